This design comes from an exercise in tuning for small area, a short achievable clock period and few clock cycles on the open sky130 flow, not from production work. At most, simulation tests tie the RTL to the original design; equivalence was not proved. Runs are listed by start time; runs that overlapped did not see each other's results, and the first one shown may already differ from the original design. The series may have gaps, and a smaller design here may also do less where the tests do not look. Only the layout flow was run in run 1; the RTL was not checked for function there. No activity file was given, so power comes from the tool's default toggle rates.

### flow/config.mk
export PLATFORM = sky130hd
export DESIGN_NAME = rudp_codec
export DESIGN_NICKNAME = rudp_codec
export VERILOG_FILES = /design/flow/design.v
export SDC_FILE = /design/flow/constraint.sdc
export NUM_CORES = 4
export LEC_CHECK = 0
export CAP_MARGIN = 20
export CORE_MARGIN = 2
export CORE_UTILIZATION = 35
export SLEW_MARGIN = 20
### flow/constraint.sdc
create_clock -name core_clock -period 10.0 [get_ports {clk}]
set_input_delay 2.0000 -clock core_clock [delete_from_list [all_inputs] [get_ports {clk}]]
set_output_delay 2.0000 -clock core_clock [all_outputs]
set_load 0.01 [all_outputs]
### flow/design.v
module rudp_codec (
    input  wire        clk,
    input  wire        rst,
    input  wire [11:0] hb_addr,
    input  wire [31:0] hb_wdata,
    input  wire        hb_we,
    input  wire        hb_re,
    output reg  [31:0] hb_rdata,
    output wire        irq
);
    localparam integer MAX_PAYLOAD = 60;
    localparam integer TX_BYTES    = MAX_PAYLOAD;       
    localparam integer CB_BYTES    = MAX_PAYLOAD + 4;   
    localparam integer TX_WORDS    = TX_BYTES / 4;
    localparam integer CB_WORDS    = CB_BYTES / 4;
    localparam [9:0] A_ID          = 10'h000;
    localparam [9:0] A_PARAM       = 10'h001;
    localparam [9:0] A_CMD         = 10'h006;
    localparam [9:0] A_STATUS      = 10'h007;
    localparam [9:0] A_IRQ_ENABLE  = 10'h008;
    localparam [9:0] A_IRQ_PENDING = 10'h009;
    localparam [9:0] A_CBUF_LEN    = 10'h016;
    localparam [9:0] A_DEC_RESULT  = 10'h017;
    localparam [9:0] A_DEC_SEQ     = 10'h018;
    localparam [3:0] ERR_OK        = 4'd0;
    localparam [3:0] ERR_OPCODE    = 4'd1;
    localparam [3:0] ERR_RESERVED  = 4'd2;
    localparam [3:0] ERR_FLAG      = 4'd3;
    localparam [3:0] ERR_LENGTH    = 4'd4;
    localparam [3:0] ERR_MALFORMED = 4'd5;
    wire [8*TX_BYTES-1:0] txbuf;
    wire [8*CB_BYTES-1:0] cbuf;
    reg [9:0]  cbuf_len;
    reg [7:0]  dec_rcv;
    reg [7:0]  dec_exp;
    reg        dec_match;
    reg [7:0]  dec_flag;
    reg [15:0] dec_seqno;
    reg [9:0]  dec_plen;
    reg [3:0]  err;
    reg [4:0]  irq_en;
    reg [4:0]  irq_pend;
    reg        busy;        
    reg        is_dec;      
    reg [6:0]  idx;         
    reg [6:0]  cnt;         
    reg [7:0]  sum;
    reg [15:0] seq;
    reg [1:0]  flag;
    wire [9:0] wa = hb_addr[11:2];
    wire       in_tx = (wa[9:8] == 2'b01);
    wire       in_cb = (wa[9:8] == 2'b10);
    wire [7:0] wk  = wa[7:0];
    always @(*) begin
        hb_rdata = 32'd0;
        if (in_tx) begin
            if (wk < TX_WORDS) hb_rdata = txbuf[32*wk +: 32];
        end else if (in_cb) begin
            if (wk < CB_WORDS) hb_rdata = cbuf[32*wk +: 32];
        end else begin
            case (wa)
                A_ID:          hb_rdata = 32'h52554450;
                A_PARAM:       hb_rdata = {16'd0 + MAX_PAYLOAD[15:0], 16'd0};
                A_STATUS:      hb_rdata = {16'd0, err, 1'b0, 2'b00, busy, 7'd0, busy};
                A_IRQ_ENABLE:  hb_rdata = {27'd0, irq_en};
                A_IRQ_PENDING: hb_rdata = {27'd0, irq_pend};
                A_CBUF_LEN:    hb_rdata = {22'd0, cbuf_len};
                A_DEC_RESULT:  hb_rdata = {dec_flag, 7'd0, dec_match, dec_exp, dec_rcv};
                A_DEC_SEQ:     hb_rdata = {6'd0, dec_plen, dec_seqno};
                default:       hb_rdata = 32'd0;
            endcase
        end
    end
    assign irq = |(irq_pend & irq_en);
    wire [3:0] c_op   = hb_wdata[3:0];
    wire [1:0] c_flag = hb_wdata[5:4];
    wire [9:0] c_len  = hb_wdata[15:6];
    wire [15:0] c_seq = hb_wdata[31:16];
    reg [3:0] c_code;
    always @(*) begin
        if (c_op != 4'd1 && c_op != 4'd2)
            c_code = ERR_OPCODE;
        else if (c_op == 4'd2 && hb_wdata[31:4] != 28'd0)
            c_code = ERR_RESERVED;
        else if (c_op == 4'd1 && c_flag == 2'd3)
            c_code = ERR_FLAG;
        else if (c_op == 4'd1 && c_len > MAX_PAYLOAD)
            c_code = ERR_LENGTH;
        else if (c_op == 4'd2 && (cbuf_len < 10'd4 || cbuf_len > CB_BYTES))
            c_code = ERR_MALFORMED;
        else
            c_code = ERR_OK;
    end
    wire wr_cmd     = hb_we && wa == A_CMD;
    wire cmd_start  = wr_cmd && !busy;
    wire cmd_accept = cmd_start && c_code == ERR_OK;
    wire cmd_refuse = cmd_start && c_code != ERR_OK;
    wire [7:0] tx_byte = txbuf[8*idx +: 8];
    wire [7:0] cb_byte = cbuf[8*idx +: 8];
    wire       enc_step = busy && !is_dec && idx < cnt;
    wire       dec_step = busy &&  is_dec && idx < cnt;
    wire       finish   = busy && idx >= cnt;
    wire tx_host_we = !rst && hb_we && in_tx && !busy;
    wire cb_host_we = !rst && hb_we && in_cb && !busy;
    wire [7:0] hdr_byte [0:3];
    assign hdr_byte[0] = sum;
    assign hdr_byte[1] = seq[15:8];
    assign hdr_byte[2] = seq[7:0];
    assign hdr_byte[3] = {6'd0, flag};
    genvar g;
    generate
        for (g = 0; g < TX_WORDS; g = g + 1) begin : g_tx
            reg [31:0] q;
            always @(posedge clk)
                if (tx_host_we && wk == g)
                    q <= hb_wdata;
            assign txbuf[32*g +: 32] = q;
        end
        for (g = 0; g < CB_BYTES; g = g + 1) begin : g_cb
            reg [7:0] q;
            always @(posedge clk) begin
                if (cb_host_we && wk == g / 4)
                    q <= hb_wdata[8*(g % 4) +: 8];
                else if (!rst && enc_step && {1'b0, idx} + 8'd4 == g)
                    q <= tx_byte;
                else if (!rst && finish && !is_dec && g < 4)
                    q <= hdr_byte[g % 4];
            end
            assign cbuf[8*g +: 8] = q;
        end
    endgenerate
    reg [4:0] pend_set;
    always @(posedge clk) begin
        if (rst) begin
            busy      <= 1'b0;
            err       <= 4'd0;
            irq_en    <= 5'd0;
            irq_pend  <= 5'd0;
            cbuf_len  <= 10'd0;
            dec_rcv   <= 8'd0;
            dec_exp   <= 8'd0;
            dec_match <= 1'b0;
            dec_flag  <= 8'd0;
            dec_seqno <= 16'd0;
            dec_plen  <= 10'd0;
        end else begin
            pend_set = 5'd0;
            if (hb_we) begin
                if (in_tx || in_cb) begin
                    if (busy) pend_set[4] = 1'b1;
                end else begin
                    case (wa)
                        A_CMD: if (busy) pend_set[3] = 1'b1;
                        A_IRQ_ENABLE: irq_en <= hb_wdata[4:0];
                        A_CBUF_LEN: begin
                            if (busy) pend_set[4] = 1'b1;
                            else cbuf_len <= hb_wdata[9:0];
                        end
                        default: ;
                    endcase
                end
            end
            if (cmd_refuse) begin
                err <= c_code;
                pend_set[1:0] = 2'b11;
            end
            if (cmd_accept) begin
                busy   <= 1'b1;
                err    <= ERR_OK;
                is_dec <= (c_op == 4'd2);
                seq    <= c_seq;
                flag   <= c_flag;
                if (c_op == 4'd2) begin
                    idx <= 7'd1;
                    cnt <= cbuf_len[6:0];
                    sum <= 8'd0;
                end else begin
                    idx <= 7'd0;
                    cnt <= c_len[6:0];
                    sum <= c_seq[15:8] + c_seq[7:0] + {6'd0, c_flag};
                end
            end
            if (enc_step) begin
                sum <= sum + tx_byte;
                idx <= idx + 7'd1;
            end
            if (dec_step) begin
                sum <= sum + cb_byte;
                idx <= idx + 7'd1;
            end
            if (finish) begin
                busy <= 1'b0;
                pend_set[0] = 1'b1;
                if (is_dec) begin
                    dec_rcv   <= cbuf[7:0];
                    dec_exp   <= sum;
                    dec_match <= (sum == cbuf[7:0]);
                    dec_flag  <= cbuf[31:24];
                    dec_seqno <= {cbuf[15:8], cbuf[23:16]};
                    dec_plen  <= {3'd0, cnt} - 10'd4;
                end else begin
                    cbuf_len    <= {3'd0, cnt} + 10'd4;
                end
            end
            if (hb_we && wa == A_IRQ_PENDING)
                irq_pend <= (irq_pend & ~hb_wdata[4:0]) | pend_set;
            else
                irq_pend <= irq_pend | pend_set;
        end
    end
endmodule
### flow/run.sh
#!/bin/bash
# synth_recipe.tcl (not shown) runs the flow's synth.tcl, then flattens the netlist and writes it again
# the make line also repeats each setting of config.mk as NAME=value (left out here)
make -C /OpenROAD-flow-scripts/flow DESIGN_CONFIG=/design/flow/config.mk WORK_HOME=/design/flow/orfs CLKGATE_MAP_FILE= SYNTH_SCRIPT=/design/flow/synth_recipe.tcl finish
==> flow_metrics.tcl, run 1 <==
set metrics [dict create \
    holdWs_ps 458 \
    path_max_fanout 38 \
    syn_area_sq_um 57700 \
    fin_crit_ps 8070 \
    syn-instance-count 3747 \
    synth-seq-cells 1106 \
    dpl_cell_area_sq_um 61400 \
    power.density_nw_per_um2 156 \
    drv_slew 0 \
    cts_tree "done" \
    setup_viol 0 \
    fin_tns_setup_ps 0 \
    die_w_um 410 \
    grt_overflow 0 \
    h-tree-depth 3 \
    numPlacedInstances 5864 \
    max-slew-margin-rel 0.241 \
    fin_area_sq_um 65400 \
    place_ws_ps 2110 \
    worst_pin_slew_ps 1140 \
    fin_util 0.398 \
    vias 38300 \
    start_util 0.351 \
    critPathCaptureType "primary output" \
    hold_viol 0 \
    cts_sinks 1106 \
    syn_area_per_cell_sq_um 15.4 \
    final_cell_mix "1033 x edfxtp_1, 596 x mux4_2, 432 x a21o_1" \
    area_growth_pct 13.2 \
    ys_seq_area_frac 0.563 \
    period_share 0.807 \
    cts_buffers 117 \
    cts_setup_buffers 0 \
    final_common_cell "edfxtp_1" \
    antenna_found_initial 19 \
    grt_pass1_vias 37300 \
    io_buffers 77 \
    ctsRootBufferMaster "clkbuf_16" \
    required_ps 8000 \
    synth_edf_count 1033 \
    synth_ff_type "edfxtp_1" \
    startpoint_type "input pin" \
    rsz0062_at_grt "no" \
    vias_per_cell 6.30 \
    postRouteAntennaNets 0 \
    drt_iter0_drc 6250 \
    post_drt_wl_per_cell_um 34.9 \
    clkTransAtPathRegs_ps 60 \
    die_h_um 410 \
    place_hpwl_mm 142 \
    irDropWorstVdd_uv 145 \
    cts_hold_buf 0 \
    max_clock_freq_mhz 124 \
    drive_above_1_share 0.273 \
    fin_skew_ps 66.9 \
    status "timing/DRC/antenna clean" \
    drc 0 \
    firstDrtPassIters 7 \
    leakage_nw 24.0 \
    cp.arrival_ps 6070 \
    worst_slack_ps 1930 \
    cts_resized 0 \
    synth_fp_nets 3841 \
    async_flop_share 0 \
    finalPower_mw 10.2 \
    drt-total-wl_mm 212 \
    gp_congestion 0.968 \
    clk_latency_ps 790 \
    grt_max_degree 125 \
    synth_warnings 1 \
    final_nets 3888 \
    die_area_sq_um 168000 \
    grtUsageTotal 0.249 \
    clock_path_buffers 3 \
    grt_first_pass_wirelength_mm 294 \
    rows 149 \
    worstHoldPathType "flop to flop" \
    pin_count 81 \
    core_area_sq_um 164000 \
    instances_no_fill 6087 \
    synth_cell_types 58 \
    critPathKind "input pin to primary output" \
    maxCapViolCount 0 \
]
where the power goes:
part | switching [mW] | internal, mW | total, mW
clock network | 1.95 | 2.64 | 4.59
logic | 0.395 | 0.179 | 0.574
registers | 0.000390 | 5.02 | 5.02
cell families (layout without fill, tap and decap cells):
kind of cell,count (synthesis),count (layout),share of synthesized area
flip-flops,1106,1106,0.563
AO/OA/AOI/OAI,837,837,0.0996
multiplexers,659,659,0.244
AND/OR/NAND/NOR,651,651,0.0476
buffers and inverters,409,557,0.0301
adder cells (fa/ha/maj),46,46,0.0106
XOR/XNOR,39,39,0.00592
other,0,3,0
critical path, cell delays in order:
cell             delay (ps)
buf_4                   580
nor2b_1                 650
nand2_1                 650
nor2_1                  740
a22oi_1                 140
a31oi_1                 210
a21oi_1                 130
o22ai_1                 290
clkdlybuf4s50_1         590
synth_stat cells (3+ instances only):
library cell | number | area (sq um)
a211o_1 | 3 | 26.3
a211oi_1 | 19 | 143
a21o_1 | 432 | 3240
a21oi_1 | 102 | 510
a221oi_1 | 6 | 52.6
a222oi_1 | 13 | 130
a22oi_1 | 18 | 135
a31oi_1 | 3 | 18.8
and2_0 | 3 | 18.8
and2_1 | 4 | 25.0
and3_1 | 8 | 50.1
buf_1 | 52 | 195
buf_2 | 46 | 230
buf_4 | 3 | 22.5
buf_6 | 13 | 146
clkbuf_1 | 231 | 867
dfxtp_1 | 73 | 1460
edfxtp_1 | 1033 | 31000
fa_1 | 5 | 100
ha_1 | 41 | 513
inv_1 | 61 | 229
mux2_2 | 5 | 56.3
mux2i_1 | 58 | 581
mux4_2 | 596 | 13400
nand2_1 | 298 | 1120
nand2b_1 | 19 | 119
nand3_1 | 42 | 210
nand4_1 | 9 | 56.3
nor2_1 | 212 | 796
nor2b_1 | 21 | 131
nor3_1 | 17 | 85.1
nor4_1 | 8 | 50.1
o211ai_1 | 3 | 22.5
o21a_1 | 61 | 458
o21ai_0 | 126 | 631
o21bai_1 | 3 | 22.5
o22ai_1 | 34 | 213
o32ai_1 | 4 | 35.0
or3_1 | 3 | 18.8
xnor2_1 | 32 | 280
xor2_1 | 7 | 61.3
final timing paths:
kind                  from       endpoint  slack [ps]  cells past startpoint
min reg2reg  dec_seqno[10]  dec_seqno[10]         460                      2
max reg2reg         idx[0]         sum[7]        4060                     16
min          dec_seqno[10]  dec_seqno[10]         460                      2
max             hb_addr[5]    hb_rdata[0]        1930                      9
state kept, by name, indices dropped and copies added (netlist names), 8 cells and up:
name	cells
dec_exp	8
seq	16
dec_flag	8
g_cb.q	512
cbuf_len	10
dec_seqno	16
sum	8
g_tx.q	480
dec_rcv	8
dec_plen	8
final cells by class:
class,count,area [sq um]
Clock buffer,146,3090
Clock inverter,74,921
Tap cell,2189,2740
Multi-Input combinational cell,2232,23700
Timing Repair Buffer,276,2220
Antenna cell,3,7.51
Fill cell,15000,99000
Sequential cell,1106,32500
Inverter,61,229
per-layer routing:
| layer | routed length [um] | track usage |
|---|---|---|
| met3 | 29000 | 0.0832 |
| met5 | 178 | 0 |
| met1 | 77100 | 0.323 |
| met2 | 94800 | 0.377 |
| met4 | 11400 | 0.117 |
==> run 2: changes to the inputs <==
==> flow/design.v (replaced) <==
module rudp_codec (
    input  wire        clk,
    input  wire        rst,
    input  wire [11:0] hb_addr,
    input  wire [31:0] hb_wdata,
    input  wire        hb_we,
    input  wire        hb_re,
    output reg  [31:0] hb_rdata,
    output wire        irq
);
    localparam integer MAX_PAYLOAD = 60;
    localparam integer TX_BYTES    = MAX_PAYLOAD;       
    localparam integer CB_BYTES    = MAX_PAYLOAD + 4;   
    localparam integer TX_WORDS    = TX_BYTES / 4;
    localparam integer CB_WORDS    = CB_BYTES / 4;
    localparam [9:0] A_ID          = 10'h000;
    localparam [9:0] A_PARAM       = 10'h001;
    localparam [9:0] A_CMD         = 10'h006;
    localparam [9:0] A_STATUS      = 10'h007;
    localparam [9:0] A_IRQ_ENABLE  = 10'h008;
    localparam [9:0] A_IRQ_PENDING = 10'h009;
    localparam [9:0] A_CBUF_LEN    = 10'h016;
    localparam [9:0] A_DEC_RESULT  = 10'h017;
    localparam [9:0] A_DEC_SEQ     = 10'h018;
    localparam [3:0] ERR_OK        = 4'd0;
    localparam [3:0] ERR_OPCODE    = 4'd1;
    localparam [3:0] ERR_RESERVED  = 4'd2;
    localparam [3:0] ERR_FLAG      = 4'd3;
    localparam [3:0] ERR_LENGTH    = 4'd4;
    localparam [3:0] ERR_MALFORMED = 4'd5;
    wire [8*TX_BYTES-1:0] txbuf;
    wire [8*CB_BYTES-1:0] cbuf;
    reg [9:0]  cbuf_len;
    reg [7:0]  dec_rcv;
    reg [7:0]  dec_exp;
    reg        dec_valid;   
    reg [7:0]  dec_flag;
    reg [15:0] dec_seqno;
    reg [5:0]  dec_plen;    
    reg [3:0]  err;
    reg [4:0]  irq_en;
    reg [4:0]  irq_pend;    
    reg        busy;        
    wire [9:0] wa = hb_addr[11:2];
    wire       in_tx = (wa[9:8] == 2'b01);
    wire       in_cb = (wa[9:8] == 2'b10);
    wire [7:0] wk  = wa[7:0];
    always @(*) begin
        hb_rdata = 32'd0;
        if (in_tx) begin
            if (wk < TX_WORDS) hb_rdata = txbuf[32*wk +: 32];
        end else if (in_cb) begin
            if (wk < CB_WORDS) hb_rdata = cbuf[32*wk +: 32];
        end else begin
            case (wa)
                A_ID:          hb_rdata = 32'h52554450;
                A_PARAM:       hb_rdata = {16'd0 + MAX_PAYLOAD[15:0], 16'd0};
                A_STATUS:      hb_rdata = {16'd0, err, 1'b0, 2'b00, busy, 7'd0, busy};
                A_IRQ_ENABLE:  hb_rdata = {27'd0, irq_en};
                A_IRQ_PENDING: hb_rdata = {27'd0, irq_pend};
                A_CBUF_LEN:    hb_rdata = {22'd0, cbuf_len};
                A_DEC_RESULT:  hb_rdata = {dec_flag, 7'd0, dec_valid && dec_exp == dec_rcv, dec_exp, dec_rcv};
                A_DEC_SEQ:     hb_rdata = {6'd0, 4'd0, dec_plen, dec_seqno};
                default:       hb_rdata = 32'd0;
            endcase
        end
    end
    assign irq = |(irq_pend & irq_en);
    wire [3:0] c_op   = hb_wdata[3:0];
    wire [1:0] c_flag = hb_wdata[5:4];
    wire [9:0] c_len  = hb_wdata[15:6];
    wire [15:0] c_seq = hb_wdata[31:16];
    reg [3:0] c_code;
    always @(*) begin
        if (c_op != 4'd1 && c_op != 4'd2)
            c_code = ERR_OPCODE;
        else if (c_op == 4'd2 && hb_wdata[31:4] != 28'd0)
            c_code = ERR_RESERVED;
        else if (c_op == 4'd1 && c_flag == 2'd3)
            c_code = ERR_FLAG;
        else if (c_op == 4'd1 && c_len > MAX_PAYLOAD)
            c_code = ERR_LENGTH;
        else if (c_op == 4'd2 && (cbuf_len < 10'd4 || cbuf_len > CB_BYTES))
            c_code = ERR_MALFORMED;
        else
            c_code = ERR_OK;
    end
    wire wr_cmd     = !rst && hb_we && wa == A_CMD;
    wire cmd_start  = wr_cmd && !busy;
    wire cmd_accept = cmd_start && c_code == ERR_OK;
    wire cmd_refuse = cmd_start && c_code != ERR_OK;
    wire enc_go     = cmd_accept && !c_op[1];
    wire dec_go     = cmd_accept &&  c_op[1];
    wire enc_done   = !rst && busy;
    wire [8*CB_BYTES-1:0] mb;
    assign mb[7:0] = 8'd0;
    genvar m;
    generate
        for (m = 1; m < CB_BYTES; m = m + 1) begin : g_mask
            assign mb[8*m +: 8] = (cbuf_len > m) ? cbuf[8*m +: 8] : 8'd0;
        end
    endgenerate
    wire ts1, tc2, ts3, tc4, ts5, tc6, ts7, tc8, ts9, tc10, ts11, tc12, ts13, tc14, ts15, tc16, ts17, tc18, ts19, tc20, ts21, tc22, ts23, tc24, ts25, tc26, ts27, tc28, ts29, tc30, ts31, tc32, ts33, tc34, ts35, tc36, ts37, tc38, ts39, tc40, ts41, tc42, ts43, tc44, ts45, tc46, ts47, tc48, ts49, tc50, ts51, tc52, ts53, tc54, ts55, tc56, ts57, tc58, ts59, tc60, ts61, tc62, ts63, tc64, ts65, tc66, ts67, tc68, ts69, tc70, ts71, tc72, ts73, tc74, ts75, tc76, ts77, tc78, ts79, tc80, ts81, tc82, ts83, tc84, ts85, tc86, ts87, tc88, ts89, tc90, ts91, tc92, ts93, tc94, ts95, tc96, ts97, tc98, ts99, tc100, ts101, tc102, ts103, tc104, ts105, tc106, ts107, tc108, ts109, tc110, ts111, tc112, ts113, tc114, ts115, tc116, ts117, tc118, ts119, tc120, ts121, tc122, ts123, tc124, ts125, tc126, ts127, tc128, ts129, tc130, ts131, tc132, ts133, tc134, ts135, tc136, ts137, tc138, ts139, tc140, ts141, tc142, ts143, tc144, ts145, tc146, ts147, tc148, ts149, tc150, ts151, tc152, ts153, tc154, ts155, tc156, ts157, tc158, ts159, tc160, ts161, tc162, ts163, tc164, ts165, tc166, ts167, tc168, ts169, tc170, ts171, tc172, ts173, tc174, ts175, tc176, ts177, tc178, ts179, tc180, ts181, tc182, ts183, tc184, ts185, tc186, ts187, tc188, ts189, tc190, ts191, tc192, ts193, tc194, ts195, tc196, ts197, tc198, ts199, tc200, ts201, tc202, ts203, tc204, ts205, tc206, ts207, tc208, ts209, tc210, ts211, tc212, ts213, tc214, ts215, tc216, ts217, tc218, ts219, tc220, ts221, tc222, ts223, tc224, ts225, tc226, ts227, tc228, ts229, tc230, ts231, tc232, ts233, tc234, ts235, tc236, ts237, tc238, ts239, tc240, ts241, tc242, ts243, tc244, ts245, tc246, ts247, tc248, ts249, tc250, ts251, tc252, ts253, tc254, ts255, tc256, ts257, tc258, ts259, ts260, ts261, ts262, ts263, ts264, ts265, ts266, ts267, ts268, ts269, ts270, ts271, ts272, ts273, ts274, ts275, ts276, ts277, ts278, ts279, ts280, tc281, ts282, tc283, ts284, tc285, ts286, tc287, ts288, tc289, ts290, tc291, ts292, tc293, ts294, tc295, ts296, tc297, ts298, tc299, ts300, tc301, ts302, tc303, ts304, tc305, ts306, tc307, ts308, tc309, ts310, tc311, ts312, tc313, ts314, tc315, ts316, tc317, ts318, tc319, ts320, tc321, ts322, tc323, ts324, tc325, ts326, tc327, ts328, tc329, ts330, tc331, ts332, tc333, ts334, tc335, ts336, tc337, ts338, tc339, ts340, tc341, ts342, tc343, ts344, tc345, ts346, tc347, ts348, tc349, ts350, tc351, ts352, tc353, ts354, tc355, ts356, tc357, ts358, tc359, ts360, tc361, ts362, tc363, ts364, tc365, ts366, tc367, ts368, tc369, ts370, tc371, ts372, tc373, ts374, tc375, ts376, tc377, ts378, tc379, ts380, tc381, ts382, tc383, ts384, tc385, ts386, tc387, ts388, tc389, ts390, tc391, ts392, tc393, ts394, tc395, ts396, tc397, ts398, tc399, ts400, tc401, ts402, tc403, ts404, tc405, ts406, tc407, ts408, tc409, ts410, tc411, ts412, tc413, ts414, tc415, ts416, tc417, ts418, tc419, ts420, tc421, ts422, tc423, ts424, tc425, ts426, tc427, ts428, tc429, ts430, tc431, ts432, tc433, ts434, tc435, ts436, tc437, ts438, tc439, ts440, tc441, ts442, tc443, ts444, tc445, ts446, tc447, ts448, tc449, ts450, tc451, ts452, tc453, ts454, ts455, ts456, ts457, ts458, ts459, ts460, ts461, ts462, ts463, ts464, ts465, ts466, ts467, ts468, tc469, ts470, tc471, ts472, tc473, ts474, tc475, ts476, tc477, ts478, tc479, ts480, tc481, ts482, tc483, ts484, tc485, ts486, tc487, ts488, tc489, ts490, tc491, ts492, tc493, ts494, tc495, ts496, tc497, ts498, tc499, ts500, tc501, ts502, tc503, ts504, tc505, ts506, tc507, ts508, tc509, ts510, tc511, ts512, tc513, ts514, tc515, ts516, tc517, ts518, tc519, ts520, tc521, ts522, tc523, ts524, tc525, ts526, tc527, ts528, tc529, ts530, tc531, ts532, tc533, ts534, tc535, ts536, tc537, ts538, tc539, ts540, tc541, ts542, tc543, ts544, tc545, ts546, tc547, ts548, tc549, ts550, tc551, ts552, tc553, ts554, tc555, ts556, tc557, ts558, tc559, ts560, tc561, ts562, tc563, ts564, tc565, ts566, tc567, ts568, tc569, ts570, tc571, ts572, tc573, ts574, tc575, ts576, tc577, ts578, tc579, ts580, ts581, ts582, ts583, ts584, ts585, ts586, ts587, ts588, ts589, tc590, ts591, tc592, ts593, tc594, ts595, tc596, ts597, tc598, ts599, tc600, ts601, tc602, ts603, tc604, ts605, tc606, ts607, tc608, ts609, tc610, ts611, tc612, ts613, tc614, ts615, tc616, ts617, tc618, ts619, tc620, ts621, tc622, ts623, tc624, ts625, tc626, ts627, tc628, ts629, tc630, ts631, tc632, ts633, tc634, ts635, tc636, ts637, tc638, ts639, tc640, ts641, tc642, ts643, tc644, ts645, tc646, ts647, tc648, ts649, tc650, ts651, tc652, ts653, tc654, ts655, tc656, ts657, tc658, ts659, tc660, ts661, tc662, ts663, tc664, ts665, ts666, ts667, ts668, ts669, ts670, ts671, tc672, ts673, tc674, ts675, tc676, ts677, tc678, ts679, tc680, ts681, tc682, ts683, tc684, ts685, tc686, ts687, tc688, ts689, tc690, ts691, tc692, ts693, tc694, ts695, tc696, ts697, tc698, ts699, tc700, ts701, tc702, ts703, tc704, ts705, tc706, ts707, tc708, ts709, tc710, ts711, tc712, ts713, tc714, ts715, tc716, ts717, tc718, ts719, tc720, ts721, ts722, ts723, ts724, ts725, tc726, ts727, tc728, ts729, tc730, ts731, tc732, ts733, tc734, ts735, tc736, ts737, tc738, ts739, tc740, ts741, tc742, ts743, tc744, ts745, tc746, ts747, tc748, ts749, tc750, ts751, tc752, ts753, tc754, ts755, tc756, ts757, tc758, ts759, tc760, ts761, tc762, ts763, tc764, ts765, ts766, ts767, ts768, tc769, ts770, tc771, ts772, tc773, ts774, tc775, ts776, tc777, ts778, tc779, ts780, tc781, ts782, tc783, ts784, tc785, ts786, tc787, ts788, tc789, ts790, tc791, ts792, tc793, ts794, ts795, ts796, tc797, ts798, tc799, ts800, tc801, ts802, tc803, ts804, tc805, ts806, tc807, ts808, tc809, ts810, ts811, tc812, ts813, tc814, ts815, tc816, ts817, tc818, ts819, tc820, ts821, tc822, ts823, tc824, ts825;
    assign ts1 = mb[8] ^ mb[16] ^ mb[24];
    assign tc2 = (mb[8] & mb[16]) | (mb[8] & mb[24]) | (mb[16] & mb[24]);
    assign ts3 = mb[32] ^ mb[40] ^ mb[48];
    assign tc4 = (mb[32] & mb[40]) | (mb[32] & mb[48]) | (mb[40] & mb[48]);
    assign ts5 = mb[56] ^ mb[64] ^ mb[72];
    assign tc6 = (mb[56] & mb[64]) | (mb[56] & mb[72]) | (mb[64] & mb[72]);
    assign ts7 = mb[80] ^ mb[88] ^ mb[96];
    assign tc8 = (mb[80] & mb[88]) | (mb[80] & mb[96]) | (mb[88] & mb[96]);
    assign ts9 = mb[104] ^ mb[112] ^ mb[120];
    assign tc10 = (mb[104] & mb[112]) | (mb[104] & mb[120]) | (mb[112] & mb[120]);
    assign ts11 = mb[128] ^ mb[136] ^ mb[144];
    assign tc12 = (mb[128] & mb[136]) | (mb[128] & mb[144]) | (mb[136] & mb[144]);
    assign ts13 = mb[152] ^ mb[160] ^ mb[168];
    assign tc14 = (mb[152] & mb[160]) | (mb[152] & mb[168]) | (mb[160] & mb[168]);
    assign ts15 = mb[176] ^ mb[184] ^ mb[192];
    assign tc16 = (mb[176] & mb[184]) | (mb[176] & mb[192]) | (mb[184] & mb[192]);
    assign ts17 = mb[200] ^ mb[208] ^ mb[216];
    assign tc18 = (mb[200] & mb[208]) | (mb[200] & mb[216]) | (mb[208] & mb[216]);
    assign ts19 = mb[224] ^ mb[232] ^ mb[240];
    assign tc20 = (mb[224] & mb[232]) | (mb[224] & mb[240]) | (mb[232] & mb[240]);
    assign ts21 = mb[248] ^ mb[256];
    assign tc22 = mb[248] & mb[256];
    assign ts23 = mb[9] ^ mb[17] ^ mb[25];
    assign tc24 = (mb[9] & mb[17]) | (mb[9] & mb[25]) | (mb[17] & mb[25]);
    assign ts25 = mb[33] ^ mb[41] ^ mb[49];
    assign tc26 = (mb[33] & mb[41]) | (mb[33] & mb[49]) | (mb[41] & mb[49]);
    assign ts27 = mb[57] ^ mb[65] ^ mb[73];
    assign tc28 = (mb[57] & mb[65]) | (mb[57] & mb[73]) | (mb[65] & mb[73]);
    assign ts29 = mb[81] ^ mb[89] ^ mb[97];
    assign tc30 = (mb[81] & mb[89]) | (mb[81] & mb[97]) | (mb[89] & mb[97]);
    assign ts31 = mb[105] ^ mb[113] ^ mb[121];
    assign tc32 = (mb[105] & mb[113]) | (mb[105] & mb[121]) | (mb[113] & mb[121]);
    assign ts33 = mb[129] ^ mb[137] ^ mb[145];
    assign tc34 = (mb[129] & mb[137]) | (mb[129] & mb[145]) | (mb[137] & mb[145]);
    assign ts35 = mb[153] ^ mb[161] ^ mb[169];
    assign tc36 = (mb[153] & mb[161]) | (mb[153] & mb[169]) | (mb[161] & mb[169]);
    assign ts37 = mb[177] ^ mb[185] ^ mb[193];
    assign tc38 = (mb[177] & mb[185]) | (mb[177] & mb[193]) | (mb[185] & mb[193]);
    assign ts39 = mb[201] ^ mb[209] ^ mb[217];
    assign tc40 = (mb[201] & mb[209]) | (mb[201] & mb[217]) | (mb[209] & mb[217]);
    assign ts41 = mb[225] ^ mb[233] ^ mb[241];
    assign tc42 = (mb[225] & mb[233]) | (mb[225] & mb[241]) | (mb[233] & mb[241]);
    assign ts43 = mb[249] ^ mb[257] ^ mb[265];
    assign tc44 = (mb[249] & mb[257]) | (mb[249] & mb[265]) | (mb[257] & mb[265]);
    assign ts45 = mb[273] ^ mb[281] ^ mb[289];
    assign tc46 = (mb[273] & mb[281]) | (mb[273] & mb[289]) | (mb[281] & mb[289]);
    assign ts47 = mb[297] ^ mb[305] ^ mb[313];
    assign tc48 = (mb[297] & mb[305]) | (mb[297] & mb[313]) | (mb[305] & mb[313]);
    assign ts49 = mb[321] ^ mb[329] ^ mb[337];
    assign tc50 = (mb[321] & mb[329]) | (mb[321] & mb[337]) | (mb[329] & mb[337]);
    assign ts51 = mb[345] ^ mb[353] ^ mb[361];
    assign tc52 = (mb[345] & mb[353]) | (mb[345] & mb[361]) | (mb[353] & mb[361]);
    assign ts53 = mb[369] ^ mb[377] ^ mb[385];
    assign tc54 = (mb[369] & mb[377]) | (mb[369] & mb[385]) | (mb[377] & mb[385]);
    assign ts55 = mb[10] ^ mb[18] ^ mb[26];
    assign tc56 = (mb[10] & mb[18]) | (mb[10] & mb[26]) | (mb[18] & mb[26]);
    assign ts57 = mb[34] ^ mb[42] ^ mb[50];
    assign tc58 = (mb[34] & mb[42]) | (mb[34] & mb[50]) | (mb[42] & mb[50]);
    assign ts59 = mb[58] ^ mb[66] ^ mb[74];
    assign tc60 = (mb[58] & mb[66]) | (mb[58] & mb[74]) | (mb[66] & mb[74]);
    assign ts61 = mb[82] ^ mb[90] ^ mb[98];
    assign tc62 = (mb[82] & mb[90]) | (mb[82] & mb[98]) | (mb[90] & mb[98]);
    assign ts63 = mb[106] ^ mb[114] ^ mb[122];
    assign tc64 = (mb[106] & mb[114]) | (mb[106] & mb[122]) | (mb[114] & mb[122]);
    assign ts65 = mb[130] ^ mb[138] ^ mb[146];
    assign tc66 = (mb[130] & mb[138]) | (mb[130] & mb[146]) | (mb[138] & mb[146]);
    assign ts67 = mb[154] ^ mb[162] ^ mb[170];
    assign tc68 = (mb[154] & mb[162]) | (mb[154] & mb[170]) | (mb[162] & mb[170]);
    assign ts69 = mb[178] ^ mb[186] ^ mb[194];
    assign tc70 = (mb[178] & mb[186]) | (mb[178] & mb[194]) | (mb[186] & mb[194]);
    assign ts71 = mb[202] ^ mb[210] ^ mb[218];
    assign tc72 = (mb[202] & mb[210]) | (mb[202] & mb[218]) | (mb[210] & mb[218]);
    assign ts73 = mb[226] ^ mb[234] ^ mb[242];
    assign tc74 = (mb[226] & mb[234]) | (mb[226] & mb[242]) | (mb[234] & mb[242]);
    assign ts75 = mb[250] ^ mb[258] ^ mb[266];
    assign tc76 = (mb[250] & mb[258]) | (mb[250] & mb[266]) | (mb[258] & mb[266]);
    assign ts77 = mb[274] ^ mb[282] ^ mb[290];
    assign tc78 = (mb[274] & mb[282]) | (mb[274] & mb[290]) | (mb[282] & mb[290]);
    assign ts79 = mb[298] ^ mb[306] ^ mb[314];
    assign tc80 = (mb[298] & mb[306]) | (mb[298] & mb[314]) | (mb[306] & mb[314]);
    assign ts81 = mb[322] ^ mb[330] ^ mb[338];
    assign tc82 = (mb[322] & mb[330]) | (mb[322] & mb[338]) | (mb[330] & mb[338]);
    assign ts83 = mb[346] ^ mb[354] ^ mb[362];
    assign tc84 = (mb[346] & mb[354]) | (mb[346] & mb[362]) | (mb[354] & mb[362]);
    assign ts85 = mb[370] ^ mb[378] ^ mb[386];
    assign tc86 = (mb[370] & mb[378]) | (mb[370] & mb[386]) | (mb[378] & mb[386]);
    assign ts87 = mb[394] ^ mb[402] ^ mb[410];
    assign tc88 = (mb[394] & mb[402]) | (mb[394] & mb[410]) | (mb[402] & mb[410]);
    assign ts89 = mb[418] ^ mb[426] ^ mb[434];
    assign tc90 = (mb[418] & mb[426]) | (mb[418] & mb[434]) | (mb[426] & mb[434]);
    assign ts91 = mb[442] ^ mb[450];
    assign tc92 = mb[442] & mb[450];
    assign ts93 = mb[11] ^ mb[19] ^ mb[27];
    assign tc94 = (mb[11] & mb[19]) | (mb[11] & mb[27]) | (mb[19] & mb[27]);
    assign ts95 = mb[35] ^ mb[43] ^ mb[51];
    assign tc96 = (mb[35] & mb[43]) | (mb[35] & mb[51]) | (mb[43] & mb[51]);
    assign ts97 = mb[59] ^ mb[67] ^ mb[75];
    assign tc98 = (mb[59] & mb[67]) | (mb[59] & mb[75]) | (mb[67] & mb[75]);
    assign ts99 = mb[83] ^ mb[91] ^ mb[99];
    assign tc100 = (mb[83] & mb[91]) | (mb[83] & mb[99]) | (mb[91] & mb[99]);
    assign ts101 = mb[107] ^ mb[115] ^ mb[123];
    assign tc102 = (mb[107] & mb[115]) | (mb[107] & mb[123]) | (mb[115] & mb[123]);
    assign ts103 = mb[131] ^ mb[139] ^ mb[147];
    assign tc104 = (mb[131] & mb[139]) | (mb[131] & mb[147]) | (mb[139] & mb[147]);
    assign ts105 = mb[155] ^ mb[163] ^ mb[171];
    assign tc106 = (mb[155] & mb[163]) | (mb[155] & mb[171]) | (mb[163] & mb[171]);
    assign ts107 = mb[179] ^ mb[187] ^ mb[195];
    assign tc108 = (mb[179] & mb[187]) | (mb[179] & mb[195]) | (mb[187] & mb[195]);
    assign ts109 = mb[203] ^ mb[211] ^ mb[219];
    assign tc110 = (mb[203] & mb[211]) | (mb[203] & mb[219]) | (mb[211] & mb[219]);
    assign ts111 = mb[227] ^ mb[235] ^ mb[243];
    assign tc112 = (mb[227] & mb[235]) | (mb[227] & mb[243]) | (mb[235] & mb[243]);
    assign ts113 = mb[251] ^ mb[259] ^ mb[267];
    assign tc114 = (mb[251] & mb[259]) | (mb[251] & mb[267]) | (mb[259] & mb[267]);
    assign ts115 = mb[275] ^ mb[283] ^ mb[291];
    assign tc116 = (mb[275] & mb[283]) | (mb[275] & mb[291]) | (mb[283] & mb[291]);
    assign ts117 = mb[299] ^ mb[307] ^ mb[315];
    assign tc118 = (mb[299] & mb[307]) | (mb[299] & mb[315]) | (mb[307] & mb[315]);
    assign ts119 = mb[323] ^ mb[331] ^ mb[339];
    assign tc120 = (mb[323] & mb[331]) | (mb[323] & mb[339]) | (mb[331] & mb[339]);
    assign ts121 = mb[347] ^ mb[355] ^ mb[363];
    assign tc122 = (mb[347] & mb[355]) | (mb[347] & mb[363]) | (mb[355] & mb[363]);
    assign ts123 = mb[371] ^ mb[379] ^ mb[387];
    assign tc124 = (mb[371] & mb[379]) | (mb[371] & mb[387]) | (mb[379] & mb[387]);
    assign ts125 = mb[395] ^ mb[403] ^ mb[411];
    assign tc126 = (mb[395] & mb[403]) | (mb[395] & mb[411]) | (mb[403] & mb[411]);
    assign ts127 = mb[419] ^ mb[427] ^ mb[435];
    assign tc128 = (mb[419] & mb[427]) | (mb[419] & mb[435]) | (mb[427] & mb[435]);
    assign ts129 = mb[443] ^ mb[451] ^ mb[459];
    assign tc130 = (mb[443] & mb[451]) | (mb[443] & mb[459]) | (mb[451] & mb[459]);
    assign ts131 = mb[467] ^ mb[475] ^ mb[483];
    assign tc132 = (mb[467] & mb[475]) | (mb[467] & mb[483]) | (mb[475] & mb[483]);
    assign ts133 = mb[12] ^ mb[20] ^ mb[28];
    assign tc134 = (mb[12] & mb[20]) | (mb[12] & mb[28]) | (mb[20] & mb[28]);
    assign ts135 = mb[36] ^ mb[44] ^ mb[52];
    assign tc136 = (mb[36] & mb[44]) | (mb[36] & mb[52]) | (mb[44] & mb[52]);
    assign ts137 = mb[60] ^ mb[68] ^ mb[76];
    assign tc138 = (mb[60] & mb[68]) | (mb[60] & mb[76]) | (mb[68] & mb[76]);
    assign ts139 = mb[84] ^ mb[92] ^ mb[100];
    assign tc140 = (mb[84] & mb[92]) | (mb[84] & mb[100]) | (mb[92] & mb[100]);
    assign ts141 = mb[108] ^ mb[116] ^ mb[124];
    assign tc142 = (mb[108] & mb[116]) | (mb[108] & mb[124]) | (mb[116] & mb[124]);
    assign ts143 = mb[132] ^ mb[140] ^ mb[148];
    assign tc144 = (mb[132] & mb[140]) | (mb[132] & mb[148]) | (mb[140] & mb[148]);
    assign ts145 = mb[156] ^ mb[164] ^ mb[172];
    assign tc146 = (mb[156] & mb[164]) | (mb[156] & mb[172]) | (mb[164] & mb[172]);
    assign ts147 = mb[180] ^ mb[188] ^ mb[196];
    assign tc148 = (mb[180] & mb[188]) | (mb[180] & mb[196]) | (mb[188] & mb[196]);
    assign ts149 = mb[204] ^ mb[212] ^ mb[220];
    assign tc150 = (mb[204] & mb[212]) | (mb[204] & mb[220]) | (mb[212] & mb[220]);
    assign ts151 = mb[228] ^ mb[236] ^ mb[244];
    assign tc152 = (mb[228] & mb[236]) | (mb[228] & mb[244]) | (mb[236] & mb[244]);
    assign ts153 = mb[252] ^ mb[260] ^ mb[268];
    assign tc154 = (mb[252] & mb[260]) | (mb[252] & mb[268]) | (mb[260] & mb[268]);
    assign ts155 = mb[276] ^ mb[284] ^ mb[292];
    assign tc156 = (mb[276] & mb[284]) | (mb[276] & mb[292]) | (mb[284] & mb[292]);
    assign ts157 = mb[300] ^ mb[308] ^ mb[316];
    assign tc158 = (mb[300] & mb[308]) | (mb[300] & mb[316]) | (mb[308] & mb[316]);
    assign ts159 = mb[324] ^ mb[332] ^ mb[340];
    assign tc160 = (mb[324] & mb[332]) | (mb[324] & mb[340]) | (mb[332] & mb[340]);
    assign ts161 = mb[348] ^ mb[356] ^ mb[364];
    assign tc162 = (mb[348] & mb[356]) | (mb[348] & mb[364]) | (mb[356] & mb[364]);
    assign ts163 = mb[372] ^ mb[380] ^ mb[388];
    assign tc164 = (mb[372] & mb[380]) | (mb[372] & mb[388]) | (mb[380] & mb[388]);
    assign ts165 = mb[396] ^ mb[404] ^ mb[412];
    assign tc166 = (mb[396] & mb[404]) | (mb[396] & mb[412]) | (mb[404] & mb[412]);
    assign ts167 = mb[420] ^ mb[428] ^ mb[436];
    assign tc168 = (mb[420] & mb[428]) | (mb[420] & mb[436]) | (mb[428] & mb[436]);
    assign ts169 = mb[444] ^ mb[452] ^ mb[460];
    assign tc170 = (mb[444] & mb[452]) | (mb[444] & mb[460]) | (mb[452] & mb[460]);
    assign ts171 = mb[468] ^ mb[476] ^ mb[484];
    assign tc172 = (mb[468] & mb[476]) | (mb[468] & mb[484]) | (mb[476] & mb[484]);
    assign ts173 = mb[492] ^ mb[500];
    assign tc174 = mb[492] & mb[500];
    assign ts175 = mb[13] ^ mb[21] ^ mb[29];
    assign tc176 = (mb[13] & mb[21]) | (mb[13] & mb[29]) | (mb[21] & mb[29]);
    assign ts177 = mb[37] ^ mb[45] ^ mb[53];
    assign tc178 = (mb[37] & mb[45]) | (mb[37] & mb[53]) | (mb[45] & mb[53]);
    assign ts179 = mb[61] ^ mb[69] ^ mb[77];
    assign tc180 = (mb[61] & mb[69]) | (mb[61] & mb[77]) | (mb[69] & mb[77]);
    assign ts181 = mb[85] ^ mb[93] ^ mb[101];
    assign tc182 = (mb[85] & mb[93]) | (mb[85] & mb[101]) | (mb[93] & mb[101]);
    assign ts183 = mb[109] ^ mb[117] ^ mb[125];
    assign tc184 = (mb[109] & mb[117]) | (mb[109] & mb[125]) | (mb[117] & mb[125]);
    assign ts185 = mb[133] ^ mb[141] ^ mb[149];
    assign tc186 = (mb[133] & mb[141]) | (mb[133] & mb[149]) | (mb[141] & mb[149]);
    assign ts187 = mb[157] ^ mb[165] ^ mb[173];
    assign tc188 = (mb[157] & mb[165]) | (mb[157] & mb[173]) | (mb[165] & mb[173]);
    assign ts189 = mb[181] ^ mb[189] ^ mb[197];
    assign tc190 = (mb[181] & mb[189]) | (mb[181] & mb[197]) | (mb[189] & mb[197]);
    assign ts191 = mb[205] ^ mb[213] ^ mb[221];
    assign tc192 = (mb[205] & mb[213]) | (mb[205] & mb[221]) | (mb[213] & mb[221]);
    assign ts193 = mb[229] ^ mb[237] ^ mb[245];
    assign tc194 = (mb[229] & mb[237]) | (mb[229] & mb[245]) | (mb[237] & mb[245]);
    assign ts195 = mb[253] ^ mb[261] ^ mb[269];
    assign tc196 = (mb[253] & mb[261]) | (mb[253] & mb[269]) | (mb[261] & mb[269]);
    assign ts197 = mb[277] ^ mb[285] ^ mb[293];
    assign tc198 = (mb[277] & mb[285]) | (mb[277] & mb[293]) | (mb[285] & mb[293]);
    assign ts199 = mb[301] ^ mb[309] ^ mb[317];
    assign tc200 = (mb[301] & mb[309]) | (mb[301] & mb[317]) | (mb[309] & mb[317]);
    assign ts201 = mb[325] ^ mb[333] ^ mb[341];
    assign tc202 = (mb[325] & mb[333]) | (mb[325] & mb[341]) | (mb[333] & mb[341]);
    assign ts203 = mb[349] ^ mb[357] ^ mb[365];
    assign tc204 = (mb[349] & mb[357]) | (mb[349] & mb[365]) | (mb[357] & mb[365]);
    assign ts205 = mb[373] ^ mb[381] ^ mb[389];
    assign tc206 = (mb[373] & mb[381]) | (mb[373] & mb[389]) | (mb[381] & mb[389]);
    assign ts207 = mb[397] ^ mb[405] ^ mb[413];
    assign tc208 = (mb[397] & mb[405]) | (mb[397] & mb[413]) | (mb[405] & mb[413]);
    assign ts209 = mb[421] ^ mb[429] ^ mb[437];
    assign tc210 = (mb[421] & mb[429]) | (mb[421] & mb[437]) | (mb[429] & mb[437]);
    assign ts211 = mb[445] ^ mb[453] ^ mb[461];
    assign tc212 = (mb[445] & mb[453]) | (mb[445] & mb[461]) | (mb[453] & mb[461]);
    assign ts213 = mb[469] ^ mb[477] ^ mb[485];
    assign tc214 = (mb[469] & mb[477]) | (mb[469] & mb[485]) | (mb[477] & mb[485]);
    assign ts215 = mb[493] ^ mb[501] ^ mb[509];
    assign tc216 = (mb[493] & mb[501]) | (mb[493] & mb[509]) | (mb[501] & mb[509]);
    assign ts217 = mb[14] ^ mb[22] ^ mb[30];
    assign tc218 = (mb[14] & mb[22]) | (mb[14] & mb[30]) | (mb[22] & mb[30]);
    assign ts219 = mb[38] ^ mb[46] ^ mb[54];
    assign tc220 = (mb[38] & mb[46]) | (mb[38] & mb[54]) | (mb[46] & mb[54]);
    assign ts221 = mb[62] ^ mb[70] ^ mb[78];
    assign tc222 = (mb[62] & mb[70]) | (mb[62] & mb[78]) | (mb[70] & mb[78]);
    assign ts223 = mb[86] ^ mb[94] ^ mb[102];
    assign tc224 = (mb[86] & mb[94]) | (mb[86] & mb[102]) | (mb[94] & mb[102]);
    assign ts225 = mb[110] ^ mb[118] ^ mb[126];
    assign tc226 = (mb[110] & mb[118]) | (mb[110] & mb[126]) | (mb[118] & mb[126]);
    assign ts227 = mb[134] ^ mb[142] ^ mb[150];
    assign tc228 = (mb[134] & mb[142]) | (mb[134] & mb[150]) | (mb[142] & mb[150]);
    assign ts229 = mb[158] ^ mb[166] ^ mb[174];
    assign tc230 = (mb[158] & mb[166]) | (mb[158] & mb[174]) | (mb[166] & mb[174]);
    assign ts231 = mb[182] ^ mb[190] ^ mb[198];
    assign tc232 = (mb[182] & mb[190]) | (mb[182] & mb[198]) | (mb[190] & mb[198]);
    assign ts233 = mb[206] ^ mb[214] ^ mb[222];
    assign tc234 = (mb[206] & mb[214]) | (mb[206] & mb[222]) | (mb[214] & mb[222]);
    assign ts235 = mb[230] ^ mb[238] ^ mb[246];
    assign tc236 = (mb[230] & mb[238]) | (mb[230] & mb[246]) | (mb[238] & mb[246]);
    assign ts237 = mb[254] ^ mb[262] ^ mb[270];
    assign tc238 = (mb[254] & mb[262]) | (mb[254] & mb[270]) | (mb[262] & mb[270]);
    assign ts239 = mb[278] ^ mb[286] ^ mb[294];
    assign tc240 = (mb[278] & mb[286]) | (mb[278] & mb[294]) | (mb[286] & mb[294]);
    assign ts241 = mb[302] ^ mb[310] ^ mb[318];
    assign tc242 = (mb[302] & mb[310]) | (mb[302] & mb[318]) | (mb[310] & mb[318]);
    assign ts243 = mb[326] ^ mb[334] ^ mb[342];
    assign tc244 = (mb[326] & mb[334]) | (mb[326] & mb[342]) | (mb[334] & mb[342]);
    assign ts245 = mb[350] ^ mb[358] ^ mb[366];
    assign tc246 = (mb[350] & mb[358]) | (mb[350] & mb[366]) | (mb[358] & mb[366]);
    assign ts247 = mb[374] ^ mb[382] ^ mb[390];
    assign tc248 = (mb[374] & mb[382]) | (mb[374] & mb[390]) | (mb[382] & mb[390]);
    assign ts249 = mb[398] ^ mb[406] ^ mb[414];
    assign tc250 = (mb[398] & mb[406]) | (mb[398] & mb[414]) | (mb[406] & mb[414]);
    assign ts251 = mb[422] ^ mb[430] ^ mb[438];
    assign tc252 = (mb[422] & mb[430]) | (mb[422] & mb[438]) | (mb[430] & mb[438]);
    assign ts253 = mb[446] ^ mb[454] ^ mb[462];
    assign tc254 = (mb[446] & mb[454]) | (mb[446] & mb[462]) | (mb[454] & mb[462]);
    assign ts255 = mb[470] ^ mb[478] ^ mb[486];
    assign tc256 = (mb[470] & mb[478]) | (mb[470] & mb[486]) | (mb[478] & mb[486]);
    assign ts257 = mb[494] ^ mb[502] ^ mb[510];
    assign tc258 = (mb[494] & mb[502]) | (mb[494] & mb[510]) | (mb[502] & mb[510]);
    assign ts259 = mb[15] ^ mb[23] ^ mb[31];
    assign ts260 = mb[39] ^ mb[47] ^ mb[55];
    assign ts261 = mb[63] ^ mb[71] ^ mb[79];
    assign ts262 = mb[87] ^ mb[95] ^ mb[103];
    assign ts263 = mb[111] ^ mb[119] ^ mb[127];
    assign ts264 = mb[135] ^ mb[143] ^ mb[151];
    assign ts265 = mb[159] ^ mb[167] ^ mb[175];
    assign ts266 = mb[183] ^ mb[191] ^ mb[199];
    assign ts267 = mb[207] ^ mb[215] ^ mb[223];
    assign ts268 = mb[231] ^ mb[239] ^ mb[247];
    assign ts269 = mb[255] ^ mb[263] ^ mb[271];
    assign ts270 = mb[279] ^ mb[287] ^ mb[295];
    assign ts271 = mb[303] ^ mb[311] ^ mb[319];
    assign ts272 = mb[327] ^ mb[335] ^ mb[343];
    assign ts273 = mb[351] ^ mb[359] ^ mb[367];
    assign ts274 = mb[375] ^ mb[383] ^ mb[391];
    assign ts275 = mb[399] ^ mb[407] ^ mb[415];
    assign ts276 = mb[423] ^ mb[431] ^ mb[439];
    assign ts277 = mb[447] ^ mb[455] ^ mb[463];
    assign ts278 = mb[471] ^ mb[479] ^ mb[487];
    assign ts279 = mb[495] ^ mb[503] ^ mb[511];
    assign ts280 = mb[264] ^ mb[272] ^ mb[280];
    assign tc281 = (mb[264] & mb[272]) | (mb[264] & mb[280]) | (mb[272] & mb[280]);
    assign ts282 = mb[288] ^ mb[296] ^ mb[304];
    assign tc283 = (mb[288] & mb[296]) | (mb[288] & mb[304]) | (mb[296] & mb[304]);
    assign ts284 = mb[312] ^ mb[320] ^ mb[328];
    assign tc285 = (mb[312] & mb[320]) | (mb[312] & mb[328]) | (mb[320] & mb[328]);
    assign ts286 = mb[336] ^ mb[344] ^ mb[352];
    assign tc287 = (mb[336] & mb[344]) | (mb[336] & mb[352]) | (mb[344] & mb[352]);
    assign ts288 = mb[360] ^ mb[368] ^ mb[376];
    assign tc289 = (mb[360] & mb[368]) | (mb[360] & mb[376]) | (mb[368] & mb[376]);
    assign ts290 = mb[384] ^ mb[392] ^ mb[400];
    assign tc291 = (mb[384] & mb[392]) | (mb[384] & mb[400]) | (mb[392] & mb[400]);
    assign ts292 = mb[408] ^ mb[416] ^ mb[424];
    assign tc293 = (mb[408] & mb[416]) | (mb[408] & mb[424]) | (mb[416] & mb[424]);
    assign ts294 = mb[393] ^ mb[401] ^ mb[409];
    assign tc295 = (mb[393] & mb[401]) | (mb[393] & mb[409]) | (mb[401] & mb[409]);
    assign ts296 = mb[417] ^ mb[425] ^ mb[433];
    assign tc297 = (mb[417] & mb[425]) | (mb[417] & mb[433]) | (mb[425] & mb[433]);
    assign ts298 = mb[441] ^ mb[449] ^ mb[457];
    assign tc299 = (mb[441] & mb[449]) | (mb[441] & mb[457]) | (mb[449] & mb[457]);
    assign ts300 = mb[465] ^ mb[473] ^ mb[481];
    assign tc301 = (mb[465] & mb[473]) | (mb[465] & mb[481]) | (mb[473] & mb[481]);
    assign ts302 = mb[489] ^ mb[497] ^ mb[505];
    assign tc303 = (mb[489] & mb[497]) | (mb[489] & mb[505]) | (mb[497] & mb[505]);
    assign ts304 = tc2 ^ tc4 ^ tc6;
    assign tc305 = (tc2 & tc4) | (tc2 & tc6) | (tc4 & tc6);
    assign ts306 = tc8 ^ tc10 ^ tc12;
    assign tc307 = (tc8 & tc10) | (tc8 & tc12) | (tc10 & tc12);
    assign ts308 = tc14 ^ tc16 ^ tc18;
    assign tc309 = (tc14 & tc16) | (tc14 & tc18) | (tc16 & tc18);
    assign ts310 = tc20 ^ tc22 ^ ts23;
    assign tc311 = (tc20 & tc22) | (tc20 & ts23) | (tc22 & ts23);
    assign ts312 = ts25 ^ ts27 ^ ts29;
    assign tc313 = (ts25 & ts27) | (ts25 & ts29) | (ts27 & ts29);
    assign ts314 = ts31 ^ ts33;
    assign tc315 = ts31 & ts33;
    assign ts316 = mb[458] ^ mb[466] ^ mb[474];
    assign tc317 = (mb[458] & mb[466]) | (mb[458] & mb[474]) | (mb[466] & mb[474]);
    assign ts318 = mb[482] ^ mb[490] ^ mb[498];
    assign tc319 = (mb[482] & mb[490]) | (mb[482] & mb[498]) | (mb[490] & mb[498]);
    assign ts320 = mb[506] ^ tc24 ^ tc26;
    assign tc321 = (mb[506] & tc24) | (mb[506] & tc26) | (tc24 & tc26);
    assign ts322 = tc28 ^ tc30 ^ tc32;
    assign tc323 = (tc28 & tc30) | (tc28 & tc32) | (tc30 & tc32);
    assign ts324 = tc34 ^ tc36 ^ tc38;
    assign tc325 = (tc34 & tc36) | (tc34 & tc38) | (tc36 & tc38);
    assign ts326 = tc40 ^ tc42 ^ tc44;
    assign tc327 = (tc40 & tc42) | (tc40 & tc44) | (tc42 & tc44);
    assign ts328 = tc46 ^ tc48 ^ tc50;
    assign tc329 = (tc46 & tc48) | (tc46 & tc50) | (tc48 & tc50);
    assign ts330 = tc52 ^ tc54 ^ ts55;
    assign tc331 = (tc52 & tc54) | (tc52 & ts55) | (tc54 & ts55);
    assign ts332 = ts57 ^ ts59 ^ ts61;
    assign tc333 = (ts57 & ts59) | (ts57 & ts61) | (ts59 & ts61);
    assign ts334 = ts63 ^ ts65 ^ ts67;
    assign tc335 = (ts63 & ts65) | (ts63 & ts67) | (ts65 & ts67);
    assign ts336 = ts69 ^ ts71 ^ ts73;
    assign tc337 = (ts69 & ts71) | (ts69 & ts73) | (ts71 & ts73);
    assign ts338 = ts75 ^ ts77 ^ ts79;
    assign tc339 = (ts75 & ts77) | (ts75 & ts79) | (ts77 & ts79);
    assign ts340 = ts81 ^ ts83;
    assign tc341 = ts81 & ts83;
    assign ts342 = mb[491] ^ mb[499] ^ mb[507];
    assign tc343 = (mb[491] & mb[499]) | (mb[491] & mb[507]) | (mb[499] & mb[507]);
    assign ts344 = tc56 ^ tc58 ^ tc60;
    assign tc345 = (tc56 & tc58) | (tc56 & tc60) | (tc58 & tc60);
    assign ts346 = tc62 ^ tc64 ^ tc66;
    assign tc347 = (tc62 & tc64) | (tc62 & tc66) | (tc64 & tc66);
    assign ts348 = tc68 ^ tc70 ^ tc72;
    assign tc349 = (tc68 & tc70) | (tc68 & tc72) | (tc70 & tc72);
    assign ts350 = tc74 ^ tc76 ^ tc78;
    assign tc351 = (tc74 & tc76) | (tc74 & tc78) | (tc76 & tc78);
    assign ts352 = tc80 ^ tc82 ^ tc84;
    assign tc353 = (tc80 & tc82) | (tc80 & tc84) | (tc82 & tc84);
    assign ts354 = tc86 ^ tc88 ^ tc90;
    assign tc355 = (tc86 & tc88) | (tc86 & tc90) | (tc88 & tc90);
    assign ts356 = tc92 ^ ts93 ^ ts95;
    assign tc357 = (tc92 & ts93) | (tc92 & ts95) | (ts93 & ts95);
    assign ts358 = ts97 ^ ts99 ^ ts101;
    assign tc359 = (ts97 & ts99) | (ts97 & ts101) | (ts99 & ts101);
    assign ts360 = ts103 ^ ts105 ^ ts107;
    assign tc361 = (ts103 & ts105) | (ts103 & ts107) | (ts105 & ts107);
    assign ts362 = ts109 ^ ts111 ^ ts113;
    assign tc363 = (ts109 & ts111) | (ts109 & ts113) | (ts111 & ts113);
    assign ts364 = ts115 ^ ts117 ^ ts119;
    assign tc365 = (ts115 & ts117) | (ts115 & ts119) | (ts117 & ts119);
    assign ts366 = ts121 ^ ts123 ^ ts125;
    assign tc367 = (ts121 & ts123) | (ts121 & ts125) | (ts123 & ts125);
    assign ts368 = ts127 ^ ts129;
    assign tc369 = ts127 & ts129;
    assign ts370 = mb[508] ^ tc94 ^ tc96;
    assign tc371 = (mb[508] & tc94) | (mb[508] & tc96) | (tc94 & tc96);
    assign ts372 = tc98 ^ tc100 ^ tc102;
    assign tc373 = (tc98 & tc100) | (tc98 & tc102) | (tc100 & tc102);
    assign ts374 = tc104 ^ tc106 ^ tc108;
    assign tc375 = (tc104 & tc106) | (tc104 & tc108) | (tc106 & tc108);
    assign ts376 = tc110 ^ tc112 ^ tc114;
    assign tc377 = (tc110 & tc112) | (tc110 & tc114) | (tc112 & tc114);
    assign ts378 = tc116 ^ tc118 ^ tc120;
    assign tc379 = (tc116 & tc118) | (tc116 & tc120) | (tc118 & tc120);
    assign ts380 = tc122 ^ tc124 ^ tc126;
    assign tc381 = (tc122 & tc124) | (tc122 & tc126) | (tc124 & tc126);
    assign ts382 = tc128 ^ tc130 ^ tc132;
    assign tc383 = (tc128 & tc130) | (tc128 & tc132) | (tc130 & tc132);
    assign ts384 = ts133 ^ ts135 ^ ts137;
    assign tc385 = (ts133 & ts135) | (ts133 & ts137) | (ts135 & ts137);
    assign ts386 = ts139 ^ ts141 ^ ts143;
    assign tc387 = (ts139 & ts141) | (ts139 & ts143) | (ts141 & ts143);
    assign ts388 = ts145 ^ ts147 ^ ts149;
    assign tc389 = (ts145 & ts147) | (ts145 & ts149) | (ts147 & ts149);
    assign ts390 = ts151 ^ ts153 ^ ts155;
    assign tc391 = (ts151 & ts153) | (ts151 & ts155) | (ts153 & ts155);
    assign ts392 = ts157 ^ ts159 ^ ts161;
    assign tc393 = (ts157 & ts159) | (ts157 & ts161) | (ts159 & ts161);
    assign ts394 = ts163 ^ ts165 ^ ts167;
    assign tc395 = (ts163 & ts165) | (ts163 & ts167) | (ts165 & ts167);
    assign ts396 = ts169 ^ ts171 ^ ts173;
    assign tc397 = (ts169 & ts171) | (ts169 & ts173) | (ts171 & ts173);
    assign ts398 = tc134 ^ tc136 ^ tc138;
    assign tc399 = (tc134 & tc136) | (tc134 & tc138) | (tc136 & tc138);
    assign ts400 = tc140 ^ tc142 ^ tc144;
    assign tc401 = (tc140 & tc142) | (tc140 & tc144) | (tc142 & tc144);
    assign ts402 = tc146 ^ tc148 ^ tc150;
    assign tc403 = (tc146 & tc148) | (tc146 & tc150) | (tc148 & tc150);
    assign ts404 = tc152 ^ tc154 ^ tc156;
    assign tc405 = (tc152 & tc154) | (tc152 & tc156) | (tc154 & tc156);
    assign ts406 = tc158 ^ tc160 ^ tc162;
    assign tc407 = (tc158 & tc160) | (tc158 & tc162) | (tc160 & tc162);
    assign ts408 = tc164 ^ tc166 ^ tc168;
    assign tc409 = (tc164 & tc166) | (tc164 & tc168) | (tc166 & tc168);
    assign ts410 = tc170 ^ tc172 ^ tc174;
    assign tc411 = (tc170 & tc172) | (tc170 & tc174) | (tc172 & tc174);
    assign ts412 = ts175 ^ ts177 ^ ts179;
    assign tc413 = (ts175 & ts177) | (ts175 & ts179) | (ts177 & ts179);
    assign ts414 = ts181 ^ ts183 ^ ts185;
    assign tc415 = (ts181 & ts183) | (ts181 & ts185) | (ts183 & ts185);
    assign ts416 = ts187 ^ ts189 ^ ts191;
    assign tc417 = (ts187 & ts189) | (ts187 & ts191) | (ts189 & ts191);
    assign ts418 = ts193 ^ ts195 ^ ts197;
    assign tc419 = (ts193 & ts195) | (ts193 & ts197) | (ts195 & ts197);
    assign ts420 = ts199 ^ ts201 ^ ts203;
    assign tc421 = (ts199 & ts201) | (ts199 & ts203) | (ts201 & ts203);
    assign ts422 = ts205 ^ ts207 ^ ts209;
    assign tc423 = (ts205 & ts207) | (ts205 & ts209) | (ts207 & ts209);
    assign ts424 = ts211 ^ ts213 ^ ts215;
    assign tc425 = (ts211 & ts213) | (ts211 & ts215) | (ts213 & ts215);
    assign ts426 = tc176 ^ tc178 ^ tc180;
    assign tc427 = (tc176 & tc178) | (tc176 & tc180) | (tc178 & tc180);
    assign ts428 = tc182 ^ tc184 ^ tc186;
    assign tc429 = (tc182 & tc184) | (tc182 & tc186) | (tc184 & tc186);
    assign ts430 = tc188 ^ tc190 ^ tc192;
    assign tc431 = (tc188 & tc190) | (tc188 & tc192) | (tc190 & tc192);
    assign ts432 = tc194 ^ tc196 ^ tc198;
    assign tc433 = (tc194 & tc196) | (tc194 & tc198) | (tc196 & tc198);
    assign ts434 = tc200 ^ tc202 ^ tc204;
    assign tc435 = (tc200 & tc202) | (tc200 & tc204) | (tc202 & tc204);
    assign ts436 = tc206 ^ tc208 ^ tc210;
    assign tc437 = (tc206 & tc208) | (tc206 & tc210) | (tc208 & tc210);
    assign ts438 = tc212 ^ tc214 ^ tc216;
    assign tc439 = (tc212 & tc214) | (tc212 & tc216) | (tc214 & tc216);
    assign ts440 = ts217 ^ ts219 ^ ts221;
    assign tc441 = (ts217 & ts219) | (ts217 & ts221) | (ts219 & ts221);
    assign ts442 = ts223 ^ ts225 ^ ts227;
    assign tc443 = (ts223 & ts225) | (ts223 & ts227) | (ts225 & ts227);
    assign ts444 = ts229 ^ ts231 ^ ts233;
    assign tc445 = (ts229 & ts231) | (ts229 & ts233) | (ts231 & ts233);
    assign ts446 = ts235 ^ ts237 ^ ts239;
    assign tc447 = (ts235 & ts237) | (ts235 & ts239) | (ts237 & ts239);
    assign ts448 = ts241 ^ ts243 ^ ts245;
    assign tc449 = (ts241 & ts243) | (ts241 & ts245) | (ts243 & ts245);
    assign ts450 = ts247 ^ ts249 ^ ts251;
    assign tc451 = (ts247 & ts249) | (ts247 & ts251) | (ts249 & ts251);
    assign ts452 = ts253 ^ ts255 ^ ts257;
    assign tc453 = (ts253 & ts255) | (ts253 & ts257) | (ts255 & ts257);
    assign ts454 = tc218 ^ tc220 ^ tc222;
    assign ts455 = tc224 ^ tc226 ^ tc228;
    assign ts456 = tc230 ^ tc232 ^ tc234;
    assign ts457 = tc236 ^ tc238 ^ tc240;
    assign ts458 = tc242 ^ tc244 ^ tc246;
    assign ts459 = tc248 ^ tc250 ^ tc252;
    assign ts460 = tc254 ^ tc256 ^ tc258;
    assign ts461 = ts259 ^ ts260 ^ ts261;
    assign ts462 = ts262 ^ ts263 ^ ts264;
    assign ts463 = ts265 ^ ts266 ^ ts267;
    assign ts464 = ts268 ^ ts269 ^ ts270;
    assign ts465 = ts271 ^ ts272 ^ ts273;
    assign ts466 = ts274 ^ ts275 ^ ts276;
    assign ts467 = ts277 ^ ts278 ^ ts279;
    assign ts468 = mb[432] ^ mb[440] ^ mb[448];
    assign tc469 = (mb[432] & mb[440]) | (mb[432] & mb[448]) | (mb[440] & mb[448]);
    assign ts470 = mb[456] ^ mb[464] ^ mb[472];
    assign tc471 = (mb[456] & mb[464]) | (mb[456] & mb[472]) | (mb[464] & mb[472]);
    assign ts472 = mb[480] ^ mb[488] ^ mb[496];
    assign tc473 = (mb[480] & mb[488]) | (mb[480] & mb[496]) | (mb[488] & mb[496]);
    assign ts474 = mb[504] ^ ts1 ^ ts3;
    assign tc475 = (mb[504] & ts1) | (mb[504] & ts3) | (ts1 & ts3);
    assign ts476 = ts5 ^ ts7;
    assign tc477 = ts5 & ts7;
    assign ts478 = ts35 ^ ts37 ^ ts39;
    assign tc479 = (ts35 & ts37) | (ts35 & ts39) | (ts37 & ts39);
    assign ts480 = ts41 ^ ts43 ^ ts45;
    assign tc481 = (ts41 & ts43) | (ts41 & ts45) | (ts43 & ts45);
    assign ts482 = ts47 ^ ts49 ^ ts51;
    assign tc483 = (ts47 & ts49) | (ts47 & ts51) | (ts49 & ts51);
    assign ts484 = ts53 ^ tc281 ^ tc283;
    assign tc485 = (ts53 & tc281) | (ts53 & tc283) | (tc281 & tc283);
    assign ts486 = tc285 ^ tc287 ^ tc289;
    assign tc487 = (tc285 & tc287) | (tc285 & tc289) | (tc287 & tc289);
    assign ts488 = tc291 ^ tc293 ^ ts294;
    assign tc489 = (tc291 & tc293) | (tc291 & ts294) | (tc293 & ts294);
    assign ts490 = ts296 ^ ts298 ^ ts300;
    assign tc491 = (ts296 & ts298) | (ts296 & ts300) | (ts298 & ts300);
    assign ts492 = ts85 ^ ts87 ^ ts89;
    assign tc493 = (ts85 & ts87) | (ts85 & ts89) | (ts87 & ts89);
    assign ts494 = ts91 ^ tc295 ^ tc297;
    assign tc495 = (ts91 & tc295) | (ts91 & tc297) | (tc295 & tc297);
    assign ts496 = tc299 ^ tc301 ^ tc303;
    assign tc497 = (tc299 & tc301) | (tc299 & tc303) | (tc301 & tc303);
    assign ts498 = tc305 ^ tc307 ^ tc309;
    assign tc499 = (tc305 & tc307) | (tc305 & tc309) | (tc307 & tc309);
    assign ts500 = tc311 ^ tc313 ^ tc315;
    assign tc501 = (tc311 & tc313) | (tc311 & tc315) | (tc313 & tc315);
    assign ts502 = ts316 ^ ts318 ^ ts320;
    assign tc503 = (ts316 & ts318) | (ts316 & ts320) | (ts318 & ts320);
    assign ts504 = ts322 ^ ts324 ^ ts326;
    assign tc505 = (ts322 & ts324) | (ts322 & ts326) | (ts324 & ts326);
    assign ts506 = ts328 ^ ts330 ^ ts332;
    assign tc507 = (ts328 & ts330) | (ts328 & ts332) | (ts330 & ts332);
    assign ts508 = ts131 ^ tc317 ^ tc319;
    assign tc509 = (ts131 & tc317) | (ts131 & tc319) | (tc317 & tc319);
    assign ts510 = tc321 ^ tc323 ^ tc325;
    assign tc511 = (tc321 & tc323) | (tc321 & tc325) | (tc323 & tc325);
    assign ts512 = tc327 ^ tc329 ^ tc331;
    assign tc513 = (tc327 & tc329) | (tc327 & tc331) | (tc329 & tc331);
    assign ts514 = tc333 ^ tc335 ^ tc337;
    assign tc515 = (tc333 & tc335) | (tc333 & tc337) | (tc335 & tc337);
    assign ts516 = tc339 ^ tc341 ^ ts342;
    assign tc517 = (tc339 & tc341) | (tc339 & ts342) | (tc341 & ts342);
    assign ts518 = ts344 ^ ts346 ^ ts348;
    assign tc519 = (ts344 & ts346) | (ts344 & ts348) | (ts346 & ts348);
    assign ts520 = ts350 ^ ts352 ^ ts354;
    assign tc521 = (ts350 & ts352) | (ts350 & ts354) | (ts352 & ts354);
    assign ts522 = ts356 ^ ts358 ^ ts360;
    assign tc523 = (ts356 & ts358) | (ts356 & ts360) | (ts358 & ts360);
    assign ts524 = ts362 ^ ts364;
    assign tc525 = ts362 & ts364;
    assign ts526 = tc343 ^ tc345 ^ tc347;
    assign tc527 = (tc343 & tc345) | (tc343 & tc347) | (tc345 & tc347);
    assign ts528 = tc349 ^ tc351 ^ tc353;
    assign tc529 = (tc349 & tc351) | (tc349 & tc353) | (tc351 & tc353);
    assign ts530 = tc355 ^ tc357 ^ tc359;
    assign tc531 = (tc355 & tc357) | (tc355 & tc359) | (tc357 & tc359);
    assign ts532 = tc361 ^ tc363 ^ tc365;
    assign tc533 = (tc361 & tc363) | (tc361 & tc365) | (tc363 & tc365);
    assign ts534 = tc367 ^ tc369 ^ ts370;
    assign tc535 = (tc367 & tc369) | (tc367 & ts370) | (tc369 & ts370);
    assign ts536 = ts372 ^ ts374 ^ ts376;
    assign tc537 = (ts372 & ts374) | (ts372 & ts376) | (ts374 & ts376);
    assign ts538 = ts378 ^ ts380 ^ ts382;
    assign tc539 = (ts378 & ts380) | (ts378 & ts382) | (ts380 & ts382);
    assign ts540 = ts384 ^ ts386 ^ ts388;
    assign tc541 = (ts384 & ts386) | (ts384 & ts388) | (ts386 & ts388);
    assign ts542 = ts390 ^ ts392 ^ ts394;
    assign tc543 = (ts390 & ts392) | (ts390 & ts394) | (ts392 & ts394);
    assign ts544 = tc371 ^ tc373 ^ tc375;
    assign tc545 = (tc371 & tc373) | (tc371 & tc375) | (tc373 & tc375);
    assign ts546 = tc377 ^ tc379 ^ tc381;
    assign tc547 = (tc377 & tc379) | (tc377 & tc381) | (tc379 & tc381);
    assign ts548 = tc383 ^ tc385 ^ tc387;
    assign tc549 = (tc383 & tc385) | (tc383 & tc387) | (tc385 & tc387);
    assign ts550 = tc389 ^ tc391 ^ tc393;
    assign tc551 = (tc389 & tc391) | (tc389 & tc393) | (tc391 & tc393);
    assign ts552 = tc395 ^ tc397 ^ ts398;
    assign tc553 = (tc395 & tc397) | (tc395 & ts398) | (tc397 & ts398);
    assign ts554 = ts400 ^ ts402 ^ ts404;
    assign tc555 = (ts400 & ts402) | (ts400 & ts404) | (ts402 & ts404);
    assign ts556 = ts406 ^ ts408 ^ ts410;
    assign tc557 = (ts406 & ts408) | (ts406 & ts410) | (ts408 & ts410);
    assign ts558 = ts412 ^ ts414 ^ ts416;
    assign tc559 = (ts412 & ts414) | (ts412 & ts416) | (ts414 & ts416);
    assign ts560 = ts418 ^ ts420 ^ ts422;
    assign tc561 = (ts418 & ts420) | (ts418 & ts422) | (ts420 & ts422);
    assign ts562 = tc399 ^ tc401 ^ tc403;
    assign tc563 = (tc399 & tc401) | (tc399 & tc403) | (tc401 & tc403);
    assign ts564 = tc405 ^ tc407 ^ tc409;
    assign tc565 = (tc405 & tc407) | (tc405 & tc409) | (tc407 & tc409);
    assign ts566 = tc411 ^ tc413 ^ tc415;
    assign tc567 = (tc411 & tc413) | (tc411 & tc415) | (tc413 & tc415);
    assign ts568 = tc417 ^ tc419 ^ tc421;
    assign tc569 = (tc417 & tc419) | (tc417 & tc421) | (tc419 & tc421);
    assign ts570 = tc423 ^ tc425 ^ ts426;
    assign tc571 = (tc423 & tc425) | (tc423 & ts426) | (tc425 & ts426);
    assign ts572 = ts428 ^ ts430 ^ ts432;
    assign tc573 = (ts428 & ts430) | (ts428 & ts432) | (ts430 & ts432);
    assign ts574 = ts434 ^ ts436 ^ ts438;
    assign tc575 = (ts434 & ts436) | (ts434 & ts438) | (ts436 & ts438);
    assign ts576 = ts440 ^ ts442 ^ ts444;
    assign tc577 = (ts440 & ts442) | (ts440 & ts444) | (ts442 & ts444);
    assign ts578 = ts446 ^ ts448 ^ ts450;
    assign tc579 = (ts446 & ts448) | (ts446 & ts450) | (ts448 & ts450);
    assign ts580 = tc427 ^ tc429 ^ tc431;
    assign ts581 = tc433 ^ tc435 ^ tc437;
    assign ts582 = tc439 ^ tc441 ^ tc443;
    assign ts583 = tc445 ^ tc447 ^ tc449;
    assign ts584 = tc451 ^ tc453 ^ ts454;
    assign ts585 = ts455 ^ ts456 ^ ts457;
    assign ts586 = ts458 ^ ts459 ^ ts460;
    assign ts587 = ts461 ^ ts462 ^ ts463;
    assign ts588 = ts464 ^ ts465 ^ ts466;
    assign ts589 = ts9 ^ ts11 ^ ts13;
    assign tc590 = (ts9 & ts11) | (ts9 & ts13) | (ts11 & ts13);
    assign ts591 = ts15 ^ ts17 ^ ts19;
    assign tc592 = (ts15 & ts17) | (ts15 & ts19) | (ts17 & ts19);
    assign ts593 = ts21 ^ ts280 ^ ts282;
    assign tc594 = (ts21 & ts280) | (ts21 & ts282) | (ts280 & ts282);
    assign ts595 = ts302 ^ ts304 ^ ts306;
    assign tc596 = (ts302 & ts304) | (ts302 & ts306) | (ts304 & ts306);
    assign ts597 = ts308 ^ ts310 ^ ts312;
    assign tc598 = (ts308 & ts310) | (ts308 & ts312) | (ts310 & ts312);
    assign ts599 = ts314 ^ tc469 ^ tc471;
    assign tc600 = (ts314 & tc469) | (ts314 & tc471) | (tc469 & tc471);
    assign ts601 = tc473 ^ tc475 ^ tc477;
    assign tc602 = (tc473 & tc475) | (tc473 & tc477) | (tc475 & tc477);
    assign ts603 = ts478 ^ ts480;
    assign tc604 = ts478 & ts480;
    assign ts605 = ts334 ^ ts336 ^ ts338;
    assign tc606 = (ts334 & ts336) | (ts334 & ts338) | (ts336 & ts338);
    assign ts607 = ts340 ^ tc479 ^ tc481;
    assign tc608 = (ts340 & tc479) | (ts340 & tc481) | (tc479 & tc481);
    assign ts609 = tc483 ^ tc485 ^ tc487;
    assign tc610 = (tc483 & tc485) | (tc483 & tc487) | (tc485 & tc487);
    assign ts611 = tc489 ^ tc491 ^ ts492;
    assign tc612 = (tc489 & tc491) | (tc489 & ts492) | (tc491 & ts492);
    assign ts613 = ts494 ^ ts496 ^ ts498;
    assign tc614 = (ts494 & ts496) | (ts494 & ts498) | (ts496 & ts498);
    assign ts615 = ts500 ^ ts502;
    assign tc616 = ts500 & ts502;
    assign ts617 = ts366 ^ ts368 ^ tc493;
    assign tc618 = (ts366 & ts368) | (ts366 & tc493) | (ts368 & tc493);
    assign ts619 = tc495 ^ tc497 ^ tc499;
    assign tc620 = (tc495 & tc497) | (tc495 & tc499) | (tc497 & tc499);
    assign ts621 = tc501 ^ tc503 ^ tc505;
    assign tc622 = (tc501 & tc503) | (tc501 & tc505) | (tc503 & tc505);
    assign ts623 = tc507 ^ ts508 ^ ts510;
    assign tc624 = (tc507 & ts508) | (tc507 & ts510) | (ts508 & ts510);
    assign ts625 = ts512 ^ ts514 ^ ts516;
    assign tc626 = (ts512 & ts514) | (ts512 & ts516) | (ts514 & ts516);
    assign ts627 = ts518 ^ ts520 ^ ts522;
    assign tc628 = (ts518 & ts520) | (ts518 & ts522) | (ts520 & ts522);
    assign ts629 = ts396 ^ tc509 ^ tc511;
    assign tc630 = (ts396 & tc509) | (ts396 & tc511) | (tc509 & tc511);
    assign ts631 = tc513 ^ tc515 ^ tc517;
    assign tc632 = (tc513 & tc515) | (tc513 & tc517) | (tc515 & tc517);
    assign ts633 = tc519 ^ tc521 ^ tc523;
    assign tc634 = (tc519 & tc521) | (tc519 & tc523) | (tc521 & tc523);
    assign ts635 = tc525 ^ ts526 ^ ts528;
    assign tc636 = (tc525 & ts526) | (tc525 & ts528) | (ts526 & ts528);
    assign ts637 = ts530 ^ ts532 ^ ts534;
    assign tc638 = (ts530 & ts532) | (ts530 & ts534) | (ts532 & ts534);
    assign ts639 = ts536 ^ ts538 ^ ts540;
    assign tc640 = (ts536 & ts538) | (ts536 & ts540) | (ts538 & ts540);
    assign ts641 = ts424 ^ tc527 ^ tc529;
    assign tc642 = (ts424 & tc527) | (ts424 & tc529) | (tc527 & tc529);
    assign ts643 = tc531 ^ tc533 ^ tc535;
    assign tc644 = (tc531 & tc533) | (tc531 & tc535) | (tc533 & tc535);
    assign ts645 = tc537 ^ tc539 ^ tc541;
    assign tc646 = (tc537 & tc539) | (tc537 & tc541) | (tc539 & tc541);
    assign ts647 = tc543 ^ ts544 ^ ts546;
    assign tc648 = (tc543 & ts544) | (tc543 & ts546) | (ts544 & ts546);
    assign ts649 = ts548 ^ ts550 ^ ts552;
    assign tc650 = (ts548 & ts550) | (ts548 & ts552) | (ts550 & ts552);
    assign ts651 = ts554 ^ ts556 ^ ts558;
    assign tc652 = (ts554 & ts556) | (ts554 & ts558) | (ts556 & ts558);
    assign ts653 = ts452 ^ tc545 ^ tc547;
    assign tc654 = (ts452 & tc545) | (ts452 & tc547) | (tc545 & tc547);
    assign ts655 = tc549 ^ tc551 ^ tc553;
    assign tc656 = (tc549 & tc551) | (tc549 & tc553) | (tc551 & tc553);
    assign ts657 = tc555 ^ tc557 ^ tc559;
    assign tc658 = (tc555 & tc557) | (tc555 & tc559) | (tc557 & tc559);
    assign ts659 = tc561 ^ ts562 ^ ts564;
    assign tc660 = (tc561 & ts562) | (tc561 & ts564) | (ts562 & ts564);
    assign ts661 = ts566 ^ ts568 ^ ts570;
    assign tc662 = (ts566 & ts568) | (ts566 & ts570) | (ts568 & ts570);
    assign ts663 = ts572 ^ ts574 ^ ts576;
    assign tc664 = (ts572 & ts574) | (ts572 & ts576) | (ts574 & ts576);
    assign ts665 = ts467 ^ tc563 ^ tc565;
    assign ts666 = tc567 ^ tc569 ^ tc571;
    assign ts667 = tc573 ^ tc575 ^ tc577;
    assign ts668 = tc579 ^ ts580 ^ ts581;
    assign ts669 = ts582 ^ ts583 ^ ts584;
    assign ts670 = ts585 ^ ts586 ^ ts587;
    assign ts671 = ts284 ^ ts286 ^ ts288;
    assign tc672 = (ts284 & ts286) | (ts284 & ts288) | (ts286 & ts288);
    assign ts673 = ts290 ^ ts292 ^ ts468;
    assign tc674 = (ts290 & ts292) | (ts290 & ts468) | (ts292 & ts468);
    assign ts675 = ts482 ^ ts484 ^ ts486;
    assign tc676 = (ts482 & ts484) | (ts482 & ts486) | (ts484 & ts486);
    assign ts677 = ts488 ^ ts490 ^ tc590;
    assign tc678 = (ts488 & ts490) | (ts488 & tc590) | (ts490 & tc590);
    assign ts679 = tc592 ^ tc594 ^ ts595;
    assign tc680 = (tc592 & tc594) | (tc592 & ts595) | (tc594 & ts595);
    assign ts681 = ts504 ^ ts506 ^ tc596;
    assign tc682 = (ts504 & ts506) | (ts504 & tc596) | (ts506 & tc596);
    assign ts683 = tc598 ^ tc600 ^ tc602;
    assign tc684 = (tc598 & tc600) | (tc598 & tc602) | (tc600 & tc602);
    assign ts685 = tc604 ^ ts605 ^ ts607;
    assign tc686 = (tc604 & ts605) | (tc604 & ts607) | (ts605 & ts607);
    assign ts687 = ts609 ^ ts611;
    assign tc688 = ts609 & ts611;
    assign ts689 = ts524 ^ tc606 ^ tc608;
    assign tc690 = (ts524 & tc606) | (ts524 & tc608) | (tc606 & tc608);
    assign ts691 = tc610 ^ tc612 ^ tc614;
    assign tc692 = (tc610 & tc612) | (tc610 & tc614) | (tc612 & tc614);
    assign ts693 = tc616 ^ ts617 ^ ts619;
    assign tc694 = (tc616 & ts617) | (tc616 & ts619) | (ts617 & ts619);
    assign ts695 = ts621 ^ ts623 ^ ts625;
    assign tc696 = (ts621 & ts623) | (ts621 & ts625) | (ts623 & ts625);
    assign ts697 = ts542 ^ tc618 ^ tc620;
    assign tc698 = (ts542 & tc618) | (ts542 & tc620) | (tc618 & tc620);
    assign ts699 = tc622 ^ tc624 ^ tc626;
    assign tc700 = (tc622 & tc624) | (tc622 & tc626) | (tc624 & tc626);
    assign ts701 = tc628 ^ ts629 ^ ts631;
    assign tc702 = (tc628 & ts629) | (tc628 & ts631) | (ts629 & ts631);
    assign ts703 = ts633 ^ ts635 ^ ts637;
    assign tc704 = (ts633 & ts635) | (ts633 & ts637) | (ts635 & ts637);
    assign ts705 = ts560 ^ tc630 ^ tc632;
    assign tc706 = (ts560 & tc630) | (ts560 & tc632) | (tc630 & tc632);
    assign ts707 = tc634 ^ tc636 ^ tc638;
    assign tc708 = (tc634 & tc636) | (tc634 & tc638) | (tc636 & tc638);
    assign ts709 = tc640 ^ ts641 ^ ts643;
    assign tc710 = (tc640 & ts641) | (tc640 & ts643) | (ts641 & ts643);
    assign ts711 = ts645 ^ ts647 ^ ts649;
    assign tc712 = (ts645 & ts647) | (ts645 & ts649) | (ts647 & ts649);
    assign ts713 = ts578 ^ tc642 ^ tc644;
    assign tc714 = (ts578 & tc642) | (ts578 & tc644) | (tc642 & tc644);
    assign ts715 = tc646 ^ tc648 ^ tc650;
    assign tc716 = (tc646 & tc648) | (tc646 & tc650) | (tc648 & tc650);
    assign ts717 = tc652 ^ ts653 ^ ts655;
    assign tc718 = (tc652 & ts653) | (tc652 & ts655) | (ts653 & ts655);
    assign ts719 = ts657 ^ ts659 ^ ts661;
    assign tc720 = (ts657 & ts659) | (ts657 & ts661) | (ts659 & ts661);
    assign ts721 = ts588 ^ tc654 ^ tc656;
    assign ts722 = tc658 ^ tc660 ^ tc662;
    assign ts723 = tc664 ^ ts665 ^ ts666;
    assign ts724 = ts667 ^ ts668 ^ ts669;
    assign ts725 = ts470 ^ ts472 ^ ts474;
    assign tc726 = (ts470 & ts472) | (ts470 & ts474) | (ts472 & ts474);
    assign ts727 = ts476 ^ ts589;
    assign tc728 = ts476 & ts589;
    assign ts729 = ts597 ^ ts599 ^ ts601;
    assign tc730 = (ts597 & ts599) | (ts597 & ts601) | (ts599 & ts601);
    assign ts731 = ts603 ^ tc672 ^ tc674;
    assign tc732 = (ts603 & tc672) | (ts603 & tc674) | (tc672 & tc674);
    assign ts733 = ts675 ^ ts677;
    assign tc734 = ts675 & ts677;
    assign ts735 = ts613 ^ ts615 ^ tc676;
    assign tc736 = (ts613 & ts615) | (ts613 & tc676) | (ts615 & tc676);
    assign ts737 = tc678 ^ tc680 ^ ts681;
    assign tc738 = (tc678 & tc680) | (tc678 & ts681) | (tc680 & ts681);
    assign ts739 = ts683 ^ ts685 ^ ts687;
    assign tc740 = (ts683 & ts685) | (ts683 & ts687) | (ts685 & ts687);
    assign ts741 = ts627 ^ tc682 ^ tc684;
    assign tc742 = (ts627 & tc682) | (ts627 & tc684) | (tc682 & tc684);
    assign ts743 = tc686 ^ tc688 ^ ts689;
    assign tc744 = (tc686 & tc688) | (tc686 & ts689) | (tc688 & ts689);
    assign ts745 = ts691 ^ ts693 ^ ts695;
    assign tc746 = (ts691 & ts693) | (ts691 & ts695) | (ts693 & ts695);
    assign ts747 = ts639 ^ tc690 ^ tc692;
    assign tc748 = (ts639 & tc690) | (ts639 & tc692) | (tc690 & tc692);
    assign ts749 = tc694 ^ tc696 ^ ts697;
    assign tc750 = (tc694 & tc696) | (tc694 & ts697) | (tc696 & ts697);
    assign ts751 = ts699 ^ ts701 ^ ts703;
    assign tc752 = (ts699 & ts701) | (ts699 & ts703) | (ts701 & ts703);
    assign ts753 = ts651 ^ tc698 ^ tc700;
    assign tc754 = (ts651 & tc698) | (ts651 & tc700) | (tc698 & tc700);
    assign ts755 = tc702 ^ tc704 ^ ts705;
    assign tc756 = (tc702 & tc704) | (tc702 & ts705) | (tc704 & ts705);
    assign ts757 = ts707 ^ ts709 ^ ts711;
    assign tc758 = (ts707 & ts709) | (ts707 & ts711) | (ts709 & ts711);
    assign ts759 = ts663 ^ tc706 ^ tc708;
    assign tc760 = (ts663 & tc706) | (ts663 & tc708) | (tc706 & tc708);
    assign ts761 = tc710 ^ tc712 ^ ts713;
    assign tc762 = (tc710 & tc712) | (tc710 & ts713) | (tc712 & ts713);
    assign ts763 = ts715 ^ ts717 ^ ts719;
    assign tc764 = (ts715 & ts717) | (ts715 & ts719) | (ts717 & ts719);
    assign ts765 = ts670 ^ tc714 ^ tc716;
    assign ts766 = tc718 ^ tc720 ^ ts721;
    assign ts767 = ts722 ^ ts723 ^ ts724;
    assign ts768 = ts591 ^ ts593 ^ ts671;
    assign tc769 = (ts591 & ts593) | (ts591 & ts671) | (ts593 & ts671);
    assign ts770 = ts679 ^ tc726 ^ tc728;
    assign tc771 = (ts679 & tc726) | (ts679 & tc728) | (tc726 & tc728);
    assign ts772 = ts729 ^ ts731;
    assign tc773 = ts729 & ts731;
    assign ts774 = tc730 ^ tc732 ^ tc734;
    assign tc775 = (tc730 & tc732) | (tc730 & tc734) | (tc732 & tc734);
    assign ts776 = ts735 ^ ts737 ^ ts739;
    assign tc777 = (ts735 & ts737) | (ts735 & ts739) | (ts737 & ts739);
    assign ts778 = tc736 ^ tc738 ^ tc740;
    assign tc779 = (tc736 & tc738) | (tc736 & tc740) | (tc738 & tc740);
    assign ts780 = ts741 ^ ts743 ^ ts745;
    assign tc781 = (ts741 & ts743) | (ts741 & ts745) | (ts743 & ts745);
    assign ts782 = tc742 ^ tc744 ^ tc746;
    assign tc783 = (tc742 & tc744) | (tc742 & tc746) | (tc744 & tc746);
    assign ts784 = ts747 ^ ts749 ^ ts751;
    assign tc785 = (ts747 & ts749) | (ts747 & ts751) | (ts749 & ts751);
    assign ts786 = tc748 ^ tc750 ^ tc752;
    assign tc787 = (tc748 & tc750) | (tc748 & tc752) | (tc750 & tc752);
    assign ts788 = ts753 ^ ts755 ^ ts757;
    assign tc789 = (ts753 & ts755) | (ts753 & ts757) | (ts755 & ts757);
    assign ts790 = tc754 ^ tc756 ^ tc758;
    assign tc791 = (tc754 & tc756) | (tc754 & tc758) | (tc756 & tc758);
    assign ts792 = ts759 ^ ts761 ^ ts763;
    assign tc793 = (ts759 & ts761) | (ts759 & ts763) | (ts761 & ts763);
    assign ts794 = tc760 ^ tc762 ^ tc764;
    assign ts795 = ts765 ^ ts766 ^ ts767;
    assign ts796 = ts673 ^ ts725;
    assign tc797 = ts673 & ts725;
    assign ts798 = ts733 ^ tc769 ^ ts770;
    assign tc799 = (ts733 & tc769) | (ts733 & ts770) | (tc769 & ts770);
    assign ts800 = tc771 ^ tc773 ^ ts774;
    assign tc801 = (tc771 & tc773) | (tc771 & ts774) | (tc773 & ts774);
    assign ts802 = tc775 ^ tc777 ^ ts778;
    assign tc803 = (tc775 & tc777) | (tc775 & ts778) | (tc777 & ts778);
    assign ts804 = tc779 ^ tc781 ^ ts782;
    assign tc805 = (tc779 & tc781) | (tc779 & ts782) | (tc781 & ts782);
    assign ts806 = tc783 ^ tc785 ^ ts786;
    assign tc807 = (tc783 & tc785) | (tc783 & ts786) | (tc785 & ts786);
    assign ts808 = tc787 ^ tc789 ^ ts790;
    assign tc809 = (tc787 & tc789) | (tc787 & ts790) | (tc789 & ts790);
    assign ts810 = tc791 ^ tc793 ^ ts794;
    assign ts811 = ts727 ^ ts768;
    assign tc812 = ts727 & ts768;
    assign ts813 = ts772 ^ tc797 ^ ts798;
    assign tc814 = (ts772 & tc797) | (ts772 & ts798) | (tc797 & ts798);
    assign ts815 = ts776 ^ tc799 ^ ts800;
    assign tc816 = (ts776 & tc799) | (ts776 & ts800) | (tc799 & ts800);
    assign ts817 = ts780 ^ tc801 ^ ts802;
    assign tc818 = (ts780 & tc801) | (ts780 & ts802) | (tc801 & ts802);
    assign ts819 = ts784 ^ tc803 ^ ts804;
    assign tc820 = (ts784 & tc803) | (ts784 & ts804) | (tc803 & ts804);
    assign ts821 = ts788 ^ tc805 ^ ts806;
    assign tc822 = (ts788 & tc805) | (ts788 & ts806) | (tc805 & ts806);
    assign ts823 = ts792 ^ tc807 ^ ts808;
    assign tc824 = (ts792 & tc807) | (ts792 & ts808) | (tc807 & ts808);
    assign ts825 = ts795 ^ tc809 ^ ts810;
    wire [7:0] fs_a = {tc824, tc822, tc820, tc818, tc816, tc814, tc812, ts796};
    wire [7:0] fs_b = {ts825, ts823, ts821, ts819, ts817, ts815, ts813, ts811};
    wire [7:0] fsum = fs_a + fs_b;
    wire tx_host_we = !rst && hb_we && in_tx && !busy;
    wire cb_host_we = !rst && hb_we && in_cb && !busy;
    wire [7:0] hdr_byte [1:3];
    assign hdr_byte[1] = c_seq[15:8];
    assign hdr_byte[2] = c_seq[7:0];
    assign hdr_byte[3] = {6'd0, c_flag};
    genvar g;
    generate
        for (g = 0; g < TX_WORDS; g = g + 1) begin : g_tx
            reg [31:0] q;
            always @(posedge clk)
                if (tx_host_we && wk == g)
                    q <= hb_wdata;
            assign txbuf[32*g +: 32] = q;
        end
        for (g = 0; g < CB_BYTES; g = g + 1) begin : g_cb
            reg [7:0] q;
            if (g == 0) begin : g_sum
                always @(posedge clk)
                    if (enc_done)
                        q <= fsum;
                    else if (cb_host_we && wk == 0)
                        q <= hb_wdata[7:0];
            end else if (g < 4) begin : g_hdr
                always @(posedge clk)
                    if (cb_host_we && wk == 0)
                        q <= hb_wdata[8*g +: 8];
                    else if (enc_go)
                        q <= hdr_byte[g];
            end else begin : g_pay
                always @(posedge clk)
                    if (cb_host_we && wk == g / 4)
                        q <= hb_wdata[8*(g % 4) +: 8];
                    else if (enc_go && c_len[5:0] > g - 4)
                        q <= txbuf[8*(g-4) +: 8];
            end
            assign cbuf[8*g +: 8] = q;
        end
    endgenerate
    reg [4:0] pend_set;
    always @(posedge clk) begin
        if (rst) begin
            busy      <= 1'b0;
            err       <= 4'd0;
            irq_en    <= 5'd0;
            irq_pend  <= 5'd0;
            cbuf_len  <= 10'd0;
            dec_rcv   <= 8'd0;
            dec_exp   <= 8'd0;
            dec_valid <= 1'b0;
            dec_flag  <= 8'd0;
            dec_seqno <= 16'd0;
            dec_plen  <= 6'd0;
        end else begin
            pend_set = 5'd0;
            if (hb_we) begin
                if (in_tx || in_cb) begin
                    if (busy) pend_set[4] = 1'b1;
                end else begin
                    case (wa)
                        A_CMD: if (busy) pend_set[3] = 1'b1;
                        A_IRQ_ENABLE: irq_en <= hb_wdata[4:0];
                        A_CBUF_LEN: begin
                            if (busy) pend_set[4] = 1'b1;
                            else cbuf_len <= hb_wdata[9:0];
                        end
                        default: ;
                    endcase
                end
            end
            if (cmd_refuse) begin
                err <= c_code;
                pend_set[1:0] = 2'b11;
            end
            if (cmd_accept)
                err <= ERR_OK;
            if (enc_go) begin
                busy     <= 1'b1;
                cbuf_len <= {4'd0, c_len[5:0]} + 10'd4;
            end
            if (dec_go) begin
                pend_set[0] = 1'b1;
                dec_rcv   <= cbuf[7:0];
                dec_exp   <= fsum;
                dec_valid <= 1'b1;
                dec_flag  <= cbuf[31:24];
                dec_seqno <= {cbuf[15:8], cbuf[23:16]};
                dec_plen  <= cbuf_len[5:0] - 6'd4;
            end
            if (busy) begin
                busy <= 1'b0;
                pend_set[0] = 1'b1;
            end
            if (hb_we && wa == A_IRQ_PENDING)
                irq_pend <= (irq_pend & ~hb_wdata[4:0]) | pend_set;
            else
                irq_pend <= irq_pend | pend_set;
            irq_pend[2] <= 1'b0;
        end
    end
endmodule
==> run 2 against run 1 <==
Critical endpoint is now g_cb[0].q[7]; clock power rose by 8.9%; power rose by 1.7%; critical path depth rose by 23; worst hold slack got worse by 3.6 ps; clock-buffer cell count rose by 7; synthesized cell count rose by 27%; still clean on timing, DRC and antenna; critical path type is now flop to flop; utilization rose by 2.3 points.
==> flow_metrics.tcl, run 2 <==
set metrics [dict create \
    status "timing/DRC/antenna clean" \
    ys_top_cells_by_area "edfxtp_1 48%, fa_1 12%, mux4_2 10%" \
    reg.largest.list "g_cb.q: 512 flops, g_tx.q: 480 flops, dec_seqno: 16 flops" \
    start_util 0.351 \
    clk_latency_ps 810 \
    async_flop_share 0 \
    final_nets 5663 \
    r2r_start "cbuf_len[3]" \
    rsz0062_at_grt "no" \
    cp.arrival_ps 10220 \
    synth_edf_count 992 \
    leakage_nw 27.1 \
    syn_area_per_cell_sq_um 13.1 \
    crit_slowest_cell "fa_1" \
    critPathKind "flop to flop" \
    critical_path.most_common_cell "fa_1" \
    die_h_um 427 \
    max_clock_freq_mhz 103 \
    critPathCaptureType "flop" \
    post_drt_wl_per_cell_um 44.5 \
    switching_share 0.234 \
    ys_seq_area_frac 0.499 \
    final_cell_mix "992 x edfxtp_1, 747 x nand2_1, 451 x buf_4" \
    die_area_sq_um 182000 \
    vias 46200 \
    grtUsageTotal 0.374 \
    vias_per_cell 6.02 \
    irDropWorstVdd_uv 159 \
    max_flop_register "g_cb.q" \
    place_hpwl_mm 260 \
    syn_area_sq_um 62600 \
    grt_max_degree 77 \
    core_area_sq_um 178000 \
    cts_hold_buf 0 \
    cts_resized 0 \
    drv_slew 0 \
    startpoint_type "flop" \
    synth_largest_area_cell "edfxtp_1" \
    gp_congestion 1.08 \
    instances_no_fill 7683 \
    cts_tree "done" \
    drt-total-wl_mm 342 \
    firstDrtPassIters 8 \
    drive_above_1_share 0.271 \
    clkTransAtPathRegs_ps 60 \
    drc 0 \
    h-tree-depth 4 \
    startpoint "cbuf_len[3]" \
    hold_viol 0 \
    combPwrFrac 0.051 \
    rows 155 \
    switchingPower_mw 2.43 \
    critical-path-max-stage-delay_ps 570 \
    ctsRootBufferMaster "clkbuf_16" \
    drt_iter0_drc 8539 \
    maxCapViolCount 0 \
    synth_fp_nets 5223 \
    largest_reg_flops 512 \
    syn-instance-count 4773 \
    fin_tns_setup_ps 0 \
    cts_setup_buffers 0 \
    cts_sinks 1062 \
    synth.top_cell.area_share 0.476 \
    synth_commonest_cells "992 x edfxtp_1, 764 x nand2_1, 375 x inv_1" \
    min_from "dec_seqno[14]" \
    numPlacedInstances 7435 \
    p_int_mw 7.92 \
    synth_most_common_cell "edfxtp_1" \
    final_common_cell "edfxtp_1" \
    max-slew-margin-rel 0.0891 \
    synth_ff_type "edfxtp_1" \
    setup_viol 0 \
    fillers 16600 \
    period_share 0.970 \
    synth-seq-cells 1062 \
    synth_warnings 1 \
    fin_skew_ps 28.8 \
    clkPwrFrac 0.483 \
    grt_first_pass_wirelength_mm 438 \
    worst_pin_slew_ps 1350 \
    postRouteAntennaNets 0 \
    clock_path_buffers 3 \
    grt_pass1_vias 44400 \
    die_w_um 427 \
    power_frac_seq 0.466 \
    worstHoldPathType "flop to flop" \
    antenna_found_initial 27 \
    cts_buffers 131 \
    pin_count 81 \
    io_buffers 77 \
    power.density_nw_per_um2 138 \
    path_max_fanout 6 \
    fin_crit_ps 9700 \
    area_growth_pct 19.6 \
    synth_cell_types 86 \
    grt_overflow 0 \
    required_ps 10520 \
]
run 2: cell count changes after synthesis, moves of 60 or more:
| cell | change |
|---|---|
| a21o_1 | -420 |
| and2_1 | +250 |
| fa_1 | +362 |
| inv_1 | +314 |
| mux2_2 | +338 |
| mux4_2 | -317 |
| nand2_1 | +466 |
| nor2_1 | -98 |
| xnor2_1 | +60 |
run 2: power by group through the flow:
stage               combinational, mW  clock, mW  sequential, mW
floorplan                       0.268          0            4.91
global placement                0.510          0            4.91
detailed placement              0.512          0            4.91
CTS                             0.514       4.99            4.82
global route                    0.534       5.14            4.82
finish                          0.530       5.00            4.82
run 2: final timing paths:
| path | to | slack [ps] | depth (start not counted) |
|---|---|---|---|
| max reg2reg | g_cb[0].q[7] | 300 | 32 |
| min reg2reg | dec_seqno[14] | 450 | 2 |
| min | dec_seqno[14] | 450 | 2 |
| max | g_cb[0].q[7] | 300 | 32 |
run 2: cell type report:
cell class | count | area, sq um | area share
clock inverter | 85 | 902 | 0.0121
inverter | 377 | 1420 | 0.0189
timing repair buffer | 609 | 5770 | 0.0771
multi-input combinational | 3032 | 29100 | 0.389
tap | 2355 | 2950 | 0.0394
clock buffer | 153 | 3490 | 0.0466
sequential | 1062 | 31200 | 0.417
antenna | 10 | 25.0 | 0.000334
run 2: critical path: cells and delay by family (launching register included):
kind | cells | cell delay (ps)
fa+ha+maj | 10 | 4310
flops | 1 | 470
xor+xnor | 9 | 1920
simple gates | 1 | 550
compound gates | 2 | 470
buf+inv | 10 | 1640
run 2: per-layer routing:
| metal | global-route usage | vias to the layer above | part of all wire |
|---|---|---|---|
| li1 | - | 17900 | - |
| met1 | 0.474 | 24100 | 0.37 |
| met2 | 0.531 | 3614 | 0.41 |
| met3 | 0.148 | 693 | 0.14 |
| met4 | 0.237 | 10 | 0.078 |
| met5 | 0.00767 | - | 0.00070 |
run 2: through the flow:
stage	setup slack [ps]	instance area, sq um	power (mW)	hold slack (ps)	util
6_report	303	74800	10.3	455	0.420
5_1_grt	3.89	74800	10.5	474	0.420
4_1_cts	145	74800	10.3	457	0.420
3_5_place_dp	166	70400	5.43	449	0.395
3_3_place_gp	200	70400	5.42	442	0.395
2_1_floorplan	1770	62600	5.18	436	-
run 2: cell families (layout without fill, tap and decap cells):
family,count (synthesis),in the layout,share of synthesized area
and+or+nand+nor,1363,1363,0.101
DFF,1062,1062,0.499
buffers and inverters,679,1224,0.0412
muxes,669,669,0.170
AOI/OAI and AO/OA,478,478,0.0466
adders and majority gates,402,402,0.124
xor gates and xnor gates,120,120,0.0181
other,0,10,0
Testbench counts for the RTL of run 2, summed over its fixed seeds: cycles 12,033.
==> run 3: changes to the inputs <==
==> flow/design.v (replaced) <==
module rudp_codec (
    input  wire        clk,
    input  wire        rst,
    input  wire [11:0] hb_addr,
    input  wire [31:0] hb_wdata,
    input  wire        hb_we,
    input  wire        hb_re,
    output reg  [31:0] hb_rdata,
    output wire        irq
);
    localparam integer MAX_PAYLOAD = 60;
    localparam integer TX_BYTES    = MAX_PAYLOAD;       
    localparam integer CB_BYTES    = MAX_PAYLOAD + 4;   
    localparam integer TX_WORDS    = TX_BYTES / 4;
    localparam integer CB_WORDS    = CB_BYTES / 4;
    localparam [9:0] A_ID          = 10'h000;
    localparam [9:0] A_PARAM       = 10'h001;
    localparam [9:0] A_CMD         = 10'h006;
    localparam [9:0] A_STATUS      = 10'h007;
    localparam [9:0] A_IRQ_ENABLE  = 10'h008;
    localparam [9:0] A_IRQ_PENDING = 10'h009;
    localparam [9:0] A_CBUF_LEN    = 10'h016;
    localparam [9:0] A_DEC_RESULT  = 10'h017;
    localparam [9:0] A_DEC_SEQ     = 10'h018;
    localparam [3:0] ERR_OK        = 4'd0;
    localparam [3:0] ERR_OPCODE    = 4'd1;
    localparam [3:0] ERR_RESERVED  = 4'd2;
    localparam [3:0] ERR_FLAG      = 4'd3;
    localparam [3:0] ERR_LENGTH    = 4'd4;
    localparam [3:0] ERR_MALFORMED = 4'd5;
    wire [8*TX_BYTES-1:0] txbuf;
    wire [8*CB_BYTES-1:0] cbuf;
    reg [9:0]  cbuf_len;
    reg [7:0]  dec_rcv;
    reg [7:0]  dec_exp;
    reg        dec_valid;   
    reg [7:0]  dec_flag;
    reg [15:0] dec_seqno;
    reg [5:0]  dec_plen;    
    reg [3:0]  err;
    reg [4:0]  irq_en;
    reg [4:0]  irq_pend;    
    reg        busy;        
    reg        is_dec;      
    reg        fs_ok;       
    wire [9:0] wa = hb_addr[11:2];
    wire       in_tx = (wa[9:8] == 2'b01);
    wire       in_cb = (wa[9:8] == 2'b10);
    wire [7:0] wk  = wa[7:0];
    always @(*) begin
        hb_rdata = 32'd0;
        if (in_tx) begin
            if (wk < TX_WORDS) hb_rdata = txbuf[32*wk +: 32];
        end else if (in_cb) begin
            if (wk < CB_WORDS) hb_rdata = cbuf[32*wk +: 32];
        end else begin
            case (wa)
                A_ID:          hb_rdata = 32'h52554450;
                A_PARAM:       hb_rdata = {16'd0 + MAX_PAYLOAD[15:0], 16'd0};
                A_STATUS:      hb_rdata = {16'd0, err, 1'b0, 2'b00, busy, 7'd0, busy};
                A_IRQ_ENABLE:  hb_rdata = {27'd0, irq_en};
                A_IRQ_PENDING: hb_rdata = {27'd0, irq_pend};
                A_CBUF_LEN:    hb_rdata = {22'd0, cbuf_len};
                A_DEC_RESULT:  hb_rdata = {dec_flag, 7'd0, dec_valid && dec_exp == dec_rcv, dec_exp, dec_rcv};
                A_DEC_SEQ:     hb_rdata = {6'd0, 4'd0, dec_plen, dec_seqno};
                default:       hb_rdata = 32'd0;
            endcase
        end
    end
    assign irq = |(irq_pend & irq_en);
    wire [3:0] c_op   = hb_wdata[3:0];
    wire [1:0] c_flag = hb_wdata[5:4];
    wire [9:0] c_len  = hb_wdata[15:6];
    wire [15:0] c_seq = hb_wdata[31:16];
    reg [3:0] c_code;
    always @(*) begin
        if (c_op != 4'd1 && c_op != 4'd2)
            c_code = ERR_OPCODE;
        else if (c_op == 4'd2 && hb_wdata[31:4] != 28'd0)
            c_code = ERR_RESERVED;
        else if (c_op == 4'd1 && c_flag == 2'd3)
            c_code = ERR_FLAG;
        else if (c_op == 4'd1 && c_len > MAX_PAYLOAD)
            c_code = ERR_LENGTH;
        else if (c_op == 4'd2 && (cbuf_len < 10'd4 || cbuf_len > CB_BYTES))
            c_code = ERR_MALFORMED;
        else
            c_code = ERR_OK;
    end
    wire wr_cmd     = !rst && hb_we && wa == A_CMD;
    wire cmd_start  = wr_cmd && !busy;
    wire cmd_accept = cmd_start && c_code == ERR_OK;
    wire cmd_refuse = cmd_start && c_code != ERR_OK;
    wire enc_go     = cmd_accept && !c_op[1];
    wire dec_go     = cmd_accept &&  c_op[1];
    wire dec_now    = dec_go && fs_ok;
    wire finish     = !rst && busy && fs_ok;
    wire enc_done   = finish && !is_dec;
    wire dec_done   = dec_now || (finish && is_dec);
    reg [7:0] len_hi_gt, len_hi_eq, len_lo_gt;
    integer t;
    always @(*) begin
        for (t = 0; t < 8; t = t + 1) begin
            len_hi_gt[t] = (cbuf_len[5:3] > t);
            len_hi_eq[t] = (cbuf_len[5:3] == t);
            len_lo_gt[t] = (cbuf_len[2:0] > t);
        end
    end
    wire len_big = |cbuf_len[9:6];
    wire [8*CB_BYTES-1:0] mb;
    assign mb[7:0] = 8'd0;
    genvar m;
    generate
        for (m = 1; m < CB_BYTES; m = m + 1) begin : g_mask
            wire keep = len_big | len_hi_gt[m / 8] | (len_hi_eq[m / 8] & len_lo_gt[m % 8]);
            assign mb[8*m +: 8] = keep ? cbuf[8*m +: 8] : 8'd0;
        end
    endgenerate
    wire ts1, tc2, ts3, tc4, ts5, tc6, ts7, tc8, ts9, tc10, ts11, tc12, ts13, tc14, ts15, tc16, ts17, tc18, ts19, tc20, ts21, tc22, ts23, tc24, ts25, tc26, ts27, tc28, ts29, tc30, ts31, tc32, ts33, tc34, ts35, tc36, ts37, tc38, ts39, tc40, ts41, tc42, ts43, tc44, ts45, tc46, ts47, tc48, ts49, tc50, ts51, tc52, ts53, tc54, ts55, tc56, ts57, tc58, ts59, tc60, ts61, tc62, ts63, tc64, ts65, tc66, ts67, tc68, ts69, tc70, ts71, tc72, ts73, tc74, ts75, tc76, ts77, tc78, ts79, tc80, ts81, tc82, ts83, tc84, ts85, tc86, ts87, tc88, ts89, tc90, ts91, tc92, ts93, tc94, ts95, tc96, ts97, tc98, ts99, tc100, ts101, tc102, ts103, tc104, ts105, tc106, ts107, tc108, ts109, tc110, ts111, tc112, ts113, tc114, ts115, tc116, ts117, tc118, ts119, tc120, ts121, tc122, ts123, tc124, ts125, tc126, ts127, tc128, ts129, tc130, ts131, tc132, ts133, tc134, ts135, tc136, ts137, tc138, ts139, tc140, ts141, tc142, ts143, tc144, ts145, tc146, ts147, tc148, ts149, tc150, ts151, tc152, ts153, tc154, ts155, tc156, ts157, tc158, ts159, tc160, ts161, tc162, ts163, tc164, ts165, tc166, ts167, tc168, ts169, tc170, ts171, tc172, ts173, tc174, ts175, tc176, ts177, tc178, ts179, tc180, ts181, tc182, ts183, tc184, ts185, tc186, ts187, tc188, ts189, tc190, ts191, tc192, ts193, tc194, ts195, tc196, ts197, tc198, ts199, tc200, ts201, tc202, ts203, tc204, ts205, tc206, ts207, tc208, ts209, tc210, ts211, tc212, ts213, tc214, ts215, tc216, ts217, tc218, ts219, tc220, ts221, tc222, ts223, tc224, ts225, tc226, ts227, tc228, ts229, tc230, ts231, tc232, ts233, tc234, ts235, tc236, ts237, tc238, ts239, tc240, ts241, tc242, ts243, tc244, ts245, tc246, ts247, tc248, ts249, tc250, ts251, tc252, ts253, tc254, ts255, tc256, ts257, tc258, ts259, tc260, ts261, tc262, ts263, tc264, ts265, tc266, ts267, tc268, ts269, tc270, ts271, tc272, ts273, tc274, ts275, tc276, ts277, tc278, ts279, tc280, ts281, tc282, ts283, tc284, ts285, tc286, ts287, tc288, ts289, tc290, ts291, tc292, ts293, tc294, ts295, tc296, ts297, tc298, ts299, tc300, ts301, tc302, ts303, tc304, ts305, tc306, ts307, tc308, ts309, tc310, ts311, tc312, ts313, tc314, ts315, tc316, ts317, tc318, ts319, tc320, ts321, tc322, ts323, tc324, ts325, tc326, ts327, tc328, ts329, tc330, ts331, tc332, ts333, tc334, ts335, tc336, ts337, tc338, ts339, tc340, ts341, tc342, ts343, tc344, ts345, tc346, ts347, tc348, ts349, tc350, ts351, tc352, ts353, tc354, ts355, tc356, ts357, tc358, ts359, tc360, ts361, tc362, ts363, tc364, ts365, tc366, ts367, tc368, ts369, tc370, ts371, tc372, ts373, tc374, ts375, tc376, ts377, tc378, ts379, tc380, ts381, tc382, ts383, tc384, ts385, tc386, ts387, tc388, ts389, tc390, ts391, tc392, ts393, tc394, ts395, tc396, ts397, tc398, ts399, tc400, ts401, tc402, ts403, tc404, ts405, tc406, ts407, tc408, ts409, tc410, ts411, tc412, ts413, tc414, ts415, tc416, ts417, tc418, ts419, tc420, ts421, tc422, ts423, tc424, ts425, tc426, ts427, tc428, ts429, tc430, ts431, tc432, ts433, tc434, ts435, tc436, ts437, tc438, ts439, tc440, ts441, tc442, ts443, tc444, ts445, tc446, ts447, tc448, ts449, tc450, ts451, tc452, ts453, tc454, ts455, tc456, ts457, tc458, ts459, tc460, ts461, tc462, ts463, tc464, ts465, tc466, ts467, tc468, ts469, tc470, ts471, tc472, ts473, tc474, ts475, tc476, ts477, tc478, ts479, tc480, ts481, tc482, ts483, tc484, ts485, tc486, ts487, tc488, ts489, tc490, ts491, tc492, ts493, tc494, ts495, tc496, ts497, tc498, ts499, tc500, ts501, tc502, ts503, tc504, ts505, tc506, ts507, tc508, ts509, tc510, ts511, tc512, ts513, tc514, ts515, tc516, ts517, tc518, ts519, tc520, ts521, tc522, ts523, tc524, ts525, tc526, ts527, tc528, ts529, tc530, ts531, tc532, ts533, tc534, ts535, tc536, ts537, tc538, ts539, tc540, ts541, tc542, ts543, tc544, ts545, tc546, ts547, tc548, ts549, tc550, ts551, tc552, ts553, tc554, ts555, tc556, ts557, tc558, ts559, tc560, ts561, tc562, ts563, tc564, ts565, tc566, ts567, tc568, ts569, tc570, ts571, tc572, ts573, tc574, ts575, tc576, ts577, tc578, ts579, tc580, ts581, tc582, ts583, tc584, ts585, tc586, ts587, tc588, ts589, tc590, ts591, tc592, ts593, tc594, ts595, tc596, ts597, tc598, ts599, tc600, ts601, tc602, ts603, tc604, ts605, tc606, ts607, tc608, ts609, tc610, ts611, tc612, ts613, tc614, ts615, tc616, ts617, tc618, ts619, tc620, ts621, tc622, ts623, tc624, ts625, tc626, ts627, tc628, ts629, tc630, ts631, tc632, ts633, tc634, ts635, tc636, ts637, tc638, ts639, tc640, ts641, tc642, ts643, tc644, ts645, tc646, ts647, tc648, ts649, tc650, ts651, tc652, ts653, tc654, ts655, tc656, ts657, tc658, ts659, tc660, ts661, tc662, ts663, tc664, ts665, tc666, ts667, tc668, ts669, tc670, ts671, tc672, ts673, tc674, ts675, tc676, ts677, tc678, ts679, tc680, ts681, tc682, ts683, tc684, ts685, tc686, ts687, tc688, ts689, tc690, ts691, ts692, ts693, ts694, ts695, ts696, ts697, ts698, ts699, ts700, ts701, ts702, ts703, ts704, ts705, ts706, ts707, ts708, ts709, ts710, ts711, ts712, ts713, ts714, ts715, ts716, ts717, ts718, ts719, ts720, ts721, ts722, ts723, ts724, ts725, ts726, ts727, ts728, ts729, ts730, ts731, ts732, ts733, ts734, ts735, ts736, ts737, ts738, ts739, ts740, ts741, ts742, ts743, ts744;
    assign ts1 = mb[8] ^ mb[16] ^ mb[24];
    assign tc2 = (mb[8] & mb[16]) | (mb[8] & mb[24]) | (mb[16] & mb[24]);
    assign ts3 = mb[32] ^ mb[40] ^ mb[48];
    assign tc4 = (mb[32] & mb[40]) | (mb[32] & mb[48]) | (mb[40] & mb[48]);
    assign ts5 = mb[56] ^ mb[64] ^ mb[72];
    assign tc6 = (mb[56] & mb[64]) | (mb[56] & mb[72]) | (mb[64] & mb[72]);
    assign ts7 = mb[80] ^ mb[88] ^ mb[96];
    assign tc8 = (mb[80] & mb[88]) | (mb[80] & mb[96]) | (mb[88] & mb[96]);
    assign ts9 = mb[104] ^ mb[112] ^ mb[120];
    assign tc10 = (mb[104] & mb[112]) | (mb[104] & mb[120]) | (mb[112] & mb[120]);
    assign ts11 = mb[128] ^ mb[136] ^ mb[144];
    assign tc12 = (mb[128] & mb[136]) | (mb[128] & mb[144]) | (mb[136] & mb[144]);
    assign ts13 = mb[152] ^ mb[160] ^ mb[168];
    assign tc14 = (mb[152] & mb[160]) | (mb[152] & mb[168]) | (mb[160] & mb[168]);
    assign ts15 = mb[176] ^ mb[184] ^ mb[192];
    assign tc16 = (mb[176] & mb[184]) | (mb[176] & mb[192]) | (mb[184] & mb[192]);
    assign ts17 = mb[200] ^ mb[208] ^ mb[216];
    assign tc18 = (mb[200] & mb[208]) | (mb[200] & mb[216]) | (mb[208] & mb[216]);
    assign ts19 = mb[224] ^ mb[232] ^ mb[240];
    assign tc20 = (mb[224] & mb[232]) | (mb[224] & mb[240]) | (mb[232] & mb[240]);
    assign ts21 = mb[248] ^ mb[256] ^ mb[264];
    assign tc22 = (mb[248] & mb[256]) | (mb[248] & mb[264]) | (mb[256] & mb[264]);
    assign ts23 = mb[272] ^ mb[280] ^ mb[288];
    assign tc24 = (mb[272] & mb[280]) | (mb[272] & mb[288]) | (mb[280] & mb[288]);
    assign ts25 = mb[296] ^ mb[304] ^ mb[312];
    assign tc26 = (mb[296] & mb[304]) | (mb[296] & mb[312]) | (mb[304] & mb[312]);
    assign ts27 = mb[320] ^ mb[328] ^ mb[336];
    assign tc28 = (mb[320] & mb[328]) | (mb[320] & mb[336]) | (mb[328] & mb[336]);
    assign ts29 = mb[344] ^ mb[352] ^ mb[360];
    assign tc30 = (mb[344] & mb[352]) | (mb[344] & mb[360]) | (mb[352] & mb[360]);
    assign ts31 = mb[368] ^ mb[376] ^ mb[384];
    assign tc32 = (mb[368] & mb[376]) | (mb[368] & mb[384]) | (mb[376] & mb[384]);
    assign ts33 = mb[392] ^ mb[400] ^ mb[408];
    assign tc34 = (mb[392] & mb[400]) | (mb[392] & mb[408]) | (mb[400] & mb[408]);
    assign ts35 = mb[416] ^ mb[424] ^ mb[432];
    assign tc36 = (mb[416] & mb[424]) | (mb[416] & mb[432]) | (mb[424] & mb[432]);
    assign ts37 = mb[440] ^ mb[448] ^ mb[456];
    assign tc38 = (mb[440] & mb[448]) | (mb[440] & mb[456]) | (mb[448] & mb[456]);
    assign ts39 = mb[464] ^ mb[472] ^ mb[480];
    assign tc40 = (mb[464] & mb[472]) | (mb[464] & mb[480]) | (mb[472] & mb[480]);
    assign ts41 = mb[488] ^ mb[496] ^ mb[504];
    assign tc42 = (mb[488] & mb[496]) | (mb[488] & mb[504]) | (mb[496] & mb[504]);
    assign ts43 = ts1 ^ ts3 ^ ts5;
    assign tc44 = (ts1 & ts3) | (ts1 & ts5) | (ts3 & ts5);
    assign ts45 = ts7 ^ ts9 ^ ts11;
    assign tc46 = (ts7 & ts9) | (ts7 & ts11) | (ts9 & ts11);
    assign ts47 = ts13 ^ ts15 ^ ts17;
    assign tc48 = (ts13 & ts15) | (ts13 & ts17) | (ts15 & ts17);
    assign ts49 = ts19 ^ ts21 ^ ts23;
    assign tc50 = (ts19 & ts21) | (ts19 & ts23) | (ts21 & ts23);
    assign ts51 = ts25 ^ ts27 ^ ts29;
    assign tc52 = (ts25 & ts27) | (ts25 & ts29) | (ts27 & ts29);
    assign ts53 = ts31 ^ ts33 ^ ts35;
    assign tc54 = (ts31 & ts33) | (ts31 & ts35) | (ts33 & ts35);
    assign ts55 = ts37 ^ ts39 ^ ts41;
    assign tc56 = (ts37 & ts39) | (ts37 & ts41) | (ts39 & ts41);
    assign ts57 = ts43 ^ ts45 ^ ts47;
    assign tc58 = (ts43 & ts45) | (ts43 & ts47) | (ts45 & ts47);
    assign ts59 = ts49 ^ ts51 ^ ts53;
    assign tc60 = (ts49 & ts51) | (ts49 & ts53) | (ts51 & ts53);
    assign ts61 = ts55 ^ ts57;
    assign tc62 = ts55 & ts57;
    assign ts63 = mb[9] ^ mb[17] ^ mb[25];
    assign tc64 = (mb[9] & mb[17]) | (mb[9] & mb[25]) | (mb[17] & mb[25]);
    assign ts65 = mb[33] ^ mb[41] ^ mb[49];
    assign tc66 = (mb[33] & mb[41]) | (mb[33] & mb[49]) | (mb[41] & mb[49]);
    assign ts67 = mb[57] ^ mb[65] ^ mb[73];
    assign tc68 = (mb[57] & mb[65]) | (mb[57] & mb[73]) | (mb[65] & mb[73]);
    assign ts69 = mb[81] ^ mb[89] ^ mb[97];
    assign tc70 = (mb[81] & mb[89]) | (mb[81] & mb[97]) | (mb[89] & mb[97]);
    assign ts71 = mb[105] ^ mb[113] ^ mb[121];
    assign tc72 = (mb[105] & mb[113]) | (mb[105] & mb[121]) | (mb[113] & mb[121]);
    assign ts73 = mb[129] ^ mb[137] ^ mb[145];
    assign tc74 = (mb[129] & mb[137]) | (mb[129] & mb[145]) | (mb[137] & mb[145]);
    assign ts75 = mb[153] ^ mb[161] ^ mb[169];
    assign tc76 = (mb[153] & mb[161]) | (mb[153] & mb[169]) | (mb[161] & mb[169]);
    assign ts77 = mb[177] ^ mb[185] ^ mb[193];
    assign tc78 = (mb[177] & mb[185]) | (mb[177] & mb[193]) | (mb[185] & mb[193]);
    assign ts79 = mb[201] ^ mb[209] ^ mb[217];
    assign tc80 = (mb[201] & mb[209]) | (mb[201] & mb[217]) | (mb[209] & mb[217]);
    assign ts81 = mb[225] ^ mb[233] ^ mb[241];
    assign tc82 = (mb[225] & mb[233]) | (mb[225] & mb[241]) | (mb[233] & mb[241]);
    assign ts83 = mb[249] ^ mb[257] ^ mb[265];
    assign tc84 = (mb[249] & mb[257]) | (mb[249] & mb[265]) | (mb[257] & mb[265]);
    assign ts85 = mb[273] ^ mb[281] ^ mb[289];
    assign tc86 = (mb[273] & mb[281]) | (mb[273] & mb[289]) | (mb[281] & mb[289]);
    assign ts87 = mb[297] ^ mb[305] ^ mb[313];
    assign tc88 = (mb[297] & mb[305]) | (mb[297] & mb[313]) | (mb[305] & mb[313]);
    assign ts89 = mb[321] ^ mb[329] ^ mb[337];
    assign tc90 = (mb[321] & mb[329]) | (mb[321] & mb[337]) | (mb[329] & mb[337]);
    assign ts91 = mb[345] ^ mb[353] ^ mb[361];
    assign tc92 = (mb[345] & mb[353]) | (mb[345] & mb[361]) | (mb[353] & mb[361]);
    assign ts93 = mb[369] ^ mb[377] ^ mb[385];
    assign tc94 = (mb[369] & mb[377]) | (mb[369] & mb[385]) | (mb[377] & mb[385]);
    assign ts95 = mb[393] ^ mb[401] ^ mb[409];
    assign tc96 = (mb[393] & mb[401]) | (mb[393] & mb[409]) | (mb[401] & mb[409]);
    assign ts97 = mb[417] ^ mb[425] ^ mb[433];
    assign tc98 = (mb[417] & mb[425]) | (mb[417] & mb[433]) | (mb[425] & mb[433]);
    assign ts99 = mb[441] ^ mb[449] ^ mb[457];
    assign tc100 = (mb[441] & mb[449]) | (mb[441] & mb[457]) | (mb[449] & mb[457]);
    assign ts101 = mb[465] ^ mb[473] ^ mb[481];
    assign tc102 = (mb[465] & mb[473]) | (mb[465] & mb[481]) | (mb[473] & mb[481]);
    assign ts103 = mb[489] ^ mb[497] ^ mb[505];
    assign tc104 = (mb[489] & mb[497]) | (mb[489] & mb[505]) | (mb[497] & mb[505]);
    assign ts105 = tc2 ^ tc4 ^ tc6;
    assign tc106 = (tc2 & tc4) | (tc2 & tc6) | (tc4 & tc6);
    assign ts107 = tc8 ^ tc10 ^ tc12;
    assign tc108 = (tc8 & tc10) | (tc8 & tc12) | (tc10 & tc12);
    assign ts109 = tc14 ^ tc16 ^ tc18;
    assign tc110 = (tc14 & tc16) | (tc14 & tc18) | (tc16 & tc18);
    assign ts111 = tc20 ^ tc22 ^ tc24;
    assign tc112 = (tc20 & tc22) | (tc20 & tc24) | (tc22 & tc24);
    assign ts113 = tc26 ^ tc28 ^ tc30;
    assign tc114 = (tc26 & tc28) | (tc26 & tc30) | (tc28 & tc30);
    assign ts115 = tc32 ^ tc34 ^ tc36;
    assign tc116 = (tc32 & tc34) | (tc32 & tc36) | (tc34 & tc36);
    assign ts117 = tc38 ^ tc40 ^ tc42;
    assign tc118 = (tc38 & tc40) | (tc38 & tc42) | (tc40 & tc42);
    assign ts119 = ts63 ^ ts65 ^ ts67;
    assign tc120 = (ts63 & ts65) | (ts63 & ts67) | (ts65 & ts67);
    assign ts121 = ts69 ^ ts71 ^ ts73;
    assign tc122 = (ts69 & ts71) | (ts69 & ts73) | (ts71 & ts73);
    assign ts123 = ts75 ^ ts77 ^ ts79;
    assign tc124 = (ts75 & ts77) | (ts75 & ts79) | (ts77 & ts79);
    assign ts125 = ts81 ^ ts83 ^ ts85;
    assign tc126 = (ts81 & ts83) | (ts81 & ts85) | (ts83 & ts85);
    assign ts127 = ts87 ^ ts89 ^ ts91;
    assign tc128 = (ts87 & ts89) | (ts87 & ts91) | (ts89 & ts91);
    assign ts129 = ts93 ^ ts95 ^ ts97;
    assign tc130 = (ts93 & ts95) | (ts93 & ts97) | (ts95 & ts97);
    assign ts131 = ts99 ^ ts101 ^ ts103;
    assign tc132 = (ts99 & ts101) | (ts99 & ts103) | (ts101 & ts103);
    assign ts133 = tc44 ^ tc46 ^ tc48;
    assign tc134 = (tc44 & tc46) | (tc44 & tc48) | (tc46 & tc48);
    assign ts135 = tc50 ^ tc52 ^ tc54;
    assign tc136 = (tc50 & tc52) | (tc50 & tc54) | (tc52 & tc54);
    assign ts137 = tc56 ^ ts105 ^ ts107;
    assign tc138 = (tc56 & ts105) | (tc56 & ts107) | (ts105 & ts107);
    assign ts139 = ts109 ^ ts111 ^ ts113;
    assign tc140 = (ts109 & ts111) | (ts109 & ts113) | (ts111 & ts113);
    assign ts141 = ts115 ^ ts117 ^ ts119;
    assign tc142 = (ts115 & ts117) | (ts115 & ts119) | (ts117 & ts119);
    assign ts143 = ts121 ^ ts123 ^ ts125;
    assign tc144 = (ts121 & ts123) | (ts121 & ts125) | (ts123 & ts125);
    assign ts145 = ts127 ^ ts129 ^ ts131;
    assign tc146 = (ts127 & ts129) | (ts127 & ts131) | (ts129 & ts131);
    assign ts147 = ts133 ^ ts135 ^ ts137;
    assign tc148 = (ts133 & ts135) | (ts133 & ts137) | (ts135 & ts137);
    assign ts149 = ts139 ^ tc58 ^ tc60;
    assign tc150 = (ts139 & tc58) | (ts139 & tc60) | (tc58 & tc60);
    assign ts151 = ts141 ^ ts143 ^ ts145;
    assign tc152 = (ts141 & ts143) | (ts141 & ts145) | (ts143 & ts145);
    assign ts153 = tc62 ^ ts147 ^ ts149;
    assign tc154 = (tc62 & ts147) | (tc62 & ts149) | (ts147 & ts149);
    assign ts155 = mb[10] ^ mb[18] ^ mb[26];
    assign tc156 = (mb[10] & mb[18]) | (mb[10] & mb[26]) | (mb[18] & mb[26]);
    assign ts157 = mb[34] ^ mb[42] ^ mb[50];
    assign tc158 = (mb[34] & mb[42]) | (mb[34] & mb[50]) | (mb[42] & mb[50]);
    assign ts159 = mb[58] ^ mb[66] ^ mb[74];
    assign tc160 = (mb[58] & mb[66]) | (mb[58] & mb[74]) | (mb[66] & mb[74]);
    assign ts161 = mb[82] ^ mb[90] ^ mb[98];
    assign tc162 = (mb[82] & mb[90]) | (mb[82] & mb[98]) | (mb[90] & mb[98]);
    assign ts163 = mb[106] ^ mb[114] ^ mb[122];
    assign tc164 = (mb[106] & mb[114]) | (mb[106] & mb[122]) | (mb[114] & mb[122]);
    assign ts165 = mb[130] ^ mb[138] ^ mb[146];
    assign tc166 = (mb[130] & mb[138]) | (mb[130] & mb[146]) | (mb[138] & mb[146]);
    assign ts167 = mb[154] ^ mb[162] ^ mb[170];
    assign tc168 = (mb[154] & mb[162]) | (mb[154] & mb[170]) | (mb[162] & mb[170]);
    assign ts169 = mb[178] ^ mb[186] ^ mb[194];
    assign tc170 = (mb[178] & mb[186]) | (mb[178] & mb[194]) | (mb[186] & mb[194]);
    assign ts171 = mb[202] ^ mb[210] ^ mb[218];
    assign tc172 = (mb[202] & mb[210]) | (mb[202] & mb[218]) | (mb[210] & mb[218]);
    assign ts173 = mb[226] ^ mb[234] ^ mb[242];
    assign tc174 = (mb[226] & mb[234]) | (mb[226] & mb[242]) | (mb[234] & mb[242]);
    assign ts175 = mb[250] ^ mb[258] ^ mb[266];
    assign tc176 = (mb[250] & mb[258]) | (mb[250] & mb[266]) | (mb[258] & mb[266]);
    assign ts177 = mb[274] ^ mb[282] ^ mb[290];
    assign tc178 = (mb[274] & mb[282]) | (mb[274] & mb[290]) | (mb[282] & mb[290]);
    assign ts179 = mb[298] ^ mb[306] ^ mb[314];
    assign tc180 = (mb[298] & mb[306]) | (mb[298] & mb[314]) | (mb[306] & mb[314]);
    assign ts181 = mb[322] ^ mb[330] ^ mb[338];
    assign tc182 = (mb[322] & mb[330]) | (mb[322] & mb[338]) | (mb[330] & mb[338]);
    assign ts183 = mb[346] ^ mb[354] ^ mb[362];
    assign tc184 = (mb[346] & mb[354]) | (mb[346] & mb[362]) | (mb[354] & mb[362]);
    assign ts185 = mb[370] ^ mb[378] ^ mb[386];
    assign tc186 = (mb[370] & mb[378]) | (mb[370] & mb[386]) | (mb[378] & mb[386]);
    assign ts187 = mb[394] ^ mb[402] ^ mb[410];
    assign tc188 = (mb[394] & mb[402]) | (mb[394] & mb[410]) | (mb[402] & mb[410]);
    assign ts189 = mb[418] ^ mb[426] ^ mb[434];
    assign tc190 = (mb[418] & mb[426]) | (mb[418] & mb[434]) | (mb[426] & mb[434]);
    assign ts191 = mb[442] ^ mb[450] ^ mb[458];
    assign tc192 = (mb[442] & mb[450]) | (mb[442] & mb[458]) | (mb[450] & mb[458]);
    assign ts193 = mb[466] ^ mb[474] ^ mb[482];
    assign tc194 = (mb[466] & mb[474]) | (mb[466] & mb[482]) | (mb[474] & mb[482]);
    assign ts195 = mb[490] ^ mb[498] ^ mb[506];
    assign tc196 = (mb[490] & mb[498]) | (mb[490] & mb[506]) | (mb[498] & mb[506]);
    assign ts197 = tc64 ^ tc66 ^ tc68;
    assign tc198 = (tc64 & tc66) | (tc64 & tc68) | (tc66 & tc68);
    assign ts199 = tc70 ^ tc72 ^ tc74;
    assign tc200 = (tc70 & tc72) | (tc70 & tc74) | (tc72 & tc74);
    assign ts201 = tc76 ^ tc78 ^ tc80;
    assign tc202 = (tc76 & tc78) | (tc76 & tc80) | (tc78 & tc80);
    assign ts203 = tc82 ^ tc84 ^ tc86;
    assign tc204 = (tc82 & tc84) | (tc82 & tc86) | (tc84 & tc86);
    assign ts205 = tc88 ^ tc90 ^ tc92;
    assign tc206 = (tc88 & tc90) | (tc88 & tc92) | (tc90 & tc92);
    assign ts207 = tc94 ^ tc96 ^ tc98;
    assign tc208 = (tc94 & tc96) | (tc94 & tc98) | (tc96 & tc98);
    assign ts209 = tc100 ^ tc102 ^ tc104;
    assign tc210 = (tc100 & tc102) | (tc100 & tc104) | (tc102 & tc104);
    assign ts211 = ts155 ^ ts157 ^ ts159;
    assign tc212 = (ts155 & ts157) | (ts155 & ts159) | (ts157 & ts159);
    assign ts213 = ts161 ^ ts163 ^ ts165;
    assign tc214 = (ts161 & ts163) | (ts161 & ts165) | (ts163 & ts165);
    assign ts215 = ts167 ^ ts169 ^ ts171;
    assign tc216 = (ts167 & ts169) | (ts167 & ts171) | (ts169 & ts171);
    assign ts217 = ts173 ^ ts175 ^ ts177;
    assign tc218 = (ts173 & ts175) | (ts173 & ts177) | (ts175 & ts177);
    assign ts219 = ts179 ^ ts181 ^ ts183;
    assign tc220 = (ts179 & ts181) | (ts179 & ts183) | (ts181 & ts183);
    assign ts221 = ts185 ^ ts187 ^ ts189;
    assign tc222 = (ts185 & ts187) | (ts185 & ts189) | (ts187 & ts189);
    assign ts223 = ts191 ^ ts193 ^ ts195;
    assign tc224 = (ts191 & ts193) | (ts191 & ts195) | (ts193 & ts195);
    assign ts225 = tc106 ^ tc108 ^ tc110;
    assign tc226 = (tc106 & tc108) | (tc106 & tc110) | (tc108 & tc110);
    assign ts227 = tc112 ^ tc114 ^ tc116;
    assign tc228 = (tc112 & tc114) | (tc112 & tc116) | (tc114 & tc116);
    assign ts229 = tc118 ^ tc120 ^ tc122;
    assign tc230 = (tc118 & tc120) | (tc118 & tc122) | (tc120 & tc122);
    assign ts231 = tc124 ^ tc126 ^ tc128;
    assign tc232 = (tc124 & tc126) | (tc124 & tc128) | (tc126 & tc128);
    assign ts233 = tc130 ^ tc132 ^ ts197;
    assign tc234 = (tc130 & tc132) | (tc130 & ts197) | (tc132 & ts197);
    assign ts235 = ts199 ^ ts201 ^ ts203;
    assign tc236 = (ts199 & ts201) | (ts199 & ts203) | (ts201 & ts203);
    assign ts237 = ts205 ^ ts207 ^ ts209;
    assign tc238 = (ts205 & ts207) | (ts205 & ts209) | (ts207 & ts209);
    assign ts239 = ts211 ^ ts213 ^ ts215;
    assign tc240 = (ts211 & ts213) | (ts211 & ts215) | (ts213 & ts215);
    assign ts241 = ts217 ^ ts219 ^ ts221;
    assign tc242 = (ts217 & ts219) | (ts217 & ts221) | (ts219 & ts221);
    assign ts243 = ts223 ^ ts225 ^ ts227;
    assign tc244 = (ts223 & ts225) | (ts223 & ts227) | (ts225 & ts227);
    assign ts245 = tc134 ^ tc136 ^ tc138;
    assign tc246 = (tc134 & tc136) | (tc134 & tc138) | (tc136 & tc138);
    assign ts247 = tc140 ^ ts229 ^ ts231;
    assign tc248 = (tc140 & ts229) | (tc140 & ts231) | (ts229 & ts231);
    assign ts249 = ts233 ^ ts235 ^ ts237;
    assign tc250 = (ts233 & ts235) | (ts233 & ts237) | (ts235 & ts237);
    assign ts251 = tc142 ^ tc144 ^ tc146;
    assign tc252 = (tc142 & tc144) | (tc142 & tc146) | (tc144 & tc146);
    assign ts253 = ts239 ^ ts241 ^ tc148;
    assign tc254 = (ts239 & ts241) | (ts239 & tc148) | (ts241 & tc148);
    assign ts255 = ts243 ^ tc150 ^ ts245;
    assign tc256 = (ts243 & tc150) | (ts243 & ts245) | (tc150 & ts245);
    assign ts257 = tc152 ^ ts247 ^ ts249;
    assign tc258 = (tc152 & ts247) | (tc152 & ts249) | (ts247 & ts249);
    assign ts259 = mb[11] ^ mb[19] ^ mb[27];
    assign tc260 = (mb[11] & mb[19]) | (mb[11] & mb[27]) | (mb[19] & mb[27]);
    assign ts261 = mb[35] ^ mb[43] ^ mb[51];
    assign tc262 = (mb[35] & mb[43]) | (mb[35] & mb[51]) | (mb[43] & mb[51]);
    assign ts263 = mb[59] ^ mb[67] ^ mb[75];
    assign tc264 = (mb[59] & mb[67]) | (mb[59] & mb[75]) | (mb[67] & mb[75]);
    assign ts265 = mb[83] ^ mb[91] ^ mb[99];
    assign tc266 = (mb[83] & mb[91]) | (mb[83] & mb[99]) | (mb[91] & mb[99]);
    assign ts267 = mb[107] ^ mb[115] ^ mb[123];
    assign tc268 = (mb[107] & mb[115]) | (mb[107] & mb[123]) | (mb[115] & mb[123]);
    assign ts269 = mb[131] ^ mb[139] ^ mb[147];
    assign tc270 = (mb[131] & mb[139]) | (mb[131] & mb[147]) | (mb[139] & mb[147]);
    assign ts271 = mb[155] ^ mb[163] ^ mb[171];
    assign tc272 = (mb[155] & mb[163]) | (mb[155] & mb[171]) | (mb[163] & mb[171]);
    assign ts273 = mb[179] ^ mb[187] ^ mb[195];
    assign tc274 = (mb[179] & mb[187]) | (mb[179] & mb[195]) | (mb[187] & mb[195]);
    assign ts275 = mb[203] ^ mb[211] ^ mb[219];
    assign tc276 = (mb[203] & mb[211]) | (mb[203] & mb[219]) | (mb[211] & mb[219]);
    assign ts277 = mb[227] ^ mb[235] ^ mb[243];
    assign tc278 = (mb[227] & mb[235]) | (mb[227] & mb[243]) | (mb[235] & mb[243]);
    assign ts279 = mb[251] ^ mb[259] ^ mb[267];
    assign tc280 = (mb[251] & mb[259]) | (mb[251] & mb[267]) | (mb[259] & mb[267]);
    assign ts281 = mb[275] ^ mb[283] ^ mb[291];
    assign tc282 = (mb[275] & mb[283]) | (mb[275] & mb[291]) | (mb[283] & mb[291]);
    assign ts283 = mb[299] ^ mb[307] ^ mb[315];
    assign tc284 = (mb[299] & mb[307]) | (mb[299] & mb[315]) | (mb[307] & mb[315]);
    assign ts285 = mb[323] ^ mb[331] ^ mb[339];
    assign tc286 = (mb[323] & mb[331]) | (mb[323] & mb[339]) | (mb[331] & mb[339]);
    assign ts287 = mb[347] ^ mb[355] ^ mb[363];
    assign tc288 = (mb[347] & mb[355]) | (mb[347] & mb[363]) | (mb[355] & mb[363]);
    assign ts289 = mb[371] ^ mb[379] ^ mb[387];
    assign tc290 = (mb[371] & mb[379]) | (mb[371] & mb[387]) | (mb[379] & mb[387]);
    assign ts291 = mb[395] ^ mb[403] ^ mb[411];
    assign tc292 = (mb[395] & mb[403]) | (mb[395] & mb[411]) | (mb[403] & mb[411]);
    assign ts293 = mb[419] ^ mb[427] ^ mb[435];
    assign tc294 = (mb[419] & mb[427]) | (mb[419] & mb[435]) | (mb[427] & mb[435]);
    assign ts295 = mb[443] ^ mb[451] ^ mb[459];
    assign tc296 = (mb[443] & mb[451]) | (mb[443] & mb[459]) | (mb[451] & mb[459]);
    assign ts297 = mb[467] ^ mb[475] ^ mb[483];
    assign tc298 = (mb[467] & mb[475]) | (mb[467] & mb[483]) | (mb[475] & mb[483]);
    assign ts299 = mb[491] ^ mb[499] ^ mb[507];
    assign tc300 = (mb[491] & mb[499]) | (mb[491] & mb[507]) | (mb[499] & mb[507]);
    assign ts301 = tc156 ^ tc158 ^ tc160;
    assign tc302 = (tc156 & tc158) | (tc156 & tc160) | (tc158 & tc160);
    assign ts303 = tc162 ^ tc164 ^ tc166;
    assign tc304 = (tc162 & tc164) | (tc162 & tc166) | (tc164 & tc166);
    assign ts305 = tc168 ^ tc170 ^ tc172;
    assign tc306 = (tc168 & tc170) | (tc168 & tc172) | (tc170 & tc172);
    assign ts307 = tc174 ^ tc176 ^ tc178;
    assign tc308 = (tc174 & tc176) | (tc174 & tc178) | (tc176 & tc178);
    assign ts309 = tc180 ^ tc182 ^ tc184;
    assign tc310 = (tc180 & tc182) | (tc180 & tc184) | (tc182 & tc184);
    assign ts311 = tc186 ^ tc188 ^ tc190;
    assign tc312 = (tc186 & tc188) | (tc186 & tc190) | (tc188 & tc190);
    assign ts313 = tc192 ^ tc194 ^ tc196;
    assign tc314 = (tc192 & tc194) | (tc192 & tc196) | (tc194 & tc196);
    assign ts315 = ts259 ^ ts261 ^ ts263;
    assign tc316 = (ts259 & ts261) | (ts259 & ts263) | (ts261 & ts263);
    assign ts317 = ts265 ^ ts267 ^ ts269;
    assign tc318 = (ts265 & ts267) | (ts265 & ts269) | (ts267 & ts269);
    assign ts319 = ts271 ^ ts273 ^ ts275;
    assign tc320 = (ts271 & ts273) | (ts271 & ts275) | (ts273 & ts275);
    assign ts321 = ts277 ^ ts279 ^ ts281;
    assign tc322 = (ts277 & ts279) | (ts277 & ts281) | (ts279 & ts281);
    assign ts323 = ts283 ^ ts285 ^ ts287;
    assign tc324 = (ts283 & ts285) | (ts283 & ts287) | (ts285 & ts287);
    assign ts325 = ts289 ^ ts291 ^ ts293;
    assign tc326 = (ts289 & ts291) | (ts289 & ts293) | (ts291 & ts293);
    assign ts327 = ts295 ^ ts297 ^ ts299;
    assign tc328 = (ts295 & ts297) | (ts295 & ts299) | (ts297 & ts299);
    assign ts329 = tc198 ^ tc200 ^ tc202;
    assign tc330 = (tc198 & tc200) | (tc198 & tc202) | (tc200 & tc202);
    assign ts331 = tc204 ^ tc206 ^ tc208;
    assign tc332 = (tc204 & tc206) | (tc204 & tc208) | (tc206 & tc208);
    assign ts333 = tc210 ^ tc212 ^ tc214;
    assign tc334 = (tc210 & tc212) | (tc210 & tc214) | (tc212 & tc214);
    assign ts335 = tc216 ^ tc218 ^ tc220;
    assign tc336 = (tc216 & tc218) | (tc216 & tc220) | (tc218 & tc220);
    assign ts337 = tc222 ^ tc224 ^ ts301;
    assign tc338 = (tc222 & tc224) | (tc222 & ts301) | (tc224 & ts301);
    assign ts339 = ts303 ^ ts305 ^ ts307;
    assign tc340 = (ts303 & ts305) | (ts303 & ts307) | (ts305 & ts307);
    assign ts341 = ts309 ^ ts311 ^ ts313;
    assign tc342 = (ts309 & ts311) | (ts309 & ts313) | (ts311 & ts313);
    assign ts343 = ts315 ^ ts317 ^ ts319;
    assign tc344 = (ts315 & ts317) | (ts315 & ts319) | (ts317 & ts319);
    assign ts345 = ts321 ^ ts323 ^ ts325;
    assign tc346 = (ts321 & ts323) | (ts321 & ts325) | (ts323 & ts325);
    assign ts347 = ts327 ^ tc226 ^ tc228;
    assign tc348 = (ts327 & tc226) | (ts327 & tc228) | (tc226 & tc228);
    assign ts349 = ts329 ^ ts331 ^ tc230;
    assign tc350 = (ts329 & ts331) | (ts329 & tc230) | (ts331 & tc230);
    assign ts351 = tc232 ^ tc234 ^ tc236;
    assign tc352 = (tc232 & tc234) | (tc232 & tc236) | (tc234 & tc236);
    assign ts353 = tc238 ^ ts333 ^ ts335;
    assign tc354 = (tc238 & ts333) | (tc238 & ts335) | (ts333 & ts335);
    assign ts355 = ts337 ^ ts339 ^ ts341;
    assign tc356 = (ts337 & ts339) | (ts337 & ts341) | (ts339 & ts341);
    assign ts357 = tc240 ^ tc242 ^ ts343;
    assign tc358 = (tc240 & tc242) | (tc240 & ts343) | (tc242 & ts343);
    assign ts359 = ts345 ^ tc244 ^ tc246;
    assign tc360 = (ts345 & tc244) | (ts345 & tc246) | (tc244 & tc246);
    assign ts361 = ts347 ^ tc248 ^ tc250;
    assign tc362 = (ts347 & tc248) | (ts347 & tc250) | (tc248 & tc250);
    assign ts363 = tc252 ^ ts349 ^ ts351;
    assign tc364 = (tc252 & ts349) | (tc252 & ts351) | (ts349 & ts351);
    assign ts365 = ts353 ^ ts355 ^ ts357;
    assign tc366 = (ts353 & ts355) | (ts353 & ts357) | (ts355 & ts357);
    assign ts367 = mb[12] ^ mb[20] ^ mb[28];
    assign tc368 = (mb[12] & mb[20]) | (mb[12] & mb[28]) | (mb[20] & mb[28]);
    assign ts369 = mb[36] ^ mb[44] ^ mb[52];
    assign tc370 = (mb[36] & mb[44]) | (mb[36] & mb[52]) | (mb[44] & mb[52]);
    assign ts371 = mb[60] ^ mb[68] ^ mb[76];
    assign tc372 = (mb[60] & mb[68]) | (mb[60] & mb[76]) | (mb[68] & mb[76]);
    assign ts373 = mb[84] ^ mb[92] ^ mb[100];
    assign tc374 = (mb[84] & mb[92]) | (mb[84] & mb[100]) | (mb[92] & mb[100]);
    assign ts375 = mb[108] ^ mb[116] ^ mb[124];
    assign tc376 = (mb[108] & mb[116]) | (mb[108] & mb[124]) | (mb[116] & mb[124]);
    assign ts377 = mb[132] ^ mb[140] ^ mb[148];
    assign tc378 = (mb[132] & mb[140]) | (mb[132] & mb[148]) | (mb[140] & mb[148]);
    assign ts379 = mb[156] ^ mb[164] ^ mb[172];
    assign tc380 = (mb[156] & mb[164]) | (mb[156] & mb[172]) | (mb[164] & mb[172]);
    assign ts381 = mb[180] ^ mb[188] ^ mb[196];
    assign tc382 = (mb[180] & mb[188]) | (mb[180] & mb[196]) | (mb[188] & mb[196]);
    assign ts383 = mb[204] ^ mb[212] ^ mb[220];
    assign tc384 = (mb[204] & mb[212]) | (mb[204] & mb[220]) | (mb[212] & mb[220]);
    assign ts385 = mb[228] ^ mb[236] ^ mb[244];
    assign tc386 = (mb[228] & mb[236]) | (mb[228] & mb[244]) | (mb[236] & mb[244]);
    assign ts387 = mb[252] ^ mb[260] ^ mb[268];
    assign tc388 = (mb[252] & mb[260]) | (mb[252] & mb[268]) | (mb[260] & mb[268]);
    assign ts389 = mb[276] ^ mb[284] ^ mb[292];
    assign tc390 = (mb[276] & mb[284]) | (mb[276] & mb[292]) | (mb[284] & mb[292]);
    assign ts391 = mb[300] ^ mb[308] ^ mb[316];
    assign tc392 = (mb[300] & mb[308]) | (mb[300] & mb[316]) | (mb[308] & mb[316]);
    assign ts393 = mb[324] ^ mb[332] ^ mb[340];
    assign tc394 = (mb[324] & mb[332]) | (mb[324] & mb[340]) | (mb[332] & mb[340]);
    assign ts395 = mb[348] ^ mb[356] ^ mb[364];
    assign tc396 = (mb[348] & mb[356]) | (mb[348] & mb[364]) | (mb[356] & mb[364]);
    assign ts397 = mb[372] ^ mb[380] ^ mb[388];
    assign tc398 = (mb[372] & mb[380]) | (mb[372] & mb[388]) | (mb[380] & mb[388]);
    assign ts399 = mb[396] ^ mb[404] ^ mb[412];
    assign tc400 = (mb[396] & mb[404]) | (mb[396] & mb[412]) | (mb[404] & mb[412]);
    assign ts401 = mb[420] ^ mb[428] ^ mb[436];
    assign tc402 = (mb[420] & mb[428]) | (mb[420] & mb[436]) | (mb[428] & mb[436]);
    assign ts403 = mb[444] ^ mb[452] ^ mb[460];
    assign tc404 = (mb[444] & mb[452]) | (mb[444] & mb[460]) | (mb[452] & mb[460]);
    assign ts405 = mb[468] ^ mb[476] ^ mb[484];
    assign tc406 = (mb[468] & mb[476]) | (mb[468] & mb[484]) | (mb[476] & mb[484]);
    assign ts407 = mb[492] ^ mb[500] ^ mb[508];
    assign tc408 = (mb[492] & mb[500]) | (mb[492] & mb[508]) | (mb[500] & mb[508]);
    assign ts409 = tc260 ^ tc262 ^ tc264;
    assign tc410 = (tc260 & tc262) | (tc260 & tc264) | (tc262 & tc264);
    assign ts411 = tc266 ^ tc268 ^ tc270;
    assign tc412 = (tc266 & tc268) | (tc266 & tc270) | (tc268 & tc270);
    assign ts413 = tc272 ^ tc274 ^ tc276;
    assign tc414 = (tc272 & tc274) | (tc272 & tc276) | (tc274 & tc276);
    assign ts415 = tc278 ^ tc280 ^ tc282;
    assign tc416 = (tc278 & tc280) | (tc278 & tc282) | (tc280 & tc282);
    assign ts417 = tc284 ^ tc286 ^ tc288;
    assign tc418 = (tc284 & tc286) | (tc284 & tc288) | (tc286 & tc288);
    assign ts419 = tc290 ^ tc292 ^ tc294;
    assign tc420 = (tc290 & tc292) | (tc290 & tc294) | (tc292 & tc294);
    assign ts421 = tc296 ^ tc298 ^ tc300;
    assign tc422 = (tc296 & tc298) | (tc296 & tc300) | (tc298 & tc300);
    assign ts423 = ts367 ^ ts369 ^ ts371;
    assign tc424 = (ts367 & ts369) | (ts367 & ts371) | (ts369 & ts371);
    assign ts425 = ts373 ^ ts375 ^ ts377;
    assign tc426 = (ts373 & ts375) | (ts373 & ts377) | (ts375 & ts377);
    assign ts427 = ts379 ^ ts381 ^ ts383;
    assign tc428 = (ts379 & ts381) | (ts379 & ts383) | (ts381 & ts383);
    assign ts429 = ts385 ^ ts387 ^ ts389;
    assign tc430 = (ts385 & ts387) | (ts385 & ts389) | (ts387 & ts389);
    assign ts431 = ts391 ^ ts393 ^ ts395;
    assign tc432 = (ts391 & ts393) | (ts391 & ts395) | (ts393 & ts395);
    assign ts433 = ts397 ^ ts399 ^ ts401;
    assign tc434 = (ts397 & ts399) | (ts397 & ts401) | (ts399 & ts401);
    assign ts435 = ts403 ^ ts405 ^ ts407;
    assign tc436 = (ts403 & ts405) | (ts403 & ts407) | (ts405 & ts407);
    assign ts437 = tc302 ^ tc304 ^ tc306;
    assign tc438 = (tc302 & tc304) | (tc302 & tc306) | (tc304 & tc306);
    assign ts439 = tc308 ^ tc310 ^ tc312;
    assign tc440 = (tc308 & tc310) | (tc308 & tc312) | (tc310 & tc312);
    assign ts441 = tc314 ^ tc316 ^ tc318;
    assign tc442 = (tc314 & tc316) | (tc314 & tc318) | (tc316 & tc318);
    assign ts443 = tc320 ^ tc322 ^ tc324;
    assign tc444 = (tc320 & tc322) | (tc320 & tc324) | (tc322 & tc324);
    assign ts445 = tc326 ^ tc328 ^ ts409;
    assign tc446 = (tc326 & tc328) | (tc326 & ts409) | (tc328 & ts409);
    assign ts447 = ts411 ^ ts413 ^ ts415;
    assign tc448 = (ts411 & ts413) | (ts411 & ts415) | (ts413 & ts415);
    assign ts449 = ts417 ^ ts419 ^ ts421;
    assign tc450 = (ts417 & ts419) | (ts417 & ts421) | (ts419 & ts421);
    assign ts451 = ts423 ^ ts425 ^ ts427;
    assign tc452 = (ts423 & ts425) | (ts423 & ts427) | (ts425 & ts427);
    assign ts453 = ts429 ^ ts431 ^ ts433;
    assign tc454 = (ts429 & ts431) | (ts429 & ts433) | (ts431 & ts433);
    assign ts455 = ts435 ^ tc330 ^ tc332;
    assign tc456 = (ts435 & tc330) | (ts435 & tc332) | (tc330 & tc332);
    assign ts457 = ts437 ^ ts439 ^ tc334;
    assign tc458 = (ts437 & ts439) | (ts437 & tc334) | (ts439 & tc334);
    assign ts459 = tc336 ^ tc338 ^ tc340;
    assign tc460 = (tc336 & tc338) | (tc336 & tc340) | (tc338 & tc340);
    assign ts461 = tc342 ^ ts441 ^ ts443;
    assign tc462 = (tc342 & ts441) | (tc342 & ts443) | (ts441 & ts443);
    assign ts463 = ts445 ^ ts447 ^ ts449;
    assign tc464 = (ts445 & ts447) | (ts445 & ts449) | (ts447 & ts449);
    assign ts465 = tc344 ^ tc346 ^ ts451;
    assign tc466 = (tc344 & tc346) | (tc344 & ts451) | (tc346 & ts451);
    assign ts467 = ts453 ^ tc348 ^ tc350;
    assign tc468 = (ts453 & tc348) | (ts453 & tc350) | (tc348 & tc350);
    assign ts469 = tc352 ^ ts455 ^ tc354;
    assign tc470 = (tc352 & ts455) | (tc352 & tc354) | (ts455 & tc354);
    assign ts471 = tc356 ^ ts457 ^ ts459;
    assign tc472 = (tc356 & ts457) | (tc356 & ts459) | (ts457 & ts459);
    assign ts473 = tc358 ^ ts461 ^ ts463;
    assign tc474 = (tc358 & ts461) | (tc358 & ts463) | (ts461 & ts463);
    assign ts475 = mb[13] ^ mb[21] ^ mb[29];
    assign tc476 = (mb[13] & mb[21]) | (mb[13] & mb[29]) | (mb[21] & mb[29]);
    assign ts477 = mb[37] ^ mb[45] ^ mb[53];
    assign tc478 = (mb[37] & mb[45]) | (mb[37] & mb[53]) | (mb[45] & mb[53]);
    assign ts479 = mb[61] ^ mb[69] ^ mb[77];
    assign tc480 = (mb[61] & mb[69]) | (mb[61] & mb[77]) | (mb[69] & mb[77]);
    assign ts481 = mb[85] ^ mb[93] ^ mb[101];
    assign tc482 = (mb[85] & mb[93]) | (mb[85] & mb[101]) | (mb[93] & mb[101]);
    assign ts483 = mb[109] ^ mb[117] ^ mb[125];
    assign tc484 = (mb[109] & mb[117]) | (mb[109] & mb[125]) | (mb[117] & mb[125]);
    assign ts485 = mb[133] ^ mb[141] ^ mb[149];
    assign tc486 = (mb[133] & mb[141]) | (mb[133] & mb[149]) | (mb[141] & mb[149]);
    assign ts487 = mb[157] ^ mb[165] ^ mb[173];
    assign tc488 = (mb[157] & mb[165]) | (mb[157] & mb[173]) | (mb[165] & mb[173]);
    assign ts489 = mb[181] ^ mb[189] ^ mb[197];
    assign tc490 = (mb[181] & mb[189]) | (mb[181] & mb[197]) | (mb[189] & mb[197]);
    assign ts491 = mb[205] ^ mb[213] ^ mb[221];
    assign tc492 = (mb[205] & mb[213]) | (mb[205] & mb[221]) | (mb[213] & mb[221]);
    assign ts493 = mb[229] ^ mb[237] ^ mb[245];
    assign tc494 = (mb[229] & mb[237]) | (mb[229] & mb[245]) | (mb[237] & mb[245]);
    assign ts495 = mb[253] ^ mb[261] ^ mb[269];
    assign tc496 = (mb[253] & mb[261]) | (mb[253] & mb[269]) | (mb[261] & mb[269]);
    assign ts497 = mb[277] ^ mb[285] ^ mb[293];
    assign tc498 = (mb[277] & mb[285]) | (mb[277] & mb[293]) | (mb[285] & mb[293]);
    assign ts499 = mb[301] ^ mb[309] ^ mb[317];
    assign tc500 = (mb[301] & mb[309]) | (mb[301] & mb[317]) | (mb[309] & mb[317]);
    assign ts501 = mb[325] ^ mb[333] ^ mb[341];
    assign tc502 = (mb[325] & mb[333]) | (mb[325] & mb[341]) | (mb[333] & mb[341]);
    assign ts503 = mb[349] ^ mb[357] ^ mb[365];
    assign tc504 = (mb[349] & mb[357]) | (mb[349] & mb[365]) | (mb[357] & mb[365]);
    assign ts505 = mb[373] ^ mb[381] ^ mb[389];
    assign tc506 = (mb[373] & mb[381]) | (mb[373] & mb[389]) | (mb[381] & mb[389]);
    assign ts507 = mb[397] ^ mb[405] ^ mb[413];
    assign tc508 = (mb[397] & mb[405]) | (mb[397] & mb[413]) | (mb[405] & mb[413]);
    assign ts509 = mb[421] ^ mb[429] ^ mb[437];
    assign tc510 = (mb[421] & mb[429]) | (mb[421] & mb[437]) | (mb[429] & mb[437]);
    assign ts511 = mb[445] ^ mb[453] ^ mb[461];
    assign tc512 = (mb[445] & mb[453]) | (mb[445] & mb[461]) | (mb[453] & mb[461]);
    assign ts513 = mb[469] ^ mb[477] ^ mb[485];
    assign tc514 = (mb[469] & mb[477]) | (mb[469] & mb[485]) | (mb[477] & mb[485]);
    assign ts515 = mb[493] ^ mb[501] ^ mb[509];
    assign tc516 = (mb[493] & mb[501]) | (mb[493] & mb[509]) | (mb[501] & mb[509]);
    assign ts517 = tc368 ^ tc370 ^ tc372;
    assign tc518 = (tc368 & tc370) | (tc368 & tc372) | (tc370 & tc372);
    assign ts519 = tc374 ^ tc376 ^ tc378;
    assign tc520 = (tc374 & tc376) | (tc374 & tc378) | (tc376 & tc378);
    assign ts521 = tc380 ^ tc382 ^ tc384;
    assign tc522 = (tc380 & tc382) | (tc380 & tc384) | (tc382 & tc384);
    assign ts523 = tc386 ^ tc388 ^ tc390;
    assign tc524 = (tc386 & tc388) | (tc386 & tc390) | (tc388 & tc390);
    assign ts525 = tc392 ^ tc394 ^ tc396;
    assign tc526 = (tc392 & tc394) | (tc392 & tc396) | (tc394 & tc396);
    assign ts527 = tc398 ^ tc400 ^ tc402;
    assign tc528 = (tc398 & tc400) | (tc398 & tc402) | (tc400 & tc402);
    assign ts529 = tc404 ^ tc406 ^ tc408;
    assign tc530 = (tc404 & tc406) | (tc404 & tc408) | (tc406 & tc408);
    assign ts531 = ts475 ^ ts477 ^ ts479;
    assign tc532 = (ts475 & ts477) | (ts475 & ts479) | (ts477 & ts479);
    assign ts533 = ts481 ^ ts483 ^ ts485;
    assign tc534 = (ts481 & ts483) | (ts481 & ts485) | (ts483 & ts485);
    assign ts535 = ts487 ^ ts489 ^ ts491;
    assign tc536 = (ts487 & ts489) | (ts487 & ts491) | (ts489 & ts491);
    assign ts537 = ts493 ^ ts495 ^ ts497;
    assign tc538 = (ts493 & ts495) | (ts493 & ts497) | (ts495 & ts497);
    assign ts539 = ts499 ^ ts501 ^ ts503;
    assign tc540 = (ts499 & ts501) | (ts499 & ts503) | (ts501 & ts503);
    assign ts541 = ts505 ^ ts507 ^ ts509;
    assign tc542 = (ts505 & ts507) | (ts505 & ts509) | (ts507 & ts509);
    assign ts543 = ts511 ^ ts513 ^ ts515;
    assign tc544 = (ts511 & ts513) | (ts511 & ts515) | (ts513 & ts515);
    assign ts545 = tc410 ^ tc412 ^ tc414;
    assign tc546 = (tc410 & tc412) | (tc410 & tc414) | (tc412 & tc414);
    assign ts547 = tc416 ^ tc418 ^ tc420;
    assign tc548 = (tc416 & tc418) | (tc416 & tc420) | (tc418 & tc420);
    assign ts549 = tc422 ^ tc424 ^ tc426;
    assign tc550 = (tc422 & tc424) | (tc422 & tc426) | (tc424 & tc426);
    assign ts551 = tc428 ^ tc430 ^ tc432;
    assign tc552 = (tc428 & tc430) | (tc428 & tc432) | (tc430 & tc432);
    assign ts553 = tc434 ^ tc436 ^ ts517;
    assign tc554 = (tc434 & tc436) | (tc434 & ts517) | (tc436 & ts517);
    assign ts555 = ts519 ^ ts521 ^ ts523;
    assign tc556 = (ts519 & ts521) | (ts519 & ts523) | (ts521 & ts523);
    assign ts557 = ts525 ^ ts527 ^ ts529;
    assign tc558 = (ts525 & ts527) | (ts525 & ts529) | (ts527 & ts529);
    assign ts559 = ts531 ^ ts533 ^ ts535;
    assign tc560 = (ts531 & ts533) | (ts531 & ts535) | (ts533 & ts535);
    assign ts561 = ts537 ^ ts539 ^ ts541;
    assign tc562 = (ts537 & ts539) | (ts537 & ts541) | (ts539 & ts541);
    assign ts563 = ts543 ^ tc438 ^ tc440;
    assign tc564 = (ts543 & tc438) | (ts543 & tc440) | (tc438 & tc440);
    assign ts565 = ts545 ^ ts547 ^ tc442;
    assign tc566 = (ts545 & ts547) | (ts545 & tc442) | (ts547 & tc442);
    assign ts567 = tc444 ^ tc446 ^ tc448;
    assign tc568 = (tc444 & tc446) | (tc444 & tc448) | (tc446 & tc448);
    assign ts569 = tc450 ^ ts549 ^ ts551;
    assign tc570 = (tc450 & ts549) | (tc450 & ts551) | (ts549 & ts551);
    assign ts571 = ts553 ^ ts555 ^ ts557;
    assign tc572 = (ts553 & ts555) | (ts553 & ts557) | (ts555 & ts557);
    assign ts573 = tc452 ^ tc454 ^ ts559;
    assign tc574 = (tc452 & tc454) | (tc452 & ts559) | (tc454 & ts559);
    assign ts575 = ts561 ^ tc456 ^ tc458;
    assign tc576 = (ts561 & tc456) | (ts561 & tc458) | (tc456 & tc458);
    assign ts577 = tc460 ^ ts563 ^ tc462;
    assign tc578 = (tc460 & ts563) | (tc460 & tc462) | (ts563 & tc462);
    assign ts579 = tc464 ^ ts565 ^ ts567;
    assign tc580 = (tc464 & ts565) | (tc464 & ts567) | (ts565 & ts567);
    assign ts581 = tc466 ^ ts569 ^ ts571;
    assign tc582 = (tc466 & ts569) | (tc466 & ts571) | (ts569 & ts571);
    assign ts583 = mb[14] ^ mb[22] ^ mb[30];
    assign tc584 = (mb[14] & mb[22]) | (mb[14] & mb[30]) | (mb[22] & mb[30]);
    assign ts585 = mb[38] ^ mb[46] ^ mb[54];
    assign tc586 = (mb[38] & mb[46]) | (mb[38] & mb[54]) | (mb[46] & mb[54]);
    assign ts587 = mb[62] ^ mb[70] ^ mb[78];
    assign tc588 = (mb[62] & mb[70]) | (mb[62] & mb[78]) | (mb[70] & mb[78]);
    assign ts589 = mb[86] ^ mb[94] ^ mb[102];
    assign tc590 = (mb[86] & mb[94]) | (mb[86] & mb[102]) | (mb[94] & mb[102]);
    assign ts591 = mb[110] ^ mb[118] ^ mb[126];
    assign tc592 = (mb[110] & mb[118]) | (mb[110] & mb[126]) | (mb[118] & mb[126]);
    assign ts593 = mb[134] ^ mb[142] ^ mb[150];
    assign tc594 = (mb[134] & mb[142]) | (mb[134] & mb[150]) | (mb[142] & mb[150]);
    assign ts595 = mb[158] ^ mb[166] ^ mb[174];
    assign tc596 = (mb[158] & mb[166]) | (mb[158] & mb[174]) | (mb[166] & mb[174]);
    assign ts597 = mb[182] ^ mb[190] ^ mb[198];
    assign tc598 = (mb[182] & mb[190]) | (mb[182] & mb[198]) | (mb[190] & mb[198]);
    assign ts599 = mb[206] ^ mb[214] ^ mb[222];
    assign tc600 = (mb[206] & mb[214]) | (mb[206] & mb[222]) | (mb[214] & mb[222]);
    assign ts601 = mb[230] ^ mb[238] ^ mb[246];
    assign tc602 = (mb[230] & mb[238]) | (mb[230] & mb[246]) | (mb[238] & mb[246]);
    assign ts603 = mb[254] ^ mb[262] ^ mb[270];
    assign tc604 = (mb[254] & mb[262]) | (mb[254] & mb[270]) | (mb[262] & mb[270]);
    assign ts605 = mb[278] ^ mb[286] ^ mb[294];
    assign tc606 = (mb[278] & mb[286]) | (mb[278] & mb[294]) | (mb[286] & mb[294]);
    assign ts607 = mb[302] ^ mb[310] ^ mb[318];
    assign tc608 = (mb[302] & mb[310]) | (mb[302] & mb[318]) | (mb[310] & mb[318]);
    assign ts609 = mb[326] ^ mb[334] ^ mb[342];
    assign tc610 = (mb[326] & mb[334]) | (mb[326] & mb[342]) | (mb[334] & mb[342]);
    assign ts611 = mb[350] ^ mb[358] ^ mb[366];
    assign tc612 = (mb[350] & mb[358]) | (mb[350] & mb[366]) | (mb[358] & mb[366]);
    assign ts613 = mb[374] ^ mb[382] ^ mb[390];
    assign tc614 = (mb[374] & mb[382]) | (mb[374] & mb[390]) | (mb[382] & mb[390]);
    assign ts615 = mb[398] ^ mb[406] ^ mb[414];
    assign tc616 = (mb[398] & mb[406]) | (mb[398] & mb[414]) | (mb[406] & mb[414]);
    assign ts617 = mb[422] ^ mb[430] ^ mb[438];
    assign tc618 = (mb[422] & mb[430]) | (mb[422] & mb[438]) | (mb[430] & mb[438]);
    assign ts619 = mb[446] ^ mb[454] ^ mb[462];
    assign tc620 = (mb[446] & mb[454]) | (mb[446] & mb[462]) | (mb[454] & mb[462]);
    assign ts621 = mb[470] ^ mb[478] ^ mb[486];
    assign tc622 = (mb[470] & mb[478]) | (mb[470] & mb[486]) | (mb[478] & mb[486]);
    assign ts623 = mb[494] ^ mb[502] ^ mb[510];
    assign tc624 = (mb[494] & mb[502]) | (mb[494] & mb[510]) | (mb[502] & mb[510]);
    assign ts625 = tc476 ^ tc478 ^ tc480;
    assign tc626 = (tc476 & tc478) | (tc476 & tc480) | (tc478 & tc480);
    assign ts627 = tc482 ^ tc484 ^ tc486;
    assign tc628 = (tc482 & tc484) | (tc482 & tc486) | (tc484 & tc486);
    assign ts629 = tc488 ^ tc490 ^ tc492;
    assign tc630 = (tc488 & tc490) | (tc488 & tc492) | (tc490 & tc492);
    assign ts631 = tc494 ^ tc496 ^ tc498;
    assign tc632 = (tc494 & tc496) | (tc494 & tc498) | (tc496 & tc498);
    assign ts633 = tc500 ^ tc502 ^ tc504;
    assign tc634 = (tc500 & tc502) | (tc500 & tc504) | (tc502 & tc504);
    assign ts635 = tc506 ^ tc508 ^ tc510;
    assign tc636 = (tc506 & tc508) | (tc506 & tc510) | (tc508 & tc510);
    assign ts637 = tc512 ^ tc514 ^ tc516;
    assign tc638 = (tc512 & tc514) | (tc512 & tc516) | (tc514 & tc516);
    assign ts639 = ts583 ^ ts585 ^ ts587;
    assign tc640 = (ts583 & ts585) | (ts583 & ts587) | (ts585 & ts587);
    assign ts641 = ts589 ^ ts591 ^ ts593;
    assign tc642 = (ts589 & ts591) | (ts589 & ts593) | (ts591 & ts593);
    assign ts643 = ts595 ^ ts597 ^ ts599;
    assign tc644 = (ts595 & ts597) | (ts595 & ts599) | (ts597 & ts599);
    assign ts645 = ts601 ^ ts603 ^ ts605;
    assign tc646 = (ts601 & ts603) | (ts601 & ts605) | (ts603 & ts605);
    assign ts647 = ts607 ^ ts609 ^ ts611;
    assign tc648 = (ts607 & ts609) | (ts607 & ts611) | (ts609 & ts611);
    assign ts649 = ts613 ^ ts615 ^ ts617;
    assign tc650 = (ts613 & ts615) | (ts613 & ts617) | (ts615 & ts617);
    assign ts651 = ts619 ^ ts621 ^ ts623;
    assign tc652 = (ts619 & ts621) | (ts619 & ts623) | (ts621 & ts623);
    assign ts653 = tc518 ^ tc520 ^ tc522;
    assign tc654 = (tc518 & tc520) | (tc518 & tc522) | (tc520 & tc522);
    assign ts655 = tc524 ^ tc526 ^ tc528;
    assign tc656 = (tc524 & tc526) | (tc524 & tc528) | (tc526 & tc528);
    assign ts657 = tc530 ^ tc532 ^ tc534;
    assign tc658 = (tc530 & tc532) | (tc530 & tc534) | (tc532 & tc534);
    assign ts659 = tc536 ^ tc538 ^ tc540;
    assign tc660 = (tc536 & tc538) | (tc536 & tc540) | (tc538 & tc540);
    assign ts661 = tc542 ^ tc544 ^ ts625;
    assign tc662 = (tc542 & tc544) | (tc542 & ts625) | (tc544 & ts625);
    assign ts663 = ts627 ^ ts629 ^ ts631;
    assign tc664 = (ts627 & ts629) | (ts627 & ts631) | (ts629 & ts631);
    assign ts665 = ts633 ^ ts635 ^ ts637;
    assign tc666 = (ts633 & ts635) | (ts633 & ts637) | (ts635 & ts637);
    assign ts667 = ts639 ^ ts641 ^ ts643;
    assign tc668 = (ts639 & ts641) | (ts639 & ts643) | (ts641 & ts643);
    assign ts669 = ts645 ^ ts647 ^ ts649;
    assign tc670 = (ts645 & ts647) | (ts645 & ts649) | (ts647 & ts649);
    assign ts671 = ts651 ^ tc546 ^ tc548;
    assign tc672 = (ts651 & tc546) | (ts651 & tc548) | (tc546 & tc548);
    assign ts673 = ts653 ^ ts655 ^ tc550;
    assign tc674 = (ts653 & ts655) | (ts653 & tc550) | (ts655 & tc550);
    assign ts675 = tc552 ^ tc554 ^ tc556;
    assign tc676 = (tc552 & tc554) | (tc552 & tc556) | (tc554 & tc556);
    assign ts677 = tc558 ^ ts657 ^ ts659;
    assign tc678 = (tc558 & ts657) | (tc558 & ts659) | (ts657 & ts659);
    assign ts679 = ts661 ^ ts663 ^ ts665;
    assign tc680 = (ts661 & ts663) | (ts661 & ts665) | (ts663 & ts665);
    assign ts681 = tc560 ^ tc562 ^ ts667;
    assign tc682 = (tc560 & tc562) | (tc560 & ts667) | (tc562 & ts667);
    assign ts683 = ts669 ^ tc564 ^ tc566;
    assign tc684 = (ts669 & tc564) | (ts669 & tc566) | (tc564 & tc566);
    assign ts685 = tc568 ^ ts671 ^ tc570;
    assign tc686 = (tc568 & ts671) | (tc568 & tc570) | (ts671 & tc570);
    assign ts687 = tc572 ^ ts673 ^ ts675;
    assign tc688 = (tc572 & ts673) | (tc572 & ts675) | (ts673 & ts675);
    assign ts689 = tc574 ^ ts677 ^ ts679;
    assign tc690 = (tc574 & ts677) | (tc574 & ts679) | (ts677 & ts679);
    assign ts691 = mb[15] ^ mb[23] ^ mb[31];
    assign ts692 = mb[39] ^ mb[47] ^ mb[55];
    assign ts693 = mb[63] ^ mb[71] ^ mb[79];
    assign ts694 = mb[87] ^ mb[95] ^ mb[103];
    assign ts695 = mb[111] ^ mb[119] ^ mb[127];
    assign ts696 = mb[135] ^ mb[143] ^ mb[151];
    assign ts697 = mb[159] ^ mb[167] ^ mb[175];
    assign ts698 = mb[183] ^ mb[191] ^ mb[199];
    assign ts699 = mb[207] ^ mb[215] ^ mb[223];
    assign ts700 = mb[231] ^ mb[239] ^ mb[247];
    assign ts701 = mb[255] ^ mb[263] ^ mb[271];
    assign ts702 = mb[279] ^ mb[287] ^ mb[295];
    assign ts703 = mb[303] ^ mb[311] ^ mb[319];
    assign ts704 = mb[327] ^ mb[335] ^ mb[343];
    assign ts705 = mb[351] ^ mb[359] ^ mb[367];
    assign ts706 = mb[375] ^ mb[383] ^ mb[391];
    assign ts707 = mb[399] ^ mb[407] ^ mb[415];
    assign ts708 = mb[423] ^ mb[431] ^ mb[439];
    assign ts709 = mb[447] ^ mb[455] ^ mb[463];
    assign ts710 = mb[471] ^ mb[479] ^ mb[487];
    assign ts711 = mb[495] ^ mb[503] ^ mb[511];
    assign ts712 = tc584 ^ tc586 ^ tc588;
    assign ts713 = tc590 ^ tc592 ^ tc594;
    assign ts714 = tc596 ^ tc598 ^ tc600;
    assign ts715 = tc602 ^ tc604 ^ tc606;
    assign ts716 = tc608 ^ tc610 ^ tc612;
    assign ts717 = tc614 ^ tc616 ^ tc618;
    assign ts718 = tc620 ^ tc622 ^ tc624;
    assign ts719 = ts691 ^ ts692 ^ ts693;
    assign ts720 = ts694 ^ ts695 ^ ts696;
    assign ts721 = ts697 ^ ts698 ^ ts699;
    assign ts722 = ts700 ^ ts701 ^ ts702;
    assign ts723 = ts703 ^ ts704 ^ ts705;
    assign ts724 = ts706 ^ ts707 ^ ts708;
    assign ts725 = ts709 ^ ts710 ^ ts711;
    assign ts726 = tc626 ^ tc628 ^ tc630;
    assign ts727 = tc632 ^ tc634 ^ tc636;
    assign ts728 = tc638 ^ tc640 ^ tc642;
    assign ts729 = tc644 ^ tc646 ^ tc648;
    assign ts730 = tc650 ^ tc652 ^ ts712;
    assign ts731 = ts713 ^ ts714 ^ ts715;
    assign ts732 = ts716 ^ ts717 ^ ts718;
    assign ts733 = ts719 ^ ts720 ^ ts721;
    assign ts734 = ts722 ^ ts723 ^ ts724;
    assign ts735 = ts725 ^ tc654 ^ tc656;
    assign ts736 = ts726 ^ ts727 ^ tc658;
    assign ts737 = tc660 ^ tc662 ^ tc664;
    assign ts738 = tc666 ^ ts728 ^ ts729;
    assign ts739 = ts730 ^ ts731 ^ ts732;
    assign ts740 = tc668 ^ tc670 ^ ts733;
    assign ts741 = ts734 ^ tc672 ^ tc674;
    assign ts742 = tc676 ^ ts735 ^ tc678;
    assign ts743 = tc680 ^ ts736 ^ ts737;
    assign ts744 = tc682 ^ ts738 ^ ts739;
    wire [51:0] fs_s1;
    assign fs_s1[0] = ts59;    
    assign fs_s1[1] = ts61;    
    assign fs_s1[2] = ts151;    
    assign fs_s1[3] = ts153;    
    assign fs_s1[4] = ts251;    
    assign fs_s1[5] = ts253;    
    assign fs_s1[6] = tc154;    
    assign fs_s1[7] = ts255;    
    assign fs_s1[8] = ts257;    
    assign fs_s1[9] = tc254;    
    assign fs_s1[10] = tc256;    
    assign fs_s1[11] = ts359;    
    assign fs_s1[12] = tc258;    
    assign fs_s1[13] = ts361;    
    assign fs_s1[14] = ts363;    
    assign fs_s1[15] = ts365;    
    assign fs_s1[16] = ts465;    
    assign fs_s1[17] = tc360;    
    assign fs_s1[18] = tc362;    
    assign fs_s1[19] = tc364;    
    assign fs_s1[20] = ts467;    
    assign fs_s1[21] = ts469;    
    assign fs_s1[22] = ts471;    
    assign fs_s1[23] = tc366;    
    assign fs_s1[24] = ts473;    
    assign fs_s1[25] = ts573;    
    assign fs_s1[26] = tc468;    
    assign fs_s1[27] = tc470;    
    assign fs_s1[28] = tc472;    
    assign fs_s1[29] = ts575;    
    assign fs_s1[30] = tc474;    
    assign fs_s1[31] = ts577;    
    assign fs_s1[32] = ts579;    
    assign fs_s1[33] = ts581;    
    assign fs_s1[34] = ts681;    
    assign fs_s1[35] = tc576;    
    assign fs_s1[36] = tc578;    
    assign fs_s1[37] = tc580;    
    assign fs_s1[38] = ts683;    
    assign fs_s1[39] = tc582;    
    assign fs_s1[40] = ts685;    
    assign fs_s1[41] = ts687;    
    assign fs_s1[42] = ts689;    
    assign fs_s1[43] = ts740;    
    assign fs_s1[44] = tc684;    
    assign fs_s1[45] = tc686;    
    assign fs_s1[46] = tc688;    
    assign fs_s1[47] = ts741;    
    assign fs_s1[48] = tc690;    
    assign fs_s1[49] = ts742;    
    assign fs_s1[50] = ts743;    
    assign fs_s1[51] = ts744;    
    reg [52-1:0] fs_r;
    always @(posedge clk)
        fs_r <= fs_s1;
    wire ts745, tc746, ts747, tc748, ts749, tc750, ts751, tc752, ts753, tc754, ts755, tc756, ts757, tc758, ts759, tc760, ts761, tc762, ts763, tc764, ts765, tc766, ts767, tc768, ts769, tc770, ts771, tc772, ts773, tc774, ts775, tc776, ts777, tc778, ts779, tc780, ts781, tc782, ts783, tc784, ts785, tc786, ts787, tc788, ts789, tc790, ts791, tc792, ts793, tc794, ts795, tc796, ts797, ts798, ts799, ts800, ts801, ts802, ts803;
    assign ts745 = fs_r[4] ^ fs_r[5] ^ fs_r[6];
    assign tc746 = (fs_r[4] & fs_r[5]) | (fs_r[4] & fs_r[6]) | (fs_r[5] & fs_r[6]);
    assign ts747 = fs_r[7] ^ fs_r[8];
    assign tc748 = fs_r[7] & fs_r[8];
    assign ts749 = fs_r[9] ^ fs_r[10] ^ fs_r[11];
    assign tc750 = (fs_r[9] & fs_r[10]) | (fs_r[9] & fs_r[11]) | (fs_r[10] & fs_r[11]);
    assign ts751 = fs_r[12] ^ fs_r[13] ^ fs_r[14];
    assign tc752 = (fs_r[12] & fs_r[13]) | (fs_r[12] & fs_r[14]) | (fs_r[13] & fs_r[14]);
    assign ts753 = fs_r[15] ^ tc748 ^ tc746;
    assign tc754 = (fs_r[15] & tc748) | (fs_r[15] & tc746) | (tc748 & tc746);
    assign ts755 = ts749 ^ ts751;
    assign tc756 = ts749 & ts751;
    assign ts757 = fs_r[16] ^ fs_r[17] ^ fs_r[18];
    assign tc758 = (fs_r[16] & fs_r[17]) | (fs_r[16] & fs_r[18]) | (fs_r[17] & fs_r[18]);
    assign ts759 = fs_r[19] ^ fs_r[20] ^ fs_r[21];
    assign tc760 = (fs_r[19] & fs_r[20]) | (fs_r[19] & fs_r[21]) | (fs_r[20] & fs_r[21]);
    assign ts761 = fs_r[22] ^ fs_r[23] ^ fs_r[24];
    assign tc762 = (fs_r[22] & fs_r[23]) | (fs_r[22] & fs_r[24]) | (fs_r[23] & fs_r[24]);
    assign ts763 = tc750 ^ tc752 ^ ts757;
    assign tc764 = (tc750 & tc752) | (tc750 & ts757) | (tc752 & ts757);
    assign ts765 = ts759 ^ ts761 ^ tc756;
    assign tc766 = (ts759 & ts761) | (ts759 & tc756) | (ts761 & tc756);
    assign ts767 = tc754 ^ ts763;
    assign tc768 = tc754 & ts763;
    assign ts769 = fs_r[25] ^ fs_r[26] ^ fs_r[27];
    assign tc770 = (fs_r[25] & fs_r[26]) | (fs_r[25] & fs_r[27]) | (fs_r[26] & fs_r[27]);
    assign ts771 = fs_r[28] ^ fs_r[29] ^ fs_r[30];
    assign tc772 = (fs_r[28] & fs_r[29]) | (fs_r[28] & fs_r[30]) | (fs_r[29] & fs_r[30]);
    assign ts773 = fs_r[31] ^ fs_r[32] ^ fs_r[33];
    assign tc774 = (fs_r[31] & fs_r[32]) | (fs_r[31] & fs_r[33]) | (fs_r[32] & fs_r[33]);
    assign ts775 = tc758 ^ tc760 ^ tc762;
    assign tc776 = (tc758 & tc760) | (tc758 & tc762) | (tc760 & tc762);
    assign ts777 = ts769 ^ ts771 ^ ts773;
    assign tc778 = (ts769 & ts771) | (ts769 & ts773) | (ts771 & ts773);
    assign ts779 = tc764 ^ ts775 ^ ts777;
    assign tc780 = (tc764 & ts775) | (tc764 & ts777) | (ts775 & ts777);
    assign ts781 = tc766 ^ tc768;
    assign tc782 = tc766 & tc768;
    assign ts783 = fs_r[34] ^ fs_r[35] ^ fs_r[36];
    assign tc784 = (fs_r[34] & fs_r[35]) | (fs_r[34] & fs_r[36]) | (fs_r[35] & fs_r[36]);
    assign ts785 = fs_r[37] ^ fs_r[38] ^ fs_r[39];
    assign tc786 = (fs_r[37] & fs_r[38]) | (fs_r[37] & fs_r[39]) | (fs_r[38] & fs_r[39]);
    assign ts787 = fs_r[40] ^ fs_r[41] ^ fs_r[42];
    assign tc788 = (fs_r[40] & fs_r[41]) | (fs_r[40] & fs_r[42]) | (fs_r[41] & fs_r[42]);
    assign ts789 = tc770 ^ tc772 ^ tc774;
    assign tc790 = (tc770 & tc772) | (tc770 & tc774) | (tc772 & tc774);
    assign ts791 = ts783 ^ ts785 ^ ts787;
    assign tc792 = (ts783 & ts785) | (ts783 & ts787) | (ts785 & ts787);
    assign ts793 = tc776 ^ tc778 ^ ts789;
    assign tc794 = (tc776 & tc778) | (tc776 & ts789) | (tc778 & ts789);
    assign ts795 = ts791 ^ tc782 ^ tc780;
    assign tc796 = (ts791 & tc782) | (ts791 & tc780) | (tc782 & tc780);
    assign ts797 = fs_r[43] ^ fs_r[44] ^ fs_r[45];
    assign ts798 = fs_r[46] ^ fs_r[47] ^ fs_r[48];
    assign ts799 = fs_r[49] ^ fs_r[50] ^ fs_r[51];
    assign ts800 = tc784 ^ tc786 ^ tc788;
    assign ts801 = ts797 ^ ts798 ^ ts799;
    assign ts802 = tc790 ^ tc792 ^ ts800;
    assign ts803 = ts801 ^ tc794 ^ ts802;
    wire [7:0] fs_a = {tc796, ts793, ts781, ts765, ts755, ts747, fs_r[2], fs_r[0]};
    wire [7:0] fs_b = {ts803, ts795, ts779, ts767, ts753, ts745, fs_r[3], fs_r[1]};
    wire [7:0] ks_g0 = fs_a & fs_b;
    wire [7:0] ks_p0 = fs_a ^ fs_b;
    wire [7:0] ks_g1, ks_p1;
    assign ks_g1[0] = ks_g0[0];
    assign ks_p1[0] = ks_p0[0];
    assign ks_g1[1] = ks_g0[1] | (ks_p0[1] & ks_g0[0]);
    assign ks_p1[1] = ks_p0[1] & ks_p0[0];
    assign ks_g1[2] = ks_g0[2] | (ks_p0[2] & ks_g0[1]);
    assign ks_p1[2] = ks_p0[2] & ks_p0[1];
    assign ks_g1[3] = ks_g0[3] | (ks_p0[3] & ks_g0[2]);
    assign ks_p1[3] = ks_p0[3] & ks_p0[2];
    assign ks_g1[4] = ks_g0[4] | (ks_p0[4] & ks_g0[3]);
    assign ks_p1[4] = ks_p0[4] & ks_p0[3];
    assign ks_g1[5] = ks_g0[5] | (ks_p0[5] & ks_g0[4]);
    assign ks_p1[5] = ks_p0[5] & ks_p0[4];
    assign ks_g1[6] = ks_g0[6] | (ks_p0[6] & ks_g0[5]);
    assign ks_p1[6] = ks_p0[6] & ks_p0[5];
    assign ks_g1[7] = ks_g0[7] | (ks_p0[7] & ks_g0[6]);
    assign ks_p1[7] = ks_p0[7] & ks_p0[6];
    wire [7:0] ks_g2, ks_p2;
    assign ks_g2[0] = ks_g1[0];
    assign ks_p2[0] = ks_p1[0];
    assign ks_g2[1] = ks_g1[1];
    assign ks_p2[1] = ks_p1[1];
    assign ks_g2[2] = ks_g1[2] | (ks_p1[2] & ks_g1[0]);
    assign ks_p2[2] = ks_p1[2] & ks_p1[0];
    assign ks_g2[3] = ks_g1[3] | (ks_p1[3] & ks_g1[1]);
    assign ks_p2[3] = ks_p1[3] & ks_p1[1];
    assign ks_g2[4] = ks_g1[4] | (ks_p1[4] & ks_g1[2]);
    assign ks_p2[4] = ks_p1[4] & ks_p1[2];
    assign ks_g2[5] = ks_g1[5] | (ks_p1[5] & ks_g1[3]);
    assign ks_p2[5] = ks_p1[5] & ks_p1[3];
    assign ks_g2[6] = ks_g1[6] | (ks_p1[6] & ks_g1[4]);
    assign ks_p2[6] = ks_p1[6] & ks_p1[4];
    assign ks_g2[7] = ks_g1[7] | (ks_p1[7] & ks_g1[5]);
    assign ks_p2[7] = ks_p1[7] & ks_p1[5];
    wire [7:0] ks_g3, ks_p3;
    assign ks_g3[0] = ks_g2[0];
    assign ks_p3[0] = ks_p2[0];
    assign ks_g3[1] = ks_g2[1];
    assign ks_p3[1] = ks_p2[1];
    assign ks_g3[2] = ks_g2[2];
    assign ks_p3[2] = ks_p2[2];
    assign ks_g3[3] = ks_g2[3];
    assign ks_p3[3] = ks_p2[3];
    assign ks_g3[4] = ks_g2[4] | (ks_p2[4] & ks_g2[0]);
    assign ks_p3[4] = ks_p2[4] & ks_p2[0];
    assign ks_g3[5] = ks_g2[5] | (ks_p2[5] & ks_g2[1]);
    assign ks_p3[5] = ks_p2[5] & ks_p2[1];
    assign ks_g3[6] = ks_g2[6] | (ks_p2[6] & ks_g2[2]);
    assign ks_p3[6] = ks_p2[6] & ks_p2[2];
    assign ks_g3[7] = ks_g2[7] | (ks_p2[7] & ks_g2[3]);
    assign ks_p3[7] = ks_p2[7] & ks_p2[3];
    wire [7:0] fsum = ks_p0 ^ {ks_g3[6:0], 1'b0};
    wire tx_host_we = !rst && hb_we && in_tx && !busy;
    wire cb_host_we = !rst && hb_we && in_cb && !busy;
    wire [7:0] hdr_byte [1:3];
    assign hdr_byte[1] = c_seq[15:8];
    assign hdr_byte[2] = c_seq[7:0];
    assign hdr_byte[3] = {6'd0, c_flag};
    genvar g;
    generate
        for (g = 0; g < TX_WORDS; g = g + 1) begin : g_tx
            reg [31:0] q;
            always @(posedge clk)
                if (tx_host_we && wk == g)
                    q <= hb_wdata;
            assign txbuf[32*g +: 32] = q;
        end
        for (g = 0; g < CB_BYTES; g = g + 1) begin : g_cb
            reg [7:0] q;
            if (g == 0) begin : g_sum
                always @(posedge clk)
                    if (enc_done)
                        q <= fsum;
                    else if (cb_host_we && wk == 0)
                        q <= hb_wdata[7:0];
            end else if (g < 4) begin : g_hdr
                always @(posedge clk)
                    if (cb_host_we && wk == 0)
                        q <= hb_wdata[8*g +: 8];
                    else if (enc_go)
                        q <= hdr_byte[g];
            end else begin : g_pay
                always @(posedge clk)
                    if (cb_host_we && wk == g / 4)
                        q <= hb_wdata[8*(g % 4) +: 8];
                    else if (enc_go && c_len[5:0] > g - 4)
                        q <= txbuf[8*(g-4) +: 8];
            end
            assign cbuf[8*g +: 8] = q;
        end
    endgenerate
    wire len_host_we = !rst && hb_we && wa == A_CBUF_LEN && !busy;
    always @(posedge clk)
        fs_ok <= !(rst || cb_host_we || len_host_we || enc_go);
    reg [4:0] pend_set;
    always @(posedge clk) begin
        if (rst) begin
            busy      <= 1'b0;
            err       <= 4'd0;
            irq_en    <= 5'd0;
            irq_pend  <= 5'd0;
            cbuf_len  <= 10'd0;
            dec_rcv   <= 8'd0;
            dec_exp   <= 8'd0;
            dec_valid <= 1'b0;
            dec_flag  <= 8'd0;
            dec_seqno <= 16'd0;
            dec_plen  <= 6'd0;
        end else begin
            pend_set = 5'd0;
            if (hb_we) begin
                if (in_tx || in_cb) begin
                    if (busy) pend_set[4] = 1'b1;
                end else begin
                    case (wa)
                        A_CMD: if (busy) pend_set[3] = 1'b1;
                        A_IRQ_ENABLE: irq_en <= hb_wdata[4:0];
                        A_CBUF_LEN: begin
                            if (busy) pend_set[4] = 1'b1;
                            else cbuf_len <= hb_wdata[9:0];
                        end
                        default: ;
                    endcase
                end
            end
            if (cmd_refuse) begin
                err <= c_code;
                pend_set[1:0] = 2'b11;
            end
            if (cmd_accept)
                err <= ERR_OK;
            if (enc_go) begin
                busy     <= 1'b1;
                is_dec   <= 1'b0;
                cbuf_len <= {4'd0, c_len[5:0]} + 10'd4;
            end
            if (dec_go && !fs_ok) begin
                busy     <= 1'b1;
                is_dec   <= 1'b1;
            end
            if (dec_done) begin
                pend_set[0] = 1'b1;
                dec_rcv   <= cbuf[7:0];
                dec_exp   <= fsum;
                dec_valid <= 1'b1;
                dec_flag  <= cbuf[31:24];
                dec_seqno <= {cbuf[15:8], cbuf[23:16]};
                dec_plen  <= cbuf_len[5:0] - 6'd4;
            end
            if (finish) begin
                busy <= 1'b0;
                pend_set[0] = 1'b1;
            end
            if (hb_we && wa == A_IRQ_PENDING)
                irq_pend <= (irq_pend & ~hb_wdata[4:0]) | pend_set;
            else
                irq_pend <= irq_pend | pend_set;
            irq_pend[2] <= 1'b0;
        end
    end
endmodule
==> run 3 against run 2 <==
Routed wire length down 6.8%; combinational power down 5.7%; cell area down 4.6%; largest power group is now sequential cells; utilization down 1.9 points.
==> flow_metrics.tcl, run 3 <==
set metrics [dict create \
    critPathCaptureType "primary output" \
    antenna_found_initial 27 \
    final_common_cell "edfxtp_1" \
    synth_commonest_cells "993 x edfxtp_1, 550 x nand2_1, 448 x mux2_2" \
    synth_fp_nets 4938 \
    cts_tree "done" \
    synth_edf_count 993 \
    h-tree-depth 4 \
    async_flop_share 0 \
    grtUsageTotal 0.350 \
    clock_path_buffers 3 \
    fillers 16500 \
    reg.largest.list "g_cb.q: 512 flops, g_tx.q: 480 flops, fs_r: 52 flops" \
    place_hpwl_mm 236 \
    grt_max_degree 84 \
    syn-instance-count 4501 \
    grt_pass1_vias 42300 \
    gp_congestion 1.12 \
    setup_viol 0 \
    cts_resized 0 \
    die_w_um 426 \
    syn_area_sq_um 62400 \
    max_flop_register "g_cb.q" \
    cts_hold_buf 0 \
    max-slew-margin-rel 0.227 \
    synth_ff_type "edfxtp_1" \
    core_area_sq_um 178000 \
    ys_seq_area_frac 0.517 \
    vias_per_cell 6.20 \
    fin_tns_setup_ps 0 \
    synth-seq-cells 1116 \
    rows 155 \
    cp.arrival_ps 6440 \
    power.density_nw_per_um2 145 \
    drt_iter0_drc 8182 \
    period_share 0.844 \
    start_util 0.351 \
    fin_skew_ps 35.2 \
    leakage_nw 24.8 \
    grt_overflow 0 \
    synth_cell_types 71 \
    clk_latency_ps 840 \
    critPathKind "input pin to primary output" \
    r2r_setup_slack_ps 3250 \
    io_buffers 77 \
    worst_slack_ps 1560 \
    hold_viol 0 \
    cts_buffers 130 \
    post_drt_wl_per_cell_um 44.8 \
    vias 44200 \
    largest_reg_flops 512 \
    rsz0062_at_grt "no" \
    path_max_fanout 9 \
    firstDrtPassIters 8 \
    drt-total-wl_mm 319 \
    irDropWorstVdd_uv 152 \
    startpoint_type "input pin" \
    pin_count 81 \
    critical_path.most_common_cell "clkdlybuf4s50_1" \
    ctsRootBufferMaster "clkbuf_16" \
    worst_pin_slew_ps 1150 \
    ys_top_cells_by_area "edfxtp_1 48%, fa_1 12%, mux4_2 9.4%" \
    required_ps 8000 \
    syn_area_per_cell_sq_um 13.9 \
    drv_slew 0 \
    place_ws_ps 1810 \
    die_h_um 426 \
    area_growth_pct 14.3 \
    drc 0 \
    max_clock_freq_mhz 119 \
    cts_setup_buffers 0 \
    grt_first_pass_wirelength_mm 413 \
    status "timing/DRC/antenna clean" \
    crit_slowest_cell "or4_1" \
    postRouteAntennaNets 0 \
    path_cells "clkdlybuf4s50_1 -> or4_1 -> nor3_1 -> nand2_1 -> nor3_4 -> a221oi_1 -> o21a_1 -> o21ai_0 -> buf_4 -> clkdlybuf4s50_1" \
    worstHoldPathType "flop to flop" \
    die_area_sq_um 182000 \
    synth_largest_area_cell "edfxtp_1" \
    synth_most_common_cell "edfxtp_1" \
    synth_warnings 1 \
    synth.top_cell.area_share 0.478 \
    clkTransAtPathRegs_ps 70 \
    final_nets 5083 \
    instances_no_fill 7122 \
    numPlacedInstances 6869 \
    maxCapViolCount 0 \
    fin_crit_ps 8440 \
    final_cell_mix "993 x edfxtp_1, 535 x nand2_1, 448 x mux2_2" \
    cts_sinks 1116 \
    drive_above_1_share 0.249 \
    critical-path-max-stage-delay_ps 800 \
]
run 3: cell count changes in the layout (fill, tap and decap cells not counted), moves of 20 or more:
cell	previous run	this run
a211oi_1	14	34
and2_1	253	193
buf_12	83	5
buf_4	451	209
dfxtp_1	70	123
inv_1	375	344
mux2_2	343	448
nand2_1	747	535
nand2b_1	26	6
nor2_1	102	57
nor2b_1	76	38
run 3: where the power goes:
group | switching (mW) | internal [mW] | leakage [nW]
Clock | 2.12 | 2.72 | 2.02
Combinational | 0.326 | 0.174 | 12.9
Sequential | 0.00135 | 5.04 | 9.90
Total | 2.45 | 7.93 | 24.8
run 3: through the flow:
step | utilization | instance area (sq um) | total power [mW] | hold slack, ps
6_report | 0.401 | 71400 | 10.4 | 454
3_3_place_gp | 0.376 | 67000 | 5.62 | 438
5_1_grt | 0.401 | 71300 | 10.6 | 479
3_5_place_dp | 0.377 | 67100 | 5.62 | 446
4_1_cts | 0.401 | 71300 | 10.4 | 455
2_1_floorplan | - | 62400 | 5.40 | 431
run 3: final cells by class:
cell class                 instances  area (sq um)  share of cell area
tap                             2355          2950              0.0413
timing repair buffer             292          2480              0.0348
antenna                           24          60.1            0.000842
sequential                      1116         32300               0.452
inverter                         346          1300              0.0182
multi-input combinational       2760         28100               0.394
clock inverter                    61           689             0.00966
clock buffer                     168          3520              0.0493
run 3: cell families after synthesis:
| group | count (synthesis) | synth area share |
|---|---|---|
| DFF | 1116 | 0.517 |
| and+or+nand+nor | 994 | 0.0742 |
| muxes | 753 | 0.182 |
| buffers and inverters | 625 | 0.0382 |
| AOI/OAI and AO/OA | 502 | 0.0476 |
| adders and majority gates | 389 | 0.122 |
| xor gates and xnor gates | 122 | 0.0189 |
run 3: critical path: cells and delay by family:
family / cells / cell delay (ps)
compound gates: 3 / 1020
simple gates: 4 / 2090
buf+inv: 3 / 1310
run 3: final timing paths:
check                             startpoint  cells past startpoint           end
worst max register to register   cbuf_len[4]                     12      fs_r[47]
worst max-delay path              hb_addr[7]                     10  hb_rdata[16]
worst min register to register  dec_seqno[9]                      2  dec_seqno[9]
worst min-delay path            dec_seqno[9]                      2  dec_seqno[9]
run 3: routing by layer:
metal,GRT usage,share of wire,vias up
met5,0,0.00039,-
met4,0.235,0.084,14
met3,0.118,0.13,795
met2,0.497,0.42,3642
met1,0.453,0.37,23100
li1,-,-,16600
Testbench counts for the RTL of run 3, summed over its fixed seeds: cycles 12,675.
==> run 4: changes to the inputs <==
--- a/flow/config.mk
+++ b/flow/config.mk
@@ -7,5 +7,6 @@
 export LEC_CHECK = 0
 export CAP_MARGIN = 20
 export CORE_MARGIN = 2
-export CORE_UTILIZATION = 35
+export CORE_UTILIZATION = 45
+export SETUP_SLACK_MARGIN = 4
 export SLEW_MARGIN = 20
==> run 4 against run 3 <==
Cell count down 5.9%; sequential share of layout area down 1.7 points; maximum frequency up 31%; register-to-register slack better by 630 ps; synthesized cell count unchanged; clock-buffer cell count up 11; first-iteration DRC count down 7.6%; largest cell class unchanged.
==> flow_metrics.tcl, run 4 <==
set metrics [dict create \
    synth.top_cell.area_share 0.478 \
    async_flop_share 0 \
    fin_crit_ps 6450 \
    drt_iter0_drc 7564 \
    synth.area.mux_share 0.182 \
    rsz0062_at_grt "yes" \
    drc 0 \
    max_flop_register "g_cb.q" \
    critical_path.most_common_cell "buf_12" \
    synth_most_common_cell "edfxtp_1" \
    largest_reg_flops 512 \
    synth_warnings 1 \
    start_util 0.454 \
    crit_family "multiplexers" \
    firstDrtPassIters 10 \
    clk_latency_ps 830 \
    power.density_nw_per_um2 145 \
    place_hpwl_mm 217 \
    synth-simple-area-share 0.0742 \
    grt_overflow 0 \
    vias_per_cell 6.57 \
    area_growth_pct 18.8 \
    grtUsageTotal 0.415 \
    ys_seq_area_frac 0.517 \
    synth_commonest_cells "993 x edfxtp_1, 550 x nand2_1, 448 x mux2_2" \
    finalPower_mw 10.8 \
    worstHoldPathType "flop to flop" \
    synth_fp_nets 4938 \
    syn_area_sq_um 62400 \
    clkTransAtPathRegs_ps 60 \
    hold_viol 0 \
    critical-path-max-stage-delay_ps 610 \
    irDropWorstVdd_uv 172 \
    core_area_sq_um 138000 \
    clock_path_buffers 3 \
    worst_pin_slew_ps 1290 \
    synth_edf_count 993 \
    multi_input_area_sq_um 29100 \
    rows 136 \
    critPathKind "input pin to primary output" \
    place_ws_ps 1540 \
    startpoint_type "input pin" \
    synth_largest_area_cell "edfxtp_1" \
    worst-path-buf-inv 6 \
    synth_cell_types 71 \
    h-tree-depth 4 \
    status "timing/DRC/antenna clean" \
    grt_first_pass_wirelength_mm 384 \
    cts_hold_buf 0 \
    final_cell_mix "993 x edfxtp_1, 524 x nand2_1, 448 x mux2_2" \
    required_ps 8000 \
    ys_top_cells_by_area "edfxtp_1 48%, fa_1 12%, mux4_2 9.4%" \
    synth-seq-cells 1116 \
    grt_max_degree 57 \
    period_share 0.645 \
    cts_buffers 132 \
    antenna_found_initial 26 \
    ctsRootBufferMaster "clkbuf_16" \
    drv_slew 0 \
    gp_congestion 1.08 \
    leakage_nw 26.5 \
    path_cells "buf_16 -> buf_12 -> buf_16 -> buf_12 -> buf_12 -> mux4_2 -> mux4_2 -> a21oi_4 -> o21ai_4 -> buf_6" \
    final_common_cell "edfxtp_1" \
    cp.arrival_ps 4450 \
    synth_comb_area_leader "multiplexers" \
    max_clock_freq_mhz 155 \
    drive_above_1_share 0.309 \
    syn_area_per_cell_sq_um 13.9 \
    io_buffers 77 \
    worst_slack_ps 3550 \
    fillers 11400 \
    fin_skew_ps 37.3 \
    final_nets 5229 \
    die_area_sq_um 142000 \
    synth_compound_area_frac 0.0476 \
    cts_sinks 1116 \
    die_h_um 377 \
    syn-instance-count 4501 \
    cts_tree "done" \
    crit_slowest_cell "mux4_2" \
    synth_ff_type "edfxtp_1" \
    grt_pass1_vias 41800 \
    synthAdderAreaFrac 0.122 \
    setup_viol 0 \
    drt-total-wl_mm 295 \
    vias 44100 \
    seq_area_sq_um 32300 \
    die_w_um 377 \
    post_drt_wl_per_cell_um 44.0 \
    fin_tns_setup_ps 0 \
    max-slew-margin-rel 0.138 \
    postRouteAntennaNets 0 \
    path_max_fanout 5 \
    critPathCaptureType "primary output" \
    maxCapViolCount 0 \
    synth_xor_area_frac 0.0189 \
    pin_count 81 \
    reg.largest.list "g_cb.q: 512 flops, g_tx.q: 480 flops, fs_r: 52 flops" \
]
## run 4: repair_timing
action                     in CTS  in global routing
gates resized for setup       430                120
setup endpoints to repair     120                 59
hold endpoints to repair        0                  0
setup buffers                  93                 48
pin swaps                      60                 45
cloned                         27                  8
## run 4: where the power goes
group	internal, mW	leakage [nW]	total (mW)	switching [mW]
Clock	2.83	2.13	5.01	2.18
Combinational	0.272	14.5	0.713	0.441
Sequential	5.04	9.90	5.04	0.00149
Total	8.14	26.5	10.8	2.62
## run 4: tightest hold or removal path, stage by stage, from the launching register on
cell and delay, ps:
dfxtp_1 310, nand2_1 50, a21oi_1 50
## run 4: path summary, 6_finish.rpt
| check | to | startpoint | depth (start not counted) | slack, ps |
|---|---|---|---|---|
| min reg2reg | dec_seqno[13] | dec_seqno[13] | 2 | 460 |
| min | dec_seqno[13] | dec_seqno[13] | 2 | 460 |
| max | hb_rdata[19] | hb_addr[2] | 10 | 3550 |
| max reg2reg | fs_r[47] | cbuf_len[5] | 13 | 3880 |
## run 4: cell families after synthesis
logic type / after synthesis
and+or+nand+nor: 994
buffers and inverters: 625
muxes: 753
DFF: 1116
AOI/OAI and AO/OA: 502
adders and majority gates: 389
xor gates and xnor gates: 122
## run 4: layer usage
metal	wire length (um)	vias up	track usage
met2	123000	3718	0.587
met1	107000	22800	0.551
met3	42100	689	0.143
met5	56	-	0
met4	22200	8	0.250
li1	-	16900	-
## run 4: through the flow
step	utilization	hold WS (ps)	instances	instance area [sq um]
after floorplan	-	431	4501	62500
after global placement	0.479	439	6274	66000
after detailed placement	0.479	445	6275	66000
after CTS	0.531	451	6637	73100
after global routing	0.539	483	6694	74100
final	0.539	462	6705	74200
## run 4: cell type report
cell class | instances | share of cell area
tap | 1794 | 0.0303
sequential | 1116 | 0.435
antenna | 11 | 0.000371
inverter | 346 | 0.0176
clock buffer | 179 | 0.0482
timing repair buffer | 434 | 0.0643
clock inverter | 63 | 0.0119
multi-input combinational | 2762 | 0.392
## Run 5: large edit since run 4, in outline
flow/design.v: 1144 -> 1168 lines; modules unchanged: 0
  rudp_codec: edited, 1144 -> 1168 lines, shown in part
==> module rudp_codec, changes in run 5, first 40 of 1682 lines <==
@@ -40,32 +40,37 @@
     reg [3:0]  err;
     reg [4:0]  irq_en;
     reg [4:0]  irq_pend;    
-    reg        busy;        
-    reg        is_dec;      
-    reg        fs_ok;       
+    reg        ck_pend;     
+    wire       busy = 1'b0;
     wire [9:0] wa = hb_addr[11:2];
     wire       in_tx = (wa[9:8] == 2'b01);
     wire       in_cb = (wa[9:8] == 2'b10);
     wire [7:0] wk  = wa[7:0];
+    wire [3:0] rk = hb_addr[5:2];
+    wire rd_tx = (hb_addr[11:10] == 2'b01) && (hb_addr[9:6] == 4'd0) && (rk != 4'd15);
+    wire rd_cb = (hb_addr[11:10] == 2'b10) && (hb_addr[9:6] == 4'd0);
+    wire rd_rg = (hb_addr[11:7] == 5'd0);
+    wire [31:0] tx_word = txbuf[32*rk +: 32];
+    wire [31:0] cb_word = cbuf[32*rk +: 32];
+    reg  [31:0] rg_word;
     always @(*) begin
-        hb_rdata = 32'd0;
-        if (in_tx) begin
-            if (wk < TX_WORDS) hb_rdata = txbuf[32*wk +: 32];
-        end else if (in_cb) begin
-            if (wk < CB_WORDS) hb_rdata = cbuf[32*wk +: 32];
-        end else begin
-            case (wa)
-                A_ID:          hb_rdata = 32'h52554450;
-                A_PARAM:       hb_rdata = {16'd0 + MAX_PAYLOAD[15:0], 16'd0};
-                A_STATUS:      hb_rdata = {16'd0, err, 1'b0, 2'b00, busy, 7'd0, busy};
-                A_IRQ_ENABLE:  hb_rdata = {27'd0, irq_en};
-                A_IRQ_PENDING: hb_rdata = {27'd0, irq_pend};
-                A_CBUF_LEN:    hb_rdata = {22'd0, cbuf_len};
-                A_DEC_RESULT:  hb_rdata = {dec_flag, 7'd0, dec_valid && dec_exp == dec_rcv, dec_exp, dec_rcv};
-                A_DEC_SEQ:     hb_rdata = {6'd0, 4'd0, dec_plen, dec_seqno};
-                default:       hb_rdata = 32'd0;
-            endcase
-        end
+        case (hb_addr[6:2])
--- a/flow/config.mk
+++ b/flow/config.mk
@@ -8,5 +8,6 @@
 export CAP_MARGIN = 20
 export CORE_MARGIN = 2
 export CORE_UTILIZATION = 45
-export SETUP_SLACK_MARGIN = 4
+export CTS_BUF_LIST = sky130_fd_sc_hd__clkbuf_4 sky130_fd_sc_hd__clkbuf_8
+export SETUP_SLACK_MARGIN = 3.5
 export SLEW_MARGIN = 20
==> run 5 against run 4 <==
Cell area grew 3.1%; worst setup slack lost 850 ps; die area shrank 1.9%; still clean on timing, DRC and antenna; critical path type is now flop to primary output; combinational power shrank 2%; area after synthesis shrank 1.9%; routed wire length grew 12%; maximum frequency shrank 12%; register-to-register slack lost 230 ps; sequential cell count grew 24; critical path depth grew 6; largest cell class is now multi-input combinational cells; global-route usage grew 4.8 points; power shrank 2.7%.
==> flow_metrics.tcl, run 5 <==
set metrics [dict create \
    syn_area_per_cell_sq_um 10.8 \
    pin_count 81 \
    synth_ff_type "dfxtp_1" \
    cts_buffers 197 \
    vias_per_cell 6.57 \
    max_clock_freq_mhz 137 \
    place_ws_ps 1060 \
    die_area_sq_um 139000 \
    clk_latency_ps 1000 \
    synth.top_cell.area_share 0.235 \
    path_max_fanout 2 \
    rsz0062_at_grt "yes" \
    gp_congestion 1.10 \
    drv_slew 0 \
    crit_family "adder cells" \
    die_w_um 373 \
    io_buffers 77 \
    clock_path_buffers 3 \
    required_ps 8000 \
    core_area_sq_um 135000 \
    cp.arrival_ps 5300 \
    synth_most_common_cell "nand2_1" \
    max-slew-margin-rel 0.225 \
    grt_overflow 0 \
    post_drt_wl_per_cell_um 40.4 \
    critPathKind "flop to primary output" \
    irDropWorstVdd_uv 122 \
    setup_viol 0 \
    h-tree-depth 4 \
    final_cell_mix "1403 x nand2_1, 658 x dfxtp_1, 480 x edfxtp_1" \
    synth_fp_nets 6093 \
    synth_commonest_cells "1459 x nand2_1, 660 x dfxtp_1, 480 x edfxtp_1" \
    largest_reg_flops 512 \
    final_common_cell "nand2_1" \
    final_nets 6615 \
    period_share 0.730 \
    ys_top_cells_by_area "edfxtp_1 24%, dfxtp_1 22%, fa_1 12%" \
    max_flop_register "g_cb.q" \
    status "timing/DRC/antenna clean" \
    start_util 0.453 \
    drive_above_1_share 0.292 \
    crit_slowest_cell "fa_2" \
    critPathCaptureType "primary output" \
    hold_viol 0 \
    synth_warnings 1 \
    firstDrtPassIters 7 \
    rows 135 \
    die_h_um 373 \
    antenna_found_initial 39 \
    clkTransAtPathRegs_ps 60 \
    async_flop_share 0 \
    ys_seq_area_frac 0.451 \
    syn_area_sq_um 61200 \
    leakage_nw 30.3 \
    reg.largest.list "g_cb.q: 512 flops, g_tx.q: 480 flops, fs_r: 80 flops" \
    power.density_nw_per_um2 137 \
    fin_crit_ps 7300 \
    worst_slack_ps 2700 \
    cts_hold_buf 0 \
    drc 0 \
    synth_largest_area_cell "edfxtp_1" \
    ctsRootBufferMaster "clkbuf_8" \
    grtUsageTotal 0.463 \
    postRouteAntennaNets 0 \
    critical_path.most_common_cell "xnor2_2" \
    critical-path-max-stage-delay_ps 560 \
    grt_pass1_vias 49800 \
    path_cells "fa_1 -> inv_1 -> fa_2 -> inv_1 -> ha_2 -> fa_2 -> ha_4 -> fa_2 -> xnor2_2 -> xnor2_2 -> xnor2_2 -> xnor2_2 -> xnor2_2 -> xnor2_2 -> a21o_1 -> buf_2" \
    grt_max_degree 53 \
    worstHoldPathType "flop to flop" \
    synth_cell_types 84 \
    use_met1 0.580 \
    worst_pin_slew_ps 1150 \
    synth_edf_count 480 \
    vias 53500 \
    drt-total-wl_mm 329 \
    cts_tree "done" \
    startpoint_type "flop" \
    area_growth_pct 24.9 \
    fin_skew_ps 54.9 \
    maxCapViolCount 0 \
    grt_first_pass_wirelength_mm 431 \
    grt_use_met2 0.649 \
    synth-seq-cells 1140 \
    grt_busiest_layer "met2" \
    worst-path-buf-inv 3 \
    drt_iter0_drc 8574 \
    cts_sinks 1140 \
    place_hpwl_mm 243 \
    met3_usage 0.167 \
    syn-instance-count 5656 \
    fin_tns_setup_ps 0 \
]
-- run 5: area by class of cell --
type                            instances  area [sq um]
Fill cell                           11700         58800
Multi-Input combinational cell       3881         34200
Sequential cell                      1140         27600
Timing Repair Buffer                  610          6560
Clock buffer                          299          3730
Tap cell                             1781          2230
Inverter                              348          1360
Clock inverter                         75           737
Antenna cell                           13          32.5
-- run 5: what timing repair did --
item                       4_1_cts  5_1_grt
setup endpoints to repair      112       90
setup buffers                  190      104
gates cloned                    36        1
resized for setup              565      320
pin swaps                      116      146
-- run 5: logic make-up after synthesis --
logic type | Yosys count | synth area share
and+or+nand+nor | 2043 | 0.142
DFF | 1140 | 0.451
AOI/OAI and AO/OA | 976 | 0.108
buffers and inverters | 640 | 0.0401
adders and majority gates | 389 | 0.124
muxes | 342 | 0.115
xor gates and xnor gates | 126 | 0.0203
-- run 5: through the flow --
stage / utilization / total power [mW] / hold WS, ps / instances / area (sq um)
2_1_floorplan: - / 5.23 / 423 / 5656 / 61800
3_3_place_gp: 0.482 / 5.46 / 441 / 7428 / 65300
3_5_place_dp: 0.483 / 5.47 / 446 / 7429 / 65300
4_1_cts: 0.551 / 10.4 / 455 / 8029 / 74600
5_1_grt: 0.565 / 10.6 / 472 / 8135 / 76500
6_report: 0.565 / 10.5 / 454 / 8147 / 76500
-- run 5: final timing paths --
| path | startpoint | end | slack [ps] | cells after the start |
|---|---|---|---|---|
| worst max register to register | cbuf_len[3] | fs_r[79] | 3650 | 25 |
| worst max-delay path | fs_r[16] | hb_rdata[7] | 2700 | 16 |
| worst min register to register | dec_flag[7] | dec_flag[7] | 450 | 2 |
| worst min-delay path | dec_flag[7] | dec_flag[7] | 450 | 2 |
-- run 5: report_power, final --
group          internal [mW]  switching (mW)
clock network           2.68            2.22
registers               4.86          0.0131
logic                  0.246           0.450
total                   7.78            2.68
-- run 5: metal layers --
layer / routed length [um] / part of all wire
met4: 32500 / 0.099
met2: 134000 / 0.41
met3: 46800 / 0.14
met1: 115000 / 0.35
met5: 145 / 0.00044
-- run 5: tightest hold or removal path: stages (launching register included) --
cell,delay [ps]
dfxtp_1,310
nand2_1,50
a21oi_1,50
Testbench counts for the RTL of run 5, summed over its fixed seeds: cycles 11,553.
==> run 6: changes to the inputs <==
--- a/flow/config.mk
+++ b/flow/config.mk
@@ -8,6 +8,5 @@
 export CAP_MARGIN = 20
 export CORE_MARGIN = 2
 export CORE_UTILIZATION = 45
-export CTS_BUF_LIST = sky130_fd_sc_hd__clkbuf_4 sky130_fd_sc_hd__clkbuf_8
-export SETUP_SLACK_MARGIN = 3.5
+export SETUP_SLACK_MARGIN = 4
 export SLEW_MARGIN = 20
==> run 6 against run 5 <==
Clock power is 3% higher; critical path depth stayed put; clock-buffer cell count is 96 lower; sequential power hardly changed; maximum frequency is 3.8% higher; first-iteration DRC count is 6.4% higher; power is 2.4% higher; critical path type unchanged; largest cell class unchanged; largest power group unchanged.
==> flow_metrics.tcl, run 6 <==
set metrics [dict create \
    grt_max_degree 59 \
    post_drt_wl_per_cell_um 42.6 \
    switching_share 0.255 \
    core_area_sq_um 135000 \
    ctsRootBufferMaster "clkbuf_16" \
    max_clock_freq_mhz 142 \
    final_common_cell "nand2_1" \
    holdPathEnd "dec_flag[6]" \
    drt_iter0_drc 9126 \
    synth_largest_area_cell "edfxtp_1" \
    p_int_mw 7.98 \
    clock_path_buffers 3 \
    cts_buffers 137 \
    clkTransAtPathRegs_ps 60 \
    die_w_um 373 \
    setup_viol 0 \
    fin_skew_ps 34.0 \
    min_from "dec_flag[6]" \
    max_flop_register "g_cb.q" \
    ys_seq_area_frac 0.451 \
    drive_above_1_share 0.325 \
    seq_area_sq_um 27600 \
    grt_pass1_vias 50500 \
    irDropWorstVdd_uv 141 \
    h-tree-depth 4 \
    synth_ff_type "dfxtp_1" \
    rows 135 \
    drc 0 \
    fillers 11400 \
    fin_tns_setup_ps 0 \
    io_buffers 77 \
    synth_cell_types 84 \
    firstDrtPassIters 9 \
    r2r_start "cbuf_len[3]" \
    regToRegEndpoint "fs_r[79]" \
    postRouteAntennaNets 0 \
    vias 53800 \
    gp_congestion 1.06 \
    grtUsageTotal 0.493 \
    die_h_um 373 \
    period_share 0.703 \
    synth_commonest_cells "1459 x nand2_1, 660 x dfxtp_1, 480 x edfxtp_1" \
    path_max_fanout 2 \
    syn_area_sq_um 61200 \
    hold_viol 0 \
    combPwrFrac 0.072 \
    switchingPower_mw 2.74 \
    startpoint_type "flop" \
    syn_area_per_cell_sq_um 10.8 \
    area_growth_pct 29.6 \
    synth.top_cell.area_share 0.235 \
    final_cell_mix "1363 x nand2_1, 657 x dfxtp_1, 480 x edfxtp_1" \
    clk_latency_ps 800 \
    rr_worst_depth 26 \
    antenna_found_initial 38 \
    clkPwrFrac 0.473 \
    reg.largest.list "g_cb.q: 512 flops, g_tx.q: 480 flops, fs_r: 80 flops" \
    final_nets 6718 \
    cp.arrival_ps 5030 \
    rsz0062_at_grt "yes" \
    leakage_nw 30.8 \
    cts_sinks 1140 \
    multi_input_area_sq_um 35100 \
    critPathKind "flop to primary output" \
    finalPower_mw 10.7 \
    synth_fp_nets 6093 \
    required_ps 8000 \
    syn-instance-count 5656 \
    fin_crit_ps 7030 \
    place_hpwl_mm 256 \
    grt_overflow 0 \
    cts_hold_buf 0 \
    grt_first_pass_wirelength_mm 455 \
    drt-total-wl_mm 348 \
    async_flop_share 0 \
    status "timing/DRC/antenna clean" \
    synth_edf_count 480 \
    cts_tree "done" \
    ys_top_cells_by_area "edfxtp_1 24%, dfxtp_1 22%, fa_1 12%" \
    drv_slew 0 \
    worst_pin_slew_ps 1220 \
    die_area_sq_um 139000 \
    max-slew-margin-rel 0.187 \
    synth_warnings 1 \
    maxCapViolCount 0 \
    vias_per_cell 6.58 \
    largest_reg_flops 512 \
    r2r_setup_slack_ps 3720 \
    synth_most_common_cell "nand2_1" \
    synth-seq-cells 1140 \
    power_frac_seq 0.455 \
    critPathCaptureType "primary output" \
    hold-path-cell-count 2 \
    worstHoldPathType "flop to flop" \
    pin_count 81 \
    power.density_nw_per_um2 135 \
    start_util 0.453 \
]
-- run 6: worst max-delay path, cell delays in order (launching register included) --
cell and delay, ps:
dfxtp_1 310, fa_1 550, inv_2 60, fa_1 480
fa_1 580, fa_2 220, inv_2 40, fa_2 410
xnor2_2 150, xnor2_1 190, xnor2_1 170, xnor2_1 200
xnor2_2 150, xnor2_2 240, buf_12 170, a21o_1 170
buf_2 150
-- run 6: metrics by stage --
step / utilization / std cells / hold WS (ps) / cell area [sq um] / setup slack, ps
final: 0.587 / 8186 / 456 / 79400 / 2970
after global routing: 0.586 / 8178 / 473 / 79300 / 2900
after floorplan: - / 5656 / 423 / 62100 / 2950
after CTS: 0.575 / 8075 / 454 / 77800 / 2990
after global placement: 0.487 / 7472 / 436 / 65800 / 924
after detailed placement: 0.487 / 7472 / 446 / 65800 / 941
-- run 6: timing repair --
item,CTS,global route
setup endpoints to repair,112,112
setup buffers,307,100
gates resized for setup,1126,227
pin swaps,261,188
cloned,42,2
-- run 6: worst max-delay path by stage --
stage	from	to	depth (start not counted)	slack, ps
after floorplan	hb_addr[7]	fs_r[79]	22	2950
after global placement	hb_addr[7]	fs_r[5]	17	920
after global routing	fs_r[48]	hb_rdata[7]	16	2900
after CTS	fs_r[17]	hb_rdata[7]	17	2990
after detailed placement	hb_addr[7]	fs_r[5]	17	940
final	fs_r[49]	hb_rdata[7]	16	2970
-- run 6: area by class of cell --
cell class              count  area share
clock inverters            51     0.00739
clock buffers             203      0.0488
diodes                      9    0.000284
inverters                 348      0.0175
multi-input cells        3881       0.442
repair buffers            772       0.107
well taps                1781      0.0281
flip-flops and latches   1140       0.348
repair inverters            1    0.000142
-- run 6: per-layer routing --
metal  GRT usage  part of all wire  routed length, um
met5           0           0.00033                115
met1       0.620              0.36             125000
met3       0.171              0.13              46800
met4       0.384             0.098              34000
met2       0.694              0.41             143000
-- run 6: logic make-up (layout without fill, tap and decap cells) --
kind of cell,Yosys count,after routing,synth area share
flip-flops,1140,1140,0.451
other,0,9,0
adder cells (fa/ha/maj),389,389,0.124
multiplexers,342,344,0.115
AND/OR/NAND/NOR,2043,2046,0.142
AO/OA/AOI/OAI,976,976,0.108
XOR/XNOR,126,126,0.0203
buffers and inverters,640,1375,0.0401
-- run 6: power by group through the flow --
stage / logic, mW / registers (mW) / clock network (mW)
final: 0.773 / 4.87 / 5.07
after global routing: 0.765 / 4.87 / 5.23
after CTS: 0.696 / 4.87 / 5.05
after detailed placement: 0.506 / 4.97 / 0
after global placement: 0.503 / 4.97 / 0
after floorplan: 0.264 / 4.97 / 0
==> run 7: changes to the inputs <==
==> flow/design.v (replaced) <==
module rudp_codec (
    input  wire        clk,
    input  wire        rst,
    input  wire [11:0] hb_addr,
    input  wire [31:0] hb_wdata,
    input  wire        hb_we,
    input  wire        hb_re,
    output reg  [31:0] hb_rdata,
    output wire        irq
);
    localparam integer MAX_PAYLOAD = 60;
    localparam integer TX_BYTES    = MAX_PAYLOAD;       
    localparam integer CB_BYTES    = MAX_PAYLOAD + 4;   
    localparam integer TX_WORDS    = TX_BYTES / 4;
    localparam integer CB_WORDS    = CB_BYTES / 4;
    localparam [9:0] A_ID          = 10'h000;
    localparam [9:0] A_PARAM       = 10'h001;
    localparam [9:0] A_CMD         = 10'h006;
    localparam [9:0] A_STATUS      = 10'h007;
    localparam [9:0] A_IRQ_ENABLE  = 10'h008;
    localparam [9:0] A_IRQ_PENDING = 10'h009;
    localparam [9:0] A_CBUF_LEN    = 10'h016;
    localparam [9:0] A_DEC_RESULT  = 10'h017;
    localparam [9:0] A_DEC_SEQ     = 10'h018;
    localparam [3:0] ERR_OK        = 4'd0;
    localparam [3:0] ERR_OPCODE    = 4'd1;
    localparam [3:0] ERR_RESERVED  = 4'd2;
    localparam [3:0] ERR_FLAG      = 4'd3;
    localparam [3:0] ERR_LENGTH    = 4'd4;
    localparam [3:0] ERR_MALFORMED = 4'd5;
    wire [8*TX_BYTES-1:0] txbuf;
    wire [8*CB_BYTES-1:0] cbuf;
    reg [9:0]  cbuf_len;
    reg [7:0]  dec_rcv;
    reg [7:0]  dec_exp;
    reg        dec_valid;   
    reg [7:0]  dec_flag;
    reg [15:0] dec_seqno;
    reg [5:0]  dec_plen;    
    reg [3:0]  err;
    reg [4:0]  irq_en;
    reg [4:0]  irq_pend;    
    reg        busy;        
    reg        is_dec;      
    reg        fs_ok;       
    wire [9:0] wa = hb_addr[11:2];
    wire       in_tx = (wa[9:8] == 2'b01);
    wire       in_cb = (wa[9:8] == 2'b10);
    wire [7:0] wk  = wa[7:0];
    always @(*) begin
        hb_rdata = 32'd0;
        if (in_tx) begin
            if (wk < TX_WORDS) hb_rdata = txbuf[32*wk +: 32];
        end else if (in_cb) begin
            if (wk < CB_WORDS) hb_rdata = cbuf[32*wk +: 32];
        end else begin
            case (wa)
                A_ID:          hb_rdata = 32'h52554450;
                A_PARAM:       hb_rdata = {16'd0 + MAX_PAYLOAD[15:0], 16'd0};
                A_STATUS:      hb_rdata = {16'd0, err, 1'b0, 2'b00, busy, 7'd0, busy};
                A_IRQ_ENABLE:  hb_rdata = {27'd0, irq_en};
                A_IRQ_PENDING: hb_rdata = {27'd0, irq_pend};
                A_CBUF_LEN:    hb_rdata = {22'd0, cbuf_len};
                A_DEC_RESULT:  hb_rdata = {dec_flag, 7'd0, dec_valid && dec_exp == dec_rcv, dec_exp, dec_rcv};
                A_DEC_SEQ:     hb_rdata = {6'd0, 4'd0, dec_plen, dec_seqno};
                default:       hb_rdata = 32'd0;
            endcase
        end
    end
    assign irq = |(irq_pend & irq_en);
    wire [3:0] c_op   = hb_wdata[3:0];
    wire [1:0] c_flag = hb_wdata[5:4];
    wire [9:0] c_len  = hb_wdata[15:6];
    wire [15:0] c_seq = hb_wdata[31:16];
    reg [3:0] c_code;
    always @(*) begin
        if (c_op != 4'd1 && c_op != 4'd2)
            c_code = ERR_OPCODE;
        else if (c_op == 4'd2 && hb_wdata[31:4] != 28'd0)
            c_code = ERR_RESERVED;
        else if (c_op == 4'd1 && c_flag == 2'd3)
            c_code = ERR_FLAG;
        else if (c_op == 4'd1 && c_len > MAX_PAYLOAD)
            c_code = ERR_LENGTH;
        else if (c_op == 4'd2 && (cbuf_len < 10'd4 || cbuf_len > CB_BYTES))
            c_code = ERR_MALFORMED;
        else
            c_code = ERR_OK;
    end
    wire wr_cmd     = !rst && hb_we && wa == A_CMD;
    wire cmd_start  = wr_cmd && !busy;
    wire cmd_accept = cmd_start && c_code == ERR_OK;
    wire cmd_refuse = cmd_start && c_code != ERR_OK;
    wire enc_go     = cmd_accept && !c_op[1];
    wire dec_go     = cmd_accept &&  c_op[1];
    wire dec_now    = dec_go && fs_ok;
    wire finish     = !rst && busy && fs_ok;
    wire enc_done   = finish && !is_dec;
    wire dec_done   = dec_now || (finish && is_dec);
    reg [7:0] len_hi_gt, len_hi_eq, len_lo_gt;
    integer t;
    always @(*) begin
        for (t = 0; t < 8; t = t + 1) begin
            len_hi_gt[t] = (cbuf_len[5:3] > t);
            len_hi_eq[t] = (cbuf_len[5:3] == t);
            len_lo_gt[t] = (cbuf_len[2:0] > t);
        end
    end
    wire len_big = |cbuf_len[9:6];
    wire [8*CB_BYTES-1:0] mb;
    assign mb[7:0] = 8'd0;
    genvar m;
    generate
        for (m = 1; m < CB_BYTES; m = m + 1) begin : g_mask
            wire keep = len_big | len_hi_gt[m / 8] | (len_hi_eq[m / 8] & len_lo_gt[m % 8]);
            assign mb[8*m +: 8] = keep ? cbuf[8*m +: 8] : 8'd0;
        end
    endgenerate
    wire ts1, tc2, ts3, tc4, ts5, tc6, ts7, tc8, ts9, tc10, ts11, tc12, ts13, tc14, ts15, tc16, ts17, tc18, ts19, tc20, ts21, tc22, ts23, tc24, ts25, tc26, ts27, tc28, ts29, tc30, ts31, tc32, ts33, tc34, ts35, tc36, ts37, tc38, ts39, tc40, ts41, tc42, ts43, tc44, ts45, tc46, ts47, tc48, ts49, tc50, ts51, tc52, ts53, tc54, ts55, tc56, ts57, tc58, ts59, tc60, ts61, tc62, ts63, tc64, ts65, tc66, ts67, tc68, ts69, tc70, ts71, tc72, ts73, tc74, ts75, tc76, ts77, tc78, ts79, tc80, ts81, tc82, ts83, tc84, ts85, tc86, ts87, tc88, ts89, tc90, ts91, tc92, ts93, tc94, ts95, tc96, ts97, tc98, ts99, tc100, ts101, tc102, ts103, tc104, ts105, tc106, ts107, tc108, ts109, tc110, ts111, tc112, ts113, tc114, ts115, tc116, ts117, tc118, ts119, tc120, ts121, tc122, ts123, tc124, ts125, tc126, ts127, tc128, ts129, tc130, ts131, tc132, ts133, tc134, ts135, tc136, ts137, tc138, ts139, tc140, ts141, tc142, ts143, tc144, ts145, tc146, ts147, tc148, ts149, tc150, ts151, tc152, ts153, tc154, ts155, tc156, ts157, tc158, ts159, tc160, ts161, tc162, ts163, tc164, ts165, tc166, ts167, tc168, ts169, tc170, ts171, tc172, ts173, tc174, ts175, tc176, ts177, tc178, ts179, tc180, ts181, tc182, ts183, tc184, ts185, tc186, ts187, tc188, ts189, tc190, ts191, tc192, ts193, tc194, ts195, tc196, ts197, tc198, ts199, tc200, ts201, tc202, ts203, tc204, ts205, tc206, ts207, tc208, ts209, tc210, ts211, tc212, ts213, tc214, ts215, tc216, ts217, tc218, ts219, tc220, ts221, tc222, ts223, tc224, ts225, tc226, ts227, tc228, ts229, tc230, ts231, tc232, ts233, tc234, ts235, tc236, ts237, tc238, ts239, tc240, ts241, tc242, ts243, tc244, ts245, tc246, ts247, tc248, ts249, tc250, ts251, tc252, ts253, tc254, ts255, tc256, ts257, tc258, ts259, tc260, ts261, tc262, ts263, tc264, ts265, tc266, ts267, tc268, ts269, tc270, ts271, tc272, ts273, tc274, ts275, tc276, ts277, tc278, ts279, tc280, ts281, tc282, ts283, tc284, ts285, tc286, ts287, tc288, ts289, tc290, ts291, tc292, ts293, tc294, ts295, tc296, ts297, tc298, ts299, tc300, ts301, tc302, ts303, tc304, ts305, tc306, ts307, tc308, ts309, tc310, ts311, tc312, ts313, tc314, ts315, tc316, ts317, tc318, ts319, tc320, ts321, tc322, ts323, tc324, ts325, tc326, ts327, tc328, ts329, tc330, ts331, tc332, ts333, tc334, ts335, tc336, ts337, tc338, ts339, tc340, ts341, tc342, ts343, tc344, ts345, tc346, ts347, tc348, ts349, tc350, ts351, tc352, ts353, tc354, ts355, tc356, ts357, tc358, ts359, tc360, ts361, tc362, ts363, tc364, ts365, tc366, ts367, tc368, ts369, tc370, ts371, tc372, ts373, tc374, ts375, tc376, ts377, tc378, ts379, tc380, ts381, tc382, ts383, tc384, ts385, tc386, ts387, tc388, ts389, tc390, ts391, tc392, ts393, tc394, ts395, tc396, ts397, tc398, ts399, tc400, ts401, tc402, ts403, tc404, ts405, tc406, ts407, tc408, ts409, tc410, ts411, tc412, ts413, tc414, ts415, tc416, ts417, tc418, ts419, tc420, ts421, tc422, ts423, tc424, ts425, tc426, ts427, tc428, ts429, tc430, ts431, tc432, ts433, tc434, ts435, tc436, ts437, tc438, ts439, tc440, ts441, tc442, ts443, tc444, ts445, tc446, ts447, tc448, ts449, tc450, ts451, tc452, ts453, tc454, ts455, tc456, ts457, tc458, ts459, tc460, ts461, tc462, ts463, tc464, ts465, tc466, ts467, tc468, ts469, tc470, ts471, tc472, ts473, tc474, ts475, tc476, ts477, tc478, ts479, tc480, ts481, tc482, ts483, tc484, ts485, tc486, ts487, tc488, ts489, tc490, ts491, tc492, ts493, tc494, ts495, tc496, ts497, tc498, ts499, tc500, ts501, tc502, ts503, tc504, ts505, tc506, ts507, tc508, ts509, tc510, ts511, tc512, ts513, tc514, ts515, tc516, ts517, tc518, ts519, tc520, ts521, tc522, ts523, tc524, ts525, tc526, ts527, tc528, ts529, tc530, ts531, tc532, ts533, tc534, ts535, tc536, ts537, tc538, ts539, tc540, ts541, tc542, ts543, tc544, ts545, tc546, ts547, tc548, ts549, tc550, ts551, tc552, ts553, tc554, ts555, tc556, ts557, tc558, ts559, tc560, ts561, tc562, ts563, tc564, ts565, tc566, ts567, tc568, ts569, tc570, ts571, tc572, ts573, tc574, ts575, tc576, ts577, tc578, ts579, tc580, ts581, tc582, ts583, tc584, ts585, tc586, ts587, tc588, ts589, tc590, ts591, tc592, ts593, tc594, ts595, tc596, ts597, tc598, ts599, tc600, ts601, tc602, ts603, tc604, ts605, tc606, ts607, tc608, ts609, tc610, ts611, tc612, ts613, tc614, ts615, tc616, ts617, tc618, ts619, tc620, ts621, tc622, ts623, tc624, ts625, tc626, ts627, tc628, ts629, tc630, ts631, tc632, ts633, tc634, ts635, tc636, ts637, tc638, ts639, tc640, ts641, tc642, ts643, tc644, ts645, tc646, ts647, tc648, ts649, tc650, ts651, tc652, ts653, tc654, ts655, tc656, ts657, tc658, ts659, tc660, ts661, tc662, ts663, tc664, ts665, tc666, ts667, tc668, ts669, tc670, ts671, tc672, ts673, tc674, ts675, tc676, ts677, tc678, ts679, tc680, ts681, tc682, ts683, tc684, ts685, tc686, ts687, tc688, ts689, tc690, ts691, ts692, ts693, ts694, ts695, ts696, ts697, ts698, ts699, ts700, ts701, ts702, ts703, ts704, ts705, ts706, ts707, ts708, ts709, ts710, ts711, ts712, ts713, ts714, ts715, ts716, ts717, ts718, ts719, ts720, ts721, ts722, ts723, ts724, ts725, ts726, ts727, ts728, ts729, ts730, ts731, ts732, ts733, ts734, ts735, ts736, ts737, ts738, ts739, ts740, ts741, ts742, ts743, ts744;
    assign ts1 = mb[8] ^ mb[16] ^ mb[24];
    assign tc2 = (mb[8] & mb[16]) | (mb[8] & mb[24]) | (mb[16] & mb[24]);
    assign ts3 = mb[32] ^ mb[40] ^ mb[48];
    assign tc4 = (mb[32] & mb[40]) | (mb[32] & mb[48]) | (mb[40] & mb[48]);
    assign ts5 = mb[56] ^ mb[64] ^ mb[72];
    assign tc6 = (mb[56] & mb[64]) | (mb[56] & mb[72]) | (mb[64] & mb[72]);
    assign ts7 = mb[80] ^ mb[88] ^ mb[96];
    assign tc8 = (mb[80] & mb[88]) | (mb[80] & mb[96]) | (mb[88] & mb[96]);
    assign ts9 = mb[104] ^ mb[112] ^ mb[120];
    assign tc10 = (mb[104] & mb[112]) | (mb[104] & mb[120]) | (mb[112] & mb[120]);
    assign ts11 = mb[128] ^ mb[136] ^ mb[144];
    assign tc12 = (mb[128] & mb[136]) | (mb[128] & mb[144]) | (mb[136] & mb[144]);
    assign ts13 = mb[152] ^ mb[160] ^ mb[168];
    assign tc14 = (mb[152] & mb[160]) | (mb[152] & mb[168]) | (mb[160] & mb[168]);
    assign ts15 = mb[176] ^ mb[184] ^ mb[192];
    assign tc16 = (mb[176] & mb[184]) | (mb[176] & mb[192]) | (mb[184] & mb[192]);
    assign ts17 = mb[200] ^ mb[208] ^ mb[216];
    assign tc18 = (mb[200] & mb[208]) | (mb[200] & mb[216]) | (mb[208] & mb[216]);
    assign ts19 = mb[224] ^ mb[232] ^ mb[240];
    assign tc20 = (mb[224] & mb[232]) | (mb[224] & mb[240]) | (mb[232] & mb[240]);
    assign ts21 = mb[248] ^ mb[256] ^ mb[264];
    assign tc22 = (mb[248] & mb[256]) | (mb[248] & mb[264]) | (mb[256] & mb[264]);
    assign ts23 = mb[272] ^ mb[280] ^ mb[288];
    assign tc24 = (mb[272] & mb[280]) | (mb[272] & mb[288]) | (mb[280] & mb[288]);
    assign ts25 = mb[296] ^ mb[304] ^ mb[312];
    assign tc26 = (mb[296] & mb[304]) | (mb[296] & mb[312]) | (mb[304] & mb[312]);
    assign ts27 = mb[320] ^ mb[328] ^ mb[336];
    assign tc28 = (mb[320] & mb[328]) | (mb[320] & mb[336]) | (mb[328] & mb[336]);
    assign ts29 = mb[344] ^ mb[352] ^ mb[360];
    assign tc30 = (mb[344] & mb[352]) | (mb[344] & mb[360]) | (mb[352] & mb[360]);
    assign ts31 = mb[368] ^ mb[376] ^ mb[384];
    assign tc32 = (mb[368] & mb[376]) | (mb[368] & mb[384]) | (mb[376] & mb[384]);
    assign ts33 = mb[392] ^ mb[400] ^ mb[408];
    assign tc34 = (mb[392] & mb[400]) | (mb[392] & mb[408]) | (mb[400] & mb[408]);
    assign ts35 = mb[416] ^ mb[424] ^ mb[432];
    assign tc36 = (mb[416] & mb[424]) | (mb[416] & mb[432]) | (mb[424] & mb[432]);
    assign ts37 = mb[440] ^ mb[448] ^ mb[456];
    assign tc38 = (mb[440] & mb[448]) | (mb[440] & mb[456]) | (mb[448] & mb[456]);
    assign ts39 = mb[464] ^ mb[472] ^ mb[480];
    assign tc40 = (mb[464] & mb[472]) | (mb[464] & mb[480]) | (mb[472] & mb[480]);
    assign ts41 = mb[488] ^ mb[496] ^ mb[504];
    assign tc42 = (mb[488] & mb[496]) | (mb[488] & mb[504]) | (mb[496] & mb[504]);
    assign ts43 = ts1 ^ ts3 ^ ts5;
    assign tc44 = (ts1 & ts3) | (ts1 & ts5) | (ts3 & ts5);
    assign ts45 = ts7 ^ ts9 ^ ts11;
    assign tc46 = (ts7 & ts9) | (ts7 & ts11) | (ts9 & ts11);
    assign ts47 = ts13 ^ ts15 ^ ts17;
    assign tc48 = (ts13 & ts15) | (ts13 & ts17) | (ts15 & ts17);
    assign ts49 = ts19 ^ ts21 ^ ts23;
    assign tc50 = (ts19 & ts21) | (ts19 & ts23) | (ts21 & ts23);
    assign ts51 = ts25 ^ ts27 ^ ts29;
    assign tc52 = (ts25 & ts27) | (ts25 & ts29) | (ts27 & ts29);
    assign ts53 = ts31 ^ ts33 ^ ts35;
    assign tc54 = (ts31 & ts33) | (ts31 & ts35) | (ts33 & ts35);
    assign ts55 = ts37 ^ ts39 ^ ts41;
    assign tc56 = (ts37 & ts39) | (ts37 & ts41) | (ts39 & ts41);
    assign ts57 = ts43 ^ ts45 ^ ts47;
    assign tc58 = (ts43 & ts45) | (ts43 & ts47) | (ts45 & ts47);
    assign ts59 = ts49 ^ ts51 ^ ts53;
    assign tc60 = (ts49 & ts51) | (ts49 & ts53) | (ts51 & ts53);
    assign ts61 = ts55 ^ ts57;
    assign tc62 = ts55 & ts57;
    assign ts63 = mb[9] ^ mb[17] ^ mb[25];
    assign tc64 = (mb[9] & mb[17]) | (mb[9] & mb[25]) | (mb[17] & mb[25]);
    assign ts65 = mb[33] ^ mb[41] ^ mb[49];
    assign tc66 = (mb[33] & mb[41]) | (mb[33] & mb[49]) | (mb[41] & mb[49]);
    assign ts67 = mb[57] ^ mb[65] ^ mb[73];
    assign tc68 = (mb[57] & mb[65]) | (mb[57] & mb[73]) | (mb[65] & mb[73]);
    assign ts69 = mb[81] ^ mb[89] ^ mb[97];
    assign tc70 = (mb[81] & mb[89]) | (mb[81] & mb[97]) | (mb[89] & mb[97]);
    assign ts71 = mb[105] ^ mb[113] ^ mb[121];
    assign tc72 = (mb[105] & mb[113]) | (mb[105] & mb[121]) | (mb[113] & mb[121]);
    assign ts73 = mb[129] ^ mb[137] ^ mb[145];
    assign tc74 = (mb[129] & mb[137]) | (mb[129] & mb[145]) | (mb[137] & mb[145]);
    assign ts75 = mb[153] ^ mb[161] ^ mb[169];
    assign tc76 = (mb[153] & mb[161]) | (mb[153] & mb[169]) | (mb[161] & mb[169]);
    assign ts77 = mb[177] ^ mb[185] ^ mb[193];
    assign tc78 = (mb[177] & mb[185]) | (mb[177] & mb[193]) | (mb[185] & mb[193]);
    assign ts79 = mb[201] ^ mb[209] ^ mb[217];
    assign tc80 = (mb[201] & mb[209]) | (mb[201] & mb[217]) | (mb[209] & mb[217]);
    assign ts81 = mb[225] ^ mb[233] ^ mb[241];
    assign tc82 = (mb[225] & mb[233]) | (mb[225] & mb[241]) | (mb[233] & mb[241]);
    assign ts83 = mb[249] ^ mb[257] ^ mb[265];
    assign tc84 = (mb[249] & mb[257]) | (mb[249] & mb[265]) | (mb[257] & mb[265]);
    assign ts85 = mb[273] ^ mb[281] ^ mb[289];
    assign tc86 = (mb[273] & mb[281]) | (mb[273] & mb[289]) | (mb[281] & mb[289]);
    assign ts87 = mb[297] ^ mb[305] ^ mb[313];
    assign tc88 = (mb[297] & mb[305]) | (mb[297] & mb[313]) | (mb[305] & mb[313]);
    assign ts89 = mb[321] ^ mb[329] ^ mb[337];
    assign tc90 = (mb[321] & mb[329]) | (mb[321] & mb[337]) | (mb[329] & mb[337]);
    assign ts91 = mb[345] ^ mb[353] ^ mb[361];
    assign tc92 = (mb[345] & mb[353]) | (mb[345] & mb[361]) | (mb[353] & mb[361]);
    assign ts93 = mb[369] ^ mb[377] ^ mb[385];
    assign tc94 = (mb[369] & mb[377]) | (mb[369] & mb[385]) | (mb[377] & mb[385]);
    assign ts95 = mb[393] ^ mb[401] ^ mb[409];
    assign tc96 = (mb[393] & mb[401]) | (mb[393] & mb[409]) | (mb[401] & mb[409]);
    assign ts97 = mb[417] ^ mb[425] ^ mb[433];
    assign tc98 = (mb[417] & mb[425]) | (mb[417] & mb[433]) | (mb[425] & mb[433]);
    assign ts99 = mb[441] ^ mb[449] ^ mb[457];
    assign tc100 = (mb[441] & mb[449]) | (mb[441] & mb[457]) | (mb[449] & mb[457]);
    assign ts101 = mb[465] ^ mb[473] ^ mb[481];
    assign tc102 = (mb[465] & mb[473]) | (mb[465] & mb[481]) | (mb[473] & mb[481]);
    assign ts103 = mb[489] ^ mb[497] ^ mb[505];
    assign tc104 = (mb[489] & mb[497]) | (mb[489] & mb[505]) | (mb[497] & mb[505]);
    assign ts105 = tc2 ^ tc4 ^ tc6;
    assign tc106 = (tc2 & tc4) | (tc2 & tc6) | (tc4 & tc6);
    assign ts107 = tc8 ^ tc10 ^ tc12;
    assign tc108 = (tc8 & tc10) | (tc8 & tc12) | (tc10 & tc12);
    assign ts109 = tc14 ^ tc16 ^ tc18;
    assign tc110 = (tc14 & tc16) | (tc14 & tc18) | (tc16 & tc18);
    assign ts111 = tc20 ^ tc22 ^ tc24;
    assign tc112 = (tc20 & tc22) | (tc20 & tc24) | (tc22 & tc24);
    assign ts113 = tc26 ^ tc28 ^ tc30;
    assign tc114 = (tc26 & tc28) | (tc26 & tc30) | (tc28 & tc30);
    assign ts115 = tc32 ^ tc34 ^ tc36;
    assign tc116 = (tc32 & tc34) | (tc32 & tc36) | (tc34 & tc36);
    assign ts117 = tc38 ^ tc40 ^ tc42;
    assign tc118 = (tc38 & tc40) | (tc38 & tc42) | (tc40 & tc42);
    assign ts119 = ts63 ^ ts65 ^ ts67;
    assign tc120 = (ts63 & ts65) | (ts63 & ts67) | (ts65 & ts67);
    assign ts121 = ts69 ^ ts71 ^ ts73;
    assign tc122 = (ts69 & ts71) | (ts69 & ts73) | (ts71 & ts73);
    assign ts123 = ts75 ^ ts77 ^ ts79;
    assign tc124 = (ts75 & ts77) | (ts75 & ts79) | (ts77 & ts79);
    assign ts125 = ts81 ^ ts83 ^ ts85;
    assign tc126 = (ts81 & ts83) | (ts81 & ts85) | (ts83 & ts85);
    assign ts127 = ts87 ^ ts89 ^ ts91;
    assign tc128 = (ts87 & ts89) | (ts87 & ts91) | (ts89 & ts91);
    assign ts129 = ts93 ^ ts95 ^ ts97;
    assign tc130 = (ts93 & ts95) | (ts93 & ts97) | (ts95 & ts97);
    assign ts131 = ts99 ^ ts101 ^ ts103;
    assign tc132 = (ts99 & ts101) | (ts99 & ts103) | (ts101 & ts103);
    assign ts133 = tc44 ^ tc46 ^ tc48;
    assign tc134 = (tc44 & tc46) | (tc44 & tc48) | (tc46 & tc48);
    assign ts135 = tc50 ^ tc52 ^ tc54;
    assign tc136 = (tc50 & tc52) | (tc50 & tc54) | (tc52 & tc54);
    assign ts137 = tc56 ^ ts105 ^ ts107;
    assign tc138 = (tc56 & ts105) | (tc56 & ts107) | (ts105 & ts107);
    assign ts139 = ts109 ^ ts111 ^ ts113;
    assign tc140 = (ts109 & ts111) | (ts109 & ts113) | (ts111 & ts113);
    assign ts141 = ts115 ^ ts117 ^ ts119;
    assign tc142 = (ts115 & ts117) | (ts115 & ts119) | (ts117 & ts119);
    assign ts143 = ts121 ^ ts123 ^ ts125;
    assign tc144 = (ts121 & ts123) | (ts121 & ts125) | (ts123 & ts125);
    assign ts145 = ts127 ^ ts129 ^ ts131;
    assign tc146 = (ts127 & ts129) | (ts127 & ts131) | (ts129 & ts131);
    assign ts147 = ts133 ^ ts135 ^ ts137;
    assign tc148 = (ts133 & ts135) | (ts133 & ts137) | (ts135 & ts137);
    assign ts149 = ts139 ^ tc58 ^ tc60;
    assign tc150 = (ts139 & tc58) | (ts139 & tc60) | (tc58 & tc60);
    assign ts151 = ts141 ^ ts143 ^ ts145;
    assign tc152 = (ts141 & ts143) | (ts141 & ts145) | (ts143 & ts145);
    assign ts153 = tc62 ^ ts147 ^ ts149;
    assign tc154 = (tc62 & ts147) | (tc62 & ts149) | (ts147 & ts149);
    assign ts155 = mb[10] ^ mb[18] ^ mb[26];
    assign tc156 = (mb[10] & mb[18]) | (mb[10] & mb[26]) | (mb[18] & mb[26]);
    assign ts157 = mb[34] ^ mb[42] ^ mb[50];
    assign tc158 = (mb[34] & mb[42]) | (mb[34] & mb[50]) | (mb[42] & mb[50]);
    assign ts159 = mb[58] ^ mb[66] ^ mb[74];
    assign tc160 = (mb[58] & mb[66]) | (mb[58] & mb[74]) | (mb[66] & mb[74]);
    assign ts161 = mb[82] ^ mb[90] ^ mb[98];
    assign tc162 = (mb[82] & mb[90]) | (mb[82] & mb[98]) | (mb[90] & mb[98]);
    assign ts163 = mb[106] ^ mb[114] ^ mb[122];
    assign tc164 = (mb[106] & mb[114]) | (mb[106] & mb[122]) | (mb[114] & mb[122]);
    assign ts165 = mb[130] ^ mb[138] ^ mb[146];
    assign tc166 = (mb[130] & mb[138]) | (mb[130] & mb[146]) | (mb[138] & mb[146]);
    assign ts167 = mb[154] ^ mb[162] ^ mb[170];
    assign tc168 = (mb[154] & mb[162]) | (mb[154] & mb[170]) | (mb[162] & mb[170]);
    assign ts169 = mb[178] ^ mb[186] ^ mb[194];
    assign tc170 = (mb[178] & mb[186]) | (mb[178] & mb[194]) | (mb[186] & mb[194]);
    assign ts171 = mb[202] ^ mb[210] ^ mb[218];
    assign tc172 = (mb[202] & mb[210]) | (mb[202] & mb[218]) | (mb[210] & mb[218]);
    assign ts173 = mb[226] ^ mb[234] ^ mb[242];
    assign tc174 = (mb[226] & mb[234]) | (mb[226] & mb[242]) | (mb[234] & mb[242]);
    assign ts175 = mb[250] ^ mb[258] ^ mb[266];
    assign tc176 = (mb[250] & mb[258]) | (mb[250] & mb[266]) | (mb[258] & mb[266]);
    assign ts177 = mb[274] ^ mb[282] ^ mb[290];
    assign tc178 = (mb[274] & mb[282]) | (mb[274] & mb[290]) | (mb[282] & mb[290]);
    assign ts179 = mb[298] ^ mb[306] ^ mb[314];
    assign tc180 = (mb[298] & mb[306]) | (mb[298] & mb[314]) | (mb[306] & mb[314]);
    assign ts181 = mb[322] ^ mb[330] ^ mb[338];
    assign tc182 = (mb[322] & mb[330]) | (mb[322] & mb[338]) | (mb[330] & mb[338]);
    assign ts183 = mb[346] ^ mb[354] ^ mb[362];
    assign tc184 = (mb[346] & mb[354]) | (mb[346] & mb[362]) | (mb[354] & mb[362]);
    assign ts185 = mb[370] ^ mb[378] ^ mb[386];
    assign tc186 = (mb[370] & mb[378]) | (mb[370] & mb[386]) | (mb[378] & mb[386]);
    assign ts187 = mb[394] ^ mb[402] ^ mb[410];
    assign tc188 = (mb[394] & mb[402]) | (mb[394] & mb[410]) | (mb[402] & mb[410]);
    assign ts189 = mb[418] ^ mb[426] ^ mb[434];
    assign tc190 = (mb[418] & mb[426]) | (mb[418] & mb[434]) | (mb[426] & mb[434]);
    assign ts191 = mb[442] ^ mb[450] ^ mb[458];
    assign tc192 = (mb[442] & mb[450]) | (mb[442] & mb[458]) | (mb[450] & mb[458]);
    assign ts193 = mb[466] ^ mb[474] ^ mb[482];
    assign tc194 = (mb[466] & mb[474]) | (mb[466] & mb[482]) | (mb[474] & mb[482]);
    assign ts195 = mb[490] ^ mb[498] ^ mb[506];
    assign tc196 = (mb[490] & mb[498]) | (mb[490] & mb[506]) | (mb[498] & mb[506]);
    assign ts197 = tc64 ^ tc66 ^ tc68;
    assign tc198 = (tc64 & tc66) | (tc64 & tc68) | (tc66 & tc68);
    assign ts199 = tc70 ^ tc72 ^ tc74;
    assign tc200 = (tc70 & tc72) | (tc70 & tc74) | (tc72 & tc74);
    assign ts201 = tc76 ^ tc78 ^ tc80;
    assign tc202 = (tc76 & tc78) | (tc76 & tc80) | (tc78 & tc80);
    assign ts203 = tc82 ^ tc84 ^ tc86;
    assign tc204 = (tc82 & tc84) | (tc82 & tc86) | (tc84 & tc86);
    assign ts205 = tc88 ^ tc90 ^ tc92;
    assign tc206 = (tc88 & tc90) | (tc88 & tc92) | (tc90 & tc92);
    assign ts207 = tc94 ^ tc96 ^ tc98;
    assign tc208 = (tc94 & tc96) | (tc94 & tc98) | (tc96 & tc98);
    assign ts209 = tc100 ^ tc102 ^ tc104;
    assign tc210 = (tc100 & tc102) | (tc100 & tc104) | (tc102 & tc104);
    assign ts211 = ts155 ^ ts157 ^ ts159;
    assign tc212 = (ts155 & ts157) | (ts155 & ts159) | (ts157 & ts159);
    assign ts213 = ts161 ^ ts163 ^ ts165;
    assign tc214 = (ts161 & ts163) | (ts161 & ts165) | (ts163 & ts165);
    assign ts215 = ts167 ^ ts169 ^ ts171;
    assign tc216 = (ts167 & ts169) | (ts167 & ts171) | (ts169 & ts171);
    assign ts217 = ts173 ^ ts175 ^ ts177;
    assign tc218 = (ts173 & ts175) | (ts173 & ts177) | (ts175 & ts177);
    assign ts219 = ts179 ^ ts181 ^ ts183;
    assign tc220 = (ts179 & ts181) | (ts179 & ts183) | (ts181 & ts183);
    assign ts221 = ts185 ^ ts187 ^ ts189;
    assign tc222 = (ts185 & ts187) | (ts185 & ts189) | (ts187 & ts189);
    assign ts223 = ts191 ^ ts193 ^ ts195;
    assign tc224 = (ts191 & ts193) | (ts191 & ts195) | (ts193 & ts195);
    assign ts225 = tc106 ^ tc108 ^ tc110;
    assign tc226 = (tc106 & tc108) | (tc106 & tc110) | (tc108 & tc110);
    assign ts227 = tc112 ^ tc114 ^ tc116;
    assign tc228 = (tc112 & tc114) | (tc112 & tc116) | (tc114 & tc116);
    assign ts229 = tc118 ^ tc120 ^ tc122;
    assign tc230 = (tc118 & tc120) | (tc118 & tc122) | (tc120 & tc122);
    assign ts231 = tc124 ^ tc126 ^ tc128;
    assign tc232 = (tc124 & tc126) | (tc124 & tc128) | (tc126 & tc128);
    assign ts233 = tc130 ^ tc132 ^ ts197;
    assign tc234 = (tc130 & tc132) | (tc130 & ts197) | (tc132 & ts197);
    assign ts235 = ts199 ^ ts201 ^ ts203;
    assign tc236 = (ts199 & ts201) | (ts199 & ts203) | (ts201 & ts203);
    assign ts237 = ts205 ^ ts207 ^ ts209;
    assign tc238 = (ts205 & ts207) | (ts205 & ts209) | (ts207 & ts209);
    assign ts239 = ts211 ^ ts213 ^ ts215;
    assign tc240 = (ts211 & ts213) | (ts211 & ts215) | (ts213 & ts215);
    assign ts241 = ts217 ^ ts219 ^ ts221;
    assign tc242 = (ts217 & ts219) | (ts217 & ts221) | (ts219 & ts221);
    assign ts243 = ts223 ^ ts225 ^ ts227;
    assign tc244 = (ts223 & ts225) | (ts223 & ts227) | (ts225 & ts227);
    assign ts245 = tc134 ^ tc136 ^ tc138;
    assign tc246 = (tc134 & tc136) | (tc134 & tc138) | (tc136 & tc138);
    assign ts247 = tc140 ^ ts229 ^ ts231;
    assign tc248 = (tc140 & ts229) | (tc140 & ts231) | (ts229 & ts231);
    assign ts249 = ts233 ^ ts235 ^ ts237;
    assign tc250 = (ts233 & ts235) | (ts233 & ts237) | (ts235 & ts237);
    assign ts251 = tc142 ^ tc144 ^ tc146;
    assign tc252 = (tc142 & tc144) | (tc142 & tc146) | (tc144 & tc146);
    assign ts253 = ts239 ^ ts241 ^ tc148;
    assign tc254 = (ts239 & ts241) | (ts239 & tc148) | (ts241 & tc148);
    assign ts255 = ts243 ^ tc150 ^ ts245;
    assign tc256 = (ts243 & tc150) | (ts243 & ts245) | (tc150 & ts245);
    assign ts257 = tc152 ^ ts247 ^ ts249;
    assign tc258 = (tc152 & ts247) | (tc152 & ts249) | (ts247 & ts249);
    assign ts259 = mb[11] ^ mb[19] ^ mb[27];
    assign tc260 = (mb[11] & mb[19]) | (mb[11] & mb[27]) | (mb[19] & mb[27]);
    assign ts261 = mb[35] ^ mb[43] ^ mb[51];
    assign tc262 = (mb[35] & mb[43]) | (mb[35] & mb[51]) | (mb[43] & mb[51]);
    assign ts263 = mb[59] ^ mb[67] ^ mb[75];
    assign tc264 = (mb[59] & mb[67]) | (mb[59] & mb[75]) | (mb[67] & mb[75]);
    assign ts265 = mb[83] ^ mb[91] ^ mb[99];
    assign tc266 = (mb[83] & mb[91]) | (mb[83] & mb[99]) | (mb[91] & mb[99]);
    assign ts267 = mb[107] ^ mb[115] ^ mb[123];
    assign tc268 = (mb[107] & mb[115]) | (mb[107] & mb[123]) | (mb[115] & mb[123]);
    assign ts269 = mb[131] ^ mb[139] ^ mb[147];
    assign tc270 = (mb[131] & mb[139]) | (mb[131] & mb[147]) | (mb[139] & mb[147]);
    assign ts271 = mb[155] ^ mb[163] ^ mb[171];
    assign tc272 = (mb[155] & mb[163]) | (mb[155] & mb[171]) | (mb[163] & mb[171]);
    assign ts273 = mb[179] ^ mb[187] ^ mb[195];
    assign tc274 = (mb[179] & mb[187]) | (mb[179] & mb[195]) | (mb[187] & mb[195]);
    assign ts275 = mb[203] ^ mb[211] ^ mb[219];
    assign tc276 = (mb[203] & mb[211]) | (mb[203] & mb[219]) | (mb[211] & mb[219]);
    assign ts277 = mb[227] ^ mb[235] ^ mb[243];
    assign tc278 = (mb[227] & mb[235]) | (mb[227] & mb[243]) | (mb[235] & mb[243]);
    assign ts279 = mb[251] ^ mb[259] ^ mb[267];
    assign tc280 = (mb[251] & mb[259]) | (mb[251] & mb[267]) | (mb[259] & mb[267]);
    assign ts281 = mb[275] ^ mb[283] ^ mb[291];
    assign tc282 = (mb[275] & mb[283]) | (mb[275] & mb[291]) | (mb[283] & mb[291]);
    assign ts283 = mb[299] ^ mb[307] ^ mb[315];
    assign tc284 = (mb[299] & mb[307]) | (mb[299] & mb[315]) | (mb[307] & mb[315]);
    assign ts285 = mb[323] ^ mb[331] ^ mb[339];
    assign tc286 = (mb[323] & mb[331]) | (mb[323] & mb[339]) | (mb[331] & mb[339]);
    assign ts287 = mb[347] ^ mb[355] ^ mb[363];
    assign tc288 = (mb[347] & mb[355]) | (mb[347] & mb[363]) | (mb[355] & mb[363]);
    assign ts289 = mb[371] ^ mb[379] ^ mb[387];
    assign tc290 = (mb[371] & mb[379]) | (mb[371] & mb[387]) | (mb[379] & mb[387]);
    assign ts291 = mb[395] ^ mb[403] ^ mb[411];
    assign tc292 = (mb[395] & mb[403]) | (mb[395] & mb[411]) | (mb[403] & mb[411]);
    assign ts293 = mb[419] ^ mb[427] ^ mb[435];
    assign tc294 = (mb[419] & mb[427]) | (mb[419] & mb[435]) | (mb[427] & mb[435]);
    assign ts295 = mb[443] ^ mb[451] ^ mb[459];
    assign tc296 = (mb[443] & mb[451]) | (mb[443] & mb[459]) | (mb[451] & mb[459]);
    assign ts297 = mb[467] ^ mb[475] ^ mb[483];
    assign tc298 = (mb[467] & mb[475]) | (mb[467] & mb[483]) | (mb[475] & mb[483]);
    assign ts299 = mb[491] ^ mb[499] ^ mb[507];
    assign tc300 = (mb[491] & mb[499]) | (mb[491] & mb[507]) | (mb[499] & mb[507]);
    assign ts301 = tc156 ^ tc158 ^ tc160;
    assign tc302 = (tc156 & tc158) | (tc156 & tc160) | (tc158 & tc160);
    assign ts303 = tc162 ^ tc164 ^ tc166;
    assign tc304 = (tc162 & tc164) | (tc162 & tc166) | (tc164 & tc166);
    assign ts305 = tc168 ^ tc170 ^ tc172;
    assign tc306 = (tc168 & tc170) | (tc168 & tc172) | (tc170 & tc172);
    assign ts307 = tc174 ^ tc176 ^ tc178;
    assign tc308 = (tc174 & tc176) | (tc174 & tc178) | (tc176 & tc178);
    assign ts309 = tc180 ^ tc182 ^ tc184;
    assign tc310 = (tc180 & tc182) | (tc180 & tc184) | (tc182 & tc184);
    assign ts311 = tc186 ^ tc188 ^ tc190;
    assign tc312 = (tc186 & tc188) | (tc186 & tc190) | (tc188 & tc190);
    assign ts313 = tc192 ^ tc194 ^ tc196;
    assign tc314 = (tc192 & tc194) | (tc192 & tc196) | (tc194 & tc196);
    assign ts315 = ts259 ^ ts261 ^ ts263;
    assign tc316 = (ts259 & ts261) | (ts259 & ts263) | (ts261 & ts263);
    assign ts317 = ts265 ^ ts267 ^ ts269;
    assign tc318 = (ts265 & ts267) | (ts265 & ts269) | (ts267 & ts269);
    assign ts319 = ts271 ^ ts273 ^ ts275;
    assign tc320 = (ts271 & ts273) | (ts271 & ts275) | (ts273 & ts275);
    assign ts321 = ts277 ^ ts279 ^ ts281;
    assign tc322 = (ts277 & ts279) | (ts277 & ts281) | (ts279 & ts281);
    assign ts323 = ts283 ^ ts285 ^ ts287;
    assign tc324 = (ts283 & ts285) | (ts283 & ts287) | (ts285 & ts287);
    assign ts325 = ts289 ^ ts291 ^ ts293;
    assign tc326 = (ts289 & ts291) | (ts289 & ts293) | (ts291 & ts293);
    assign ts327 = ts295 ^ ts297 ^ ts299;
    assign tc328 = (ts295 & ts297) | (ts295 & ts299) | (ts297 & ts299);
    assign ts329 = tc198 ^ tc200 ^ tc202;
    assign tc330 = (tc198 & tc200) | (tc198 & tc202) | (tc200 & tc202);
    assign ts331 = tc204 ^ tc206 ^ tc208;
    assign tc332 = (tc204 & tc206) | (tc204 & tc208) | (tc206 & tc208);
    assign ts333 = tc210 ^ tc212 ^ tc214;
    assign tc334 = (tc210 & tc212) | (tc210 & tc214) | (tc212 & tc214);
    assign ts335 = tc216 ^ tc218 ^ tc220;
    assign tc336 = (tc216 & tc218) | (tc216 & tc220) | (tc218 & tc220);
    assign ts337 = tc222 ^ tc224 ^ ts301;
    assign tc338 = (tc222 & tc224) | (tc222 & ts301) | (tc224 & ts301);
    assign ts339 = ts303 ^ ts305 ^ ts307;
    assign tc340 = (ts303 & ts305) | (ts303 & ts307) | (ts305 & ts307);
    assign ts341 = ts309 ^ ts311 ^ ts313;
    assign tc342 = (ts309 & ts311) | (ts309 & ts313) | (ts311 & ts313);
    assign ts343 = ts315 ^ ts317 ^ ts319;
    assign tc344 = (ts315 & ts317) | (ts315 & ts319) | (ts317 & ts319);
    assign ts345 = ts321 ^ ts323 ^ ts325;
    assign tc346 = (ts321 & ts323) | (ts321 & ts325) | (ts323 & ts325);
    assign ts347 = ts327 ^ tc226 ^ tc228;
    assign tc348 = (ts327 & tc226) | (ts327 & tc228) | (tc226 & tc228);
    assign ts349 = ts329 ^ ts331 ^ tc230;
    assign tc350 = (ts329 & ts331) | (ts329 & tc230) | (ts331 & tc230);
    assign ts351 = tc232 ^ tc234 ^ tc236;
    assign tc352 = (tc232 & tc234) | (tc232 & tc236) | (tc234 & tc236);
    assign ts353 = tc238 ^ ts333 ^ ts335;
    assign tc354 = (tc238 & ts333) | (tc238 & ts335) | (ts333 & ts335);
    assign ts355 = ts337 ^ ts339 ^ ts341;
    assign tc356 = (ts337 & ts339) | (ts337 & ts341) | (ts339 & ts341);
    assign ts357 = tc240 ^ tc242 ^ ts343;
    assign tc358 = (tc240 & tc242) | (tc240 & ts343) | (tc242 & ts343);
    assign ts359 = ts345 ^ tc244 ^ tc246;
    assign tc360 = (ts345 & tc244) | (ts345 & tc246) | (tc244 & tc246);
    assign ts361 = ts347 ^ tc248 ^ tc250;
    assign tc362 = (ts347 & tc248) | (ts347 & tc250) | (tc248 & tc250);
    assign ts363 = tc252 ^ ts349 ^ ts351;
    assign tc364 = (tc252 & ts349) | (tc252 & ts351) | (ts349 & ts351);
    assign ts365 = ts353 ^ ts355 ^ ts357;
    assign tc366 = (ts353 & ts355) | (ts353 & ts357) | (ts355 & ts357);
    assign ts367 = mb[12] ^ mb[20] ^ mb[28];
    assign tc368 = (mb[12] & mb[20]) | (mb[12] & mb[28]) | (mb[20] & mb[28]);
    assign ts369 = mb[36] ^ mb[44] ^ mb[52];
    assign tc370 = (mb[36] & mb[44]) | (mb[36] & mb[52]) | (mb[44] & mb[52]);
    assign ts371 = mb[60] ^ mb[68] ^ mb[76];
    assign tc372 = (mb[60] & mb[68]) | (mb[60] & mb[76]) | (mb[68] & mb[76]);
    assign ts373 = mb[84] ^ mb[92] ^ mb[100];
    assign tc374 = (mb[84] & mb[92]) | (mb[84] & mb[100]) | (mb[92] & mb[100]);
    assign ts375 = mb[108] ^ mb[116] ^ mb[124];
    assign tc376 = (mb[108] & mb[116]) | (mb[108] & mb[124]) | (mb[116] & mb[124]);
    assign ts377 = mb[132] ^ mb[140] ^ mb[148];
    assign tc378 = (mb[132] & mb[140]) | (mb[132] & mb[148]) | (mb[140] & mb[148]);
    assign ts379 = mb[156] ^ mb[164] ^ mb[172];
    assign tc380 = (mb[156] & mb[164]) | (mb[156] & mb[172]) | (mb[164] & mb[172]);
    assign ts381 = mb[180] ^ mb[188] ^ mb[196];
    assign tc382 = (mb[180] & mb[188]) | (mb[180] & mb[196]) | (mb[188] & mb[196]);
    assign ts383 = mb[204] ^ mb[212] ^ mb[220];
    assign tc384 = (mb[204] & mb[212]) | (mb[204] & mb[220]) | (mb[212] & mb[220]);
    assign ts385 = mb[228] ^ mb[236] ^ mb[244];
    assign tc386 = (mb[228] & mb[236]) | (mb[228] & mb[244]) | (mb[236] & mb[244]);
    assign ts387 = mb[252] ^ mb[260] ^ mb[268];
    assign tc388 = (mb[252] & mb[260]) | (mb[252] & mb[268]) | (mb[260] & mb[268]);
    assign ts389 = mb[276] ^ mb[284] ^ mb[292];
    assign tc390 = (mb[276] & mb[284]) | (mb[276] & mb[292]) | (mb[284] & mb[292]);
    assign ts391 = mb[300] ^ mb[308] ^ mb[316];
    assign tc392 = (mb[300] & mb[308]) | (mb[300] & mb[316]) | (mb[308] & mb[316]);
    assign ts393 = mb[324] ^ mb[332] ^ mb[340];
    assign tc394 = (mb[324] & mb[332]) | (mb[324] & mb[340]) | (mb[332] & mb[340]);
    assign ts395 = mb[348] ^ mb[356] ^ mb[364];
    assign tc396 = (mb[348] & mb[356]) | (mb[348] & mb[364]) | (mb[356] & mb[364]);
    assign ts397 = mb[372] ^ mb[380] ^ mb[388];
    assign tc398 = (mb[372] & mb[380]) | (mb[372] & mb[388]) | (mb[380] & mb[388]);
    assign ts399 = mb[396] ^ mb[404] ^ mb[412];
    assign tc400 = (mb[396] & mb[404]) | (mb[396] & mb[412]) | (mb[404] & mb[412]);
    assign ts401 = mb[420] ^ mb[428] ^ mb[436];
    assign tc402 = (mb[420] & mb[428]) | (mb[420] & mb[436]) | (mb[428] & mb[436]);
    assign ts403 = mb[444] ^ mb[452] ^ mb[460];
    assign tc404 = (mb[444] & mb[452]) | (mb[444] & mb[460]) | (mb[452] & mb[460]);
    assign ts405 = mb[468] ^ mb[476] ^ mb[484];
    assign tc406 = (mb[468] & mb[476]) | (mb[468] & mb[484]) | (mb[476] & mb[484]);
    assign ts407 = mb[492] ^ mb[500] ^ mb[508];
    assign tc408 = (mb[492] & mb[500]) | (mb[492] & mb[508]) | (mb[500] & mb[508]);
    assign ts409 = tc260 ^ tc262 ^ tc264;
    assign tc410 = (tc260 & tc262) | (tc260 & tc264) | (tc262 & tc264);
    assign ts411 = tc266 ^ tc268 ^ tc270;
    assign tc412 = (tc266 & tc268) | (tc266 & tc270) | (tc268 & tc270);
    assign ts413 = tc272 ^ tc274 ^ tc276;
    assign tc414 = (tc272 & tc274) | (tc272 & tc276) | (tc274 & tc276);
    assign ts415 = tc278 ^ tc280 ^ tc282;
    assign tc416 = (tc278 & tc280) | (tc278 & tc282) | (tc280 & tc282);
    assign ts417 = tc284 ^ tc286 ^ tc288;
    assign tc418 = (tc284 & tc286) | (tc284 & tc288) | (tc286 & tc288);
    assign ts419 = tc290 ^ tc292 ^ tc294;
    assign tc420 = (tc290 & tc292) | (tc290 & tc294) | (tc292 & tc294);
    assign ts421 = tc296 ^ tc298 ^ tc300;
    assign tc422 = (tc296 & tc298) | (tc296 & tc300) | (tc298 & tc300);
    assign ts423 = ts367 ^ ts369 ^ ts371;
    assign tc424 = (ts367 & ts369) | (ts367 & ts371) | (ts369 & ts371);
    assign ts425 = ts373 ^ ts375 ^ ts377;
    assign tc426 = (ts373 & ts375) | (ts373 & ts377) | (ts375 & ts377);
    assign ts427 = ts379 ^ ts381 ^ ts383;
    assign tc428 = (ts379 & ts381) | (ts379 & ts383) | (ts381 & ts383);
    assign ts429 = ts385 ^ ts387 ^ ts389;
    assign tc430 = (ts385 & ts387) | (ts385 & ts389) | (ts387 & ts389);
    assign ts431 = ts391 ^ ts393 ^ ts395;
    assign tc432 = (ts391 & ts393) | (ts391 & ts395) | (ts393 & ts395);
    assign ts433 = ts397 ^ ts399 ^ ts401;
    assign tc434 = (ts397 & ts399) | (ts397 & ts401) | (ts399 & ts401);
    assign ts435 = ts403 ^ ts405 ^ ts407;
    assign tc436 = (ts403 & ts405) | (ts403 & ts407) | (ts405 & ts407);
    assign ts437 = tc302 ^ tc304 ^ tc306;
    assign tc438 = (tc302 & tc304) | (tc302 & tc306) | (tc304 & tc306);
    assign ts439 = tc308 ^ tc310 ^ tc312;
    assign tc440 = (tc308 & tc310) | (tc308 & tc312) | (tc310 & tc312);
    assign ts441 = tc314 ^ tc316 ^ tc318;
    assign tc442 = (tc314 & tc316) | (tc314 & tc318) | (tc316 & tc318);
    assign ts443 = tc320 ^ tc322 ^ tc324;
    assign tc444 = (tc320 & tc322) | (tc320 & tc324) | (tc322 & tc324);
    assign ts445 = tc326 ^ tc328 ^ ts409;
    assign tc446 = (tc326 & tc328) | (tc326 & ts409) | (tc328 & ts409);
    assign ts447 = ts411 ^ ts413 ^ ts415;
    assign tc448 = (ts411 & ts413) | (ts411 & ts415) | (ts413 & ts415);
    assign ts449 = ts417 ^ ts419 ^ ts421;
    assign tc450 = (ts417 & ts419) | (ts417 & ts421) | (ts419 & ts421);
    assign ts451 = ts423 ^ ts425 ^ ts427;
    assign tc452 = (ts423 & ts425) | (ts423 & ts427) | (ts425 & ts427);
    assign ts453 = ts429 ^ ts431 ^ ts433;
    assign tc454 = (ts429 & ts431) | (ts429 & ts433) | (ts431 & ts433);
    assign ts455 = ts435 ^ tc330 ^ tc332;
    assign tc456 = (ts435 & tc330) | (ts435 & tc332) | (tc330 & tc332);
    assign ts457 = ts437 ^ ts439 ^ tc334;
    assign tc458 = (ts437 & ts439) | (ts437 & tc334) | (ts439 & tc334);
    assign ts459 = tc336 ^ tc338 ^ tc340;
    assign tc460 = (tc336 & tc338) | (tc336 & tc340) | (tc338 & tc340);
    assign ts461 = tc342 ^ ts441 ^ ts443;
    assign tc462 = (tc342 & ts441) | (tc342 & ts443) | (ts441 & ts443);
    assign ts463 = ts445 ^ ts447 ^ ts449;
    assign tc464 = (ts445 & ts447) | (ts445 & ts449) | (ts447 & ts449);
    assign ts465 = tc344 ^ tc346 ^ ts451;
    assign tc466 = (tc344 & tc346) | (tc344 & ts451) | (tc346 & ts451);
    assign ts467 = ts453 ^ tc348 ^ tc350;
    assign tc468 = (ts453 & tc348) | (ts453 & tc350) | (tc348 & tc350);
    assign ts469 = tc352 ^ ts455 ^ tc354;
    assign tc470 = (tc352 & ts455) | (tc352 & tc354) | (ts455 & tc354);
    assign ts471 = tc356 ^ ts457 ^ ts459;
    assign tc472 = (tc356 & ts457) | (tc356 & ts459) | (ts457 & ts459);
    assign ts473 = tc358 ^ ts461 ^ ts463;
    assign tc474 = (tc358 & ts461) | (tc358 & ts463) | (ts461 & ts463);
    assign ts475 = mb[13] ^ mb[21] ^ mb[29];
    assign tc476 = (mb[13] & mb[21]) | (mb[13] & mb[29]) | (mb[21] & mb[29]);
    assign ts477 = mb[37] ^ mb[45] ^ mb[53];
    assign tc478 = (mb[37] & mb[45]) | (mb[37] & mb[53]) | (mb[45] & mb[53]);
    assign ts479 = mb[61] ^ mb[69] ^ mb[77];
    assign tc480 = (mb[61] & mb[69]) | (mb[61] & mb[77]) | (mb[69] & mb[77]);
    assign ts481 = mb[85] ^ mb[93] ^ mb[101];
    assign tc482 = (mb[85] & mb[93]) | (mb[85] & mb[101]) | (mb[93] & mb[101]);
    assign ts483 = mb[109] ^ mb[117] ^ mb[125];
    assign tc484 = (mb[109] & mb[117]) | (mb[109] & mb[125]) | (mb[117] & mb[125]);
    assign ts485 = mb[133] ^ mb[141] ^ mb[149];
    assign tc486 = (mb[133] & mb[141]) | (mb[133] & mb[149]) | (mb[141] & mb[149]);
    assign ts487 = mb[157] ^ mb[165] ^ mb[173];
    assign tc488 = (mb[157] & mb[165]) | (mb[157] & mb[173]) | (mb[165] & mb[173]);
    assign ts489 = mb[181] ^ mb[189] ^ mb[197];
    assign tc490 = (mb[181] & mb[189]) | (mb[181] & mb[197]) | (mb[189] & mb[197]);
    assign ts491 = mb[205] ^ mb[213] ^ mb[221];
    assign tc492 = (mb[205] & mb[213]) | (mb[205] & mb[221]) | (mb[213] & mb[221]);
    assign ts493 = mb[229] ^ mb[237] ^ mb[245];
    assign tc494 = (mb[229] & mb[237]) | (mb[229] & mb[245]) | (mb[237] & mb[245]);
    assign ts495 = mb[253] ^ mb[261] ^ mb[269];
    assign tc496 = (mb[253] & mb[261]) | (mb[253] & mb[269]) | (mb[261] & mb[269]);
    assign ts497 = mb[277] ^ mb[285] ^ mb[293];
    assign tc498 = (mb[277] & mb[285]) | (mb[277] & mb[293]) | (mb[285] & mb[293]);
    assign ts499 = mb[301] ^ mb[309] ^ mb[317];
    assign tc500 = (mb[301] & mb[309]) | (mb[301] & mb[317]) | (mb[309] & mb[317]);
    assign ts501 = mb[325] ^ mb[333] ^ mb[341];
    assign tc502 = (mb[325] & mb[333]) | (mb[325] & mb[341]) | (mb[333] & mb[341]);
    assign ts503 = mb[349] ^ mb[357] ^ mb[365];
    assign tc504 = (mb[349] & mb[357]) | (mb[349] & mb[365]) | (mb[357] & mb[365]);
    assign ts505 = mb[373] ^ mb[381] ^ mb[389];
    assign tc506 = (mb[373] & mb[381]) | (mb[373] & mb[389]) | (mb[381] & mb[389]);
    assign ts507 = mb[397] ^ mb[405] ^ mb[413];
    assign tc508 = (mb[397] & mb[405]) | (mb[397] & mb[413]) | (mb[405] & mb[413]);
    assign ts509 = mb[421] ^ mb[429] ^ mb[437];
    assign tc510 = (mb[421] & mb[429]) | (mb[421] & mb[437]) | (mb[429] & mb[437]);
    assign ts511 = mb[445] ^ mb[453] ^ mb[461];
    assign tc512 = (mb[445] & mb[453]) | (mb[445] & mb[461]) | (mb[453] & mb[461]);
    assign ts513 = mb[469] ^ mb[477] ^ mb[485];
    assign tc514 = (mb[469] & mb[477]) | (mb[469] & mb[485]) | (mb[477] & mb[485]);
    assign ts515 = mb[493] ^ mb[501] ^ mb[509];
    assign tc516 = (mb[493] & mb[501]) | (mb[493] & mb[509]) | (mb[501] & mb[509]);
    assign ts517 = tc368 ^ tc370 ^ tc372;
    assign tc518 = (tc368 & tc370) | (tc368 & tc372) | (tc370 & tc372);
    assign ts519 = tc374 ^ tc376 ^ tc378;
    assign tc520 = (tc374 & tc376) | (tc374 & tc378) | (tc376 & tc378);
    assign ts521 = tc380 ^ tc382 ^ tc384;
    assign tc522 = (tc380 & tc382) | (tc380 & tc384) | (tc382 & tc384);
    assign ts523 = tc386 ^ tc388 ^ tc390;
    assign tc524 = (tc386 & tc388) | (tc386 & tc390) | (tc388 & tc390);
    assign ts525 = tc392 ^ tc394 ^ tc396;
    assign tc526 = (tc392 & tc394) | (tc392 & tc396) | (tc394 & tc396);
    assign ts527 = tc398 ^ tc400 ^ tc402;
    assign tc528 = (tc398 & tc400) | (tc398 & tc402) | (tc400 & tc402);
    assign ts529 = tc404 ^ tc406 ^ tc408;
    assign tc530 = (tc404 & tc406) | (tc404 & tc408) | (tc406 & tc408);
    assign ts531 = ts475 ^ ts477 ^ ts479;
    assign tc532 = (ts475 & ts477) | (ts475 & ts479) | (ts477 & ts479);
    assign ts533 = ts481 ^ ts483 ^ ts485;
    assign tc534 = (ts481 & ts483) | (ts481 & ts485) | (ts483 & ts485);
    assign ts535 = ts487 ^ ts489 ^ ts491;
    assign tc536 = (ts487 & ts489) | (ts487 & ts491) | (ts489 & ts491);
    assign ts537 = ts493 ^ ts495 ^ ts497;
    assign tc538 = (ts493 & ts495) | (ts493 & ts497) | (ts495 & ts497);
    assign ts539 = ts499 ^ ts501 ^ ts503;
    assign tc540 = (ts499 & ts501) | (ts499 & ts503) | (ts501 & ts503);
    assign ts541 = ts505 ^ ts507 ^ ts509;
    assign tc542 = (ts505 & ts507) | (ts505 & ts509) | (ts507 & ts509);
    assign ts543 = ts511 ^ ts513 ^ ts515;
    assign tc544 = (ts511 & ts513) | (ts511 & ts515) | (ts513 & ts515);
    assign ts545 = tc410 ^ tc412 ^ tc414;
    assign tc546 = (tc410 & tc412) | (tc410 & tc414) | (tc412 & tc414);
    assign ts547 = tc416 ^ tc418 ^ tc420;
    assign tc548 = (tc416 & tc418) | (tc416 & tc420) | (tc418 & tc420);
    assign ts549 = tc422 ^ tc424 ^ tc426;
    assign tc550 = (tc422 & tc424) | (tc422 & tc426) | (tc424 & tc426);
    assign ts551 = tc428 ^ tc430 ^ tc432;
    assign tc552 = (tc428 & tc430) | (tc428 & tc432) | (tc430 & tc432);
    assign ts553 = tc434 ^ tc436 ^ ts517;
    assign tc554 = (tc434 & tc436) | (tc434 & ts517) | (tc436 & ts517);
    assign ts555 = ts519 ^ ts521 ^ ts523;
    assign tc556 = (ts519 & ts521) | (ts519 & ts523) | (ts521 & ts523);
    assign ts557 = ts525 ^ ts527 ^ ts529;
    assign tc558 = (ts525 & ts527) | (ts525 & ts529) | (ts527 & ts529);
    assign ts559 = ts531 ^ ts533 ^ ts535;
    assign tc560 = (ts531 & ts533) | (ts531 & ts535) | (ts533 & ts535);
    assign ts561 = ts537 ^ ts539 ^ ts541;
    assign tc562 = (ts537 & ts539) | (ts537 & ts541) | (ts539 & ts541);
    assign ts563 = ts543 ^ tc438 ^ tc440;
    assign tc564 = (ts543 & tc438) | (ts543 & tc440) | (tc438 & tc440);
    assign ts565 = ts545 ^ ts547 ^ tc442;
    assign tc566 = (ts545 & ts547) | (ts545 & tc442) | (ts547 & tc442);
    assign ts567 = tc444 ^ tc446 ^ tc448;
    assign tc568 = (tc444 & tc446) | (tc444 & tc448) | (tc446 & tc448);
    assign ts569 = tc450 ^ ts549 ^ ts551;
    assign tc570 = (tc450 & ts549) | (tc450 & ts551) | (ts549 & ts551);
    assign ts571 = ts553 ^ ts555 ^ ts557;
    assign tc572 = (ts553 & ts555) | (ts553 & ts557) | (ts555 & ts557);
    assign ts573 = tc452 ^ tc454 ^ ts559;
    assign tc574 = (tc452 & tc454) | (tc452 & ts559) | (tc454 & ts559);
    assign ts575 = ts561 ^ tc456 ^ tc458;
    assign tc576 = (ts561 & tc456) | (ts561 & tc458) | (tc456 & tc458);
    assign ts577 = tc460 ^ ts563 ^ tc462;
    assign tc578 = (tc460 & ts563) | (tc460 & tc462) | (ts563 & tc462);
    assign ts579 = tc464 ^ ts565 ^ ts567;
    assign tc580 = (tc464 & ts565) | (tc464 & ts567) | (ts565 & ts567);
    assign ts581 = tc466 ^ ts569 ^ ts571;
    assign tc582 = (tc466 & ts569) | (tc466 & ts571) | (ts569 & ts571);
    assign ts583 = mb[14] ^ mb[22] ^ mb[30];
    assign tc584 = (mb[14] & mb[22]) | (mb[14] & mb[30]) | (mb[22] & mb[30]);
    assign ts585 = mb[38] ^ mb[46] ^ mb[54];
    assign tc586 = (mb[38] & mb[46]) | (mb[38] & mb[54]) | (mb[46] & mb[54]);
    assign ts587 = mb[62] ^ mb[70] ^ mb[78];
    assign tc588 = (mb[62] & mb[70]) | (mb[62] & mb[78]) | (mb[70] & mb[78]);
    assign ts589 = mb[86] ^ mb[94] ^ mb[102];
    assign tc590 = (mb[86] & mb[94]) | (mb[86] & mb[102]) | (mb[94] & mb[102]);
    assign ts591 = mb[110] ^ mb[118] ^ mb[126];
    assign tc592 = (mb[110] & mb[118]) | (mb[110] & mb[126]) | (mb[118] & mb[126]);
    assign ts593 = mb[134] ^ mb[142] ^ mb[150];
    assign tc594 = (mb[134] & mb[142]) | (mb[134] & mb[150]) | (mb[142] & mb[150]);
    assign ts595 = mb[158] ^ mb[166] ^ mb[174];
    assign tc596 = (mb[158] & mb[166]) | (mb[158] & mb[174]) | (mb[166] & mb[174]);
    assign ts597 = mb[182] ^ mb[190] ^ mb[198];
    assign tc598 = (mb[182] & mb[190]) | (mb[182] & mb[198]) | (mb[190] & mb[198]);
    assign ts599 = mb[206] ^ mb[214] ^ mb[222];
    assign tc600 = (mb[206] & mb[214]) | (mb[206] & mb[222]) | (mb[214] & mb[222]);
    assign ts601 = mb[230] ^ mb[238] ^ mb[246];
    assign tc602 = (mb[230] & mb[238]) | (mb[230] & mb[246]) | (mb[238] & mb[246]);
    assign ts603 = mb[254] ^ mb[262] ^ mb[270];
    assign tc604 = (mb[254] & mb[262]) | (mb[254] & mb[270]) | (mb[262] & mb[270]);
    assign ts605 = mb[278] ^ mb[286] ^ mb[294];
    assign tc606 = (mb[278] & mb[286]) | (mb[278] & mb[294]) | (mb[286] & mb[294]);
    assign ts607 = mb[302] ^ mb[310] ^ mb[318];
    assign tc608 = (mb[302] & mb[310]) | (mb[302] & mb[318]) | (mb[310] & mb[318]);
    assign ts609 = mb[326] ^ mb[334] ^ mb[342];
    assign tc610 = (mb[326] & mb[334]) | (mb[326] & mb[342]) | (mb[334] & mb[342]);
    assign ts611 = mb[350] ^ mb[358] ^ mb[366];
    assign tc612 = (mb[350] & mb[358]) | (mb[350] & mb[366]) | (mb[358] & mb[366]);
    assign ts613 = mb[374] ^ mb[382] ^ mb[390];
    assign tc614 = (mb[374] & mb[382]) | (mb[374] & mb[390]) | (mb[382] & mb[390]);
    assign ts615 = mb[398] ^ mb[406] ^ mb[414];
    assign tc616 = (mb[398] & mb[406]) | (mb[398] & mb[414]) | (mb[406] & mb[414]);
    assign ts617 = mb[422] ^ mb[430] ^ mb[438];
    assign tc618 = (mb[422] & mb[430]) | (mb[422] & mb[438]) | (mb[430] & mb[438]);
    assign ts619 = mb[446] ^ mb[454] ^ mb[462];
    assign tc620 = (mb[446] & mb[454]) | (mb[446] & mb[462]) | (mb[454] & mb[462]);
    assign ts621 = mb[470] ^ mb[478] ^ mb[486];
    assign tc622 = (mb[470] & mb[478]) | (mb[470] & mb[486]) | (mb[478] & mb[486]);
    assign ts623 = mb[494] ^ mb[502] ^ mb[510];
    assign tc624 = (mb[494] & mb[502]) | (mb[494] & mb[510]) | (mb[502] & mb[510]);
    assign ts625 = tc476 ^ tc478 ^ tc480;
    assign tc626 = (tc476 & tc478) | (tc476 & tc480) | (tc478 & tc480);
    assign ts627 = tc482 ^ tc484 ^ tc486;
    assign tc628 = (tc482 & tc484) | (tc482 & tc486) | (tc484 & tc486);
    assign ts629 = tc488 ^ tc490 ^ tc492;
    assign tc630 = (tc488 & tc490) | (tc488 & tc492) | (tc490 & tc492);
    assign ts631 = tc494 ^ tc496 ^ tc498;
    assign tc632 = (tc494 & tc496) | (tc494 & tc498) | (tc496 & tc498);
    assign ts633 = tc500 ^ tc502 ^ tc504;
    assign tc634 = (tc500 & tc502) | (tc500 & tc504) | (tc502 & tc504);
    assign ts635 = tc506 ^ tc508 ^ tc510;
    assign tc636 = (tc506 & tc508) | (tc506 & tc510) | (tc508 & tc510);
    assign ts637 = tc512 ^ tc514 ^ tc516;
    assign tc638 = (tc512 & tc514) | (tc512 & tc516) | (tc514 & tc516);
    assign ts639 = ts583 ^ ts585 ^ ts587;
    assign tc640 = (ts583 & ts585) | (ts583 & ts587) | (ts585 & ts587);
    assign ts641 = ts589 ^ ts591 ^ ts593;
    assign tc642 = (ts589 & ts591) | (ts589 & ts593) | (ts591 & ts593);
    assign ts643 = ts595 ^ ts597 ^ ts599;
    assign tc644 = (ts595 & ts597) | (ts595 & ts599) | (ts597 & ts599);
    assign ts645 = ts601 ^ ts603 ^ ts605;
    assign tc646 = (ts601 & ts603) | (ts601 & ts605) | (ts603 & ts605);
    assign ts647 = ts607 ^ ts609 ^ ts611;
    assign tc648 = (ts607 & ts609) | (ts607 & ts611) | (ts609 & ts611);
    assign ts649 = ts613 ^ ts615 ^ ts617;
    assign tc650 = (ts613 & ts615) | (ts613 & ts617) | (ts615 & ts617);
    assign ts651 = ts619 ^ ts621 ^ ts623;
    assign tc652 = (ts619 & ts621) | (ts619 & ts623) | (ts621 & ts623);
    assign ts653 = tc518 ^ tc520 ^ tc522;
    assign tc654 = (tc518 & tc520) | (tc518 & tc522) | (tc520 & tc522);
    assign ts655 = tc524 ^ tc526 ^ tc528;
    assign tc656 = (tc524 & tc526) | (tc524 & tc528) | (tc526 & tc528);
    assign ts657 = tc530 ^ tc532 ^ tc534;
    assign tc658 = (tc530 & tc532) | (tc530 & tc534) | (tc532 & tc534);
    assign ts659 = tc536 ^ tc538 ^ tc540;
    assign tc660 = (tc536 & tc538) | (tc536 & tc540) | (tc538 & tc540);
    assign ts661 = tc542 ^ tc544 ^ ts625;
    assign tc662 = (tc542 & tc544) | (tc542 & ts625) | (tc544 & ts625);
    assign ts663 = ts627 ^ ts629 ^ ts631;
    assign tc664 = (ts627 & ts629) | (ts627 & ts631) | (ts629 & ts631);
    assign ts665 = ts633 ^ ts635 ^ ts637;
    assign tc666 = (ts633 & ts635) | (ts633 & ts637) | (ts635 & ts637);
    assign ts667 = ts639 ^ ts641 ^ ts643;
    assign tc668 = (ts639 & ts641) | (ts639 & ts643) | (ts641 & ts643);
    assign ts669 = ts645 ^ ts647 ^ ts649;
    assign tc670 = (ts645 & ts647) | (ts645 & ts649) | (ts647 & ts649);
    assign ts671 = ts651 ^ tc546 ^ tc548;
    assign tc672 = (ts651 & tc546) | (ts651 & tc548) | (tc546 & tc548);
    assign ts673 = ts653 ^ ts655 ^ tc550;
    assign tc674 = (ts653 & ts655) | (ts653 & tc550) | (ts655 & tc550);
    assign ts675 = tc552 ^ tc554 ^ tc556;
    assign tc676 = (tc552 & tc554) | (tc552 & tc556) | (tc554 & tc556);
    assign ts677 = tc558 ^ ts657 ^ ts659;
    assign tc678 = (tc558 & ts657) | (tc558 & ts659) | (ts657 & ts659);
    assign ts679 = ts661 ^ ts663 ^ ts665;
    assign tc680 = (ts661 & ts663) | (ts661 & ts665) | (ts663 & ts665);
    assign ts681 = tc560 ^ tc562 ^ ts667;
    assign tc682 = (tc560 & tc562) | (tc560 & ts667) | (tc562 & ts667);
    assign ts683 = ts669 ^ tc564 ^ tc566;
    assign tc684 = (ts669 & tc564) | (ts669 & tc566) | (tc564 & tc566);
    assign ts685 = tc568 ^ ts671 ^ tc570;
    assign tc686 = (tc568 & ts671) | (tc568 & tc570) | (ts671 & tc570);
    assign ts687 = tc572 ^ ts673 ^ ts675;
    assign tc688 = (tc572 & ts673) | (tc572 & ts675) | (ts673 & ts675);
    assign ts689 = tc574 ^ ts677 ^ ts679;
    assign tc690 = (tc574 & ts677) | (tc574 & ts679) | (ts677 & ts679);
    assign ts691 = mb[15] ^ mb[23] ^ mb[31];
    assign ts692 = mb[39] ^ mb[47] ^ mb[55];
    assign ts693 = mb[63] ^ mb[71] ^ mb[79];
    assign ts694 = mb[87] ^ mb[95] ^ mb[103];
    assign ts695 = mb[111] ^ mb[119] ^ mb[127];
    assign ts696 = mb[135] ^ mb[143] ^ mb[151];
    assign ts697 = mb[159] ^ mb[167] ^ mb[175];
    assign ts698 = mb[183] ^ mb[191] ^ mb[199];
    assign ts699 = mb[207] ^ mb[215] ^ mb[223];
    assign ts700 = mb[231] ^ mb[239] ^ mb[247];
    assign ts701 = mb[255] ^ mb[263] ^ mb[271];
    assign ts702 = mb[279] ^ mb[287] ^ mb[295];
    assign ts703 = mb[303] ^ mb[311] ^ mb[319];
    assign ts704 = mb[327] ^ mb[335] ^ mb[343];
    assign ts705 = mb[351] ^ mb[359] ^ mb[367];
    assign ts706 = mb[375] ^ mb[383] ^ mb[391];
    assign ts707 = mb[399] ^ mb[407] ^ mb[415];
    assign ts708 = mb[423] ^ mb[431] ^ mb[439];
    assign ts709 = mb[447] ^ mb[455] ^ mb[463];
    assign ts710 = mb[471] ^ mb[479] ^ mb[487];
    assign ts711 = mb[495] ^ mb[503] ^ mb[511];
    assign ts712 = tc584 ^ tc586 ^ tc588;
    assign ts713 = tc590 ^ tc592 ^ tc594;
    assign ts714 = tc596 ^ tc598 ^ tc600;
    assign ts715 = tc602 ^ tc604 ^ tc606;
    assign ts716 = tc608 ^ tc610 ^ tc612;
    assign ts717 = tc614 ^ tc616 ^ tc618;
    assign ts718 = tc620 ^ tc622 ^ tc624;
    assign ts719 = ts691 ^ ts692 ^ ts693;
    assign ts720 = ts694 ^ ts695 ^ ts696;
    assign ts721 = ts697 ^ ts698 ^ ts699;
    assign ts722 = ts700 ^ ts701 ^ ts702;
    assign ts723 = ts703 ^ ts704 ^ ts705;
    assign ts724 = ts706 ^ ts707 ^ ts708;
    assign ts725 = ts709 ^ ts710 ^ ts711;
    assign ts726 = tc626 ^ tc628 ^ tc630;
    assign ts727 = tc632 ^ tc634 ^ tc636;
    assign ts728 = tc638 ^ tc640 ^ tc642;
    assign ts729 = tc644 ^ tc646 ^ tc648;
    assign ts730 = tc650 ^ tc652 ^ ts712;
    assign ts731 = ts713 ^ ts714 ^ ts715;
    assign ts732 = ts716 ^ ts717 ^ ts718;
    assign ts733 = ts719 ^ ts720 ^ ts721;
    assign ts734 = ts722 ^ ts723 ^ ts724;
    assign ts735 = ts725 ^ tc654 ^ tc656;
    assign ts736 = ts726 ^ ts727 ^ tc658;
    assign ts737 = tc660 ^ tc662 ^ tc664;
    assign ts738 = tc666 ^ ts728 ^ ts729;
    assign ts739 = ts730 ^ ts731 ^ ts732;
    assign ts740 = tc668 ^ tc670 ^ ts733;
    assign ts741 = ts734 ^ tc672 ^ tc674;
    assign ts742 = tc676 ^ ts735 ^ tc678;
    assign ts743 = tc680 ^ ts736 ^ ts737;
    assign ts744 = tc682 ^ ts738 ^ ts739;
    wire [51:0] fs_s1;
    assign fs_s1[0] = ts59;    
    assign fs_s1[1] = ts61;    
    assign fs_s1[2] = ts151;    
    assign fs_s1[3] = ts153;    
    assign fs_s1[4] = ts251;    
    assign fs_s1[5] = ts253;    
    assign fs_s1[6] = tc154;    
    assign fs_s1[7] = ts255;    
    assign fs_s1[8] = ts257;    
    assign fs_s1[9] = tc254;    
    assign fs_s1[10] = tc256;    
    assign fs_s1[11] = ts359;    
    assign fs_s1[12] = tc258;    
    assign fs_s1[13] = ts361;    
    assign fs_s1[14] = ts363;    
    assign fs_s1[15] = ts365;    
    assign fs_s1[16] = ts465;    
    assign fs_s1[17] = tc360;    
    assign fs_s1[18] = tc362;    
    assign fs_s1[19] = tc364;    
    assign fs_s1[20] = ts467;    
    assign fs_s1[21] = ts469;    
    assign fs_s1[22] = ts471;    
    assign fs_s1[23] = tc366;    
    assign fs_s1[24] = ts473;    
    assign fs_s1[25] = ts573;    
    assign fs_s1[26] = tc468;    
    assign fs_s1[27] = tc470;    
    assign fs_s1[28] = tc472;    
    assign fs_s1[29] = ts575;    
    assign fs_s1[30] = tc474;    
    assign fs_s1[31] = ts577;    
    assign fs_s1[32] = ts579;    
    assign fs_s1[33] = ts581;    
    assign fs_s1[34] = ts681;    
    assign fs_s1[35] = tc576;    
    assign fs_s1[36] = tc578;    
    assign fs_s1[37] = tc580;    
    assign fs_s1[38] = ts683;    
    assign fs_s1[39] = tc582;    
    assign fs_s1[40] = ts685;    
    assign fs_s1[41] = ts687;    
    assign fs_s1[42] = ts689;    
    assign fs_s1[43] = ts740;    
    assign fs_s1[44] = tc684;    
    assign fs_s1[45] = tc686;    
    assign fs_s1[46] = tc688;    
    assign fs_s1[47] = ts741;    
    assign fs_s1[48] = tc690;    
    assign fs_s1[49] = ts742;    
    assign fs_s1[50] = ts743;    
    assign fs_s1[51] = ts744;    
    reg [52-1:0] fs_r;
    always @(posedge clk)
        fs_r <= fs_s1;
    wire ts745, tc746, ts747, tc748, ts749, tc750, ts751, tc752, ts753, tc754, ts755, tc756, ts757, tc758, ts759, tc760, ts761, tc762, ts763, tc764, ts765, tc766, ts767, tc768, ts769, tc770, ts771, tc772, ts773, tc774, ts775, tc776, ts777, tc778, ts779, tc780, ts781, tc782, ts783, tc784, ts785, tc786, ts787, tc788, ts789, tc790, ts791, tc792, ts793, tc794, ts795, tc796, ts797, ts798, ts799, ts800, ts801, ts802, ts803;
    assign ts745 = fs_r[4] ^ fs_r[5] ^ fs_r[6];
    assign tc746 = (fs_r[4] & fs_r[5]) | (fs_r[4] & fs_r[6]) | (fs_r[5] & fs_r[6]);
    assign ts747 = fs_r[7] ^ fs_r[8];
    assign tc748 = fs_r[7] & fs_r[8];
    assign ts749 = fs_r[9] ^ fs_r[10] ^ fs_r[11];
    assign tc750 = (fs_r[9] & fs_r[10]) | (fs_r[9] & fs_r[11]) | (fs_r[10] & fs_r[11]);
    assign ts751 = fs_r[12] ^ fs_r[13] ^ fs_r[14];
    assign tc752 = (fs_r[12] & fs_r[13]) | (fs_r[12] & fs_r[14]) | (fs_r[13] & fs_r[14]);
    assign ts753 = fs_r[15] ^ tc748 ^ tc746;
    assign tc754 = (fs_r[15] & tc748) | (fs_r[15] & tc746) | (tc748 & tc746);
    assign ts755 = ts749 ^ ts751;
    assign tc756 = ts749 & ts751;
    assign ts757 = fs_r[16] ^ fs_r[17] ^ fs_r[18];
    assign tc758 = (fs_r[16] & fs_r[17]) | (fs_r[16] & fs_r[18]) | (fs_r[17] & fs_r[18]);
    assign ts759 = fs_r[19] ^ fs_r[20] ^ fs_r[21];
    assign tc760 = (fs_r[19] & fs_r[20]) | (fs_r[19] & fs_r[21]) | (fs_r[20] & fs_r[21]);
    assign ts761 = fs_r[22] ^ fs_r[23] ^ fs_r[24];
    assign tc762 = (fs_r[22] & fs_r[23]) | (fs_r[22] & fs_r[24]) | (fs_r[23] & fs_r[24]);
    assign ts763 = tc750 ^ tc752 ^ ts757;
    assign tc764 = (tc750 & tc752) | (tc750 & ts757) | (tc752 & ts757);
    assign ts765 = ts759 ^ ts761 ^ tc756;
    assign tc766 = (ts759 & ts761) | (ts759 & tc756) | (ts761 & tc756);
    assign ts767 = tc754 ^ ts763;
    assign tc768 = tc754 & ts763;
    assign ts769 = fs_r[25] ^ fs_r[26] ^ fs_r[27];
    assign tc770 = (fs_r[25] & fs_r[26]) | (fs_r[25] & fs_r[27]) | (fs_r[26] & fs_r[27]);
    assign ts771 = fs_r[28] ^ fs_r[29] ^ fs_r[30];
    assign tc772 = (fs_r[28] & fs_r[29]) | (fs_r[28] & fs_r[30]) | (fs_r[29] & fs_r[30]);
    assign ts773 = fs_r[31] ^ fs_r[32] ^ fs_r[33];
    assign tc774 = (fs_r[31] & fs_r[32]) | (fs_r[31] & fs_r[33]) | (fs_r[32] & fs_r[33]);
    assign ts775 = tc758 ^ tc760 ^ tc762;
    assign tc776 = (tc758 & tc760) | (tc758 & tc762) | (tc760 & tc762);
    assign ts777 = ts769 ^ ts771 ^ ts773;
    assign tc778 = (ts769 & ts771) | (ts769 & ts773) | (ts771 & ts773);
    assign ts779 = tc764 ^ ts775 ^ ts777;
    assign tc780 = (tc764 & ts775) | (tc764 & ts777) | (ts775 & ts777);
    assign ts781 = tc766 ^ tc768;
    assign tc782 = tc766 & tc768;
    assign ts783 = fs_r[34] ^ fs_r[35] ^ fs_r[36];
    assign tc784 = (fs_r[34] & fs_r[35]) | (fs_r[34] & fs_r[36]) | (fs_r[35] & fs_r[36]);
    assign ts785 = fs_r[37] ^ fs_r[38] ^ fs_r[39];
    assign tc786 = (fs_r[37] & fs_r[38]) | (fs_r[37] & fs_r[39]) | (fs_r[38] & fs_r[39]);
    assign ts787 = fs_r[40] ^ fs_r[41] ^ fs_r[42];
    assign tc788 = (fs_r[40] & fs_r[41]) | (fs_r[40] & fs_r[42]) | (fs_r[41] & fs_r[42]);
    assign ts789 = tc770 ^ tc772 ^ tc774;
    assign tc790 = (tc770 & tc772) | (tc770 & tc774) | (tc772 & tc774);
    assign ts791 = ts783 ^ ts785 ^ ts787;
    assign tc792 = (ts783 & ts785) | (ts783 & ts787) | (ts785 & ts787);
    assign ts793 = tc776 ^ tc778 ^ ts789;
    assign tc794 = (tc776 & tc778) | (tc776 & ts789) | (tc778 & ts789);
    assign ts795 = ts791 ^ tc782 ^ tc780;
    assign tc796 = (ts791 & tc782) | (ts791 & tc780) | (tc782 & tc780);
    assign ts797 = fs_r[43] ^ fs_r[44] ^ fs_r[45];
    assign ts798 = fs_r[46] ^ fs_r[47] ^ fs_r[48];
    assign ts799 = fs_r[49] ^ fs_r[50] ^ fs_r[51];
    assign ts800 = tc784 ^ tc786 ^ tc788;
    assign ts801 = ts797 ^ ts798 ^ ts799;
    assign ts802 = tc790 ^ tc792 ^ ts800;
    assign ts803 = ts801 ^ tc794 ^ ts802;
    wire [7:0] fs_a = {tc796, ts793, ts781, ts765, ts755, ts747, fs_r[2], fs_r[0]};
    wire [7:0] fs_b = {ts803, ts795, ts779, ts767, ts753, ts745, fs_r[3], fs_r[1]};
    wire [7:0] ks_g0 = fs_a & fs_b;
    wire [7:0] ks_p0 = fs_a ^ fs_b;
    wire [7:0] ks_g1, ks_p1;
    assign ks_g1[0] = ks_g0[0];
    assign ks_p1[0] = ks_p0[0];
    assign ks_g1[1] = ks_g0[1] | (ks_p0[1] & ks_g0[0]);
    assign ks_p1[1] = ks_p0[1] & ks_p0[0];
    assign ks_g1[2] = ks_g0[2] | (ks_p0[2] & ks_g0[1]);
    assign ks_p1[2] = ks_p0[2] & ks_p0[1];
    assign ks_g1[3] = ks_g0[3] | (ks_p0[3] & ks_g0[2]);
    assign ks_p1[3] = ks_p0[3] & ks_p0[2];
    assign ks_g1[4] = ks_g0[4] | (ks_p0[4] & ks_g0[3]);
    assign ks_p1[4] = ks_p0[4] & ks_p0[3];
    assign ks_g1[5] = ks_g0[5] | (ks_p0[5] & ks_g0[4]);
    assign ks_p1[5] = ks_p0[5] & ks_p0[4];
    assign ks_g1[6] = ks_g0[6] | (ks_p0[6] & ks_g0[5]);
    assign ks_p1[6] = ks_p0[6] & ks_p0[5];
    assign ks_g1[7] = ks_g0[7] | (ks_p0[7] & ks_g0[6]);
    assign ks_p1[7] = ks_p0[7] & ks_p0[6];
    wire [7:0] ks_g2, ks_p2;
    assign ks_g2[0] = ks_g1[0];
    assign ks_p2[0] = ks_p1[0];
    assign ks_g2[1] = ks_g1[1];
    assign ks_p2[1] = ks_p1[1];
    assign ks_g2[2] = ks_g1[2] | (ks_p1[2] & ks_g1[0]);
    assign ks_p2[2] = ks_p1[2] & ks_p1[0];
    assign ks_g2[3] = ks_g1[3] | (ks_p1[3] & ks_g1[1]);
    assign ks_p2[3] = ks_p1[3] & ks_p1[1];
    assign ks_g2[4] = ks_g1[4] | (ks_p1[4] & ks_g1[2]);
    assign ks_p2[4] = ks_p1[4] & ks_p1[2];
    assign ks_g2[5] = ks_g1[5] | (ks_p1[5] & ks_g1[3]);
    assign ks_p2[5] = ks_p1[5] & ks_p1[3];
    assign ks_g2[6] = ks_g1[6] | (ks_p1[6] & ks_g1[4]);
    assign ks_p2[6] = ks_p1[6] & ks_p1[4];
    assign ks_g2[7] = ks_g1[7] | (ks_p1[7] & ks_g1[5]);
    assign ks_p2[7] = ks_p1[7] & ks_p1[5];
    wire [7:0] ks_g3, ks_p3;
    assign ks_g3[0] = ks_g2[0];
    assign ks_p3[0] = ks_p2[0];
    assign ks_g3[1] = ks_g2[1];
    assign ks_p3[1] = ks_p2[1];
    assign ks_g3[2] = ks_g2[2];
    assign ks_p3[2] = ks_p2[2];
    assign ks_g3[3] = ks_g2[3];
    assign ks_p3[3] = ks_p2[3];
    assign ks_g3[4] = ks_g2[4] | (ks_p2[4] & ks_g2[0]);
    assign ks_p3[4] = ks_p2[4] & ks_p2[0];
    assign ks_g3[5] = ks_g2[5] | (ks_p2[5] & ks_g2[1]);
    assign ks_p3[5] = ks_p2[5] & ks_p2[1];
    assign ks_g3[6] = ks_g2[6] | (ks_p2[6] & ks_g2[2]);
    assign ks_p3[6] = ks_p2[6] & ks_p2[2];
    assign ks_g3[7] = ks_g2[7] | (ks_p2[7] & ks_g2[3]);
    assign ks_p3[7] = ks_p2[7] & ks_p2[3];
    wire [7:0] fsum = ks_p0 ^ {ks_g3[6:0], 1'b0};
    wire tx_host_we = !rst && hb_we && in_tx && !busy;
    wire cb_host_we = !rst && hb_we && in_cb && !busy;
    wire [7:0] hdr_byte [1:3];
    assign hdr_byte[1] = c_seq[15:8];
    assign hdr_byte[2] = c_seq[7:0];
    assign hdr_byte[3] = {6'd0, c_flag};
    genvar g;
    generate
        for (g = 0; g < TX_WORDS; g = g + 1) begin : g_tx
            reg [31:0] q;
            always @(posedge clk)
                if (tx_host_we && wk == g)
                    q <= hb_wdata;
            assign txbuf[32*g +: 32] = q;
        end
        for (g = 0; g < CB_BYTES; g = g + 1) begin : g_cb
            reg [7:0] q;
            if (g == 0) begin : g_sum
                always @(posedge clk)
                    if (enc_done)
                        q <= fsum;
                    else if (cb_host_we && wk == 0)
                        q <= hb_wdata[7:0];
            end else begin : g_byte
                wire       we  = cb_host_we && wk == g / 4;
                wire       cp  = enc_go && (g < 4 || c_len[5:0] > g - 4);
                wire [7:0] src = (g < 4) ? hdr_byte[g < 4 ? g : 1] : txbuf[8*(g < 4 ? 0 : g - 4) +: 8];
                always @(posedge clk)
                    q <= ({8{we}} & hb_wdata[8*(g % 4) +: 8])
                       | ({8{cp}} & src)
                       | ({8{!(we || cp)}} & q);
            end
            assign cbuf[8*g +: 8] = q;
        end
    endgenerate
    wire len_host_we = !rst && hb_we && wa == A_CBUF_LEN && !busy;
    always @(posedge clk)
        fs_ok <= !(rst || cb_host_we || len_host_we || enc_go);
    reg [4:0] pend_set;
    always @(posedge clk) begin
        if (rst) begin
            busy      <= 1'b0;
            err       <= 4'd0;
            irq_en    <= 5'd0;
            irq_pend  <= 5'd0;
            cbuf_len  <= 10'd0;
            dec_rcv   <= 8'd0;
            dec_exp   <= 8'd0;
            dec_valid <= 1'b0;
            dec_flag  <= 8'd0;
            dec_seqno <= 16'd0;
            dec_plen  <= 6'd0;
        end else begin
            pend_set = 5'd0;
            if (hb_we) begin
                if (in_tx || in_cb) begin
                    if (busy) pend_set[4] = 1'b1;
                end else begin
                    case (wa)
                        A_CMD: if (busy) pend_set[3] = 1'b1;
                        A_IRQ_ENABLE: irq_en <= hb_wdata[4:0];
                        A_CBUF_LEN: begin
                            if (busy) pend_set[4] = 1'b1;
                            else cbuf_len <= hb_wdata[9:0];
                        end
                        default: ;
                    endcase
                end
            end
            if (cmd_refuse) begin
                err <= c_code;
                pend_set[1:0] = 2'b11;
            end
            if (cmd_accept)
                err <= ERR_OK;
            if (enc_go) begin
                busy     <= 1'b1;
                is_dec   <= 1'b0;
                cbuf_len <= {4'd0, c_len[5:0]} + 10'd4;
            end
            if (dec_go && !fs_ok) begin
                busy     <= 1'b1;
                is_dec   <= 1'b1;
            end
            if (dec_done) begin
                pend_set[0] = 1'b1;
                dec_rcv   <= cbuf[7:0];
                dec_exp   <= fsum;
                dec_valid <= 1'b1;
                dec_flag  <= cbuf[31:24];
                dec_seqno <= {cbuf[15:8], cbuf[23:16]};
                dec_plen  <= cbuf_len[5:0] - 6'd4;
            end
            if (finish) begin
                busy <= 1'b0;
                pend_set[0] = 1'b1;
            end
            if (hb_we && wa == A_IRQ_PENDING)
                irq_pend <= (irq_pend & ~hb_wdata[4:0]) | pend_set;
            else
                irq_pend <= irq_pend | pend_set;
            irq_pend[2] <= 1'b0;
        end
    end
endmodule
==> run 7 against run 6 <==
Still clean on timing, DRC and antenna; non-clock buffer count decreased by 348; clock skew rose by 26 ps; power shrank 5.2%; sequential power decreased by 1%; area after synthesis decreased by 1.9%; worst hold slack worse by 8.8 ps; combinational power is 18% lower; cell count shrank 7.5%; global-route usage rose by 0.77 points; clock-buffer cell count shrank 32; critical path type is now input pin to primary output.
==> flow_metrics.tcl, run 7 <==
set metrics [dict create \
    start_util 0.452 \
    drive_above_1_share 0.190 \
    ys_top_cells_by_area "edfxtp_1 24%, dfxtp_1 21%, fa_1 12%" \
    grtUsageTotal 0.501 \
    power.density_nw_per_um2 143 \
    fin_area_sq_um 71000 \
    die_h_um 369 \
    grt_max_degree 73 \
    r2r_setup_slack_ps 4000 \
    drv_slew 0 \
    hold_viol 0 \
    regToRegEndpoint "fs_r[47]" \
    cts_buffers 120 \
    final_common_cell "nand2_1" \
    antenna_found_initial 36 \
    synth_most_common_cell "nand2_1" \
    drt-total-wl_mm 346 \
    final_nets 6119 \
    min_from "g_cb[41].q[5]" \
    p_int_mw 7.66 \
    clk_latency_ps 800 \
    area_growth_pct 18.2 \
    synth_compound_area_frac 0.111 \
    synth_warnings 1 \
    critPathKind "input pin to primary output" \
    clkPwrFrac 0.464 \
    worstHoldPathType "flop to flop" \
    path_max_fanout 6 \
    syn_area_sq_um 60100 \
    syn_area_per_cell_sq_um 11.0 \
    post_drt_wl_per_cell_um 45.7 \
    clock_path_buffers 3 \
    maxCapViolCount 0 \
    die_w_um 369 \
    drc 0 \
    synth_ff_type "dfxtp_1" \
    cts_sinks 1116 \
    synth_fp_nets 5881 \
    critPathCaptureType "primary output" \
    switchingPower_mw 2.50 \
    synth-seq-cells 1116 \
    period_share 0.656 \
    max_clock_freq_mhz 152 \
    vias 51400 \
    critical-path-max-stage-delay_ps 700 \
    synthAdderAreaFrac 0.127 \
    combPwrFrac 0.063 \
    vias_per_cell 6.79 \
    fin_util 0.534 \
    h-tree-depth 3 \
    place_hpwl_mm 265 \
    worst_pin_slew_ps 1350 \
    path_cells "buf_16 -> buf_12 -> buf_6 -> mux4_2 -> mux4_2 -> a22oi_2 -> o21ai_2 -> buf_2" \
    rsz0062_at_grt "yes" \
    largest_reg_flops 512 \
    grt_pass1_vias 47600 \
    ctsRootBufferMaster "clkbuf_16" \
    fin_skew_ps 60.3 \
    fin_tns_setup_ps 0 \
    hold-path-cell-count 2 \
    synth-simple-area-share 0.135 \
    ys_seq_area_frac 0.453 \
    reg.largest.list "g_cb.q: 512 flops, g_tx.q: 480 flops, fs_r: 52 flops" \
    clkTransAtPathRegs_ps 60 \
    synth_xor_area_frac 0.0199 \
    synth.top_cell.area_share 0.244 \
    required_ps 8000 \
    syn-instance-count 5444 \
    synth_comb_area_leader "simple AND/OR/NAND/NOR gates" \
    synth_commonest_cells "1347 x nand2_1, 627 x dfxtp_1, 489 x edfxtp_1" \
    finalPower_mw 10.2 \
    final_cell_mix "1339 x nand2_1, 622 x dfxtp_1, 489 x edfxtp_1" \
    rows 134 \
    critical_path.most_common_cell "mux4_2" \
    setup_viol 0 \
    max_flop_register "g_cb.q" \
    gp_congestion 1.14 \
    holdWs_ps 447 \
    drt_iter0_drc 9476 \
    die_area_sq_um 136000 \
    startpoint_type "input pin" \
    synth_largest_area_cell "edfxtp_1" \
    holdPathEnd "g_cb[41].q[5]" \
    power_frac_seq 0.473 \
    firstDrtPassIters 10 \
    max-slew-margin-rel 0.102 \
    dpl_cell_area_sq_um 63800 \
    cts_tree "done" \
    postRouteAntennaNets 0 \
    fin_crit_ps 6560 \
    async_flop_share 0 \
    core_area_sq_um 133000 \
    synth_edf_count 489 \
    switching_share 0.246 \
    irDropWorstVdd_uv 171 \
    status "timing/DRC/antenna clean" \
    grt_first_pass_wirelength_mm 447 \
    r2r_start "cbuf_len[4]" \
    synth.area.mux_share 0.114 \
    leakage_nw 27.8 \
    crit_slowest_cell "a22oi_2" \
    cp.arrival_ps 4560 \
    synth_cell_types 71 \
    rr_worst_depth 20 \
    pin_count 81 \
    io_buffers 77 \
    grt_overflow 0 \
]
run 7: cell types whose count changed in the layout (fill, tap and decap cells not counted), moves of 67 or more:
cell,before,now
fa_2,182,3
buf_4,431,247
buf_6,126,39
inv_1,238,333
fa_1,185,364
inv_2,88,1
and2_1,93,196
nand3_1,105,38
run 7: final cells by class:
type                            count  area (sq um)
Antenna cell                       16          40.0
Tap cell                         1768          2210
Fill cell                       11600         62000
Timing Repair Buffer              424          4450
Multi-Input combinational cell   3684         31600
Clock inverter                     59           633
Sequential cell                  1116         27200
Inverter                          336          1260
Clock buffer                      171          3500
run 7: power by group through the flow:
stage	Combinational [mW]	Clock, mW	Sequential [mW]
5_1_grt	0.629	4.88	4.80
3_5_place_dp	0.468	0	4.90
2_1_floorplan	0.253	0	4.88
6_report	0.637	4.71	4.81
4_1_cts	0.577	4.69	4.80
3_3_place_gp	0.464	0	4.90
run 7: worst max-delay path by stage:
stage | start | to | slack [ps] | cells past startpoint
2_1_floorplan | hb_addr[2] | hb_rdata[14] | 4010 | 8
3_3_place_gp | hb_wdata[24] | dec_plen[4] | 1710 | 10
3_5_place_dp | hb_addr[6] | hb_rdata[16] | 1930 | 11
4_1_cts | hb_addr[3] | hb_rdata[17] | 3660 | 8
5_1_grt | hb_addr[2] | hb_rdata[9] | 3550 | 8
6_report | hb_addr[2] | hb_rdata[9] | 3440 | 8
run 7: logic make-up after synthesis:
group / after synthesis
xor gates and xnor gates: 133
muxes: 341
DFF: 1116
buffers and inverters: 645
AOI/OAI and AO/OA: 954
and+or+nand+nor: 1866
adders and majority gates: 389
run 7: critical path: cells and delay by family:
| kind | cells | cell delay (ps) |
|---|---|---|
| buf+inv | 4 | 580 |
| compound gates | 2 | 910 |
| mux | 2 | 1040 |
run 7: timing repair:
action                     4_1_cts  5_1_grt
pin swaps                       62       39
cloned                          27        2
resized for setup              413       83
setup endpoints to repair      565      108
setup buffers                   80       35
hold buffers                     0        0
run 7: metrics by stage:
step                      cells  worst slack (ps)
final                      7574              3440
after global routing       7559              3550
after CTS                  7521              3660
after detailed placement   7184              1930
after global placement     7183              1710
after floorplan            5444              4010
run 7: routing by layer:
layer	vias to the layer above	global-route usage	routed length (um)
met4	28	0.360	32600
li1	19700	-	-
met2	4748	0.684	137000
met1	25900	0.627	122000
met5	-	0.00641	333
met3	1097	0.223	53600
Testbench counts for the RTL of run 7, summed over its fixed seeds: cycles 12,675.
==> run 8: changes to the inputs <==
--- a/flow/design.v
+++ b/flow/design.v
@@ -1056,14 +1056,18 @@
                         q <= fsum;
                     else if (cb_host_we && wk == 0)
                         q <= hb_wdata[7:0];
-            end else begin : g_byte
-                wire       we  = cb_host_we && wk == g / 4;
-                wire       cp  = enc_go && (g < 4 || c_len[5:0] > g - 4);
-                wire [7:0] src = (g < 4) ? hdr_byte[g < 4 ? g : 1] : txbuf[8*(g < 4 ? 0 : g - 4) +: 8];
+            end else if (g < 4) begin : g_hdr
                 always @(posedge clk)
-                    q <= ({8{we}} & hb_wdata[8*(g % 4) +: 8])
-                       | ({8{cp}} & src)
-                       | ({8{!(we || cp)}} & q);
+                    if (cb_host_we && wk == 0)
+                        q <= hb_wdata[8*g +: 8];
+                    else if (enc_go)
+                        q <= hdr_byte[g];
+            end else begin : g_pay
+                always @(posedge clk)
+                    if (cb_host_we && wk == g / 4)
+                        q <= hb_wdata[8*(g % 4) +: 8];
+                    else if (enc_go && c_len[5:0] > g - 4)
+                        q <= txbuf[8*(g-4) +: 8];
             end
             assign cbuf[8*g +: 8] = q;
         end
--- a/flow/config.mk
+++ b/flow/config.mk
@@ -10,3 +10,4 @@
 export CORE_UTILIZATION = 45
 export SETUP_SLACK_MARGIN = 4
 export SLEW_MARGIN = 20
+export TNS_END_PERCENT = 5
==> run 8 against run 7 <==
Sequential share of layout area is 5.9 points higher; synthesized cell count is 17% lower; first-iteration DRC count is 14% lower; register-to-register slack worse by 440 ps; die area is 3.9% higher; critical path type is now flop to flop; critical path depth is 7 higher; via count is 16% lower.
==> flow_metrics.tcl, run 8 <==
set metrics [dict create \
    status "timing/DRC/antenna clean" \
    maxCapViolCount 0 \
    synth_most_common_cell "edfxtp_1" \
    area_growth_pct 16.7 \
    syn_area_sq_um 62400 \
    gp_congestion 1.07 \
    final_cell_mix "993 x edfxtp_1, 530 x nand2_1, 448 x mux2_2" \
    synth_warnings 1 \
    synth_fp_nets 4938 \
    drc 0 \
    post_drt_wl_per_cell_um 43.3 \
    power.density_nw_per_um2 145 \
    max-slew-margin-rel 0.126 \
    reg.largest.list "g_cb.q: 512 flops, g_tx.q: 480 flops, fs_r: 52 flops" \
    min_from "dec_seqno[6]" \
    use_met1 0.544 \
    cts_buffers 130 \
    met3_usage 0.136 \
    place_hpwl_mm 214 \
    postRouteAntennaNets 0 \
    grt_max_degree 57 \
    ys_seq_area_frac 0.517 \
    synth_xor_area_frac 0.0189 \
    setup_viol 0 \
    worst_slack_ps 3560 \
    fin_skew_ps 26.5 \
    final_common_cell "edfxtp_1" \
    antenna_found_initial 26 \
    async_flop_share 0 \
    clk_latency_ps 800 \
    grt_use_met2 0.568 \
    startpoint "cbuf_len[0]" \
    cts_tree "done" \
    drt-total-wl_mm 287 \
    max_flop_register "g_cb.q" \
    synth_compound_area_frac 0.0476 \
    instances_no_fill 6627 \
    max_clock_freq_mhz 155 \
    vias 43300 \
    final_nets 5164 \
    vias_per_cell 6.54 \
    start_util 0.454 \
    hold_viol 0 \
    synth-simple-area-share 0.0742 \
    cp.arrival_ps 7150 \
    io_buffers 77 \
    syn-instance-count 4501 \
    rsz0062_at_grt "yes" \
    synth_largest_area_cell "edfxtp_1" \
    firstDrtPassIters 8 \
    ys_top_cells_by_area "edfxtp_1 48%, fa_1 12%, mux4_2 9.4%" \
    required_ps 10710 \
    synth_comb_area_leader "multiplexers" \
    die_area_sq_um 142000 \
    drive_above_1_share 0.288 \
    clkTransAtPathRegs_ps 60 \
    die_h_um 377 \
    ctsRootBufferMaster "clkbuf_16" \
    syn_area_per_cell_sq_um 13.9 \
    grt_overflow 0 \
    drv_slew 0 \
    startpoint_type "flop" \
    critPathCaptureType "flop" \
    cts_hold_buf 0 \
    clock_path_buffers 3 \
    period_share 0.644 \
    synth.top_cell.area_share 0.478 \
    holdWs_ps 456 \
    fillers 11500 \
    grt_busiest_layer "met2" \
    irDropWorstVdd_uv 111 \
    synthAdderAreaFrac 0.122 \
    fin_tns_setup_ps 0 \
    grtUsageTotal 0.406 \
    core_area_sq_um 138000 \
    place_ws_ps 1870 \
    rows 136 \
    h-tree-depth 4 \
    cts_sinks 1116 \
    seq_area_sq_um 32300 \
    synth_commonest_cells "993 x edfxtp_1, 550 x nand2_1, 448 x mux2_2" \
    pin_count 81 \
    worstHoldPathType "flop to flop" \
    largest_reg_flops 512 \
    r2r_start "cbuf_len[0]" \
    synth-seq-cells 1116 \
    die_w_um 377 \
    synth_cell_types 71 \
    fin_crit_ps 6440 \
    synth_ff_type "edfxtp_1" \
    multi_input_area_sq_um 28800 \
    worst_pin_slew_ps 1300 \
    grt_first_pass_wirelength_mm 377 \
    path_max_fanout 10 \
    numPlacedInstances 6282 \
    synth_edf_count 993 \
    grt_pass1_vias 41200 \
    synth.area.mux_share 0.182 \
    drt_iter0_drc 8125 \
    fin_util 0.530 \
    critPathKind "flop to flop" \
    leakage_nw 25.9 \
]
==> run 8: repair_timing <==
action	in CTS	in global routing
endpoints found under the setup margin	79	57
gates cloned	30	0
endpoints found under the hold margin	0	0
setup buffers	75	1
resized for setup	385	17
pin swaps	53	5
==> run 8: cell families (layout without fill, tap and decap cells) <==
group                      count (synthesis)  count (layout)
DFF                                     1116            1116
and+or+nand+nor                          994             996
muxes                                    753             753
buffers and inverters                    625             949
AOI/OAI and AO/OA                        502             502
adders and majority gates                389             389
xor gates and xnor gates                 122             122
other                                      0               6
==> run 8: critical path: stages, from the launching register on <==
cell and delay (ps):
dfxtp_1 430, buf_4 300, o21ai_1 970, nand3_1 640
and2_1 560, fa_1 570, fa_1 520, inv_1 120
fa_1 440, fa_1 410, xor2_1 160, xnor2_1 530
xnor2_1 180, xnor2_1 210, xnor2_1 160, xnor2_1 130
==> run 8: cell type report <==
class | instances | area share
flip-flops and latches | 1116 | 0.443
diodes | 6 | 0.000206
clock inverters | 74 | 0.0108
well taps | 1794 | 0.0308
multi-input cells | 2762 | 0.395
inverters | 346 | 0.0178
clock buffers | 158 | 0.0475
repair buffers | 371 | 0.0551
==> run 8: report_power, final <==
group          leakage [nW]  switching [mW]  internal [mW]
clock network          2.08            2.10           2.79
registers              9.90         0.00152           5.04
logic                  13.9           0.425          0.246
total                  25.9            2.53           8.07
==> run 8: worst paths after layout <==
path / to / slack, ps / cells past startpoint
max reg2reg: fs_r[49] / 3560 / 15
min: dec_seqno[6] / 460 / 2
max: fs_r[49] / 3560 / 15
min reg2reg: dec_seqno[6] / 460 / 2
==> run 8: stage by stage <==
step | instance area [sq um] | total power [mW]
6_report | 72900 | 10.6
5_1_grt | 72900 | 10.8
4_1_cts | 72800 | 10.6
3_5_place_dp | 66000 | 5.66
3_3_place_gp | 66000 | 5.66
2_1_floorplan | 62500 | 5.40
==> run 8: routing by layer <==
layer  vias to the layer above  wire length (um)
met1                     22400            106000
met4                        12             22800
met5                         -               127
li1                      16700                 -
met3                       644             39500
met2                      3502            119000
Testbench counts for the RTL of run 8, summed over its fixed seeds: cycles 12,675.
==> run 9: changes to the inputs <==
--- a/flow/design.v
+++ b/flow/design.v
@@ -1056,18 +1056,14 @@
                         q <= fsum;
                     else if (cb_host_we && wk == 0)
                         q <= hb_wdata[7:0];
-            end else if (g < 4) begin : g_hdr
+            end else begin : g_byte
+                wire       we  = cb_host_we && wk == g / 4;
+                wire       cp  = enc_go && (g < 4 || c_len[5:0] > g - 4);
+                wire [7:0] src = (g < 4) ? hdr_byte[g < 4 ? g : 1] : txbuf[8*(g < 4 ? 0 : g - 4) +: 8];
                 always @(posedge clk)
-                    if (cb_host_we && wk == 0)
-                        q <= hb_wdata[8*g +: 8];
-                    else if (enc_go)
-                        q <= hdr_byte[g];
-            end else begin : g_pay
-                always @(posedge clk)
-                    if (cb_host_we && wk == g / 4)
-                        q <= hb_wdata[8*(g % 4) +: 8];
-                    else if (enc_go && c_len[5:0] > g - 4)
-                        q <= txbuf[8*(g-4) +: 8];
+                    q <= ({8{we}} & hb_wdata[8*(g % 4) +: 8])
+                       | ({8{cp}} & src)
+                       | ({8{!(we || cp)}} & q);
             end
             assign cbuf[8*g +: 8] = q;
         end
==> run 9 against run 8 <==
Global-route usage grew 9.3 points; routed wire length up 20%; sequential cell count unchanged; maximum frequency decreased by 2.8%; worst setup slack got worse by 180 ps; cell area is 3.0% lower; clock skew increased by 48 ps; sequential share of layout area fell by 5.7 points; combinational power decreased by 8.5%; still clean; non-clock buffer count increased by 2; cell count rose by 14%; clock-buffer cell count shrank 6.
==> flow_metrics.tcl, run 9 <==
set metrics [dict create \
    status "timing/DRC/antenna clean" \
    synth_commonest_cells "1347 x nand2_1, 627 x dfxtp_1, 489 x edfxtp_1" \
    grt_first_pass_wirelength_mm 445 \
    fin_area_sq_um 70700 \
    start_util 0.452 \
    synth_cell_types 71 \
    worst_pin_slew_ps 1220 \
    critPathCaptureType "primary output" \
    async_flop_share 0 \
    synth-seq-cells 1116 \
    multi_input_area_sq_um 31700 \
    irDropWorstVdd_uv 165 \
    critPathKind "input pin to primary output" \
    die_w_um 369 \
    largest_reg_flops 512 \
    fin_crit_ps 6620 \
    switchingPower_mw 2.48 \
    path_max_fanout 8 \
    synth_warnings 1 \
    drc 0 \
    combPwrFrac 0.060 \
    cts_hold_buf 0 \
    syn_area_per_cell_sq_um 11.0 \
    die_area_sq_um 136000 \
    gp_congestion 1.14 \
    post_drt_wl_per_cell_um 45.6 \
    grt_max_degree 73 \
    fin_util 0.532 \
    synth_fp_nets 5881 \
    drv_slew 0 \
    rows 134 \
    max_flop_register "g_cb.q" \
    die_h_um 369 \
    maxCapViolCount 0 \
    hold_viol 0 \
    power.density_nw_per_um2 145 \
    synth_ff_type "dfxtp_1" \
    pin_count 81 \
    power_frac_seq 0.470 \
    met3_usage 0.198 \
    leakage_nw 27.5 \
    grt_overflow 0 \
    max_clock_freq_mhz 151 \
    grt_pass1_vias 47000 \
    period_share 0.662 \
    syn-instance-count 5444 \
    area_growth_pct 17.7 \
    cp.arrival_ps 4620 \
    setup_viol 0 \
    fin_skew_ps 74.7 \
    fillers 11800 \
    r2r_setup_slack_ps 3930 \
    synth.top_cell.area_share 0.244 \
    grtUsageTotal 0.500 \
    rsz0062_at_grt "yes" \
    cts_buffers 118 \
    final_cell_mix "1338 x nand2_1, 624 x dfxtp_1, 489 x edfxtp_1" \
    h-tree-depth 3 \
    io_buffers 77 \
    place_ws_ps 1930 \
    grt_use_met2 0.703 \
    clock_path_buffers 3 \
    drt_iter0_drc 9649 \
    vias 50800 \
    ctsRootBufferMaster "clkbuf_16" \
    synth_largest_area_cell "edfxtp_1" \
    max-slew-margin-rel 0.183 \
    startpoint_type "input pin" \
    clk_latency_ps 810 \
    numPlacedInstances 7154 \
    dpl_cell_area_sq_um 63600 \
    synth_edf_count 489 \
    ys_seq_area_frac 0.453 \
    use_met1 0.626 \
    place_hpwl_mm 262 \
    postRouteAntennaNets 0 \
    antenna_found_initial 58 \
    cts_sinks 1116 \
    syn_area_sq_um 60100 \
    drt-total-wl_mm 343 \
    synth_most_common_cell "nand2_1" \
    seq_area_sq_um 27200 \
    fin_tns_setup_ps 0 \
    reg.largest.list "g_cb.q: 512 flops, g_tx.q: 480 flops, fs_r: 52 flops" \
    core_area_sq_um 133000 \
    grt_busiest_layer "met2" \
    firstDrtPassIters 8 \
    worstHoldPathType "flop to flop" \
    final_common_cell "nand2_1" \
    clkTransAtPathRegs_ps 60 \
    worst_slack_ps 3380 \
    vias_per_cell 6.75 \
    required_ps 8000 \
    final_nets 6065 \
    ys_top_cells_by_area "edfxtp_1 24%, dfxtp_1 21%, fa_1 12%" \
    drive_above_1_share 0.179 \
    instances_no_fill 7527 \
    clkPwrFrac 0.470 \
    p_int_mw 7.75 \
    switching_share 0.242 \
    cts_tree "done" \
]
run 9: changes by cell type after synthesis, sizes merged, moves of 17 or more:
cell / delta
a211oi: -23
a21o: +63
a22o: +62
a22oi: +434
clkbuf: +40
dfxtp: +504
edfxtp: -504
mux2: -431
nand2: +797
nor2: +56
nor2b: -18
nor4: +23
o21ai: -74
xnor2: +17
run 9: layout make-up:
class	instances	share of cell area
Antenna cell	25	0.000885
Multi-Input combinational cell	3683	0.448
Clock inverter	74	0.0149
Inverter	336	0.0179
Tap cell	1768	0.0313
Clock buffer	152	0.0450
Timing Repair Buffer	373	0.0567
Sequential cell	1116	0.385
run 9: per-layer routing:
metal	vias up	share of wire
li1	19600	-
met1	25600	0.36
met2	4463	0.41
met3	1183	0.14
met4	30	0.093
met5	-	0.0012
run 9: power groups by stage:
stage	registers [mW]	clock network (mW)	logic, mW
after global placement	4.90	0	0.465
after CTS	4.81	4.80	0.580
after global routing	4.80	4.97	0.608
after floorplan	4.88	0	0.253
after detailed placement	4.91	0	0.469
final	4.81	4.80	0.613
run 9: through the flow:
stage | hold WS [ps] | power (mW)
floorplan | 423 | 5.13
global placement | 442 | 5.37
detailed placement | 447 | 5.37
CTS | 441 | 10.2
global route | 476 | 10.4
finish | 456 | 10.2
run 9: critical path, cell delays in order:
cell and delay (ps):
buf_16 130, buf_12 160, mux4_2 600, mux4_2 530, a22oi_2 800, o21ai_2 170
buf_2 200
run 9: path summary, 6_finish.rpt:
| path | start | endpoint | cells after the start |
|---|---|---|---|
| max | hb_addr[2] | hb_rdata[13] | 7 |
| min | dec_flag[0] | dec_flag[0] | 2 |
| max reg2reg | cbuf_len[5] | fs_r[47] | 14 |
| min reg2reg | dec_flag[0] | dec_flag[0] | 2 |
run 9: cells by family after synthesis:
logic type	Yosys count	synth area share
compound gates	954	0.111
simple gates	1866	0.135
flops	1116	0.453
mux	341	0.114
fa+ha+maj	389	0.127
buf+inv	645	0.0406
xor+xnor	133	0.0199
run 9: repair_timing:
| item | CTS | global route |
|---|---|---|
| gates resized for setup | 387 | 40 |
| endpoints found under the setup margin | 439 | 373 |
| gates cloned | 26 | 0 |
| setup buffers | 88 | 8 |
| pin swaps | 53 | 8 |
Testbench counts for the RTL of run 9, summed over its fixed seeds: cycles 12,675.
==> run 10: changes to the inputs <==
--- a/flow/config.mk
+++ b/flow/config.mk
@@ -7,7 +7,7 @@
 export LEC_CHECK = 0
 export CAP_MARGIN = 20
 export CORE_MARGIN = 2
-export CORE_UTILIZATION = 45
+export CORE_UTILIZATION = 50
 export SETUP_SLACK_MARGIN = 4
 export SLEW_MARGIN = 20
 export TNS_END_PERCENT = 5
==> run 10 against run 9 <==
Sequential share of layout area is 0.17 points higher; cell area is 0.44% lower; still clean; worst hold slack worse by 7.2 ps; die area is 9.9% lower; register-to-register slack worse by 490 ps; critical path type is now flop to flop; critical endpoint is now fs_r[47]; critical path depth is 8 higher; via count is 3.1% higher; highest routed layer unchanged.
==> flow_metrics.tcl, run 10 <==
set metrics [dict create \
    firstDrtPassIters 9 \
    critPathKind "flop to flop" \
    min_from "g_cb[38].q[6]" \
    switchingPower_mw 2.45 \
    start_util 0.503 \
    async_flop_share 0 \
    final_cell_mix "1343 x nand2_1, 626 x dfxtp_1, 489 x edfxtp_1" \
    synth.top_cell.area_share 0.244 \
    ctsRootBufferMaster "clkbuf_16" \
    fillers 9859 \
    rows 127 \
    die_area_sq_um 123000 \
    worst-path-buf-inv 1 \
    regToRegEndpoint "fs_r[47]" \
    syn_area_per_cell_sq_um 11.0 \
    synth_compound_area_frac 0.111 \
    drt_iter0_drc 10500 \
    crit_family "XOR/XNOR gates" \
    switching_share 0.241 \
    dpl_cell_area_sq_um 63500 \
    required_ps 10610 \
    cts_buffers 117 \
    grtUsageTotal 0.543 \
    max-slew-margin-rel 0.194 \
    drc 0 \
    startpoint "cbuf_len[6]" \
    h-tree-depth 3 \
    cp.arrival_ps 7170 \
    fin_tns_setup_ps 0 \
    synthAdderAreaFrac 0.127 \
    r2r_start "cbuf_len[6]" \
    clock_path_buffers 3 \
    path_max_fanout 34 \
    synth_cell_types 71 \
    p_int_mw 7.72 \
    met3_usage 0.261 \
    rr_worst_depth 15 \
    max_clock_freq_mhz 152 \
    crit_path_end "fs_r[47]" \
    period_share 0.656 \
    hold-path-cell-count 2 \
    cts_tree "done" \
    irDropWorstVdd_uv 146 \
    status "timing/DRC/antenna clean" \
    leakage_nw 27.5 \
    path_cells "nor4_2 -> buf_4 -> nand2_1 -> o21ai_0 -> fa_1 -> fa_1 -> fa_1 -> fa_1 -> xor2_1 -> xnor2_2 -> xnor2_1 -> xnor2_1 -> xnor2_1 -> xnor2_1 -> xnor3_1" \
    pin_count 81 \
    antenna_found_initial 39 \
    post_drt_wl_per_cell_um 45.5 \
    synth_xor_area_frac 0.0199 \
    r2r_setup_slack_ps 3440 \
    syn-instance-count 5444 \
    synth_largest_area_cell "edfxtp_1" \
    combPwrFrac 0.061 \
    setup_viol 0 \
    ys_seq_area_frac 0.453 \
    synth_commonest_cells "1347 x nand2_1, 627 x dfxtp_1, 489 x edfxtp_1" \
    die_h_um 351 \
    drv_slew 0 \
    grt_first_pass_wirelength_mm 436 \
    grt_overflow 0 \
    place_hpwl_mm 254 \
    clkTransAtPathRegs_ps 70 \
    rsz0062_at_grt "yes" \
    area_growth_pct 17.1 \
    numPlacedInstances 7007 \
    synth-seq-cells 1116 \
    grt_busiest_layer "met2" \
    synth.area.mux_share 0.114 \
    crit_slowest_cell "o21ai_0" \
    drive_above_1_share 0.181 \
    synth_fp_nets 5881 \
    synth_warnings 1 \
    vias 52400 \
    postRouteAntennaNets 0 \
    fin_crit_ps 6560 \
    use_met1 0.646 \
    fin_area_sq_um 70400 \
    synth_most_common_cell "nand2_1" \
    cts_sinks 1116 \
    io_buffers 77 \
    hold_viol 0 \
    drt-total-wl_mm 336 \
    instances_no_fill 7389 \
    startpoint_type "flop" \
    die_w_um 351 \
    syn_area_sq_um 60100 \
    final_common_cell "nand2_1" \
    synth_ff_type "dfxtp_1" \
    largest_reg_flops 512 \
    power.density_nw_per_um2 145 \
    worstSetupPathDepth 15 \
    grt_pass1_vias 47900 \
    final_nets 6084 \
    core_area_sq_um 119000 \
    synth-simple-area-share 0.135 \
    clk_latency_ps 790 \
    vias_per_cell 7.09 \
    critical-path-max-stage-delay_ps 850 \
    synth_comb_area_leader "simple AND/OR/NAND/NOR gates" \
    worst_pin_slew_ps 1200 \
    gp_congestion 1.22 \
    reg.largest.list "g_cb.q: 512 flops, g_tx.q: 480 flops, fs_r: 52 flops" \
    critPathCaptureType "flop" \
    grt_max_degree 73 \
    synth_edf_count 489 \
    ys_top_cells_by_area "edfxtp_1 24%, dfxtp_1 21%, fa_1 12%" \
    maxCapViolCount 0 \
    max_flop_register "g_cb.q" \
    fin_skew_ps 40.8 \
    power_frac_seq 0.472 \
    grt_use_met2 0.752 \
    clkPwrFrac 0.467 \
    worstHoldPathType "flop to flop" \
    cts_hold_buf 0 \
]
run 10: cell types whose count changed in the layout (fill, tap and decap cells not counted), sizes merged:
cell,change
buf,+16
bufbuf,-1
bufinv,-3
clkbuf,+9
clkdlybuf4s15,+7
clkdlybuf4s50,-2
clkinvlp,-1
dlygate4sd2,-6
inv,-1
run 10: worst min path at each step:
stage	endpoint	slack, ps
finish	g_cb[38].q[6]	450
global route	g_cb[23].q[3]	470
CTS	g_cb[38].q[6]	450
detailed placement	g_cb[38].q[6]	440
global placement	g_cb[23].q[1]	430
floorplan	g_cb[24].q[0]	420
run 10: worst min-delay path, delay by kind of cell (launching register included):
family,cells,cell delay [ps]
DFF,1,320
and+or+nand+nor,2,90
run 10: cell type report:
type                    count  area, sq um  share of cell area
inverters                 336         1260              0.0179
flip-flops and latches   1116        27200               0.387
well taps                1612         2020              0.0287
clock buffers             155         3290              0.0467
multi-input cells        3683        31500               0.448
diodes                     25         62.6            0.000889
repair buffers            393         4160              0.0591
clock inverters            69          846              0.0120
run 10: timing repair:
item | in CTS | in global routing
setup buffers | 86 | 17
setup endpoints to repair | 407 | 168
resized for setup | 366 | 22
pin swaps | 52 | 7
gates cloned | 26 | 3
run 10: power groups by stage:
stage | registers (mW) | clock network (mW) | logic [mW]
6_report | 4.80 | 4.75 | 0.619
5_1_grt | 4.80 | 4.88 | 0.609
4_1_cts | 4.80 | 4.71 | 0.565
3_5_place_dp | 4.90 | 0 | 0.462
3_3_place_gp | 4.90 | 0 | 0.456
2_1_floorplan | 4.88 | 0 | 0.253
run 10: kinds of logic (layout without fill, tap and decap cells):
| logic type | Yosys count | in the layout |
|---|---|---|
| AO/OA/AOI/OAI | 954 | 954 |
| other | 0 | 25 |
| multiplexers | 341 | 341 |
| adder cells (fa/ha/maj) | 389 | 389 |
| AND/OR/NAND/NOR | 1866 | 1866 |
| flip-flops | 1116 | 1116 |
| XOR/XNOR | 133 | 133 |
| buffers and inverters | 645 | 953 |
run 10: through the flow:
stage / utilization / hold slack, ps / setup slack, ps / total power [mW]
floorplan: - / 423 / 3980 / 5.13
global placement: 0.531 / 434 / 1490 / 5.36
detailed placement: 0.531 / 441 / 1830 / 5.36
CTS: 0.586 / 451 / 3690 / 10.1
global route: 0.588 / 468 / 3560 / 10.3
finish: 0.589 / 449 / 3440 / 10.2
run 10: metal layers:
layer,wire (um),part of all wire
met1,112000,0.33
met2,133000,0.40
met3,55100,0.16
met4,36000,0.11
met5,652,0.0019
==> run 11: changes to the inputs <==
--- a/flow/design.v
+++ b/flow/design.v
@@ -47,26 +47,28 @@
     wire       in_tx = (wa[9:8] == 2'b01);
     wire       in_cb = (wa[9:8] == 2'b10);
     wire [7:0] wk  = wa[7:0];
+    wire [3:0] rk = hb_addr[5:2];
+    wire rd_tx = (hb_addr[11:10] == 2'b01) && (hb_addr[9:6] == 4'd0) && (rk != 4'd15);
+    wire rd_cb = (hb_addr[11:10] == 2'b10) && (hb_addr[9:6] == 4'd0);
+    wire rd_rg = (hb_addr[11:7] == 5'd0);
+    wire [31:0] tx_word = txbuf[32*rk +: 32];
+    wire [31:0] cb_word = cbuf[32*rk +: 32];
+    reg  [31:0] rg_word;
     always @(*) begin
-        hb_rdata = 32'd0;
-        if (in_tx) begin
-            if (wk < TX_WORDS) hb_rdata = txbuf[32*wk +: 32];
-        end else if (in_cb) begin
-            if (wk < CB_WORDS) hb_rdata = cbuf[32*wk +: 32];
-        end else begin
-            case (wa)
-                A_ID:          hb_rdata = 32'h52554450;
-                A_PARAM:       hb_rdata = {16'd0 + MAX_PAYLOAD[15:0], 16'd0};
-                A_STATUS:      hb_rdata = {16'd0, err, 1'b0, 2'b00, busy, 7'd0, busy};
-                A_IRQ_ENABLE:  hb_rdata = {27'd0, irq_en};
-                A_IRQ_PENDING: hb_rdata = {27'd0, irq_pend};
-                A_CBUF_LEN:    hb_rdata = {22'd0, cbuf_len};
-                A_DEC_RESULT:  hb_rdata = {dec_flag, 7'd0, dec_valid && dec_exp == dec_rcv, dec_exp, dec_rcv};
-                A_DEC_SEQ:     hb_rdata = {6'd0, 4'd0, dec_plen, dec_seqno};
-                default:       hb_rdata = 32'd0;
-            endcase
-        end
+        case (hb_addr[6:2])
+            A_ID[4:0]:          rg_word = 32'h52554450;
+            A_PARAM[4:0]:       rg_word = {16'd0 + MAX_PAYLOAD[15:0], 16'd0};
+            A_STATUS[4:0]:      rg_word = {16'd0, err, 1'b0, 2'b00, busy, 7'd0, busy};
+            A_IRQ_ENABLE[4:0]:  rg_word = {27'd0, irq_en};
+            A_IRQ_PENDING[4:0]: rg_word = {27'd0, irq_pend};
+            A_CBUF_LEN[4:0]:    rg_word = {22'd0, cbuf_len};
+            A_DEC_RESULT[4:0]:  rg_word = {dec_flag, 7'd0, dec_valid && dec_exp == dec_rcv, dec_exp, dec_rcv};
+            A_DEC_SEQ[4:0]:     rg_word = {6'd0, 4'd0, dec_plen, dec_seqno};
+            default:            rg_word = 32'd0;
+        endcase
     end
+    always @(*)
+        hb_rdata = ({32{rd_tx}} & tx_word) | ({32{rd_cb}} & cb_word) | ({32{rd_rg}} & rg_word);
     assign irq = |(irq_pend & irq_en);
     wire [3:0] c_op   = hb_wdata[3:0];
     wire [1:0] c_flag = hb_wdata[5:4];
--- a/flow/config.mk
+++ b/flow/config.mk
@@ -7,7 +7,7 @@
 export LEC_CHECK = 0
 export CAP_MARGIN = 20
 export CORE_MARGIN = 2
-export CORE_UTILIZATION = 50
+export CORE_UTILIZATION = 45
 export SETUP_SLACK_MARGIN = 4
 export SLEW_MARGIN = 20
 export TNS_END_PERCENT = 5
==> run 11 against run 10 <==
Register-to-register slack improved by 230 ps; area after synthesis grew 1.4%; via count shrank 4.5%; clock-buffer cell count is 7 higher; maximum frequency decreased by 1.2%; sequential share of layout area about the same; first-iteration DRC count decreased by 25%; sequential cell count unchanged; non-clock buffer count is 49 lower; global-route usage down 9.5 points; largest power group unchanged.
==> flow_metrics.tcl, run 11 <==
set metrics [dict create \
    status "timing/DRC/antenna clean" \
    rr_worst_depth 13 \
    synth_largest_area_cell "edfxtp_1" \
    max-slew-margin-rel 0.141 \
    worst_pin_slew_ps 1290 \
    pin_count 81 \
    fin_crit_ps 6640 \
    final_nets 6107 \
    min_from "dec_seqno[0]" \
    synth_commonest_cells "1138 x nand2_1, 627 x dfxtp_1, 505 x a22oi_1" \
    cp.arrival_ps 4640 \
    setup_viol 0 \
    drv_slew 0 \
    die_w_um 372 \
    synth-seq-cells 1116 \
    clk_latency_ps 810 \
    die_h_um 372 \
    drc 0 \
    synth_ff_type "dfxtp_1" \
    synth_edf_count 489 \
    drt_iter0_drc 7897 \
    cts_tree "done" \
    firstDrtPassIters 7 \
    post_drt_wl_per_cell_um 41.2 \
    grtUsageTotal 0.448 \
    leakage_nw 27.2 \
    rsz0062_at_grt "yes" \
    critPathCaptureType "primary output" \
    syn_area_sq_um 60900 \
    largest_reg_flops 512 \
    drt-total-wl_mm 312 \
    core_area_sq_um 134000 \
    ctsRootBufferMaster "clkbuf_16" \
    grt_pass1_vias 46500 \
    start_util 0.455 \
    max_clock_freq_mhz 151 \
    gp_congestion 1.12 \
    r2r_setup_slack_ps 3670 \
    maxCapViolCount 0 \
    hold_viol 0 \
    holdPathEnd "dec_seqno[0]" \
    io_buffers 77 \
    period_share 0.664 \
    synth_warnings 1 \
    h-tree-depth 3 \
    final_cell_mix "1134 x nand2_1, 625 x dfxtp_1, 489 x edfxtp_1" \
    synth_most_common_cell "nand2_1" \
    hold-path-cell-count 2 \
    max_flop_register "g_cb.q" \
    ys_top_cells_by_area "edfxtp_1 24%, dfxtp_1 21%, fa_1 12%" \
    syn_area_per_cell_sq_um 11.0 \
    clock_path_buffers 3 \
    power.density_nw_per_um2 146 \
    area_growth_pct 15.4 \
    grt_max_degree 57 \
    place_hpwl_mm 237 \
    ys_seq_area_frac 0.447 \
    holdWs_ps 453 \
    fillers 11900 \
    cts_buffers 121 \
    vias 50000 \
    fin_tns_setup_ps 0 \
    critPathKind "input pin to primary output" \
    synth_cell_types 84 \
    postRouteAntennaNets 0 \
    irDropWorstVdd_uv 161 \
    startpoint_type "input pin" \
    antenna_found_initial 36 \
    cts_hold_buf 0 \
    synth.top_cell.area_share 0.241 \
    cts_sinks 1116 \
    grt_overflow 0 \
    die_area_sq_um 138000 \
    drive_above_1_share 0.168 \
    rows 134 \
    r2r_start "cbuf_len[4]" \
    reg.largest.list "g_cb.q: 512 flops, g_tx.q: 480 flops, fs_r: 52 flops" \
    final_common_cell "nand2_1" \
    clkTransAtPathRegs_ps 60 \
    grt_first_pass_wirelength_mm 412 \
    required_ps 8000 \
    path_max_fanout 8 \
    vias_per_cell 6.62 \
    regToRegEndpoint "fs_r[47]" \
    worstHoldPathType "flop to flop" \
    fin_skew_ps 39.9 \
    synth_fp_nets 5982 \
    async_flop_share 0 \
    syn-instance-count 5546 \
]
## run 11: cell families after synthesis
| family | count (synthesis) | share of synthesized area |
|---|---|---|
| buffers and inverters | 701 | 0.0443 |
| XOR/XNOR | 117 | 0.0173 |
| AND/OR/NAND/NOR | 1974 | 0.146 |
| AO/OA/AOI/OAI | 901 | 0.103 |
| multiplexers | 349 | 0.117 |
| adder cells (fa/ha/maj) | 388 | 0.125 |
| flip-flops | 1116 | 0.447 |
## run 11: routing by layer
layer / global-route usage / routed length [um] / vias to the layer above
li1: - / - / 20000
met1: 0.554 / 109000 / 25200
met2: 0.649 / 131000 / 3955
met3: 0.180 / 45300 / 821
met4: 0.291 / 25800 / 21
met5: 0 / 282 / -
## run 11: where the power goes
part | total [mW] | internal (mW) | switching (mW)
sequential | 4.80 | 4.77 | 0.0279
combinational | 0.652 | 0.225 | 0.427
clock | 4.79 | 2.72 | 2.07
## run 11: layout make-up
cell class                      count  area, sq um  area share
Tap cell                         1768         2210      0.0315
Sequential cell                  1116        27200       0.388
Inverter                          358         1350      0.0192
Clock buffer                      162         3330      0.0474
Multi-Input combinational cell   3730        31600       0.450
Antenna cell                       15         37.5    0.000534
Clock inverter                     70          858      0.0122
Timing Repair Buffer              344         3660      0.0520
## run 11: how the worst max path moves through the flow
stage / startpoint / end / slack (ps)
after floorplan: hb_addr[2] / hb_rdata[10] / 3970
after global placement: hb_wdata[12] / g_cb[59].q[2] / 1710
after detailed placement: hb_addr[2] / hb_rdata[19] / 1940
after CTS: hb_addr[2] / hb_rdata[21] / 3530
after global routing: hb_addr[2] / hb_rdata[18] / 3460
final: hb_addr[2] / hb_rdata[2] / 3360
## run 11: what timing repair did
action                     in CTS  in global routing
setup buffers                  37                 46
pin swaps                      28                 19
hold endpoints to repair        0                  0
setup endpoints to repair      59                 76
cloned                         23                  2
resized for setup             208                 60
## run 11: through the flow
| step | utilization | power, mW | worst slack (ps) | instances | area (sq um) |
|---|---|---|---|---|---|
| 2_1_floorplan | - | 5.15 | 3970 | 5546 | 60900 |
| 3_3_place_gp | 0.477 | 5.40 | 1710 | 7204 | 63900 |
| 3_5_place_dp | 0.478 | 5.40 | 1940 | 7208 | 64000 |
| 4_1_cts | 0.520 | 10.2 | 3530 | 7500 | 69600 |
| 5_1_grt | 0.525 | 10.4 | 3460 | 7550 | 70300 |
| 6_report | 0.525 | 10.2 | 3360 | 7563 | 70300 |
## run 11: worst max-delay path, stage by stage
cell and delay, ps:
buf_16 180, buf_12 150, buf_16 170, mux4_2 590
mux4_2 540, a22oi_2 490, o21ai_1 170, dlygate4sd2_1 320
Testbench counts for the RTL of run 11, summed over its fixed seeds: cycles 12,675.
==> run 12: changes to the inputs <==
--- a/flow/config.mk
+++ b/flow/config.mk
@@ -8,6 +8,6 @@
 export CAP_MARGIN = 20
 export CORE_MARGIN = 2
 export CORE_UTILIZATION = 45
-export SETUP_SLACK_MARGIN = 4
+export SETUP_SLACK_MARGIN = 4.5
 export SLEW_MARGIN = 20
 export TNS_END_PERCENT = 5
==> run 12 against run 11 <==
Still clean on timing, DRC and antenna; first-iteration DRC count grew 22%; critical path depth fell by 1; sequential power is essentially flat; highest routed layer unchanged.
==> flow_metrics.tcl, run 12 <==
set metrics [dict create \
    status "timing/DRC/antenna clean" \
    critical-path-max-stage-delay_ps 730 \
    firstDrtPassIters 9 \
    r2r_setup_slack_ps 3760 \
    place_hpwl_mm 260 \
    synth_comb_area_leader "simple AND/OR/NAND/NOR gates" \
    largest_reg_flops 512 \
    reg.largest.list "g_cb.q: 512 flops, g_tx.q: 480 flops, fs_r: 52 flops" \
    grt_max_degree 71 \
    max_clock_freq_mhz 150 \
    synth.top_cell.area_share 0.241 \
    synth_compound_area_frac 0.103 \
    synth_warnings 1 \
    place_ws_ps 2060 \
    synth.area.mux_share 0.117 \
    syn_area_sq_um 60900 \
    vias 51900 \
    area_growth_pct 16.4 \
    max-slew-margin-rel 0.0933 \
    worstHoldPathType "flop to flop" \
    crit_path_end "hb_rdata[11]" \
    cts_sinks 1116 \
    synth_largest_area_cell "edfxtp_1" \
    final_cell_mix "1127 x nand2_1, 624 x dfxtp_1, 489 x edfxtp_1" \
    synth_xor_area_frac 0.0173 \
    synth_ff_type "dfxtp_1" \
    die_w_um 372 \
    synth_edf_count 489 \
    synth_most_common_cell "nand2_1" \
    power_frac_seq 0.472 \
    clkTransAtPathRegs_ps 60 \
    cts_tree "done" \
    path_max_fanout 6 \
    synthAdderAreaFrac 0.125 \
    vias_per_cell 6.81 \
    rsz0062_at_grt "yes" \
    fin_tns_setup_ps 0 \
    drt-total-wl_mm 342 \
    async_flop_share 0 \
    die_area_sq_um 138000 \
    clk_latency_ps 820 \
    antenna_found_initial 46 \
    synth-seq-cells 1116 \
    final_nets 6152 \
    fin_crit_ps 6670 \
    pin_count 81 \
    h-tree-depth 3 \
    ctsRootBufferMaster "clkbuf_16" \
    maxCapViolCount 0 \
    post_drt_wl_per_cell_um 44.9 \
    drt_iter0_drc 9673 \
    power.density_nw_per_um2 144 \
    grt_first_pass_wirelength_mm 445 \
    grt_pass1_vias 47600 \
    path_cells "buf_16 -> buf_16 -> mux4_2 -> mux4_2 -> a22oi_2 -> o21ai_1 -> buf_2" \
    grt_overflow 0 \
    p_int_mw 7.65 \
    die_h_um 372 \
    fin_skew_ps 65.5 \
    drv_slew 0 \
    postRouteAntennaNets 0 \
    critPathKind "input pin to primary output" \
    core_area_sq_um 134000 \
    cts_hold_buf 0 \
    rr_worst_depth 18 \
    period_share 0.667 \
    fillers 11800 \
    critPathCaptureType "primary output" \
    syn-instance-count 5546 \
    irDropWorstVdd_uv 153 \
    regToRegEndpoint "fs_r[49]" \
    final_common_cell "nand2_1" \
    switching_share 0.248 \
    start_util 0.455 \
    drc 0 \
    r2r_start "cbuf_len[4]" \
    combPwrFrac 0.066 \
    synth_commonest_cells "1138 x nand2_1, 627 x dfxtp_1, 505 x a22oi_1" \
    worst_slack_ps 3330 \
    synth_cell_types 84 \
    setup_viol 0 \
    clock_path_buffers 3 \
    leakage_nw 27.5 \
    gp_congestion 1.10 \
    clkPwrFrac 0.462 \
    worst-path-buf-inv 3 \
    syn_area_per_cell_sq_um 11.0 \
    io_buffers 77 \
    worstSetupPathDepth 7 \
    switchingPower_mw 2.52 \
    startpoint_type "input pin" \
    synth-simple-area-share 0.146 \
    drive_above_1_share 0.180 \
    cts_buffers 118 \
    rows 134 \
    cp.arrival_ps 4670 \
    hold_viol 0 \
    max_flop_register "g_cb.q" \
    synth_fp_nets 5982 \
    crit_family "multiplexers" \
    startpoint "hb_addr[3]" \
    crit_slowest_cell "a22oi_2" \
    grtUsageTotal 0.492 \
    ys_top_cells_by_area "edfxtp_1 24%, dfxtp_1 21%, fa_1 12%" \
    ys_seq_area_frac 0.447 \
    required_ps 8000 \
    worst_pin_slew_ps 1360 \
]
==> run 12: metrics by stage <==
step / hold WS, ps / instances / power, mW / util / cell area (sq um)
after CTS: 454 / 7539 / 10.1 / 0.524 / 70200
after global placement: 441 / 7227 / 5.41 / 0.479 / 64100
after detailed placement: 448 / 7228 / 5.41 / 0.479 / 64100
after floorplan: 423 / 5546 / 5.16 / - / 61200
final: 456 / 7612 / 10.2 / 0.529 / 70900
after global routing: 466 / 7590 / 10.3 / 0.529 / 70800
==> run 12: worst register-to-register path, delay by kind of cell, from the launching register on <==
family / cells / cell delay (ps)
compound gates: 1 / 250
xor+xnor: 6 / 1650
buf+inv: 4 / 780
fa+ha+maj: 4 / 2040
flops: 1 / 510
simple gates: 3 / 820
==> run 12: worst min path at each step <==
stage	slack, ps	cells after the start	from	end
floorplan	420	2	g_cb[41].q[1]	g_cb[41].q[1]
global placement	440	2	dec_seqno[4]	dec_seqno[4]
finish	460	2	dec_seqno[1]	dec_seqno[1]
detailed placement	450	2	dec_seqno[1]	dec_seqno[1]
global route	470	2	dec_seqno[0]	dec_seqno[0]
CTS	450	2	g_tx[2].q[1]	g_cb[12].q[1]
==> run 12: repair_timing <==
item	CTS	global route
cloned	26	3
endpoints found under the setup margin	348	443
setup buffers	59	48
endpoints found under the hold margin	0	0
pin swaps	31	29
resized for setup	236	94
==> run 12: layer usage <==
metal,vias up,GRT usage,part of all wire
li1,20100,-,-
met3,1016,0.212,0.15
met2,4575,0.688,0.41
met4,36,0.317,0.084
met1,26200,0.620,0.35
met5,-,0,0.00065
==> run 12: power by group through the flow <==
stage                     Clock (mW)  Sequential (mW)  Combinational (mW)
after floorplan                    0             4.88               0.277
after global placement             0             4.90               0.503
after detailed placement           0             4.90               0.507
after CTS                       4.68             4.80               0.614
after global routing            4.84             4.80               0.662
final                           4.70             4.81               0.670
==> run 12: cells by family after synthesis <==
logic type               Yosys count
flip-flops                      1116
AO/OA/AOI/OAI                    901
multiplexers                     349
AND/OR/NAND/NOR                 1974
XOR/XNOR                         117
adder cells (fa/ha/maj)          388
buffers and inverters            701
==> run 12: final cells by class <==
class | instances | area [sq um] | share of cell area
Multi-Input combinational cell | 3731 | 31700 | 0.448
Clock inverter | 74 | 893 | 0.0126
Antenna cell | 22 | 55.1 | 0.000777
Inverter | 358 | 1350 | 0.0190
Tap cell | 1768 | 2210 | 0.0312
Sequential cell | 1116 | 27200 | 0.384
Timing Repair Buffer | 391 | 4230 | 0.0596
Clock buffer | 152 | 3190 | 0.0450
==> run 13: changes to the inputs <==
--- a/flow/design.v
+++ b/flow/design.v
@@ -47,28 +47,26 @@
     wire       in_tx = (wa[9:8] == 2'b01);
     wire       in_cb = (wa[9:8] == 2'b10);
     wire [7:0] wk  = wa[7:0];
-    wire [3:0] rk = hb_addr[5:2];
-    wire rd_tx = (hb_addr[11:10] == 2'b01) && (hb_addr[9:6] == 4'd0) && (rk != 4'd15);
-    wire rd_cb = (hb_addr[11:10] == 2'b10) && (hb_addr[9:6] == 4'd0);
-    wire rd_rg = (hb_addr[11:7] == 5'd0);
-    wire [31:0] tx_word = txbuf[32*rk +: 32];
-    wire [31:0] cb_word = cbuf[32*rk +: 32];
-    reg  [31:0] rg_word;
     always @(*) begin
-        case (hb_addr[6:2])
-            A_ID[4:0]:          rg_word = 32'h52554450;
-            A_PARAM[4:0]:       rg_word = {16'd0 + MAX_PAYLOAD[15:0], 16'd0};
-            A_STATUS[4:0]:      rg_word = {16'd0, err, 1'b0, 2'b00, busy, 7'd0, busy};
-            A_IRQ_ENABLE[4:0]:  rg_word = {27'd0, irq_en};
-            A_IRQ_PENDING[4:0]: rg_word = {27'd0, irq_pend};
-            A_CBUF_LEN[4:0]:    rg_word = {22'd0, cbuf_len};
-            A_DEC_RESULT[4:0]:  rg_word = {dec_flag, 7'd0, dec_valid && dec_exp == dec_rcv, dec_exp, dec_rcv};
-            A_DEC_SEQ[4:0]:     rg_word = {6'd0, 4'd0, dec_plen, dec_seqno};
-            default:            rg_word = 32'd0;
-        endcase
+        hb_rdata = 32'd0;
+        if (in_tx) begin
+            if (wk < TX_WORDS) hb_rdata = txbuf[32*wk +: 32];
+        end else if (in_cb) begin
+            if (wk < CB_WORDS) hb_rdata = cbuf[32*wk +: 32];
+        end else begin
+            case (wa)
+                A_ID:          hb_rdata = 32'h52554450;
+                A_PARAM:       hb_rdata = {16'd0 + MAX_PAYLOAD[15:0], 16'd0};
+                A_STATUS:      hb_rdata = {16'd0, err, 1'b0, 2'b00, busy, 7'd0, busy};
+                A_IRQ_ENABLE:  hb_rdata = {27'd0, irq_en};
+                A_IRQ_PENDING: hb_rdata = {27'd0, irq_pend};
+                A_CBUF_LEN:    hb_rdata = {22'd0, cbuf_len};
+                A_DEC_RESULT:  hb_rdata = {dec_flag, 7'd0, dec_valid && dec_exp == dec_rcv, dec_exp, dec_rcv};
+                A_DEC_SEQ:     hb_rdata = {6'd0, 4'd0, dec_plen, dec_seqno};
+                default:       hb_rdata = 32'd0;
+            endcase
+        end
     end
-    always @(*)
-        hb_rdata = ({32{rd_tx}} & tx_word) | ({32{rd_cb}} & cb_word) | ({32{rd_rg}} & rg_word);
     assign irq = |(irq_pend & irq_en);
     wire [3:0] c_op   = hb_wdata[3:0];
     wire [1:0] c_flag = hb_wdata[5:4];
==> flow/config.mk (replaced) <==
export PLATFORM = sky130hd
export DESIGN_NAME = rudp_codec
export DESIGN_NICKNAME = rudp_codec
export VERILOG_FILES = /design/flow/design.v
export SDC_FILE = /design/flow/constraint.sdc
export NUM_CORES = 4
export LEC_CHECK = 0
export CAP_MARGIN = 10
export CORE_MARGIN = 2
export CORE_UTILIZATION = 45
export SETUP_SLACK_MARGIN = 4
export SLEW_MARGIN = 10
==> run 13 against run 12 <==
Register-to-register slack improved by 250 ps; sequential share of layout area is essentially flat; clock power barely moved; combinational power down 5.1%; area after synthesis is 1.4% lower; critical path type unchanged; largest power group unchanged; highest routed layer unchanged.
==> flow_metrics.tcl, run 13 <==
set metrics [dict create \
    status "timing/DRC/antenna clean" \
    synth_warnings 1 \
    synthAdderAreaFrac 0.127 \
    synth_edf_count 489 \
    drv_slew 0 \
    max_flop_register "g_cb.q" \
    grt_first_pass_wirelength_mm 447 \
    synth_largest_area_cell "edfxtp_1" \
    fin_tns_setup_ps 0 \
    path_cells "buf_16 -> buf_12 -> buf_16 -> mux4_2 -> mux4_2 -> a22oi_2 -> nand2_2 -> buf_6" \
    clk_latency_ps 820 \
    area_growth_pct 18.2 \
    maxCapViolCount 0 \
    cts_buffers 120 \
    drt-total-wl_mm 346 \
    syn_area_per_cell_sq_um 11.0 \
    synth-seq-cells 1116 \
    vias 51500 \
    place_hpwl_mm 265 \
    grt_pass1_vias 47600 \
    pin_count 81 \
    die_w_um 369 \
    synth_commonest_cells "1347 x nand2_1, 627 x dfxtp_1, 489 x edfxtp_1" \
    firstDrtPassIters 9 \
    synth_compound_area_frac 0.111 \
    path_max_fanout 6 \
    startpoint_type "input pin" \
    grt_overflow 0 \
    syn-instance-count 5444 \
    instances_no_fill 7573 \
    synth-simple-area-share 0.135 \
    numPlacedInstances 7184 \
    drc 0 \
    cts_tree "done" \
    die_h_um 369 \
    period_share 0.652 \
    ys_seq_area_frac 0.453 \
    post_drt_wl_per_cell_um 45.7 \
    ys_top_cells_by_area "edfxtp_1 24%, dfxtp_1 21%, fa_1 12%" \
    cts_hold_buf 0 \
    max-slew-margin-rel 0.185 \
    synth.top_cell.area_share 0.244 \
    synth.area.mux_share 0.114 \
    io_buffers 77 \
    clock_path_buffers 3 \
    drive_above_1_share 0.190 \
    synth_cell_types 71 \
    fillers 11600 \
    synth_comb_area_leader "simple AND/OR/NAND/NOR gates" \
    synth_xor_area_frac 0.0199 \
    async_flop_share 0 \
    fin_skew_ps 69.2 \
    required_ps 8000 \
    irDropWorstVdd_uv 172 \
    antenna_found_initial 38 \
    vias_per_cell 6.80 \
    ctsRootBufferMaster "clkbuf_16" \
    synth_fp_nets 5881 \
    postRouteAntennaNets 0 \
    final_common_cell "nand2_1" \
    cp.arrival_ps 4520 \
    gp_congestion 1.14 \
    synth_most_common_cell "nand2_1" \
    critPathCaptureType "primary output" \
    max_clock_freq_mhz 153 \
    grt_max_degree 73 \
    core_area_sq_um 133000 \
    critPathKind "input pin to primary output" \
    fin_crit_ps 6520 \
    syn_area_sq_um 60100 \
    die_area_sq_um 136000 \
    start_util 0.452 \
    worstHoldPathType "flop to flop" \
    clkTransAtPathRegs_ps 60 \
    worst_pin_slew_ps 1210 \
    leakage_nw 27.8 \
    synth_ff_type "dfxtp_1" \
    final_cell_mix "1339 x nand2_1, 622 x dfxtp_1, 489 x edfxtp_1" \
    rsz0062_at_grt "yes" \
    fin_util 0.534 \
    critical-path-max-stage-delay_ps 620 \
    setup_viol 0 \
    h-tree-depth 3 \
    hold_viol 0 \
    rows 134 \
    power.density_nw_per_um2 143 \
    drt_iter0_drc 9735 \
    reg.largest.list "g_cb.q: 512 flops, g_tx.q: 480 flops, fs_r: 52 flops" \
    grtUsageTotal 0.501 \
    cts_sinks 1116 \
    final_nets 6119 \
    largest_reg_flops 512 \
    crit_slowest_cell "mux4_2" \
]
run 13: final timing paths:
path,end,cells past startpoint,start,slack (ps)
worst max-delay path,hb_rdata[17],8,hb_addr[2],3480
worst min-delay path,g_cb[40].q[5],2,g_cb[40].q[5],450
worst max register to register,fs_r[47],21,cbuf_len[8],4010
worst min register to register,g_cb[40].q[5],2,g_cb[40].q[5],450
run 13: repair_timing:
action / CTS / global route
pin swaps: 62 / 39
setup endpoints to repair: 565 / 120
cloned: 27 / 2
setup buffers: 80 / 35
resized for setup: 413 / 85
run 13: power by group:
group | switching, mW | total, mW | internal [mW] | leakage [nW]
clock | 2.05 | 4.71 | 2.66 | 2.02
sequential | 0.0363 | 4.81 | 4.77 | 9.45
combinational | 0.406 | 0.636 | 0.230 | 16.3
total | 2.50 | 10.2 | 7.66 | 27.8
run 13: metrics by stage:
stage          power [mW]  hold WS (ps)  setup WS [ps]  cell area [sq um]
6_report             10.2           451           3480              71000
5_1_grt              10.3           463           3550              70900
4_1_cts              10.1           448           3660              70400
3_5_place_dp         5.37           439           1930              63800
3_3_place_gp         5.36           436           1710              63800
2_1_floorplan        5.13           423           4010              60200
run 13: metal layers:
layer  track usage  share of wire  vias up  wire, um
met2         0.684           0.40     4675    137000
met4         0.360          0.095       30     32900
met5       0.00641        0.00063        -       218
met3         0.223           0.16     1149     53600
li1              -              -    19700         -
met1         0.627           0.35    26000    122000
run 13: cells by family (layout without fill, tap and decap cells):
family | count (synthesis) | after routing
XOR/XNOR | 133 | 133
buffers and inverters | 645 | 990
adder cells (fa/ha/maj) | 389 | 389
flip-flops | 1116 | 1116
AO/OA/AOI/OAI | 954 | 954
multiplexers | 341 | 341
AND/OR/NAND/NOR | 1866 | 1867
other | 0 | 15
run 13: critical path: cells and delay by family:
| family | cells | cell delay [ps] |
|---|---|---|
| buffers and inverters | 4 | 590 |
| muxes | 2 | 1140 |
| AOI/OAI and AO/OA | 1 | 500 |
| and+or+nand+nor | 1 | 250 |
run 13: cell type report:
type                    instances  area (sq um)  area share
clock inverters                59           633     0.00892
diodes                         15          37.5    0.000529
well taps                    1768          2210      0.0312
clock buffers                 171          3500      0.0493
repair buffers                424          4450      0.0627
multi-input cells            3684         31600       0.446
flip-flops and latches       1116         27200       0.384
inverters                     336          1260      0.0178
Testbench counts for the RTL of run 13, summed over its fixed seeds: cycles 12,675.

==> what the ideal ports hide <==
Ports are ideal in the flow. The routed layouts listed here were re-timed in OpenROAD.
Step 1 assumes that a clkbuf_16 drives the clock port and a buf_2 every other input.
Step 2, shift: input delay + t, output delay - t, t = (earliest + latest rising clock arrival at the registers) / 2. This alone moves slack from input paths to output paths.
Three values: ideal, step 1, step 2; two values: the first two.
run | t, ns | setup slack, ns | worst hold slack (ns)
run 1 | 0.837 | 1.929 / 1.899 / 1.899 | 0.458 / 0.458 / 0.458
run 2 | 0.877 | 0.303 / 0.303 / 0.303 | 0.455 / 0.455 / 0.455
run 3 | 0.907 | 1.565 / 1.537 / 1.537 | 0.454 / 0.454 / 0.454
run 4 | 0.903 | 3.550 / 3.252 / 3.125 | 0.462 / 0.462 / 0.462
run 5 | 1.056 | 2.702 / 2.616 / 1.939 | 0.454 / 0.454 / 0.454
run 6 | 0.873 | 2.972 / 2.842 / 2.149 | 0.456 / 0.456 / 0.456
run 7 | 0.856 | 3.442 / 3.060 / 3.060 | 0.447 / 0.447 / 0.447
run 8 | 0.872 | 3.560 / 3.120 / 3.010 | 0.456 / 0.456 / 0.456
run 9 | 0.861 | 3.377 / 2.811 / 2.811 | 0.456 / 0.456 / 0.456
run 10 | 0.853 | 3.441 / 2.893 / 2.781 | 0.449 / 0.449 / 0.449
run 11 | 0.865 | 3.359 / 2.896 / 2.705 | 0.453 / 0.453 / 0.453
run 12 | 0.873 | 3.326 / 2.968 / 2.606 | 0.456 / 0.456 / 0.456
run 13 | 0.871 | 3.478 / 3.096 / 3.037 | 0.451 / 0.451 / 0.451
After both steps every run listed still meets setup and hold. The setup slack of run 6, which loses most, moves by -0.130 ns with the drivers and by -0.823 ns with both steps.
